This design comes from an exercise in tuning for small area, a short achievable clock period and few clock cycles per item on the open sky130 flow, not from production work.
RTL that was checked went through simulation tests only; none was proved equivalent to the original.
Order is by start time. A run may have started before the one above it ended, and the first run may already hold edits.
The series may have gaps, and a smaller design here may also do less where the tests do not look.
For runs 3, 5 to 10, 12 to 16, 20, 24, 25, 28 and 29, only the layout was checked, not whether the RTL still works.
No activity file was given, so power comes from the tool's default toggle rates.

**run.sh**
```bash
#!/bin/bash
# synth_recipe.tcl (not shown) runs the flow's synth.tcl, then flattens the netlist and writes it again
# the make line also repeats each setting of config.mk as NAME=value (left out here)
make -C /OpenROAD-flow-scripts/flow DESIGN_CONFIG=/design/flow/config.mk WORK_HOME=/design/flow/orfs CLKGATE_MAP_FILE= SYNTH_SCRIPT=/design/flow/synth_recipe.tcl finish
```
**config.mk**
```make
export PLATFORM = sky130hd
export DESIGN_NAME = csum_unit
export DESIGN_NICKNAME = csum_unit
export VERILOG_FILES = /design/flow/design.v
export SDC_FILE = /design/flow/constraint.sdc
export NUM_CORES = 4
export LEC_CHECK = 0
export CAP_MARGIN = 20
export CORE_MARGIN = 2
export CORE_UTILIZATION = 40
export SLEW_MARGIN = 20
```
**constraint.sdc**
```tcl
create_clock -name core_clock -period 10.0 [get_ports {clk}]
set_input_delay 2.0000 -clock core_clock [delete_from_list [all_inputs] [get_ports {clk}]]
set_output_delay 2.0000 -clock core_clock [all_outputs]
set_load 0.01 [all_outputs]
```
**design.v**
```verilog
module csum_unit #(
    parameter [15:0] RXB         = 16'h4000,
    parameter [15:0] TXB         = 16'h8000,
    parameter [15:0] RXBUF_SIZE  = 16'd1536,
    parameter [15:0] TXBUF_SIZE  = 16'd1536
) (
    input  wire        clk,
    input  wire        rst,           
    input  wire        cmd_valid,
    output wire        cmd_ready,
    input  wire [31:0] cmd_seed,
    input  wire [15:0] cmd_addr,
    input  wire [15:0] cmd_len,
    output wire        mem_req,
    input  wire        mem_gnt,
    output wire [13:0] mem_waddr,
    input  wire [31:0] mem_rdata,
    output wire        rsp_valid,
    output wire        rsp_err,
    output wire [15:0] rsp_sum
);
    localparam [2:0] S_IDLE = 3'd0,
                     S_REQ  = 3'd1,
                     S_DATA = 3'd2,
                     S_FOLD = 3'd3,
                     S_RESP = 3'd4;
    reg [2:0]  state;
    reg [31:0] acc;
    reg [16:0] start;      
    reg [16:0] stop;       
    reg [13:0] waddr;      
    reg        err;
    wire [16:0] cmd_end = {1'b0, cmd_addr} + {1'b0, cmd_len};
    wire in_rx = (cmd_addr >= RXB) && (cmd_end <= {1'b0, RXB} + {1'b0, RXBUF_SIZE});
    wire in_tx = (cmd_addr >= TXB) && (cmd_end <= {1'b0, TXB} + {1'b0, TXBUF_SIZE});
    wire cmd_ok = in_rx || in_tx;
    reg [17:0] word_sum;
    integer k;
    always @(*) begin
        word_sum = 18'd0;
        for (k = 0; k < 4; k = k + 1) begin
            if (({1'b0, waddr, 2'b00} + k >= start) && ({1'b0, waddr, 2'b00} + k < stop)) begin
                if (k[0] == start[0])
                    word_sum = word_sum + {2'b00, mem_rdata[8*k +: 8], 8'h00};
                else
                    word_sum = word_sum + {10'd0, mem_rdata[8*k +: 8]};
            end
        end
    end
    wire last_word = ({1'b0, waddr, 2'b00} + 17'd4) >= stop;
    always @(posedge clk) begin
        if (rst) begin
            state <= S_IDLE;
            acc   <= 32'd0;
            start <= 17'd0;
            stop  <= 17'd0;
            waddr <= 14'd0;
            err   <= 1'b0;
        end else begin
            case (state)
                S_IDLE: begin
                    if (cmd_valid) begin
                        acc   <= cmd_seed;
                        start <= {1'b0, cmd_addr};
                        stop  <= cmd_end;
                        waddr <= cmd_addr[15:2];
                        err   <= !cmd_ok;
                        if (!cmd_ok)
                            state <= S_RESP;
                        else if (cmd_len == 16'd0)
                            state <= S_FOLD;
                        else
                            state <= S_REQ;
                    end
                end
                S_REQ: begin
                    if (mem_gnt)
                        state <= S_DATA;
                end
                S_DATA: begin
                    acc <= acc + {14'd0, word_sum};
                    if (last_word) begin
                        state <= S_FOLD;
                    end else begin
                        waddr <= waddr + 14'd1;
                        state <= S_REQ;
                    end
                end
                S_FOLD: begin
                    if (acc[31:16] != 16'd0)
                        acc <= {16'd0, acc[15:0]} + {16'd0, acc[31:16]};
                    else
                        state <= S_RESP;
                end
                S_RESP: begin
                    state <= S_IDLE;
                end
                default: state <= S_IDLE;
            endcase
        end
    end
    assign cmd_ready = (state == S_IDLE);
    assign mem_req   = (state == S_REQ);
    assign mem_waddr = waddr;
    assign rsp_valid = (state == S_RESP);
    assign rsp_err   = err;
    assign rsp_sum   = err ? 16'd0 : acc[15:0];
endmodule
```
==> results of run 1 <==
[layer usage]
layer / up-vias / GRT usage / share of wire
li1: 5586 / - / -
met1: 5209 / 0.313 / 0.47
met2: 275 / 0.393 / 0.47
met3: 37 / 0.0257 / 0.048
met4: 0 / 0.0550 / 0.014
met5: - / 0 / 0
[critical path, delay by kind of cell]
kind                     cells  cell delay [ns]
multiplexers                 2             0.55
AND/OR/NAND/NOR             13             2.38
adder cells (fa/ha/maj)      4             1.31
buffers and inverters        3             0.72
AO/OA/AOI/OAI               15             2.61
[registers in the layout (all words and copies together) (netlist names)]
signal	flops
waddr	14
stop	17
state	3
acc	32
start	16
err	1
[cell families after synthesis]
| kind of cell | count (synthesis) | share of synthesized area |
|---|---|---|
| xor gates and xnor gates | 84 | 0.0674 |
| and+or+nand+nor | 502 | 0.235 |
| adders and majority gates | 162 | 0.192 |
| AOI/OAI and AO/OA | 463 | 0.279 |
| DFF | 83 | 0.152 |
| buffers and inverters | 152 | 0.0536 |
| muxes | 23 | 0.0214 |
[per-stage QoR]
stage	utilization	hold WS (ns)	total power [µW]
6_report	0.482	0.457	2470
5_1_grt	0.482	0.473	2700
4_1_cts	0.481	0.457	2470
3_5_place_dp	0.469	0.447	2080
3_3_place_gp	0.469	0.443	2060
2_1_floorplan	-	0.436	1660
[area by class of cell]
class / count / area share
Clock buffer: 10 / 0.0177
Tap cell: 341 / 0.0329
Clock inverter: 6 / 0.00744
Sequential cell: 83 / 0.128
Inverter: 96 / 0.0278
Timing Repair Buffer: 151 / 0.113
Multi-Input combinational cell: 1234 / 0.673
[power by group through the flow]
stage          clock network (µW)  registers [µW]  logic [µW]
5_1_grt                       398             448        1860
3_3_place_gp                    0             446        1610
2_1_floorplan                   0             421        1240
3_5_place_dp                    0             447        1630
6_report                      379             440        1660
4_1_cts                       386             440        1650
[layout by cell type, fill, tap and decap left out, drive strengths merged, types with 5 or more instances in the layout]
| master | Yosys | routed |
|---|---|---|
| ha | 153 | 153 |
| clkdlybuf4s50 | 0 | 132 |
| and2 | 12 | 12 |
| xnor2 | 53 | 53 |
| a31oi | 14 | 14 |
| and3 | 24 | 24 |
| nor2b | 39 | 39 |
| a22oi | 6 | 6 |
| a221oi | 7 | 7 |
| or2 | 9 | 9 |
| o31ai | 15 | 15 |
| xor2 | 31 | 31 |
| clkbuf | 48 | 10 |
| a211oi | 21 | 21 |
| a311oi | 5 | 5 |
| nand3 | 44 | 44 |
| or3 | 18 | 18 |
| o32ai | 9 | 9 |
| nor2 | 101 | 101 |
| a21oi | 174 | 174 |
| buf | 8 | 19 |
| nor4 | 21 | 21 |
| nand2 | 142 | 142 |
| o211ai | 9 | 9 |
| nand4 | 15 | 15 |
| nand2b | 16 | 16 |
| nand3b | 7 | 7 |
| fa | 9 | 9 |
| inv | 96 | 98 |
| nor3b | 7 | 7 |
| nor3 | 34 | 34 |
| o22ai | 8 | 8 |
| a21o | 43 | 43 |
| o21bai | 10 | 10 |
| o21ai | 75 | 75 |
| dfxtp | 83 | 83 |
| o21a | 16 | 16 |
| mux2i | 20 | 20 |
[final timing paths]
check,slack (ns),cells after the start,end
hold / removal,0.46,2,stop[9]
hold reg to reg,0.46,2,stop[9]
setup / recovery,0.63,37,acc[23]
setup reg to reg,0.76,41,acc[23]
==> impl_metrics.yaml, run 1 <==
run_status:
  outcome: "no timing/DRC/antenna violations"
drt:
  routed_wire_length_per_instance_um: 17.6
  drt.antenna.violating_nets: 0
  wl_um: 33800
  remaining_drc_errors: 0
  drt_first_iter_violations: 861
  drtPass1Iterations: 5
  vias: 11100
  viasPerCell: 5.78
yosys:
  post-synth-top-count-cell: "a21oi_1"
  synth_top_area_cell: "ha_1"
  synth.yosys.seq_area_share: 0.152
  synthTopCellsByArea: "ha_1 (18%), dfxtp_1 (15%), a21oi_1 (8.0%)"
  synth-warning-count: 1
  synth.top_cells.by_count: "a21oi_1 (174), ha_1 (153), nand2_1 (141)"
  async_flop_share: 0
  postSynthCellCount: 1469
  syn_avg_cell_area_um2: 7.43
  dominantRegCellSynth: "dfxtp_1"
  post-synth-top-area-fraction: 0.175
  synth.ff_latch_count: 83
  synth.cell_area_um2: 10900
  synth.distinct_cells: 91
  synth-edff-count: 0
worst_hold_path:
  hp-start: "stop[9]"
  hold_path_class: "reg2reg"
sta:
  fin_ws_ns: 0.629
  slew_viol_final: 0
  setup_viol_count_final: 0
  worstMarginPinSlew_ns: 1.02
  post-route-min-period_ns: 9.37
  fmaxAchievable_mhz: 107
  slew_headroom: 0.321
  finalClockSkew_ns: 0.0166
  hold_violations: 0
  fin_tns_setup_ns: 0
  final.period_utilization: 0.937
  rsz0062_at_grt: "no"
critical_path:
  worst_setup_path_startpoint: "mem_rdata[4]"
  timing.critical_path.arrival_ns: 9.57
  source_of_the_worst_register_to_register_timing_path: "waddr[3]"
  cp_data_required_time_ns: 10.20
  critical_path.max_stage_delay_ns: 0.53
  worstPathMaxFanout: 7
  timing_worst_setup_path_type: "in2reg"
  end_kind: "flop"
  crit_top_cell: "a21oi_1"
  crit_slowest_cell: "or4b_1"
  crit_path_start_kind: "primary input"
cts:
  clk-insertion-delay-late_ns: 0.36
  clk_root_buffer_cell: "clkbuf_16"
  htree_levels: 3
  post_cts_resize_count: 0
  clock_buffer_depth: 2
  post_cts.repair.setup_buffers: 0
  numClockSinks: 83
  cts_inserted_buffers: 9
  postCtsHoldBufs: 0
  tritoncts: "done"
  worst_setup_hold_path_clk_slew_ns: 0.07
grt:
  largest_net_degree_at_the_start_of_global_routing: 91
  grt_pass1_wl_um: 53800
  globalRouteTotalUtil: 0.231
  grt_pass1_vias: 10600
  antenna_found_initial: 0
  globalRoute.totalOverflow: 0
final_layout:
  finish.net_count: 1837
  layout_area_overhead_pct: 18.6
  postLayoutCellArea_um2: 13000
  layout-drive-gt1-share: 0.0525
  n_fill_cell: 2711
  multi_input_area_um2: 8720
  ant_cells: 0
  area_occupied_by_registers_um2: 1660
  finalNonFillerCells: 1921
power:
  power.clock.fraction: 0.153
  power_frac_comb: 0.669
  power.density_nw_per_um2: 191
  p_leak_uw: 0.00563
  power.internal_uw: 1300
  power.sequential.fraction: 0.178
  switchingPower_uw: 1170
  vdd_ir_drop_max_v: 0.000100
  swShare: 0.474
floorplanning:
  die_h_um: 169
  die_area_um2: 28600
  die_width_um: 169
  row_count: 60
  core_area_um2: 26900
  pin_count: 134
  initial_core_util: 0.406
placement:
  place_area_um2: 12600
  numPlacedInstances: 1905
  portBuffers: 133
  detailed_place_hpwl_um: 26500
  gp_congestion: 0.908
  place_worst_setup_slack_ns: -0.00291
job:
  cap_viol_max_count: 0
Testbench counts, summed over its fixed seeds: cycles 123,830, items 512.
==> inputs of run 2 (changes only) <==
==> design.v (replaced) <==
module csum_unit #(
    parameter [15:0] RXB         = 16'h4000,
    parameter [15:0] TXB         = 16'h8000,
    parameter [15:0] RXBUF_SIZE  = 16'd1536,
    parameter [15:0] TXBUF_SIZE  = 16'd1536
) (
    input  wire        clk,
    input  wire        rst,           
    input  wire        cmd_valid,
    output wire        cmd_ready,
    input  wire [31:0] cmd_seed,
    input  wire [15:0] cmd_addr,
    input  wire [15:0] cmd_len,
    output wire        mem_req,
    input  wire        mem_gnt,
    output wire [13:0] mem_waddr,
    input  wire [31:0] mem_rdata,
    output wire        rsp_valid,
    output wire        rsp_err,
    output wire [15:0] rsp_sum
);
    reg        idle;       
    reg        chk;        
    reg        zero;       
    reg        reqv;       
    reg        first;      
    reg        single;     
    reg        dvalid;     
    reg        dfirst;     
    reg        dlast;      
    reg        alast;      
    reg        fold;       
    reg        rspv;
    reg        err;
    reg        pre_ok;     
    reg        sel;        
    reg [1:0]  a_lo;       
    reg [10:0] l;          
    reg [8:0]  w;          
    reg [8:0]  p;          
    reg [8:0]  q;          
    reg [31:0] acc;
    wire [11:0] sum_al = {1'b0, w, a_lo} + {1'b0, l};
    wire        ok     = pre_ok && (sum_al <= 12'h600);
    wire [10:0] em1    = sum_al[10:0] - 11'd1;
    wire gnt      = reqv && mem_gnt;
    wire last_now = first ? single : (w == l[10:2]);
    wire [3:0] m_lo = dfirst ? (4'b1111 << a_lo) : 4'b1111;
    wire [3:0] m_hi = dlast  ? (4'b1111 >> (2'd3 - l[1:0])) : 4'b1111;
    wire [3:0] m    = {4{dvalid}} & m_lo & m_hi;
    wire [7:0] b0 = mem_rdata[7:0]   & {8{m[0]}};
    wire [7:0] b1 = mem_rdata[15:8]  & {8{m[1]}};
    wire [7:0] b2 = mem_rdata[23:16] & {8{m[2]}};
    wire [7:0] b3 = mem_rdata[31:24] & {8{m[3]}};
    wire [16:0] contrib = a_lo[0] ? ({q, 8'd0} + {8'd0, p}) : ({p, 8'd0} + {8'd0, q});
    wire [16:0] fsum    = {1'b0, acc[15:0]} + {1'b0, acc[31:16]};
    wire [15:0] folded  = fsum[15:0] + {15'd0, fsum[16]};
    always @(posedge clk) begin
        p <= {1'b0, b0} + {1'b0, b2};
        q <= {1'b0, b1} + {1'b0, b3};
        if (rst) begin
            idle   <= 1'b1;
            chk    <= 1'b0;
            reqv   <= 1'b0;
            dvalid <= 1'b0;
            alast  <= 1'b0;
            fold   <= 1'b0;
            rspv   <= 1'b0;
        end else begin
            rspv   <= 1'b0;
            chk    <= 1'b0;
            fold   <= 1'b0;
            dvalid <= gnt;
            dfirst <= first;
            dlast  <= last_now;
            alast  <= dvalid && dlast;
            if (gnt) begin
                w     <= w + 9'd1;
                first <= 1'b0;
                if (last_now)
                    reqv <= 1'b0;
            end
            if (idle) begin
                acc <= cmd_seed;
                if (cmd_valid) begin
                    idle   <= 1'b0;
                    chk    <= 1'b1;
                    zero   <= (cmd_len == 16'd0);
                    reqv   <= (cmd_len != 16'd0);
                    first  <= 1'b1;
                    single <= (cmd_len[15:3] == 13'd0) &&
                              ({1'b0, cmd_len[2:0]} + {2'b00, cmd_addr[1:0]} <= 4'd4);
                    pre_ok <= ((cmd_addr[15:11] == 5'b01000) || (cmd_addr[15:11] == 5'b10000)) &&
                              (cmd_len[15:11] == 5'd0);
                    sel    <= cmd_addr[15];
                    a_lo   <= cmd_addr[1:0];
                    w      <= cmd_addr[10:2];
                    l      <= cmd_len[10:0];
                end
            end else if (chk) begin
                acc <= acc + {15'd0, contrib};
                l   <= em1;
                err <= !ok;
                if (!ok) begin
                    acc    <= 32'd0;
                    reqv   <= 1'b0;
                    dvalid <= 1'b0;
                    rspv   <= 1'b1;
                    idle   <= 1'b1;
                end else if (zero) begin
                    fold   <= 1'b1;
                end
            end else if (fold) begin
                acc  <= {16'd0, folded};
                rspv <= 1'b1;
                idle <= 1'b1;
            end else begin
                acc <= acc + {15'd0, contrib};
                if (alast)
                    fold <= 1'b1;
            end
        end
    end
    assign cmd_ready = idle;
    assign mem_req   = reqv;
    assign mem_waddr = {sel, ~sel, 3'b000, w};
    assign rsp_valid = rspv;
    assign rsp_err   = err;
    assign rsp_sum   = acc[15:0];
endmodule
==> run 2 against run 1 <==
  * Sequential power up 5.0%
  * Largest cell class unchanged
  * Setup slack gained 4.5 ns
  * Still clean
  * Power shrank 46%
  * Area after synthesis fell by 28%
  * Clock-buffer cell count unchanged
  * Non-clock buffer count is 18 lower
  * Die area decreased by 27%
  * Utilization is 1.2 points higher
  * Critical endpoint is now acc[30]
  * Routed wire length decreased by 36%
  * Highest routed layer unchanged
  * Maximum frequency is 94% higher
  * First-iteration DRC count decreased by 58%
  * Design area is 26% lower
==> impl_metrics.yaml, run 2 <==
final_layout:
  commonest_cells_after_routing_fill_and_taps_aside: "clkdlybuf4s50_1 (130), nand2_1 (83), ha_1 (72)"
  final_util: 0.494
  layout_commonest_cell: "clkdlybuf4s50_1"
  layout_area_overhead_pct: 21.7
  largest_register_ff_count: 32
  layout_top_registers: "acc x32, l x11"
  ant_cells: 0
  finalNonFillerCells: 1247
  layout-drive-gt1-share: 0.0489
  n_fill_cell: 1883
  most_flops_register: "acc"
  finish.net_count: 1155
critical_path:
  crit_path_cell_trace: "mux2_2, ha_1, fa_1, a21o_1, a21o_1, a2111oi_0, o31ai_1, a221oi_1, nor2_1, o2111ai_1, xor2_1, o31ai_1"
  crit-reg2reg-capture: "acc[30]"
  crit_path_max_delay_family: "compound AO/OA/AOI/OAI gates"
  cp_data_required_time_ns: 10.08
  regToRegSetupSlack_ns: 5.17
  end_kind: "flop"
  reg2reg_depth: 12
  timing.critical_path.arrival_ns: 4.90
  timing.critical_path.depth: 12
  worstPathMaxFanout: 27
  timing_worst_setup_path_type: "reg2reg"
  crit_path_start_kind: "flop"
  critical_path.n_buffers_inverters: 0
  source_of_the_worst_register_to_register_timing_path: "a_lo[0]"
  critical_path.max_stage_delay_ns: 0.92
  crit_slowest_cell: "edfxtp_1"
power:
  power.internal_uw: 856
  power.sequential.fraction: 0.347
  vdd_ir_drop_max_v: 0.0000928
  power_frac_comb: 0.382
  p_leak_uw: 0.00396
  swShare: 0.357
  power.density_nw_per_um2: 139
  switchingPower_uw: 475
  power.clock.fraction: 0.271
  total_power_draw_uw: 1330
floorplanning:
  core_area_um2: 19400
  pin_count: 134
  initial_core_util: 0.406
  die_area_um2: 20800
  die_width_um: 144
  row_count: 51
  die_h_um: 144
yosys:
  synth.cell_area_um2: 7870
  syn_avg_cell_area_um2: 8.97
  synth.top_cells.by_count: "nand2_1 (83), ha_1 (72), xnor2_1 (65)"
  synth.ff_latch_count: 87
  post-synth-top-area-fraction: 0.237
  async_flop_share: 0
  dominantRegCellSynth: "edfxtp_1"
  post-synth-top-count-cell: "nand2_1"
  postSynthCellCount: 877
  synthTopCellsByArea: "edfxtp_1 (24%), ha_1 (11%), xnor2_1 (7.2%)"
  synth.yosys.seq_area_share: 0.300
  synth_top_area_cell: "edfxtp_1"
  synth.distinct_cells: 80
  synth-edff-count: 62
  synth-warning-count: 1
drt:
  vias: 6670
  drt_first_iter_violations: 358
  wl_um: 21600
  drtPass1Iterations: 5
  remaining_drc_errors: 0
  routed_wire_length_per_instance_um: 17.4
  drt.antenna.violating_nets: 0
  viasPerCell: 5.35
worst_hold_path:
  hold_path_class: "reg2reg"
  hold-path-endpoint: "alast"
  hp-start: "dlast"
  worst_hold_path.num_cells: 1
cts:
  post_cts.repair.setup_buffers: 0
  clk-insertion-delay-late_ns: 0.36
  htree_levels: 3
  clk_root_buffer_cell: "clkbuf_16"
  post_cts_resize_count: 0
  postCtsHoldBufs: 0
  cts_inserted_buffers: 9
  worst_setup_hold_path_clk_slew_ns: 0.07
  clock_buffer_depth: 2
  tritoncts: "done"
  numClockSinks: 87
placement:
  gp_congestion: 0.983
  place_worst_setup_slack_ns: 5.25
  portBuffers: 130
  numPlacedInstances: 1231
  detailed_place_hpwl_um: 17000
grt:
  antenna_found_initial: 1
  grt_pass1_wl_um: 33400
  globalRoute.totalOverflow: 0
  largest_net_degree_at_the_start_of_global_routing: 82
  globalRouteTotalUtil: 0.208
  grt_pass1_vias: 6246
sta:
  final.period_utilization: 0.483
  fin_tns_setup_ns: 0
  worstMarginPinSlew_ns: 0.938
  slew_headroom: 0.358
  post-route-min-period_ns: 4.83
  setup_viol_count_final: 0
  fin_ws_ns: 5.17
  finalClockSkew_ns: 0.0116
  rsz0062_at_grt: "no"
  hold_violations: 0
  slew_viol_final: 0
  fmaxAchievable_mhz: 207
job:
  cap_viol_max_count: 0
run_status:
  outcome: "no timing/DRC/antenna violations"
-- run 2: cell count changes after synthesis, moves of 19 or more --
cell,delta
nand3_1,-21
inv_1,-53
ha_1,-81
buf_4,+22
and2_1,+19
nand2_1,-58
dfxtp_1,-58
nor2_1,-54
nor2b_1,-32
o21ai_0,-26
clkbuf_1,-29
a21oi_1,-129
edfxtp_1,+62
-- run 2: per-stage QoR --
stage | hold slack (ns) | area [µm²]
3_3_place_gp | 0.497 | 9270
2_1_floorplan | 0.477 | 7880
4_1_cts | 0.530 | 9570
6_report | 0.530 | 9570
5_1_grt | 0.542 | 9570
3_5_place_dp | 0.510 | 9270
-- run 2: worst max-delay path by stage --
stage	start	end	slack [ns]
after floorplan	acc[21]	acc[15]	5.77
after global placement	a_lo[0]	acc[30]	5.33
after detailed placement	a_lo[0]	acc[22]	5.25
after CTS	a_lo[0]	acc[30]	5.22
after global routing	a_lo[0]	acc[30]	4.82
final	a_lo[0]	acc[30]	5.17
-- run 2: metal layers --
metal,wire length (µm),track usage,vias up
met5,0,0,-
met4,285,0.0511,0
met3,1140,0.0278,18
met2,10100,0.343,206
met1,10100,0.291,3052
li1,-,-,3394
-- run 2: cells by family after synthesis --
family | after synthesis | share of synthesized area
compound gates | 231 | 0.203
xor+xnor | 105 | 0.119
fa+ha+maj | 78 | 0.130
buf+inv | 89 | 0.0538
flops | 87 | 0.300
mux | 17 | 0.0235
other cells | 1 | 0.000477
simple gates | 269 | 0.170
-- run 2: cell type report --
cell class / count / area [µm²] / share of cell area
Clock buffer: 10 / 229 / 0.0239
Clock inverter: 6 / 75.1 / 0.00784
Inverter: 43 / 161 / 0.0169
Multi-Input combinational cell: 703 / 5090 / 0.532
Sequential cell: 87 / 2360 / 0.247
Tap cell: 265 / 332 / 0.0346
Timing Repair Buffer: 133 / 1320 / 0.138
-- run 2: worst reg2reg max path, cell delays in order (launching register included) --
cell       delay, ns
edfxtp_1        0.92
mux2_2          0.42
ha_1            0.22
fa_1            0.42
a21o_1          0.18
a21o_1          0.21
a2111oi_0       0.86
o31ai_1         0.21
a221oi_1        0.43
nor2_1          0.19
o2111ai_1       0.24
xor2_1          0.17
o31ai_1         0.08
-- run 2: power groups by stage --
stage               sequential, µW  combinational [µW]  clock (µW)
floorplan                      455                 363           0
global placement               470                 505           0
detailed placement             470                 503           0
CTS                            462                 508         364
global route                   465                 560         379
finish                         462                 509         361
Testbench counts for the RTL of run 2, summed over its fixed seeds: cycles 63,451, items 512.
==> inputs of run 3 (changes only) <==
--- a/design.v
+++ b/design.v
@@ -29,6 +29,8 @@
     reg        dfirst;     
     reg        dlast;      
-    reg        alast;      
-    reg        fold;       
+    reg        rlast;      
+    reg        f1;         
+    reg        f2;         
+    reg        c;          
     reg        rspv;
     reg        err;
@@ -38,10 +40,10 @@
     reg [10:0] l;          
     reg [8:0]  w;          
-    reg [8:0]  p;          
-    reg [8:0]  q;          
+    reg [31:0] r;          
     reg [31:0] acc;
-    wire [11:0] sum_al = {1'b0, w, a_lo} + {1'b0, l};
-    wire        ok     = pre_ok && (sum_al <= 12'h600);
-    wire [10:0] em1    = sum_al[10:0] - 11'd1;
+    wire [11:0] ta = {1'b0, w, a_lo};
+    wire [11:0] tb = {1'b0, l};
+    wire [12:0] t  = {1'b0, ~(ta ^ tb)} + {(ta | tb), 1'b0};
+    wire        ok = pre_ok && (!t[12] || (!t[11] && !(t[10] && t[9])));
     wire gnt      = reqv && mem_gnt;
     wire last_now = first ? single : (w == l[10:2]);
@@ -49,14 +51,26 @@
     wire [3:0] m_hi = dlast  ? (4'b1111 >> (2'd3 - l[1:0])) : 4'b1111;
     wire [3:0] m    = {4{dvalid}} & m_lo & m_hi;
-    wire [7:0] b0 = mem_rdata[7:0]   & {8{m[0]}};
-    wire [7:0] b1 = mem_rdata[15:8]  & {8{m[1]}};
-    wire [7:0] b2 = mem_rdata[23:16] & {8{m[2]}};
-    wire [7:0] b3 = mem_rdata[31:24] & {8{m[3]}};
-    wire [16:0] contrib = a_lo[0] ? ({q, 8'd0} + {8'd0, p}) : ({p, 8'd0} + {8'd0, q});
-    wire [16:0] fsum    = {1'b0, acc[15:0]} + {1'b0, acc[31:16]};
-    wire [15:0] folded  = fsum[15:0] + {15'd0, fsum[16]};
+    wire [3:0] ms   = m & {4{!a_lo[0]}};                      
+    wire [3:0] mx   = {m[2], m[3], m[0], m[1]} & {4{a_lo[0]}};  
+    wire [31:0] rd  = mem_rdata;
+    wire [31:0] rdx = {rd[23:16], rd[31:24], rd[7:0], rd[15:8]};
+    wire [31:0] r_n = (rd  & {{8{ms[3]}}, {8{ms[2]}}, {8{ms[1]}}, {8{ms[0]}}}) |
+                      (rdx & {{8{mx[3]}}, {8{mx[2]}}, {8{mx[1]}}, {8{mx[0]}}});
+    wire [15:0] w0  = {r[7:0], r[15:8]};
+    wire [15:0] w1  = {r[23:16], r[31:24]} | (acc[31:16] & {16{f1}});
+    wire [31:0] sum = acc + {16'd0, w0} + {16'd0, w1} + {31'd0, f2 & c};
     always @(posedge clk) begin
-        p <= {1'b0, b0} + {1'b0, b2};
-        q <= {1'b0, b1} + {1'b0, b3};
+        r      <= r_n;
+        dfirst <= first;
+        dlast  <= last_now;
+        c      <= sum[16] ^ acc[16];
+        if (idle)
+            acc <= cmd_seed;
+        else if (chk && !ok)
+            acc <= {sum[31:16], 16'd0};
+        else
+            acc <= sum;
+    end
+    always @(posedge clk) begin
         if (rst) begin
             idle   <= 1'b1;
@@ -64,15 +78,17 @@
             reqv   <= 1'b0;
             dvalid <= 1'b0;
-            alast  <= 1'b0;
-            fold   <= 1'b0;
+            rlast  <= 1'b0;
+            f1     <= 1'b0;
+            f2     <= 1'b0;
             rspv   <= 1'b0;
         end else begin
-            rspv   <= 1'b0;
             chk    <= 1'b0;
-            fold   <= 1'b0;
             dvalid <= gnt;
-            dfirst <= first;
-            dlast  <= last_now;
-            alast  <= dvalid && dlast;
+            rlast  <= dvalid && dlast;
+            f1     <= rlast;
+            f2     <= f1;
+            rspv   <= f2;
+            if (f2)
+                idle <= 1'b1;
             if (gnt) begin
                 w     <= w + 9'd1;
@@ -82,5 +98,4 @@
             end
             if (idle) begin
-                acc <= cmd_seed;
                 if (cmd_valid) begin
                     idle   <= 1'b0;
@@ -98,10 +113,9 @@
                     l      <= cmd_len[10:0];
                 end
-            end else if (chk) begin
-                acc <= acc + {15'd0, contrib};
-                l   <= em1;
+            end
+            if (chk) begin
+                l   <= t[10:0];
                 err <= !ok;
                 if (!ok) begin
-                    acc    <= 32'd0;
                     reqv   <= 1'b0;
                     dvalid <= 1'b0;
@@ -109,14 +123,6 @@
                     idle   <= 1'b1;
                 end else if (zero) begin
-                    fold   <= 1'b1;
+                    f1 <= 1'b1;
                 end
-            end else if (fold) begin
-                acc  <= {16'd0, folded};
-                rspv <= 1'b1;
-                idle <= 1'b1;
-            end else begin
-                acc <= acc + {15'd0, contrib};
-                if (alast)
-                    fold <= 1'b1;
             end
         end
==> flow/run.sh (new file) <==
#!/bin/bash
export BUFFER_PORTS_ARGS="-buffer_cell sky130_fd_sc_hd__buf_1"
bash standard.sh > standard.log 2>&1
==> standard.sh (new file) <==
#!/bin/bash
# synth_recipe.tcl (not shown) runs the flow's synth.tcl, then flattens the netlist and writes it again
# the make line also repeats each setting of config.mk as NAME=value (left out here)
make -C /OpenROAD-flow-scripts/flow DESIGN_CONFIG=/design/flow/config.mk WORK_HOME=/design/flow/orfs CLKGATE_MAP_FILE= SYNTH_SCRIPT=/design/flow/synth_recipe.tcl "${@:-finish}"
removed: run.sh
==> run 3 against run 2 <==
  * Highest routed layer unchanged
  * Global-route usage shrank 0.12 points
  * Synthesized cell count fell by 23%
  * Cell count down 20%
  * Still clean on timing, DRC and antenna
  * Design area fell by 24%
  * Largest cell class unchanged
  * Utilization fell by 3.3 points
  * Die area fell by 18%
==> impl_metrics.yaml, run 3 <==
grt:
  globalRoute.totalOverflow: 0
  gr-usage-met1: 0.279
  global_route.peak_usage_layer: "met2"
  global_route.usage.met2: 0.339
  globalRouteTotalUtil: 0.207
  grt_pass1_vias: 5085
  grt_pass1_wl_um: 26700
  antenna_found_initial: 0
  largest_net_degree_at_the_start_of_global_routing: 77
  globalRouteMet3Util: 0.0342
cts:
  worst_setup_hold_path_clk_slew_ns: 0.08
  htree_levels: 3
  postCtsHoldBufs: 0
  post_cts.repair.setup_buffers: 0
  numClockSinks: 103
  clk-insertion-delay-late_ns: 0.36
  cts_inserted_buffers: 9
  clk_root_buffer_cell: "clkbuf_16"
  post_cts_resize_count: 0
  tritoncts: "done"
  clock_buffer_depth: 2
sta:
  rsz0062_at_grt: "no"
  fmaxAchievable_mhz: 272
  worstMarginPinSlew_ns: 0.755
  final.period_utilization: 0.368
  hold_violations: 0
  slew_headroom: 0.497
  worst_hold_slack_ns: 0.443
  fin_tns_setup_ns: 0
  post-route-min-period_ns: 3.68
  slew_viol_final: 0
  setup_viol_count_final: 0
  fin_ws_ns: 6.32
  finalClockSkew_ns: 0.0136
drt:
  wl_um: 17400
  remaining_drc_errors: 0
  routed_wire_length_per_instance_um: 17.3
  drt_first_iter_violations: 298
  vias: 5310
  viasPerCell: 5.29
  drt.antenna.violating_nets: 0
  drtPass1Iterations: 5
job:
  cap_viol_max_count: 0
yosys:
  async_flop_share: 0
  postSynthCellCount: 677
  synth.yosys.seq_area_share: 0.365
  synth.top_cells.by_count: "dfxtp_1 (75), inv_1 (58), nand2_1 (56)"
  synth.distinct_cells: 70
  synth-edff-count: 28
  synth.ff_latch_count: 103
  dominantRegCellSynth: "dfxtp_1"
  syn_avg_cell_area_um2: 9.48
  post-synth-top-count-cell: "dfxtp_1"
  synthTopCellsByArea: "dfxtp_1 (23%), edfxtp_1 (13%), ha_1 (8.0%)"
  synth-warning-count: 1
  post-synth-top-area-fraction: 0.234
  synth_top_area_cell: "dfxtp_1"
  synth.cell_area_um2: 6420
critical_path:
  end_kind: "flop"
  crit_path_start_kind: "flop"
  timing_worst_setup_path_type: "reg2reg"
  worstPathMaxFanout: 17
  crit_path_cell_trace: "a21o_1, fa_1, fa_1, a21o_1, a31oi_1, nor3_1, o22a_1, a31oi_2, nand2b_1, o211ai_1"
  source_of_the_worst_register_to_register_timing_path: "f1"
  crit_slowest_cell: "dfxtp_1"
  crit_path_max_delay_family: "compound AO/OA/AOI/OAI gates"
  critical_path.n_buffers_inverters: 0
  critical_path.max_stage_delay_ns: 0.75
  cp_data_required_time_ns: 10.23
  timing.critical_path.arrival_ns: 3.91
  worst_setup_path_startpoint: "f1"
power:
  vdd_ir_drop_max_v: 0.0000975
  power.density_nw_per_um2: 162
  p_leak_uw: 0.00308
floorplanning:
  pin_count: 134
  core_area_um2: 15800
  die_width_um: 131
  die_area_um2: 17100
  initial_core_util: 0.407
  die_h_um: 131
  row_count: 46
final_layout:
  layout_area_overhead_pct: 13.2
  finish.net_count: 942
  layout_top_registers: "acc x32, r x32, l x11"
  layout-drive-gt1-share: 0.0559
  layout_commonest_cell: "buf_1"
  commonest_cells_after_routing_fill_and_taps_aside: "buf_1 (130), dfxtp_1 (74), inv_1 (58)"
  ant_cells: 0
worst_hold_path:
  hold_path_class: "reg2reg"
  hp-start: "rlast"
placement:
  portBuffers: 130
  place_worst_setup_slack_ns: 6.30
  gp_congestion: 0.907
  detailed_place_hpwl_um: 13900
run_status:
  outcome: "no timing/DRC/antenna violations"
[run 3: stage by stage]
stage / total power [µW] / std cells / area (µm²) / utilization
after detailed placement: 829 / 987 / 6970 / 0.442
after CTS: 1190 / 1003 / 7260 / 0.460
after floorplan: 745 / 679 / 6430 / -
after global placement: 821 / 987 / 6970 / 0.442
after global routing: 1250 / 1003 / 7270 / 0.461
final: 1180 / 1003 / 7270 / 0.461
[run 3: area by class of cell]
| class | count | area [µm²] |
|---|---|---|
| multi-input cells | 477 | 3640 |
| repair buffers | 132 | 503 |
| clock inverters | 5 | 37.5 |
| well taps | 216 | 270 |
| clock buffers | 11 | 254 |
| inverters | 59 | 221 |
| flip-flops and latches | 103 | 2340 |
| fillers | 1558 | 8500 |
[run 3: worst paths after layout]
kind | to | slack (ns) | depth (start not counted)
setup / recovery | acc[28] | 6.32 | 10
setup reg to reg | acc[28] | 6.32 | 10
hold / removal | f1 | 0.44 | 2
hold reg to reg | f1 | 0.44 | 2
[run 3: cells by family (layout without fill, tap and decap cells)]
kind of cell,count (synthesis),after routing,synth area share
mux,9,9,0.0154
xor+xnor,36,36,0.0491
simple gates,178,178,0.138
buf+inv,99,207,0.0713
flops,103,103,0.365
compound gates,191,191,0.221
fa+ha+maj,60,60,0.139
other cells,1,3,0.000584
[run 3: metal layers]
metal | vias up | share of wire
li1 | 2615 | -
met1 | 2530 | 0.46
met2 | 144 | 0.47
met3 | 21 | 0.051
met4 | 0 | 0.021
met5 | - | 0
[run 3: report_power, final]
group	switching (µW)	internal (µW)
registers	42.6	467
logic	181	129
clock network	172	187
[run 3: worst min-delay path, cell delays in order, from the launching register on]
cell     delay (ns)
dfxtp_1        0.31
a31oi_1        0.03
nor2_1         0.07
==> inputs of run 4 (changes only) <==
==> design.v (replaced) <==
module csum_unit #(
    parameter [15:0] RXB         = 16'h4000,
    parameter [15:0] TXB         = 16'h8000,
    parameter [15:0] RXBUF_SIZE  = 16'd1536,
    parameter [15:0] TXBUF_SIZE  = 16'd1536
) (
    input  wire        clk,
    input  wire        rst,           
    input  wire        cmd_valid,
    output wire        cmd_ready,
    input  wire [31:0] cmd_seed,
    input  wire [15:0] cmd_addr,
    input  wire [15:0] cmd_len,
    output wire        mem_req,
    input  wire        mem_gnt,
    output wire [13:0] mem_waddr,
    input  wire [31:0] mem_rdata,
    output wire        rsp_valid,
    output wire        rsp_err,
    output wire [15:0] rsp_sum
);
    reg        idle;       
    reg        chk;        
    reg        zero;       
    reg        reqv;       
    reg        first;      
    reg        single;     
    reg        dvalid;     
    reg        dfirst;     
    reg        dlast;      
    reg        rlast;      
    reg        g;          
    reg        f1;         
    reg        f2;         
    reg        rspv;
    reg        err;
    reg        pre_ok;     
    reg        sel;        
    reg [1:0]  a_lo;       
    reg [10:0] l;          
    reg [8:0]  w;          
    reg [31:0] r;          
    reg [15:0] acc_lo;
    reg [15:0] acc_hi;
    reg [1:0]  cy;         
    wire [11:0] ta = {1'b0, w, a_lo};
    wire [11:0] tb = {1'b0, l};
    wire [12:0] t  = {1'b0, ~(ta ^ tb)} + {(ta | tb), 1'b0};
    wire        ok = pre_ok && (!t[12] || (!t[11] && !(t[10] && t[9])));
    wire gnt      = reqv && mem_gnt;
    wire last_now = first ? single : (w == l[10:2]);
    wire accept   = idle && cmd_valid;
    wire [3:0] m_lo = dfirst ? (4'b1111 << a_lo) : 4'b1111;
    wire [3:0] m_hi = dlast  ? (4'b1111 >> (2'd3 - l[1:0])) : 4'b1111;
    wire [3:0] m    = {4{dvalid}} & m_lo & m_hi;
    wire [3:0] ms   = m & {4{!a_lo[0]}};                      
    wire [3:0] mx   = {m[2], m[3], m[0], m[1]} & {4{a_lo[0]}};  
    wire [31:0] rd  = mem_rdata;
    wire [31:0] rdx = {rd[23:16], rd[31:24], rd[7:0], rd[15:8]};
    wire [15:0] hi_n = acc_hi + {14'd0, cy};
    wire        inj  = g || (chk && zero);
    wire [31:0] r_n  = (rd  & {{8{ms[3]}}, {8{ms[2]}}, {8{ms[1]}}, {8{ms[0]}}}) |
                       (rdx & {{8{mx[3]}}, {8{mx[2]}}, {8{mx[1]}}, {8{mx[0]}}}) |
                       {16'd0, hi_n[7:0], hi_n[15:8]} & {32{inj}};
    wire [15:0] w0   = {r[7:0], r[15:8]};
    wire [15:0] w1   = {r[23:16], r[31:24]};
    wire [17:0] lo_n = {2'd0, acc_lo} + {2'd0, w0} + {2'd0, w1} + {17'd0, f2 & cy[0]};
    always @(posedge clk) begin
        r      <= r_n;
        dfirst <= first;
        dlast  <= last_now;
        acc_hi <= idle ? cmd_seed[31:16] : hi_n;
        cy     <= idle ? 2'd0 : lo_n[17:16];
        if (idle)
            acc_lo <= cmd_seed[15:0];
        else if (chk && !ok)
            acc_lo <= 16'd0;
        else
            acc_lo <= lo_n[15:0];
        if (idle) begin
            single <= (cmd_len[15:3] == 13'd0) &&
                      ({1'b0, cmd_len[2:0]} + {2'b00, cmd_addr[1:0]} <= 4'd4);
            pre_ok <= ((cmd_addr[15:11] == 5'b01000) || (cmd_addr[15:11] == 5'b10000)) &&
                      (cmd_len[15:11] == 5'd0);
            zero   <= (cmd_len == 16'd0);
            sel    <= cmd_addr[15];
            a_lo   <= cmd_addr[1:0];
        end
        if (idle)
            l <= cmd_len[10:0];
        else if (chk)
            l <= t[10:0];
        if (idle)
            w <= cmd_addr[10:2];
        else if (gnt)
            w <= w + 9'd1;
        if (chk)
            err <= !ok;
    end
    always @(posedge clk) begin
        if (rst) begin
            idle   <= 1'b1;
            chk    <= 1'b0;
            reqv   <= 1'b0;
            dvalid <= 1'b0;
            rlast  <= 1'b0;
            g      <= 1'b0;
            f1     <= 1'b0;
            f2     <= 1'b0;
            rspv   <= 1'b0;
        end else begin
            chk    <= accept;
            dvalid <= gnt && !(chk && !ok);
            rlast  <= dvalid && dlast;
            g      <= rlast;
            f1     <= g || (chk && zero && ok);
            f2     <= f1 && lo_n[16];
            rspv   <= (f1 && !lo_n[16]) || f2 || (chk && !ok);
            if (accept) begin
                idle  <= 1'b0;
                reqv  <= (cmd_len != 16'd0);
                first <= 1'b1;
            end
            if ((f1 && !lo_n[16]) || f2 || (chk && !ok))
                idle <= 1'b1;
            if (gnt) begin
                first <= 1'b0;
                if (last_now)
                    reqv <= 1'b0;
            end
            if (chk && !ok)
                reqv <= 1'b0;
        end
    end
    assign cmd_ready = idle;
    assign mem_req   = reqv;
    assign mem_waddr = {sel, ~sel, 3'b000, w};
    assign rsp_valid = rspv;
    assign rsp_err   = err;
    assign rsp_sum   = acc_lo;
endmodule
==> run 4 against run 3 <==
  * Setup slack better by 0.17 ns
  * Clock skew down 0.0062 ns
  * First-iteration DRC count down 4.4%
  * Routed wire length down 13%
  * Critical path type unchanged
  * Critical endpoint is now rspv
  * Largest power group is now combinational logic
==> impl_metrics.yaml, run 4 <==
final_layout:
  final_util: 0.476
  ant_cells: 0
  layout_top_registers: "r x32, acc_hi x16, acc_lo x16"
  layout_commonest_cell: "buf_1"
  largest_register_ff_count: 32
  commonest_cells_after_routing_fill_and_taps_aside: "buf_1 (130), dfxtp_1 (76), inv_1 (75)"
  layout_area_overhead_pct: 15.6
  finish.net_count: 923
  most_flops_register: "r"
  layout-drive-gt1-share: 0.0457
power:
  power.sequential.fraction: 0.365
  p_leak_uw: 0.00303
  power_frac_comb: 0.405
  swShare: 0.377
  power.density_nw_per_um2: 214
  power.internal_uw: 926
  switchingPower_uw: 559
  power.clock.fraction: 0.229
  vdd_ir_drop_max_v: 0.0000920
placement:
  gp_congestion: 0.868
  portBuffers: 130
  detailed_place_hpwl_um: 12200
  place_worst_setup_slack_ns: 6.53
sta:
  fmaxAchievable_mhz: 285
  fin_tns_setup_ns: 0
  setup_viol_count_final: 0
  slew_headroom: 0.353
  fin_ws_ns: 6.49
  finalClockSkew_ns: 0.00741
  slew_viol_final: 0
  hold_violations: 0
  post-route-min-period_ns: 3.51
  final.period_utilization: 0.351
  worstMarginPinSlew_ns: 0.971
  rsz0062_at_grt: "no"
floorplanning:
  die_area_um2: 16000
  die_h_um: 127
  die_width_um: 127
  row_count: 44
  core_area_um2: 14600
  pin_count: 134
  initial_core_util: 0.412
yosys:
  dominantRegCellSynth: "dfxtp_1"
  syn_avg_cell_area_um2: 9.48
  synth.cell_area_um2: 6010
  synth-warning-count: 1
  synth.distinct_cells: 61
  synth.ff_latch_count: 105
  synth.yosys.seq_area_share: 0.396
  post-synth-top-count-cell: "dfxtp_1"
  synth_top_area_cell: "dfxtp_1"
  post-synth-top-area-fraction: 0.256
  postSynthCellCount: 634
  async_flop_share: 0
  synth-edff-count: 28
  synthTopCellsByArea: "dfxtp_1 (26%), edfxtp_1 (14%), ha_1 (8.7%)"
  synth.top_cells.by_count: "dfxtp_1 (77), inv_1 (75), nand2_1 (74)"
critical_path:
  timing.critical_path.depth: 11
  critical_path.max_stage_delay_ns: 0.51
  crit_path_start_kind: "flop"
  timing.critical_path.arrival_ns: 3.80
  critical_path.n_buffers_inverters: 0
  crit_top_cell: "a21oi_1"
  end_kind: "flop"
  reg2reg_depth: 11
  crit_slowest_cell: "o311ai_1"
  timing_worst_setup_path_type: "reg2reg"
  worstPathMaxFanout: 4
  crit_path_cell_trace: "and2_1, fa_1, ha_1, fa_1, a21oi_1, o22ai_1, o41ai_2, o21ai_0, o311ai_1, a21oi_1, a21oi_1"
  cp_data_required_time_ns: 10.28
  crit_path_max_delay_family: "compound AO/OA/AOI/OAI gates"
cts:
  tritoncts: "done"
  post_cts.repair.setup_buffers: 0
  clk-insertion-delay-late_ns: 0.35
  worst_setup_hold_path_clk_slew_ns: 0.07
  clk_root_buffer_cell: "clkbuf_16"
  postCtsHoldBufs: 0
  clock_buffer_depth: 2
  htree_levels: 3
  cts_inserted_buffers: 9
  numClockSinks: 105
  post_cts_resize_count: 0
worst_hold_path:
  worst_hold_path.num_cells: 0
  hold_path_class: "reg2reg"
grt:
  globalRouteTotalUtil: 0.194
  globalRoute.totalOverflow: 0
  grt_pass1_wl_um: 24600
  antenna_found_initial: 0
  largest_net_degree_at_the_start_of_global_routing: 74
  grt_pass1_vias: 4947
run_status:
  outcome: "no timing/DRC/antenna violations"
drt:
  routed_wire_length_per_instance_um: 15.9
  viasPerCell: 5.16
  drt_first_iter_violations: 285
  vias: 4905
  drtPass1Iterations: 5
  remaining_drc_errors: 0
  drt.antenna.violating_nets: 0
  wl_um: 15100
job:
  cap_viol_max_count: 0
-- run 4: cells by family after synthesis --
kind of cell	after synthesis	share of synthesized area
flops	105	0.396
other cells	1	0.000624
fa+ha+maj	62	0.154
buf+inv	92	0.0612
mux	16	0.0275
compound gates	150	0.165
xor+xnor	44	0.0641
simple gates	164	0.132
-- run 4: final timing paths --
kind          from  slack [ns]  endpoint
max          cy[0]        6.49      rspv
min          first        0.43    dfirst
max reg2reg  cy[0]        6.49      rspv
min reg2reg  first        0.43    dfirst
-- run 4: routing by layer --
metal	part of all wire	wire, µm	GRT usage	vias to the layer above
li1	-	-	-	2455
met1	0.48	7200	0.261	2277
met2	0.45	6790	0.305	143
met3	0.050	759	0.0481	30
met4	0.024	365	0.0653	0
met5	0	0	0	-
-- run 4: layout make-up --
type                       instances  area [µm²]
clock inverter                     5        38.8
timing repair buffer             131         495
multi-input combinational        439        3270
inverter                          75         282
sequential                       105        2390
tap                              184         230
clock buffer                      11         243
fill                            1414        7640
-- run 4: power by group through the flow --
stage | sequential, µW | combinational (µW) | clock (µW)
6_report | 543 | 602 | 341
5_1_grt | 551 | 677 | 365
4_1_cts | 543 | 605 | 349
3_5_place_dp | 553 | 598 | 0
3_3_place_gp | 551 | 588 | 0
2_1_floorplan | 549 | 446 | 0
-- run 4: metrics by stage --
step | total power [µW] | area, µm² | std cells | hold slack, ns
CTS | 1500 | 6940 | 950 | 0.433
global route | 1590 | 6950 | 950 | 0.464
floorplan | 995 | 6020 | 636 | 0.372
finish | 1490 | 6950 | 950 | 0.429
global placement | 1140 | 6660 | 934 | 0.419
detailed placement | 1150 | 6660 | 934 | 0.416
-- run 4: worst register-to-register path, cell delays in order, from the launching register on --
cell and delay, ns:
dfxtp_1 0.32, and2_1 0.17, fa_1 0.46, ha_1 0.23, fa_1 0.42, a21oi_1 0.20
o22ai_1 0.14, o41ai_2 0.39, o21ai_0 0.28, o311ai_1 0.51, a21oi_1 0.17, a21oi_1 0.16
Testbench counts for the RTL of run 4, summed over its fixed seeds: cycles 63,962, items 512.
==> inputs of run 5 (changes only) <==
--- a/design.v
+++ b/design.v
@@ -21,4 +21,5 @@
 );
     reg        idle;       
+    reg        busy;       
     reg        chk;        
     reg        zero;       
@@ -50,5 +51,5 @@
     wire gnt      = reqv && mem_gnt;
     wire last_now = first ? single : (w == l[10:2]);
-    wire accept   = idle && cmd_valid;
+    wire accept   = !busy && cmd_valid;
     wire [3:0] m_lo = dfirst ? (4'b1111 << a_lo) : 4'b1111;
     wire [3:0] m_hi = dlast  ? (4'b1111 >> (2'd3 - l[1:0])) : 4'b1111;
@@ -70,7 +71,7 @@
         dfirst <= first;
         dlast  <= last_now;
-        acc_hi <= idle ? cmd_seed[31:16] : hi_n;
-        cy     <= idle ? 2'd0 : lo_n[17:16];
-        if (idle)
+        acc_hi <= !busy ? cmd_seed[31:16] : hi_n;
+        cy     <= !busy ? 2'd0 : lo_n[17:16];
+        if (!busy)
             acc_lo <= cmd_seed[15:0];
         else if (chk && !ok)
@@ -78,5 +79,5 @@
         else
             acc_lo <= lo_n[15:0];
-        if (idle) begin
+        if (!busy) begin
             single <= (cmd_len[15:3] == 13'd0) &&
                       ({1'b0, cmd_len[2:0]} + {2'b00, cmd_addr[1:0]} <= 4'd4);
@@ -87,9 +88,9 @@
             a_lo   <= cmd_addr[1:0];
         end
-        if (idle)
+        if (!busy)
             l <= cmd_len[10:0];
         else if (chk)
             l <= t[10:0];
-        if (idle)
+        if (!busy)
             w <= cmd_addr[10:2];
         else if (gnt)
@@ -101,4 +102,5 @@
         if (rst) begin
             idle   <= 1'b1;
+            busy   <= 1'b0;
             chk    <= 1'b0;
             reqv   <= 1'b0;
@@ -119,9 +121,12 @@
             if (accept) begin
                 idle  <= 1'b0;
+                busy  <= 1'b1;
                 reqv  <= (cmd_len != 16'd0);
                 first <= 1'b1;
             end
-            if ((f1 && !lo_n[16]) || f2 || (chk && !ok))
+            if ((f1 && !lo_n[16]) || f2 || (chk && !ok)) begin
                 idle <= 1'b1;
+                busy <= 1'b0;
+            end
             if (gnt) begin
                 first <= 1'b0;
==> flow/run.sh (replaced) <==
#!/bin/bash
export BUFFER_PORTS_ARGS="-buffer_cell sky130_fd_sc_hd__buf_1"
export SETUP_SLACK_MARGIN=7.0
bash standard.sh > standard.log 2>&1
==> run 5 against run 4 <==
  * Combinational power up 100%
  * Setup slack better by 0.21 ns
  * Clock skew about the same
  * Still clean on timing, DRC and antenna
  * Global-route usage up 1.1 points
==> impl_metrics.yaml, run 5 <==
run_status:
  outcome: "no timing/DRC/antenna violations"
floorplanning:
  core_area_um2: 15100
  die_area_um2: 16300
  die_h_um: 128
  initial_core_util: 0.405
  pin_count: 134
  row_count: 45
  die_width_um: 128
final_layout:
  ant_cells: 0
  final_util: 0.515
  layout_area_overhead_pct: 26.9
  commonest_cells_after_routing_fill_and_taps_aside: "buf_1 (127), dfxtp_1 (75), inv_1 (58)"
  layout_top_registers: "r x32, acc_hi x16, acc_lo x16"
  most_flops_register: "r"
  finalNonFillerCells: 992
  finish.net_count: 961
  layout-drive-gt1-share: 0.153
  layout_commonest_cell: "buf_1"
  largest_register_ff_count: 32
yosys:
  synth.top_cells.by_count: "dfxtp_1 (78), inv_1 (65), nor2_1 (56)"
  post-synth-top-area-fraction: 0.255
  syn_avg_cell_area_um2: 9.48
  dominant_combinational_cell_family_by_area_after_synthesis: "compound AO/OA/AOI/OAI gates"
  dominantRegCellSynth: "dfxtp_1"
  async_flop_share: 0
  synth-edff-count: 28
  post-synth-top-count-cell: "dfxtp_1"
  synth.distinct_cells: 62
  post_synthesis_share_of_cell_area_spent_on_and_or_nand_and_nor_gates: 0.135
  synth-warning-count: 1
  synth.ff_latch_count: 106
  compound_cell_area_share_of_the_yosys_netlist: 0.192
  postSynthCellCount: 645
  synth_top_area_cell: "dfxtp_1"
  synth_xor_area_frac: 0.0544
  synth.cell_area_um2: 6120
  synth-adder-area-share: 0.151
  synth_mux_area_frac: 0.0164
  synth.yosys.seq_area_share: 0.393
  synthTopCellsByArea: "dfxtp_1 (26%), edfxtp_1 (14%), ha_1 (8.6%)"
cts:
  clk_root_buffer_cell: "clkbuf_16"
  tritoncts: "done"
  clk-insertion-delay-late_ns: 0.35
  numClockSinks: 106
  worst_setup_hold_path_clk_slew_ns: 0.08
  clock_buffer_depth: 2
  cts_inserted_buffers: 9
  htree_levels: 3
critical_path:
  source_of_the_worst_register_to_register_timing_path: "cy[0]"
  crit_path_start_kind: "flop"
  worst_setup_path_startpoint: "cy[0]"
  timing.critical_path.arrival_ns: 3.53
  timing_worst_setup_path_type: "reg2reg"
  critical_path.n_buffers_inverters: 0
  crit_top_cell: "o211ai_1"
  crit_path_cell_trace: "and2_4, fa_1, ha_2, fa_2, a211oi_2, or2_4, o211ai_1, o211ai_1, a211o_1, a31oi_2, or4b_4"
  cp_data_required_time_ns: 10.23
  crit-reg2reg-capture: "idle"
  critical_path.max_stage_delay_ns: 0.48
  crit_path_max_delay_family: "compound AO/OA/AOI/OAI gates"
  worstPathMaxFanout: 3
  end_kind: "flop"
  reg2reg_depth: 11
  regToRegSetupSlack_ns: 6.69
  crit_slowest_cell: "or4b_4"
sta:
  setup_viol_count_final: 0
  fin_ws_ns: 6.69
  slew_headroom: 0.250
  slew_viol_final: 0
  worst_hold_slack_ns: 0.440
  fmaxAchievable_mhz: 303
  final.period_utilization: 0.331
  worstMarginPinSlew_ns: 1.12
  post-route-min-period_ns: 3.31
  hold_violations: 0
  fin_tns_setup_ns: 0
  finalClockSkew_ns: 0.00779
  rsz0062_at_grt: "yes"
drt:
  routed_wire_length_per_instance_um: 16.9
  vias: 5295
  remaining_drc_errors: 0
  drtPass1Iterations: 5
  viasPerCell: 5.34
  drt.antenna.violating_nets: 0
  wl_um: 16800
  drt_first_iter_violations: 357
worst_hold_path:
  worst_hold_path.num_cells: 1
  hold-path-endpoint: "g"
  hold_path_class: "reg2reg"
  hp-start: "rlast"
power:
  power.density_nw_per_um2: 281
  vdd_ir_drop_max_v: 0.000133
  p_leak_uw: 0.00313
grt:
  globalRouteTotalUtil: 0.204
  globalRoute.totalOverflow: 0
  antenna_found_initial: 1
  grt_pass1_vias: 5084
  grt_pass1_wl_um: 25900
  largest_net_degree_at_the_start_of_global_routing: 68
placement:
  detailed_place_hpwl_um: 12400
  numPlacedInstances: 948
  place_worst_setup_slack_ns: 6.31
  portBuffers: 130
  gp_congestion: 0.859
job:
  cap_viol_max_count: 0
run 5: metal layers:
metal	vias up	wire, µm	global-route usage
li1	2600	-	-
met1	2506	7800	0.291
met2	173	7660	0.320
met3	16	1040	0.0271
met4	0	293	0.0737
met5	-	0	0
run 5: cell families (layout without fill, tap and decap cells):
logic type | Yosys count | after routing
simple gates | 174 | 174
compound gates | 169 | 169
flops | 106 | 106
buf+inv | 86 | 243
fa+ha+maj | 62 | 62
xor+xnor | 38 | 38
mux | 9 | 9
other cells | 1 | 3
run 5: through the flow:
stage	total power, µW	instance area, µm²
after detailed placement	1580	6830
after floorplan	1350	6190
after global placement	1560	6830
after global routing	2330	7760
after CTS	2070	7450
final	2180	7760
run 5: area by class of cell:
class,count,area (µm²)
inverters,66,248
multi-input cells,455,3790
flip-flops and latches,106,2410
repair buffers,161,793
clock inverters,7,70.1
fillers,1402,7320
clock buffers,9,225
well taps,188,235
run 5: worst max path at each step:
| stage | endpoint | slack, ns | cells after the start |
|---|---|---|---|
| floorplan | reqv | 6.71 | 6 |
| global placement | reqv | 6.47 | 7 |
| detailed placement | reqv | 6.31 | 7 |
| CTS | idle | 6.65 | 11 |
| global route | idle | 6.58 | 11 |
| finish | idle | 6.69 | 11 |
run 5: repair_timing:
item	in CTS	in global routing
hold buffers	0	0
endpoints found under the setup margin	25	30
setup buffers	13	13
gates cloned	2	0
pin swaps	18	19
gates resized for setup	33	36
run 5: report_power, final:
part           internal [µW]  switching [µW]
logic                    530             683
clock network            177             178
registers                548            62.8
total                   1250             924
run 5: worst register-to-register path, stage by stage (launching register included):
cell	delay (ns)
dfxtp_2	0.32
and2_4	0.15
fa_1	0.46
ha_2	0.21
fa_2	0.35
a211oi_2	0.25
or2_4	0.17
o211ai_1	0.14
o211ai_1	0.34
a211o_1	0.21
a31oi_2	0.10
or4b_4	0.48
==> inputs of run 6 (changes only) <==
==> flow/run.sh (replaced) <==
#!/bin/bash
export BUFFER_PORTS_ARGS="-buffer_cell sky130_fd_sc_hd__buf_1"
export SETUP_SLACK_MARGIN=7.4
bash standard.sh > standard.log 2>&1
==> run 6 against run 5 <==
  * Still clean on timing, DRC and antenna
  * Maximum frequency increased by 1.8%
  * Via count increased by 1.8%
  * Power increased by 7.9%
  * Design area increased by 5.9%
  * Sequential power increased by 1%
  * Global-route usage decreased by 0.39 points
  * Combinational power increased by 14%
  * Flip-flop and latch count unchanged
  * Non-clock buffer count increased by 24
  * Critical path depth unchanged
==> impl_metrics.yaml, run 6 <==
yosys:
  async_flop_share: 0
  dominantRegCellSynth: "dfxtp_1"
  synth-edff-count: 28
  synth-warning-count: 1
  synth.ff_latch_count: 106
  post-synth-top-count-cell: "dfxtp_1"
  syn_avg_cell_area_um2: 9.48
  synth_top_area_cell: "dfxtp_1"
  synth.yosys.seq_area_share: 0.393
  synthTopCellsByArea: "dfxtp_1 (26%), edfxtp_1 (14%), ha_1 (8.6%)"
  synth.cell_area_um2: 6120
  synth.top_cells.by_count: "dfxtp_1 (78), inv_1 (65), nor2_1 (56)"
  synth.distinct_cells: 62
  postSynthCellCount: 645
  post-synth-top-area-fraction: 0.255
power:
  total_power_draw_uw: 2350
  vdd_ir_drop_max_v: 0.000160
  power.density_nw_per_um2: 286
  p_leak_uw: 0.00338
grt:
  globalRoute.totalOverflow: 0
  antenna_found_initial: 0
  grt_pass1_vias: 5086
  largest_net_degree_at_the_start_of_global_routing: 68
  grt_pass1_wl_um: 25300
  globalRouteTotalUtil: 0.200
drt:
  remaining_drc_errors: 0
  drtPass1Iterations: 5
  viasPerCell: 5.31
  drt_first_iter_violations: 303
  dr_wl_met2_um: 7690
  dr.max_layer_used: "met4"
  drt.antenna.violating_nets: 0
  met3_wirelength_um: 903
  routed_wire_length_per_instance_um: 16.6
  wl_um: 16800
  vias: 5391
  wl_met1_um: 7930
sta:
  post-route-min-period_ns: 3.25
  rsz0062_at_grt: "yes"
  setup_viol_count_final: 0
  fin_tns_setup_ns: 0
  slew_viol_final: 0
  worstMarginPinSlew_ns: 0.975
  hold_violations: 0
  fmaxAchievable_mhz: 308
  finalClockSkew_ns: 0.0110
  slew_headroom: 0.346
  final.period_utilization: 0.325
final_layout:
  most_flops_register: "r"
  layout-drive-gt1-share: 0.258
  n_fill_cell: 1371
  multi_input_area_um2: 3860
  largest_register_ff_count: 32
  area_occupied_by_registers_um2: 2440
  layout_top_registers: "r x32, acc_hi x16, acc_lo x16"
  layout_area_overhead_pct: 34.4
  layout_commonest_cell: "buf_1"
  commonest_cells_after_routing_fill_and_taps_aside: "buf_1 (99), dfxtp_1 (57), inv_1 (55)"
  final_util: 0.545
  finish.net_count: 985
  ant_cells: 0
floorplanning:
  row_count: 45
  die_area_um2: 16300
  die_width_um: 128
  core_area_um2: 15100
  initial_core_util: 0.405
  pin_count: 134
  die_h_um: 128
placement:
  portBuffers: 130
  gp_congestion: 0.874
  detailed_place_hpwl_um: 12400
critical_path:
  critical_path.max_stage_delay_ns: 0.47
  crit_path_start_kind: "flop"
  crit_path_cell_trace: "and2_4, fa_1, ha_2, fa_2, a211oi_2, or2_4, o211ai_1, o211ai_1, a211o_1, a31oi_4, or4b_4"
  crit_slowest_cell: "or4b_4"
  cp_data_required_time_ns: 10.23
  critical_path.n_buffers_inverters: 0
  worstPathMaxFanout: 2
  crit_path_max_delay_family: "adder cells"
  timing.critical_path.arrival_ns: 3.48
  regToRegSetupSlack_ns: 6.75
  timing_worst_setup_path_type: "reg2reg"
  end_kind: "flop"
  crit_top_cell: "o211ai_1"
cts:
  numClockSinks: 106
  clock_buffer_depth: 2
  worst_setup_hold_path_clk_slew_ns: 0.08
  clk_root_buffer_cell: "clkbuf_16"
  htree_levels: 3
  cts_inserted_buffers: 9
  tritoncts: "done"
  clk-insertion-delay-late_ns: 0.36
job:
  cap_viol_max_count: 0
worst_hold_path:
  hold_path_class: "reg2reg"
run_status:
  outcome: "no timing/DRC/antenna violations"
[run 6: cell counts after synthesis]
No cell type changed its count.
[run 6: metal layers]
metal / vias up / track usage
met1: 2566 / 0.285
met3: 21 / 0.0363
li1: 2644 / -
met5: - / 0
met4: 0 / 0.0705
met2: 160 / 0.307
[run 6: cell families after synthesis]
| group | count (synthesis) | synth area share |
|---|---|---|
| fa+ha+maj | 62 | 0.151 |
| compound gates | 169 | 0.192 |
| flops | 106 | 0.393 |
| buf+inv | 86 | 0.0577 |
| xor+xnor | 38 | 0.0544 |
| simple gates | 174 | 0.135 |
| mux | 9 | 0.0164 |
| other cells | 1 | 0.000613 |
[run 6: worst reg2reg max path: cells and delay by family, from the launching register on]
family / cells / cell delay (ns)
adder cells (fa/ha/maj): 3 / 1.02
flip-flops: 1 / 0.32
AND/OR/NAND/NOR: 3 / 0.78
AO/OA/AOI/OAI: 5 / 0.98
[run 6: final timing paths]
check | end | cells past startpoint | start
hold / removal | g | 1 | rlast
hold reg to reg | g | 1 | rlast
setup reg to reg | idle | 11 | f2
setup / recovery | idle | 11 | f2
[run 6: repair_timing]
| item | 4_1_cts | 5_1_grt |
|---|---|---|
| hold buffers | 0 | 0 |
| gates resized for setup | 109 | 54 |
| endpoints found under the setup margin | 62 | 63 |
| setup buffers | 33 | 18 |
| pin swaps | 21 | 31 |
| cloned | 1 | 0 |
[run 6: cell type report]
cell class / instances / area share
Inverter: 66 / 0.0301
Timing Repair Buffer: 185 / 0.140
Tap cell: 188 / 0.0286
Clock inverter: 5 / 0.00502
Multi-Input combinational cell: 455 / 0.470
Sequential cell: 106 / 0.296
Clock buffer: 11 / 0.0309
[run 6: where the power goes]
group / internal, µW / switching [µW]
logic: 636 / 739
clock network: 188 / 169
registers: 554 / 65.5
[run 6: through the flow]
step                      cell area [µm²]  setup slack [ns]  hold slack (ns)  std cells
after global placement               6890              6.46            0.421        948
final                                8220              6.75            0.442       1016
after floorplan                      6240              6.71            0.372        647
after detailed placement             6890              6.37            0.428        948
after CTS                            7840              6.68            0.446        998
after global routing                 8220              6.64            0.456       1016
==> inputs of run 7 (changes only) <==
--- a/design.v
+++ b/design.v
@@ -117,6 +117,6 @@
             g      <= rlast;
             f1     <= g || (chk && zero && ok);
-            f2     <= f1 && lo_n[16];
-            rspv   <= (f1 && !lo_n[16]) || f2 || (chk && !ok);
+            f2     <= f1;
+            rspv   <= f2 || (chk && !ok);
             if (accept) begin
                 idle  <= 1'b0;
@@ -125,5 +125,5 @@
                 first <= 1'b1;
             end
-            if ((f1 && !lo_n[16]) || f2 || (chk && !ok)) begin
+            if (f2 || (chk && !ok)) begin
                 idle <= 1'b1;
                 busy <= 1'b0;
==> flow/run.sh (replaced) <==
#!/bin/bash
export BUFFER_PORTS_ARGS="-buffer_cell sky130_fd_sc_hd__buf_1"
export SETUP_SLACK_MARGIN=6.8
bash standard.sh > standard.log 2>&1
==> run 7 against run 6 <==
  * Setup slack gained 0.17 ns
  * Cell count decreased by 7.3%
  * Clock power grew 3%
  * Clock skew barely moved
  * Via count down 10%
  * Maximum frequency grew 5.6%
==> impl_metrics.yaml, run 7 <==
run_status:
  outcome: "no timing/DRC/antenna violations"
cts:
  worst_setup_hold_path_clk_slew_ns: 0.07
  postCtsHoldBufs: 0
  clock_buffer_depth: 2
  clk-insertion-delay-late_ns: 0.35
  htree_levels: 3
  tritoncts: "done"
  clk_root_buffer_cell: "clkbuf_16"
  numClockSinks: 106
  cts_inserted_buffers: 9
yosys:
  synth_top_area_cell: "dfxtp_1"
  postSynthCellCount: 613
  synthTopCellsByArea: "dfxtp_1 (26%), edfxtp_1 (14%), ha_1 (8.8%)"
  synth-warning-count: 1
  async_flop_share: 0
  post-synth-top-area-fraction: 0.261
  synth.yosys.seq_area_share: 0.401
  synth.top_cells.by_count: "dfxtp_1 (78), inv_1 (58), a21oi_1 (48)"
  synth.distinct_cells: 56
  dominantRegCellSynth: "dfxtp_1"
  synth.ff_latch_count: 106
  synth-edff-count: 28
  syn_avg_cell_area_um2: 9.78
  post-synth-top-count-cell: "dfxtp_1"
  synth.cell_area_um2: 5990
grt:
  grt_pass1_wl_um: 25000
  largest_net_degree_at_the_start_of_global_routing: 62
  globalRouteTotalUtil: 0.200
  globalRoute.totalOverflow: 0
  grt_pass1_vias: 4985
  antenna_found_initial: 0
sta:
  setup_viol_count_final: 0
  worst_hold_slack_ns: 0.443
  hold_violations: 0
  post-route-min-period_ns: 3.08
  slew_headroom: 0.337
  rsz0062_at_grt: "yes"
  final.period_utilization: 0.308
  slew_viol_final: 0
  finalClockSkew_ns: 0.0114
  fin_tns_setup_ns: 0
  fmaxAchievable_mhz: 325
  worstMarginPinSlew_ns: 0.989
  fin_ws_ns: 6.92
floorplanning:
  die_width_um: 126
  pin_count: 134
  row_count: 44
  die_h_um: 126
  die_area_um2: 16000
  core_area_um2: 14600
  initial_core_util: 0.411
final_layout:
  largest_register_ff_count: 32
  multi_input_area_um2: 3350
  commonest_cells_after_routing_fill_and_taps_aside: "buf_1 (130), dfxtp_1 (77), inv_1 (58)"
  layout-drive-gt1-share: 0.0818
  finish.net_count: 915
  layout_area_overhead_pct: 18.9
  area_occupied_by_registers_um2: 2400
  final_util: 0.489
  most_flops_register: "r"
  ant_cells: 0
  layout_commonest_cell: "buf_1"
  layout_top_registers: "r x32, acc_hi x16, acc_lo x16"
  n_fill_cell: 1396
drt:
  wl_um: 15600
  drtPass1Iterations: 4
  drt_first_iter_violations: 161
  drt.antenna.violating_nets: 0
  viasPerCell: 5.15
  remaining_drc_errors: 0
  vias: 4854
  routed_wire_length_per_instance_um: 16.5
critical_path:
  source_of_the_worst_register_to_register_timing_path: "w[3]"
  timing_worst_setup_path_type: "reg2out"
  cp_data_required_time_ns: 8.00
  end_kind: "primary output"
  timing.critical_path.arrival_ns: 1.08
  worstPathMaxFanout: 4
  crit_path_start_kind: "flop"
  worst_setup_path_startpoint: "w[2]"
power:
  p_leak_uw: 0.00296
  power.density_nw_per_um2: 218
  vdd_ir_drop_max_v: 0.000164
placement:
  portBuffers: 130
  gp_congestion: 0.873
  detailed_place_hpwl_um: 12200
  place_worst_setup_slack_ns: 6.54
worst_hold_path:
  hold_path_class: "reg2reg"
  hp-start: "f1"
job:
  cap_viol_max_count: 0
[run 7: logic make-up (layout without fill, tap and decap cells)]
family                   count (synthesis)  after routing  share of synthesized area
AO/OA/AOI/OAI                          161            162                      0.185
XOR/XNOR                                41             41                     0.0599
adder cells (fa/ha/maj)                 62             62                      0.154
buffers and inverters                   78            220                     0.0539
flip-flops                             106            106                      0.401
multiplexers                            11             11                     0.0205
other                                    1              3                   0.000626
AND/OR/NAND/NOR                        153            153                      0.125
[run 7: cell type report]
class | instances | area share
Multi-Input combinational cell | 432 | 0.470
Clock inverter | 6 | 0.00895
Clock buffer | 10 | 0.0335
Inverter | 58 | 0.0305
Timing Repair Buffer | 146 | 0.0871
Sequential cell | 106 | 0.337
Tap cell | 184 | 0.0323
[run 7: path summary, 6_finish.rpt]
| path | endpoint | slack, ns | cells after the start |
|---|---|---|---|
| setup reg to reg | acc_lo[8] | 6.93 | 12 |
| setup / recovery | mem_waddr[2] | 6.92 | 2 |
| hold / removal | f2 | 0.44 | 1 |
| hold reg to reg | f2 | 0.44 | 1 |
[run 7: power breakdown]
group / internal [µW] / total [µW] / switching, µW
sequential: 506 / 543 / 36.4
clock: 202 / 366 / 164
combinational: 276 / 643 / 367
[run 7: repair_timing]
item | in CTS | in global routing
endpoints found under the setup margin | 21 | 22
gates resized for setup | 2 | 10
setup buffers | 4 | 10
gates cloned | 1 | 0
pin swaps | 2 | 4
[run 7: through the flow]
step | cells | total power (µW) | cell area, µm²
global placement | 911 | 1120 | 6640
detailed placement | 911 | 1130 | 6640
floorplan | 615 | 985 | 6010
finish | 942 | 1550 | 7130
CTS | 932 | 1520 | 7010
global route | 942 | 1660 | 7130
[run 7: layer usage]
metal	GRT usage	vias up	routed length [µm]	share of wire
met2	0.325	134	7360	0.47
met1	0.262	2243	7020	0.45
met5	0	-	0	0
met4	0.0595	0	348	0.022
met3	0.0506	31	865	0.055
li1	-	2446	-	-
[run 7: worst max-delay path: stages (launching register included)]
cell	delay, ns
edfxtp_1	0.44
buf_4	0.17
buf_1	0.12
==> inputs of run 8 (changes only) <==
==> flow/run.sh (replaced) <==
#!/bin/bash
export BUFFER_PORTS_ARGS="-buffer_cell sky130_fd_sc_hd__buf_1"
export SETUP_SLACK_MARGIN=7.0
bash standard.sh > standard.log 2>&1
==> run 8 against run 7 <==
  * Register-to-register slack better by 0.10 ns
  * Combinational power is 18% higher
  * Largest cell class unchanged
  * Sequential power about the same
  * Routed wire length up 4.2%
  * Flip-flop and latch count did not move
  * Critical path depth did not move
  * Largest power group unchanged
  * Synthesized cell count is the same
==> impl_metrics.yaml, run 8 <==
floorplanning:
  initial_core_util: 0.411
  die_h_um: 126
  die_width_um: 126
  core_area_um2: 14600
  die_area_um2: 16000
  row_count: 44
  pin_count: 134
final_layout:
  layout_commonest_cell: "buf_1"
  finish.net_count: 929
  ant_cells: 0
  layout-drive-gt1-share: 0.150
  largest_register_ff_count: 32
  layout_area_overhead_pct: 25.6
  layout_top_registers: "r x32, acc_hi x16, acc_lo x16"
  n_fill_cell: 1329
  most_flops_register: "r"
  commonest_cells_after_routing_fill_and_taps_aside: "buf_1 (124), dfxtp_1 (77), inv_1 (46), a21oi_1 (46), nand2_1 (42)"
worst_hold_path:
  worst_hold_path.num_cells: 1
  hold_path_class: "reg2reg"
  hp-start: "f1"
  hold-path-endpoint: "f2"
sta:
  worstMarginPinSlew_ns: 0.833
  hold_violations: 0
  post-route-min-period_ns: 3.07
  rsz0062_at_grt: "yes"
  fin_tns_setup_ns: 0
  slew_headroom: 0.444
  setup_viol_count_final: 0
  fmaxAchievable_mhz: 325
  slew_viol_final: 0
  finalClockSkew_ns: 0.00789
  final.period_utilization: 0.307
yosys:
  synthTopCellsByArea: "dfxtp_1 (26%), edfxtp_1 (14%), ha_1 (8.8%)"
  synth-warning-count: 1
  synth.distinct_cells: 56
  synth.cell_area_um2: 5990
  synth.yosys.seq_area_share: 0.401
  synth-edff-count: 28
  post-synth-top-count-cell: "dfxtp_1"
  compound_cell_area_share_of_the_yosys_netlist: 0.185
  synth-adder-area-share: 0.154
  synth.top_cells.by_count: "dfxtp_1 (78), inv_1 (58), a21oi_1 (48)"
  dominant_combinational_cell_family_by_area_after_synthesis: "compound AO/OA/AOI/OAI gates"
  synth_top_area_cell: "dfxtp_1"
  synth.ff_latch_count: 106
  async_flop_share: 0
  dominantRegCellSynth: "dfxtp_1"
  synth_xor_area_frac: 0.0599
  postSynthCellCount: 613
  syn_avg_cell_area_um2: 9.78
  post_synthesis_share_of_cell_area_spent_on_and_or_nand_and_nor_gates: 0.125
  post-synth-top-area-fraction: 0.261
  synth_mux_area_frac: 0.0205
cts:
  clock_buffer_depth: 2
  postCtsHoldBufs: 0
  clk_root_buffer_cell: "clkbuf_16"
  clk-insertion-delay-late_ns: 0.35
  htree_levels: 3
  cts_inserted_buffers: 9
  tritoncts: "done"
  worst_setup_hold_path_clk_slew_ns: 0.07
  numClockSinks: 106
critical_path:
  worst_setup_path_startpoint: "w[5]"
  worstPathMaxFanout: 3
  reg2reg_depth: 13
  end_kind: "primary output"
  crit_path_cell_trace: "buf_4, buf_1"
  critical_path.max_stage_delay_ns: 0.44
  cp_data_required_time_ns: 8.00
  crit_path_max_delay_family: "flip-flops"
  critical_path.n_buffers_inverters: 2
  source_of_the_worst_register_to_register_timing_path: "w[6]"
  timing_worst_setup_path_type: "reg2out"
  regToRegSetupSlack_ns: 7.03
  timing.critical_path.arrival_ns: 1.07
  crit_path_start_kind: "flop"
  crit-reg2reg-capture: "idle"
  crit_slowest_cell: "edfxtp_1"
power:
  power_frac_comb: 0.454
  power.clock.fraction: 0.224
  vdd_ir_drop_max_v: 0.000184
  power.sequential.fraction: 0.322
  p_leak_uw: 0.00306
  power.internal_uw: 1080
  total_power_draw_uw: 1680
  switchingPower_uw: 597
  swShare: 0.356
  power.density_nw_per_um2: 223
grt:
  gr-usage-met1: 0.254
  globalRoute.totalOverflow: 0
  antenna_found_initial: 1
  global_route.peak_usage_layer: "met2"
  grt_pass1_wl_um: 24700
  global_route.usage.met2: 0.331
  globalRouteMet3Util: 0.0557
  globalRouteTotalUtil: 0.197
  grt_pass1_vias: 4928
  largest_net_degree_at_the_start_of_global_routing: 62
placement:
  gp_congestion: 0.873
  portBuffers: 130
  detailed_place_hpwl_um: 12100
drt:
  routed_wire_length_per_instance_um: 17.0
  drt_first_iter_violations: 296
  viasPerCell: 5.32
  drtPass1Iterations: 5
  drt.antenna.violating_nets: 0
  vias: 5083
  remaining_drc_errors: 0
  wl_um: 16200
run_status:
  outcome: "no timing/DRC/antenna violations"
job:
  cap_viol_max_count: 0
==> run 8: cell counts after synthesis <==
No cell type changed its count.
==> run 8: metrics by stage <==
step                 util  worst slack (ns)  hold WS [ns]  cells  instance area, µm²
floorplan               -              6.78         0.372    615                6020
global placement    0.456              6.59         0.422    912                6660
detailed placement  0.456              6.56         0.428    912                6660
CTS                 0.492              6.96         0.445    942                7180
global route        0.516              6.89         0.457    956                7530
finish              0.516              6.93         0.439    956                7530
==> run 8: worst reg2reg max path: cells and delay by family (launching register included) <==
family,cells,cell delay (ns)
AO/OA/AOI/OAI,3,0.78
adder cells (fa/ha/maj),2,0.43
buffers and inverters,4,0.47
flip-flops,1,0.38
AND/OR/NAND/NOR,4,0.81
==> run 8: power groups by stage <==
stage          Combinational [µW]  Clock, µW  Sequential [µW]
6_report                      761        376              541
3_5_place_dp                  573          0              553
2_1_floorplan                 433          0              553
4_1_cts                       654        384              542
3_3_place_gp                  560          0              552
5_1_grt                       839        401              548
==> run 8: area by class of cell <==
type | count | area (µm²) | area share
clock inverter | 3 | 47.5 | 0.00631
sequential | 106 | 2400 | 0.319
multi-input combinational | 432 | 3590 | 0.477
tap | 184 | 230 | 0.0306
timing repair buffer | 160 | 771 | 0.102
clock buffer | 13 | 270 | 0.0359
inverter | 58 | 218 | 0.0289
==> run 8: logic make-up after synthesis <==
logic type	after synthesis
AO/OA/AOI/OAI	161
XOR/XNOR	41
adder cells (fa/ha/maj)	62
buffers and inverters	78
flip-flops	106
multiplexers	11
other	1
AND/OR/NAND/NOR	153
==> run 8: worst max-delay path by stage <==
stage,end,cells past startpoint
after floorplan,reqv,7
after detailed placement,reqv,8
after global routing,mem_waddr[5],2
final,mem_waddr[5],2
after CTS,reqv,8
after global placement,reqv,8
==> run 8: what timing repair did <==
item	in CTS	in global routing
pin swaps	6	17
endpoints found under the hold margin	0	0
resized for setup	14	51
setup endpoints to repair	24	26
setup buffers	13	13
cloned	1	1
==> run 8: layer usage <==
metal	routed length, µm	up-vias
li1	-	2481
met1	7170	2414
met2	7780	167
met3	1070	19
met4	198	2
met5	13	-
==> inputs of run 9 (changes only) <==
--- a/design.v
+++ b/design.v
@@ -117,6 +117,6 @@
             g      <= rlast;
             f1     <= g || (chk && zero && ok);
-            f2     <= f1;
-            rspv   <= f2 || (chk && !ok);
+            f2     <= f1 && lo_n[16];
+            rspv   <= (f1 && !lo_n[16]) || f2 || (chk && !ok);
             if (accept) begin
                 idle  <= 1'b0;
@@ -125,5 +125,5 @@
                 first <= 1'b1;
             end
-            if (f2 || (chk && !ok)) begin
+            if (rspv) begin
                 idle <= 1'b1;
                 busy <= 1'b0;
==> flow/run.sh (replaced) <==
#!/bin/bash
export BUFFER_PORTS_ARGS="-buffer_cell sky130_fd_sc_hd__buf_1"
export SETUP_SLACK_MARGIN=6.5
bash standard.sh > standard.log 2>&1
==> run 9 against run 8 <==
  * Sequential power about the same
  * Critical path depth up 9
  * Flip-flop and latch count unchanged
  * Critical endpoint is now f2
==> impl_metrics.yaml, run 9 <==
run_status:
  outcome: "no timing/DRC/antenna violations"
sta:
  slew_headroom: 0.353
  fin_tns_setup_ns: 0
  finalClockSkew_ns: 0.00828
  rsz0062_at_grt: "no"
  slew_viol_final: 0
  final.period_utilization: 0.326
  post-route-min-period_ns: 3.26
  fmaxAchievable_mhz: 307
  fin_ws_ns: 6.74
  hold_violations: 0
  setup_viol_count_final: 0
  worstMarginPinSlew_ns: 0.970
floorplanning:
  initial_core_util: 0.405
  core_area_um2: 15100
  die_area_um2: 16300
  die_h_um: 128
  pin_count: 134
  row_count: 45
  die_width_um: 128
worst_hold_path:
  hp-start: "rlast"
  hold_path_class: "reg2reg"
cts:
  htree_levels: 3
  clock_buffer_depth: 2
  post_cts.repair.setup_buffers: 0
  cts_inserted_buffers: 9
  worst_setup_hold_path_clk_slew_ns: 0.07
  numClockSinks: 106
  clk_root_buffer_cell: "clkbuf_16"
  clk-insertion-delay-late_ns: 0.36
  tritoncts: "done"
final_layout:
  finalNonFillerCells: 961
  layout_area_overhead_pct: 15.8
  largest_register_ff_count: 32
  area_occupied_by_registers_um2: 2400
  commonest_cells_after_routing_fill_and_taps_aside: "buf_1 (130), dfxtp_1 (77), inv_1 (66)"
  finish.net_count: 930
  layout-drive-gt1-share: 0.0595
  most_flops_register: "r"
  layout_commonest_cell: "buf_1"
  final_util: 0.469
  layout_top_registers: "r x32, acc_hi x16, acc_lo x16"
  multi_input_area_um2: 3390
  ant_cells: 0
  n_fill_cell: 1515
grt:
  grt_pass1_wl_um: 25700
  grt_pass1_vias: 5122
  globalRoute.totalOverflow: 0
  globalRouteTotalUtil: 0.203
  largest_net_degree_at_the_start_of_global_routing: 85
  antenna_found_initial: 0
yosys:
  synth.ff_latch_count: 106
  synth-warning-count: 1
  synth.top_cells.by_count: "dfxtp_1 (78), inv_1 (66), nor2_1 (58)"
  synth_top_area_cell: "dfxtp_1"
  post-synth-top-count-cell: "dfxtp_1"
  synth.cell_area_um2: 6110
  synth.yosys.seq_area_share: 0.393
  synth-edff-count: 28
  dominantRegCellSynth: "dfxtp_1"
  post-synth-top-area-fraction: 0.255
  async_flop_share: 0
  synthTopCellsByArea: "dfxtp_1 (26%), edfxtp_1 (14%), ha_1 (8.6%)"
  postSynthCellCount: 641
  syn_avg_cell_area_um2: 9.54
  synth.distinct_cells: 61
drt:
  viasPerCell: 5.23
  drt_first_iter_violations: 204
  drtPass1Iterations: 5
  wl_um: 16000
  drt.antenna.violating_nets: 0
  routed_wire_length_per_instance_um: 16.6
  vias: 5028
  remaining_drc_errors: 0
placement:
  detailed_place_hpwl_um: 12600
  place_worst_setup_slack_ns: 6.42
  gp_congestion: 0.846
  portBuffers: 130
  numPlacedInstances: 945
critical_path:
  worst_setup_path_startpoint: "cy[0]"
  worstPathMaxFanout: 4
  end_kind: "flop"
  source_of_the_worst_register_to_register_timing_path: "cy[0]"
  crit_path_start_kind: "flop"
  cp_data_required_time_ns: 10.22
  timing_worst_setup_path_type: "reg2reg"
  timing.critical_path.arrival_ns: 3.48
power:
  vdd_ir_drop_max_v: 0.0000886
  p_leak_uw: 0.00286
  power.density_nw_per_um2: 209
job:
  cap_viol_max_count: 0
-- run 9: cell types whose count changed in the layout (fill, tap and decap cells not counted), sizes merged, moves of 4 or more --
cell / change
nor2b: -4
inv: +10
buf: -23
nand2: -7
clkbuf: -7
nor2: +18
nor3: +4
o21ai: +8
o2bb2ai: -7
a21o: -5
o31ai: -6
a211oi: +12
-- run 9: what timing repair did --
item,in CTS,in global routing
hold buffers,0,0
setup endpoints to repair,0,3
resized for setup,0,1
-- run 9: critical path, cell delays in order, from the launching register on --
cell     delay, ns
dfxtp_1       0.32
and2_1        0.17
fa_1          0.48
ha_1          0.25
fa_1          0.41
a21oi_1       0.26
o211a_1       0.25
nor4b_2       0.07
o31ai_2       0.44
o21ai_0       0.21
xor2_1        0.20
nor3_1        0.06
-- run 9: cells by family after synthesis --
kind of cell    share of synthesized area
buf+inv                            0.0559
flops                               0.393
other cells                      0.000613
mux                                0.0196
fa+ha+maj                           0.151
simple gates                        0.134
xor+xnor                           0.0587
compound gates                      0.186
-- run 9: final timing paths --
path / cells past startpoint / to / slack (ns)
max: 11 / f2 / 6.74
min reg2reg: 1 / g / 0.46
min: 1 / g / 0.46
max reg2reg: 11 / f2 / 6.74
-- run 9: per-layer routing --
layer / vias to the layer above / global-route usage / wire [µm]
li1: 2513 / - / -
met1: 2363 / 0.276 / 7610
met2: 133 / 0.332 / 7390
met3: 19 / 0.0293 / 658
met4: 0 / 0.0705 / 307
met5: - / 0 / 0
-- run 9: power by group --
part | total, µW | switching, µW | internal [µW]
combinational | 567 | 334 | 233
clock | 371 | 168 | 203
sequential | 540 | 37.7 | 502
-- run 9: area by class of cell --
class,instances,share of cell area
Multi-Input combinational cell,452,0.478
Timing Repair Buffer,132,0.0707
Clock inverter,5,0.00866
Tap cell,188,0.0332
Inverter,67,0.0355
Clock buffer,11,0.0343
Sequential cell,106,0.339
-- run 9: through the flow --
step | total power, µW | hold WS (ns) | cell area [µm²]
2_1_floorplan | 962 | 0.372 | 6120
3_3_place_gp | 1100 | 0.424 | 6760
3_5_place_dp | 1110 | 0.430 | 6770
4_1_cts | 1490 | 0.458 | 7070
5_1_grt | 1580 | 0.470 | 7080
6_report | 1480 | 0.458 | 7080
==> inputs of run 10 (changes only) <==
==> flow/run.sh (replaced) <==
#!/bin/bash
export BUFFER_PORTS_ARGS="-buffer_cell sky130_fd_sc_hd__buf_1"
export SETUP_SLACK_MARGIN=6.8
bash standard.sh > standard.log 2>&1
==> run 10 against run 9 <==
  * Power up 2.3%
  * Clock power decreased by 11%
  * Routed wire length increased by 2.6%
  * Design area rose by 2.2%
  * Setup slack gained 0.13 ns
  * Maximum frequency is 4.2% higher
  * Cell count grew 0.62%
  * Clock skew hardly changed
  * Sequential power hardly changed
  * Synthesized cell count did not move
  * Critical path type unchanged
  * Hold slack about the same
==> impl_metrics.yaml, run 10 <==
power:
  power.internal_uw: 940
  power_frac_comb: 0.423
  power.clock.fraction: 0.219
  vdd_ir_drop_max_v: 0.000117
  p_leak_uw: 0.00289
  swShare: 0.378
  switchingPower_uw: 571
  power.sequential.fraction: 0.358
  power.density_nw_per_um2: 209
final_layout:
  layout_top_registers: "r x32, acc_hi x16, acc_lo x16"
  layout_area_overhead_pct: 18.4
  most_flops_register: "r"
  layout-drive-gt1-share: 0.0860
  ant_cells: 0
  finish.net_count: 937
  postLayoutCellArea_um2: 7240
  largest_register_ff_count: 32
  layout_commonest_cell: "buf_1"
  commonest_cells_after_routing_fill_and_taps_aside: "buf_1 (130), dfxtp_1 (77), inv_1 (65)"
cts:
  clock_buffer_depth: 2
  worst_setup_hold_path_clk_slew_ns: 0.07
  clk_root_buffer_cell: "clkbuf_16"
  postCtsHoldBufs: 0
  htree_levels: 3
  clk-insertion-delay-late_ns: 0.35
  tritoncts: "done"
  cts_inserted_buffers: 9
  numClockSinks: 106
grt:
  grt_pass1_vias: 4991
  antenna_found_initial: 0
  globalRoute.totalOverflow: 0
  largest_net_degree_at_the_start_of_global_routing: 85
  grt_pass1_wl_um: 25600
  globalRouteTotalUtil: 0.202
critical_path:
  end_kind: "flop"
  critical_path.max_stage_delay_ns: 0.45
  cp_data_required_time_ns: 10.24
  crit_slowest_cell: "or3_1"
  crit-reg2reg-capture: "rspv"
  source_of_the_worst_register_to_register_timing_path: "w[6]"
  crit_path_start_kind: "flop"
  timing_worst_setup_path_type: "reg2reg"
  crit_path_max_delay_family: "compound AO/OA/AOI/OAI gates"
  regToRegSetupSlack_ns: 6.87
  critical_path.n_buffers_inverters: 2
  timing.critical_path.arrival_ns: 3.37
  worstPathMaxFanout: 5
  crit_path_cell_trace: "inv_1, ha_1, inv_1, ha_1, a21o_1, or4_1, a211o_1, a21oi_4, nor3_4, or3_1, a31o_1"
  reg2reg_depth: 11
yosys:
  synth-warning-count: 1
  synth.distinct_cells: 61
  synth.top_cells.by_count: "dfxtp_1 (78), inv_1 (66), nor2_1 (58)"
  synth-edff-count: 28
  synth.ff_latch_count: 106
  post-synth-top-area-fraction: 0.255
  syn_avg_cell_area_um2: 9.54
  post-synth-top-count-cell: "dfxtp_1"
  postSynthCellCount: 641
  synthTopCellsByArea: "dfxtp_1 (26%), edfxtp_1 (14%), ha_1 (8.6%)"
  synth.yosys.seq_area_share: 0.393
  synth.cell_area_um2: 6110
  dominantRegCellSynth: "dfxtp_1"
  synth_top_area_cell: "dfxtp_1"
  async_flop_share: 0
drt:
  wl_um: 16400
  viasPerCell: 5.23
  vias: 5057
  drtPass1Iterations: 5
  drt.antenna.violating_nets: 0
  drt_first_iter_violations: 234
  remaining_drc_errors: 0
  routed_wire_length_per_instance_um: 16.9
floorplanning:
  die_h_um: 128
  pin_count: 134
  die_width_um: 128
  row_count: 45
  initial_core_util: 0.405
  core_area_um2: 15100
  die_area_um2: 16300
sta:
  post-route-min-period_ns: 3.13
  slew_viol_final: 0
  fmaxAchievable_mhz: 320
  final.period_utilization: 0.313
  finalClockSkew_ns: 0.00825
  slew_headroom: 0.353
  hold_violations: 0
  setup_viol_count_final: 0
  rsz0062_at_grt: "no"
  fin_ws_ns: 6.87
  worstMarginPinSlew_ns: 0.970
  fin_tns_setup_ns: 0
placement:
  place_area_um2: 6770
  portBuffers: 130
  gp_congestion: 0.839
  detailed_place_hpwl_um: 12600
  place_worst_setup_slack_ns: 6.43
run_status:
  outcome: "no timing/DRC/antenna violations"
job:
  cap_viol_max_count: 0
worst_hold_path:
  hold-path-endpoint: "g"
  hp-start: "rlast"
  hold_path_class: "reg2reg"
  worst_hold_path.num_cells: 1
run 10: cell counts after synthesis:
Identical to the previous run, type by type.
run 10: worst max-delay path by stage:
stage	startpoint	end	slack (ns)	cells past startpoint
2_1_floorplan	cmd_len[13]	reqv	6.78	6
3_3_place_gp	cmd_len[13]	reqv	6.52	7
3_5_place_dp	cmd_len[13]	reqv	6.43	7
4_1_cts	w[7]	acc_lo[4]	6.80	11
5_1_grt	l[1]	rspv	6.77	13
6_report	w[6]	rspv	6.87	11
run 10: power groups by stage:
stage	logic, µW	clock network (µW)	registers, µW
final	640	331	540
after global routing	710	361	547
after CTS	570	341	540
after detailed placement	563	0	550
after global placement	556	0	549
after floorplan	414	0	548
run 10: through the flow:
step | utilization | std cells | hold slack, ns | power, µW
after floorplan | - | 643 | 0.372 | 962
after global placement | 0.448 | 944 | 0.424 | 1100
after detailed placement | 0.449 | 945 | 0.424 | 1110
after CTS | 0.468 | 960 | 0.460 | 1450
after global routing | 0.480 | 967 | 0.474 | 1620
final | 0.480 | 967 | 0.458 | 1510
run 10: layout make-up:
class                           instances  area, µm²
Fill cell                            1529       7850
Inverter                               67        251
Multi-Input combinational cell        453       3540
Tap cell                              188        235
Sequential cell                       106       2400
Clock inverter                          5       37.5
Timing Repair Buffer                  138        546
Clock buffer                           10        229
run 10: logic make-up after synthesis:
group                    share of synthesized area
flip-flops                                   0.393
AO/OA/AOI/OAI                                0.186
buffers and inverters                       0.0559
multiplexers                                0.0196
adder cells (fa/ha/maj)                      0.151
XOR/XNOR                                    0.0587
AND/OR/NAND/NOR                              0.134
other                                     0.000613
run 10: per-layer routing:
metal / routed length (µm) / up-vias / global-route usage
met2: 7740 / 118 / 0.326
met3: 696 / 15 / 0.0335
met1: 7730 / 2387 / 0.282
li1: - / 2537 / -
met4: 212 / 0 / 0.0549
met5: 0 / - / 0
run 10: repair_timing:
| action | in CTS | in global routing |
|---|---|---|
| setup buffers | 0 | 6 |
| pin swaps | 0 | 10 |
| gates cloned | 0 | 1 |
| hold endpoints to repair | 0 | 0 |
| endpoints found under the setup margin | 4 | 21 |
| resized for setup | 4 | 23 |
run 10: worst reg2reg max path, cell delays in order, from the launching register on:
cell      delay [ns]
edfxtp_1        0.39
inv_1           0.09
ha_1            0.32
inv_1           0.05
ha_1            0.23
a21o_1          0.20
or4_1           0.40
a211o_1         0.33
a21oi_4         0.21
nor3_4          0.09
or3_1           0.46
a31o_1          0.25
==> inputs of run 11 (changes only) <==
--- a/design.v
+++ b/design.v
@@ -21,5 +21,4 @@
 );
     reg        idle;       
-    reg        busy;       
     reg        chk;        
     reg        zero;       
@@ -51,5 +50,5 @@
     wire gnt      = reqv && mem_gnt;
     wire last_now = first ? single : (w == l[10:2]);
-    wire accept   = !busy && cmd_valid;
+    wire accept   = idle && cmd_valid;
     wire [3:0] m_lo = dfirst ? (4'b1111 << a_lo) : 4'b1111;
     wire [3:0] m_hi = dlast  ? (4'b1111 >> (2'd3 - l[1:0])) : 4'b1111;
@@ -71,7 +70,7 @@
         dfirst <= first;
         dlast  <= last_now;
-        acc_hi <= !busy ? cmd_seed[31:16] : hi_n;
-        cy     <= !busy ? 2'd0 : lo_n[17:16];
-        if (!busy)
+        acc_hi <= idle ? cmd_seed[31:16] : hi_n;
+        cy     <= idle ? 2'd0 : lo_n[17:16];
+        if (idle)
             acc_lo <= cmd_seed[15:0];
         else if (chk && !ok)
@@ -79,5 +78,5 @@
         else
             acc_lo <= lo_n[15:0];
-        if (!busy) begin
+        if (idle) begin
             single <= (cmd_len[15:3] == 13'd0) &&
                       ({1'b0, cmd_len[2:0]} + {2'b00, cmd_addr[1:0]} <= 4'd4);
@@ -88,9 +87,9 @@
             a_lo   <= cmd_addr[1:0];
         end
-        if (!busy)
+        if (idle)
             l <= cmd_len[10:0];
         else if (chk)
             l <= t[10:0];
-        if (!busy)
+        if (idle)
             w <= cmd_addr[10:2];
         else if (gnt)
@@ -102,5 +101,4 @@
         if (rst) begin
             idle   <= 1'b1;
-            busy   <= 1'b0;
             chk    <= 1'b0;
             reqv   <= 1'b0;
@@ -121,12 +119,9 @@
             if (accept) begin
                 idle  <= 1'b0;
-                busy  <= 1'b1;
                 reqv  <= (cmd_len != 16'd0);
                 first <= 1'b1;
             end
-            if (rspv) begin
+            if ((f1 && !lo_n[16]) || f2 || (chk && !ok))
                 idle <= 1'b1;
-                busy <= 1'b0;
-            end
             if (gnt) begin
                 first <= 1'b0;
==> run 11 against run 10 <==
  * Cell count is 1.2% lower
  * Setup slack gained 0.0093 ns
  * Non-clock buffer count fell by 2
  * Via count down 2.5%
  * First-iteration DRC count increased by 6.0%
  * Clock-buffer cell count unchanged
  * Synthesized cell count is 1.1% lower
  * Power shrank 0.21%
  * Design area fell by 2.5%
  * Critical endpoint is now cmd_ready
  * Largest cell class unchanged
==> impl_metrics.yaml, run 11 <==
yosys:
  post-synth-top-count-cell: "dfxtp_1"
  synth.cell_area_um2: 6010
  dominantRegCellSynth: "dfxtp_1"
  synth.top_cells.by_count: "dfxtp_1 (77), inv_1 (75), nand2_1 (74)"
  postSynthCellCount: 634
  synth.yosys.seq_area_share: 0.396
  post-synth-top-area-fraction: 0.256
  synth_top_area_cell: "dfxtp_1"
  syn_avg_cell_area_um2: 9.48
  synth.ff_latch_count: 105
  synth.distinct_cells: 61
  synth-edff-count: 28
  synth-warning-count: 1
  synthTopCellsByArea: "dfxtp_1 (26%), edfxtp_1 (14%), ha_1 (8.7%)"
  async_flop_share: 0
critical_path:
  crit_path_start_kind: "flop"
  regToRegSetupSlack_ns: 6.93
  crit_path_max_delay_family: "flip-flops"
  worstPathMaxFanout: 28
  source_of_the_worst_register_to_register_timing_path: "cy[0]"
  critical_path.max_stage_delay_ns: 0.57
  crit-reg2reg-capture: "f2"
  cp_data_required_time_ns: 8.00
  timing_worst_setup_path_type: "reg2out"
  critical_path.n_buffers_inverters: 1
  end_kind: "primary output"
  timing.critical_path.arrival_ns: 1.12
  crit_path_cell_trace: "buf_1"
  reg2reg_depth: 13
  crit_slowest_cell: "dfxtp_4"
drt:
  routed_wire_length_per_instance_um: 16.0
  drtPass1Iterations: 5
  remaining_drc_errors: 0
  met3_wirelength_um: 709
  dr_wl_met2_um: 6660
  dr.max_layer_used: "met4"
  wl_um: 15300
  drt.antenna.violating_nets: 0
  viasPerCell: 5.16
  drt_first_iter_violations: 248
  wl_met1_um: 7550
  vias: 4929
worst_hold_path:
  hold-path-endpoint: "g"
  hp-start: "rlast"
  worst_hold_path.num_cells: 1
  hold_path_class: "reg2reg"
placement:
  portBuffers: 130
  place_worst_setup_slack_ns: 6.54
  place_area_um2: 6670
  gp_congestion: 0.831
  detailed_place_hpwl_um: 12100
final_layout:
  layout_commonest_cell: "buf_1"
  finish.net_count: 928
  postLayoutCellArea_um2: 7060
  n_fill_cell: 1435
  layout_area_overhead_pct: 17.4
  layout_top_registers: "r x32, acc_hi x16, acc_lo x16"
  area_occupied_by_registers_um2: 2390
  ant_cells: 0
  commonest_cells_after_routing_fill_and_taps_aside: "buf_1 (130), dfxtp_1 (76), inv_1 (75)"
  most_flops_register: "r"
  layout-drive-gt1-share: 0.0623
  multi_input_area_um2: 3330
  largest_register_ff_count: 32
sta:
  final.period_utilization: 0.312
  rsz0062_at_grt: "no"
  post-route-min-period_ns: 3.12
  finalClockSkew_ns: 0.00988
  worst_hold_slack_ns: 0.440
  hold_violations: 0
  slew_viol_final: 0
  fin_ws_ns: 6.88
  worstMarginPinSlew_ns: 1.02
  fmaxAchievable_mhz: 321
  fin_tns_setup_ns: 0
  slew_headroom: 0.317
  setup_viol_count_final: 0
power:
  p_leak_uw: 0.00306
  power_frac_comb: 0.416
  switchingPower_uw: 576
  power.density_nw_per_um2: 214
  power.internal_uw: 932
  swShare: 0.382
  power.sequential.fraction: 0.360
  vdd_ir_drop_max_v: 0.000103
  power.clock.fraction: 0.224
cts:
  cts_inserted_buffers: 9
  clock_buffer_depth: 2
  clk-insertion-delay-late_ns: 0.35
  postCtsHoldBufs: 0
  numClockSinks: 105
  worst_setup_hold_path_clk_slew_ns: 0.08
  clk_root_buffer_cell: "clkbuf_16"
  tritoncts: "done"
  htree_levels: 3
grt:
  antenna_found_initial: 0
  largest_net_degree_at_the_start_of_global_routing: 50
  globalRoute.totalOverflow: 0
  globalRouteTotalUtil: 0.194
  grt_pass1_wl_um: 24500
  grt_pass1_vias: 4808
job:
  cap_viol_max_count: 0
floorplanning:
  die_h_um: 127
  core_area_um2: 14600
  row_count: 44
  die_area_um2: 16000
  initial_core_util: 0.412
  die_width_um: 127
  pin_count: 134
run_status:
  outcome: "no timing/DRC/antenna violations"
-- run 11: cell families (layout without fill, tap and decap cells) --
| kind of cell | count (synthesis) | in the layout | share of synthesized area |
|---|---|---|---|
| AOI/OAI and AO/OA | 150 | 150 | 0.165 |
| xor gates and xnor gates | 44 | 44 | 0.0641 |
| adders and majority gates | 62 | 62 | 0.154 |
| buffers and inverters | 92 | 227 | 0.0612 |
| DFF | 105 | 105 | 0.396 |
| muxes | 16 | 16 | 0.0275 |
| other | 1 | 3 | 0.000624 |
| and+or+nand+nor | 164 | 164 | 0.132 |
-- run 11: power groups by stage --
stage	Clock [µW]	Combinational (µW)	Sequential [µW]
final	338	627	542
after global routing	358	705	551
after CTS	345	609	543
after detailed placement	0	594	555
after global placement	0	590	553
after floorplan	0	446	549
-- run 11: layout make-up --
class,instances,area share
clock inverter,6,0.00709
clock buffer,10,0.0324
sequential,105,0.338
tap,184,0.0326
multi-input combinational,439,0.472
timing repair buffer,136,0.0784
inverter,75,0.0399
-- run 11: layer usage --
metal  up-vias  global-route usage
li1       2466                   -
met1      2298               0.278
met2       139               0.290
met3        26              0.0333
met4         0              0.0789
met5         -                   0
-- run 11: worst max-delay path by stage --
stage                           end  depth (start not counted)         from
final                     cmd_ready                          1         idle
after global routing             f2                         13           f2
after CTS                      rspv                         12        cy[0]
after detailed placement       rspv                         11        cy[0]
after global placement         rspv                         11        cy[0]
after floorplan                reqv                          7  cmd_len[13]
-- run 11: stage by stage --
| stage | power [µW] | std cells | util |
|---|---|---|---|
| 6_report | 1510 | 955 | 0.484 |
| 4_1_cts | 1500 | 952 | 0.480 |
| 5_1_grt | 1610 | 955 | 0.484 |
| 3_5_place_dp | 1150 | 934 | 0.457 |
| 3_3_place_gp | 1140 | 934 | 0.457 |
| 2_1_floorplan | 995 | 636 | - |
-- run 11: what timing repair did --
item	CTS	global route
setup buffers	2	3
gates resized for setup	2	8
pin swaps	3	5
endpoints found under the setup margin	21	22
gates cloned	0	0
Testbench counts for the RTL of run 11, summed over its fixed seeds: cycles 63,962, items 512.
==> inputs of run 12 (changes only) <==
--- a/design.v
+++ b/design.v
@@ -21,6 +21,6 @@
 );
     reg        idle;       
+    reg        busy;       
     reg        chk;        
-    reg        zero;       
     reg        reqv;       
     reg        first;      
@@ -48,7 +48,9 @@
     wire [12:0] t  = {1'b0, ~(ta ^ tb)} + {(ta | tb), 1'b0};
     wire        ok = pre_ok && (!t[12] || (!t[11] && !(t[10] && t[9])));
+    wire        zero = (l == 11'd0);
+    wire        none = chk && (!ok || zero);
     wire gnt      = reqv && mem_gnt;
     wire last_now = first ? single : (w == l[10:2]);
-    wire accept   = idle && cmd_valid;
+    wire accept   = !busy && cmd_valid;
     wire [3:0] m_lo = dfirst ? (4'b1111 << a_lo) : 4'b1111;
     wire [3:0] m_hi = dlast  ? (4'b1111 >> (2'd3 - l[1:0])) : 4'b1111;
@@ -70,7 +72,7 @@
         dfirst <= first;
         dlast  <= last_now;
-        acc_hi <= idle ? cmd_seed[31:16] : hi_n;
-        cy     <= idle ? 2'd0 : lo_n[17:16];
-        if (idle)
+        acc_hi <= !busy ? cmd_seed[31:16] : hi_n;
+        cy     <= !busy ? 2'd0 : lo_n[17:16];
+        if (!busy)
             acc_lo <= cmd_seed[15:0];
         else if (chk && !ok)
@@ -78,18 +80,17 @@
         else
             acc_lo <= lo_n[15:0];
-        if (idle) begin
+        if (!busy) begin
             single <= (cmd_len[15:3] == 13'd0) &&
                       ({1'b0, cmd_len[2:0]} + {2'b00, cmd_addr[1:0]} <= 4'd4);
             pre_ok <= ((cmd_addr[15:11] == 5'b01000) || (cmd_addr[15:11] == 5'b10000)) &&
                       (cmd_len[15:11] == 5'd0);
-            zero   <= (cmd_len == 16'd0);
             sel    <= cmd_addr[15];
             a_lo   <= cmd_addr[1:0];
         end
-        if (idle)
+        if (!busy)
             l <= cmd_len[10:0];
         else if (chk)
             l <= t[10:0];
-        if (idle)
+        if (!busy)
             w <= cmd_addr[10:2];
         else if (gnt)
@@ -101,4 +102,5 @@
         if (rst) begin
             idle   <= 1'b1;
+            busy   <= 1'b0;
             chk    <= 1'b0;
             reqv   <= 1'b0;
@@ -111,5 +113,5 @@
         end else begin
             chk    <= accept;
-            dvalid <= gnt && !(chk && !ok);
+            dvalid <= gnt && !none;
             rlast  <= dvalid && dlast;
             g      <= rlast;
@@ -119,9 +121,12 @@
             if (accept) begin
                 idle  <= 1'b0;
-                reqv  <= (cmd_len != 16'd0);
+                busy  <= 1'b1;
+                reqv  <= 1'b1;
                 first <= 1'b1;
             end
-            if ((f1 && !lo_n[16]) || f2 || (chk && !ok))
+            if (rspv) begin
                 idle <= 1'b1;
+                busy <= 1'b0;
+            end
             if (gnt) begin
                 first <= 1'b0;
@@ -129,5 +134,5 @@
                     reqv <= 1'b0;
             end
-            if (chk && !ok)
+            if (none)
                 reqv <= 1'b0;
         end
--- a/config.mk
+++ b/config.mk
@@ -9,3 +9,4 @@
 export CORE_MARGIN = 2
 export CORE_UTILIZATION = 40
+export CTS_BUF_LIST = sky130_fd_sc_hd__clkbuf_4 sky130_fd_sc_hd__clkbuf_8
 export SLEW_MARGIN = 20
==> run 12 against run 11 <==
  * Routed wire length is 5.9% higher
  * Critical path depth is 10 higher
  * Cell count is 0.94% higher
  * Sequential share of layout area is 0.65 points lower
  * Utilization is 0.88 points lower
  * Global-route usage is 1.0 points higher
  * Die area is 2.1% higher
  * Combinational power is 66% higher
  * Design area is 1.5% higher
  * Area after synthesis is 2.1% higher
  * Clock power is 14% lower
  * Synthesized cell count is 0.32% higher
  * Critical endpoint is now rspv
  * Largest cell class unchanged
==> impl_metrics.yaml, run 12 <==
run_status:
  outcome: "no timing/DRC/antenna violations"
yosys:
  async_flop_share: 0
  synth.ff_latch_count: 105
  synth.yosys.seq_area_share: 0.386
  synthTopCellsByArea: "dfxtp_1 (25%), edfxtp_1 (13%), ha_1 (8.6%)"
  postSynthCellCount: 636
  syn_avg_cell_area_um2: 9.65
  synth-edff-count: 27
  synth-warning-count: 1
  synth.top_cells.by_count: "dfxtp_1 (78), inv_1 (60), nor2_1 (46)"
  synth.cell_area_um2: 6140
  synth.distinct_cells: 71
  post-synth-top-area-fraction: 0.254
  post-synth-top-count-cell: "dfxtp_1"
  dominantRegCellSynth: "dfxtp_1"
  synth_top_area_cell: "dfxtp_1"
sta:
  slew_viol_final: 0
  post-route-min-period_ns: 3.14
  worstMarginPinSlew_ns: 0.912
  setup_viol_count_final: 0
  hold_violations: 0
  fmaxAchievable_mhz: 319
  fin_tns_setup_ns: 0
  final.period_utilization: 0.314
  slew_headroom: 0.392
  rsz0062_at_grt: "yes"
  finalClockSkew_ns: 0.0110
floorplanning:
  core_area_um2: 15100
  die_width_um: 128
  die_h_um: 128
  row_count: 45
  initial_core_util: 0.407
  die_area_um2: 16400
  pin_count: 134
drt:
  routed_wire_length_per_instance_um: 16.8
  vias: 5087
  viasPerCell: 5.28
  drt_first_iter_violations: 277
  remaining_drc_errors: 0
  drtPass1Iterations: 5
  wl_um: 16200
  drt.antenna.violating_nets: 0
grt:
  grt_pass1_wl_um: 25600
  grt_pass1_vias: 4992
  globalRouteTotalUtil: 0.204
  antenna_found_initial: 0
  globalRoute.totalOverflow: 0
  largest_net_degree_at_the_start_of_global_routing: 59
cts:
  cts_inserted_buffers: 9
  clk-insertion-delay-late_ns: 0.39
  clock_buffer_depth: 2
  clk_root_buffer_cell: "clkbuf_8"
  postCtsHoldBufs: 0
  numClockSinks: 105
  htree_levels: 3
  worst_setup_hold_path_clk_slew_ns: 0.11
  tritoncts: "done"
critical_path:
  crit-reg2reg-capture: "rspv"
  reg2reg_depth: 11
  regToRegSetupSlack_ns: 6.86
  timing.critical_path.arrival_ns: 3.41
  timing.critical_path.to: "rspv"
  end_kind: "flop"
  worstPathMaxFanout: 3
  worst_setup_path_startpoint: "cy[0]"
  timing_worst_setup_path_type: "reg2reg"
  source_of_the_worst_register_to_register_timing_path: "cy[0]"
  crit_path_start_kind: "flop"
  cp_data_required_time_ns: 10.28
final_layout:
  multi_input_area_um2: 3520
  layout_top_registers: "r x32, acc_hi x16, acc_lo x16"
  area_occupied_by_registers_um2: 2380
  finalNonFillerCells: 964
  largest_register_ff_count: 32
  ant_cells: 0
  most_flops_register: "r"
  layout_commonest_cell: "buf_1"
  layout-drive-gt1-share: 0.0992
  commonest_cells_after_routing_fill_and_taps_aside: "buf_1 (130), dfxtp_1 (75), inv_1 (60)"
  layout_area_overhead_pct: 16.7
  finish.net_count: 933
  n_fill_cell: 1495
placement:
  gp_congestion: 0.873
  detailed_place_hpwl_um: 12900
  numPlacedInstances: 936
  portBuffers: 130
power:
  vdd_ir_drop_max_v: 0.000115
  power.density_nw_per_um2: 274
  p_leak_uw: 0.00291
worst_hold_path:
  hold_path_class: "reg2reg"
job:
  cap_viol_max_count: 0
-- run 12: layout make-up --
type,instances,area share
multi-input cells,451,0.491
flip-flops and latches,105,0.332
inverters,60,0.0314
clock inverters,6,0.0117
repair buffers,144,0.0833
well taps,188,0.0328
clock buffers,10,0.0183
-- run 12: how the worst min path moves through the flow --
stage / startpoint / to / slack, ns / cells past startpoint
4_1_cts: rlast / g / 0.46 / 1
2_1_floorplan: first / dfirst / 0.37 / 0
3_3_place_gp: rlast / g / 0.43 / 1
3_5_place_dp: rlast / g / 0.43 / 1
5_1_grt: rlast / g / 0.49 / 1
6_report: rlast / g / 0.46 / 1
-- run 12: metal layers --
layer / track usage / routed length (µm) / up-vias
met5: 0 / 0 / -
met4: 0.0621 / 230 / 0
met3: 0.0321 / 755 / 15
met2: 0.324 / 7500 / 143
met1: 0.287 / 7740 / 2397
li1: - / - / 2532
-- run 12: per-stage QoR --
stage / utilization / total power (µW) / hold WS, ns / worst slack, ns / area, µm²
2_1_floorplan: - / 1380 / 0.372 / 6.89 / 6150
5_1_grt: 0.475 / 2130 / 0.493 / 6.70 / 7170
3_5_place_dp: 0.447 / 1620 / 0.426 / 6.63 / 6750
4_1_cts: 0.466 / 1940 / 0.459 / 6.81 / 7040
3_3_place_gp: 0.447 / 1600 / 0.429 / 6.70 / 6750
6_report: 0.475 / 1960 / 0.460 / 6.86 / 7170
-- run 12: what timing repair did --
item / in CTS / in global routing
endpoints found under the setup margin: 13 / 19
cloned: 1 / 0
pin swaps: 3 / 17
resized for setup: 8 / 16
setup buffers: 4 / 7
-- run 12: power by group --
| group | internal, µW | switching [µW] | total, µW |
|---|---|---|---|
| clock network | 125 | 165 | 290 |
| registers | 549 | 82.0 | 631 |
| logic | 433 | 606 | 1040 |
-- run 12: worst max-delay path, cell delays in order (launching register included) --
cell	delay, ns
dfxtp_2	0.33
and2_4	0.15
fa_2	0.47
ha_4	0.19
fa_2	0.42
a211oi_4	0.25
o21bai_2	0.10
a311oi_2	0.35
o311ai_2	0.14
o41ai_2	0.32
xnor2_1	0.15
o2bb2ai_1	0.14
-- run 12: kinds of logic after synthesis --
kind of cell,after synthesis,synth area share
AOI/OAI and AO/OA,166,0.191
other,1,0.000611
DFF,105,0.386
xor gates and xnor gates,40,0.0571
and+or+nand+nor,168,0.134
muxes,11,0.0200
buffers and inverters,83,0.0601
adders and majority gates,62,0.151
==> inputs of run 13 (changes only) <==
--- a/design.v
+++ b/design.v
@@ -25,5 +25,4 @@
     reg        reqv;       
     reg        first;      
-    reg        single;     
     reg        dvalid;     
     reg        dfirst;     
@@ -51,5 +50,6 @@
     wire        none = chk && (!ok || zero);
     wire gnt      = reqv && mem_gnt;
-    wire last_now = first ? single : (w == l[10:2]);
+    wire single   = (l[10:3] == 8'd0) && ({1'b0, l[2:0]} + {2'b00, a_lo} <= 4'd4);
+    wire last_now = chk ? single : (w == l[10:2]);
     wire accept   = !busy && cmd_valid;
     wire [3:0] m_lo = dfirst ? (4'b1111 << a_lo) : 4'b1111;
@@ -81,6 +81,4 @@
             acc_lo <= lo_n[15:0];
         if (!busy) begin
-            single <= (cmd_len[15:3] == 13'd0) &&
-                      ({1'b0, cmd_len[2:0]} + {2'b00, cmd_addr[1:0]} <= 4'd4);
             pre_ok <= ((cmd_addr[15:11] == 5'b01000) || (cmd_addr[15:11] == 5'b10000)) &&
                       (cmd_len[15:11] == 5'd0);
--- a/config.mk
+++ b/config.mk
@@ -9,4 +9,3 @@
 export CORE_MARGIN = 2
 export CORE_UTILIZATION = 40
-export CTS_BUF_LIST = sky130_fd_sc_hd__clkbuf_4 sky130_fd_sc_hd__clkbuf_8
 export SLEW_MARGIN = 20
==> run 13 against run 12 <==
  * Maximum frequency shrank 2.7%
  * Power shrank 26%
  * Sequential share of layout area shrank 0.97 points
  * Sequential power shrank 18%
  * Register-to-register slack lost 0.09 ns
  * Cell count is the same
  * Critical endpoint unchanged
  * Highest routed layer unchanged
==> impl_metrics.yaml, run 13 <==
run_status:
  outcome: "no timing/DRC/antenna violations"
power:
  swShare: 0.342
  power.internal_uw: 959
  total_power_draw_uw: 1460
  vdd_ir_drop_max_v: 0.0000995
  switchingPower_uw: 497
  power.clock.fraction: 0.270
  power.density_nw_per_um2: 200
  power_frac_comb: 0.372
  p_leak_uw: 0.00301
  power.sequential.fraction: 0.357
yosys:
  synth.distinct_cells: 57
  postSynthCellCount: 632
  dominantRegCellSynth: "dfxtp_1"
  async_flop_share: 0
  synth-edff-count: 26
  synth.ff_latch_count: 104
  synth.cell_area_um2: 6040
  syn_avg_cell_area_um2: 9.55
  synth-warning-count: 1
  synthTopCellsByArea: "dfxtp_1 (26%), edfxtp_1 (13%), ha_1 (8.7%)"
  synth.yosys.seq_area_share: 0.388
  synth_top_area_cell: "dfxtp_1"
  post-synth-top-count-cell: "dfxtp_1"
  synth.top_cells.by_count: "dfxtp_1 (78), inv_1 (63), nor2_1 (52)"
  post-synth-top-area-fraction: 0.259
drt:
  wl_um: 16000
  drt.antenna.violating_nets: 0
  routed_wire_length_per_instance_um: 16.6
  remaining_drc_errors: 0
  drtPass1Iterations: 5
  viasPerCell: 5.24
  drt_first_iter_violations: 367
  vias: 5053
critical_path:
  critical_path.n_buffers_inverters: 0
  end_kind: "flop"
  source_of_the_worst_register_to_register_timing_path: "cy[0]"
  crit_path_start_kind: "flop"
  worstPathMaxFanout: 2
  timing.critical_path.arrival_ns: 3.46
  timing.critical_path.depth: 11
  regToRegSetupSlack_ns: 6.78
  crit_slowest_cell: "fa_1"
  crit-reg2reg-capture: "rspv"
  reg2reg_depth: 11
  cp_data_required_time_ns: 10.24
  timing_worst_setup_path_type: "reg2reg"
  crit_path_max_delay_family: "compound AO/OA/AOI/OAI gates"
  critical_path.max_stage_delay_ns: 0.45
  crit_path_cell_trace: "and2_4, fa_1, ha_2, fa_2, a211oi_4, o211ai_1, a2111oi_4, o31ai_4, mux2i_2, a21boi_1, o31a_1"
sta:
  rsz0062_at_grt: "yes"
  fin_ws_ns: 6.78
  slew_headroom: 0.393
  fin_tns_setup_ns: 0
  fmaxAchievable_mhz: 310
  post-route-min-period_ns: 3.22
  worst_hold_slack_ns: 0.360
  hold_violations: 0
  finalClockSkew_ns: 0.00842
  final.period_utilization: 0.322
  worstMarginPinSlew_ns: 0.910
  slew_viol_final: 0
  setup_viol_count_final: 0
floorplanning:
  die_h_um: 127
  core_area_um2: 14600
  die_area_um2: 16100
  die_width_um: 127
  pin_count: 134
  initial_core_util: 0.412
  row_count: 44
final_layout:
  largest_register_ff_count: 32
  layout_top_registers: "r x32, acc_hi x16, acc_lo x16"
  n_fill_cell: 1403
  layout_area_overhead_pct: 20.7
  finalNonFillerCells: 964
  finish.net_count: 937
  area_occupied_by_registers_um2: 2350
  ant_cells: 0
  multi_input_area_um2: 3470
  layout_commonest_cell: "buf_1"
  layout-drive-gt1-share: 0.103
  commonest_cells_after_routing_fill_and_taps_aside: "buf_1 (130), dfxtp_1 (75), inv_1 (61)"
  most_flops_register: "r"
cts:
  clk-insertion-delay-late_ns: 0.35
  clock_buffer_depth: 2
  htree_levels: 3
  numClockSinks: 104
  clk_root_buffer_cell: "clkbuf_16"
  worst_setup_hold_path_clk_slew_ns: 0.07
  cts_inserted_buffers: 9
  postCtsHoldBufs: 0
  tritoncts: "done"
worst_hold_path:
  hp-start: "first"
  worst_hold_path.num_cells: 0
  hold_path_class: "reg2reg"
  hold-path-endpoint: "dfirst"
grt:
  globalRouteTotalUtil: 0.201
  globalRoute.totalOverflow: 0
  grt_pass1_vias: 5197
  antenna_found_initial: 0
  largest_net_degree_at_the_start_of_global_routing: 61
  grt_pass1_wl_um: 25400
job:
  cap_viol_max_count: 0
placement:
  gp_congestion: 0.858
  detailed_place_hpwl_um: 12500
  portBuffers: 130
  numPlacedInstances: 932
  place_worst_setup_slack_ns: 5.92
==> run 13: layout make-up <==
type | count | share of cell area
clock buffers | 10 | 0.0343
inverters | 63 | 0.0324
repair buffers | 150 | 0.0917
flip-flops and latches | 104 | 0.322
clock inverters | 6 | 0.0120
well taps | 184 | 0.0316
multi-input cells | 447 | 0.476
==> run 13: worst max-delay path by stage <==
stage / start / end / slack [ns]
floorplan: a_lo[1] / acc_lo[12] / 6.89
global placement: a_lo[1] / acc_lo[15] / 6.13
detailed placement: l[1] / acc_lo[5] / 5.92
CTS: cy[0] / rspv / 6.74
global route: cy[0] / f2 / 6.68
finish: cy[0] / rspv / 6.78
==> run 13: cell families (layout without fill, tap and decap cells) <==
logic type	count (synthesis)	count (layout)	share of synthesized area
adder cells (fa/ha/maj)	62	62	0.153
other	1	3	0.000621
flip-flops	104	104	0.388
AO/OA/AOI/OAI	167	167	0.195
AND/OR/NAND/NOR	167	167	0.132
XOR/XNOR	37	37	0.0537
multiplexers	11	11	0.0201
buffers and inverters	83	229	0.0580
==> run 13: per-stage QoR <==
step | utilization | instance area, µm²
3_5_place_dp | 0.456 | 6680
6_report | 0.498 | 7290
4_1_cts | 0.488 | 7150
5_1_grt | 0.498 | 7290
3_3_place_gp | 0.456 | 6680
2_1_floorplan | - | 6050
==> run 13: routing by layer <==
layer | track usage | vias to the layer above | share of wire
li1 | - | 2521 | -
met1 | 0.262 | 2373 | 0.45
met2 | 0.332 | 141 | 0.47
met3 | 0.0456 | 18 | 0.059
met4 | 0.0646 | 0 | 0.017
met5 | 0 | - | 0
==> run 13: repair_timing <==
action / in CTS / in global routing
pin swaps: 6 / 9
gates cloned: 0 / 1
endpoints found under the hold margin: 0 / 0
setup endpoints to repair: 22 / 22
setup buffers: 10 / 5
gates resized for setup: 11 / 16
==> run 13: power groups by stage <==
stage / sequential [µW] / combinational [µW] / clock, µW
2_1_floorplan: 529 / 358 / 0
3_3_place_gp: 531 / 473 / 0
3_5_place_dp: 532 / 483 / 0
4_1_cts: 521 / 508 / 403
5_1_grt: 526 / 610 / 420
6_report: 520 / 542 / 394
==> inputs of run 14 (changes only) <==
--- a/config.mk
+++ b/config.mk
@@ -8,4 +8,5 @@
 export CAP_MARGIN = 20
 export CORE_MARGIN = 2
-export CORE_UTILIZATION = 40
+export CORE_UTILIZATION = 60
+export CTS_BUF_LIST = sky130_fd_sc_hd__clkbuf_8
 export SLEW_MARGIN = 20
==> run 14 against run 13 <==
  * Die area is 32% lower
  * Sequential share of layout area rose by 0.94 points
  * Register-to-register slack improved by 0.02 ns
  * Setup slack better by 0.019 ns
  * Clock skew grew 0.00099 ns
  * Critical endpoint unchanged
  * Critical path depth stayed put
  * Still clean
==> impl_metrics.yaml, run 14 <==
sta:
  worstMarginPinSlew_ns: 0.873
  fmaxAchievable_mhz: 312
  finalClockSkew_ns: 0.00940
  fin_tns_setup_ns: 0
  rsz0062_at_grt: "yes"
  post-route-min-period_ns: 3.20
  fin_ws_ns: 6.80
  final.period_utilization: 0.320
  slew_viol_final: 0
  hold_violations: 0
  slew_headroom: 0.418
  setup_viol_count_final: 0
grt:
  grt_pass1_vias: 4821
  gr-usage-met1: 0.401
  globalRoute.totalOverflow: 0
  globalRouteTotalUtil: 0.277
  global_route.peak_usage_layer: "met2"
  globalRouteMet3Util: 0.0388
  grt_pass1_wl_um: 23800
  global_route.usage.met2: 0.437
  antenna_found_initial: 0
  largest_net_degree_at_the_start_of_global_routing: 61
critical_path:
  timing_worst_setup_path_type: "reg2reg"
  worstPathMaxFanout: 3
  cp_data_required_time_ns: 10.27
  crit_path_start_kind: "flop"
  regToRegSetupSlack_ns: 6.80
  crit_path_cell_trace: "and2_4, fa_1, ha_4, fa_2, a211oi_2, o211ai_1, a2111oi_4, o31ai_2, mux2i_1, a21boi_1, o31a_1"
  crit_slowest_cell: "fa_1"
  end_kind: "flop"
  timing.critical_path.arrival_ns: 3.47
  critical_path.max_stage_delay_ns: 0.49
yosys:
  post-synth-top-area-fraction: 0.259
  async_flop_share: 0
  synth-edff-count: 26
  synth.cell_area_um2: 6040
  dominantRegCellSynth: "dfxtp_1"
  synth.ff_latch_count: 104
  synth.yosys.seq_area_share: 0.388
  synth.top_cells.by_count: "dfxtp_1 (78), inv_1 (63), nor2_1 (52)"
  post-synth-top-count-cell: "dfxtp_1"
  syn_avg_cell_area_um2: 9.55
  synth.distinct_cells: 57
  postSynthCellCount: 632
  synth_top_area_cell: "dfxtp_1"
  synth-warning-count: 1
  synthTopCellsByArea: "dfxtp_1 (26%), edfxtp_1 (13%), ha_1 (8.7%)"
cts:
  cts_inserted_buffers: 9
  numClockSinks: 104
  worst_setup_hold_path_clk_slew_ns: 0.10
  clk_root_buffer_cell: "clkbuf_8"
  clk-insertion-delay-late_ns: 0.37
  clock_buffer_depth: 2
  htree_levels: 3
  tritoncts: "done"
drt:
  drt_first_iter_violations: 274
  drtPass1Iterations: 5
  viasPerCell: 5.59
  routed_wire_length_per_instance_um: 16.7
  wl_um: 15200
  remaining_drc_errors: 0
  drt.antenna.violating_nets: 0
  vias: 5108
power:
  vdd_ir_drop_max_v: 0.000153
  power.density_nw_per_um2: 184
  p_leak_uw: 0.00293
job:
  cap_viol_max_count: 0
floorplanning:
  pin_count: 134
  row_count: 36
  die_h_um: 104
  die_area_um2: 10900
  core_area_um2: 9770
  initial_core_util: 0.618
  die_width_um: 104
placement:
  gp_congestion: 0.900
  detailed_place_hpwl_um: 11900
  place_area_um2: 6610
  portBuffers: 130
  place_worst_setup_slack_ns: 5.99
run_status:
  outcome: "no timing/DRC/antenna violations"
final_layout:
  postLayoutCellArea_um2: 7080
  layout-drive-gt1-share: 0.104
  ant_cells: 0
  largest_register_ff_count: 32
  layout_area_overhead_pct: 17.3
  layout_commonest_cell: "buf_1"
  most_flops_register: "r"
  commonest_cells_after_routing_fill_and_taps_aside: "buf_1 (130), dfxtp_1 (75), inv_1 (61)"
  layout_top_registers: "r x32, acc_hi x16, acc_lo x16"
  finish.net_count: 937
worst_hold_path:
  hold_path_class: "reg2reg"
-- run 14: final timing paths --
path	from	to	cells past startpoint
setup / recovery	cy[0]	rspv	11
hold / removal	first	dfirst	0
setup reg to reg	cy[0]	rspv	11
hold reg to reg	first	dfirst	0
-- run 14: kinds of logic (layout without fill, tap and decap cells) --
group	count (synthesis)	after routing	synth area share
adder cells (fa/ha/maj)	62	62	0.153
other	1	3	0.000621
XOR/XNOR	37	37	0.0537
flip-flops	104	104	0.388
multiplexers	11	11	0.0201
AND/OR/NAND/NOR	167	167	0.132
AO/OA/AOI/OAI	167	167	0.195
buffers and inverters	83	229	0.0580
-- run 14: repair_timing --
action / CTS / global route
gates resized for setup: 12 / 15
setup endpoints to repair: 22 / 22
setup buffers: 9 / 7
pin swaps: 6 / 6
gates cloned: 0 / 1
hold buffers: 0 / 0
-- run 14: final cells by class --
class / count / area [µm²]
Fill cell: 780 / 2690
Inverter: 63 / 236
Sequential cell: 104 / 2350
Clock buffer: 9 / 124
Clock inverter: 7 / 46.3
Multi-Input combinational cell: 447 / 3480
Timing Repair Buffer: 150 / 681
Tap cell: 133 / 166
-- run 14: metrics by stage --
step                hold slack (ns)  instances  utilization  power [µW]
floorplan                     0.323        634            -         888
global placement              0.328        880        0.676        1000
detailed placement            0.327        880        0.676        1020
CTS                           0.351        905        0.707        1270
global route                  0.358        913        0.725        1390
finish                        0.351        913        0.725        1310
-- run 14: metal layers --
layer	part of all wire	vias up
met5	0	-
met4	0.013	0
met3	0.066	17
met2	0.45	191
met1	0.47	2387
li1	-	2513
-- run 14: critical path: cells and delay by family, from the launching register on --
family / cells / cell delay, ns
muxes: 1 / 0.23
and+or+nand+nor: 1 / 0.15
AOI/OAI and AO/OA: 6 / 1.32
DFF: 1 / 0.33
adders and majority gates: 3 / 1.09
-- run 14: report_power, final --
group          switching (µW)  total [µW]  internal (µW)
clock                     149         240           91.0
sequential               36.4         522            485
combinational             308         544            235
total                     494        1310            812
==> inputs of run 15 (changes only) <==
--- a/design.v
+++ b/design.v
@@ -23,4 +23,5 @@
     reg        busy;       
     reg        chk;        
+    reg        chk2;       
     reg        reqv;       
     reg        first;      
@@ -33,5 +34,5 @@
     reg        f2;         
     reg        rspv;
-    reg        err;
+    reg        err;        
     reg        pre_ok;     
     reg        sel;        
@@ -48,5 +49,5 @@
     wire        ok = pre_ok && (!t[12] || (!t[11] && !(t[10] && t[9])));
     wire        zero = (l == 11'd0);
-    wire        none = chk && (!ok || zero);
+    wire        none = chk && zero;
     wire gnt      = reqv && mem_gnt;
     wire single   = (l[10:3] == 8'd0) && ({1'b0, l[2:0]} + {2'b00, a_lo} <= 4'd4);
@@ -55,5 +56,5 @@
     wire [3:0] m_lo = dfirst ? (4'b1111 << a_lo) : 4'b1111;
     wire [3:0] m_hi = dlast  ? (4'b1111 >> (2'd3 - l[1:0])) : 4'b1111;
-    wire [3:0] m    = {4{dvalid}} & m_lo & m_hi;
+    wire [3:0] m    = {4{dvalid && !err}} & m_lo & m_hi;
     wire [3:0] ms   = m & {4{!a_lo[0]}};                      
     wire [3:0] mx   = {m[2], m[3], m[0], m[1]} & {4{a_lo[0]}};  
@@ -67,5 +68,7 @@
     wire [15:0] w0   = {r[7:0], r[15:8]};
     wire [15:0] w1   = {r[23:16], r[31:24]};
-    wire [17:0] lo_n = {2'd0, acc_lo} + {2'd0, w0} + {2'd0, w1} + {17'd0, f2 & cy[0]};
+    wire [15:0] cs_s = acc_lo ^ w0 ^ w1;
+    wire [15:0] cs_c = (acc_lo & w0) | (acc_lo & w1) | (w0 & w1);
+    wire [17:0] lo_n = {2'd0, cs_s} + {1'd0, cs_c, f2 & cy[0]};
     always @(posedge clk) begin
         r      <= r_n;
@@ -76,5 +79,5 @@
         if (!busy)
             acc_lo <= cmd_seed[15:0];
-        else if (chk && !ok)
+        else if (chk2 && err)
             acc_lo <= 16'd0;
         else
@@ -102,4 +105,5 @@
             busy   <= 1'b0;
             chk    <= 1'b0;
+            chk2   <= 1'b0;
             reqv   <= 1'b0;
             dvalid <= 1'b0;
@@ -111,10 +115,11 @@
         end else begin
             chk    <= accept;
+            chk2   <= chk;
             dvalid <= gnt && !none;
-            rlast  <= dvalid && dlast;
+            rlast  <= dvalid && dlast && !err;
             g      <= rlast;
-            f1     <= g || (chk && zero && ok);
-            f2     <= f1 && lo_n[16];
-            rspv   <= (f1 && !lo_n[16]) || f2 || (chk && !ok);
+            f1     <= g || (chk && zero);
+            f2     <= f1 && !err;
+            rspv   <= f2 || (chk2 && err);
             if (accept) begin
                 idle  <= 1'b0;
@@ -132,5 +137,5 @@
                     reqv <= 1'b0;
             end
-            if (none)
+            if (none || (chk2 && err))
                 reqv <= 1'b0;
         end
==> flow/run.sh (replaced) <==
#!/bin/bash
export BUFFER_PORTS_ARGS="-buffer_cell sky130_fd_sc_hd__buf_1"
export SETUP_SLACK_MARGIN=6.9
bash standard.sh > standard.log 2>&1
--- a/config.mk
+++ b/config.mk
@@ -8,5 +8,4 @@
 export CAP_MARGIN = 20
 export CORE_MARGIN = 2
-export CORE_UTILIZATION = 60
-export CTS_BUF_LIST = sky130_fd_sc_hd__clkbuf_8
+export CORE_UTILIZATION = 40
 export SLEW_MARGIN = 20
==> run 15 against run 14 <==
  * Clock-buffer cell count rose by 3
  * Routed wire length decreased by 0.41%
  * Clock power rose by 39%
  * Clock skew increased by 0.0042 ns
  * Design area shrank 2.3%
==> impl_metrics.yaml, run 15 <==
placement:
  place_worst_setup_slack_ns: 6.94
  portBuffers: 130
  gp_congestion: 0.842
  detailed_place_hpwl_um: 12100
yosys:
  post-synth-top-area-fraction: 0.266
  synth.yosys.seq_area_share: 0.398
  synth.ff_latch_count: 105
  post-synth-top-count-cell: "dfxtp_1"
  synth.distinct_cells: 64
  synth-warning-count: 1
  postSynthCellCount: 607
  synthTopCellsByArea: "dfxtp_1 (27%), edfxtp_1 (13%), ha_1 (8.8%)"
  syn_avg_cell_area_um2: 9.79
  synth_top_area_cell: "dfxtp_1"
  synth-edff-count: 26
  async_flop_share: 0
  synth.top_cells.by_count: "dfxtp_1 (79), inv_1 (57), a21oi_1 (43)"
  dominantRegCellSynth: "dfxtp_1"
  synth.cell_area_um2: 5940
sta:
  fin_ws_ns: 6.97
  finalClockSkew_ns: 0.0136
  post-route-min-period_ns: 3.03
  slew_headroom: 0.347
  hold_violations: 0
  setup_viol_count_final: 0
  fmaxAchievable_mhz: 330
  slew_viol_final: 0
  fin_tns_setup_ns: 0
  final.period_utilization: 0.303
  worstMarginPinSlew_ns: 0.976
  rsz0062_at_grt: "no"
drt:
  viasPerCell: 5.21
  wl_um: 15200
  drt.antenna.violating_nets: 0
  drtPass1Iterations: 4
  drt_first_iter_violations: 257
  routed_wire_length_per_instance_um: 16.4
  vias: 4829
  remaining_drc_errors: 0
grt:
  antenna_found_initial: 0
  globalRoute.totalOverflow: 0
  grt_pass1_wl_um: 24000
  globalRouteTotalUtil: 0.194
  largest_net_degree_at_the_start_of_global_routing: 34
  grt_pass1_vias: 4795
cts:
  clk_root_buffer_cell: "clkbuf_16"
  clock_buffer_depth: 2
  tritoncts: "done"
  htree_levels: 3
  numClockSinks: 105
  cts_inserted_buffers: 9
  postCtsHoldBufs: 0
  clk-insertion-delay-late_ns: 0.35
  worst_setup_hold_path_clk_slew_ns: 0.07
run_status:
  outcome: "no timing/DRC/antenna violations"
critical_path:
  timing_worst_setup_path_type: "reg2out"
  crit_path_max_delay_family: "flip-flops"
  end_kind: "primary output"
  timing.critical_path.depth: 1
  crit_path_cell_trace: "buf_1"
  critical_path.n_buffers_inverters: 1
  timing.critical_path.arrival_ns: 1.03
  crit_slowest_cell: "edfxtp_1"
  reg2reg_depth: 13
  crit_path_start_kind: "flop"
  cp_data_required_time_ns: 8.00
  critical_path.max_stage_delay_ns: 0.49
  worstPathMaxFanout: 6
power:
  power.sequential.fraction: 0.399
  power_frac_comb: 0.344
  power.internal_uw: 854
  switchingPower_uw: 444
  p_leak_uw: 0.00284
  power.clock.fraction: 0.257
  vdd_ir_drop_max_v: 0.000112
  swShare: 0.342
  power.density_nw_per_um2: 188
floorplanning:
  die_width_um: 126
  initial_core_util: 0.409
  die_h_um: 126
  core_area_um2: 14500
  pin_count: 134
  row_count: 44
  die_area_um2: 15800
final_layout:
  layout_top_registers: "r x32, acc_hi x16, acc_lo x16"
  layout_commonest_cell: "buf_1"
  layout-drive-gt1-share: 0.0512
  most_flops_register: "r"
  multi_input_area_um2: 3310
  n_fill_cell: 1430
  layout_area_overhead_pct: 16.4
  largest_register_ff_count: 32
  area_occupied_by_registers_um2: 2360
  finish.net_count: 899
  commonest_cells_after_routing_fill_and_taps_aside: "buf_1 (130), dfxtp_1 (78), inv_1 (57)"
  ant_cells: 0
job:
  cap_viol_max_count: 0
worst_hold_path:
  hold_path_class: "reg2reg"
  worst_hold_path.num_cells: 0
run 15: cell types whose count changed in the layout (fill, tap and decap cells not counted), sizes merged, moves of 4 or more:
cell     change
nor2        -12
o2bb2ai      +7
o21ai        -4
and3         -4
nand2       -10
xor2         +5
nor3         +5
nand4        +4
o31ai        -4
a21o         +5
buf         -15
run 15: routing by layer:
layer  track usage  wire, µm  vias up
met5             0         0        -
met3        0.0467       870       17
met2         0.306      6890      132
met1         0.264      7140     2260
li1              -         -     2420
met4        0.0621       252        0
run 15: area by class of cell:
type / instances / area share
multi-input cells: 428 / 0.478
inverters: 59 / 0.0320
repair buffers: 134 / 0.0749
clock inverters: 4 / 0.00398
clock buffers: 12 / 0.0356
well taps: 184 / 0.0333
flip-flops and latches: 105 / 0.342
run 15: power groups by stage:
stage	clock, µW	sequential (µW)	combinational (µW)
final	334	519	446
after global routing	360	525	501
after detailed placement	0	529	425
after floorplan	0	522	321
after CTS	344	519	429
after global placement	0	527	415
run 15: final timing paths:
path	from	to	slack, ns
worst max-delay path	w[2]	mem_waddr[2]	6.97
worst min-delay path	first	dfirst	0.35
worst max register to register	a_lo[1]	err	7.04
worst min register to register	first	dfirst	0.35
run 15: timing repair:
action | 4_1_cts | 5_1_grt
hold endpoints to repair | 0 | 0
setup endpoints to repair | 0 | 3
setup buffers | 0 | 2
resized for setup | 0 | 6
run 15: metrics by stage:
stage | hold slack [ns] | util | cells | area, µm² | power, µW
3_3_place_gp | 0.335 | 0.454 | 908 | 6600 | 942
6_report | 0.355 | 0.476 | 926 | 6920 | 1300
5_1_grt | 0.376 | 0.476 | 926 | 6920 | 1390
4_1_cts | 0.352 | 0.473 | 924 | 6870 | 1290
3_5_place_dp | 0.335 | 0.454 | 908 | 6600 | 954
2_1_floorplan | 0.323 | - | 609 | 5950 | 843
run 15: logic make-up after synthesis:
| kind of cell | count (synthesis) | share of synthesized area |
|---|---|---|
| AO/OA/AOI/OAI | 163 | 0.190 |
| AND/OR/NAND/NOR | 150 | 0.126 |
| flip-flops | 105 | 0.398 |
| buffers and inverters | 76 | 0.0518 |
| adder cells (fa/ha/maj) | 62 | 0.156 |
| XOR/XNOR | 39 | 0.0575 |
| multiplexers | 11 | 0.0206 |
| other | 1 | 0.000631 |
==> inputs of run 16 (changes only) <==
==> flow/run.sh (replaced) <==
#!/bin/bash
export BUFFER_PORTS_ARGS="-buffer_cell sky130_fd_sc_hd__buf_1"
export SETUP_SLACK_MARGIN=7.1
bash standard.sh > standard.log 2>&1
==> run 16 against run 15 <==
  * Hold slack worse by 0.0037 ns
  * Cell count grew 2.6%
  * Routed wire length increased by 4.1%
  * Register-to-register slack better by 0.12 ns
  * Clock skew decreased by 0.0014 ns
  * Non-clock buffer count up 24
  * Clock power barely moved
  * Flip-flop and latch count is the same
==> impl_metrics.yaml, run 16 <==
yosys:
  synth-warning-count: 1
  synth.distinct_cells: 64
  async_flop_share: 0
  synthTopCellsByArea: "dfxtp_1 (27%), edfxtp_1 (13%), ha_1 (8.8%)"
  syn_avg_cell_area_um2: 9.79
  post-synth-top-area-fraction: 0.266
  synth.ff_latch_count: 105
  synth.yosys.seq_area_share: 0.398
  synth.cell_area_um2: 5940
  post-synth-top-count-cell: "dfxtp_1"
  synth_top_area_cell: "dfxtp_1"
  synth-edff-count: 26
  postSynthCellCount: 607
  dominantRegCellSynth: "dfxtp_1"
  synth.top_cells.by_count: "dfxtp_1 (79), inv_1 (57), a21oi_1 (43)"
drt:
  remaining_drc_errors: 0
  viasPerCell: 5.29
  routed_wire_length_per_instance_um: 16.6
  drtPass1Iterations: 5
  drt_first_iter_violations: 234
  wl_um: 15800
  vias: 5026
  drt.antenna.violating_nets: 0
floorplanning:
  die_width_um: 126
  die_h_um: 126
  row_count: 44
  initial_core_util: 0.409
  core_area_um2: 14500
  pin_count: 134
  die_area_um2: 15800
final_layout:
  finalNonFillerCells: 950
  finish.net_count: 923
  layout_top_registers: "r x32, acc_hi x16, acc_lo x16"
  layout_commonest_cell: "buf_1"
  commonest_cells_after_routing_fill_and_taps_aside: "buf_1 (101), dfxtp_1 (62), inv_1 (48)"
  layout_area_overhead_pct: 22.8
  layout-drive-gt1-share: 0.172
  n_fill_cell: 1414
  most_flops_register: "r"
  ant_cells: 0
  final_util: 0.502
  largest_register_ff_count: 32
cts:
  htree_levels: 3
  numClockSinks: 105
  postCtsHoldBufs: 0
  clk-insertion-delay-late_ns: 0.35
  tritoncts: "done"
  cts_inserted_buffers: 9
  clock_buffer_depth: 2
  worst_setup_hold_path_clk_slew_ns: 0.07
  clk_root_buffer_cell: "clkbuf_16"
sta:
  setup_viol_count_final: 0
  hold_violations: 0
  fin_tns_setup_ns: 0
  fin_ws_ns: 6.96
  slew_viol_final: 0
  slew_headroom: 0.347
  finalClockSkew_ns: 0.0123
  rsz0062_at_grt: "yes"
  final.period_utilization: 0.304
  fmaxAchievable_mhz: 329
  post-route-min-period_ns: 3.04
  worstMarginPinSlew_ns: 0.975
critical_path:
  crit_path_start_kind: "flop"
  regToRegSetupSlack_ns: 7.16
  timing.critical_path.arrival_ns: 1.04
  worst_setup_path_startpoint: "w[1]"
  end_kind: "primary output"
  source_of_the_worst_register_to_register_timing_path: "a_lo[1]"
  timing_worst_setup_path_type: "reg2out"
  worstPathMaxFanout: 3
  cp_data_required_time_ns: 8.00
  reg2reg_depth: 13
grt:
  largest_net_degree_at_the_start_of_global_routing: 34
  globalRouteTotalUtil: 0.196
  antenna_found_initial: 0
  grt_pass1_vias: 4866
  globalRoute.totalOverflow: 0
  grt_pass1_wl_um: 24300
placement:
  gp_congestion: 0.842
  detailed_place_hpwl_um: 12100
  portBuffers: 130
  place_worst_setup_slack_ns: 6.94
  numPlacedInstances: 908
power:
  total_power_draw_uw: 1400
  p_leak_uw: 0.00304
  power.density_nw_per_um2: 192
  vdd_ir_drop_max_v: 0.000126
worst_hold_path:
  hold_path_class: "reg2reg"
  worst_hold_path.num_cells: 0
  hp-start: "first"
run_status:
  outcome: "no timing/DRC/antenna violations"
job:
  cap_viol_max_count: 0
==> run 16: report_power, final <==
| part | switching (µW) | total, µW | leakage (µW) | internal [µW] |
|---|---|---|---|---|
| combinational | 284 | 544 | 0.00199 | 260 |
| sequential | 32.0 | 517 | 0.000911 | 485 |
| clock | 159 | 336 | 0.000137 | 177 |
| total | 476 | 1400 | 0.00304 | 921 |
==> run 16: repair_timing <==
| item | CTS | global route |
|---|---|---|
| setup endpoints to repair | 27 | 35 |
| pin swaps | 0 | 12 |
| setup buffers | 13 | 13 |
| gates resized for setup | 23 | 61 |
==> run 16: area by class of cell <==
| class | instances | area (µm²) | area share |
|---|---|---|---|
| clock buffers | 12 | 246 | 0.0338 |
| clock inverters | 4 | 27.5 | 0.00377 |
| inverters | 59 | 221 | 0.0304 |
| multi-input cells | 428 | 3420 | 0.469 |
| flip-flops and latches | 105 | 2380 | 0.327 |
| well taps | 184 | 230 | 0.0316 |
| repair buffers | 158 | 761 | 0.104 |
==> run 16: cell families (layout without fill, tap and decap cells) <==
logic type                 Yosys count  after routing  share of synthesized area
AOI/OAI and AO/OA                  163            163                      0.190
xor gates and xnor gates            39             39                     0.0575
adders and majority gates           62             62                      0.156
buffers and inverters               76            233                     0.0518
DFF                                105            105                      0.398
muxes                               11             11                     0.0206
other                                1              3                   0.000631
and+or+nand+nor                    150            150                      0.126
==> run 16: through the flow <==
step / hold WS, ns / instance area [µm²]
6_report: 0.351 / 7290
5_1_grt: 0.376 / 7290
4_1_cts: 0.352 / 7010
3_5_place_dp: 0.335 / 6600
3_3_place_gp: 0.335 / 6600
2_1_floorplan: 0.323 / 5950
==> run 16: path summary, 6_finish.rpt <==
kind,end
min,dfirst
max reg2reg,err
max,mem_waddr[1]
min reg2reg,dfirst
==> run 16: critical path: stages, from the launching register on <==
cell and delay, ns:
edfxtp_1 0.43, buf_6 0.14, buf_6 0.11
==> run 16: metal layers <==
layer,track usage,vias up,wire length [µm]
met1,0.266,2379,7280
met2,0.311,155,7200
li1,-,2469,-
met5,0,-,0
met4,0.0621,0,302
met3,0.0467,23,979
==> inputs of run 17 (changes only) <==
--- a/design.v
+++ b/design.v
@@ -35,4 +35,5 @@
     reg        rspv;
     reg        err;        
+    reg        rerr;       
     reg        pre_ok;     
     reg        sel;        
@@ -54,4 +55,12 @@
     wire last_now = chk ? single : (w == l[10:2]);
     wire accept   = !busy && cmd_valid;
+    reg  [8:0] w_all;      
+    integer k;
+    always @(*) begin
+        w_all[0] = 1'b1;
+        for (k = 1; k < 9; k = k + 1)
+            w_all[k] = w_all[k-1] & w[k-1];
+    end
+    wire [8:0] w_n = w ^ (w_all & {9{gnt}});
     wire [3:0] m_lo = dfirst ? (4'b1111 << a_lo) : 4'b1111;
     wire [3:0] m_hi = dlast  ? (4'b1111 >> (2'd3 - l[1:0])) : 4'b1111;
@@ -93,10 +102,8 @@
         else if (chk)
             l <= t[10:0];
-        if (!busy)
-            w <= cmd_addr[10:2];
-        else if (gnt)
-            w <= w + 9'd1;
+        w <= !busy ? cmd_addr[10:2] : w_n;
         if (chk)
             err <= !ok;
+        rerr <= chk2 && err;
     end
     always @(posedge clk) begin
@@ -145,5 +152,5 @@
     assign mem_waddr = {sel, ~sel, 3'b000, w};
     assign rsp_valid = rspv;
-    assign rsp_err   = err;
+    assign rsp_err   = rerr;
     assign rsp_sum   = acc_lo;
 endmodule
==> flow/run.sh (replaced) <==
#!/bin/bash
export BUFFER_PORTS_ARGS="-buffer_cell sky130_fd_sc_hd__buf_1"
export SETUP_SLACK_MARGIN=6.9
bash standard.sh > standard.log 2>&1
==> run 17 against run 16 <==
  * Critical endpoint is now mem_waddr[2]
  * Routed wire length rose by 5.9%
  * First-iteration DRC count rose by 47%
  * Cell count decreased by 0.63%
  * Still clean
  * Global-route usage increased by 1.5 points
  * Clock skew decreased by 0.0060 ns
  * Utilization down 2.6 points
  * Clock power increased by 2%
  * Area after synthesis up 1.6%
==> impl_metrics.yaml, run 17 <==
run_status:
  outcome: "no timing/DRC/antenna violations"
final_layout:
  ant_cells: 0
  finish.net_count: 917
  most_flops_register: "r"
  n_fill_cell: 1430
  layout_area_overhead_pct: 15.5
  multi_input_area_um2: 3430
  layout_top_registers: "r x32, acc_hi x16, acc_lo x16"
  layout-drive-gt1-share: 0.0711
  commonest_cells_after_routing_fill_and_taps_aside: "buf_1 (130), dfxtp_1 (88), inv_1 (61)"
  area_occupied_by_registers_um2: 2290
  largest_register_ff_count: 32
  layout_commonest_cell: "buf_1"
  postLayoutCellArea_um2: 6970
yosys:
  synthTopCellsByArea: "dfxtp_1 (30%), ha_1 (8.7%), edfxtp_1 (8.5%)"
  dominant_combinational_cell_family_by_area_after_synthesis: "compound AO/OA/AOI/OAI gates"
  synth-warning-count: 1
  synth.cell_area_um2: 6040
  synth.yosys.seq_area_share: 0.380
  post-synth-top-count-cell: "dfxtp_1"
  syn_avg_cell_area_um2: 9.60
  synth.distinct_cells: 72
  dominantRegCellSynth: "dfxtp_1"
  synth-adder-area-share: 0.153
  post_synthesis_share_of_cell_area_spent_on_and_or_nand_and_nor_gates: 0.128
  synth.top_cells.by_count: "dfxtp_1 (89), inv_1 (61), a21oi_1 (48)"
  synth_xor_area_frac: 0.0580
  synth_top_area_cell: "dfxtp_1"
  postSynthCellCount: 629
  synth-edff-count: 17
  async_flop_share: 0
  synth_mux_area_frac: 0.0222
  synth.ff_latch_count: 106
  post-synth-top-area-fraction: 0.295
  compound_cell_area_share_of_the_yosys_netlist: 0.204
sta:
  worst_hold_slack_ns: 0.350
  rsz0062_at_grt: "no"
  worstMarginPinSlew_ns: 0.982
  final.period_utilization: 0.302
  slew_viol_final: 0
  fin_tns_setup_ns: 0
  finalClockSkew_ns: 0.00621
  slew_headroom: 0.341
  fin_ws_ns: 6.98
  post-route-min-period_ns: 3.02
  fmaxAchievable_mhz: 331
  hold_violations: 0
  setup_viol_count_final: 0
worst_hold_path:
  hold_path_class: "reg2reg"
floorplanning:
  die_h_um: 127
  row_count: 44
  die_area_um2: 16100
  die_width_um: 127
  initial_core_util: 0.412
  pin_count: 134
  core_area_um2: 14600
critical_path:
  cp_data_required_time_ns: 8.00
  crit_path_start_kind: "flop"
  critical_path.max_stage_delay_ns: 0.46
  crit_path_cell_trace: "buf_1"
  end_kind: "primary output"
  crit_path_max_delay_family: "flip-flops"
  timing.critical_path.arrival_ns: 1.02
  critical_path.n_buffers_inverters: 1
  worstPathMaxFanout: 6
  crit_slowest_cell: "dfxtp_1"
  timing_worst_setup_path_type: "reg2out"
power:
  switchingPower_uw: 467
  total_power_draw_uw: 1330
  power.sequential.fraction: 0.386
  swShare: 0.351
  p_leak_uw: 0.00287
  power.density_nw_per_um2: 191
  power.internal_uw: 865
  power.clock.fraction: 0.258
  vdd_ir_drop_max_v: 0.000142
  power_frac_comb: 0.356
drt:
  remaining_drc_errors: 0
  drtPass1Iterations: 5
  vias: 5048
  drt_first_iter_violations: 344
  drt.antenna.violating_nets: 0
  routed_wire_length_per_instance_um: 17.7
  viasPerCell: 5.35
  wl_um: 16700
cts:
  numClockSinks: 106
  clk-insertion-delay-late_ns: 0.36
  clock_buffer_depth: 2
  htree_levels: 3
  clk_root_buffer_cell: "clkbuf_16"
  postCtsHoldBufs: 0
  worst_setup_hold_path_clk_slew_ns: 0.07
  tritoncts: "done"
  cts_inserted_buffers: 9
grt:
  largest_net_degree_at_the_start_of_global_routing: 66
  grt_pass1_wl_um: 26300
  globalRouteTotalUtil: 0.211
  grt_pass1_vias: 5081
  globalRoute.totalOverflow: 0
  antenna_found_initial: 1
placement:
  place_worst_setup_slack_ns: 6.62
  place_area_um2: 6690
  gp_congestion: 0.980
  detailed_place_hpwl_um: 13200
  portBuffers: 130
job:
  cap_viol_max_count: 0
==> run 17: cell count changes after synthesis, moves of 5 or more <==
cell      before  now
dfxtp_1       79   89
edfxtp_1      26   17
nor3_1        14    6
mux2_2         5   11
nand3_1       15    9
a21oi_1       43   48
mux2_1         5    0
==> run 17: final timing paths <==
check                                    end  depth (start not counted)  slack [ns]  startpoint
worst min register to register        dfirst                          0        0.35       first
worst max register to register          l[9]                         12        7.11     a_lo[1]
worst max-delay path            mem_waddr[2]                          1        6.98        w[2]
worst min-delay path                  dfirst                          0        0.35       first
==> run 17: timing repair <==
item,4_1_cts,5_1_grt
endpoints found under the setup margin,0,4
gates resized for setup,0,3
setup buffers,0,0
==> run 17: cell families (layout without fill, tap and decap cells) <==
logic type,count (synthesis),after routing
AOI/OAI and AO/OA,176,176
xor gates and xnor gates,40,40
adders and majority gates,62,62
buffers and inverters,82,211
DFF,106,106
muxes,12,12
other,1,3
and+or+nand+nor,150,150
==> run 17: worst reg2reg max path: stages (launching register included) <==
cell and delay [ns]:
edfxtp_1 0.46, inv_1 0.11, ha_1 0.32, inv_1 0.06
ha_1 0.21, inv_1 0.07, fa_1 0.41, nor2b_2 0.19
o31ai_2 0.09, a21boi_1 0.25, nor2_1 0.09, xnor2_1 0.13
mux2_2 0.26
==> run 17: metal layers <==
layer | share of wire | global-route usage
met3 | 0.064 | 0.0531
met5 | 0 | 0
met4 | 0.019 | 0.0679
met1 | 0.47 | 0.284
met2 | 0.45 | 0.334
==> run 17: final cells by class <==
type,instances,share of cell area
Multi-Input combinational cell,443,0.492
Sequential cell,106,0.329
Timing Repair Buffer,131,0.0711
Inverter,64,0.0345
Clock buffer,10,0.0343
Tap cell,184,0.0330
Clock inverter,6,0.00574
==> run 17: through the flow <==
stage | cells | util
after CTS | 944 | 0.476
after global routing | 944 | 0.476
after floorplan | 631 | -
after global placement | 928 | 0.457
after detailed placement | 928 | 0.457
final | 944 | 0.476
==> run 17: power by group through the flow <==
stage | sequential [µW] | clock (µW) | combinational, µW
floorplan | 521 | 0 | 354
global placement | 523 | 0 | 460
detailed placement | 525 | 0 | 469
CTS | 515 | 352 | 473
global route | 521 | 371 | 532
finish | 515 | 344 | 475
Testbench counts for the RTL of run 17, summed over its fixed seeds: cycles 64,474, items 512.
==> inputs of run 18 (changes only) <==
==> flow/run.sh (replaced) <==
#!/bin/bash
export BUFFER_PORTS_ARGS="-buffer_cell sky130_fd_sc_hd__buf_1"
export SETUP_SLACK_MARGIN=7.1
bash standard.sh > standard.log 2>&1
==> run 18 against run 17 <==
  * Combinational power grew 2%
  * Area after synthesis is the same
  * Global-route usage shrank 0.10 points
  * Flip-flop and latch count is the same
  * Power grew 1.6%
  * Hold slack gained 0.0050 ns
  * Setup slack gained 0.11 ns
==> impl_metrics.yaml, run 18 <==
run_status:
  outcome: "no timing/DRC/antenna violations"
sta:
  post-route-min-period_ns: 2.91
  rsz0062_at_grt: "yes"
  slew_headroom: 0.335
  setup_viol_count_final: 0
  worstMarginPinSlew_ns: 0.991
  finalClockSkew_ns: 0.00732
  fmaxAchievable_mhz: 343
  slew_viol_final: 0
  final.period_utilization: 0.291
  worst_hold_slack_ns: 0.355
  hold_violations: 0
  fin_tns_setup_ns: 0
final_layout:
  layout_area_overhead_pct: 17.8
  most_flops_register: "r"
  final_util: 0.486
  ant_cells: 0
  finish.net_count: 922
  largest_register_ff_count: 32
  n_fill_cell: 1439
  layout-drive-gt1-share: 0.144
  layout_commonest_cell: "buf_1"
  postLayoutCellArea_um2: 7110
  multi_input_area_um2: 3440
  layout_top_registers: "r x32, acc_hi x16, acc_lo x16"
  area_occupied_by_registers_um2: 2330
  commonest_cells_after_routing_fill_and_taps_aside: "buf_1 (102), dfxtp_1 (66), inv_1 (61)"
yosys:
  post_synthesis_share_of_cell_area_spent_on_and_or_nand_and_nor_gates: 0.128
  syn_avg_cell_area_um2: 9.60
  synth.top_cells.by_count: "dfxtp_1 (89), inv_1 (61), a21oi_1 (48)"
  synth.yosys.seq_area_share: 0.380
  postSynthCellCount: 629
  dominant_combinational_cell_family_by_area_after_synthesis: "compound AO/OA/AOI/OAI gates"
  synth-edff-count: 17
  synth-adder-area-share: 0.153
  async_flop_share: 0
  synth_xor_area_frac: 0.0580
  synth.cell_area_um2: 6040
  compound_cell_area_share_of_the_yosys_netlist: 0.204
  post-synth-top-area-fraction: 0.295
  dominantRegCellSynth: "dfxtp_1"
  post-synth-top-count-cell: "dfxtp_1"
  synthTopCellsByArea: "dfxtp_1 (30%), ha_1 (8.7%), edfxtp_1 (8.5%)"
  synth_mux_area_frac: 0.0222
  synth-warning-count: 1
  synth.distinct_cells: 72
  synth.ff_latch_count: 106
  synth_top_area_cell: "dfxtp_1"
worst_hold_path:
  hold_path_class: "reg2reg"
  hp-start: "first"
  worst_hold_path.num_cells: 0
  hold-path-endpoint: "dfirst"
grt:
  globalRoute.totalOverflow: 0
  globalRouteMet3Util: 0.0519
  gr-usage-met1: 0.285
  global_route.peak_usage_layer: "met2"
  antenna_found_initial: 0
  grt_pass1_vias: 5144
  globalRouteTotalUtil: 0.210
  largest_net_degree_at_the_start_of_global_routing: 66
  global_route.usage.met2: 0.341
  grt_pass1_wl_um: 26400
critical_path:
  crit-reg2reg-capture: "cy[0]"
  crit_path_cell_trace: "inv_1, buf_2"
  timing.critical_path.depth: 2
  reg2reg_depth: 10
  crit_path_start_kind: "flop"
  timing.critical_path.arrival_ns: 0.91
  timing_worst_setup_path_type: "reg2out"
  critical_path.max_stage_delay_ns: 0.38
  critical_path.n_buffers_inverters: 2
  crit_path_max_delay_family: "flip-flops"
  source_of_the_worst_register_to_register_timing_path: "acc_lo[0]"
  cp_data_required_time_ns: 8.00
  worstPathMaxFanout: 2
  end_kind: "primary output"
  regToRegSetupSlack_ns: 7.24
  crit_slowest_cell: "edfxtp_1"
power:
  total_power_draw_uw: 1350
  vdd_ir_drop_max_v: 0.000126
  power.density_nw_per_um2: 190
  p_leak_uw: 0.00299
cts:
  htree_levels: 3
  cts_inserted_buffers: 9
  clk-insertion-delay-late_ns: 0.36
  numClockSinks: 106
  clk_root_buffer_cell: "clkbuf_16"
  postCtsHoldBufs: 0
  tritoncts: "done"
  clock_buffer_depth: 2
  worst_setup_hold_path_clk_slew_ns: 0.08
drt:
  routed_wire_length_per_instance_um: 17.6
  drt.antenna.violating_nets: 0
  remaining_drc_errors: 0
  viasPerCell: 5.38
  drtPass1Iterations: 5
  vias: 5102
  wl_um: 16700
  drt_first_iter_violations: 355
placement:
  place_area_um2: 6690
  detailed_place_hpwl_um: 13200
  gp_congestion: 0.943
  portBuffers: 130
job:
  cap_viol_max_count: 0
floorplanning:
  core_area_um2: 14600
  die_h_um: 127
  pin_count: 134
  die_width_um: 127
  initial_core_util: 0.412
  row_count: 44
  die_area_um2: 16100
run 18: area by class of cell:
| type | instances | share of cell area |
|---|---|---|
| repair buffers | 136 | 0.0806 |
| flip-flops and latches | 106 | 0.328 |
| inverters | 64 | 0.0338 |
| clock buffers | 10 | 0.0352 |
| multi-input cells | 443 | 0.483 |
| well taps | 184 | 0.0324 |
| clock inverters | 6 | 0.00651 |
run 18: kinds of logic after synthesis:
kind of cell / Yosys count
AO/OA/AOI/OAI: 176
AND/OR/NAND/NOR: 150
flip-flops: 106
buffers and inverters: 82
adder cells (fa/ha/maj): 62
XOR/XNOR: 40
multiplexers: 12
other: 1
run 18: worst reg2reg max path, stage by stage, from the launching register on:
cell and delay, ns:
dfxtp_2 0.33, fa_1 0.55, ha_1 0.18, inv_1 0.06, fa_1 0.38, nor2b_1 0.26
o31ai_2 0.16, a211oi_2 0.23, o22ai_2 0.14, o21ai_1 0.19, mux2i_1 0.23
run 18: repair_timing:
item	4_1_cts	5_1_grt
pin swaps	1	1
setup buffers	1	4
gates resized for setup	34	26
setup endpoints to repair	28	27
run 18: per-stage QoR:
| step | cells | setup slack, ns |
|---|---|---|
| finish | 949 | 7.09 |
| CTS | 945 | 7.05 |
| floorplan | 631 | 7.03 |
| global placement | 928 | 6.77 |
| detailed placement | 928 | 6.71 |
| global route | 949 | 7.01 |
run 18: power by group:
part | total (µW) | switching, µW | leakage (µW) | internal [µW]
Combinational | 484 | 270 | 0.00194 | 214
Clock | 356 | 169 | 0.000146 | 186
Sequential | 515 | 31.3 | 0.000908 | 484
run 18: routing by layer:
metal,part of all wire,vias to the layer above
li1,-,2489
met5,0,-
met3,0.065,13
met2,0.45,164
met1,0.47,2436
met4,0.0096,0
run 18: worst max-delay path by stage:
stage	slack, ns	startpoint	end
after global routing	7.01	sel	mem_waddr[12]
after CTS	7.05	w[0]	mem_waddr[0]
after detailed placement	6.71	mem_gnt	w[8]
after global placement	6.77	mem_gnt	w[8]
final	7.09	sel	mem_waddr[12]
after floorplan	7.03	mem_gnt	w[8]
==> inputs of run 19 (changes only) <==
--- a/config.mk
+++ b/config.mk
@@ -9,3 +9,6 @@
 export CORE_MARGIN = 2
 export CORE_UTILIZATION = 40
+export CTS_BUF_LIST = sky130_fd_sc_hd__clkbuf_8
+export CTS_CLUSTER_DIAMETER = 100
+export CTS_CLUSTER_SIZE = 30
 export SLEW_MARGIN = 20
==> run 19 against run 18 <==
  * Still clean
  * Clock skew rose by 0.0075 ns
  * Design area increased by 2.5%
  * Hold slack gained 0.013 ns
  * Flip-flop and latch count did not move
  * Die area is the same
==> impl_metrics.yaml, run 19 <==
run_status:
  outcome: "no timing/DRC/antenna violations"
cts:
  htree_levels: 3
  clock_buffer_depth: 2
  cts_inserted_buffers: 9
  clk-insertion-delay-late_ns: 0.39
  clk_root_buffer_cell: "clkbuf_8"
  numClockSinks: 106
  tritoncts: "done"
  postCtsHoldBufs: 0
  worst_setup_hold_path_clk_slew_ns: 0.11
critical_path:
  crit_path_start_kind: "flop"
  critical_path.max_stage_delay_ns: 0.39
  timing_worst_setup_path_type: "reg2out"
  crit_path_cell_trace: "inv_1, buf_2"
  worstPathMaxFanout: 2
  crit_slowest_cell: "edfxtp_1"
  cp_data_required_time_ns: 8.00
  critical_path.n_buffers_inverters: 2
  crit_path_max_delay_family: "flip-flops"
  timing.critical_path.arrival_ns: 0.96
  end_kind: "primary output"
yosys:
  syn_avg_cell_area_um2: 9.60
  synth-edff-count: 17
  synthTopCellsByArea: "dfxtp_1 (30%), ha_1 (8.7%), edfxtp_1 (8.5%)"
  async_flop_share: 0
  synth.distinct_cells: 72
  synth.top_cells.by_count: "dfxtp_1 (89), inv_1 (61), a21oi_1 (48)"
  synth.yosys.seq_area_share: 0.380
  post-synth-top-area-fraction: 0.295
  synth_top_area_cell: "dfxtp_1"
  synth.ff_latch_count: 106
  postSynthCellCount: 629
  synth.cell_area_um2: 6040
  dominantRegCellSynth: "dfxtp_1"
  synth-warning-count: 1
  post-synth-top-count-cell: "dfxtp_1"
grt:
  grt_pass1_vias: 5212
  largest_net_degree_at_the_start_of_global_routing: 66
  globalRoute.totalOverflow: 0
  antenna_found_initial: 0
  grt_pass1_wl_um: 26700
  globalRouteTotalUtil: 0.214
drt:
  drt.antenna.violating_nets: 0
  wl_um: 17000
  remaining_drc_errors: 0
  drtPass1Iterations: 5
  drt_first_iter_violations: 326
  routed_wire_length_per_instance_um: 17.5
  vias: 5173
  viasPerCell: 5.33
final_layout:
  ant_cells: 0
  largest_register_ff_count: 32
  finish.net_count: 944
  finalNonFillerCells: 971
  layout_commonest_cell: "buf_1"
  n_fill_cell: 1425
  most_flops_register: "r"
  commonest_cells_after_routing_fill_and_taps_aside: "buf_1 (99), inv_1 (61), dfxtp_1 (60)"
  layout_area_overhead_pct: 20.8
  layout-drive-gt1-share: 0.179
  layout_top_registers: "r x32, acc_hi x16, acc_lo x16"
floorplanning:
  pin_count: 134
  die_h_um: 127
  die_width_um: 127
  die_area_um2: 16100
  core_area_um2: 14600
  initial_core_util: 0.412
  row_count: 44
power:
  vdd_ir_drop_max_v: 0.000125
  p_leak_uw: 0.00310
  total_power_draw_uw: 1300
  power.density_nw_per_um2: 178
job:
  cap_viol_max_count: 0
sta:
  slew_viol_final: 0
  setup_viol_count_final: 0
  worstMarginPinSlew_ns: 0.993
  rsz0062_at_grt: "yes"
  fin_tns_setup_ns: 0
  final.period_utilization: 0.296
  slew_headroom: 0.334
  hold_violations: 0
  post-route-min-period_ns: 2.96
  fmaxAchievable_mhz: 338
  finalClockSkew_ns: 0.0148
placement:
  portBuffers: 130
  detailed_place_hpwl_um: 13200
  numPlacedInstances: 928
  gp_congestion: 0.943
worst_hold_path:
  hold_path_class: "reg2reg"
[run 19: path summary, 6_finish.rpt]
check                  from       endpoint  cells past startpoint  slack (ns)
setup / recovery        sel  mem_waddr[12]                      2        7.04
hold / removal        first         dfirst                      0        0.37
setup reg to reg  acc_lo[1]          cy[0]                     10        7.24
hold reg to reg       first         dfirst                      0        0.37
[run 19: power by group]
| part | internal [µW] | total [µW] | switching [µW] |
|---|---|---|---|
| sequential | 484 | 513 | 28.5 |
| clock | 118 | 276 | 158 |
| combinational | 233 | 511 | 278 |
[run 19: timing repair]
action                     CTS  global route
setup buffers               12            15
gates resized for setup     67            18
setup endpoints to repair   32            32
pin swaps                    0             4
[run 19: area by class of cell]
class,count,area [µm²],share of cell area
Clock buffer,9,124,0.0170
Tap cell,184,230,0.0316
Multi-Input combinational cell,443,3440,0.472
Inverter,64,240,0.0330
Sequential cell,106,2340,0.321
Timing Repair Buffer,158,843,0.116
Clock inverter,7,76.3,0.0105
[run 19: cell families (layout without fill, tap and decap cells)]
group | count (synthesis) | after routing | share of synthesized area
adder cells (fa/ha/maj) | 62 | 62 | 0.153
flip-flops | 106 | 106 | 0.380
AND/OR/NAND/NOR | 150 | 150 | 0.129
AO/OA/AOI/OAI | 176 | 176 | 0.204
multiplexers | 12 | 12 | 0.0222
XOR/XNOR | 40 | 40 | 0.0580
other | 1 | 3 | 0.000621
buffers and inverters | 82 | 238 | 0.0539
[run 19: routing by layer]
layer  up-vias  track usage  wire length, µm
met5         -            0                0
met4         0       0.0446              149
met3         9       0.0590              995
met2       150        0.344             7690
met1      2485        0.289             8120
li1       2529            -                -
[run 19: per-stage QoR]
step / setup WS (ns) / hold slack, ns / cell area, µm² / utilization
after CTS: 7.01 / 0.375 / 7100 / 0.485
after detailed placement: 6.71 / 0.335 / 6690 / 0.457
after global routing: 6.94 / 0.390 / 7290 / 0.498
after floorplan: 7.03 / 0.323 / 6050 / -
final: 7.04 / 0.368 / 7290 / 0.498
after global placement: 6.77 / 0.337 / 6690 / 0.457
==> inputs of run 20 (changes only) <==
--- a/design.v
+++ b/design.v
@@ -33,4 +33,5 @@
     reg        f1;         
     reg        f2;         
+    reg        nc;         
     reg        rspv;
     reg        err;        
@@ -106,4 +107,6 @@
             err <= !ok;
         rerr <= chk2 && err;
+        if (inj)
+            nc <= (acc_lo[15:12] != 4'hf) && (acc_hi[15:11] == 5'd0);
     end
     always @(posedge clk) begin
@@ -127,6 +130,6 @@
             g      <= rlast;
             f1     <= g || (chk && zero);
-            f2     <= f1 && !err;
-            rspv   <= f2 || (chk2 && err);
+            f2     <= f1 && !err && !nc;
+            rspv   <= (f1 && nc) || f2 || (chk2 && err);
             if (accept) begin
                 idle  <= 1'b0;
--- a/config.mk
+++ b/config.mk
@@ -9,6 +9,3 @@
 export CORE_MARGIN = 2
 export CORE_UTILIZATION = 40
-export CTS_BUF_LIST = sky130_fd_sc_hd__clkbuf_8
-export CTS_CLUSTER_DIAMETER = 100
-export CTS_CLUSTER_SIZE = 30
 export SLEW_MARGIN = 20
==> run 20 against run 19 <==
  * Still clean
  * Sequential share of layout area is 0.63 points higher
  * Utilization decreased by 1.8 points
  * First-iteration DRC count is 6.1% lower
  * Critical endpoint unchanged
==> impl_metrics.yaml, run 20 <==
sta:
  worstMarginPinSlew_ns: 1.05
  finalClockSkew_ns: 0.0110
  fmaxAchievable_mhz: 344
  rsz0062_at_grt: "yes"
  setup_viol_count_final: 0
  hold_violations: 0
  post-route-min-period_ns: 2.90
  fin_tns_setup_ns: 0
  final.period_utilization: 0.290
  slew_headroom: 0.299
  worst_hold_slack_ns: 0.339
  slew_viol_final: 0
yosys:
  synth-warning-count: 1
  synth.top_cells.by_count: "dfxtp_1 (89), inv_1 (62), a21oi_1 (50)"
  postSynthCellCount: 635
  syn_avg_cell_area_um2: 9.62
  post-synth-top-count-cell: "dfxtp_1"
  synthTopCellsByArea: "dfxtp_1 (29%), edfxtp_1 (8.9%), ha_1 (8.6%)"
  synth.cell_area_um2: 6110
  synth.ff_latch_count: 107
  dominantRegCellSynth: "dfxtp_1"
  async_flop_share: 0
  synth.distinct_cells: 74
  synth_top_area_cell: "dfxtp_1"
  synth-edff-count: 18
  post-synth-top-area-fraction: 0.292
  synth.yosys.seq_area_share: 0.380
critical_path:
  timing.critical_path.arrival_ns: 0.90
  worstPathMaxFanout: 2
  regToRegSetupSlack_ns: 7.27
  crit_path_start_kind: "flop"
  source_of_the_worst_register_to_register_timing_path: "l[1]"
  timing.critical_path.to: "mem_waddr[12]"
  end_kind: "primary output"
  timing_worst_setup_path_type: "reg2out"
  cp_data_required_time_ns: 8.00
  reg2reg_depth: 12
  worst_setup_path_startpoint: "sel"
  crit-reg2reg-capture: "l[9]"
floorplanning:
  die_h_um: 128
  core_area_um2: 15000
  pin_count: 134
  die_width_um: 128
  row_count: 45
  initial_core_util: 0.406
  die_area_um2: 16300
power:
  swShare: 0.347
  power.internal_uw: 889
  power_frac_comb: 0.351
  vdd_ir_drop_max_v: 0.000127
  power.density_nw_per_um2: 189
  p_leak_uw: 0.00305
  power.sequential.fraction: 0.383
  switchingPower_uw: 472
  power.clock.fraction: 0.267
cts:
  worst_setup_hold_path_clk_slew_ns: 0.08
  clk_root_buffer_cell: "clkbuf_16"
  postCtsHoldBufs: 0
  cts_inserted_buffers: 9
  htree_levels: 3
  numClockSinks: 107
  clock_buffer_depth: 2
  tritoncts: "done"
  clk-insertion-delay-late_ns: 0.35
drt:
  remaining_drc_errors: 0
  viasPerCell: 5.29
  routed_wire_length_per_instance_um: 16.9
  wl_um: 16300
  drt.antenna.violating_nets: 0
  drtPass1Iterations: 5
  vias: 5082
  drt_first_iter_violations: 306
final_layout:
  largest_register_ff_count: 32
  final_util: 0.479
  area_occupied_by_registers_um2: 2360
  layout-drive-gt1-share: 0.148
  postLayoutCellArea_um2: 7210
  commonest_cells_after_routing_fill_and_taps_aside: "buf_1 (100), dfxtp_1 (67), inv_1 (62)"
  finalNonFillerCells: 960
  most_flops_register: "r"
  ant_cells: 0
  finish.net_count: 929
  layout_top_registers: "r x32, acc_hi x16, acc_lo x16"
  n_fill_cell: 1486
  multi_input_area_um2: 3480
  layout_area_overhead_pct: 18.0
  layout_commonest_cell: "buf_1"
job:
  cap_viol_max_count: 0
worst_hold_path:
  hold_path_class: "reg2reg"
placement:
  numPlacedInstances: 938
  gp_congestion: 0.919
  portBuffers: 130
  detailed_place_hpwl_um: 12800
  place_area_um2: 6770
grt:
  largest_net_degree_at_the_start_of_global_routing: 53
  antenna_found_initial: 2
  grt_pass1_wl_um: 25600
  globalRoute.totalOverflow: 0
  grt_pass1_vias: 5046
  globalRouteTotalUtil: 0.204
run_status:
  outcome: "no timing/DRC/antenna violations"
-- run 20: cell types whose count changed in the layout (fill, tap and decap cells not counted), moves of 2 or more --
cell / change
dfxtp_2: -6
a21oi_1: +2
o21ai_0: -5
clkbuf_8: -9
o21ai_1: +3
clkbuf_16: +10
nor2_2: -2
clkbuf_2: +15
nand2_1: +3
buf_4: -22
buf_6: -17
dfxtp_1: +7
-- run 20: cell type report --
| type | count | share of cell area |
|---|---|---|
| repair buffers | 137 | 0.0812 |
| inverters | 65 | 0.0338 |
| clock buffers | 10 | 0.0347 |
| flip-flops and latches | 107 | 0.327 |
| clock inverters | 6 | 0.00781 |
| well taps | 188 | 0.0326 |
| multi-input cells | 447 | 0.483 |
-- run 20: power by group through the flow --
| stage | logic, µW | registers (µW) | clock network, µW |
|---|---|---|---|
| after floorplan | 350 | 527 | 0 |
| after global placement | 449 | 529 | 0 |
| after detailed placement | 461 | 530 | 0 |
| after CTS | 468 | 522 | 371 |
| after global routing | 539 | 527 | 385 |
| final | 477 | 521 | 363 |
-- run 20: worst min-delay path by stage --
stage               startpoint  endpoint  slack (ns)  cells past startpoint
finish                   first    dfirst        0.34                      0
global route             first    dfirst        0.35                      0
CTS                      first    dfirst        0.35                      0
detailed placement       first    dfirst        0.33                      0
global placement         first    dfirst        0.33                      0
floorplan                first    dfirst        0.32                      0
-- run 20: worst max-delay path, cell delays in order (launching register included) --
cell and delay [ns]:
edfxtp_1 0.38, inv_1 0.06, buf_2 0.12
-- run 20: per-stage QoR --
| stage | power (µW) | setup slack (ns) |
|---|---|---|
| 2_1_floorplan | 876 | 7.03 |
| 3_3_place_gp | 978 | 6.81 |
| 3_5_place_dp | 991 | 6.77 |
| 4_1_cts | 1360 | 7.07 |
| 5_1_grt | 1450 | 7.05 |
| 6_report | 1360 | 7.10 |
-- run 20: kinds of logic after synthesis --
kind of cell,count (synthesis),synth area share
compound gates,177,0.203
simple gates,153,0.131
buf+inv,83,0.0539
fa+ha+maj,62,0.152
flops,107,0.380
other cells,1,0.000614
xor+xnor,40,0.0574
mux,12,0.0219
-- run 20: layer usage --
layer | vias up | GRT usage | part of all wire
li1 | 2507 | - | -
met1 | 2420 | 0.268 | 0.46
met2 | 143 | 0.338 | 0.47
met3 | 8 | 0.0544 | 0.059
met4 | 4 | 0.0427 | 0.0056
met5 | - | 0 | 0.0017
-- run 20: what timing repair did --
item,CTS,global route
setup endpoints to repair,20,32
pin swaps,0,6
resized for setup,23,36
setup buffers,0,5
endpoints found under the hold margin,0,0
cloned,0,0
==> inputs of run 21 (changes only) <==
--- a/design.v
+++ b/design.v
@@ -33,5 +33,4 @@
     reg        f1;         
     reg        f2;         
-    reg        nc;         
     reg        rspv;
     reg        err;        
@@ -107,6 +106,4 @@
             err <= !ok;
         rerr <= chk2 && err;
-        if (inj)
-            nc <= (acc_lo[15:12] != 4'hf) && (acc_hi[15:11] == 5'd0);
     end
     always @(posedge clk) begin
@@ -130,6 +127,6 @@
             g      <= rlast;
             f1     <= g || (chk && zero);
-            f2     <= f1 && !err && !nc;
-            rspv   <= (f1 && nc) || f2 || (chk2 && err);
+            f2     <= f1 && !err;
+            rspv   <= f2 || (chk2 && err);
             if (accept) begin
                 idle  <= 1'b0;
--- a/config.mk
+++ b/config.mk
@@ -8,4 +8,4 @@
 export CAP_MARGIN = 20
 export CORE_MARGIN = 2
-export CORE_UTILIZATION = 40
+export CORE_UTILIZATION = 60
 export SLEW_MARGIN = 20
==> run 21 against run 20 <==
  * Utilization is 26 points higher
  * Cell count is 4.3% lower
  * Clock skew hardly changed
  * Register-to-register slack worse by 0.06 ns
  * Power is 5.9% lower
  * Critical path depth stayed put
  * Largest cell class unchanged
  * Largest power group unchanged
==> impl_metrics.yaml, run 21 <==
run_status:
  outcome: "no timing/DRC/antenna violations"
yosys:
  post-synth-top-area-fraction: 0.295
  postSynthCellCount: 629
  synth.cell_area_um2: 6040
  async_flop_share: 0
  syn_avg_cell_area_um2: 9.60
  synth.ff_latch_count: 106
  synthTopCellsByArea: "dfxtp_1 (30%), ha_1 (8.7%), edfxtp_1 (8.5%)"
  synth_top_area_cell: "dfxtp_1"
  synth.yosys.seq_area_share: 0.380
  post-synth-top-count-cell: "dfxtp_1"
  synth-warning-count: 1
  synth.distinct_cells: 72
  synth-edff-count: 17
  dominantRegCellSynth: "dfxtp_1"
  synth.top_cells.by_count: "dfxtp_1 (89), inv_1 (61), a21oi_1 (48)"
power:
  power_frac_comb: 0.399
  power.internal_uw: 814
  total_power_draw_uw: 1280
  swShare: 0.364
  power.density_nw_per_um2: 178
  p_leak_uw: 0.00308
  power.sequential.fraction: 0.401
  vdd_ir_drop_max_v: 0.000185
  switchingPower_uw: 467
  power.clock.fraction: 0.199
job:
  cap_viol_max_count: 0
critical_path:
  end_kind: "primary output"
  reg2reg_depth: 12
  worstPathMaxFanout: 2
  crit-reg2reg-capture: "err"
  regToRegSetupSlack_ns: 7.21
  timing_worst_setup_path_type: "reg2out"
  worst_setup_path_startpoint: "sel"
  timing.critical_path.to: "mem_waddr[12]"
  timing.critical_path.arrival_ns: 0.95
  crit_path_start_kind: "flop"
  source_of_the_worst_register_to_register_timing_path: "l[1]"
  cp_data_required_time_ns: 8.00
sta:
  worst_hold_slack_ns: 0.356
  post-route-min-period_ns: 2.95
  rsz0062_at_grt: "yes"
  hold_violations: 0
  fin_tns_setup_ns: 0
  finalClockSkew_ns: 0.0115
  worstMarginPinSlew_ns: 0.900
  final.period_utilization: 0.295
  slew_viol_final: 0
  fmaxAchievable_mhz: 339
  setup_viol_count_final: 0
  slew_headroom: 0.396
final_layout:
  layout-drive-gt1-share: 0.179
  commonest_cells_after_routing_fill_and_taps_aside: "buf_1 (100), inv_1 (61), dfxtp_1 (60)"
  largest_register_ff_count: 32
  layout_commonest_cell: "buf_1"
  ant_cells: 0
  most_flops_register: "r"
  final_util: 0.735
  finish.net_count: 943
  finalNonFillerCells: 919
  layout_area_overhead_pct: 18.9
  n_fill_cell: 771
  layout_top_registers: "r x32, acc_hi x16, acc_lo x16"
floorplanning:
  core_area_um2: 9770
  row_count: 36
  die_area_um2: 10900
  die_width_um: 104
  initial_core_util: 0.618
  die_h_um: 104
  pin_count: 134
placement:
  detailed_place_hpwl_um: 11700
  gp_congestion: 0.912
  numPlacedInstances: 877
  portBuffers: 130
cts:
  worst_setup_hold_path_clk_slew_ns: 0.10
  numClockSinks: 106
  clk-insertion-delay-late_ns: 0.39
  htree_levels: 3
  cts_inserted_buffers: 9
  clk_root_buffer_cell: "clkbuf_8"
  clock_buffer_depth: 2
  tritoncts: "done"
  postCtsHoldBufs: 0
grt:
  globalRouteTotalUtil: 0.288
  grt_pass1_wl_um: 24500
  grt_pass1_vias: 5030
  globalRoute.totalOverflow: 0
  largest_net_degree_at_the_start_of_global_routing: 66
  antenna_found_initial: 0
drt:
  viasPerCell: 5.75
  drt.antenna.violating_nets: 0
  wl_um: 15400
  routed_wire_length_per_instance_um: 16.7
  drtPass1Iterations: 4
  vias: 5281
  drt_first_iter_violations: 238
  remaining_drc_errors: 0
worst_hold_path:
  hold_path_class: "reg2reg"
-- run 21: cell types whose count changed after synthesis, moves of 2 or more --
cell / previous run / this run
a21oi_1: 50 / 48
o21ai_1: 23 / 20
nor2_2: 1 / 3
o21ai_0: 7 / 12
nand2_1: 35 / 32
-- run 21: metrics by stage --
stage	instance area [µm²]	worst slack, ns
finish	7180	7.05
global route	7180	7.01
CTS	6970	7.03
detailed placement	6630	6.75
global placement	6630	6.78
floorplan	6050	7.03
-- run 21: what timing repair did --
| action | 4_1_cts | 5_1_grt |
|---|---|---|
| setup buffers | 10 | 16 |
| resized for setup | 58 | 19 |
| endpoints found under the setup margin | 31 | 31 |
| pin swaps | 0 | 1 |
-- run 21: worst min-delay path by stage --
stage               slack (ns)  depth (start not counted)      to  startpoint
finish                    0.36                          0  dfirst       first
global placement          0.33                          0  dfirst       first
detailed placement        0.33                          0  dfirst       first
global route              0.37                          0  dfirst       first
CTS                       0.36                          0  dfirst       first
floorplan                 0.32                          0  dfirst       first
-- run 21: cells by family (layout without fill, tap and decap cells) --
kind of cell,after synthesis,count (layout),share of synthesized area
fa+ha+maj,62,62,0.153
xor+xnor,40,40,0.0580
compound gates,176,176,0.204
simple gates,150,150,0.129
other cells,1,3,0.000621
mux,12,12,0.0222
buf+inv,82,237,0.0539
flops,106,106,0.380
-- run 21: layout make-up --
class | count | area, µm² | share of cell area
clock buffer | 9 | 124 | 0.0173
clock inverter | 7 | 60.1 | 0.00837
inverter | 64 | 240 | 0.0335
multi-input combinational | 443 | 3460 | 0.482
sequential | 106 | 2330 | 0.325
tap | 133 | 166 | 0.0232
timing repair buffer | 157 | 793 | 0.110
-- run 21: worst max-delay path, cell delays in order, from the launching register on --
cell	delay [ns]
edfxtp_1	0.39
inv_1	0.06
buf_2	0.12
-- run 21: power groups by stage --
stage / clock network, µW / registers (µW) / logic [µW]
floorplan: 0 / 521 / 354
global placement: 0 / 523 / 447
CTS: 260 / 514 / 479
global route: 279 / 519 / 567
finish: 255 / 514 / 511
detailed placement: 0 / 525 / 461
-- run 21: metal layers --
metal	track usage	wire length (µm)	up-vias
li1	-	-	2542
met3	0.0695	1350	24
met1	0.396	6870	2488
met5	0	0	-
met2	0.447	6900	227
met4	0.0936	279	0
Testbench counts for the RTL of run 21, summed over its fixed seeds: cycles 64,474, items 512.
==> inputs of run 22 (changes only) <==
--- a/config.mk
+++ b/config.mk
@@ -8,4 +8,5 @@
 export CAP_MARGIN = 20
 export CORE_MARGIN = 2
-export CORE_UTILIZATION = 60
+export CORE_UTILIZATION = 40
+export CTS_BUF_LIST = sky130_fd_sc_hd__clkbuf_8
 export SLEW_MARGIN = 20
==> run 22 against run 21 <==
  * Still clean
  * Sequential power about the same
  * Routed wire length grew 10%
  * Global-route usage down 7.4 points
  * Setup slack got worse by 0.010 ns
  * Clock power up 8.2%
  * Design area increased by 1.6%
  * Synthesized cell count unchanged
  * Combinational power about the same
  * Cell count increased by 5.7%
  * Via count shrank 2.0%
  * Hold slack better by 0.012 ns
  * Maximum frequency shrank 0.35%
  * Critical endpoint unchanged
  * Largest cell class unchanged
  * Largest power group unchanged
==> impl_metrics.yaml, run 22 <==
run_status:
  outcome: "no timing/DRC/antenna violations"
yosys:
  synth.top_cells.by_count: "dfxtp_1 (89), inv_1 (61), a21oi_1 (48)"
  synth.cell_area_um2: 6040
  post-synth-top-count-cell: "dfxtp_1"
  synth_top_area_cell: "dfxtp_1"
  synthTopCellsByArea: "dfxtp_1 (30%), ha_1 (8.7%), edfxtp_1 (8.5%)"
  syn_avg_cell_area_um2: 9.60
  synth.yosys.seq_area_share: 0.380
  synth.distinct_cells: 72
  async_flop_share: 0
  dominantRegCellSynth: "dfxtp_1"
  postSynthCellCount: 629
  synth-warning-count: 1
  synth-edff-count: 17
  post-synth-top-area-fraction: 0.295
  synth.ff_latch_count: 106
job:
  cap_viol_max_count: 0
power:
  switchingPower_uw: 465
  swShare: 0.357
  vdd_ir_drop_max_v: 0.000125
  power_frac_comb: 0.393
  power.density_nw_per_um2: 178
  power.clock.fraction: 0.213
  power.internal_uw: 836
  p_leak_uw: 0.00310
  power.sequential.fraction: 0.394
final_layout:
  largest_register_ff_count: 32
  multi_input_area_um2: 3440
  most_flops_register: "r"
  layout_area_overhead_pct: 20.8
  finish.net_count: 944
  ant_cells: 0
  n_fill_cell: 1425
  final_util: 0.498
  commonest_cells_after_routing_fill_and_taps_aside: "buf_1 (99), inv_1 (61), dfxtp_1 (60)"
  layout-drive-gt1-share: 0.179
  area_occupied_by_registers_um2: 2340
  layout_top_registers: "r x32, acc_hi x16, acc_lo x16"
  layout_commonest_cell: "buf_1"
cts:
  postCtsHoldBufs: 0
  clk_root_buffer_cell: "clkbuf_8"
  worst_setup_hold_path_clk_slew_ns: 0.11
  numClockSinks: 106
  cts_inserted_buffers: 9
  clock_buffer_depth: 2
  tritoncts: "done"
  clk-insertion-delay-late_ns: 0.39
  htree_levels: 3
drt:
  drt_first_iter_violations: 326
  vias: 5173
  remaining_drc_errors: 0
  viasPerCell: 5.33
  routed_wire_length_per_instance_um: 17.5
  drt.antenna.violating_nets: 0
  wl_um: 17000
  drtPass1Iterations: 5
sta:
  fmaxAchievable_mhz: 338
  final.period_utilization: 0.296
  rsz0062_at_grt: "yes"
  hold_violations: 0
  slew_viol_final: 0
  slew_headroom: 0.334
  worstMarginPinSlew_ns: 0.993
  setup_viol_count_final: 0
  finalClockSkew_ns: 0.0148
  worst_hold_slack_ns: 0.368
  fin_tns_setup_ns: 0
  post-route-min-period_ns: 2.96
floorplanning:
  core_area_um2: 14600
  die_width_um: 127
  pin_count: 134
  die_h_um: 127
  initial_core_util: 0.412
  row_count: 44
  die_area_um2: 16100
critical_path:
  worstPathMaxFanout: 2
  crit_slowest_cell: "edfxtp_1"
  timing_worst_setup_path_type: "reg2out"
  cp_data_required_time_ns: 8.00
  critical_path.max_stage_delay_ns: 0.39
  end_kind: "primary output"
  crit_path_cell_trace: "inv_1, buf_2"
  timing.critical_path.arrival_ns: 0.96
  crit_path_start_kind: "flop"
grt:
  largest_net_degree_at_the_start_of_global_routing: 66
  globalRoute.totalOverflow: 0
  grt_pass1_wl_um: 26700
  antenna_found_initial: 0
  grt_pass1_vias: 5212
  globalRouteTotalUtil: 0.214
worst_hold_path:
  hold_path_class: "reg2reg"
placement:
  gp_congestion: 0.943
  portBuffers: 130
  detailed_place_hpwl_um: 13200
[run 22: final timing paths]
kind	slack (ns)	cells past startpoint	start	endpoint
max	7.04	2	sel	mem_waddr[12]
min	0.37	0	first	dfirst
min reg2reg	0.37	0	first	dfirst
max reg2reg	7.24	10	acc_lo[1]	cy[0]
[run 22: kinds of logic after synthesis]
| logic type | count (synthesis) | synth area share |
|---|---|---|
| DFF | 106 | 0.380 |
| other | 1 | 0.000621 |
| adders and majority gates | 62 | 0.153 |
| and+or+nand+nor | 150 | 0.129 |
| xor gates and xnor gates | 40 | 0.0580 |
| AOI/OAI and AO/OA | 176 | 0.204 |
| muxes | 12 | 0.0222 |
| buffers and inverters | 82 | 0.0539 |
[run 22: what timing repair did]
action,CTS,global route
setup endpoints to repair,32,32
hold endpoints to repair,0,0
pin swaps,0,4
setup buffers,12,15
gates resized for setup,67,18
[run 22: cell type report]
class                           instances  share of cell area
Clock buffer                            9              0.0170
Clock inverter                          7              0.0105
Inverter                               64              0.0330
Multi-Input combinational cell        443               0.472
Sequential cell                       106               0.321
Tap cell                              184              0.0316
Timing Repair Buffer                  158               0.116
[run 22: critical path, delay by kind of cell, from the launching register on]
family / cells / cell delay (ns)
buffers and inverters: 2 / 0.18
flip-flops: 1 / 0.39
[run 22: metal layers]
metal | share of wire | track usage | up-vias | wire length (µm)
li1 | - | - | 2529 | -
met1 | 0.48 | 0.289 | 2485 | 8120
met2 | 0.45 | 0.344 | 150 | 7690
met3 | 0.059 | 0.0590 | 9 | 995
met4 | 0.0088 | 0.0446 | 0 | 149
met5 | 0 | 0 | - | 0
[run 22: through the flow]
stage	area [µm²]	std cells	setup WS, ns	power [µW]
after floorplan	6050	631	7.03	875
after global placement	6690	928	6.77	983
after detailed placement	6690	928	6.71	994
after CTS	7100	956	7.01	1290
after global routing	7290	971	6.94	1390
final	7290	971	7.04	1300
[run 22: power by group through the flow]
stage               clock (µW)  sequential [µW]  combinational [µW]
floorplan                    0              521                 354
global route               301              518                 572
CTS                        286              515                 492
global placement             0              523                 460
detailed placement           0              525                 469
finish                     276              513                 511
==> inputs of run 23 (changes only) <==
--- a/design.v
+++ b/design.v
@@ -30,7 +30,7 @@
     reg        dlast;      
     reg        rlast;      
-    reg        g;          
     reg        f1;         
     reg        f2;         
+    reg        wq;         
     reg        rspv;
     reg        err;        
@@ -71,13 +71,17 @@
     wire [31:0] rdx = {rd[23:16], rd[31:24], rd[7:0], rd[15:8]};
     wire [15:0] hi_n = acc_hi + {14'd0, cy};
-    wire        inj  = g || (chk && zero);
+    wire        inj  = rlast || (chk && zero);
     wire [31:0] r_n  = (rd  & {{8{ms[3]}}, {8{ms[2]}}, {8{ms[1]}}, {8{ms[0]}}}) |
                        (rdx & {{8{mx[3]}}, {8{mx[2]}}, {8{mx[1]}}, {8{mx[0]}}}) |
-                       {16'd0, hi_n[7:0], hi_n[15:8]} & {32{inj}};
+                       ({6'd0, lo_n[17:16], 8'd0, hi_n[7:0], hi_n[15:8]} & {32{inj}});
     wire [15:0] w0   = {r[7:0], r[15:8]};
     wire [15:0] w1   = {r[23:16], r[31:24]};
     wire [15:0] cs_s = acc_lo ^ w0 ^ w1;
     wire [15:0] cs_c = (acc_lo & w0) | (acc_lo & w1) | (w0 & w1);
-    wire [17:0] lo_n = {2'd0, cs_s} + {1'd0, cs_c, f2 & cy[0]};
+    wire [17:0] lo_n = {2'd0, cs_s} + {1'd0, cs_c, f2 && (cy[1] || (cy[0] && !wq))};
+    wire [15:0] fh   = {r[7:0], r[15:8]};
+    wire        fwr  = ((fh == 16'hffff) && (r[25:24] != 2'd0)) ||
+                       ((fh == 16'hfffe) && r[25]);
+    wire        nc   = (acc_lo[15:12] != 4'hf) && (fh[15:11] == 5'd0);
     always @(posedge clk) begin
         r      <= r_n;
@@ -106,4 +110,5 @@
             err <= !ok;
         rerr <= chk2 && err;
+        wq <= fwr;
     end
     always @(posedge clk) begin
@@ -116,5 +121,4 @@
             dvalid <= 1'b0;
             rlast  <= 1'b0;
-            g      <= 1'b0;
             f1     <= 1'b0;
             f2     <= 1'b0;
@@ -125,8 +129,7 @@
             dvalid <= gnt && !none;
             rlast  <= dvalid && dlast && !err;
-            g      <= rlast;
-            f1     <= g || (chk && zero);
-            f2     <= f1 && !err;
-            rspv   <= f2 || (chk2 && err);
+            f1     <= rlast || (chk && zero);
+            f2     <= f1 && !err && !nc;
+            rspv   <= (f1 && nc) || f2 || (chk2 && err);
             if (accept) begin
                 idle  <= 1'b0;
--- a/config.mk
+++ b/config.mk
@@ -9,4 +9,3 @@
 export CORE_MARGIN = 2
 export CORE_UTILIZATION = 40
-export CTS_BUF_LIST = sky130_fd_sc_hd__clkbuf_8
 export SLEW_MARGIN = 20
==> run 23 against run 22 <==
  * Utilization fell by 2.0 points
  * Largest power group unchanged
  * Hold slack better by 0.014 ns
  * Critical path depth is the same
  * Critical path type unchanged
  * Largest cell class unchanged
  * Critical endpoint unchanged
  * Non-clock buffer count shrank 17
==> impl_metrics.yaml, run 23 <==
run_status:
  outcome: "no timing/DRC/antenna violations"
grt:
  grt_pass1_wl_um: 26600
  grt_pass1_vias: 5208
  globalRouteTotalUtil: 0.210
  largest_net_degree_at_the_start_of_global_routing: 64
  globalRoute.totalOverflow: 0
  antenna_found_initial: 0
placement:
  gp_congestion: 0.939
  numPlacedInstances: 954
  detailed_place_hpwl_um: 13000
  portBuffers: 130
  place_area_um2: 6760
final_layout:
  layout_area_overhead_pct: 18.1
  most_flops_register: "r"
  finalNonFillerCells: 979
  finish.net_count: 948
  layout_top_registers: "r x32, acc_hi x16, acc_lo x16"
  ant_cells: 0
  final_util: 0.478
  commonest_cells_after_routing_fill_and_taps_aside: "buf_1 (101), dfxtp_1 (63), inv_1 (59)"
  layout_commonest_cell: "buf_1"
  postLayoutCellArea_um2: 7210
  largest_register_ff_count: 32
  layout-drive-gt1-share: 0.138
critical_path:
  crit_path_start_kind: "flop"
  timing.critical_path.arrival_ns: 0.92
  timing_worst_setup_path_type: "reg2out"
  cp_data_required_time_ns: 8.00
  worstPathMaxFanout: 2
  regToRegSetupSlack_ns: 7.12
  end_kind: "primary output"
sta:
  fin_tns_setup_ns: 0
  slew_viol_final: 0
  setup_viol_count_final: 0
  finalClockSkew_ns: 0.0123
  final.period_utilization: 0.292
  rsz0062_at_grt: "yes"
  hold_violations: 0
  worstMarginPinSlew_ns: 0.818
  post-route-min-period_ns: 2.92
  slew_headroom: 0.454
  fmaxAchievable_mhz: 342
yosys:
  synth.cell_area_um2: 6110
  synth.yosys.seq_area_share: 0.375
  synth.distinct_cells: 74
  synth-adder-area-share: 0.152
  synth.top_cells.by_count: "dfxtp_1 (89), inv_1 (59), a21oi_1 (48)"
  post-synth-top-count-cell: "dfxtp_1"
  synth-warning-count: 1
  synthTopCellsByArea: "dfxtp_1 (29%), ha_1 (8.6%), edfxtp_1 (8.4%)"
  synth-edff-count: 17
  synth_mux_area_frac: 0.0164
  compound_cell_area_share_of_the_yosys_netlist: 0.199
  dominant_combinational_cell_family_by_area_after_synthesis: "compound AO/OA/AOI/OAI gates"
  synth_top_area_cell: "dfxtp_1"
  synth.ff_latch_count: 106
  postSynthCellCount: 653
  post_synthesis_share_of_cell_area_spent_on_and_or_nand_and_nor_gates: 0.146
  async_flop_share: 0
  synth_xor_area_frac: 0.0573
  post-synth-top-area-fraction: 0.292
  dominantRegCellSynth: "dfxtp_1"
  syn_avg_cell_area_um2: 9.36
power:
  power_frac_comb: 0.346
  swShare: 0.350
  power.internal_uw: 859
  switchingPower_uw: 463
  power.clock.fraction: 0.264
  p_leak_uw: 0.00295
  power.density_nw_per_um2: 183
  power.sequential.fraction: 0.391
  vdd_ir_drop_max_v: 0.000123
cts:
  clk_root_buffer_cell: "clkbuf_16"
  worst_setup_hold_path_clk_slew_ns: 0.08
  clk-insertion-delay-late_ns: 0.36
  htree_levels: 3
  clock_buffer_depth: 2
  cts_inserted_buffers: 9
  numClockSinks: 106
  tritoncts: "done"
drt:
  viasPerCell: 5.42
  vias: 5307
  wl_um: 16800
  drt.antenna.violating_nets: 0
  drtPass1Iterations: 5
  routed_wire_length_per_instance_um: 17.2
  remaining_drc_errors: 0
  drt_first_iter_violations: 482
floorplanning:
  die_h_um: 128
  die_width_um: 128
  core_area_um2: 15100
  initial_core_util: 0.405
  row_count: 45
  pin_count: 134
  die_area_um2: 16300
worst_hold_path:
  hold_path_class: "reg2reg"
job:
  cap_viol_max_count: 0
[run 23: final cells by class]
| class | instances | area (µm²) |
|---|---|---|
| Clock inverter | 6 | 48.8 |
| Tap cell | 188 | 235 |
| Timing Repair Buffer | 141 | 613 |
| Multi-Input combinational cell | 466 | 3510 |
| Fill cell | 1501 | 7880 |
| Inverter | 62 | 233 |
| Sequential cell | 106 | 2340 |
| Clock buffer | 10 | 239 |
[run 23: what timing repair did]
item,4_1_cts,5_1_grt
pin swaps,0,7
hold buffers,0,0
endpoints found under the setup margin,27,28
endpoints found under the hold margin,0,0
setup buffers,2,7
gates cloned,0,0
resized for setup,38,26
[run 23: power groups by stage]
stage          sequential (µW)  combinational [µW]  clock [µW]
2_1_floorplan              519                 330           0
3_3_place_gp               523                 427           0
3_5_place_dp               525                 438           0
4_1_cts                    515                 447         356
5_1_grt                    521                 519         369
6_report                   516                 457         349
[run 23: kinds of logic (layout without fill, tap and decap cells)]
family	Yosys count	in the layout
AOI/OAI and AO/OA	180	180
and+or+nand+nor	172	172
DFF	106	106
buffers and inverters	83	219
adders and majority gates	62	62
xor gates and xnor gates	40	40
muxes	9	9
other	1	3
[run 23: layer usage]
layer	part of all wire	global-route usage	vias to the layer above
li1	-	-	2609
met1	0.46	0.284	2502
met2	0.46	0.337	173
met3	0.059	0.0427	23
met4	0.018	0.0711	0
met5	0	0	-
[run 23: path summary, 6_finish.rpt]
kind,endpoint,startpoint,cells past startpoint
max reg2reg,err,l[0],11
max,mem_waddr[12],sel,2
min reg2reg,dfirst,first,0
min,dfirst,first,0
[run 23: worst max-delay path: stages (launching register included)]
cell and delay, ns:
edfxtp_1 0.38, inv_1 0.06, buf_2 0.12
[run 23: metrics by stage]
| step | power [µW] | hold WS, ns | setup WS, ns |
|---|---|---|---|
| 2_1_floorplan | 848 | 0.323 | 7.00 |
| 3_3_place_gp | 950 | 0.358 | 6.78 |
| 3_5_place_dp | 963 | 0.354 | 6.76 |
| 4_1_cts | 1320 | 0.375 | 7.07 |
| 5_1_grt | 1410 | 0.384 | 6.96 |
| 6_report | 1320 | 0.383 | 7.08 |
Testbench counts for the RTL of run 23, summed over its fixed seeds: cycles 63,482, items 512.
==> inputs of run 24 (changes only) <==
--- a/design.v
+++ b/design.v
@@ -37,13 +37,12 @@
     reg        rerr;       
     reg        pre_ok;     
-    reg        sel;        
     reg [1:0]  a_lo;       
     reg [10:0] l;          
-    reg [8:0]  w;          
+    reg [10:0] w;          
     reg [31:0] r;          
     reg [15:0] acc_lo;
     reg [15:0] acc_hi;
     reg [1:0]  cy;         
-    wire [11:0] ta = {1'b0, w, a_lo};
+    wire [11:0] ta = {1'b0, w[8:0], a_lo};
     wire [11:0] tb = {1'b0, l};
     wire [12:0] t  = {1'b0, ~(ta ^ tb)} + {(ta | tb), 1'b0};
@@ -53,14 +52,14 @@
     wire gnt      = reqv && mem_gnt;
     wire single   = (l[10:3] == 8'd0) && ({1'b0, l[2:0]} + {2'b00, a_lo} <= 4'd4);
-    wire last_now = chk ? single : (w == l[10:2]);
+    wire last_now = chk ? single : (w[8:0] == l[10:2]);
     wire accept   = !busy && cmd_valid;
-    reg  [8:0] w_all;      
+    reg [10:0] w_all;      
     integer k;
     always @(*) begin
         w_all[0] = 1'b1;
-        for (k = 1; k < 9; k = k + 1)
+        for (k = 1; k < 11; k = k + 1)
             w_all[k] = w_all[k-1] & w[k-1];
     end
-    wire [8:0] w_n = w ^ (w_all & {9{gnt}});
+    wire [10:0] w_n = w ^ (w_all & {11{gnt}});
     wire [3:0] m_lo = dfirst ? (4'b1111 << a_lo) : 4'b1111;
     wire [3:0] m_hi = dlast  ? (4'b1111 >> (2'd3 - l[1:0])) : 4'b1111;
@@ -99,5 +98,4 @@
             pre_ok <= ((cmd_addr[15:11] == 5'b01000) || (cmd_addr[15:11] == 5'b10000)) &&
                       (cmd_len[15:11] == 5'd0);
-            sel    <= cmd_addr[15];
             a_lo   <= cmd_addr[1:0];
         end
@@ -106,5 +104,5 @@
         else if (chk)
             l <= t[10:0];
-        w <= !busy ? cmd_addr[10:2] : w_n;
+        w <= !busy ? {!cmd_addr[15], cmd_addr[15], cmd_addr[10:2]} : w_n;
         if (chk)
             err <= !ok;
@@ -153,5 +151,5 @@
     assign cmd_ready = idle;
     assign mem_req   = reqv;
-    assign mem_waddr = {sel, ~sel, 3'b000, w};
+    assign mem_waddr = {w[9], w[10], 3'b000, w[8:0]};
     assign rsp_valid = rspv;
     assign rsp_err   = rerr;
==> flow/run.sh (replaced) <==
#!/bin/bash
export BUFFER_PORTS_ARGS="-buffer_cell sky130_fd_sc_hd__buf_1"
export SETUP_SLACK_MARGIN=7.15
bash standard.sh > standard.log 2>&1
==> run 24 against run 23 <==
  * Highest routed layer unchanged
  * Design area grew 7.2%
  * Still clean on timing, DRC and antenna
  * Setup slack gained 0.094 ns
  * Hold slack improved by 0.0093 ns
  * Global-route usage hardly changed
  * Critical endpoint is now mem_waddr[2]
==> impl_metrics.yaml, run 24 <==
yosys:
  synth.yosys.seq_area_share: 0.363
  postSynthCellCount: 672
  synth.cell_area_um2: 6340
  synth.distinct_cells: 73
  synth_mux_area_frac: 0.0194
  dominant_combinational_cell_family_by_area_after_synthesis: "compound AO/OA/AOI/OAI gates"
  async_flop_share: 0
  synth_xor_area_frac: 0.0525
  synth.ff_latch_count: 107
  synth-adder-area-share: 0.146
  post-synth-top-area-fraction: 0.288
  synth-warning-count: 1
  post-synth-top-count-cell: "dfxtp_1"
  synth.top_cells.by_count: "dfxtp_1 (91), inv_1 (61), a21oi_1 (57)"
  dominantRegCellSynth: "dfxtp_1"
  synth-edff-count: 16
  post_synthesis_share_of_cell_area_spent_on_and_or_nand_and_nor_gates: 0.138
  syn_avg_cell_area_um2: 9.43
  synthTopCellsByArea: "dfxtp_1 (29%), ha_1 (8.3%), edfxtp_1 (7.6%)"
  synth_top_area_cell: "dfxtp_1"
  compound_cell_area_share_of_the_yosys_netlist: 0.223
cts:
  cts_inserted_buffers: 9
  worst_setup_hold_path_clk_slew_ns: 0.08
  postCtsHoldBufs: 0
  numClockSinks: 107
  htree_levels: 3
  clk-insertion-delay-late_ns: 0.35
  clock_buffer_depth: 2
  tritoncts: "done"
  clk_root_buffer_cell: "clkbuf_16"
sta:
  slew_viol_final: 0
  rsz0062_at_grt: "yes"
  final.period_utilization: 0.283
  hold_violations: 0
  fin_tns_setup_ns: 0
  slew_headroom: 0.358
  finalClockSkew_ns: 0.00897
  fin_ws_ns: 7.17
  setup_viol_count_final: 0
  post-route-min-period_ns: 2.83
  worstMarginPinSlew_ns: 0.959
  fmaxAchievable_mhz: 354
drt:
  wl_um: 17600
  routed_wire_length_per_instance_um: 16.8
  vias: 5541
  drtPass1Iterations: 5
  viasPerCell: 5.30
  remaining_drc_errors: 0
  drt.antenna.violating_nets: 0
  drt_first_iter_violations: 327
final_layout:
  layout_top_registers: "r x32, acc_hi x16, acc_lo x16"
  layout_area_overhead_pct: 22.1
  finish.net_count: 987
  most_flops_register: "r"
  multi_input_area_um2: 3730
  layout-drive-gt1-share: 0.175
  n_fill_cell: 1532
  layout_commonest_cell: "buf_1"
  largest_register_ff_count: 32
  ant_cells: 0
  finalNonFillerCells: 1046
  commonest_cells_after_routing_fill_and_taps_aside: "buf_1 (100), dfxtp_1 (61), inv_1 (60)"
  final_util: 0.494
  area_occupied_by_registers_um2: 2350
critical_path:
  timing.critical_path.to: "mem_waddr[2]"
  crit_path_cell_trace: "buf_6"
  cp_data_required_time_ns: 8.00
  crit_slowest_cell: "dfxtp_4"
  reg2reg_depth: 8
  crit-reg2reg-capture: "acc_lo[10]"
  crit_path_start_kind: "flop"
  critical_path.n_buffers_inverters: 1
  worst_setup_path_startpoint: "w[2]"
  source_of_the_worst_register_to_register_timing_path: "acc_lo[0]"
  regToRegSetupSlack_ns: 7.23
  timing.critical_path.depth: 1
  timing_worst_setup_path_type: "reg2out"
  timing.critical_path.arrival_ns: 0.83
  worstPathMaxFanout: 3
  end_kind: "primary output"
  crit_path_max_delay_family: "flip-flops"
  critical_path.max_stage_delay_ns: 0.36
floorplanning:
  die_width_um: 130
  core_area_um2: 15700
  die_area_um2: 16900
  row_count: 46
  die_h_um: 130
  pin_count: 134
  initial_core_util: 0.405
power:
  switchingPower_uw: 474
  power.clock.fraction: 0.270
  vdd_ir_drop_max_v: 0.000110
  power.sequential.fraction: 0.369
  power.internal_uw: 913
  swShare: 0.342
  p_leak_uw: 0.00324
  power_frac_comb: 0.360
  power.density_nw_per_um2: 179
grt:
  grt_pass1_vias: 5436
  globalRouteTotalUtil: 0.210
  grt_pass1_wl_um: 27400
  antenna_found_initial: 0
  globalRoute.totalOverflow: 0
  largest_net_degree_at_the_start_of_global_routing: 77
run_status:
  outcome: "no timing/DRC/antenna violations"
job:
  cap_viol_max_count: 0
placement:
  gp_congestion: 0.836
  portBuffers: 130
  place_worst_setup_slack_ns: 6.67
  numPlacedInstances: 998
  detailed_place_hpwl_um: 13600
worst_hold_path:
  hold_path_class: "reg2reg"
-- run 24: changes by cell type after synthesis, sizes merged, moves of 4 or more --
| cell | before | now |
|---|---|---|
| clkbuf | 13 | 17 |
| a21oi | 49 | 58 |
| a2111oi | 0 | 4 |
| o31ai | 5 | 0 |
-- run 24: power groups by stage --
stage                     Sequential, µW  Combinational, µW  Clock [µW]
after floorplan                      524                342           0
after global routing                 517                562         398
after detailed placement             527                456           0
after CTS                            515                481         380
final                                512                500         375
after global placement               526                446           0
-- run 24: repair_timing --
item                       in CTS  in global routing
setup buffers                  15                 17
pin swaps                       2                  6
setup endpoints to repair      37                 26
resized for setup              65                 21
-- run 24: worst min path at each step --
| stage | startpoint | end | slack [ns] | cells after the start |
|---|---|---|---|---|
| 3_3_place_gp | first | dfirst | 0.37 | 0 |
| 3_5_place_dp | first | dfirst | 0.38 | 0 |
| 5_1_grt | first | dfirst | 0.39 | 0 |
| 4_1_cts | first | dfirst | 0.39 | 0 |
| 2_1_floorplan | first | dfirst | 0.32 | 0 |
| 6_report | first | dfirst | 0.39 | 0 |
-- run 24: layout make-up --
cell class / instances / share of cell area
inverters: 62 / 0.0301
clock inverters: 5 / 0.00776
multi-input cells: 482 / 0.483
flip-flops and latches: 107 / 0.304
well taps: 216 / 0.0349
repair buffers: 163 / 0.108
clock buffers: 11 / 0.0327
-- run 24: routing by layer --
metal	GRT usage	share of wire
met3	0.0394	0.047
met2	0.358	0.48
met4	0.0614	0.017
met5	0	0
met1	0.273	0.45
-- run 24: cell families after synthesis --
group,count (synthesis)
simple gates,170
flops,107
fa+ha+maj,62
xor+xnor,38
compound gates,198
other cells,1
buf+inv,85
mux,11
-- run 24: metrics by stage --
step                hold WS, ns  total power, µW  cell area, µm²
floorplan                 0.323              866            6360
global placement          0.369              972            7000
detailed placement        0.381              983            7000
CTS                       0.387             1380            7520
global route              0.387             1480            7730
finish                    0.392             1390            7730
==> inputs of run 25 (changes only) <==
==> flow/run.sh (replaced) <==
#!/bin/bash
export BUFFER_PORTS_ARGS="-buffer_cell sky130_fd_sc_hd__buf_1"
export SETUP_SLACK_MARGIN=7.0
bash standard.sh > standard.log 2>&1
==> run 25 against run 24 <==
  * Still clean on timing, DRC and antenna
  * Flip-flop and latch count did not move
  * Clock skew fell by 0.00068 ns
  * Clock power rose by 2%
  * Maximum frequency fell by 4.2%
  * Area after synthesis did not move
  * First-iteration DRC count rose by 16%
  * Global-route usage fell by 0.095 points
  * Setup slack got worse by 0.12 ns
  * Sequential power rose by 1%
  * Routed wire length fell by 0.78%
  * Power fell by 1.4%
  * Critical path type unchanged
==> impl_metrics.yaml, run 25 <==
yosys:
  synthTopCellsByArea: "dfxtp_1 (29%), ha_1 (8.3%), edfxtp_1 (7.6%)"
  post-synth-top-area-fraction: 0.288
  async_flop_share: 0
  syn_avg_cell_area_um2: 9.43
  synth_top_area_cell: "dfxtp_1"
  synth.ff_latch_count: 107
  postSynthCellCount: 672
  synth-edff-count: 16
  synth-warning-count: 1
  synth.yosys.seq_area_share: 0.363
  synth.top_cells.by_count: "dfxtp_1 (91), inv_1 (61), a21oi_1 (57)"
  post-synth-top-count-cell: "dfxtp_1"
  dominantRegCellSynth: "dfxtp_1"
  synth.cell_area_um2: 6340
  synth.distinct_cells: 73
drt:
  viasPerCell: 5.43
  drt_first_iter_violations: 380
  drtPass1Iterations: 6
  remaining_drc_errors: 0
  vias: 5534
  wl_um: 17500
  routed_wire_length_per_instance_um: 17.1
  drt.antenna.violating_nets: 0
final_layout:
  n_fill_cell: 1550
  layout_commonest_cell: "buf_1"
  largest_register_ff_count: 32
  finish.net_count: 961
  commonest_cells_after_routing_fill_and_taps_aside: "buf_1 (130), dfxtp_1 (86), inv_1 (61)"
  most_flops_register: "r"
  layout_top_registers: "r x32, acc_hi x16, acc_lo x16"
  layout_area_overhead_pct: 16.3
  final_util: 0.471
  finalNonFillerCells: 1020
  postLayoutCellArea_um2: 7370
  layout-drive-gt1-share: 0.0734
  ant_cells: 0
sta:
  finalClockSkew_ns: 0.00830
  worstMarginPinSlew_ns: 0.932
  rsz0062_at_grt: "no"
  hold_violations: 0
  slew_viol_final: 0
  post-route-min-period_ns: 2.95
  setup_viol_count_final: 0
  slew_headroom: 0.376
  fmaxAchievable_mhz: 339
  final.period_utilization: 0.295
  fin_tns_setup_ns: 0
critical_path:
  worstPathMaxFanout: 2
  timing.critical_path.depth: 1
  crit_path_cell_trace: "buf_1"
  crit_slowest_cell: "dfxtp_1"
  cp_data_required_time_ns: 8.00
  reg2reg_depth: 10
  timing.critical_path.arrival_ns: 0.95
  crit_path_max_delay_family: "flip-flops"
  critical_path.n_buffers_inverters: 1
  timing_worst_setup_path_type: "reg2out"
  crit_path_start_kind: "flop"
  critical_path.max_stage_delay_ns: 0.36
  end_kind: "primary output"
placement:
  numPlacedInstances: 998
  gp_congestion: 0.848
  place_area_um2: 7000
  detailed_place_hpwl_um: 13700
  portBuffers: 130
grt:
  globalRoute.totalOverflow: 0
  grt_pass1_wl_um: 27000
  globalRouteTotalUtil: 0.209
  antenna_found_initial: 0
  largest_net_degree_at_the_start_of_global_routing: 77
  grt_pass1_vias: 5383
floorplanning:
  die_h_um: 130
  die_width_um: 130
  row_count: 46
  core_area_um2: 15700
  initial_core_util: 0.405
  die_area_um2: 16900
  pin_count: 134
cts:
  postCtsHoldBufs: 0
  worst_setup_hold_path_clk_slew_ns: 0.07
  numClockSinks: 107
  htree_levels: 3
  clk_root_buffer_cell: "clkbuf_16"
  cts_inserted_buffers: 9
  clock_buffer_depth: 2
  clk-insertion-delay-late_ns: 0.36
  tritoncts: "done"
job:
  cap_viol_max_count: 0
power:
  vdd_ir_drop_max_v: 0.000103
  power.density_nw_per_um2: 186
  p_leak_uw: 0.00302
run_status:
  outcome: "no timing/DRC/antenna violations"
worst_hold_path:
  hold_path_class: "reg2reg"
  worst_hold_path.num_cells: 0
==> run 25: cell types whose count changed in the layout (fill, tap and decap cells not counted), moves of 6 or more <==
cell     delta
buf_6       -9
dfxtp_1    +25
dfxtp_4     -6
buf_1      +30
buf_4      -27
buf_2      -20
dfxtp_2    -19
==> run 25: per-layer routing <==
metal	GRT usage	routed length [µm]
met5	0	0
met4	0.0879	444
met3	0.0316	793
met2	0.349	8310
met1	0.271	7900
==> run 25: layout make-up <==
class	instances	area [µm²]	share of cell area
Timing Repair Buffer	137	541	0.0734
Sequential cell	107	2310	0.313
Multi-Input combinational cell	482	3700	0.502
Clock inverter	5	55.1	0.00747
Tap cell	216	270	0.0367
Inverter	62	233	0.0316
Clock buffer	11	264	0.0358
==> run 25: power by group <==
part           switching [µW]  leakage, µW  internal (µW)  total [µW]
clock network             166     0.000161            217         382
registers                34.4     0.000911            483         518
logic                     270      0.00195            198         468
==> run 25: cells by family after synthesis <==
family	Yosys count	share of synthesized area
xor+xnor	38	0.0525
compound gates	198	0.223
fa+ha+maj	62	0.146
buf+inv	85	0.0569
simple gates	170	0.138
other cells	1	0.000592
flops	107	0.363
mux	11	0.0194
==> run 25: final timing paths <==
path             start         end  slack (ns)
min              first      dfirst        0.38
max reg2reg       l[1]         err        7.13
max          acc_lo[0]  rsp_sum[0]        7.05
min reg2reg      first      dfirst        0.38
==> run 25: through the flow <==
stage	total power [µW]	hold WS [ns]	setup WS, ns
floorplan	866	0.323	7.00
global placement	972	0.370	6.76
detailed placement	984	0.379	6.71
CTS	1370	0.379	7.01
global route	1450	0.384	6.99
finish	1370	0.381	7.05
==> run 25: repair_timing <==
action                                  CTS  global route
resized for setup                         0             5
setup buffers                             0             6
endpoints found under the setup margin    0             9
==> inputs of run 26 (changes only) <==
--- a/design.v
+++ b/design.v
@@ -37,12 +37,13 @@
     reg        rerr;       
     reg        pre_ok;     
+    reg        sel;        
     reg [1:0]  a_lo;       
     reg [10:0] l;          
-    reg [10:0] w;          
+    reg [8:0]  w;          
     reg [31:0] r;          
     reg [15:0] acc_lo;
     reg [15:0] acc_hi;
     reg [1:0]  cy;         
-    wire [11:0] ta = {1'b0, w[8:0], a_lo};
+    wire [11:0] ta = {1'b0, w, a_lo};
     wire [11:0] tb = {1'b0, l};
     wire [12:0] t  = {1'b0, ~(ta ^ tb)} + {(ta | tb), 1'b0};
@@ -52,14 +53,14 @@
     wire gnt      = reqv && mem_gnt;
     wire single   = (l[10:3] == 8'd0) && ({1'b0, l[2:0]} + {2'b00, a_lo} <= 4'd4);
-    wire last_now = chk ? single : (w[8:0] == l[10:2]);
+    wire last_now = chk ? single : (w == l[10:2]);
     wire accept   = !busy && cmd_valid;
-    reg [10:0] w_all;      
+    reg  [8:0] w_all;      
     integer k;
     always @(*) begin
         w_all[0] = 1'b1;
-        for (k = 1; k < 11; k = k + 1)
+        for (k = 1; k < 9; k = k + 1)
             w_all[k] = w_all[k-1] & w[k-1];
     end
-    wire [10:0] w_n = w ^ (w_all & {11{gnt}});
+    wire [8:0] w_n = w ^ (w_all & {9{gnt}});
     wire [3:0] m_lo = dfirst ? (4'b1111 << a_lo) : 4'b1111;
     wire [3:0] m_hi = dlast  ? (4'b1111 >> (2'd3 - l[1:0])) : 4'b1111;
@@ -98,4 +99,5 @@
             pre_ok <= ((cmd_addr[15:11] == 5'b01000) || (cmd_addr[15:11] == 5'b10000)) &&
                       (cmd_len[15:11] == 5'd0);
+            sel    <= cmd_addr[15];
             a_lo   <= cmd_addr[1:0];
         end
@@ -104,5 +106,5 @@
         else if (chk)
             l <= t[10:0];
-        w <= !busy ? {!cmd_addr[15], cmd_addr[15], cmd_addr[10:2]} : w_n;
+        w <= !busy ? cmd_addr[10:2] : w_n;
         if (chk)
             err <= !ok;
@@ -151,5 +153,5 @@
     assign cmd_ready = idle;
     assign mem_req   = reqv;
-    assign mem_waddr = {w[9], w[10], 3'b000, w[8:0]};
+    assign mem_waddr = {sel, ~sel, 3'b000, w};
     assign rsp_valid = rspv;
     assign rsp_err   = rerr;
==> run 26 against run 25 <==
  * Combinational power decreased by 3%
  * Highest routed layer unchanged
  * Cell count is 4.3% lower
  * Critical path depth is the same
  * Critical endpoint is now mem_waddr[5]
  * Routed wire length fell by 5.5%
  * Die area fell by 3.5%
  * Power is 4.4% lower
  * Sequential power about the same
  * Largest power group unchanged
  * Hold slack better by 0.0018 ns
  * Setup slack better by 0.023 ns
  * Sequential share of layout area up 1.1 points
  * Via count shrank 4.8%
==> impl_metrics.yaml, run 26 <==
critical_path:
  regToRegSetupSlack_ns: 7.12
  timing_worst_setup_path_type: "reg2out"
  cp_data_required_time_ns: 8.00
  critical_path.n_buffers_inverters: 1
  crit_path_max_delay_family: "flip-flops"
  crit_path_start_kind: "flop"
  source_of_the_worst_register_to_register_timing_path: "l[1]"
  reg2reg_depth: 11
  crit_path_cell_trace: "buf_1"
  worstPathMaxFanout: 4
  critical_path.max_stage_delay_ns: 0.40
  timing.critical_path.arrival_ns: 0.93
  timing.critical_path.depth: 1
  crit-reg2reg-capture: "err"
  worst_setup_path_startpoint: "w[5]"
  end_kind: "primary output"
  crit_slowest_cell: "dfxtp_1"
sta:
  worstMarginPinSlew_ns: 0.814
  setup_viol_count_final: 0
  fin_tns_setup_ns: 0
  slew_headroom: 0.456
  hold_violations: 0
  finalClockSkew_ns: 0.0116
  post-route-min-period_ns: 2.93
  slew_viol_final: 0
  rsz0062_at_grt: "yes"
  fmaxAchievable_mhz: 341
  final.period_utilization: 0.293
yosys:
  synth_xor_area_frac: 0.0573
  dominantRegCellSynth: "dfxtp_1"
  synth.distinct_cells: 74
  synth.yosys.seq_area_share: 0.375
  synth.ff_latch_count: 106
  synth-edff-count: 17
  async_flop_share: 0
  synthTopCellsByArea: "dfxtp_1 (29%), ha_1 (8.6%), edfxtp_1 (8.4%)"
  post-synth-top-count-cell: "dfxtp_1"
  dominant_combinational_cell_family_by_area_after_synthesis: "compound AO/OA/AOI/OAI gates"
  synth.top_cells.by_count: "dfxtp_1 (89), inv_1 (59), a21oi_1 (48)"
  synth-adder-area-share: 0.152
  syn_avg_cell_area_um2: 9.36
  compound_cell_area_share_of_the_yosys_netlist: 0.199
  post-synth-top-area-fraction: 0.292
  post_synthesis_share_of_cell_area_spent_on_and_or_nand_and_nor_gates: 0.146
  synth.cell_area_um2: 6110
  synth-warning-count: 1
  postSynthCellCount: 653
  synth_top_area_cell: "dfxtp_1"
  synth_mux_area_frac: 0.0164
final_layout:
  layout_commonest_cell: "buf_1"
  most_flops_register: "r"
  layout_area_overhead_pct: 16.1
  finish.net_count: 945
  largest_register_ff_count: 32
  commonest_cells_after_routing_fill_and_taps_aside: "buf_1 (129), dfxtp_1 (83), inv_1 (59)"
  ant_cells: 0
  layout_top_registers: "r x32, acc_hi x16, acc_lo x16"
  layout-drive-gt1-share: 0.0723
  postLayoutCellArea_um2: 7100
cts:
  cts_inserted_buffers: 9
  clk_root_buffer_cell: "clkbuf_16"
  htree_levels: 3
  numClockSinks: 106
  tritoncts: "done"
  clock_buffer_depth: 2
  clk-insertion-delay-late_ns: 0.36
  worst_setup_hold_path_clk_slew_ns: 0.07
grt:
  grt_pass1_wl_um: 25600
  largest_net_degree_at_the_start_of_global_routing: 64
  globalRoute.totalOverflow: 0
  antenna_found_initial: 0
  grt_pass1_vias: 5077
  globalRouteTotalUtil: 0.204
worst_hold_path:
  hp-start: "first"
  hold_path_class: "reg2reg"
  worst_hold_path.num_cells: 0
  hold-path-endpoint: "dfirst"
floorplanning:
  row_count: 45
  die_h_um: 128
  die_area_um2: 16300
  pin_count: 134
  initial_core_util: 0.405
  core_area_um2: 15100
  die_width_um: 128
power:
  power.density_nw_per_um2: 184
  vdd_ir_drop_max_v: 0.000117
  p_leak_uw: 0.00284
job:
  cap_viol_max_count: 0
drt:
  drt_first_iter_violations: 384
  routed_wire_length_per_instance_um: 16.9
  viasPerCell: 5.40
  wl_um: 16500
  remaining_drc_errors: 0
  vias: 5270
  drtPass1Iterations: 5
  drt.antenna.violating_nets: 0
placement:
  gp_congestion: 0.941
  place_area_um2: 6760
  portBuffers: 130
  detailed_place_hpwl_um: 12800
run_status:
  outcome: "no timing/DRC/antenna violations"
## run 26: cell types whose count changed after synthesis, sizes merged, moves of 4 or more
cell	previous run	this run
a21oi	58	49
a2111oi	4	0
clkbuf	17	13
o31ai	0	5
## run 26: what timing repair did
| item | CTS | global route |
|---|---|---|
| setup endpoints to repair | 2 | 6 |
| pin swaps | 0 | 3 |
| endpoints found under the hold margin | 0 | 0 |
| gates resized for setup | 1 | 8 |
| hold buffers | 0 | 0 |
| setup buffers | 1 | 5 |
## run 26: final cells by class
type | instances | area [µm²]
Multi-Input combinational cell | 466 | 3500
Inverter | 62 | 233
Tap cell | 188 | 235
Sequential cell | 106 | 2300
Timing Repair Buffer | 138 | 549
Clock inverter | 5 | 36.3
Fill cell | 1528 | 7990
Clock buffer | 11 | 243
## run 26: kinds of logic after synthesis
family / Yosys count
AO/OA/AOI/OAI: 180
XOR/XNOR: 40
adder cells (fa/ha/maj): 62
other: 1
flip-flops: 106
AND/OR/NAND/NOR: 172
buffers and inverters: 83
multiplexers: 9
## run 26: layer usage
layer | part of all wire | GRT usage | vias up | wire length [µm]
li1 | - | - | 2603 | -
met1 | 0.47 | 0.276 | 2473 | 7770
met2 | 0.45 | 0.326 | 168 | 7440
met3 | 0.058 | 0.0473 | 26 | 952
met4 | 0.020 | 0.0614 | 0 | 331
met5 | 0 | 0 | - | 0
## run 26: through the flow
| stage | hold slack, ns | std cells | setup slack, ns | total power (µW) | util |
|---|---|---|---|---|---|
| finish | 0.383 | 976 | 7.07 | 1310 | 0.470 |
| global route | 0.401 | 976 | 6.98 | 1400 | 0.470 |
| global placement | 0.362 | 954 | 6.78 | 950 | 0.448 |
| CTS | 0.390 | 971 | 7.01 | 1300 | 0.467 |
| detailed placement | 0.366 | 954 | 6.78 | 960 | 0.448 |
| floorplan | 0.323 | 655 | 7.00 | 848 | - |
## run 26: how the worst max path moves through the flow
stage | endpoint | slack (ns)
after floorplan | w[8] | 7.00
after global placement | w[8] | 6.78
after detailed placement | w[8] | 6.78
after CTS | rsp_sum[12] | 7.01
after global routing | err | 6.98
final | mem_waddr[5] | 7.07
## run 26: report_power, final
group | leakage (µW) | switching [µW] | internal [µW]
clock | 0.000137 | 163 | 177
combinational | 0.00180 | 256 | 198
sequential | 0.000904 | 34.2 | 480
total | 0.00284 | 453 | 856
Testbench counts for the RTL of run 26, summed over its fixed seeds: cycles 63,482, items 512.
==> inputs of run 27 (changes only) <==
==> flow/run.sh (replaced) <==
#!/bin/bash
export BUFFER_PORTS_ARGS="-buffer_cell sky130_fd_sc_hd__buf_1"
export SETUP_SLACK_MARGIN=7.05
bash standard.sh > standard.log 2>&1
==> run 27 against run 26 <==
  * Clock skew shrank 0.00064 ns
  * Register-to-register slack improved by 0.03 ns
  * Global-route usage increased by 0.58 points
  * Critical path depth up 1
  * Critical endpoint is now mem_waddr[12]
  * Largest cell class unchanged
==> impl_metrics.yaml, run 27 <==
critical_path:
  worstPathMaxFanout: 2
  crit_slowest_cell: "edfxtp_1"
  critical_path.max_stage_delay_ns: 0.39
  cp_data_required_time_ns: 8.00
  timing.critical_path.arrival_ns: 0.93
  end_kind: "primary output"
  crit_path_start_kind: "flop"
  crit_path_cell_trace: "inv_1, buf_2"
  timing_worst_setup_path_type: "reg2out"
placement:
  place_area_um2: 6760
  detailed_place_hpwl_um: 13000
  gp_congestion: 0.939
  portBuffers: 130
  numPlacedInstances: 954
sta:
  worst_hold_slack_ns: 0.384
  worstMarginPinSlew_ns: 0.845
  fin_tns_setup_ns: 0
  slew_headroom: 0.436
  hold_violations: 0
  fmaxAchievable_mhz: 342
  post-route-min-period_ns: 2.93
  finalClockSkew_ns: 0.0110
  rsz0062_at_grt: "yes"
  setup_viol_count_final: 0
  final.period_utilization: 0.293
  slew_viol_final: 0
floorplanning:
  die_area_um2: 16300
  initial_core_util: 0.405
  die_width_um: 128
  pin_count: 134
  core_area_um2: 15100
  row_count: 45
  die_h_um: 128
grt:
  grt_pass1_vias: 5178
  antenna_found_initial: 0
  globalRoute.totalOverflow: 0
  globalRouteTotalUtil: 0.210
  largest_net_degree_at_the_start_of_global_routing: 64
  grt_pass1_wl_um: 26600
yosys:
  synth.distinct_cells: 74
  synth.top_cells.by_count: "dfxtp_1 (89), inv_1 (59), a21oi_1 (48)"
  post-synth-top-count-cell: "dfxtp_1"
  synth_top_area_cell: "dfxtp_1"
  synth.yosys.seq_area_share: 0.375
  post-synth-top-area-fraction: 0.292
  synthTopCellsByArea: "dfxtp_1 (29%), ha_1 (8.6%), edfxtp_1 (8.4%)"
  async_flop_share: 0
  syn_avg_cell_area_um2: 9.36
  dominantRegCellSynth: "dfxtp_1"
  synth.cell_area_um2: 6110
  synth-warning-count: 1
  synth.ff_latch_count: 106
  synth-edff-count: 17
  postSynthCellCount: 653
final_layout:
  postLayoutCellArea_um2: 7140
  commonest_cells_after_routing_fill_and_taps_aside: "buf_1 (125), dfxtp_1 (76), inv_1 (59)"
  layout_area_overhead_pct: 16.8
  finalNonFillerCells: 978
  most_flops_register: "r"
  finish.net_count: 947
  layout_top_registers: "r x32, acc_hi x16, acc_lo x16"
  final_util: 0.473
  layout-drive-gt1-share: 0.0886
  ant_cells: 0
  layout_commonest_cell: "buf_1"
  largest_register_ff_count: 32
cts:
  tritoncts: "done"
  clk-insertion-delay-late_ns: 0.36
  htree_levels: 3
  cts_inserted_buffers: 9
  clock_buffer_depth: 2
  worst_setup_hold_path_clk_slew_ns: 0.08
  numClockSinks: 106
  clk_root_buffer_cell: "clkbuf_16"
power:
  p_leak_uw: 0.00287
  power.clock.fraction: 0.265
  power.internal_uw: 853
  power.density_nw_per_um2: 184
  vdd_ir_drop_max_v: 0.000126
  power.sequential.fraction: 0.391
  swShare: 0.351
  switchingPower_uw: 462
  power_frac_comb: 0.344
drt:
  routed_wire_length_per_instance_um: 17.0
  viasPerCell: 5.39
  remaining_drc_errors: 0
  vias: 5271
  drt_first_iter_violations: 426
  drt.antenna.violating_nets: 0
  wl_um: 16700
  drtPass1Iterations: 5
worst_hold_path:
  hold_path_class: "reg2reg"
job:
  cap_viol_max_count: 0
run_status:
  outcome: "no timing/DRC/antenna violations"
==> run 27: cell counts after synthesis <==
No cell type changed its count.
==> run 27: final timing paths <==
check	cells past startpoint	slack [ns]	endpoint	startpoint
max	2	7.07	mem_waddr[12]	sel
min	0	0.38	dfirst	first
max reg2reg	11	7.15	err	l[0]
min reg2reg	0	0.38	dfirst	first
==> run 27: area by class of cell <==
cell class	count	area, µm²
Sequential cell	106	2310
Tap cell	188	235
Fill cell	1506	7950
Multi-Input combinational cell	466	3500
Clock inverter	6	48.8
Timing Repair Buffer	140	569
Inverter	62	233
Clock buffer	10	239
==> run 27: cell families (layout without fill, tap and decap cells) <==
kind of cell,count (synthesis),count (layout),share of synthesized area
xor+xnor,40,40,0.0573
fa+ha+maj,62,62,0.152
other cells,1,3,0.000614
simple gates,172,172,0.146
buf+inv,83,218,0.0541
flops,106,106,0.375
compound gates,180,180,0.199
mux,9,9,0.0164
==> run 27: metal layers <==
layer / global-route usage / part of all wire
met5: 0 / 0
met4: 0.0685 / 0.021
met3: 0.0427 / 0.059
met2: 0.337 / 0.46
met1: 0.284 / 0.46
==> run 27: per-stage QoR <==
step / power [µW] / worst slack [ns]
floorplan: 848 / 7.00
global placement: 950 / 6.78
detailed placement: 963 / 6.76
CTS: 1310 / 7.02
global route: 1400 / 7.00
finish: 1320 / 7.07
==> run 27: timing repair <==
item                                    4_1_cts  5_1_grt
endpoints found under the setup margin        8       12
endpoints found under the hold margin         0        0
setup buffers                                 1        7
hold buffers                                  0        0
gates resized for setup                       7       12
cloned                                        0        0
pin swaps                                     0        6
==> run 27: power groups by stage <==
stage	Clock [µW]	Sequential (µW)	Combinational [µW]
after CTS	356	515	442
after detailed placement	0	525	438
after global placement	0	523	427
after global routing	369	520	515
after floorplan	0	519	330
final	349	515	452
==> run 27: critical path: cells and delay by family, from the launching register on <==
kind / cells / cell delay (ns)
flops: 1 / 0.39
buf+inv: 2 / 0.18
==> inputs of run 28 (changes only) <==
--- a/design.v
+++ b/design.v
@@ -21,5 +21,5 @@
 );
     reg        idle;       
-    reg        busy;       
+    wire       busy = !idle;
     reg        chk;        
     reg        chk2;       
@@ -115,5 +115,4 @@
         if (rst) begin
             idle   <= 1'b1;
-            busy   <= 1'b0;
             chk    <= 1'b0;
             chk2   <= 1'b0;
@@ -134,5 +133,4 @@
             if (accept) begin
                 idle  <= 1'b0;
-                busy  <= 1'b1;
                 reqv  <= 1'b1;
                 first <= 1'b1;
@@ -140,5 +138,4 @@
             if (rspv) begin
                 idle <= 1'b1;
-                busy <= 1'b0;
             end
             if (gnt) begin
==> flow/run.sh (replaced) <==
#!/bin/bash
export BUFFER_PORTS_ARGS="-buffer_cell sky130_fd_sc_hd__buf_1"
export SETUP_SLACK_MARGIN=7.1
bash standard.sh > standard.log 2>&1
==> run 28 against run 27 <==
  * Design area up 0.14%
  * Via count down 2.9%
  * First-iteration DRC count down 34%
  * Register-to-register slack worse by 0.17 ns
  * Non-clock buffer count up 4
  * Setup slack worse by 0.091 ns
  * Synthesized cell count down 3.1%
  * Routed wire length down 3.8%
  * Utilization up 2.1 points
  * Combinational power down 3%
  * Hold slack worse by 0.037 ns
  * Largest cell class unchanged
==> impl_metrics.yaml, run 28 <==
grt:
  largest_net_degree_at_the_start_of_global_routing: 77
  globalRouteTotalUtil: 0.203
  grt_pass1_wl_um: 25200
  globalRoute.totalOverflow: 0
  grt_pass1_vias: 4980
  antenna_found_initial: 0
critical_path:
  timing_worst_setup_path_type: "reg2reg"
  crit_path_max_delay_family: "compound AO/OA/AOI/OAI gates"
  crit_slowest_cell: "edfxtp_1"
  crit_top_cell: "inv_1"
  regToRegSetupSlack_ns: 6.98
  reg2reg_depth: 12
  timing.critical_path.arrival_ns: 3.12
  crit-reg2reg-capture: "err"
  crit_path_cell_trace: "inv_1, ha_1, inv_1, ha_2, fa_2, a211o_1, a21oi_2, nor3_1, a2111oi_4, xor2_1, a22oi_1, or3_1"
  timing.critical_path.depth: 12
  worst_setup_path_startpoint: "l[1]"
  critical_path.max_stage_delay_ns: 0.37
  crit_path_start_kind: "flop"
  end_kind: "flop"
  worstPathMaxFanout: 2
  source_of_the_worst_register_to_register_timing_path: "l[1]"
  timing.critical_path.to: "err"
  cp_data_required_time_ns: 10.11
  critical_path.n_buffers_inverters: 2
drt:
  drtPass1Iterations: 5
  remaining_drc_errors: 0
  drt.antenna.violating_nets: 0
  viasPerCell: 5.33
  vias: 5118
  drt_first_iter_violations: 282
  routed_wire_length_per_instance_um: 16.7
  wl_um: 16000
worst_hold_path:
  hold_path_class: "reg2reg"
job:
  cap_viol_max_count: 0
floorplanning:
  die_area_um2: 15800
  initial_core_util: 0.408
  die_width_um: 126
  core_area_um2: 14500
  row_count: 44
  pin_count: 134
  die_h_um: 126
final_layout:
  finish.net_count: 933
  most_flops_register: "r"
  layout-drive-gt1-share: 0.144
  commonest_cells_after_routing_fill_and_taps_aside: "buf_1 (105), dfxtp_1 (63), nand2_1 (62)"
  layout_top_registers: "r x32, acc_hi x16, acc_lo x16"
  finalNonFillerCells: 960
  layout_area_overhead_pct: 20.9
  largest_register_ff_count: 32
  ant_cells: 0
  layout_commonest_cell: "buf_1"
sta:
  finalClockSkew_ns: 0.0138
  slew_headroom: 0.353
  slew_viol_final: 0
  final.period_utilization: 0.302
  rsz0062_at_grt: "yes"
  hold_violations: 0
  fmaxAchievable_mhz: 332
  post-route-min-period_ns: 3.02
  worstMarginPinSlew_ns: 0.971
  fin_tns_setup_ns: 0
  setup_viol_count_final: 0
placement:
  portBuffers: 130
  numPlacedInstances: 931
  gp_congestion: 0.888
  detailed_place_hpwl_um: 12600
power:
  vdd_ir_drop_max_v: 0.0000889
  power.density_nw_per_um2: 189
  p_leak_uw: 0.00299
  total_power_draw_uw: 1350
yosys:
  postSynthCellCount: 633
  synth-edff-count: 17
  synth.yosys.seq_area_share: 0.384
  compound_cell_area_share_of_the_yosys_netlist: 0.189
  post_synthesis_share_of_cell_area_spent_on_and_or_nand_and_nor_gates: 0.131
  synth.top_cells.by_count: "dfxtp_1 (88), nand2_1 (62), inv_1 (58)"
  dominantRegCellSynth: "dfxtp_1"
  synthTopCellsByArea: "dfxtp_1 (30%), ha_1 (8.9%), edfxtp_1 (8.6%)"
  syn_avg_cell_area_um2: 9.34
  synth-adder-area-share: 0.157
  dominant_combinational_cell_family_by_area_after_synthesis: "compound AO/OA/AOI/OAI gates"
  synth-warning-count: 1
  synth_top_area_cell: "dfxtp_1"
  synth.ff_latch_count: 105
  synth_mux_area_frac: 0.0152
  synth.cell_area_um2: 5910
  async_flop_share: 0
  synth.distinct_cells: 58
  post-synth-top-area-fraction: 0.298
  post-synth-top-count-cell: "dfxtp_1"
  synth_xor_area_frac: 0.0711
cts:
  clk-insertion-delay-late_ns: 0.37
  clock_buffer_depth: 2
  tritoncts: "done"
  htree_levels: 3
  worst_setup_hold_path_clk_slew_ns: 0.07
  numClockSinks: 105
  cts_inserted_buffers: 9
  clk_root_buffer_cell: "clkbuf_16"
run_status:
  outcome: "no timing/DRC/antenna violations"
## run 28: cell types whose count changed after synthesis, moves of 8 or more
cell       delta
xor2_1        +9
a22o_1        +8
o21ai_0      +40
o21ai_1      -22
o2bb2ai_1    -11
a21oi_1      -13
nor3_1        -9
nand2_1      +25
## run 28: where the power goes
| part | internal, µW | switching (µW) |
|---|---|---|
| sequential | 475 | 28.4 |
| combinational | 190 | 250 |
| clock | 228 | 183 |
| total | 893 | 461 |
## run 28: timing repair
action	4_1_cts	5_1_grt
setup buffers	7	6
setup endpoints to repair	33	31
hold buffers	0	0
pin swaps	5	12
gates resized for setup	35	30
## run 28: cell families after synthesis
| logic type | after synthesis |
|---|---|
| compound gates | 168 |
| simple gates | 163 |
| flops | 105 |
| buf+inv | 78 |
| fa+ha+maj | 62 |
| xor+xnor | 48 |
| mux | 8 |
| other cells | 1 |
## run 28: cell type report
class / count / area (µm²)
inverters: 59 / 221
clock buffers: 9 / 225
fillers: 1379 / 7330
well taps: 184 / 230
repair buffers: 144 / 624
clock inverters: 7 / 124
multi-input cells: 452 / 3410
flip-flops and latches: 105 / 2310
## run 28: how the worst min path moves through the flow
| stage | startpoint | end | slack (ns) | cells after the start |
|---|---|---|---|---|
| floorplan | first | dfirst | 0.32 | 0 |
| global placement | first | dfirst | 0.33 | 0 |
| detailed placement | first | dfirst | 0.33 | 0 |
| CTS | first | dfirst | 0.35 | 0 |
| global route | first | dfirst | 0.37 | 0 |
| finish | first | dfirst | 0.35 | 0 |
## run 28: routing by layer
metal | up-vias | global-route usage | wire, µm
met5 | - | 0 | 0
met4 | 0 | 0.0680 | 310
met3 | 24 | 0.0321 | 896
met2 | 179 | 0.332 | 7450
met1 | 2424 | 0.275 | 7390
li1 | 2491 | - | -
## run 28: metrics by stage
step,utilization,setup slack (ns),hold slack [ns],cell area (µm²)
floorplan,-,7.03,0.323,5940
global placement,0.454,6.76,0.333,6580
detailed placement,0.454,6.72,0.332,6580
CTS,0.486,6.98,0.348,7040
global route,0.494,6.89,0.368,7150
finish,0.494,6.98,0.347,7150
==> inputs of run 29 (changes only) <==
==> flow/run.sh (replaced) <==
#!/bin/bash
export BUFFER_PORTS_ARGS="-buffer_cell sky130_fd_sc_hd__buf_1"
export SETUP_SLACK_MARGIN=7.0
bash standard.sh > standard.log 2>&1
==> run 29 against run 28 <==
  * Clock-buffer cell count rose by 1
  * Critical path depth unchanged
  * Non-clock buffer count is 2 higher
  * Hold slack better by 0.015 ns
  * Clock power is 15% lower
  * Setup slack got worse by 0.086 ns
  * Highest routed layer unchanged
  * Design area shrank 1.6%
  * Area after synthesis unchanged
  * Synthesized cell count unchanged
  * Routed wire length rose by 1.3%
==> impl_metrics.yaml, run 29 <==
sta:
  fin_tns_setup_ns: 0
  final.period_utilization: 0.310
  rsz0062_at_grt: "yes"
  post-route-min-period_ns: 3.10
  fin_ws_ns: 6.90
  slew_headroom: 0.328
  slew_viol_final: 0
  finalClockSkew_ns: 0.00758
  hold_violations: 0
  setup_viol_count_final: 0
  worstMarginPinSlew_ns: 1.01
  fmaxAchievable_mhz: 322
yosys:
  synth.distinct_cells: 58
  post-synth-top-area-fraction: 0.298
  synth_top_area_cell: "dfxtp_1"
  synth-edff-count: 17
  synth.ff_latch_count: 105
  synth.cell_area_um2: 5910
  syn_avg_cell_area_um2: 9.34
  synth.yosys.seq_area_share: 0.384
  async_flop_share: 0
  post-synth-top-count-cell: "dfxtp_1"
  synth-warning-count: 1
  dominantRegCellSynth: "dfxtp_1"
  synth.top_cells.by_count: "dfxtp_1 (88), nand2_1 (62), inv_1 (58)"
  postSynthCellCount: 633
  synthTopCellsByArea: "dfxtp_1 (30%), ha_1 (8.9%), edfxtp_1 (8.6%)"
floorplanning:
  core_area_um2: 14500
  row_count: 44
  initial_core_util: 0.408
  pin_count: 134
  die_h_um: 126
  die_area_um2: 15800
  die_width_um: 126
power:
  switchingPower_uw: 464
  power.sequential.fraction: 0.383
  power_frac_comb: 0.350
  vdd_ir_drop_max_v: 0.0000842
  power.internal_uw: 844
  p_leak_uw: 0.00289
  swShare: 0.355
  power.clock.fraction: 0.266
  power.density_nw_per_um2: 186
final_layout:
  final_util: 0.486
  postLayoutCellArea_um2: 7030
  layout-drive-gt1-share: 0.0925
  finish.net_count: 935
  commonest_cells_after_routing_fill_and_taps_aside: "buf_1 (129), dfxtp_1 (84), nand2_1 (62)"
  ant_cells: 0
  layout_area_overhead_pct: 19.0
  layout_top_registers: "r x32, acc_hi x16, acc_lo x16"
  largest_register_ff_count: 32
  most_flops_register: "r"
  finalNonFillerCells: 962
  layout_commonest_cell: "buf_1"
placement:
  detailed_place_hpwl_um: 12600
  portBuffers: 130
  gp_congestion: 0.926
  place_worst_setup_slack_ns: 6.68
  place_area_um2: 6570
  numPlacedInstances: 931
grt:
  antenna_found_initial: 0
  globalRoute.totalOverflow: 0
  grt_pass1_vias: 5123
  globalRouteTotalUtil: 0.207
  grt_pass1_wl_um: 25800
  largest_net_degree_at_the_start_of_global_routing: 77
run_status:
  outcome: "no timing/DRC/antenna violations"
drt:
  viasPerCell: 5.36
  dr_wl_met2_um: 7230
  wl_met1_um: 7520
  met3_wirelength_um: 1060
  drt.antenna.violating_nets: 0
  drtPass1Iterations: 5
  wl_um: 16300
  remaining_drc_errors: 0
  dr.max_layer_used: "met4"
  drt_first_iter_violations: 316
  routed_wire_length_per_instance_um: 16.9
  vias: 5158
critical_path:
  end_kind: "flop"
  timing_worst_setup_path_type: "reg2reg"
  cp_data_required_time_ns: 10.10
  crit_path_start_kind: "flop"
  critical_path.max_stage_delay_ns: 0.38
  reg2reg_depth: 12
  crit_path_cell_trace: "inv_2, ha_4, inv_2, ha_4, fa_2, a211o_1, a21oi_2, nor2_2, o41ai_4, xor2_2, nor3_2, or3_1"
  crit_slowest_cell: "edfxtp_1"
  timing.critical_path.arrival_ns: 3.21
  worstPathMaxFanout: 3
cts:
  cts_inserted_buffers: 9
  tritoncts: "done"
  clk-insertion-delay-late_ns: 0.36
  clk_root_buffer_cell: "clkbuf_16"
  numClockSinks: 105
  htree_levels: 3
  worst_setup_hold_path_clk_slew_ns: 0.07
  clock_buffer_depth: 2
  postCtsHoldBufs: 0
worst_hold_path:
  worst_hold_path.num_cells: 0
  hold_path_class: "reg2reg"
job:
  cap_viol_max_count: 0
## run 29: cell counts after synthesis
Identical to the previous run, type by type.
## run 29: cells by family (layout without fill, tap and decap cells)
kind of cell | after synthesis | after routing | share of synthesized area
multiplexers | 8 | 8 | 0.0152
buffers and inverters | 78 | 221 | 0.0521
other | 1 | 3 | 0.000634
AND/OR/NAND/NOR | 163 | 163 | 0.131
AO/OA/AOI/OAI | 168 | 168 | 0.189
adder cells (fa/ha/maj) | 62 | 62 | 0.157
XOR/XNOR | 48 | 48 | 0.0711
flip-flops | 105 | 105 | 0.384
## run 29: final timing paths
kind	start	endpoint	slack, ns
hold reg to reg	first	dfirst	0.36
setup / recovery	a_lo[1]	err	6.90
hold / removal	first	dfirst	0.36
setup reg to reg	a_lo[1]	err	6.90
## run 29: layout make-up
| class | count | area [µm²] |
|---|---|---|
| fillers | 1413 | 7440 |
| multi-input cells | 452 | 3410 |
| flip-flops and latches | 105 | 2280 |
| repair buffers | 146 | 609 |
| well taps | 184 | 230 |
| clock buffers | 10 | 229 |
| inverters | 59 | 221 |
| clock inverters | 6 | 57.6 |
## run 29: layer usage
metal,global-route usage,vias up
li1,-,2498
met1,0.286,2436
met2,0.325,195
met3,0.0325,29
met4,0.0804,0
met5,0,-
## run 29: repair_timing
action	CTS	global route
setup buffers	7	8
gates resized for setup	3	17
endpoints found under the hold margin	0	0
setup endpoints to repair	6	12
pin swaps	5	12
## run 29: power groups by stage
stage	clock network (µW)	logic [µW]	registers, µW
after global routing	377	510	506
after CTS	357	430	502
final	348	458	501
after floorplan	0	313	511
after global placement	0	408	512
after detailed placement	0	417	514
## run 29: through the flow
step / total power, µW / hold slack (ns)
CTS: 1290 / 0.364
floorplan: 824 / 0.323
global placement: 921 / 0.331
detailed placement: 931 / 0.346
global route: 1390 / 0.371
finish: 1310 / 0.362
## run 29: worst max-delay path: cells and delay by family, from the launching register on
family / cells / cell delay, ns
compound gates: 3 / 0.88
fa+ha+maj: 3 / 0.76
simple gates: 3 / 0.51
flops: 1 / 0.38
xor+xnor: 1 / 0.22
buf+inv: 2 / 0.10
==> inputs of run 30 (changes only) <==
--- a/design.v
+++ b/design.v
@@ -21,5 +21,5 @@
 );
     reg        idle;       
-    wire       busy = !idle;
+    reg        busy;       
     reg        chk;        
     reg        chk2;       
@@ -115,4 +115,5 @@
         if (rst) begin
             idle   <= 1'b1;
+            busy   <= 1'b0;
             chk    <= 1'b0;
             chk2   <= 1'b0;
@@ -133,4 +134,5 @@
             if (accept) begin
                 idle  <= 1'b0;
+                busy  <= 1'b1;
                 reqv  <= 1'b1;
                 first <= 1'b1;
@@ -138,4 +140,5 @@
             if (rspv) begin
                 idle <= 1'b1;
+                busy <= 1'b0;
             end
             if (gnt) begin
--- a/config.mk
+++ b/config.mk
@@ -9,3 +9,4 @@
 export CORE_MARGIN = 2
 export CORE_UTILIZATION = 40
+export GPL_TIMING_DRIVEN = 0
 export SLEW_MARGIN = 20
==> run 30 against run 29 <==
  * Area after synthesis rose by 3.3%
  * Sequential share of layout area fell by 0.40 points
  * Routed wire length rose by 6.6%
  * Largest cell class unchanged
  * Largest power group unchanged
  * Highest routed layer unchanged
==> impl_metrics.yaml, run 30 <==
sta:
  worst_hold_slack_ns: 0.358
  rsz0062_at_grt: "yes"
  worstMarginPinSlew_ns: 0.854
  final.period_utilization: 0.300
  slew_headroom: 0.431
  finalClockSkew_ns: 0.00928
  post-route-min-period_ns: 3.00
  fin_tns_setup_ns: 0
  fmaxAchievable_mhz: 333
  setup_viol_count_final: 0
  slew_viol_final: 0
  hold_violations: 0
critical_path:
  crit_path_start_kind: "flop"
  critical_path.max_stage_delay_ns: 0.38
  regToRegSetupSlack_ns: 7.08
  timing_worst_setup_path_type: "reg2out"
  crit_slowest_cell: "edfxtp_1"
  cp_data_required_time_ns: 8.00
  worstPathMaxFanout: 2
  crit_path_cell_trace: "buf_4, buf_6"
  end_kind: "primary output"
  reg2reg_depth: 11
  source_of_the_worst_register_to_register_timing_path: "a_lo[0]"
  timing.critical_path.arrival_ns: 1.00
  crit-reg2reg-capture: "err"
yosys:
  synth-warning-count: 1
  synthTopCellsByArea: "dfxtp_1 (29%), ha_1 (8.6%), edfxtp_1 (8.4%)"
  synth_top_area_cell: "dfxtp_1"
  synth.yosys.seq_area_share: 0.375
  syn_avg_cell_area_um2: 9.36
  synth.ff_latch_count: 106
  post-synth-top-area-fraction: 0.292
  synth-edff-count: 17
  synth.distinct_cells: 74
  async_flop_share: 0
  synth.cell_area_um2: 6110
  dominantRegCellSynth: "dfxtp_1"
  post-synth-top-count-cell: "dfxtp_1"
  postSynthCellCount: 653
  synth.top_cells.by_count: "dfxtp_1 (89), inv_1 (59), a21oi_1 (48)"
placement:
  portBuffers: 130
  gp_congestion: 0.931
  place_area_um2: 6840
  numPlacedInstances: 973
  detailed_place_hpwl_um: 13600
cts:
  numClockSinks: 106
  postCtsHoldBufs: 0
  tritoncts: "done"
  htree_levels: 3
  worst_setup_hold_path_clk_slew_ns: 0.08
  cts_inserted_buffers: 9
  clock_buffer_depth: 2
  clk-insertion-delay-late_ns: 0.36
  clk_root_buffer_cell: "clkbuf_16"
grt:
  grt_pass1_vias: 5306
  globalRouteTotalUtil: 0.219
  grt_pass1_wl_um: 27400
  largest_net_degree_at_the_start_of_global_routing: 19
  antenna_found_initial: 0
  globalRoute.totalOverflow: 0
job:
  cap_viol_max_count: 0
worst_hold_path:
  hp-start: "first"
  hold_path_class: "reg2reg"
  hold-path-endpoint: "dfirst"
  worst_hold_path.num_cells: 0
final_layout:
  multi_input_area_um2: 3500
  largest_register_ff_count: 32
  layout-drive-gt1-share: 0.0708
  most_flops_register: "r"
  layout_top_registers: "r x32, acc_hi x16, acc_lo x16"
  layout_commonest_cell: "buf_1"
  postLayoutCellArea_um2: 7180
  area_occupied_by_registers_um2: 2300
  commonest_cells_after_routing_fill_and_taps_aside: "buf_1 (129), dfxtp_1 (86), inv_1 (59)"
  n_fill_cell: 1451
  finish.net_count: 962
  layout_area_overhead_pct: 17.5
  finalNonFillerCells: 993
  ant_cells: 0
drt:
  viasPerCell: 5.41
  drt.antenna.violating_nets: 0
  drtPass1Iterations: 5
  vias: 5373
  drt_first_iter_violations: 363
  remaining_drc_errors: 0
  routed_wire_length_per_instance_um: 17.5
  wl_um: 17300
floorplanning:
  pin_count: 134
  die_area_um2: 16300
  initial_core_util: 0.405
  row_count: 45
  core_area_um2: 15100
  die_width_um: 128
  die_h_um: 128
power:
  p_leak_uw: 0.00288
  power.clock.fraction: 0.267
  power_frac_comb: 0.347
  power.density_nw_per_um2: 185
  power.sequential.fraction: 0.386
  switchingPower_uw: 465
  vdd_ir_drop_max_v: 0.000105
  power.internal_uw: 862
  swShare: 0.350
run_status:
  outcome: "no timing/DRC/antenna violations"
## run 30: how the worst max path moves through the flow
stage          depth (start not counted)             to     from
2_1_floorplan                          6           w[8]  mem_gnt
3_3_place_gp                           7           w[8]  mem_gnt
3_5_place_dp                           7           w[8]  mem_gnt
4_1_cts                                2  mem_waddr[13]      sel
5_1_grt                                2  mem_waddr[13]      sel
6_report                               2  mem_waddr[13]      sel
## run 30: final cells by class
type | count | area share
Clock buffer | 11 | 0.0354
Buffer | 21 | 0.0136
Clock inverter | 5 | 0.00575
Inverter | 62 | 0.0324
Timing Repair Buffer | 134 | 0.0734
Tap cell | 188 | 0.0328
Multi-Input combinational cell | 466 | 0.487
Sequential cell | 106 | 0.320
## run 30: cell families (layout without fill, tap and decap cells)
group	after synthesis	count (layout)	share of synthesized area
other cells	1	3	0.000614
mux	9	9	0.0164
compound gates	180	180	0.199
flops	106	106	0.375
fa+ha+maj	62	62	0.152
xor+xnor	40	40	0.0573
buf+inv	83	233	0.0541
simple gates	172	172	0.146
## run 30: timing repair
| action | in CTS | in global routing |
|---|---|---|
| resized for setup | 3 | 5 |
| setup endpoints to repair | 3 | 5 |
| setup buffers | 2 | 2 |
## run 30: critical path: cells and delay by family, from the launching register on
| family | cells | cell delay [ns] |
|---|---|---|
| buffers and inverters | 2 | 0.25 |
| DFF | 1 | 0.38 |
## run 30: stage by stage
stage | power (µW) | setup slack, ns | util
after floorplan | 848 | 7.00 | -
after global placement | 954 | 6.73 | 0.453
after detailed placement | 971 | 6.74 | 0.453
after CTS | 1330 | 6.98 | 0.474
after global routing | 1420 | 6.94 | 0.476
final | 1330 | 7.00 | 0.476
## run 30: power groups by stage
stage | Clock [µW] | Combinational [µW] | Sequential [µW]
floorplan | 0 | 330 | 519
global placement | 0 | 432 | 522
global route | 381 | 515 | 519
CTS | 364 | 455 | 512
finish | 355 | 460 | 512
detailed placement | 0 | 448 | 523
## run 30: metal layers
layer / global-route usage / vias to the layer above / part of all wire
met5: 0 / - / 0
met4: 0.0763 / 0 / 0.022
met3: 0.0486 / 31 / 0.069
met2: 0.357 / 195 / 0.47
met1: 0.288 / 2511 / 0.44
li1: - / 2636 / -
Testbench counts for the RTL of run 30, summed over its fixed seeds: cycles 63,482, items 512.
==> inputs of run 31 (changes only) <==
--- a/config.mk
+++ b/config.mk
@@ -9,4 +9,4 @@
 export CORE_MARGIN = 2
 export CORE_UTILIZATION = 40
-export GPL_TIMING_DRIVEN = 0
+export PLACE_DENSITY = 0.75
 export SLEW_MARGIN = 20
==> run 31 against run 30 <==
  * Non-clock buffer count down 17
  * Power shrank 0.62%
  * Clock-buffer cell count shrank 2
  * Setup slack better by 0.041 ns
  * Sequential share of layout area grew 0.35 points
  * Routed wire length decreased by 7.4%
  * Design area is 0.98% lower
  * Clock skew grew 0.0042 ns
  * Hold slack improved by 0.0062 ns
  * Flip-flop and latch count unchanged
  * First-iteration DRC count is 3.3% lower
==> impl_metrics.yaml, run 31 <==
sta:
  slew_viol_final: 0
  slew_headroom: 0.471
  final.period_utilization: 0.296
  fmaxAchievable_mhz: 338
  post-route-min-period_ns: 2.96
  rsz0062_at_grt: "yes"
  fin_tns_setup_ns: 0
  worstMarginPinSlew_ns: 0.793
  hold_violations: 0
  setup_viol_count_final: 0
  finalClockSkew_ns: 0.0135
grt:
  antenna_found_initial: 0
  largest_net_degree_at_the_start_of_global_routing: 64
  grt_pass1_vias: 5083
  globalRoute.totalOverflow: 0
  globalRouteTotalUtil: 0.200
  grt_pass1_wl_um: 25400
final_layout:
  layout-drive-gt1-share: 0.0736
  finalNonFillerCells: 976
  layout_area_overhead_pct: 16.4
  ant_cells: 0
  finish.net_count: 945
  largest_register_ff_count: 32
  commonest_cells_after_routing_fill_and_taps_aside: "buf_1 (130), dfxtp_1 (84), inv_1 (58)"
  final_util: 0.471
  most_flops_register: "r"
  layout_commonest_cell: "buf_1"
  layout_top_registers: "r x32, acc_hi x16, acc_lo x16"
power:
  switchingPower_uw: 465
  power.density_nw_per_um2: 185
  power.sequential.fraction: 0.389
  power.clock.fraction: 0.266
  power_frac_comb: 0.345
  swShare: 0.352
  power.internal_uw: 854
  p_leak_uw: 0.00284
  vdd_ir_drop_max_v: 0.000123
critical_path:
  crit_path_cell_trace: "buf_1"
  crit_slowest_cell: "dfxtp_1"
  critical_path.max_stage_delay_ns: 0.40
  end_kind: "primary output"
  timing_worst_setup_path_type: "reg2out"
  crit_path_max_delay_family: "flip-flops"
  regToRegSetupSlack_ns: 7.05
  timing.critical_path.depth: 1
  critical_path.n_buffers_inverters: 1
  timing.critical_path.arrival_ns: 0.96
  source_of_the_worst_register_to_register_timing_path: "l[1]"
  cp_data_required_time_ns: 8.00
  crit-reg2reg-capture: "err"
  reg2reg_depth: 11
  crit_path_start_kind: "flop"
  worst_setup_path_startpoint: "acc_lo[13]"
  worstPathMaxFanout: 3
  timing.critical_path.to: "rsp_sum[13]"
yosys:
  synth.top_cells.by_count: "dfxtp_1 (89), inv_1 (59), a21oi_1 (48)"
  postSynthCellCount: 653
  synth_top_area_cell: "dfxtp_1"
  post-synth-top-count-cell: "dfxtp_1"
  synth.distinct_cells: 74
  synth.ff_latch_count: 106
  post-synth-top-area-fraction: 0.292
  synth-warning-count: 1
  synth-edff-count: 17
  syn_avg_cell_area_um2: 9.36
  synthTopCellsByArea: "dfxtp_1 (29%), ha_1 (8.6%), edfxtp_1 (8.4%)"
  async_flop_share: 0
  synth.yosys.seq_area_share: 0.375
  synth.cell_area_um2: 6110
  dominantRegCellSynth: "dfxtp_1"
cts:
  numClockSinks: 106
  clock_buffer_depth: 2
  htree_levels: 3
  clk-insertion-delay-late_ns: 0.36
  cts_inserted_buffers: 9
  worst_setup_hold_path_clk_slew_ns: 0.08
  clk_root_buffer_cell: "clkbuf_16"
  tritoncts: "done"
drt:
  viasPerCell: 5.40
  drt_first_iter_violations: 351
  vias: 5271
  routed_wire_length_per_instance_um: 16.4
  wl_um: 16100
  drtPass1Iterations: 5
  remaining_drc_errors: 0
  drt.antenna.violating_nets: 0
floorplanning:
  core_area_um2: 15100
  die_area_um2: 16300
  row_count: 45
  pin_count: 134
  die_width_um: 128
  die_h_um: 128
  initial_core_util: 0.405
job:
  cap_viol_max_count: 0
placement:
  numPlacedInstances: 954
  gp_congestion: 0.883
  portBuffers: 130
  detailed_place_hpwl_um: 12400
worst_hold_path:
  hold_path_class: "reg2reg"
run_status:
  outcome: "no timing/DRC/antenna violations"
-- run 31: cell counts after synthesis --
No cell type changed its count.
-- run 31: layout make-up --
cell class / count / area (µm²)
Clock buffer: 9 / 225
Inverter: 62 / 233
Clock inverter: 7 / 58.8
Timing Repair Buffer: 138 / 548
Fill cell: 1473 / 7980
Sequential cell: 106 / 2300
Multi-Input combinational cell: 466 / 3510
Tap cell: 188 / 235
-- run 31: per-layer routing --
metal  global-route usage  part of all wire
met2                0.333              0.47
met3               0.0507             0.061
met5                    0                 0
met4               0.0588             0.014
met1                0.255              0.45
-- run 31: through the flow --
stage / setup WS (ns) / power (µW) / hold WS, ns / instance area (µm²)
final: 7.04 / 1320 / 0.364 / 7110
after global routing: 6.92 / 1410 / 0.385 / 7110
after CTS: 7.01 / 1310 / 0.364 / 7050
after detailed placement: 6.77 / 957 / 0.346 / 6760
after global placement: 6.79 / 946 / 0.347 / 6760
after floorplan: 7.00 / 848 / 0.323 / 6120
-- run 31: how the worst min path moves through the flow --
stage,endpoint,start,cells after the start
final,dfirst,first,0
after global routing,dfirst,first,0
after CTS,dfirst,first,0
after detailed placement,dfirst,first,0
after global placement,dfirst,first,0
after floorplan,dfirst,first,0
-- run 31: timing repair --
| item | CTS | global route |
|---|---|---|
| resized for setup | 1 | 7 |
| setup endpoints to repair | 2 | 4 |
| cloned | 0 | 0 |
| setup buffers | 1 | 5 |
| hold buffers | 0 | 0 |
| pin swaps | 0 | 4 |
-- run 31: power groups by stage --
stage          clock network, µW  logic (µW)  registers, µW
2_1_floorplan                  0         330            519
3_3_place_gp                   0         425            521
3_5_place_dp                   0         435            521
4_1_cts                      355         438            512
5_1_grt                      374         518            518
6_report                     351         455            513
-- run 31: cell families (layout without fill, tap and decap cells) --
group / after synthesis / after routing / synth area share
xor gates and xnor gates: 40 / 40 / 0.0573
other: 1 / 3 / 0.000614
DFF: 106 / 106 / 0.375
muxes: 9 / 9 / 0.0164
AOI/OAI and AO/OA: 180 / 180 / 0.199
adders and majority gates: 62 / 62 / 0.152
and+or+nand+nor: 172 / 172 / 0.146
buffers and inverters: 83 / 216 / 0.0541
==> inputs of run 32 (changes only) <==
==> flow/run.sh (replaced) <==
#!/bin/bash
export BUFFER_PORTS_ARGS="-buffer_cell sky130_fd_sc_hd__buf_1"
export SETUP_SLACK_MARGIN=6.9
bash standard.sh > standard.log 2>&1
--- a/config.mk
+++ b/config.mk
@@ -9,4 +9,3 @@
 export CORE_MARGIN = 2
 export CORE_UTILIZATION = 40
-export PLACE_DENSITY = 0.75
 export SLEW_MARGIN = 20
==> run 32 against run 31 <==
  * Still clean
  * Cell count fell by 0.41%
  * Routed wire length grew 2.9%
  * Maximum frequency shrank 0.94%
  * Design area is 0.81% lower
  * Clock skew fell by 0.0019 ns
  * Sequential share of layout area rose by 0.19 points
  * Area after synthesis did not move
  * Clock-buffer cell count is 2 higher
  * Via count rose by 0.19%
  * Critical path depth did not move
  * Utilization down 0.38 points
  * Largest power group unchanged
==> impl_metrics.yaml, run 32 <==
run_status:
  outcome: "no timing/DRC/antenna violations"
drt:
  drt_first_iter_violations: 451
  drt.antenna.violating_nets: 0
  wl_um: 16500
  viasPerCell: 5.43
  remaining_drc_errors: 0
  routed_wire_length_per_instance_um: 17.0
  vias: 5281
  drtPass1Iterations: 5
worst_hold_path:
  worst_hold_path.num_cells: 0
  hp-start: "first"
  hold-path-endpoint: "dfirst"
  hold_path_class: "reg2reg"
yosys:
  syn_avg_cell_area_um2: 9.36
  post-synth-top-count-cell: "dfxtp_1"
  dominantRegCellSynth: "dfxtp_1"
  synth.cell_area_um2: 6110
  synth.top_cells.by_count: "dfxtp_1 (89), inv_1 (59), a21oi_1 (48)"
  synthTopCellsByArea: "dfxtp_1 (29%), ha_1 (8.6%), edfxtp_1 (8.4%)"
  synth-edff-count: 17
  synth.ff_latch_count: 106
  synth_top_area_cell: "dfxtp_1"
  synth.distinct_cells: 74
  synth-warning-count: 1
  synth.yosys.seq_area_share: 0.375
  async_flop_share: 0
  postSynthCellCount: 653
  post-synth-top-area-fraction: 0.292
final_layout:
  commonest_cells_after_routing_fill_and_taps_aside: "buf_1 (130), dfxtp_1 (88), inv_1 (59)"
  layout_commonest_cell: "buf_1"
  postLayoutCellArea_um2: 7050
  finish.net_count: 941
  most_flops_register: "r"
  n_fill_cell: 1530
  largest_register_ff_count: 32
  ant_cells: 0
  layout_area_overhead_pct: 15.4
  layout_top_registers: "r x32, acc_hi x16, acc_lo x16"
  layout-drive-gt1-share: 0.0574
power:
  p_leak_uw: 0.00282
  total_power_draw_uw: 1300
  vdd_ir_drop_max_v: 0.000115
  power.density_nw_per_um2: 184
sta:
  finalClockSkew_ns: 0.0116
  slew_headroom: 0.461
  final.period_utilization: 0.299
  hold_violations: 0
  fin_ws_ns: 7.01
  fin_tns_setup_ns: 0
  post-route-min-period_ns: 2.99
  fmaxAchievable_mhz: 335
  worstMarginPinSlew_ns: 0.807
  setup_viol_count_final: 0
  rsz0062_at_grt: "no"
  slew_viol_final: 0
critical_path:
  source_of_the_worst_register_to_register_timing_path: "l[1]"
  end_kind: "primary output"
  reg2reg_depth: 11
  crit_path_cell_trace: "buf_1"
  worst_setup_path_startpoint: "w[4]"
  regToRegSetupSlack_ns: 7.08
  timing_worst_setup_path_type: "reg2out"
  timing.critical_path.arrival_ns: 0.99
  cp_data_required_time_ns: 8.00
  crit-reg2reg-capture: "err"
  worstPathMaxFanout: 6
  crit_path_start_kind: "flop"
  crit_path_max_delay_family: "flip-flops"
  critical_path.n_buffers_inverters: 1
  crit_slowest_cell: "dfxtp_1"
  critical_path.max_stage_delay_ns: 0.45
cts:
  cts_inserted_buffers: 9
  worst_setup_hold_path_clk_slew_ns: 0.07
  clk_root_buffer_cell: "clkbuf_16"
  htree_levels: 3
  numClockSinks: 106
  tritoncts: "done"
  clk-insertion-delay-late_ns: 0.36
  clock_buffer_depth: 2
  postCtsHoldBufs: 0
floorplanning:
  pin_count: 134
  die_width_um: 128
  die_area_um2: 16300
  initial_core_util: 0.405
  die_h_um: 128
  core_area_um2: 15100
  row_count: 45
grt:
  grt_pass1_vias: 5065
  globalRouteTotalUtil: 0.204
  antenna_found_initial: 0
  globalRoute.totalOverflow: 0
  largest_net_degree_at_the_start_of_global_routing: 64
  grt_pass1_wl_um: 25600
placement:
  place_area_um2: 6760
  detailed_place_hpwl_um: 12800
  gp_congestion: 0.941
  place_worst_setup_slack_ns: 6.78
  portBuffers: 130
job:
  cap_viol_max_count: 0
-- run 32: cell count changes in the layout (fill, tap and decap cells not counted), moves of 2 or more --
cell,delta
inv_8,-2
buf_4,-4
dfxtp_1,+4
ha_1,+2
dfxtp_2,-4
-- run 32: stage by stage --
stage / hold slack (ns) / utilization / cells
2_1_floorplan: 0.323 / - / 655
3_3_place_gp: 0.362 / 0.448 / 954
3_5_place_dp: 0.366 / 0.448 / 954
4_1_cts: 0.390 / 0.466 / 970
5_1_grt: 0.401 / 0.467 / 972
6_report: 0.383 / 0.467 / 972
-- run 32: repair_timing --
item / 4_1_cts / 5_1_grt
setup buffers: 0 / 2
endpoints found under the setup margin: 0 / 1
gates resized for setup: 0 / 0
-- run 32: worst max path at each step --
stage | cells after the start | end | slack (ns)
2_1_floorplan | 6 | w[8] | 7.00
5_1_grt | 11 | err | 6.92
6_report | 1 | mem_waddr[4] | 7.01
4_1_cts | 11 | err | 6.98
3_5_place_dp | 7 | w[8] | 6.78
3_3_place_gp | 7 | w[8] | 6.78
-- run 32: cell families (layout without fill, tap and decap cells) --
| logic type | count (synthesis) | after routing | synth area share |
|---|---|---|---|
| adder cells (fa/ha/maj) | 62 | 62 | 0.152 |
| other | 1 | 3 | 0.000614 |
| multiplexers | 9 | 9 | 0.0164 |
| flip-flops | 106 | 106 | 0.375 |
| AND/OR/NAND/NOR | 172 | 172 | 0.146 |
| AO/OA/AOI/OAI | 180 | 180 | 0.199 |
| buffers and inverters | 83 | 212 | 0.0541 |
| XOR/XNOR | 40 | 40 | 0.0573 |
-- run 32: where the power goes --
group,switching [µW],total (µW),internal [µW]
logic,253,442,189
registers,34.6,514,480
clock network,163,340,177
-- run 32: worst reg2reg max path, cell delays in order (launching register included) --
cell and delay, ns:
edfxtp_1 0.41, inv_1 0.07, ha_1 0.29, inv_1 0.05, ha_1 0.20, fa_1 0.43, a211oi_2 0.23, o21bai_1 0.12
and3b_1 0.19, or4b_4 0.51, o211ai_2 0.08, nand3_1 0.09
-- run 32: cell type report --
cell class | instances | area, µm² | share of cell area
tap | 188 | 235 | 0.0334
inverter | 62 | 233 | 0.0330
sequential | 106 | 2290 | 0.325
timing repair buffer | 134 | 518 | 0.0734
multi-input combinational | 466 | 3490 | 0.495
clock inverter | 5 | 36.3 | 0.00514
clock buffer | 11 | 243 | 0.0344
-- run 32: routing by layer --
metal	routed length, µm	part of all wire	up-vias	global-route usage
li1	-	-	2592	-
met1	7760	0.47	2492	0.276
met2	7430	0.45	172	0.325
met3	1000	0.061	25	0.0473
met4	325	0.020	0	0.0614
met5	0	0	-	0
==> inputs of run 33 (changes only) <==
==> flow/run.sh (replaced) <==
#!/bin/bash
export BUFFER_PORTS_ARGS="-buffer_cell sky130_fd_sc_hd__buf_1"
export SETUP_SLACK_MARGIN=6.95
bash standard.sh > standard.log 2>&1
==> run 33 against run 32 <==
  * Still clean on timing, DRC and antenna
  * Utilization rose by 0.12 points
  * Maximum frequency rose by 0.14%
  * Clock skew barely moved
  * Register-to-register slack barely moved
  * Critical endpoint unchanged
  * Area after synthesis did not move
  * Synthesized cell count did not move
==> impl_metrics.yaml, run 33 <==
cts:
  cts_inserted_buffers: 9
  clock_buffer_depth: 2
  numClockSinks: 106
  htree_levels: 3
  worst_setup_hold_path_clk_slew_ns: 0.07
  tritoncts: "done"
  clk_root_buffer_cell: "clkbuf_16"
  clk-insertion-delay-late_ns: 0.36
drt:
  routed_wire_length_per_instance_um: 16.9
  drt.antenna.violating_nets: 0
  viasPerCell: 5.42
  remaining_drc_errors: 0
  wl_um: 16500
  vias: 5275
  drt_first_iter_violations: 362
  drtPass1Iterations: 5
grt:
  grt_pass1_wl_um: 25600
  globalRouteTotalUtil: 0.204
  antenna_found_initial: 0
  globalRoute.totalOverflow: 0
  largest_net_degree_at_the_start_of_global_routing: 64
  grt_pass1_vias: 5065
sta:
  rsz0062_at_grt: "no"
  fin_tns_setup_ns: 0
  final.period_utilization: 0.298
  fin_ws_ns: 7.02
  hold_violations: 0
  setup_viol_count_final: 0
  post-route-min-period_ns: 2.98
  slew_headroom: 0.449
  finalClockSkew_ns: 0.0117
  slew_viol_final: 0
  worstMarginPinSlew_ns: 0.825
  fmaxAchievable_mhz: 335
critical_path:
  crit_path_cell_trace: "buf_1"
  critical_path.n_buffers_inverters: 1
  end_kind: "primary output"
  critical_path.max_stage_delay_ns: 0.44
  cp_data_required_time_ns: 8.00
  crit_slowest_cell: "dfxtp_1"
  crit_path_max_delay_family: "flip-flops"
  crit_path_start_kind: "flop"
  timing.critical_path.arrival_ns: 0.98
  timing_worst_setup_path_type: "reg2out"
  worstPathMaxFanout: 6
final_layout:
  layout-drive-gt1-share: 0.0611
  largest_register_ff_count: 32
  most_flops_register: "r"
  finish.net_count: 943
  commonest_cells_after_routing_fill_and_taps_aside: "buf_1 (130), dfxtp_1 (88), inv_1 (59)"
  layout_commonest_cell: "buf_1"
  layout_area_overhead_pct: 15.7
  n_fill_cell: 1530
  finalNonFillerCells: 974
  ant_cells: 0
  multi_input_area_um2: 3500
  layout_top_registers: "r x32, acc_hi x16, acc_lo x16"
  area_occupied_by_registers_um2: 2290
power:
  power.internal_uw: 850
  swShare: 0.347
  vdd_ir_drop_max_v: 0.000115
  power.sequential.fraction: 0.395
  power_frac_comb: 0.344
  p_leak_uw: 0.00283
  power.clock.fraction: 0.261
  switchingPower_uw: 451
  power.density_nw_per_um2: 184
placement:
  portBuffers: 130
  detailed_place_hpwl_um: 12800
  numPlacedInstances: 954
  gp_congestion: 0.941
  place_worst_setup_slack_ns: 6.78
floorplanning:
  pin_count: 134
  die_h_um: 128
  die_area_um2: 16300
  die_width_um: 128
  row_count: 45
  core_area_um2: 15100
  initial_core_util: 0.405
yosys:
  synth.top_cells.by_count: "dfxtp_1 (89), inv_1 (59), a21oi_1 (48)"
  synth-warning-count: 1
  synthTopCellsByArea: "dfxtp_1 (29%), ha_1 (8.6%), edfxtp_1 (8.4%)"
  post-synth-top-area-fraction: 0.292
  syn_avg_cell_area_um2: 9.36
  synth.distinct_cells: 74
  post-synth-top-count-cell: "dfxtp_1"
  synth.yosys.seq_area_share: 0.375
  synth.ff_latch_count: 106
  postSynthCellCount: 653
  async_flop_share: 0
  synth-edff-count: 17
  synth.cell_area_um2: 6110
  dominantRegCellSynth: "dfxtp_1"
  synth_top_area_cell: "dfxtp_1"
job:
  cap_viol_max_count: 0
run_status:
  outcome: "no timing/DRC/antenna violations"
worst_hold_path:
  hold_path_class: "reg2reg"
run 33: cell counts after synthesis:
Identical to the previous run, type by type.
run 33: stage by stage:
stage                     total power (µW)  cell area (µm²)  utilization  hold slack [ns]
after floorplan                        848             6120            -            0.323
after global placement                 950             6760        0.448            0.362
after detailed placement               960             6760        0.448            0.366
after CTS                             1300             7040        0.466            0.390
after global routing                  1390             7070        0.469            0.401
final                                 1300             7070        0.469            0.383
run 33: layout make-up:
cell class                      instances  share of cell area
Tap cell                              188              0.0333
Multi-Input combinational cell        466               0.495
Clock inverter                          5             0.00513
Inverter                               62              0.0329
Sequential cell                       106               0.324
Clock buffer                           11              0.0343
Timing Repair Buffer                  136              0.0754
run 33: cell families (layout without fill, tap and decap cells):
logic type / count (synthesis) / after routing / synth area share
other: 1 / 3 / 0.000614
adder cells (fa/ha/maj): 62 / 62 / 0.152
AO/OA/AOI/OAI: 180 / 180 / 0.199
multiplexers: 9 / 9 / 0.0164
flip-flops: 106 / 106 / 0.375
XOR/XNOR: 40 / 40 / 0.0573
buffers and inverters: 83 / 214 / 0.0541
AND/OR/NAND/NOR: 172 / 172 / 0.146
run 33: path summary, 6_finish.rpt:
path / slack, ns / cells past startpoint / endpoint / start
worst min register to register: 0.38 / 0 / dfirst / first
worst max-delay path: 7.02 / 1 / mem_waddr[4] / w[4]
worst max register to register: 7.09 / 11 / err / l[1]
worst min-delay path: 0.38 / 0 / dfirst / first
run 33: routing by layer:
layer,global-route usage,vias up,wire length [µm]
li1,-,2596,-
met1,0.276,2484,7800
met2,0.325,170,7440
met3,0.0473,25,908
met4,0.0614,0,331
met5,0,-,0
run 33: what timing repair did:
| action | in CTS | in global routing |
|---|---|---|
| setup endpoints to repair | 0 | 1 |
| gates resized for setup | 0 | 1 |
| setup buffers | 0 | 4 |
| hold buffers | 0 | 0 |
run 33: power groups by stage:
stage | combinational, µW | clock [µW] | sequential (µW)
floorplan | 330 | 0 | 519
global placement | 427 | 0 | 523
detailed placement | 436 | 0 | 524
CTS | 439 | 349 | 515
global route | 507 | 363 | 519
finish | 447 | 340 | 514
==> inputs of run 34 (changes only) <==
==> flow/run.sh (replaced) <==
#!/bin/bash
export BUFFER_PORTS_ARGS="-buffer_cell sky130_fd_sc_hd__buf_1"
export SETUP_SLACK_MARGIN=7.0
bash standard.sh > standard.log 2>&1
--- a/config.mk
+++ b/config.mk
@@ -10,2 +10,3 @@
 export CORE_UTILIZATION = 40
 export SLEW_MARGIN = 20
+export TNS_END_PERCENT = 20
==> run 34 against run 33 <==
  * Still clean
  * Sequential share of layout area about the same
  * Area after synthesis unchanged
  * Routed wire length up 0.12%
  * Cell count unchanged
  * Setup slack better by 0.012 ns
  * Via count about the same
  * Critical path depth unchanged
  * Clock power about the same
  * Critical endpoint is now rsp_sum[12]
  * Highest routed layer unchanged
==> impl_metrics.yaml, run 34 <==
run_status:
  outcome: "no timing/DRC/antenna violations"
sta:
  worstMarginPinSlew_ns: 0.831
  finalClockSkew_ns: 0.0119
  rsz0062_at_grt: "yes"
  post-route-min-period_ns: 2.97
  fin_tns_setup_ns: 0
  setup_viol_count_final: 0
  slew_headroom: 0.446
  slew_viol_final: 0
  hold_violations: 0
  final.period_utilization: 0.297
  worst_hold_slack_ns: 0.383
  fmaxAchievable_mhz: 337
critical_path:
  timing.critical_path.depth: 1
  crit_slowest_cell: "dfxtp_1"
  crit_path_start_kind: "flop"
  cp_data_required_time_ns: 8.00
  end_kind: "primary output"
  timing_worst_setup_path_type: "reg2out"
  critical_path.n_buffers_inverters: 1
  worstPathMaxFanout: 3
  worst_setup_path_startpoint: "acc_lo[12]"
  regToRegSetupSlack_ns: 7.09
  timing.critical_path.to: "rsp_sum[12]"
  crit_path_cell_trace: "buf_1"
  timing.critical_path.arrival_ns: 0.97
  crit-reg2reg-capture: "err"
  critical_path.max_stage_delay_ns: 0.44
  source_of_the_worst_register_to_register_timing_path: "l[1]"
  crit_path_max_delay_family: "flip-flops"
  reg2reg_depth: 11
yosys:
  syn_avg_cell_area_um2: 9.36
  synth.distinct_cells: 74
  synth.cell_area_um2: 6110
  post-synth-top-area-fraction: 0.292
  async_flop_share: 0
  synth.ff_latch_count: 106
  synth-warning-count: 1
  synth_top_area_cell: "dfxtp_1"
  synth.top_cells.by_count: "dfxtp_1 (89), inv_1 (59), a21oi_1 (48)"
  postSynthCellCount: 653
  synth.yosys.seq_area_share: 0.375
  post-synth-top-count-cell: "dfxtp_1"
  synthTopCellsByArea: "dfxtp_1 (29%), ha_1 (8.6%), edfxtp_1 (8.4%)"
  synth-edff-count: 17
  dominantRegCellSynth: "dfxtp_1"
worst_hold_path:
  hold_path_class: "reg2reg"
  worst_hold_path.num_cells: 0
power:
  p_leak_uw: 0.00283
  vdd_ir_drop_max_v: 0.000115
  power.density_nw_per_um2: 184
  total_power_draw_uw: 1300
floorplanning:
  die_width_um: 128
  row_count: 45
  die_h_um: 128
  core_area_um2: 15100
  pin_count: 134
  die_area_um2: 16300
  initial_core_util: 0.405
grt:
  grt_pass1_vias: 5077
  largest_net_degree_at_the_start_of_global_routing: 64
  antenna_found_initial: 0
  globalRouteTotalUtil: 0.204
  grt_pass1_wl_um: 25600
  globalRoute.totalOverflow: 0
cts:
  tritoncts: "done"
  numClockSinks: 106
  cts_inserted_buffers: 9
  clk_root_buffer_cell: "clkbuf_16"
  clock_buffer_depth: 2
  worst_setup_hold_path_clk_slew_ns: 0.07
  htree_levels: 3
  clk-insertion-delay-late_ns: 0.36
final_layout:
  finalNonFillerCells: 974
  layout_commonest_cell: "buf_1"
  n_fill_cell: 1531
  finish.net_count: 943
  ant_cells: 0
  largest_register_ff_count: 32
  layout-drive-gt1-share: 0.0623
  layout_top_registers: "r x32, acc_hi x16, acc_lo x16"
  commonest_cells_after_routing_fill_and_taps_aside: "buf_1 (130), dfxtp_1 (87), inv_1 (59)"
  most_flops_register: "r"
  layout_area_overhead_pct: 15.7
  area_occupied_by_registers_um2: 2290
  multi_input_area_um2: 3500
placement:
  detailed_place_hpwl_um: 12800
  numPlacedInstances: 954
  gp_congestion: 0.941
  portBuffers: 130
drt:
  drtPass1Iterations: 5
  wl_um: 16500
  routed_wire_length_per_instance_um: 16.9
  drt_first_iter_violations: 345
  vias: 5273
  viasPerCell: 5.41
  remaining_drc_errors: 0
  drt.antenna.violating_nets: 0
job:
  cap_viol_max_count: 0
==> run 34: cell counts after synthesis <==
No cell type changed its count.
==> run 34: logic make-up (layout without fill, tap and decap cells) <==
| kind of cell | count (synthesis) | in the layout | synth area share |
|---|---|---|---|
| flip-flops | 106 | 106 | 0.375 |
| AO/OA/AOI/OAI | 180 | 180 | 0.199 |
| multiplexers | 9 | 9 | 0.0164 |
| AND/OR/NAND/NOR | 172 | 172 | 0.146 |
| buffers and inverters | 83 | 214 | 0.0541 |
| XOR/XNOR | 40 | 40 | 0.0573 |
| other | 1 | 3 | 0.000614 |
| adder cells (fa/ha/maj) | 62 | 62 | 0.152 |
==> run 34: metrics by stage <==
step,setup slack (ns),util,instance area [µm²]
floorplan,7.00,-,6120
global placement,6.78,0.448,6760
detailed placement,6.78,0.448,6760
CTS,7.00,0.467,7050
global route,6.95,0.469,7070
finish,7.03,0.469,7070
==> run 34: power by group <==
part	leakage [µW]	internal [µW]	total (µW)	switching, µW
registers	0.000904	480	514	34.1
logic	0.00179	192	447	254
clock network	0.000137	177	340	162
==> run 34: layer usage <==
layer	routed length (µm)	vias to the layer above	global-route usage
met3	937	26	0.0473
met2	7430	178	0.326
met5	0	-	0
li1	-	2595	-
met1	7790	2474	0.276
met4	333	0	0.0614
==> run 34: repair_timing <==
| action | CTS | global route |
|---|---|---|
| resized for setup | 0 | 2 |
| setup buffers | 1 | 3 |
| pin swaps | 0 | 1 |
| hold buffers | 0 | 0 |
| setup endpoints to repair | 2 | 7 |
==> run 34: how the worst min path moves through the flow <==
stage,startpoint,to,slack [ns]
floorplan,first,dfirst,0.32
global placement,first,dfirst,0.36
detailed placement,first,dfirst,0.37
CTS,first,dfirst,0.39
global route,first,dfirst,0.40
finish,first,dfirst,0.38
==> run 34: cell type report <==
| cell class | instances | share of cell area |
|---|---|---|
| Clock inverter | 5 | 0.00513 |
| Clock buffer | 11 | 0.0343 |
| Timing Repair Buffer | 136 | 0.0754 |
| Inverter | 62 | 0.0329 |
| Multi-Input combinational cell | 466 | 0.495 |
| Sequential cell | 106 | 0.324 |
| Tap cell | 188 | 0.0333 |
==> inputs of run 35 (changes only) <==
--- a/config.mk
+++ b/config.mk
@@ -10,3 +10,3 @@
 export CORE_UTILIZATION = 40
 export SLEW_MARGIN = 20
-export TNS_END_PERCENT = 20
+export TNS_END_PERCENT = 50
==> run 35 against run 34 <==
  * Critical path type unchanged
  * Power about the same
  * First-iteration DRC count increased by 13%
  * Setup slack got worse by 0.00082 ns
  * Non-clock buffer count unchanged
  * Global-route usage unchanged
  * Area after synthesis unchanged
  * Critical endpoint unchanged
  * Die area unchanged
  * Register-to-register slack about the same
  * Highest routed layer unchanged
==> impl_metrics.yaml, run 35 <==
final_layout:
  layout_top_registers: "r x32, acc_hi x16, acc_lo x16"
  largest_register_ff_count: 32
  layout_commonest_cell: "buf_1"
  n_fill_cell: 1532
  ant_cells: 0
  finish.net_count: 943
  commonest_cells_after_routing_fill_and_taps_aside: "buf_1 (129), dfxtp_1 (87), inv_1 (59)"
  layout-drive-gt1-share: 0.0636
  layout_area_overhead_pct: 15.8
  most_flops_register: "r"
sta:
  fin_tns_setup_ns: 0
  setup_viol_count_final: 0
  fmaxAchievable_mhz: 336
  hold_violations: 0
  finalClockSkew_ns: 0.0116
  slew_headroom: 0.446
  worstMarginPinSlew_ns: 0.832
  rsz0062_at_grt: "yes"
  fin_ws_ns: 7.03
  slew_viol_final: 0
  final.period_utilization: 0.297
  post-route-min-period_ns: 2.97
  worst_hold_slack_ns: 0.383
cts:
  tritoncts: "done"
  worst_setup_hold_path_clk_slew_ns: 0.07
  numClockSinks: 106
  clock_buffer_depth: 2
  cts_inserted_buffers: 9
  clk-insertion-delay-late_ns: 0.36
  htree_levels: 3
  clk_root_buffer_cell: "clkbuf_16"
  postCtsHoldBufs: 0
critical_path:
  crit_path_cell_trace: "buf_1"
  timing.critical_path.to: "rsp_sum[12]"
  source_of_the_worst_register_to_register_timing_path: "l[1]"
  reg2reg_depth: 11
  crit_path_max_delay_family: "flip-flops"
  critical_path.n_buffers_inverters: 1
  regToRegSetupSlack_ns: 7.09
  timing_worst_setup_path_type: "reg2out"
  critical_path.max_stage_delay_ns: 0.44
  cp_data_required_time_ns: 8.00
  crit-reg2reg-capture: "err"
  crit_slowest_cell: "dfxtp_1"
  end_kind: "primary output"
  timing.critical_path.depth: 1
  worst_setup_path_startpoint: "acc_lo[12]"
  crit_path_start_kind: "flop"
  worstPathMaxFanout: 3
  timing.critical_path.arrival_ns: 0.97
grt:
  globalRouteMet3Util: 0.0473
  grt_pass1_vias: 5077
  largest_net_degree_at_the_start_of_global_routing: 64
  grt_pass1_wl_um: 25600
  gr-usage-met1: 0.276
  globalRouteTotalUtil: 0.204
  global_route.usage.met2: 0.326
  global_route.peak_usage_layer: "met2"
  antenna_found_initial: 0
  globalRoute.totalOverflow: 0
yosys:
  synthTopCellsByArea: "dfxtp_1 (29%), ha_1 (8.6%), edfxtp_1 (8.4%)"
  synth_top_area_cell: "dfxtp_1"
  synth.top_cells.by_count: "dfxtp_1 (89), inv_1 (59), a21oi_1 (48)"
  syn_avg_cell_area_um2: 9.36
  post-synth-top-area-fraction: 0.292
  async_flop_share: 0
  dominantRegCellSynth: "dfxtp_1"
  synth-edff-count: 17
  synth-warning-count: 1
  synth.cell_area_um2: 6110
  postSynthCellCount: 653
  synth.ff_latch_count: 106
  post-synth-top-count-cell: "dfxtp_1"
  synth.yosys.seq_area_share: 0.375
  synth.distinct_cells: 74
drt:
  drtPass1Iterations: 5
  vias: 5271
  remaining_drc_errors: 0
  wl_um: 16500
  viasPerCell: 5.41
  routed_wire_length_per_instance_um: 17.0
  drt_first_iter_violations: 390
  drt.antenna.violating_nets: 0
placement:
  place_worst_setup_slack_ns: 6.78
  gp_congestion: 0.941
  portBuffers: 130
  detailed_place_hpwl_um: 12800
worst_hold_path:
  hold_path_class: "reg2reg"
floorplanning:
  die_h_um: 128
  initial_core_util: 0.405
  row_count: 45
  die_area_um2: 16300
  die_width_um: 128
  core_area_um2: 15100
  pin_count: 134
job:
  cap_viol_max_count: 0
run_status:
  outcome: "no timing/DRC/antenna violations"
power:
  p_leak_uw: 0.00283
  vdd_ir_drop_max_v: 0.000115
  power.density_nw_per_um2: 184
==> run 35: cell types whose count changed in the layout (fill, tap and decap cells not counted) <==
cell,previous run,this run
buf_1,130,129
buf_2,0,1
==> run 35: what timing repair did <==
action                     in CTS  in global routing
setup buffers                   1                  3
resized for setup               0                  4
setup endpoints to repair       2                  7
pin swaps                       0                  1
==> run 35: area by class of cell <==
| class | instances | area (µm²) | share of cell area |
|---|---|---|---|
| repair buffers | 136 | 534 | 0.0755 |
| clock buffers | 11 | 243 | 0.0343 |
| multi-input cells | 466 | 3500 | 0.494 |
| flip-flops and latches | 106 | 2290 | 0.324 |
| clock inverters | 5 | 36.3 | 0.00513 |
| well taps | 188 | 235 | 0.0333 |
| inverters | 62 | 233 | 0.0329 |
==> run 35: kinds of logic (layout without fill, tap and decap cells) <==
logic type      Yosys count  count (layout)  synth area share
simple gates            172             172             0.146
buf+inv                  83             214            0.0541
xor+xnor                 40              40            0.0573
flops                   106             106             0.375
other cells               1               3          0.000614
fa+ha+maj                62              62             0.152
compound gates          180             180             0.199
mux                       9               9            0.0164
==> run 35: worst min-delay path by stage <==
stage | start | to | slack [ns] | cells past startpoint
after floorplan | first | dfirst | 0.32 | 0
after global placement | first | dfirst | 0.36 | 0
after detailed placement | first | dfirst | 0.37 | 0
after CTS | first | dfirst | 0.39 | 0
after global routing | first | dfirst | 0.40 | 0
final | first | dfirst | 0.38 | 0
==> run 35: metal layers <==
metal / up-vias / part of all wire
li1: 2594 / -
met1: 2472 / 0.47
met2: 178 / 0.45
met3: 27 / 0.060
met4: 0 / 0.021
met5: - / 0
==> run 35: per-stage QoR <==
stage	power, µW	cells	instance area, µm²	utilization
2_1_floorplan	848	655	6120	-
4_1_cts	1300	971	7050	0.467
3_5_place_dp	960	954	6760	0.448
3_3_place_gp	950	954	6760	0.448
5_1_grt	1390	974	7070	0.469
6_report	1300	974	7070	0.469
==> run 35: power by group <==
group          total (µW)  switching, µW  leakage, µW  internal (µW)
combinational         447            254      0.00179            193
clock                 340            163     0.000137            177
sequential            514           34.1     0.000904            480
total                1300            451      0.00283            850
==> inputs of run 36 (changes only) <==
==> flow/run.sh (replaced) <==
#!/bin/bash
export BUFFER_PORTS_ARGS="-buffer_cell sky130_fd_sc_hd__buf_1"
export SETUP_SLACK_MARGIN=7.1
bash standard.sh > standard.log 2>&1
--- a/config.mk
+++ b/config.mk
@@ -6,7 +6,7 @@
 export NUM_CORES = 4
 export LEC_CHECK = 0
+export ABC_AREA = 1
 export CAP_MARGIN = 20
 export CORE_MARGIN = 2
 export CORE_UTILIZATION = 40
 export SLEW_MARGIN = 20
-export TNS_END_PERCENT = 50
==> run 36 against run 35 <==
  * Clock skew fell by 0.0045 ns
  * Via count rose by 11%
  * Power fell by 5.0%
  * Critical path depth rose by 1
  * Register-to-register slack improved by 0.30 ns
  * Clock-buffer cell count did not move
  * Design area rose by 6.2%
  * Cell count rose by 26%
  * Combinational power fell by 15%
  * Sequential power fell by 2%
  * Hold slack got worse by 0.028 ns
  * Synthesized cell count rose by 34%
==> impl_metrics.yaml, run 36 <==
cts:
  clk_root_buffer_cell: "clkbuf_16"
  numClockSinks: 106
  post_cts_resize_count: 24
  clk-insertion-delay-late_ns: 0.36
  cts_inserted_buffers: 9
  clock_buffer_depth: 2
  htree_levels: 3
  post_cts.repair.setup_buffers: 0
  worst_setup_hold_path_clk_slew_ns: 0.07
  postCtsHoldBufs: 0
  tritoncts: "done"
yosys:
  dominantRegCellSynth: "dfxtp_1"
  synthTopCellsByArea: "dfxtp_1 (28%), nand2_1 (16%), ha_1 (8.1%)"
  synth.ff_latch_count: 106
  synth_top_area_cell: "dfxtp_1"
  async_flop_share: 0
  synth-warning-count: 1
  synth.top_cells.by_count: "nand2_1 (279), inv_1 (120), dfxtp_1 (89)"
  synth-edff-count: 17
  synth.cell_area_um2: 6470
  synth.distinct_cells: 49
  post-synth-top-count-cell: "nand2_1"
  synth.yosys.seq_area_share: 0.354
  post-synth-top-area-fraction: 0.275
  syn_avg_cell_area_um2: 7.39
  postSynthCellCount: 875
final_layout:
  postLayoutCellArea_um2: 7510
  layout_area_overhead_pct: 16.1
  finish.net_count: 1165
  layout_top_registers: "r x32, acc_hi x16, acc_lo x16"
  ant_cells: 0
  commonest_cells_after_routing_fill_and_taps_aside: "nand2_1 (279), inv_1 (120), buf_1 (104)"
  layout_commonest_cell: "nand2_1"
  most_flops_register: "r"
  n_fill_cell: 1669
  largest_register_ff_count: 32
  layout-drive-gt1-share: 0.0972
  finalNonFillerCells: 1224
critical_path:
  timing.critical_path.arrival_ns: 0.92
  critical_path.n_buffers_inverters: 2
  crit_path_max_delay_family: "flip-flops"
  end_kind: "primary output"
  crit_path_start_kind: "flop"
  timing_worst_setup_path_type: "reg2out"
  crit_path_cell_trace: "inv_1, buf_2"
  critical_path.max_stage_delay_ns: 0.39
  worstPathMaxFanout: 2
  crit_slowest_cell: "edfxtp_1"
  cp_data_required_time_ns: 8.00
drt:
  viasPerCell: 4.79
  remaining_drc_errors: 0
  drt_first_iter_violations: 362
  drtPass1Iterations: 5
  routed_wire_length_per_instance_um: 14.0
  vias: 5866
  wl_um: 17200
  drt.antenna.violating_nets: 0
sta:
  post-route-min-period_ns: 2.92
  hold_violations: 0
  finalClockSkew_ns: 0.00711
  final.period_utilization: 0.292
  fin_ws_ns: 7.08
  fmaxAchievable_mhz: 342
  worstMarginPinSlew_ns: 0.729
  fin_tns_setup_ns: 0
  slew_viol_final: 0
  rsz0062_at_grt: "yes"
  setup_viol_count_final: 0
  worst_hold_slack_ns: 0.355
  slew_headroom: 0.514
job:
  cap_viol_max_count: 0
floorplanning:
  pin_count: 134
  core_area_um2: 15800
  die_h_um: 131
  initial_core_util: 0.409
  die_width_um: 131
  die_area_um2: 17200
  row_count: 46
power:
  power.internal_uw: 811
  swShare: 0.344
  power.density_nw_per_um2: 165
  vdd_ir_drop_max_v: 0.0000825
  power.clock.fraction: 0.288
  p_leak_uw: 0.00364
  switchingPower_uw: 425
  power.sequential.fraction: 0.406
  power_frac_comb: 0.306
worst_hold_path:
  hold_path_class: "reg2reg"
grt:
  globalRoute.totalOverflow: 0
  largest_net_degree_at_the_start_of_global_routing: 64
  grt_pass1_vias: 5694
  antenna_found_initial: 0
  globalRouteTotalUtil: 0.202
  grt_pass1_wl_um: 27700
placement:
  portBuffers: 130
  gp_congestion: 0.951
  place_area_um2: 7160
  place_worst_setup_slack_ns: 7.02
  numPlacedInstances: 1208
  detailed_place_hpwl_um: 13800
run_status:
  outcome: "no timing/DRC/antenna violations"
[run 36: per-stage QoR]
step | total power [µW] | utilization
2_1_floorplan | 783 | -
3_3_place_gp | 881 | 0.452
3_5_place_dp | 884 | 0.452
4_1_cts | 1250 | 0.472
5_1_grt | 1330 | 0.475
6_report | 1240 | 0.475
[run 36: layout make-up]
class	instances	area (µm²)	area share
clock buffers	11	233	0.0310
inverters	128	483	0.0643
clock inverters	5	52.6	0.00700
multi-input cells	626	3610	0.481
flip-flops and latches	106	2320	0.310
repair buffers	132	536	0.0713
well taps	216	270	0.0360
[run 36: cell families after synthesis]
kind of cell,share of synthesized area
AOI/OAI and AO/OA,0.0839
adders and majority gates,0.143
and+or+nand+nor,0.305
other,0.000580
buffers and inverters,0.0890
xor gates and xnor gates,0.0244
DFF,0.354
[run 36: power by group through the flow]
stage	logic (µW)	clock network [µW]	registers, µW
floorplan	274	0	508
global placement	372	0	509
detailed placement	375	0	510
CTS	379	366	501
global route	440	384	507
finish	378	356	502
[run 36: path summary, 6_finish.rpt]
kind,from,to,slack [ns],cells past startpoint
worst max-delay path,sel,mem_waddr[12],7.08,2
worst min-delay path,first,dfirst,0.35,0
worst max register to register,l[1],err,7.39,15
worst min register to register,first,dfirst,0.35,0
[run 36: layer usage]
layer	track usage	up-vias	share of wire
li1	-	3059	-
met1	0.272	2631	0.49
met5	0	-	0
met3	0.0316	22	0.045
met2	0.328	154	0.45
met4	0.0749	0	0.022
==> inputs of run 37 (changes only) <==
==> flow/run.sh (replaced) <==
#!/bin/bash
export BUFFER_PORTS_ARGS="-buffer_cell sky130_fd_sc_hd__buf_1"
export SETUP_SLACK_MARGIN=7.0
bash standard.sh > standard.log 2>&1
==> run 37 against run 36 <==
  * Largest power group unchanged
  * Cell count is the same
  * Non-clock buffer count is the same
  * Flip-flop and latch count is the same
  * Design area shrank 0.83%
  * Sequential power is essentially flat
  * Clock power is essentially flat
==> impl_metrics.yaml, run 37 <==
run_status:
  outcome: "no timing/DRC/antenna violations"
yosys:
  synth.cell_area_um2: 6470
  syn_avg_cell_area_um2: 7.39
  synth.top_cells.by_count: "nand2_1 (279), inv_1 (120), dfxtp_1 (89)"
  postSynthCellCount: 875
  async_flop_share: 0
  post-synth-top-area-fraction: 0.275
  synth-edff-count: 17
  synth.distinct_cells: 49
  synth.ff_latch_count: 106
  synth.yosys.seq_area_share: 0.354
  synthTopCellsByArea: "dfxtp_1 (28%), nand2_1 (16%), ha_1 (8.1%)"
  synth-warning-count: 1
  dominantRegCellSynth: "dfxtp_1"
  synth_top_area_cell: "dfxtp_1"
  post-synth-top-count-cell: "nand2_1"
cts:
  clock_buffer_depth: 2
  cts_inserted_buffers: 9
  clk-insertion-delay-late_ns: 0.35
  worst_setup_hold_path_clk_slew_ns: 0.07
  htree_levels: 3
  postCtsHoldBufs: 0
  numClockSinks: 106
  tritoncts: "done"
  clk_root_buffer_cell: "clkbuf_16"
floorplanning:
  pin_count: 134
  die_area_um2: 17200
  die_width_um: 131
  core_area_um2: 15800
  die_h_um: 131
  row_count: 46
  initial_core_util: 0.409
critical_path:
  worstPathMaxFanout: 2
  cp_data_required_time_ns: 8.00
  crit_path_cell_trace: "inv_1, buf_1"
  timing.critical_path.arrival_ns: 0.95
  reg2reg_depth: 15
  regToRegSetupSlack_ns: 7.39
  critical_path.max_stage_delay_ns: 0.39
  crit_path_start_kind: "flop"
  source_of_the_worst_register_to_register_timing_path: "l[1]"
  end_kind: "primary output"
  crit_slowest_cell: "edfxtp_1"
  timing_worst_setup_path_type: "reg2out"
  crit-reg2reg-capture: "err"
final_layout:
  largest_register_ff_count: 32
  finish.net_count: 1165
  layout_top_registers: "r x32, acc_hi x16, acc_lo x16"
  most_flops_register: "r"
  finalNonFillerCells: 1224
  commonest_cells_after_routing_fill_and_taps_aside: "nand2_1 (279), buf_1 (130), inv_1 (120)"
  layout-drive-gt1-share: 0.0536
  ant_cells: 0
  layout_commonest_cell: "nand2_1"
  layout_area_overhead_pct: 15.1
sta:
  final.period_utilization: 0.295
  fin_tns_setup_ns: 0
  hold_violations: 0
  slew_viol_final: 0
  slew_headroom: 0.532
  worstMarginPinSlew_ns: 0.701
  fmaxAchievable_mhz: 339
  rsz0062_at_grt: "no"
  setup_viol_count_final: 0
  finalClockSkew_ns: 0.00607
  post-route-min-period_ns: 2.95
drt:
  wl_um: 17100
  drt.antenna.violating_nets: 0
  viasPerCell: 4.79
  drt_first_iter_violations: 397
  drtPass1Iterations: 5
  vias: 5857
  routed_wire_length_per_instance_um: 14.0
  remaining_drc_errors: 0
grt:
  largest_net_degree_at_the_start_of_global_routing: 64
  globalRoute.totalOverflow: 0
  globalRouteTotalUtil: 0.202
  grt_pass1_wl_um: 27700
  grt_pass1_vias: 5694
  antenna_found_initial: 0
power:
  p_leak_uw: 0.00356
  vdd_ir_drop_max_v: 0.0000815
  power.density_nw_per_um2: 165
worst_hold_path:
  hold_path_class: "reg2reg"
  hold-path-endpoint: "dfirst"
  worst_hold_path.num_cells: 0
  hp-start: "first"
placement:
  detailed_place_hpwl_um: 13800
  numPlacedInstances: 1208
  portBuffers: 130
  gp_congestion: 0.951
job:
  cap_viol_max_count: 0
## run 37: how the worst max path moves through the flow
stage	startpoint	endpoint	slack, ns	cells past startpoint
floorplan	mem_gnt	w[7]	7.26	7
global placement	mem_gnt	w[8]	7.04	9
detailed placement	mem_gnt	w[7]	7.02	8
CTS	w[1]	mem_waddr[1]	7.02	1
global route	sel	mem_waddr[12]	7.00	2
finish	sel	mem_waddr[12]	7.05	2
## run 37: worst max-delay path: cells and delay by family (launching register included)
kind | cells | cell delay (ns)
buffers and inverters | 2 | 0.21
DFF | 1 | 0.39
## run 37: metrics by stage
step	worst slack [ns]	total power, µW	hold slack, ns	utilization	cell area, µm²
final	7.05	1230	0.354	0.471	7450
after global routing	7.00	1330	0.368	0.471	7450
after CTS	7.02	1240	0.367	0.470	7440
after detailed placement	7.02	884	0.346	0.452	7160
after global placement	7.04	881	0.349	0.452	7160
after floorplan	7.26	783	0.323	-	6480
## run 37: area by class of cell
cell class | instances | area, µm²
clock buffer | 11 | 233
clock inverter | 5 | 52.6
fill | 1679 | 8380
inverter | 128 | 483
multi-input combinational | 626 | 3610
sequential | 106 | 2290
tap | 216 | 270
timing repair buffer | 132 | 503
## run 37: metal layers
layer	part of all wire	up-vias	routed length [µm]	GRT usage
li1	-	3059	-	-
met1	0.48	2621	8250	0.272
met2	0.45	158	7700	0.328
met3	0.049	19	832	0.0316
met4	0.020	0	336	0.0749
met5	0	-	0	0
## run 37: timing repair
action,CTS,global route
setup endpoints to repair,0,2
gates resized for setup,0,2
setup buffers,0,0
endpoints found under the hold margin,0,0
## run 37: cell families (layout without fill, tap and decap cells)
| kind of cell | Yosys count | after routing | synth area share |
|---|---|---|---|
| AND/OR/NAND/NOR | 449 | 449 | 0.305 |
| buffers and inverters | 145 | 276 | 0.0890 |
| other | 1 | 3 | 0.000580 |
| flip-flops | 106 | 106 | 0.354 |
| AO/OA/AOI/OAI | 94 | 94 | 0.0839 |
| XOR/XNOR | 18 | 18 | 0.0244 |
| adder cells (fa/ha/maj) | 62 | 62 | 0.143 |
## run 37: power breakdown
group,switching (µW),internal [µW],leakage [µW]
registers,27.8,472,0.000905
logic,236,140,0.00251
clock network,161,194,0.000144
total,425,806,0.00356
==> inputs of run 38 (changes only) <==
--- a/config.mk
+++ b/config.mk
@@ -6,7 +6,6 @@
 export NUM_CORES = 4
 export LEC_CHECK = 0
-export ABC_AREA = 1
 export CAP_MARGIN = 20
 export CORE_MARGIN = 2
-export CORE_UTILIZATION = 40
+export CORE_UTILIZATION = 30
 export SLEW_MARGIN = 20
==> run 38 against run 37 <==
  * Utilization shrank 11 points
  * Power grew 6.7%
  * Critical endpoint is now mem_waddr[0]
  * Design area shrank 3.4%
  * Highest routed layer unchanged
  * Clock skew grew 0.0025 ns
  * Clock power is essentially flat
  * Register-to-register slack lost 0.29 ns
  * Flip-flop and latch count is the same
  * Combinational power grew 19%
  * Largest power group unchanged
  * Still clean
==> impl_metrics.yaml, run 38 <==
run_status:
  outcome: "no timing/DRC/antenna violations"
power:
  power_frac_comb: 0.339
  swShare: 0.355
  p_leak_uw: 0.00284
  vdd_ir_drop_max_v: 0.000117
  total_power_draw_uw: 1310
  power.density_nw_per_um2: 183
  switchingPower_uw: 467
  power.sequential.fraction: 0.389
  power.internal_uw: 847
  power.clock.fraction: 0.272
placement:
  detailed_place_hpwl_um: 13400
  place_worst_setup_slack_ns: 6.78
  gp_congestion: 0.864
  portBuffers: 130
yosys:
  postSynthCellCount: 653
  async_flop_share: 0
  synth.cell_area_um2: 6110
  syn_avg_cell_area_um2: 9.36
  synthTopCellsByArea: "dfxtp_1 (29%), ha_1 (8.6%), edfxtp_1 (8.4%)"
  post-synth-top-count-cell: "dfxtp_1"
  synth.top_cells.by_count: "dfxtp_1 (89), inv_1 (59), a21oi_1 (48)"
  synth.distinct_cells: 74
  synth-edff-count: 17
  synth-warning-count: 1
  synth.yosys.seq_area_share: 0.375
  dominantRegCellSynth: "dfxtp_1"
  synth_top_area_cell: "dfxtp_1"
  synth.ff_latch_count: 106
  post-synth-top-area-fraction: 0.292
cts:
  htree_levels: 3
  clk_root_buffer_cell: "clkbuf_16"
  clock_buffer_depth: 2
  tritoncts: "done"
  clk-insertion-delay-late_ns: 0.36
  cts_inserted_buffers: 9
  worst_setup_hold_path_clk_slew_ns: 0.08
  numClockSinks: 106
final_layout:
  layout_top_registers: "r x32, acc_hi x16, acc_lo x16"
  layout_commonest_cell: "buf_1"
  layout-drive-gt1-share: 0.0700
  n_fill_cell: 2140
  ant_cells: 0
  largest_register_ff_count: 32
  most_flops_register: "r"
  area_occupied_by_registers_um2: 2300
  layout_area_overhead_pct: 17.7
  multi_input_area_um2: 3490
  commonest_cells_after_routing_fill_and_taps_aside: "buf_1 (127), dfxtp_1 (84), inv_1 (59)"
  finish.net_count: 943
  final_util: 0.358
sta:
  fin_tns_setup_ns: 0
  worstMarginPinSlew_ns: 0.867
  fin_ws_ns: 7.04
  post-route-min-period_ns: 2.96
  hold_violations: 0
  final.period_utilization: 0.296
  rsz0062_at_grt: "yes"
  slew_viol_final: 0
  fmaxAchievable_mhz: 337
  slew_headroom: 0.422
  finalClockSkew_ns: 0.00853
  setup_viol_count_final: 0
grt:
  largest_net_degree_at_the_start_of_global_routing: 64
  gr-usage-met1: 0.214
  globalRouteMet3Util: 0.0388
  globalRoute.totalOverflow: 0
  globalRouteTotalUtil: 0.160
  grt_pass1_wl_um: 26700
  grt_pass1_vias: 5062
  global_route.usage.met2: 0.258
  antenna_found_initial: 0
  global_route.peak_usage_layer: "met2"
critical_path:
  end_kind: "primary output"
  critical_path.n_buffers_inverters: 1
  worstPathMaxFanout: 4
  regToRegSetupSlack_ns: 7.10
  critical_path.max_stage_delay_ns: 0.43
  timing_worst_setup_path_type: "reg2out"
  crit_path_start_kind: "flop"
  crit_path_max_delay_family: "flip-flops"
  timing.critical_path.arrival_ns: 0.96
  crit_path_cell_trace: "buf_1"
  cp_data_required_time_ns: 8.00
  crit_slowest_cell: "dfxtp_1"
drt:
  drtPass1Iterations: 7
  wl_um: 17100
  routed_wire_length_per_instance_um: 16.2
  vias: 5173
  remaining_drc_errors: 0
  drt.antenna.violating_nets: 0
  viasPerCell: 4.90
  drt_first_iter_violations: 288
worst_hold_path:
  hold_path_class: "reg2reg"
job:
  cap_viol_max_count: 0
floorplanning:
  die_h_um: 147
  die_area_um2: 21500
  row_count: 52
  pin_count: 134
  core_area_um2: 20100
  die_width_um: 147
  initial_core_util: 0.304
-- run 38: changes by cell type after synthesis, moves of 17 or more --
cell     previous run  this run
a22oi_1             0        17
xnor2_1             7        25
inv_1             120        59
nand3_1            65        14
nand2_1           279        37
o21ai_1             3        23
-- run 38: kinds of logic (layout without fill, tap and decap cells) --
kind of cell / after synthesis / in the layout / synth area share
buffers and inverters: 83 / 214 / 0.0541
adders and majority gates: 62 / 62 / 0.152
and+or+nand+nor: 172 / 172 / 0.146
AOI/OAI and AO/OA: 180 / 180 / 0.199
other: 1 / 3 / 0.000614
DFF: 106 / 106 / 0.375
muxes: 9 / 9 / 0.0164
xor gates and xnor gates: 40 / 40 / 0.0573
-- run 38: worst paths after layout --
path         start           end  depth (start not counted)
min reg2reg  first        dfirst                          0
min          first        dfirst                          0
max           w[0]  mem_waddr[0]                          1
max reg2reg   l[0]           err                         11
-- run 38: power groups by stage --
stage,registers [µW],logic [µW],clock network (µW)
floorplan,519,330,0
global placement,522,435,0
detailed placement,523,439,0
CTS,513,443,366
global route,518,503,384
finish,512,445,357
-- run 38: cell type report --
cell class,instances,area share
multi-input cells,466,0.486
flip-flops and latches,106,0.320
repair buffers,136,0.0746
well taps,270,0.0470
inverters,62,0.0324
clock buffers,9,0.0313
clock inverters,7,0.00939
-- run 38: layer usage --
metal,vias to the layer above,routed length [µm]
met2,138,7740
met3,27,949
met1,2420,8040
li1,2588,-
met4,0,323
met5,-,0
-- run 38: metrics by stage --
step / instances / cell area (µm²) / hold slack (ns)
after CTS: 1053 / 7170 / 0.357
after global placement: 1036 / 6860 / 0.348
after global routing: 1056 / 7190 / 0.365
final: 1056 / 7190 / 0.350
after floorplan: 655 / 6120 / 0.323
after detailed placement: 1036 / 6860 / 0.343
-- run 38: what timing repair did --
action                                  4_1_cts  5_1_grt
endpoints found under the setup margin        5        4
gates resized for setup                       4        3
setup buffers                                 1        3
hold buffers                                  0        0
==> inputs of run 39 (changes only) <==
--- a/config.mk
+++ b/config.mk
@@ -8,4 +8,4 @@
 export CAP_MARGIN = 20
 export CORE_MARGIN = 2
-export CORE_UTILIZATION = 30
+export CORE_UTILIZATION = 50
 export SLEW_MARGIN = 20
==> run 39 against run 38 <==
  * Clock-buffer cell count rose by 1
  * Design area fell by 2.1%
  * First-iteration DRC count rose by 19%
  * Non-clock buffer count rose by 1
  * Clock skew fell by 0.0013 ns
  * Hold slack improved by 0.0046 ns
  * Flip-flop and latch count did not move
  * Clock power fell by 2%
  * Combinational power barely moved
  * Cell count fell by 12%
  * Via count rose by 0.37%
==> impl_metrics.yaml, run 39 <==
run_status:
  outcome: "no timing/DRC/antenna violations"
grt:
  antenna_found_initial: 0
  globalRouteTotalUtil: 0.250
  largest_net_degree_at_the_start_of_global_routing: 64
  globalRoute.totalOverflow: 0
  grt_pass1_vias: 4967
  grt_pass1_wl_um: 25000
floorplanning:
  core_area_um2: 12000
  pin_count: 134
  die_area_um2: 13100
  die_width_um: 115
  die_h_um: 115
  row_count: 40
  initial_core_util: 0.511
yosys:
  synth-warning-count: 1
  post-synth-top-count-cell: "dfxtp_1"
  synth.distinct_cells: 74
  synth-edff-count: 17
  dominantRegCellSynth: "dfxtp_1"
  postSynthCellCount: 653
  post-synth-top-area-fraction: 0.292
  synth.ff_latch_count: 106
  synth_top_area_cell: "dfxtp_1"
  synth.yosys.seq_area_share: 0.375
  synth.top_cells.by_count: "dfxtp_1 (89), inv_1 (59), a21oi_1 (48)"
  synthTopCellsByArea: "dfxtp_1 (29%), ha_1 (8.6%), edfxtp_1 (8.4%)"
  syn_avg_cell_area_um2: 9.36
  synth.cell_area_um2: 6110
  async_flop_share: 0
power:
  power.density_nw_per_um2: 185
  vdd_ir_drop_max_v: 0.000146
  p_leak_uw: 0.00285
sta:
  fmaxAchievable_mhz: 340
  finalClockSkew_ns: 0.00723
  hold_violations: 0
  final.period_utilization: 0.294
  slew_viol_final: 0
  slew_headroom: 0.470
  rsz0062_at_grt: "yes"
  setup_viol_count_final: 0
  post-route-min-period_ns: 2.94
  fin_tns_setup_ns: 0
  worstMarginPinSlew_ns: 0.793
worst_hold_path:
  hold_path_class: "reg2reg"
  hp-start: "first"
cts:
  worst_setup_hold_path_clk_slew_ns: 0.07
  cts_inserted_buffers: 9
  postCtsHoldBufs: 0
  clk_root_buffer_cell: "clkbuf_16"
  clock_buffer_depth: 2
  clk-insertion-delay-late_ns: 0.36
  htree_levels: 3
  numClockSinks: 106
  tritoncts: "done"
critical_path:
  crit_path_cell_trace: "inv_1, clkbuf_2"
  worstPathMaxFanout: 2
  timing.critical_path.arrival_ns: 0.94
  source_of_the_worst_register_to_register_timing_path: "a_lo[1]"
  cp_data_required_time_ns: 8.00
  critical_path.max_stage_delay_ns: 0.40
  crit_path_start_kind: "flop"
  worst_setup_path_startpoint: "sel"
  timing_worst_setup_path_type: "reg2out"
  crit_slowest_cell: "edfxtp_1"
  end_kind: "primary output"
drt:
  wl_um: 16100
  vias: 5192
  drtPass1Iterations: 4
  viasPerCell: 5.56
  routed_wire_length_per_instance_um: 17.3
  remaining_drc_errors: 0
  drt_first_iter_violations: 344
  drt.antenna.violating_nets: 0
placement:
  portBuffers: 130
  place_area_um2: 6710
  detailed_place_hpwl_um: 12800
  gp_congestion: 0.911
final_layout:
  multi_input_area_um2: 3490
  largest_register_ff_count: 32
  layout_top_registers: "r x32, acc_hi x16, acc_lo x16"
  layout-drive-gt1-share: 0.0673
  layout_area_overhead_pct: 15.3
  most_flops_register: "r"
  n_fill_cell: 1130
  finish.net_count: 944
  ant_cells: 0
  area_occupied_by_registers_um2: 2300
  postLayoutCellArea_um2: 7040
  commonest_cells_after_routing_fill_and_taps_aside: "buf_1 (129), dfxtp_1 (85), inv_1 (59)"
  layout_commonest_cell: "buf_1"
job:
  cap_viol_max_count: 0
## run 39: cell counts after synthesis
Identical to the previous run, type by type.
## run 39: layer usage
metal | up-vias | track usage | part of all wire
li1 | 2597 | - | -
met1 | 2428 | 0.319 | 0.45
met2 | 153 | 0.428 | 0.48
met3 | 14 | 0.0588 | 0.050
met4 | 0 | 0.0602 | 0.014
met5 | - | 0 | 0
## run 39: worst max-delay path, delay by kind of cell (launching register included)
kind,cells,cell delay (ns)
flip-flops,1,0.40
buffers and inverters,2,0.19
## run 39: cells by family (layout without fill, tap and decap cells)
kind of cell	count (synthesis)	in the layout	share of synthesized area
AOI/OAI and AO/OA	180	180	0.199
adders and majority gates	62	62	0.152
and+or+nand+nor	172	172	0.146
muxes	9	9	0.0164
DFF	106	106	0.375
xor gates and xnor gates	40	40	0.0573
buffers and inverters	83	215	0.0541
other	1	3	0.000614
## run 39: timing repair
action                     in CTS  in global routing
setup buffers                   1                  4
setup endpoints to repair       2                  4
gates resized for setup         1                  3
## run 39: power breakdown
group          leakage (µW)  internal, µW  switching [µW]
combinational       0.00179           191             253
clock              0.000148           182             168
sequential         0.000904           480            32.3
## run 39: final timing paths
check             slack (ns)  cells past startpoint             to
setup / recovery        7.06                      2  mem_waddr[12]
hold reg to reg         0.36                      0         dfirst
hold / removal          0.36                      0         dfirst
setup reg to reg        7.09                     11            err
## run 39: cell type report
cell class | instances | share of cell area
Clock buffer | 10 | 0.0339
Clock inverter | 6 | 0.00782
Inverter | 62 | 0.0330
Multi-Input combinational cell | 466 | 0.496
Sequential cell | 106 | 0.326
Tap cell | 147 | 0.0261
Timing Repair Buffer | 137 | 0.0769
## run 39: per-stage QoR
step | utilization | setup slack [ns] | cells | hold WS, ns | total power (µW)
finish | 0.589 | 7.06 | 934 | 0.355 | 1310
global route | 0.589 | 6.98 | 934 | 0.366 | 1400
CTS | 0.586 | 7.00 | 930 | 0.354 | 1310
detailed placement | 0.561 | 6.75 | 913 | 0.337 | 959
global placement | 0.561 | 6.79 | 913 | 0.339 | 950
floorplan | - | 7.00 | 655 | 0.323 | 848

static timing again, ports no longer ideal:
The flow's constraints put no driver on any port. The routed layouts listed below were extracted and timed again, unchanged, in two steps.
Step 1, drivers: a clkbuf_16 drives clk and a buf_2 each remaining input, both assumed.
Step 2 times the ports against the registers' clock, not the clock port: input delays grow and output delays shrink by t, the midpoint of the rising clock arrivals with the driver on.
a / b / c = ideal / step 1 / step 2; a / b = the first two.
| run | t (ns) | setup slack, ns | worst slew at a driven data input, ns |
|---|---|---|---|
| run 1 | 0.401 | 0.629 / 0.637 / 0.236 | 0.04 |
| run 2 | 0.398 | 5.175 / 5.175 / 5.175 | 0.05 |
| run 3 | 0.398 | 6.322 / 6.322 / 6.322 | 0.06 |
| run 4 | 0.395 | 6.488 / 6.488 / 6.488 | 0.05 |
| run 5 | 0.393 | 6.695 / 6.695 / 6.501 | 0.07 |
| run 6 | 0.392 | 6.752 / 6.752 / 6.430 | 0.07 |
| run 7 | 0.386 | 6.923 / 6.881 / 6.564 | 0.05 |
| run 8 | 0.388 | 6.927 / 6.886 / 6.636 | 0.06 |
| run 9 | 0.395 | 6.743 / 6.743 / 6.417 | 0.05 |
| run 10 | 0.388 | 6.875 / 6.875 / 6.512 | 0.05 |
| run 11 | 0.391 | 6.884 / 6.843 / 6.583 | 0.05 |
| run 12 | 0.422 | 6.864 / 6.845 / 6.707 | 0.05 |
| run 13 | 0.388 | 6.778 / 6.778 / 6.778 | 0.06 |
| run 14 | 0.401 | 6.797 / 6.797 / 6.797 | 0.04 |
| run 15 | 0.388 | 6.971 / 6.929 / 7.037 | 0.07 |
| run 16 | 0.389 | 6.965 / 6.923 / 7.049 | 0.07 |
| run 17 | 0.397 | 6.981 / 6.938 / 6.673 | 0.06 |
| run 18 | 0.398 | 7.087 / 7.043 / 6.723 | 0.05 |
| run 19 | 0.422 | 7.044 / 7.002 / 6.752 | 0.05 |
| run 20 | 0.390 | 7.097 / 7.054 / 6.825 | 0.07 |
| run 21 | 0.418 | 7.054 / 7.019 / 6.745 | 0.05 |
| run 22 | 0.422 | 7.044 / 7.002 / 6.752 | 0.05 |
| run 23 | 0.396 | 7.078 / 7.038 / 6.779 | 0.04 |
| run 24 | 0.389 | 7.171 / 7.133 / 6.868 | 0.05 |
| run 25 | 0.396 | 7.047 / 7.005 / 6.797 | 0.05 |
| run 26 | 0.395 | 7.071 / 7.030 / 6.759 | 0.04 |
| run 27 | 0.398 | 7.074 / 7.033 / 6.768 | 0.04 |
| run 28 | 0.397 | 6.983 / 6.983 / 6.744 | 0.05 |
| run 29 | 0.391 | 6.897 / 6.897 / 6.712 | 0.05 |
| run 30 | 0.402 | 7.000 / 6.958 / 6.731 | 0.04 |
| run 31 | 0.393 | 7.040 / 7.005 / 6.777 | 0.06 |
| run 32 | 0.395 | 7.013 / 6.972 / 6.762 | 0.05 |
| run 33 | 0.395 | 7.017 / 6.976 / 6.758 | 0.04 |
| run 34 | 0.395 | 7.029 / 6.988 / 6.758 | 0.04 |
| run 35 | 0.396 | 7.028 / 6.988 / 6.758 | 0.04 |
| run 36 | 0.393 | 7.077 / 7.038 / 7.029 | 0.06 |
| run 37 | 0.391 | 7.051 / 7.011 / 7.033 | 0.06 |
| run 38 | 0.397 | 7.035 / 6.996 / 6.768 | 0.05 |
| run 39 | 0.393 | 7.058 / 7.017 / 6.744 | 0.04 |
After both steps setup and hold are still met in every run listed. The setup slack of run 1, which loses most, moves by +0.008 ns with the drivers and by -0.393 ns with both steps.
